Source: an optimization exercise on an open RTL-to-GDS flow (aim: small area, a short achievable clock period and few clock cycles). Production flows keep margins and buffers that such runs may drop.
At most, simulation tests tie the RTL to the original design; equivalence was not proved.
The runs stand in the order in which they began. Some may have run side by side, so a run need not build on the results above it, and the first need not be the original design.
The series may have gaps, and a smaller design here may also do less where the tests do not look.
The RTL of runs 2 to 8, 11 to 13, 15, 16, 20 and 22 was laid out without a check of its function.
Power figures rest on the tool's default switching activity, not on a simulated workload.

$ cat design/flow/design.v
module mcp23x17_seq (
    input  wire        clk,
    input  wire        rst,             
    input  wire [7:0]   cfg_mode,       
    input  wire [11:0]  cfg_opcode,     
    input  wire [3:0]   cfg_bank,       
    input  wire [287:0] cfg_porta,      
    input  wire [255:0] cfg_portb,      
    input  wire [3:0]   cmd_valid,
    input  wire [63:0]  cmd_word,
    output wire [3:0]   cmd_ready,
    output wire [31:0]  ctx_status,     
    output wire [31:0]  rsp_data,       
    output wire [15:0]  fault_status,
    output wire [7:0]   fault_ctx,
    output wire [7:0]   fault_dev,
    output wire         escalate,
    output reg  [3:0]   cs,
    input  wire         spi_busy,
    output wire         spi_req,
    output wire [23:0]  spi_tx,
    input  wire         spi_ack,
    input  wire [23:0]  spi_rx,
    input  wire [1:0]   spi_st,
    output wire         i2c_req,
    output wire         i2c_rnw,
    output wire [1:0]   i2c_len,
    output wire [7:0]   i2c_sla,
    output wire [23:0]  i2c_wdata,
    input  wire         i2c_ack,
    input  wire [1:0]   i2c_st,
    input  wire [7:0]   i2c_rdata
);
    localparam [3:0] PH_IDLE           = 4'd0,
                     PH_LOCK_WAIT      = 4'd1,
                     PH_CS_ASSERT      = 4'd2,
                     PH_WAIT_IDLE_PRE  = 4'd3,
                     PH_SPI_XFER       = 4'd4,
                     PH_WAIT_IDLE_POST = 4'd5,
                     PH_CS_DEASSERT    = 4'd6,
                     PH_I2C_WRITE      = 4'd7,
                     PH_I2C_READ       = 4'd8,
                     PH_RELEASE        = 4'd9;
    localparam [1:0] CMD_INIT  = 2'd0,
                     CMD_READ  = 2'd1,
                     CMD_WRITE = 2'd2;
    localparam [1:0] MODE_SPI = 2'd1,
                     MODE_I2C = 2'd2;
    localparam [1:0] ST_OK      = 2'd0,
                     ST_ERROR   = 2'd1;
    localparam [3:0] F_SPI_ERR    = 4'd1,
                     F_SPI_TMO    = 4'd2,
                     F_I2C_TX_ERR = 4'd3,
                     F_I2C_TX_TMO = 4'd4,
                     F_I2C_RX_ERR = 4'd5,
                     F_I2C_RX_TMO = 4'd6,
                     F_MODE_UNDEF = 4'd7,
                     F_ILLEGAL    = 4'd8;
    localparam [4:0] INIT_LAST = 5'd18;
    function is_illegal(input [15:0] w);
        begin
            if (w[13])
                is_illegal = 1'b1;
            else case (w[15:14])
                2'b00:   is_illegal = (w[12:0] != 13'd0);
                2'b01:   is_illegal = (w[11:8] > 4'd10) || (w[7:0] != 8'd0);
                2'b10:   is_illegal = (w[11:8] > 4'd10);
                default: is_illegal = 1'b1;
            endcase
        end
    endfunction
    reg  [3:0]  phase      [0:3];
    reg  [1:0]  cmd_kind   [0:3];
    reg  [12:0] cmd_args   [0:3];   
    reg  [4:0]  txn_idx    [0:3];   
    reg  [7:0]  rd_byte    [0:3];
    reg         init_ok    [0:3];
    reg  [7:0]  rsp_byte   [0:3];
    reg         rsp_dvalid [0:3];
    reg         rsp_ok     [0:3];
    reg         rsp_okvalid[0:3];
    reg         lock_held;
    reg  [1:0]  lock_owner;
    reg  [1:0]  rr_next;            
    reg         flt_valid;
    reg  [3:0]  flt_cause;
    reg  [3:0]  flt_phase;
    reg  [1:0]  flt_ctx;
    wire [1:0]  own      = lock_owner;
    wire [3:0]  own_ph   = phase[own];
    wire [1:0]  own_mode = cfg_mode[2*own +: 2];
    wire [2:0]  own_op   = cfg_opcode[3*own +: 3];
    wire        own_bank = cfg_bank[own];
    wire [71:0] own_pa   = cfg_porta[72*own +: 72];
    wire [63:0] own_pb   = cfg_portb[64*own +: 64];
    wire [4:0]  own_idx  = txn_idx[own];
    function [3:0] eight_reg(input [2:0] k);
        case (k)
            3'd0: eight_reg = 4'd0;    
            3'd1: eight_reg = 4'd1;    
            3'd2: eight_reg = 4'd2;    
            3'd3: eight_reg = 4'd3;    
            3'd4: eight_reg = 4'd4;    
            3'd5: eight_reg = 4'd6;    
            3'd6: eight_reg = 4'd9;    
            default: eight_reg = 4'd10;  
        endcase
    endfunction
    reg        t_pulse;
    reg        t_read;
    reg        t_port;
    reg [3:0]  t_reg;
    reg [7:0]  t_data;
    reg        t_check;
    reg [2:0]  k8;
    always @(*) begin
        t_pulse = 1'b0;
        t_read  = 1'b0;
        t_port  = 1'b0;
        t_reg   = 4'd0;
        t_data  = 8'd0;
        t_check = 1'b0;
        k8      = 3'd0;
        case (cmd_kind[own])
            CMD_READ: begin
                t_read = 1'b1;
                t_port = cmd_args[own][12];
                t_reg  = cmd_args[own][11:8];
            end
            CMD_WRITE: begin
                t_port = cmd_args[own][12];
                t_reg  = cmd_args[own][11:8];
                t_data = cmd_args[own][7:0];
            end
            default: begin  
                if (own_idx == 5'd0) begin
                    t_pulse = 1'b1;
                    t_read  = 1'b1;
                end else if (own_idx == 5'd1) begin
                    t_reg  = 4'd5;
                    t_data = own_pa[64 +: 8];
                end else if (own_idx == 5'd2) begin
                    t_read  = 1'b1;
                    t_reg   = 4'd5;
                    t_check = 1'b1;
                end else if (own_idx < 5'd11) begin
                    k8     = own_idx[2:0] - 3'd3;
                    t_reg  = eight_reg(k8);
                    t_data = own_pa[8*k8 +: 8];
                end else begin
                    k8     = own_idx[2:0] - 3'd3;
                    t_port = 1'b1;
                    t_reg  = eight_reg(k8);
                    t_data = own_pb[8*k8 +: 8];
                end
            end
        endcase
    end
    wire [7:0] t_addr  = own_bank ? {3'b000, t_port, t_reg} : {3'b000, t_reg, t_port};
    wire [2:0] eff_op  = (own_mode == MODE_SPI) ? {1'b0, own_op[1:0]} : own_op;
    wire [7:0] t_ctrl  = {4'b0100, eff_op, t_read};
    assign spi_req   = lock_held && !flt_valid && (own_ph == PH_SPI_XFER);
    assign spi_tx    = {t_ctrl, t_addr, t_read ? 8'h00 : t_data};
    assign i2c_req   = lock_held && !flt_valid &&
                       ((own_ph == PH_I2C_WRITE) || (own_ph == PH_I2C_READ));
    assign i2c_rnw   = (own_ph == PH_I2C_READ);
    assign i2c_len   = (own_ph == PH_I2C_READ) ? 2'd1 : (t_read ? 2'd2 : 2'd3);
    assign i2c_sla   = {5'b00000, own_op};
    assign i2c_wdata = {t_ctrl, t_addr, t_read ? 8'h00 : t_data};
    wire spi_done = spi_req && spi_ack;
    wire i2c_done = i2c_req && i2c_ack;
    reg        new_flt;
    reg [3:0]  new_cause;
    reg [3:0]  new_phase;
    reg [1:0]  new_ctx;
    reg [3:0]  accept;
    integer    i;
    integer    k;
    assign cmd_ready[0] = (phase[0] == PH_IDLE) && !flt_valid;
    assign cmd_ready[1] = (phase[1] == PH_IDLE) && !flt_valid;
    assign cmd_ready[2] = (phase[2] == PH_IDLE) && !flt_valid;
    assign cmd_ready[3] = (phase[3] == PH_IDLE) && !flt_valid;
    always @(*) begin
        accept    = cmd_valid & cmd_ready;
        new_flt   = 1'b0;
        new_cause = 4'd0;
        new_phase = 4'd0;
        new_ctx   = 2'd0;
        if (spi_done && spi_st != ST_OK) begin
            new_flt   = 1'b1;
            new_cause = (spi_st == ST_ERROR) ? F_SPI_ERR : F_SPI_TMO;
            new_phase = PH_SPI_XFER;
            new_ctx   = own;
        end else if (i2c_done && i2c_st != ST_OK) begin
            new_flt   = 1'b1;
            new_phase = own_ph;
            new_ctx   = own;
            if (own_ph == PH_I2C_WRITE)
                new_cause = (i2c_st == ST_ERROR) ? F_I2C_TX_ERR : F_I2C_TX_TMO;
            else
                new_cause = (i2c_st == ST_ERROR) ? F_I2C_RX_ERR : F_I2C_RX_TMO;
        end else begin
            for (i = 3; i >= 0; i = i - 1) begin
                if (accept[i]) begin
                    if (is_illegal(cmd_word[16*i +: 16])) begin
                        new_flt   = 1'b1;
                        new_cause = F_ILLEGAL;
                        new_phase = PH_IDLE;
                        new_ctx   = i[1:0];
                    end else if (cfg_mode[2*i +: 2] != MODE_SPI &&
                                 cfg_mode[2*i +: 2] != MODE_I2C) begin
                        new_flt   = 1'b1;
                        new_cause = F_MODE_UNDEF;
                        new_phase = PH_IDLE;
                        new_ctx   = i[1:0];
                    end
                end
            end
        end
    end
    wire run = !flt_valid && !new_flt;
    reg        grant_valid;
    reg [1:0]  grant_ctx;
    reg [1:0]  cand;
    integer    j;
    always @(*) begin
        grant_valid = 1'b0;
        grant_ctx   = 2'd0;
        for (j = 3; j >= 0; j = j - 1) begin
            cand = rr_next + j[1:0];
            if (phase[cand] == PH_LOCK_WAIT) begin
                grant_valid = 1'b1;
                grant_ctx   = cand;
            end
        end
        if (lock_held)
            grant_valid = 1'b0;
    end
    wire last_txn = (cmd_kind[own] != CMD_INIT) || (own_idx == INIT_LAST);
    always @(posedge clk) begin
        if (rst) begin
            lock_held  <= 1'b0;
            lock_owner <= 2'd0;
            rr_next    <= 2'd0;
            cs         <= 4'd0;
            flt_valid  <= 1'b0;
            flt_cause  <= 4'd0;
            flt_phase  <= 4'd0;
            flt_ctx    <= 2'd0;
            for (k = 0; k < 4; k = k + 1) begin
                phase[k]       <= PH_IDLE;
                cmd_kind[k]    <= CMD_INIT;
                cmd_args[k]    <= 13'd0;
                txn_idx[k]     <= 5'd0;
                rd_byte[k]     <= 8'd0;
                init_ok[k]     <= 1'b0;
                rsp_dvalid[k]  <= 1'b0;
                rsp_ok[k]      <= 1'b0;
                rsp_okvalid[k] <= 1'b0;
            end
        end else if (new_flt) begin
            flt_valid <= 1'b1;
            flt_cause <= new_cause;
            flt_phase <= new_phase;
            flt_ctx   <= new_ctx;
        end else if (run) begin
            for (k = 0; k < 4; k = k + 1) begin
                if (accept[k]) begin
                    cmd_kind[k] <= cmd_word[16*k+14 +: 2];
                    cmd_args[k] <= cmd_word[16*k +: 13];
                    txn_idx[k]  <= (cfg_mode[2*k +: 2] == MODE_I2C) ? 5'd1 : 5'd0;
                    init_ok[k]  <= 1'b0;
                    phase[k]    <= PH_LOCK_WAIT;
                end
            end
            if (grant_valid) begin
                lock_held        <= 1'b1;
                lock_owner       <= grant_ctx;
                rr_next          <= grant_ctx + 2'd1;
                phase[grant_ctx] <= (cfg_mode[2*grant_ctx +: 2] == MODE_SPI) ?
                                    PH_CS_ASSERT : PH_I2C_WRITE;
            end
            if (lock_held) begin
                case (own_ph)
                    PH_CS_ASSERT: begin
                        cs[own]    <= 1'b1;
                        phase[own] <= t_pulse ? PH_CS_DEASSERT : PH_WAIT_IDLE_PRE;
                    end
                    PH_WAIT_IDLE_PRE: begin
                        if (!spi_busy)
                            phase[own] <= PH_SPI_XFER;
                    end
                    PH_SPI_XFER: begin
                        if (spi_done) begin
                            if (t_read)
                                rd_byte[own] <= spi_rx[7:0];
                            phase[own] <= PH_WAIT_IDLE_POST;
                        end
                    end
                    PH_WAIT_IDLE_POST: begin
                        if (!spi_busy)
                            phase[own] <= PH_CS_DEASSERT;
                    end
                    PH_CS_DEASSERT: begin
                        cs[own]    <= 1'b0;
                        phase[own] <= PH_RELEASE;
                    end
                    PH_I2C_WRITE: begin
                        if (i2c_done)
                            phase[own] <= t_read ? PH_I2C_READ : PH_RELEASE;
                    end
                    PH_I2C_READ: begin
                        if (i2c_done) begin
                            rd_byte[own] <= i2c_rdata;
                            phase[own]   <= PH_RELEASE;
                        end
                    end
                    PH_RELEASE: begin
                        lock_held <= 1'b0;
                        if (t_check)
                            init_ok[own] <= (rd_byte[own] == own_pa[64 +: 8]);
                        if (!last_txn) begin
                            txn_idx[own] <= own_idx + 5'd1;
                            phase[own]   <= PH_LOCK_WAIT;
                        end else begin
                            phase[own] <= PH_IDLE;
                            if (cmd_kind[own] == CMD_READ) begin
                                rsp_byte[own]   <= rd_byte[own];
                                rsp_dvalid[own] <= 1'b1;
                            end else if (cmd_kind[own] == CMD_INIT) begin
                                rsp_ok[own]      <= init_ok[own];
                                rsp_okvalid[own] <= 1'b1;
                            end
                        end
                    end
                    default: ;
                endcase
            end
        end
    end
    genvar g;
    generate
        for (g = 0; g < 4; g = g + 1) begin : g_status
            assign ctx_status[8*g +: 8] = {phase[g], rsp_ok[g], rsp_okvalid[g],
                                           rsp_dvalid[g], phase[g] != PH_IDLE};
            assign rsp_data[8*g +: 8]   = rsp_byte[g];
        end
    endgenerate
    assign fault_status = {4'b0000, flt_phase, 3'b000, flt_cause, flt_valid};
    assign fault_ctx    = {6'd0, flt_ctx};
    assign fault_dev    = {6'd0, flt_ctx};
    assign escalate     = flt_valid;
endmodule
$ cat design/flow/run.sh
#!/bin/bash
# synth_recipe.tcl (not shown) runs the flow's synth.tcl, then flattens the netlist and writes it again
# the make line also repeats each setting of config.mk as NAME=value (left out here)
make -C /OpenROAD-flow-scripts/flow DESIGN_CONFIG=/design/flow/config.mk WORK_HOME=/design/flow/orfs CLKGATE_MAP_FILE= SYNTH_SCRIPT=/design/flow/synth_recipe.tcl finish
$ cat design/flow/config.mk
export PLATFORM = sky130hd
export DESIGN_NAME = mcp23x17_seq
export DESIGN_NICKNAME = mcp23x17_seq
export VERILOG_FILES = /design/flow/design.v
export SDC_FILE = /design/flow/constraint.sdc
export NUM_CORES = 4
export LEC_CHECK = 0
export CAP_MARGIN = 20
export CORE_AREA = 5 5 325 325
export DIE_AREA = 0 0 330 330
export SLEW_MARGIN = 20
$ cat design/flow/constraint.sdc
create_clock -name core_clock -period 10.0 [get_ports {clk}]
set_input_delay 2.0000 -clock core_clock [delete_from_list [all_inputs] [get_ports {clk}]]
set_output_delay 2.0000 -clock core_clock [all_outputs]
set_load 0.01 [all_outputs]
==> results of run 1 <==
==> placed cells by master, fill, tap and decap left out, types with 7 or more instances in the layout <==
| cell type | n |
|---|---|
| o22ai_1 | 11 |
| a21oi_1 | 46 |
| inv_1 | 30 |
| nand2b_1 | 17 |
| ha_1 | 15 |
| or2_2 | 7 |
| a311oi_1 | 7 |
| nor3_1 | 12 |
| o21ai_0 | 34 |
| a22oi_1 | 23 |
| nand2_1 | 91 |
| dfxtp_1 | 82 |
| conb_1 | 38 |
| a22o_1 | 61 |
| a211oi_1 | 8 |
| nor2_1 | 119 |
| nor2b_1 | 10 |
| edfxtp_1 | 116 |
| diode_2 | 13 |
| xnor2_1 | 9 |
| clkdlybuf4s50_1 | 787 |
| buf_4 | 24 |
| nand3_1 | 22 |
| nor4_1 | 12 |
| clkbuf_16 | 17 |
| or4_1 | 10 |
| o31ai_1 | 8 |
| a31oi_1 | 18 |
| mux4_2 | 182 |
| mux2i_1 | 40 |
==> cell type report <==
class | instances | area, sq um
fillers | 10800 | 77200
multi-input cells | 924 | 8810
repair buffers | 814 | 8130
flip-flops and latches | 200 | 5170
well taps | 1368 | 1710
clock buffers | 18 | 429
clock inverters | 14 | 168
inverters | 32 | 120
diodes | 13 | 32.5
==> power by group <==
part,internal (mW),total [mW],switching [mW]
sequential,0.968,1.07,0.107
combinational,1.59,3.71,2.12
clock,0.339,0.705,0.367
total,2.90,5.49,2.59
==> cell families (layout without fill, tap and decap cells) <==
family                     count (synthesis)  count (layout)  share of synthesized area [%]
and+or+nand+nor                          358             358                           12.0
AOI/OAI and AO/OA                        271             271                           13.1
muxes                                    229             229                           30.7
DFF                                      200             200                           34.6
buffers and inverters                    196             878                           7.44
adders and majority gates                 16              16                           1.34
xor gates and xnor gates                  12              12                          0.704
other                                      2              51                         0.0503
==> final timing paths <==
path                                startpoint                            to  cells after the start  slack, ns
setup / recovery                      register                     spi_tx[1]                     12       2.27
hold / removal    cmd_args[0][11]$_SDFFE_PP0P_  cmd_args[0][11]$_SDFFE_PP0P_                      2       0.46
setup reg to reg                      register   rd_byte[0][3]$_SDFFCE_PN0P_                     11       4.82
hold reg to reg   cmd_args[0][11]$_SDFFE_PP0P_  cmd_args[0][11]$_SDFFE_PP0P_                      2       0.46
==> sequential cells by signal (all words and copies together), names as in the netlist, 2 cells and up, named ones only <==
name / flops
phase: 16
lock_owner: 2
txn_idx: 20
rd_byte: 32
rsp_okvalid: 4
flt_cause: 4
cmd_kind: 8
rsp_dvalid: 4
flt_ctx: 2
rr_next: 2
cmd_args: 52
flt_phase: 4
rsp_ok: 4
rsp_byte: 32
init_ok: 4
==> worst register-to-register path, delay by kind of cell, from the launching register on <==
| kind | cells | cell delay, ns |
|---|---|---|
| compound gates | 3 | 1.33 |
| fa+ha+maj | 1 | 0.42 |
| buf+inv | 3 | 1.27 |
| flops | 1 | 0.33 |
| mux | 1 | 0.56 |
| simple gates | 3 | 0.93 |
==> metrics by stage <==
step                      utilization [%]  std cells  total power [mW]
after floorplan                         -       1320              3.05
after global placement               23.5       3337              4.85
after detailed placement             23.5       3338              4.87
after CTS                            24.1       3370              5.59
after global routing                 24.1       3371              5.80
final                                24.1       3383              5.49
==> layer usage <==
metal / wire [um] / vias to the layer above
met5: 124 / -
met2: 41600 / 870
met4: 916 / 22
li1: - / 6419
met1: 41300 / 7400
met3: 9830 / 80
==> results.json, run 1 <==
{
  "ant_nets": 0,
  "drc": 0,
  "use_met3_pct": 5.67,
  "first_pass_iters": 5,
  "hpwlAfterDp_mm": 80.4,
  "finalSetupViolations": 0,
  "io_buffer_count": 788,
  "clock.fmax_mhz": 129,
  "clock_latency_ns": 0.47,
  "finalWeightedCongestion": 0.842,
  "fin_worst_skew_ns": 0.0149,
  "path_clk_slew_ns": 0.09,
  "row_count": 117,
  "holdWs_ns": 0.459,
  "synth_top_area_share_pct": 27.6,
  "setup_slack_ns": 2.27,
  "synth-seq-cells": 200,
  "h-tree-depth": 4,
  "synth.distinct_cells": 85,
  "cp_num_buf_inv": 3,
  "min_period_over_period_pct": 77.3,
  "cp.arrival_ns": 5.73,
  "drive_gt1_share_pct": 14.9,
  "crit_path_end_kind": "primary output",
  "die_w_um": 330,
  "clock_path_buffers": 2,
  "grt_max_degree": 91,
  "maxCapViolations": 0,
  "num_vias": 14800,
  "dp_slack_ns": 2.50,
  "initial_core_util_pct": 14.7,
  "required_ns": 8.00,
  "hold_viol_final": 0,
  "grtUsageMet1_pct": 22.3,
  "track_usage_pct": 16.1,
  "syn_inst": 1284,
  "synth_most_common_cell": "mux4_2",
  "synthArstFlopShare_pct": 0,
  "power-per-cell-area_mw_per_mm2": 223,
  "synth_edf_count": 116,
  "path_delay_family": "compound AO/OA/AOI/OAI gates",
  "top_usage_layer": "met2",
  "ys.flop_type": "edfxtp_1",
  "ctsRootBufferMaster": "clkbuf_16",
  "drt_iter0_markers": 1211,
  "dpl_cell_area_sq_mm": 0.0239,
  "ys_warn_count": 3,
  "wl_mm": 93.7,
  "syn_avg_cell_area_sq_um": 11.6,
  "crit_type": "reg2out",
  "critPathLaunchType": "register",
  "pin_count": 843,
  "drv_slew": 0,
  "p_leak_nw": 8.20,
  "nets": 2682,
  "wl_per_cell_um": 27.7,
  "final_cell_area_sq_mm": 0.0246,
  "cts_sinks": 200,
  "yosysTopAreaCell": "mux4_2",
  "grt_pass1_vias": 14800,
  "yosysSeqAreaShare_pct": 34.6,
  "die_h_um": 330,
  "cts_tree": "built",
  "crit_chain": "buf_4 > mux4_2 > ha_1 > ha_2 > buf_4 > nand2_1 > o21ai_0 > a22oi_1 > nand2_1 > o31ai_1 > a211oi_1 > clkdlybuf4s50_1",
  "post_cts_buffers": 0,
  "slew_headroom_pct": 26.7,
  "syn_to_final_growth_pct": 64.6,
  "grt_pass1_wl_mm": 121,
  "postCtsHoldBufs": 0,
  "slowest_delay_ns": 0.65,
  "grt_overflow": 0,
  "yosys-top-cells-count": "mux4_2 (183), nor2_1 (120), edfxtp_1 (116)",
  "crit_path_top_delay_cell": "clkdlybuf4s50_1",
  "numCtsBuffers": 17,
  "synthTopCellsByArea": "mux4_2 (28%), edfxtp_1 (23%), dfxtp_1 (11%), buf_4 (4.2%), a22o_1 (3.6%)",
  "syn-cell-area_sq_mm": 0.0149,
  "min_period_ns": 7.73,
  "crit_fanout": 27,
  "viasPerCell": 4.37,
  "ir_drop_uv": 196,
  "core_sq_mm": 0.102,
  "cts_resized": 0,
  "antenna_found_initial": 39,
  "setup-tns-final_ns": 0,
  "hold_path.class": "reg2reg",
  "dieArea_sq_mm": 0.109,
  "use_met2_pct": 25.0,
  "tightest_slew_ns": 1.09,
  "outcome": "no timing/DRC/antenna violations",
  "rsz0062_at_grt": "no"
}
Testbench counts, summed over its fixed seeds: cycles 12,020.
==> run 2: changes to the inputs <==
==> design/flow/design.v (replaced) <==
module mcp23x17_seq (
    input  wire        clk,
    input  wire        rst,             
    input  wire [7:0]   cfg_mode,       
    input  wire [11:0]  cfg_opcode,     
    input  wire [3:0]   cfg_bank,       
    input  wire [287:0] cfg_porta,      
    input  wire [255:0] cfg_portb,      
    input  wire [3:0]   cmd_valid,
    input  wire [63:0]  cmd_word,
    output wire [3:0]   cmd_ready,
    output wire [31:0]  ctx_status,     
    output wire [31:0]  rsp_data,       
    output wire [15:0]  fault_status,
    output wire [7:0]   fault_ctx,
    output wire [7:0]   fault_dev,
    output wire         escalate,
    output reg  [3:0]   cs,
    input  wire         spi_busy,
    output wire         spi_req,
    output wire [23:0]  spi_tx,
    input  wire         spi_ack,
    input  wire [23:0]  spi_rx,
    input  wire [1:0]   spi_st,
    output wire         i2c_req,
    output wire         i2c_rnw,
    output wire [1:0]   i2c_len,
    output wire [7:0]   i2c_sla,
    output wire [23:0]  i2c_wdata,
    input  wire         i2c_ack,
    input  wire [1:0]   i2c_st,
    input  wire [7:0]   i2c_rdata
);
    localparam [2:0] S_IDLE  = 3'd0,    
                     S_PRE   = 3'd1,    
                     S_SREQ  = 3'd2,    
                     S_POST  = 3'd3,    
                     S_PULSE = 3'd4,    
                     S_IW    = 3'd5,    
                     S_IR    = 3'd6;    
    localparam [1:0] CMD_INIT  = 2'd0,
                     CMD_READ  = 2'd1,
                     CMD_WRITE = 2'd2;
    localparam [1:0] MODE_SPI = 2'd1,
                     MODE_I2C = 2'd2;
    localparam [4:0] INIT_LAST = 5'd23;
    function is_illegal(input [15:0] w);
        begin
            if (w[13])
                is_illegal = 1'b1;
            else case (w[15:14])
                2'b00:   is_illegal = (w[12:0] != 13'd0);
                2'b01:   is_illegal = (w[11:8] > 4'd10) || (w[7:0] != 8'd0);
                2'b10:   is_illegal = (w[11:8] > 4'd10);
                default: is_illegal = 1'b1;
            endcase
        end
    endfunction
    function [3:0] eight_reg(input [2:0] k);
        case (k)
            3'd0: eight_reg = 4'd0;    
            3'd1: eight_reg = 4'd1;    
            3'd2: eight_reg = 4'd2;    
            3'd3: eight_reg = 4'd3;    
            3'd4: eight_reg = 4'd4;    
            3'd5: eight_reg = 4'd6;    
            3'd6: eight_reg = 4'd9;    
            default: eight_reg = 4'd10;  
        endcase
    endfunction
    reg  [3:0]  busy;
    reg  [1:0]  kind  [0:3];
    reg  [12:0] args  [0:3];    
    reg  [7:0]  rsp_b [0:3];
    reg  [3:0]  dval;
    reg  [3:0]  okval;
    reg  [3:0]  rok;
    reg         flt_valid;
    reg  [3:0]  flt_cause;
    reg  [1:0]  flt_ctx;
    reg  [2:0]  st;
    reg  [1:0]  own;
    reg  [2:0]  f_op;           
    reg         f_rw;           
    reg  [4:0]  f_addr;
    reg  [7:0]  f_data;         
    integer k;
    wire [7:0] f_ctrl = {4'b0100, f_op, f_rw};
    assign spi_req   = (st == S_SREQ) && !flt_valid;
    assign spi_tx    = {f_ctrl, 3'b000, f_addr, f_rw ? 8'h00 : f_data};
    assign i2c_req   = ((st == S_IW) || (st == S_IR)) && !flt_valid;
    assign i2c_rnw   = (st == S_IR);
    assign i2c_len   = (st == S_IR) ? 2'd1 : (f_rw ? 2'd2 : 2'd3);
    assign i2c_sla   = {5'b00000, f_op};
    assign i2c_wdata = {f_ctrl, 3'b000, f_addr, f_data};
    wire [3:0] acc = cmd_valid & ~busy & {4{~flt_valid}};
    wire spi_ackd = (st == S_SREQ) && spi_ack && !flt_valid;
    wire i2c_ackd = ((st == S_IW) || (st == S_IR)) && i2c_ack && !flt_valid;
    reg        new_flt;
    reg [3:0]  new_cause;
    reg [1:0]  new_ctx;
    integer    i;
    always @(*) begin
        new_flt   = 1'b0;
        new_cause = 4'd0;
        new_ctx   = own;
        if (spi_ackd && spi_st != 2'd0) begin
            new_flt   = 1'b1;
            new_cause = (spi_st == 2'd1) ? 4'd1 : 4'd2;
        end else if (i2c_ackd && i2c_st != 2'd0) begin
            new_flt   = 1'b1;
            if (st == S_IW)
                new_cause = (i2c_st == 2'd1) ? 4'd3 : 4'd4;
            else
                new_cause = (i2c_st == 2'd1) ? 4'd5 : 4'd6;
        end else begin
            for (i = 3; i >= 0; i = i - 1) begin
                if (acc[i]) begin
                    if (is_illegal(cmd_word[16*i +: 16])) begin
                        new_flt   = 1'b1;
                        new_cause = 4'd8;
                        new_ctx   = i[1:0];
                    end else if (cfg_mode[2*i +: 2] != MODE_SPI &&
                                 cfg_mode[2*i +: 2] != MODE_I2C) begin
                        new_flt   = 1'b1;
                        new_cause = 4'd7;
                        new_ctx   = i[1:0];
                    end
                end
            end
        end
    end
    wire upd = !flt_valid && !new_flt;
    wire [3:0] pend = busy & ~(((st != S_IDLE) ? 4'b0001 : 4'b0000) << own);
    reg        nx_valid;
    reg [1:0]  nx;
    reg [1:0]  cand;
    integer    j;
    always @(*) begin
        nx_valid = 1'b0;
        nx       = 2'd0;
        for (j = 4; j >= 1; j = j - 1) begin
            cand = own + j[1:0];
            if (pend[cand]) begin
                nx_valid = 1'b1;
                nx       = cand;
            end
        end
    end
    wire [1:0]  n_mode = cfg_mode[2*nx +: 2];
    wire [2:0]  n_opc  = cfg_opcode[3*nx +: 3];
    wire        n_bank = cfg_bank[nx];
    wire [71:0] n_pa   = cfg_porta[72*nx +: 72];
    wire [63:0] n_pb   = cfg_portb[64*nx +: 64];
    wire [1:0]  n_kind = kind[nx];
    wire [12:0] n_args = args[nx];
    wire [4:0]  n_idx  = n_args[4:0];
    wire        n_spi  = (n_mode == MODE_SPI);
    reg        n_rw;
    reg        n_pulse;
    reg        n_port;
    reg [3:0]  n_reg;
    reg [7:0]  n_data;
    always @(*) begin
        n_rw    = 1'b0;
        n_pulse = 1'b0;
        n_port  = n_args[12];
        n_reg   = n_args[11:8];
        n_data  = n_args[7:0];
        if (n_kind == CMD_READ) begin
            n_rw = 1'b1;
        end else if (n_kind == CMD_INIT) begin
            n_port = n_idx[4];
            if (n_idx[4:3] == 2'b00) begin
                n_pulse = (n_idx[1:0] == 2'd0);
                n_rw    = n_idx[1];
                n_reg   = 4'd5;
                n_data  = n_pa[64 +: 8];
            end else begin
                n_reg   = eight_reg(n_idx[2:0]);
                n_data  = n_idx[4] ? n_pb[8*n_idx[2:0] +: 8] : n_pa[8*n_idx[2:0] +: 8];
            end
        end
    end
    wire [4:0] n_addr = n_bank ? {n_port, n_reg} : {n_reg, n_port};
    wire fin = (st == S_PULSE) ||
               ((st == S_POST) && !spi_busy) ||
               ((st == S_IW) && i2c_ack && !f_rw) ||
               ((st == S_IR) && i2c_ack);
    wire go  = (st == S_IDLE) || fin;
    wire [1:0]  o_kind = kind[own];
    wire [12:0] o_args = args[own];
    wire        o_more = (o_kind == CMD_INIT) && (o_args[4:0] != INIT_LAST);
    wire [4:0]  o_next = (o_args[4:3] == 2'b00 && o_args[1]) ? 5'd8 : o_args[4:0] + 5'd1;
    wire [7:0]  o_rd   = (st == S_IR) ? i2c_rdata : f_data;
    always @(posedge clk) begin
        for (k = 0; k < 4; k = k + 1) begin
            if (acc[k]) begin
                kind[k] <= cmd_word[16*k+14 +: 2];
                args[k] <= {cmd_word[16*k+1 +: 12],
                            cmd_word[16*k] | (cmd_word[16*k+14 +: 2] == CMD_INIT &&
                                              cfg_mode[2*k +: 2] == MODE_I2C)};
            end
        end
        if (spi_ackd) begin
            if (f_rw)
                args[own][5] <= (spi_rx[7:0] == f_data);
            f_data <= spi_rx[7:0];
        end
        if (i2c_ackd && st == S_IR)
            args[own][5] <= (i2c_rdata == f_data);
        case (st)
            S_PRE:  if (!spi_busy) st <= S_SREQ;
            S_SREQ: if (spi_ack)   st <= S_POST;
            S_IW:   if (i2c_ack && f_rw) st <= S_IR;
            default: ;
        endcase
        if (fin) begin
            if (o_more)
                args[own][4:0] <= o_next;
            else if (upd) begin
                if (o_kind == CMD_READ) begin
                    rsp_b[own] <= o_rd;
                    dval[own]  <= 1'b1;
                end else if (o_kind == CMD_INIT) begin
                    rok[own]   <= o_args[5];
                    okval[own] <= 1'b1;
                end
            end
        end
        if (go) begin
            if (nx_valid) begin
                own    <= nx;
                f_op   <= n_spi ? {1'b0, n_opc[1:0]} : n_opc;
                f_rw   <= n_rw;
                f_addr <= n_addr;
                f_data <= n_data;
                st     <= n_spi ? (n_pulse ? S_PULSE : S_PRE) : S_IW;
                if (upd)
                    cs <= n_spi ? (4'b0001 << nx) : 4'b0000;
            end else begin
                st <= S_IDLE;
                if (upd)
                    cs <= 4'b0000;
            end
        end
        if (upd)
            busy <= (busy | acc) & ~((fin && !o_more) ? (4'b0001 << own) : 4'b0000);
        if (new_flt) begin
            flt_valid <= 1'b1;
            flt_cause <= new_cause;
            flt_ctx   <= new_ctx;
        end
        if (rst) begin
            busy      <= 4'd0;
            dval      <= 4'd0;
            okval     <= 4'd0;
            rok       <= 4'd0;
            flt_valid <= 1'b0;
            flt_cause <= 4'd0;
            flt_ctx   <= 2'd0;
            cs        <= 4'd0;
            st        <= S_IDLE;
            own       <= 2'd0;
        end
    end
    assign cmd_ready = ~busy & {4{~flt_valid}};
    genvar g;
    generate
        for (g = 0; g < 4; g = g + 1) begin : g_status
            assign ctx_status[8*g +: 8] = {3'b000, busy[g], rok[g], okval[g],
                                           dval[g], busy[g]};
            assign rsp_data[8*g +: 8]   = rsp_b[g];
        end
    endgenerate
    reg [3:0] flt_phase;
    always @(*) begin
        case (flt_cause)
            4'd1, 4'd2: flt_phase = 4'd4;
            4'd3, 4'd4: flt_phase = 4'd7;
            4'd5, 4'd6: flt_phase = 4'd8;
            default:    flt_phase = 4'd0;
        endcase
    end
    assign fault_status = {4'b0000, flt_phase, 3'b000, flt_cause, flt_valid};
    assign fault_ctx    = {6'd0, flt_ctx};
    assign fault_dev    = {6'd0, flt_ctx};
    assign escalate     = flt_valid;
endmodule
==> results.json, run 2 <==
{
  "rsz0062_at_grt": "no",
  "synth-seq-cells": 143,
  "ys_warn_count": 2,
  "critPathLaunchType": "register",
  "power-per-cell-area_mw_per_mm2": 190,
  "min_period_over_period_pct": 72.5,
  "cp.arrival_ns": 7.66,
  "sw_frac_of_total_pct": 50.3,
  "die_h_um": 330,
  "syn_avg_cell_area_sq_um": 7.82,
  "fin_worst_skew_ns": 0.0245,
  "whs_endpoint": "okval[0]$_SDFFE_PP0P_",
  "synth_top_area_share_pct": 22.6,
  "ctsRootBufferMaster": "clkbuf_16",
  "drive_gt1_share_pct": 5.41,
  "rrSetupSlack_ns": 2.75,
  "dp_cells": 3740,
  "drv_slew": 0,
  "p_comb_share_pct": 64.3,
  "antenna_found_initial": 29,
  "yosys-top-cells-count": "nand2_1 (451), nand3_1 (156), mux2i_1 (125)",
  "grt_max_degree": 159,
  "reg2reg_from": "own[0]$_SDFFE_PP0P_",
  "cts_resized": 0,
  "outcome": "no timing/DRC/antenna violations",
  "clock.fmax_mhz": 138,
  "numCtsBuffers": 17,
  "post_cts_buffers": 0,
  "path_clk_slew_ns": 0.09,
  "hold_start": "okval[0]$_SDFFE_PP0P_",
  "top_regs": "args x52, rsp_b x32",
  "p_clk_share_pct": 15.7,
  "largest_reg_flops": 52,
  "cts_sinks": 143,
  "slew_headroom_pct": 29.5,
  "initial_core_util_pct": 13.2,
  "io_buffer_count": 776,
  "synth.distinct_cells": 80,
  "wl_per_cell_um": 27.0,
  "p_int_mw": 2.17,
  "track_usage_pct": 17.5,
  "drt_iter0_markers": 1736,
  "synthTopCellsByArea": "edfxtp_1 (23%), nand2_1 (13%), mux2i_1 (9.3%), dfxtp_1 (6.3%), nand3_1 (5.8%)",
  "grt_pass1_vias": 16000,
  "maxCapViolations": 0,
  "viasPerCell": 4.32,
  "setup-tns-final_ns": 0,
  "syn_inst": 1719,
  "cts_tree": "built",
  "finalWeightedCongestion": 0.897,
  "crit_fanout": 49,
  "ys.flop_type": "edfxtp_1",
  "postCtsHoldBufs": 0,
  "pin_count": 843,
  "top_register": "args",
  "nets": 3079,
  "num_vias": 16300,
  "p_seq_share_pct": 20.0,
  "ant_nets": 0,
  "synth_edf_count": 101,
  "drc": 0,
  "tightest_slew_ns": 1.05,
  "rr_worst_depth": 13,
  "clock_path_buffers": 2,
  "first_pass_iters": 5,
  "p_sw_mw": 2.19,
  "grt_overflow": 0,
  "holdWs_ns": 0.446,
  "p_leak_nw": 8.47,
  "final_cell_mix": "clkdlybuf4s50_1 (776), nand2_1 (451), nand3_1 (156), mux2i_1 (124), edfxtp_1 (101)",
  "syn_to_final_growth_pct": 70.6,
  "post-route-util_pct": 22.5,
  "yosysSeqAreaShare_pct": 28.8,
  "h-tree-depth": 4,
  "hold_path_depth": 2,
  "required_ns": 10.41,
  "crit_path_end_kind": "register",
  "grt_pass1_wl_mm": 133,
  "hpwlAfterDp_mm": 84.8,
  "final_common_cell": "clkdlybuf4s50_1",
  "row_count": 117,
  "final_cells": 3784,
  "wl_mm": 102,
  "dieArea_sq_mm": 0.109,
  "ir_drop_uv": 155,
  "crit_type": "reg2reg",
  "synth_most_common_cell": "nand2_1",
  "synthArstFlopShare_pct": 0,
  "core_sq_mm": 0.102,
  "hold_path.class": "reg2reg",
  "clock_latency_ns": 0.46,
  "syn-cell-area_sq_mm": 0.0134,
  "r2r-end": "f_data[5]$_DFF_P_",
  "finalSetupViolations": 0,
  "min_period_ns": 7.25,
  "die_w_um": 330,
  "yosysTopAreaCell": "edfxtp_1",
  "hold_viol_final": 0
}
## run 2: cell count changes in the layout (fill, tap and decap cells not counted), moves of 21 or more
cell and change:
a22o_1 -59, a31oi_1 +21, nor2_1 -44, dfxtp_1 -40, nand3_1 +134, o21ai_0 +31, mux4_2 -157, and3_1 +29
mux2i_1 +84, nand2_1 +360
## run 2: power by group through the flow
| stage | registers, mW | clock network (mW) | logic (mW) |
|---|---|---|---|
| 6_report | 0.873 | 0.684 | 2.80 |
| 2_1_floorplan | 0.819 | 0 | 1.53 |
| 3_5_place_dp | 0.888 | 0 | 2.84 |
| 5_1_grt | 0.885 | 0.720 | 3.01 |
| 4_1_cts | 0.876 | 0.697 | 2.85 |
| 3_3_place_gp | 0.888 | 0 | 2.83 |
## run 2: worst max-delay path by stage
stage                              startpoint  cells after the start                    end  slack, ns
after floorplan                  cmd_word[42]                      7  rsp_b[0][0]$_DFFE_PP_       5.21
after global placement    own[0]$_SDFFE_PP0P_                     13      f_data[5]$_DFF_P_       2.96
after detailed placement  own[0]$_SDFFE_PP0P_                     13      f_data[5]$_DFF_P_       2.91
after CTS                 own[0]$_SDFFE_PP0P_                     13      f_data[5]$_DFF_P_       2.92
after global routing      own[0]$_SDFFE_PP0P_                     13      f_data[5]$_DFF_P_       2.62
final                     own[0]$_SDFFE_PP0P_                     13      f_data[5]$_DFF_P_       2.75
## run 2: final cells by class
cell class | instances | area, sq um
antenna | 11 | 27.5
clock buffer | 17 | 425
clock inverter | 15 | 174
fill | 11200 | 78800
inverter | 26 | 97.6
multi-input combinational | 1400 | 8620
sequential | 143 | 3870
tap | 1368 | 1710
timing repair buffer | 804 | 7990
## run 2: logic make-up after synthesis
group | Yosys count | share of synthesized area [%]
AO/OA/AOI/OAI | 320 | 15.8
XOR/XNOR | 13 | 0.847
adder cells (fa/ha/maj) | 10 | 0.931
buffers and inverters | 224 | 9.33
flip-flops | 143 | 28.8
multiplexers | 184 | 17.0
other | 2 | 0.0559
AND/OR/NAND/NOR | 823 | 27.2
## run 2: per-layer routing
metal  vias up  part of all wire, %  global-route usage (%)
li1       7497                    -                       -
met1      7878                   42                    23.3
met2       866                   48                    29.8
met3        73                  8.0                    3.68
met4        18                  1.4                    2.95
met5         -                 0.12                       0
## run 2: through the flow
step | power (mW) | cell area, sq um | setup WS [ns]
floorplan | 2.35 | 13600 | 5.21
global placement | 3.72 | 22300 | 2.96
detailed placement | 3.73 | 22300 | 2.91
CTS | 4.43 | 22900 | 2.92
global route | 4.62 | 22900 | 2.62
finish | 4.36 | 22900 | 2.75
## run 2: worst max-delay path, stage by stage (launching register included)
cell and delay [ns]:
dfxtp_1 0.72, inv_1 0.23, ha_1 0.52, mux4_2 0.57, nor4_2 0.42, o221a_4 0.89, mux2i_4 0.42, buf_4 0.72
mux2_2 0.85, a211oi_1 0.12, a211oi_1 0.90, o21ai_0 0.31, nand3_1 0.27, a41o_1 0.19
==> run 3: changes to the inputs <==
--- a/design/flow/design.v
+++ b/design/flow/design.v
@@ -131,68 +131,108 @@
         end
     end
     wire upd = !flt_valid && !new_flt;
-    wire [3:0] pend = busy & ~(((st != S_IDLE) ? 4'b0001 : 4'b0000) << own);
-    reg        nx_valid;
-    reg [1:0]  nx;
-    reg [1:0]  cand;
-    integer    j;
-    always @(*) begin
-        nx_valid = 1'b0;
-        nx       = 2'd0;
-        for (j = 4; j >= 1; j = j - 1) begin
-            cand = own + j[1:0];
-            if (pend[cand]) begin
-                nx_valid = 1'b1;
-                nx       = cand;
+    wire [3:0] c_spi;           
+    wire [3:0] c_rw;            
+    wire [3:0] c_pulse;         
+    wire [3:0] c_more;          
+    wire [4:0] c_addr [0:3];
+    wire [2:0] c_op   [0:3];
+    wire [7:0] c_data [0:3];
+    wire [4:0] c_next [0:3];
+    genvar c, b;
+    generate
+        for (c = 0; c < 4; c = c + 1) begin : g_ctx
+            wire [12:0] a     = args[c];
+            wire [4:0]  idx   = a[4:0];
+            wire        init  = (kind[c] == CMD_INIT);
+            wire        pre   = init && (idx[4:3] == 2'b00);
+            wire        port  = init ? idx[4] : a[12];
+            wire [3:0]  rg    = !init ? a[11:8] : (pre ? 4'd5 : eight_reg(idx[2:0]));
+            wire [2:0]  opc   = cfg_opcode[3*c +: 3];
+            assign c_spi[c]   = (cfg_mode[2*c +: 2] == MODE_SPI);
+            assign c_rw[c]    = (kind[c] == CMD_READ) || (pre && idx[1]);
+            assign c_pulse[c] = pre && (idx[1:0] == 2'd0);
+            assign c_more[c]  = init && (idx != INIT_LAST);
+            assign c_addr[c]  = cfg_bank[c] ? {port, rg} : {rg, port};
+            assign c_op[c]    = c_spi[c] ? {1'b0, opc[1:0]} : opc;
+            wire        carry = &idx[2:0];
+            assign c_next[c]  = (idx[4:3] == 2'b00 && idx[1]) ? 5'd8 :
+                                {idx[4] | (idx[3] & carry), idx[3] ^ carry,
+                                 idx[2] ^ (idx[1] & idx[0]), idx[1] ^ idx[0], ~idx[0]};
+            wire [16:0] sel;
+            assign sel[16] = pre;
+            for (b = 0; b < 8; b = b + 1) begin : g_sel
+                assign sel[b]     = init && (idx[4:3] == 2'b01) && (idx[2:0] == b);
+                assign sel[8 + b] = init && (idx[4:3] == 2'b10) && (idx[2:0] == b);
+            end
+            reg [7:0] d;
+            integer m;
+            always @(*) begin
+                d = init ? 8'h00 : a[7:0];
+                for (m = 0; m < 8; m = m + 1) begin
+                    d = d | ({8{sel[m]}}     & cfg_porta[72*c + 8*m +: 8])
+                          | ({8{sel[8 + m]}} & cfg_portb[64*c + 8*m +: 8]);
+                end
+                d = d | ({8{sel[16]}} & cfg_porta[72*c + 64 +: 8]);
             end
+            assign c_data[c] = d;
         end
+    endgenerate
+    wire [3:0] own_oh = 4'b0001 << own;
+    wire [3:0] pend   = busy & ~(own_oh & {4{st != S_IDLE}});
+    reg [3:0]  gnt;             
+    reg [1:0]  nx;
+    function [1:0] rr_pick(input [1:0] x, input [3:0] p);
+        reg [3:0] r;
+        reg [1:0] f;
+        begin
+            case (x)
+                2'd0: r = {p[0], p[3], p[2], p[1]};
+                2'd1: r = {p[1], p[0], p[3], p[2]};
+                2'd2: r = {p[2], p[1], p[0], p[3]};
+                default: r = p;
+            endcase
+            f = r[0] ? 2'd0 : r[1] ? 2'd1 : r[2] ? 2'd2 : 2'd3;
+            case ({x, f})
+                4'b0000: rr_pick = 2'd1; 4'b0001: rr_pick = 2'd2; 4'b0010: rr_pick = 2'd3; 4'b0011: rr_pick = 2'd0;
+                4'b0100: rr_pick = 2'd2; 4'b0101: rr_pick = 2'd3; 4'b0110: rr_pick = 2'd0; 4'b0111: rr_pick = 2'd1;
+                4'b1000: rr_pick = 2'd3; 4'b1001: rr_pick = 2'd0; 4'b1010: rr_pick = 2'd1; 4'b1011: rr_pick = 2'd2;
+                4'b1100: rr_pick = 2'd0; 4'b1101: rr_pick = 2'd1; 4'b1110: rr_pick = 2'd2; default: rr_pick = 2'd3;
+            endcase
+        end
+    endfunction
+    always @(*) begin
+        nx  = rr_pick(own, pend);
+        gnt = {nx == 2'd3, nx == 2'd2, nx == 2'd1, nx == 2'd0} & {4{|pend}};
     end
-    wire [1:0]  n_mode = cfg_mode[2*nx +: 2];
-    wire [2:0]  n_opc  = cfg_opcode[3*nx +: 3];
-    wire        n_bank = cfg_bank[nx];
-    wire [71:0] n_pa   = cfg_porta[72*nx +: 72];
-    wire [63:0] n_pb   = cfg_portb[64*nx +: 64];
-    wire [1:0]  n_kind = kind[nx];
-    wire [12:0] n_args = args[nx];
-    wire [4:0]  n_idx  = n_args[4:0];
-    wire        n_spi  = (n_mode == MODE_SPI);
-    reg        n_rw;
-    reg        n_pulse;
-    reg        n_port;
-    reg [3:0]  n_reg;
+    wire nx_valid = |pend;
+    reg        n_spi, n_rw, n_pulse;
+    reg [2:0]  n_op;
+    reg [4:0]  n_addr;
     reg [7:0]  n_data;
+    integer    q;
     always @(*) begin
-        n_rw    = 1'b0;
-        n_pulse = 1'b0;
-        n_port  = n_args[12];
-        n_reg   = n_args[11:8];
-        n_data  = n_args[7:0];
-        if (n_kind == CMD_READ) begin
-            n_rw = 1'b1;
-        end else if (n_kind == CMD_INIT) begin
-            n_port = n_idx[4];
-            if (n_idx[4:3] == 2'b00) begin
-                n_pulse = (n_idx[1:0] == 2'd0);
-                n_rw    = n_idx[1];
-                n_reg   = 4'd5;
-                n_data  = n_pa[64 +: 8];
-            end else begin
-                n_reg   = eight_reg(n_idx[2:0]);
-                n_data  = n_idx[4] ? n_pb[8*n_idx[2:0] +: 8] : n_pa[8*n_idx[2:0] +: 8];
-            end
+        n_spi = 1'b0; n_rw = 1'b0; n_pulse = 1'b0;
+        n_op = 3'd0; n_addr = 5'd0; n_data = 8'd0;
+        for (q = 0; q < 4; q = q + 1) begin
+            n_spi   = n_spi   | (gnt[q] & c_spi[q]);
+            n_rw    = n_rw    | (gnt[q] & c_rw[q]);
+            n_pulse = n_pulse | (gnt[q] & c_pulse[q]);
+            n_op    = n_op    | ({3{gnt[q]}} & c_op[q]);
+            n_addr  = n_addr  | ({5{gnt[q]}} & c_addr[q]);
+            n_data  = n_data  | ({8{gnt[q]}} & c_data[q]);
         end
     end
-    wire [4:0] n_addr = n_bank ? {n_port, n_reg} : {n_reg, n_port};
     wire fin = (st == S_PULSE) ||
                ((st == S_POST) && !spi_busy) ||
                ((st == S_IW) && i2c_ack && !f_rw) ||
                ((st == S_IR) && i2c_ack);
     wire go  = (st == S_IDLE) || fin;
-    wire [1:0]  o_kind = kind[own];
-    wire [12:0] o_args = args[own];
-    wire        o_more = (o_kind == CMD_INIT) && (o_args[4:0] != INIT_LAST);
-    wire [4:0]  o_next = (o_args[4:3] == 2'b00 && o_args[1]) ? 5'd8 : o_args[4:0] + 5'd1;
-    wire [7:0]  o_rd   = (st == S_IR) ? i2c_rdata : f_data;
+    wire       o_more = |(own_oh & c_more);
+    wire [3:0] done   = (fin && !o_more) ? own_oh : 4'd0;
+    wire [7:0] o_rd   = (st == S_IR) ? i2c_rdata : f_data;
+    wire       rd_ack = (spi_ackd && f_rw) || (i2c_ackd && st == S_IR);
+    wire       rd_eq  = (((st == S_IR) ? i2c_rdata : spi_rx[7:0]) == f_data);
     always @(posedge clk) begin
         for (k = 0; k < 4; k = k + 1) begin
             if (acc[k]) begin
@@ -200,44 +240,41 @@
                 args[k] <= {cmd_word[16*k+1 +: 12],
                             cmd_word[16*k] | (cmd_word[16*k+14 +: 2] == CMD_INIT &&
                                               cfg_mode[2*k +: 2] == MODE_I2C)};
+            end else if (own_oh[k]) begin
+                if (rd_ack)
+                    args[k][5] <= rd_eq;
+                if (fin && c_more[k])
+                    args[k][4:0] <= c_next[k];
+            end
+            if (upd && done[k]) begin
+                if (kind[k] == CMD_READ) begin
+                    rsp_b[k] <= o_rd;
+                    dval[k]  <= 1'b1;
+                end
+                if (kind[k] == CMD_INIT) begin
+                    rok[k]   <= args[k][5];
+                    okval[k] <= 1'b1;
+                end
             end
         end
-        if (spi_ackd) begin
-            if (f_rw)
-                args[own][5] <= (spi_rx[7:0] == f_data);
+        if (spi_ackd)
             f_data <= spi_rx[7:0];
-        end
-        if (i2c_ackd && st == S_IR)
-            args[own][5] <= (i2c_rdata == f_data);
         case (st)
             S_PRE:  if (!spi_busy) st <= S_SREQ;
             S_SREQ: if (spi_ack)   st <= S_POST;
             S_IW:   if (i2c_ack && f_rw) st <= S_IR;
             default: ;
         endcase
-        if (fin) begin
-            if (o_more)
-                args[own][4:0] <= o_next;
-            else if (upd) begin
-                if (o_kind == CMD_READ) begin
-                    rsp_b[own] <= o_rd;
-                    dval[own]  <= 1'b1;
-                end else if (o_kind == CMD_INIT) begin
-                    rok[own]   <= o_args[5];
-                    okval[own] <= 1'b1;
-                end
-            end
-        end
         if (go) begin
             if (nx_valid) begin
                 own    <= nx;
-                f_op   <= n_spi ? {1'b0, n_opc[1:0]} : n_opc;
+                f_op   <= n_op;
                 f_rw   <= n_rw;
                 f_addr <= n_addr;
                 f_data <= n_data;
                 st     <= n_spi ? (n_pulse ? S_PULSE : S_PRE) : S_IW;
                 if (upd)
-                    cs <= n_spi ? (4'b0001 << nx) : 4'b0000;
+                    cs <= {4{n_spi}} & gnt;
             end else begin
                 st <= S_IDLE;
                 if (upd)
@@ -245,7 +282,7 @@
             end
         end
         if (upd)
-            busy <= (busy | acc) & ~((fin && !o_more) ? (4'b0001 << own) : 4'b0000);
+            busy <= (busy | acc) & ~done;
         if (new_flt) begin
             flt_valid <= 1'b1;
             flt_cause <= new_cause;
@@ -265,12 +302,11 @@
         end
     end
     assign cmd_ready = ~busy & {4{~flt_valid}};
-    genvar g;
     generate
-        for (g = 0; g < 4; g = g + 1) begin : g_status
-            assign ctx_status[8*g +: 8] = {3'b000, busy[g], rok[g], okval[g],
-                                           dval[g], busy[g]};
-            assign rsp_data[8*g +: 8]   = rsp_b[g];
+        for (c = 0; c < 4; c = c + 1) begin : g_status
+            assign ctx_status[8*c +: 8] = {3'b000, busy[c], rok[c], okval[c],
+                                           dval[c], busy[c]};
+            assign rsp_data[8*c +: 8]   = rsp_b[c];
         end
     endgenerate
     reg [3:0] flt_phase;
==> design/flow/flow/run.sh (new file) <==
#!/bin/bash
set -euo pipefail
bash standard.sh "BUFFER_PORTS_ARGS=-buffer_cell sky130_fd_sc_hd__buf_1" finish > standard.log 2>&1
==> design/flow/standard.sh (new file) <==
#!/bin/bash
# synth_recipe.tcl (not shown) runs the flow's synth.tcl, then flattens the netlist and writes it again
# the make line also repeats each setting of config.mk as NAME=value (left out here)
make -C /OpenROAD-flow-scripts/flow DESIGN_CONFIG=/design/flow/config.mk WORK_HOME=/design/flow/orfs CLKGATE_MAP_FILE= SYNTH_SCRIPT=/design/flow/synth_recipe.tcl "${@:-finish}"
removed: design/flow/run.sh
==> results.json, run 3 <==
{
  "min_period_ns": 5.90,
  "slowest_delay_ns": 0.92,
  "grt_max_degree": 28,
  "viasPerCell": 4.65,
  "final_common_cell": "buf_1",
  "synth.distinct_cells": 77,
  "initial_core_util_pct": 12.1,
  "cp.arrival_ns": 6.01,
  "ir_drop_uv": 121,
  "antenna_found_initial": 46,
  "core_sq_mm": 0.102,
  "nets": 2909,
  "synth_top_area_share_pct": 24.6,
  "yosys-top-cells-count": "nand2_1 (170), a22oi_1 (124), edfxtp_1 (101)",
  "cts_sinks": 141,
  "drv_slew": 0,
  "p_leak_nw": 5.63,
  "post_cts_buffers": 0,
  "pin_count": 843,
  "ctsRootBufferMaster": "clkbuf_16",
  "finalSetupViolations": 0,
  "dieArea_sq_mm": 0.109,
  "ys.flop_type": "edfxtp_1",
  "top_regs": "args x52, rsp_b x32",
  "ys_warn_count": 4,
  "required_ns": 10.10,
  "path_delay_family": "simple AND/OR/NAND/NOR gates",
  "drc": 0,
  "fin_worst_skew_ns": 0.0218,
  "outcome": "no timing/DRC/antenna violations",
  "top_register": "args",
  "first_pass_iters": 9,
  "track_usage_pct": 18.3,
  "wl_mm": 107,
  "ant_nets": 0,
  "grt_overflow": 0,
  "cts_resized": 0,
  "crit_path_end_kind": "register",
  "grt_pass1_vias": 15700,
  "setup-tns-final_ns": 0,
  "clock_path_buffers": 2,
  "min_period_over_period_pct": 59.0,
  "cp_num_buf_inv": 1,
  "maxCapViolations": 0,
  "hpwlAfterDp_mm": 91.9,
  "clock.fmax_mhz": 169,
  "synth_most_common_cell": "nand2_1",
  "numCtsBuffers": 17,
  "dpl_cell_area_sq_mm": 0.0166,
  "row_count": 117,
  "slew_headroom_pct": 24.4,
  "rsz0062_at_grt": "no",
  "hold_path.class": "reg2reg",
  "crit_chain": "buf_1 > or4_1 > a21oi_1 > o221ai_1 > or2_2 > a211oi_2 > nand2_1 > nor2_1",
  "finalWeightedCongestion": 1.06,
  "synth_edf_count": 101,
  "syn_to_final_growth_pct": 40.7,
  "tightest_slew_ns": 1.13,
  "crit_path_top_delay_cell": "nor2_1",
  "postCtsHoldBufs": 0,
  "largest_reg_flops": 52,
  "die_h_um": 330,
  "yosysTopAreaCell": "edfxtp_1",
  "syn_avg_cell_area_sq_um": 8.30,
  "hold_viol_final": 0,
  "grt_pass1_wl_mm": 135,
  "drt_iter0_markers": 1878,
  "crit_fanout": 13,
  "num_vias": 16800,
  "critPathLaunchType": "primary input",
  "synth-seq-cells": 141,
  "final_cell_mix": "buf_1 (776), nand2_1 (170), a22oi_1 (124), edfxtp_1 (101), nor2_1 (77)",
  "syn-cell-area_sq_mm": 0.0123,
  "synthTopCellsByArea": "edfxtp_1 (25%), a22oi_1 (7.5%), dfxtp_1 (6.5%), nand2_1 (5.2%), buf_4 (4.4%)",
  "cts_tree": "built",
  "syn_inst": 1487,
  "setup_slack_ns": 4.10,
  "crit_type": "in2reg",
  "path_clk_slew_ns": 0.08,
  "power-per-cell-area_mw_per_mm2": 161,
  "drive_gt1_share_pct": 5.75,
  "final_cell_area_sq_mm": 0.0174,
  "h-tree-depth": 4,
  "clock_latency_ns": 0.50,
  "io_buffer_count": 776,
  "wl_per_cell_um": 29.5,
  "dp_slack_ns": 3.54,
  "yosysSeqAreaShare_pct": 31.1,
  "synthArstFlopShare_pct": 0,
  "die_w_um": 330
}
## run 3: changes by cell type after synthesis, moves of 21 or more
cell,delta
a32oi_1,+41
a22oi_1,+114
a311oi_1,-21
a222oi_1,+30
buf_2,-39
mux4_2,-25
clkbuf_1,+47
nand2_1,-281
nand4_1,+30
mux2i_1,-104
a31oi_1,-26
inv_1,+21
nand3_1,-106
ha_1,+27
## run 3: routing by layer
layer  wire [um]  GRT usage, %
met3       11500          6.09
met1       42600          22.9
met5         135             0
met4        4780          7.13
met2       47500          29.2
## run 3: worst min-delay path, stage by stage (launching register included)
cell and delay, ns:
dfxtp_1 0.32, inv_1 0.05, a21oi_1 0.05
## run 3: worst paths after layout
| check | depth (start not counted) | startpoint | slack, ns | to |
|---|---|---|---|---|
| setup / recovery | 8 | cmd_word[58] | 4.10 | rsp_b[3][4]$_DFFE_PP_ |
| hold / removal | 2 | okval[2]$_SDFFE_PP0P_ | 0.46 | okval[2]$_SDFFE_PP0P_ |
| setup reg to reg | 7 | flt_valid$_SDFFE_PP0P_ | 4.96 | rsp_b[3][4]$_DFFE_PP_ |
| hold reg to reg | 2 | okval[2]$_SDFFE_PP0P_ | 0.46 | okval[2]$_SDFFE_PP0P_ |
## run 3: area by class of cell
class                   count  area, sq um
repair buffers            827         3320
inverters                  46          173
flip-flops and latches    141         3830
clock inverters            12          120
fillers                 11700        84400
multi-input cells        1162         7630
well taps                1368         1710
clock buffers              20          500
diodes                     32         80.1
## run 3: kinds of logic after synthesis
group,after synthesis,share of synthesized area [%]
and+or+nand+nor,534,22.2
adders and majority gates,37,3.75
DFF,141,31.1
xor gates and xnor gates,11,0.781
buffers and inverters,232,9.28
other,2,0.0608
muxes,30,2.52
AOI/OAI and AO/OA,500,30.3
## run 3: stage by stage
step	power [mW]	hold WS [ns]	utilization [%]	instances
6_report	2.80	0.456	17.1	3608
4_1_cts	2.83	0.457	17.0	3574
3_5_place_dp	2.10	0.441	16.3	3542
2_1_floorplan	1.46	0.470	-	1535
3_3_place_gp	2.09	0.438	16.3	3542
5_1_grt	2.96	0.461	17.0	3587
## run 3: power breakdown
| part | switching [mW] | leakage (nW) | total (mW) | internal [mW] |
|---|---|---|---|---|
| clock | 0.329 | 0.309 | 0.704 | 0.375 |
| combinational | 0.793 | 4.05 | 1.17 | 0.380 |
| sequential | 0.180 | 1.27 | 0.925 | 0.745 |
==> run 4: changes to the inputs <==
--- a/design/flow/config.mk
+++ b/design/flow/config.mk
@@ -5,7 +5,9 @@
 export SDC_FILE = /design/flow/constraint.sdc
 export NUM_CORES = 4
 export LEC_CHECK = 0
+export ABC_CLOCK_PERIOD_IN_PS = 4000
 export CAP_MARGIN = 20
 export CORE_AREA = 5 5 325 325
 export DIE_AREA = 0 0 330 330
+export SETUP_SLACK_MARGIN = 5
 export SLEW_MARGIN = 20
==> results.json, run 4 <==
{
  "dp_slack_ns": 3.54,
  "synth_top_area_share_pct": 24.6,
  "first_pass_iters": 9,
  "track_usage_pct": 18.3,
  "grt_max_degree": 28,
  "met2_wirelength_mm": 47.6,
  "hold_start": "okval[2]$_SDFFE_PP0P_",
  "clock.fmax_mhz": 202,
  "setup_slack_ns": 5.04,
  "outcome": "no timing/DRC/antenna violations",
  "post-route-util_pct": 17.1,
  "dpl_cell_area_sq_mm": 0.0166,
  "antenna_found_initial": 46,
  "core_sq_mm": 0.102,
  "h-tree-depth": 4,
  "io_buffer_count": 776,
  "yosysTopAreaCell": "edfxtp_1",
  "syn_to_final_growth_pct": 40.9,
  "nets": 2910,
  "maxCapViolations": 0,
  "final_common_cell": "buf_1",
  "r2r-end": "rsp_b[0][3]$_DFFE_PP_",
  "min_period_ns": 4.96,
  "cts_tree": "built",
  "hold_path.class": "reg2reg",
  "cp.arrival_ns": 5.07,
  "num_vias": 16800,
  "hpwlAfterDp_mm": 91.9,
  "yosysSeqAreaShare_pct": 31.1,
  "whs_endpoint": "okval[2]$_SDFFE_PP0P_",
  "crit_path_end_kind": "register",
  "grt_overflow": 0,
  "syn_inst": 1487,
  "synth_edf_count": 101,
  "hold_viol_final": 0,
  "clock_path_buffers": 2,
  "fin_worst_skew_ns": 0.0217,
  "syn_avg_cell_area_sq_um": 8.30,
  "die_h_um": 330,
  "power-per-cell-area_mw_per_mm2": 161,
  "syn-cell-area_sq_mm": 0.0123,
  "drt_iter0_markers": 1995,
  "yosys-top-cells-count": "nand2_1 (170), a22oi_1 (124), edfxtp_1 (101)",
  "ys.flop_type": "edfxtp_1",
  "pin_count": 843,
  "met1_length_mm": 43.1,
  "synth_most_common_cell": "nand2_1",
  "setup-tns-final_ns": 0,
  "p_leak_nw": 5.64,
  "min_period_over_period_pct": 49.6,
  "ctsRootBufferMaster": "clkbuf_16",
  "synthTopCellsByArea": "edfxtp_1 (25%), a22oi_1 (7.5%), dfxtp_1 (6.5%), nand2_1 (5.2%), buf_4 (4.4%)",
  "crit_fanout": 16,
  "synth.distinct_cells": 77,
  "tightest_slew_ns": 1.14,
  "path_clk_slew_ns": 0.08,
  "dp_cells": 3542,
  "met3_length_mm": 11.1,
  "grt_pass1_vias": 15700,
  "drive_gt1_share_pct": 5.98,
  "holdWs_ns": 0.455,
  "largest_reg_flops": 52,
  "drv_slew": 0,
  "slew_headroom_pct": 23.8,
  "cts_sinks": 141,
  "grt_pass1_wl_mm": 135,
  "viasPerCell": 4.66,
  "clock_latency_ns": 0.50,
  "drc": 0,
  "cp_num_buf_inv": 2,
  "finalWeightedCongestion": 1.06,
  "initial_core_util_pct": 12.1,
  "slowest_delay_ns": 0.71,
  "crit_chain": "buf_1 > nand2_1 > clkinv_1 > a221o_1 > a2111o_4 > nor3_4",
  "final_cells": 3605,
  "synth-seq-cells": 141,
  "finalSetupViolations": 0,
  "rr_worst_depth": 6,
  "die_w_um": 330,
  "final_cell_area_sq_mm": 0.0174,
  "hold_path_depth": 2,
  "row_count": 117,
  "crit_type": "in2reg",
  "synthArstFlopShare_pct": 0,
  "postCtsHoldBufs": 0,
  "path_delay_family": "compound AO/OA/AOI/OAI gates",
  "reg2reg_from": "flt_valid$_SDFFE_PP0P_",
  "ir_drop_uv": 119,
  "top_regs": "args x52, rsp_b x32",
  "final_cell_mix": "buf_1 (776), nand2_1 (170), a22oi_1 (124), edfxtp_1 (101), nor2_1 (76)",
  "highest_layer": "met5",
  "required_ns": 10.11,
  "critPathLaunchType": "primary input",
  "top_register": "args",
  "rsz0062_at_grt": "no",
  "ys_warn_count": 4,
  "finalPower_mw": 2.80,
  "rrSetupSlack_ns": 5.77,
  "wl_per_cell_um": 29.6,
  "ant_nets": 0,
  "wl_mm": 107,
  "crit_path_top_delay_cell": "clkinv_1",
  "numCtsBuffers": 17,
  "dieArea_sq_mm": 0.109
}
[run 4: cell counts after synthesis]
No cell type changed its count.
[run 4: layer usage]
layer	vias up	global-route usage, %
met5	-	0
met4	18	7.27
met3	211	5.79
met2	1287	29.2
met1	8109	23.0
li1	7182	-
[run 4: worst max-delay path by stage]
stage | startpoint | endpoint | slack, ns | cells after the start
4_1_cts | cmd_word[15] | rsp_b[0][3]$_DFFE_PP_ | 5.07 | 7
2_1_floorplan | cmd_word[26] | rsp_b[0][0]$_DFFE_PP_ | 5.54 | 6
6_report | cmd_valid[0] | rsp_b[0][3]$_DFFE_PP_ | 5.04 | 6
5_1_grt | cmd_word[15] | rsp_b[1][2]$_DFFE_PP_ | 5.01 | 7
3_3_place_gp | cmd_word[26] | rsp_b[2][5]$_DFFE_PP_ | 3.54 | 8
3_5_place_dp | cmd_word[26] | rsp_b[3][0]$_DFFE_PP_ | 3.54 | 8
[run 4: worst reg2reg max path, stage by stage, from the launching register on]
cell and delay [ns]:
dfxtp_1 0.70, nor2_1 0.15, nand2_1 0.47, clkinv_1 0.71, a221o_1 0.59, a2111o_4 0.56, nor3_4 0.64
[run 4: kinds of logic (layout without fill, tap and decap cells)]
kind of cell	Yosys count	in the layout	synth area share, %
simple gates	534	534	22.2
compound gates	500	500	30.3
buf+inv	232	906	9.28
flops	141	141	31.1
fa+ha+maj	37	37	3.75
mux	30	30	2.52
xor+xnor	11	11	0.781
other cells	2	78	0.0608
[run 4: report_power, final]
part | total, mW | switching (mW) | internal, mW
registers | 0.925 | 0.179 | 0.745
clock network | 0.702 | 0.327 | 0.375
logic | 1.17 | 0.799 | 0.371
[run 4: area by class of cell]
class	instances	area, sq um
sequential	141	3830
clock buffer	20	500
tap	1368	1710
multi-input combinational	1162	7660
fill	11700	84300
antenna	28	70.1
inverter	46	173
timing repair buffer	828	3320
clock inverter	12	120
[run 4: timing repair]
action	CTS	global route
setup endpoints to repair	33	16
pin swaps	3	2
gates resized for setup	6	0
setup buffers	2	0
==> run 5: changes to the inputs <==
==> design/flow/flow/run.sh (replaced) <==
#!/bin/bash
set -euo pipefail
bash standard.sh "BUFFER_PORTS_ARGS=-buffer_cell sky130_fd_sc_hd__buf_1" \
  SETUP_SLACK_MARGIN=7 ABC_CLOCK_PERIOD_IN_PS=3000 finish > standard.log 2>&1
==> design/flow/config.mk (replaced) <==
export PLATFORM = sky130hd
export DESIGN_NAME = mcp23x17_seq
export DESIGN_NICKNAME = mcp23x17_seq
export VERILOG_FILES = /design/flow/design.v
export SDC_FILE = /design/flow/constraint.sdc
export NUM_CORES = 4
export LEC_CHECK = 0
export CAP_MARGIN = 20
export CORE_AREA = 5 5 325 325
export DIE_AREA = 0 0 330 330
export SLEW_MARGIN = 20
==> results.json, run 5 <==
{
  "outcome": "no timing/DRC/antenna violations",
  "top_regs": "args x52, rsp_b x32",
  "syn_to_final_growth_pct": 63.8,
  "critPathLaunchType": "primary input",
  "drc": 0,
  "p_leak_nw": 6.86,
  "first_pass_iters": 7,
  "syn_inst": 1487,
  "use_met2_pct": 32.8,
  "synth_adder_area_share_pct": 3.75,
  "track_usage_pct": 18.6,
  "nets": 3009,
  "crit_type": "in2reg",
  "synth_top_area_share_pct": 24.6,
  "fin_worst_skew_ns": 0.0127,
  "grt_max_degree": 29,
  "hpwlAfterDp_mm": 90.3,
  "maxCapViolations": 0,
  "cts_sinks": 141,
  "synthMuxAreaShare_pct": 2.52,
  "top_register": "args",
  "clock_latency_ns": 0.47,
  "synthTopCellsByArea": "edfxtp_1 (25%), a22oi_1 (7.5%), dfxtp_1 (6.5%), nand2_1 (5.2%), buf_4 (4.4%)",
  "hold_viol_final": 0,
  "drt_iter0_markers": 1531,
  "dp_cells": 3528,
  "rsz0062_at_grt": "yes",
  "yosys-top-cells-count": "nand2_1 (170), a22oi_1 (124), edfxtp_1 (101)",
  "row_count": 117,
  "num-fill-cells": 11500,
  "synth_most_common_cell": "nand2_1",
  "finalSetupViolations": 0,
  "tightest_slew_ns": 0.980,
  "h-tree-depth": 4,
  "setup-tns-final_ns": 0,
  "ant_nets": 0,
  "pin_count": 843,
  "drv_slew": 0,
  "initial_core_util_pct": 12.1,
  "grt_pass1_vias": 16500,
  "numCtsBuffers": 17,
  "postCtsHoldBufs": 0,
  "top_usage_layer": "met2",
  "final_common_cell": "buf_1",
  "path_clk_slew_ns": 0.06,
  "crit_path_end_kind": "register",
  "power-per-cell-area_mw_per_mm2": 161,
  "final_cell_mix": "buf_1 (662), nand2_1 (158), a22oi_1 (118), buf_4 (117), edfxtp_1 (101)",
  "synth-compound-area-share_pct": 30.3,
  "crit_chain": "buf_6 > or4_4 > a21oi_4 > o2111ai_4 > a221o_1 > a2111o_4 > nor3_4 > buf_12",
  "synth_comb_area_leader": "compound AO/OA/AOI/OAI gates",
  "cts_tree": "built",
  "die_w_um": 330,
  "hold_path.class": "reg2reg",
  "dp_slack_ns": 4.82,
  "clock_path_buffers": 2,
  "crit_path_top_delay_cell": "or4_4",
  "yosysTopAreaCell": "edfxtp_1",
  "core_sq_mm": 0.102,
  "synth_xor_area_share_pct": 0.781,
  "use_met3_pct": 3.53,
  "post-route-util_pct": 19.9,
  "syn-cell-area_sq_mm": 0.0123,
  "num_vias": 16900,
  "ys.flop_type": "edfxtp_1",
  "min_period_over_period_pct": 40.7,
  "viasPerCell": 4.58,
  "seq_area_sq_mm": 0.00393,
  "synth_edf_count": 101,
  "yosysSeqAreaShare_pct": 31.1,
  "synthArstFlopShare_pct": 0,
  "setup_slack_ns": 5.93,
  "finalWeightedCongestion": 0.918,
  "ctsRootBufferMaster": "clkbuf_16",
  "cp.arrival_ns": 4.24,
  "die_h_um": 330,
  "grtUsageMet1_pct": 23.4,
  "slew_headroom_pct": 34.5,
  "synth.distinct_cells": 77,
  "crit_fanout": 9,
  "io_buffer_count": 776,
  "slowest_delay_ns": 0.53,
  "wl_per_cell_um": 29.3,
  "largest_reg_flops": 52,
  "dpl_cell_area_sq_mm": 0.0167,
  "min_period_ns": 4.07,
  "synth-seq-cells": 141,
  "dieArea_sq_mm": 0.109,
  "drive_gt1_share_pct": 24.0,
  "antenna_found_initial": 54,
  "clock.fmax_mhz": 246,
  "wl_mm": 108,
  "ir_drop_uv": 146,
  "syn_avg_cell_area_sq_um": 8.30,
  "grt_overflow": 0,
  "multi_input_area_sq_mm": 0.00891,
  "synth-simple-area-share_pct": 22.2,
  "final_cell_area_sq_mm": 0.0202,
  "final_cells": 3694,
  "ys_warn_count": 4,
  "required_ns": 10.17,
  "grt_pass1_wl_mm": 138
}
-- run 5: cell counts after synthesis --
No cell type changed its count.
-- run 5: critical path: cells and delay by family --
kind	cells	cell delay (ns)
compound gates	4	1.19
simple gates	2	0.76
buf+inv	2	0.26
-- run 5: worst paths after layout --
path	startpoint	endpoint	slack (ns)	cells after the start
max	cmd_word[26]	rsp_b[1][7]$_DFFE_PP_	5.93	8
min	dval[1]$_SDFFE_PP0P_	dval[1]$_SDFFE_PP0P_	0.46	1
max reg2reg	kind[3][0]$_DFFE_PP_	f_data[7]$_DFF_P_	6.76	6
min reg2reg	dval[1]$_SDFFE_PP0P_	dval[1]$_SDFFE_PP0P_	0.46	1
-- run 5: layout make-up --
type	count	share of cell area [%]
multi-input combinational	1162	44.1
inverter	46	1.10
clock inverter	14	0.613
tap	1368	8.47
timing repair inverter	4	0.186
sequential	141	19.4
clock buffer	18	2.12
antenna	18	0.223
timing repair buffer	923	23.8
-- run 5: metrics by stage --
step | hold WS (ns) | power [mW]
2_1_floorplan | 0.474 | 1.52
3_3_place_gp | 0.438 | 2.11
3_5_place_dp | 0.442 | 2.12
4_1_cts | 0.456 | 3.18
5_1_grt | 0.484 | 3.41
6_report | 0.455 | 3.25
-- run 5: timing repair --
action	4_1_cts	5_1_grt
endpoints found under the setup margin	246	183
resized for setup	380	131
endpoints found under the hold margin	0	0
gates cloned	3	1
setup buffers	83	29
pin swaps	60	66
-- run 5: logic make-up (layout without fill, tap and decap cells) --
family	after synthesis	count (layout)
flops	141	141
compound gates	500	500
fa+ha+maj	37	37
xor+xnor	11	11
simple gates	534	534
buf+inv	232	1005
other cells	2	68
mux	30	30
-- run 5: layer usage --
| metal | share of wire, % | routed length, um |
|---|---|---|
| met4 | 2.2 | 2440 |
| met1 | 41 | 44600 |
| met5 | 0.051 | 55 |
| met2 | 49 | 53500 |
| met3 | 7.2 | 7770 |
-- run 5: report_power, final --
| part | switching (mW) | leakage (nW) | internal, mW |
|---|---|---|---|
| logic | 1.03 | 5.31 | 0.704 |
| registers | 0.119 | 1.29 | 0.761 |
| clock network | 0.313 | 0.268 | 0.326 |
| total | 1.46 | 6.86 | 1.79 |
==> run 6: changes to the inputs <==
--- a/design/flow/config.mk
+++ b/design/flow/config.mk
@@ -6,6 +6,7 @@
 export NUM_CORES = 4
 export LEC_CHECK = 0
 export CAP_MARGIN = 20
-export CORE_AREA = 5 5 325 325
-export DIE_AREA = 0 0 330 330
+export CORE_AREA = 5 5 165 165
+export CTS_BUF_LIST = sky130_fd_sc_hd__clkbuf_4 sky130_fd_sc_hd__clkbuf_8
+export DIE_AREA = 0 0 170 170
 export SLEW_MARGIN = 20
==> results.json, run 6 <==
{
  "syn_inst": 1487,
  "die_h_um": 170,
  "yosysSeqAreaShare_pct": 31.1,
  "tool.error": "[ERROR PPL-0024] Number of IO pins (843) exceeds maximum number of available positions (608). Increase the die perimeter from 680.00um to 1146.48um.",
  "syn_avg_cell_area_sq_um": 8.30,
  "synth-seq-cells": 141,
  "outcome": "stopped before the end",
  "row_count": 58,
  "synth_most_common_cell": "nand2_1",
  "initial_core_util_pct": 49.0,
  "ys_warn_count": 4,
  "yosys-top-cells-count": "nand2_1 (170), a22oi_1 (124), edfxtp_1 (101)",
  "synthArstFlopShare_pct": 0,
  "synth_top_area_share_pct": 24.6,
  "synthTopCellsByArea": "edfxtp_1 (25%), a22oi_1 (7.5%), dfxtp_1 (6.5%), nand2_1 (5.2%), buf_4 (4.4%)",
  "die_w_um": 170,
  "syn-cell-area_sq_mm": 0.0123,
  "synth_edf_count": 101,
  "stop_stage": "I/O pin placement (3_2_place_iop)",
  "ys.flop_type": "edfxtp_1",
  "yosysTopAreaCell": "edfxtp_1",
  "synth.distinct_cells": 77
}
## run 6: cell counts after synthesis
No cell type changed its count.
## run 6: logic make-up after synthesis
kind of cell / count (synthesis) / share of synthesized area (%)
buffers and inverters: 232 / 9.28
flip-flops: 141 / 31.1
AND/OR/NAND/NOR: 534 / 22.2
multiplexers: 30 / 2.52
XOR/XNOR: 11 / 0.781
adder cells (fa/ha/maj): 37 / 3.75
AO/OA/AOI/OAI: 500 / 30.3
other: 2 / 0.0608
==> run 7: changes to the inputs <==
==> design/flow/design.v (replaced) <==
module mcp23x17_seq (
    input  wire        clk,
    input  wire        rst,             
    input  wire [7:0]   cfg_mode,       
    input  wire [11:0]  cfg_opcode,     
    input  wire [3:0]   cfg_bank,       
    input  wire [287:0] cfg_porta,      
    input  wire [255:0] cfg_portb,      
    input  wire [3:0]   cmd_valid,
    input  wire [63:0]  cmd_word,
    output wire [3:0]   cmd_ready,
    output wire [31:0]  ctx_status,     
    output wire [31:0]  rsp_data,       
    output wire [15:0]  fault_status,
    output wire [7:0]   fault_ctx,
    output wire [7:0]   fault_dev,
    output wire         escalate,
    output reg  [3:0]   cs,
    input  wire         spi_busy,
    output wire         spi_req,
    output wire [23:0]  spi_tx,
    input  wire         spi_ack,
    input  wire [23:0]  spi_rx,
    input  wire [1:0]   spi_st,
    output wire         i2c_req,
    output wire         i2c_rnw,
    output wire [1:0]   i2c_len,
    output wire [7:0]   i2c_sla,
    output wire [23:0]  i2c_wdata,
    input  wire         i2c_ack,
    input  wire [1:0]   i2c_st,
    input  wire [7:0]   i2c_rdata
);
    localparam [1:0] CMD_INIT  = 2'd0,
                     CMD_READ  = 2'd1,
                     CMD_WRITE = 2'd2;
    localparam [1:0] MODE_SPI = 2'd1,
                     MODE_I2C = 2'd2;
    localparam [4:0] INIT_LAST = 5'd23;
    function is_illegal(input [15:0] w);
        reg lo, hi, gt;
        begin
            lo = |w[7:0];                          
            hi = |w[12:8];                         
            gt = w[11] & (w[10] | (w[9] & w[8]));  
            is_illegal = w[13] | (w[15] & w[14]) | gt |
                         (~w[15] & lo) | (~w[15] & ~w[14] & hi);
        end
    endfunction
    function [3:0] eight_reg(input [2:0] k);
        case (k)
            3'd0: eight_reg = 4'd0;    
            3'd1: eight_reg = 4'd1;    
            3'd2: eight_reg = 4'd2;    
            3'd3: eight_reg = 4'd3;    
            3'd4: eight_reg = 4'd4;    
            3'd5: eight_reg = 4'd6;    
            3'd6: eight_reg = 4'd9;    
            default: eight_reg = 4'd10;  
        endcase
    endfunction
    reg  [3:0]  busy;
    reg  [3:0]  rdy;            
    reg  [1:0]  kind  [0:3];
    reg  [12:0] args  [0:3];    
    reg  [7:0]  rsp_b [0:3];
    reg  [3:0]  dval;
    reg  [3:0]  okval;
    reg  [3:0]  rok;
    reg         flt_valid;
    reg         flt_out;        
    reg  [3:0]  flt_cause;
    reg  [2:0]  flt_ph;         
    reg  [1:0]  flt_ctx;
    reg         s_pre;          
    reg         s_sreq;         
    reg         s_post;         
    reg         s_pulse;        
    reg         s_iw;           
    reg         s_ir;           
    reg  [1:0]  own;
    reg  [2:0]  f_op;           
    reg         f_rw;           
    reg  [4:0]  f_addr;
    reg  [7:0]  f_data;         
    reg         o_spi_req;
    reg         o_i2c_req;
    reg         o_i2c_rnw;
    reg  [1:0]  o_i2c_len;
    integer k;
    wire s_idle = ~(s_pre | s_sreq | s_post | s_pulse | s_iw | s_ir);
    wire [3:0] acc = cmd_valid & rdy;
    wire spi_ackd = s_sreq && spi_ack;
    wire i2c_ackd = (s_iw || s_ir) && i2c_ack;
    wire t_err    = (spi_ackd && spi_st != 2'd0) || (i2c_ackd && i2c_st != 2'd0);
    wire [3:0] c_bad;
    genvar c, b;
    generate
        for (c = 0; c < 4; c = c + 1) begin : g_bad
            assign c_bad[c] = is_illegal(cmd_word[16*c +: 16]) ||
                              (cfg_mode[2*c +: 2] != MODE_SPI && cfg_mode[2*c +: 2] != MODE_I2C);
        end
    endgenerate
    wire cmd_flt = |(acc & c_bad);
    wire new_flt = t_err || cmd_flt;
    reg [3:0] new_cause;
    reg [1:0] new_ctx;
    integer   i;
    always @(*) begin
        new_cause = 4'd0;
        new_ctx   = own;
        if (spi_ackd && spi_st != 2'd0)
            new_cause = (spi_st == 2'd1) ? 4'd1 : 4'd2;
        else if (i2c_ackd && i2c_st != 2'd0) begin
            if (s_iw)
                new_cause = (i2c_st == 2'd1) ? 4'd3 : 4'd4;
            else
                new_cause = (i2c_st == 2'd1) ? 4'd5 : 4'd6;
        end else begin
            for (i = 3; i >= 0; i = i - 1) begin
                if (acc[i] && c_bad[i]) begin
                    new_ctx   = i[1:0];
                    new_cause = is_illegal(cmd_word[16*i +: 16]) ? 4'd8 : 4'd7;
                end
            end
        end
    end
    wire upd = !flt_valid && !new_flt;
    wire [3:0] c_spi;           
    wire [3:0] c_rw;            
    wire [3:0] c_pulse;         
    wire [3:0] c_more;          
    wire [4:0] c_addr [0:3];
    wire [2:0] c_op   [0:3];
    wire [7:0] c_data [0:3];
    wire [4:0] c_next [0:3];
    generate
        for (c = 0; c < 4; c = c + 1) begin : g_ctx
            wire [12:0] a     = args[c];
            wire [4:0]  idx   = a[4:0];
            wire        init  = (kind[c] == CMD_INIT);
            wire        pre   = init && (idx[4:3] == 2'b00);
            wire        port  = init ? idx[4] : a[12];
            wire [3:0]  rg    = !init ? a[11:8] : (pre ? 4'd5 : eight_reg(idx[2:0]));
            wire [2:0]  opc   = cfg_opcode[3*c +: 3];
            wire        carry = &idx[2:0];
            assign c_spi[c]   = (cfg_mode[2*c +: 2] == MODE_SPI);
            assign c_rw[c]    = (kind[c] == CMD_READ) || (pre && idx[1]);
            assign c_pulse[c] = pre && (idx[1:0] == 2'd0);
            assign c_more[c]  = init && (idx != INIT_LAST);
            assign c_addr[c]  = cfg_bank[c] ? {port, rg} : {rg, port};
            assign c_op[c]    = c_spi[c] ? {1'b0, opc[1:0]} : opc;
            assign c_next[c]  = (idx[4:3] == 2'b00 && idx[1]) ? 5'd8 :
                                {idx[4] | (idx[3] & carry), idx[3] ^ carry,
                                 idx[2] ^ (idx[1] & idx[0]), idx[1] ^ idx[0], ~idx[0]};
            wire [16:0] sel;
            assign sel[16] = pre && !idx[1];
            for (b = 0; b < 8; b = b + 1) begin : g_sel
                assign sel[b]     = init && (idx[4:3] == 2'b01) && (idx[2:0] == b);
                assign sel[8 + b] = init && (idx[4:3] == 2'b10) && (idx[2:0] == b);
            end
            reg [7:0] d;
            integer m;
            always @(*) begin
                d = init ? 8'h00 : a[7:0];
                for (m = 0; m < 8; m = m + 1) begin
                    d = d | ({8{sel[m]}}     & cfg_porta[72*c + 8*m +: 8])
                          | ({8{sel[8 + m]}} & cfg_portb[64*c + 8*m +: 8]);
                end
                d = d | ({8{sel[16]}} & cfg_porta[72*c + 64 +: 8]);
            end
            assign c_data[c] = d;
        end
    endgenerate
    wire [3:0] own_oh = {own == 2'd3, own == 2'd2, own == 2'd1, own == 2'd0};
    wire [3:0] pend   = busy & ~(own_oh & {4{~s_idle}});
    function [1:0] rr_pick(input [1:0] x, input [3:0] p);
        reg [3:0] r;
        reg [1:0] f;
        begin
            case (x)
                2'd0: r = {p[0], p[3], p[2], p[1]};
                2'd1: r = {p[1], p[0], p[3], p[2]};
                2'd2: r = {p[2], p[1], p[0], p[3]};
                default: r = p;
            endcase
            f = r[0] ? 2'd0 : r[1] ? 2'd1 : r[2] ? 2'd2 : 2'd3;
            case ({x, f})
                4'b0000: rr_pick = 2'd1; 4'b0001: rr_pick = 2'd2; 4'b0010: rr_pick = 2'd3; 4'b0011: rr_pick = 2'd0;
                4'b0100: rr_pick = 2'd2; 4'b0101: rr_pick = 2'd3; 4'b0110: rr_pick = 2'd0; 4'b0111: rr_pick = 2'd1;
                4'b1000: rr_pick = 2'd3; 4'b1001: rr_pick = 2'd0; 4'b1010: rr_pick = 2'd1; 4'b1011: rr_pick = 2'd2;
                4'b1100: rr_pick = 2'd0; 4'b1101: rr_pick = 2'd1; 4'b1110: rr_pick = 2'd2; default: rr_pick = 2'd3;
            endcase
        end
    endfunction
    wire [1:0] nx       = rr_pick(own, pend);
    wire       nx_valid = |pend;
    wire [3:0] gnt      = {nx == 2'd3, nx == 2'd2, nx == 2'd1, nx == 2'd0} & {4{nx_valid}};
    reg        n_spi, n_rw, n_pulse;
    reg [2:0]  n_op;
    reg [4:0]  n_addr;
    reg [7:0]  n_data;
    integer    q;
    always @(*) begin
        n_spi = 1'b0; n_rw = 1'b0; n_pulse = 1'b0;
        n_op = 3'd0; n_addr = 5'd0; n_data = 8'd0;
        for (q = 0; q < 4; q = q + 1) begin
            n_spi   = n_spi   | (gnt[q] & c_spi[q]);
            n_rw    = n_rw    | (gnt[q] & c_rw[q]);
            n_pulse = n_pulse | (gnt[q] & c_pulse[q]);
            n_op    = n_op    | ({3{gnt[q]}} & c_op[q]);
            n_addr  = n_addr  | ({5{gnt[q]}} & c_addr[q]);
            n_data  = n_data  | ({8{gnt[q]}} & c_data[q]);
        end
    end
    wire fin = s_pulse ||
               (s_post && !spi_busy) ||
               (s_iw && i2c_ack && !f_rw) ||
               (s_ir && i2c_ack);
    wire go  = s_idle || fin;
    wire       o_more = |(own_oh & c_more);
    wire [3:0] done   = (fin && !o_more) ? own_oh : 4'd0;
    wire [7:0] o_rd   = s_ir ? i2c_rdata : f_data;
    wire       rd_ack = (spi_ackd && f_rw) || (i2c_ackd && s_ir);
    wire [7:0] iocon  = own[1] ? (own[0] ? cfg_porta[280 +: 8] : cfg_porta[208 +: 8])
                               : (own[0] ? cfg_porta[136 +: 8] : cfg_porta[64 +: 8]);
    wire       rd_eq  = ((s_ir ? i2c_rdata : spi_rx[7:0]) == iocon);
    wire n_start = go && nx_valid;
    wire x_pre   = (n_start && n_spi && !n_pulse) || (s_pre && spi_busy);
    wire x_sreq  = (s_pre && !spi_busy) || (s_sreq && !spi_ack);
    wire x_post  = (s_sreq && spi_ack) || (s_post && spi_busy);
    wire x_pulse = n_start && n_spi && n_pulse;
    wire x_iw    = (n_start && !n_spi) || (s_iw && !i2c_ack);
    wire x_ir    = (s_iw && i2c_ack && f_rw) || (s_ir && !i2c_ack);
    wire x_rw    = go ? n_rw : f_rw;
    wire [3:0] busy_n = (busy | acc) & ~done;
    always @(posedge clk) begin
        for (k = 0; k < 4; k = k + 1) begin
            if (acc[k]) begin
                kind[k] <= cmd_word[16*k+14 +: 2];
                args[k] <= {cmd_word[16*k+1 +: 12],
                            cmd_word[16*k] | (cmd_word[16*k+14 +: 2] == CMD_INIT &&
                                              cfg_mode[2*k +: 2] == MODE_I2C)};
            end else if (own_oh[k]) begin
                if (rd_ack)
                    args[k][5] <= rd_eq;
                if (fin && c_more[k])
                    args[k][4:0] <= c_next[k];
            end
            if (upd && done[k]) begin
                if (kind[k] == CMD_READ) begin
                    rsp_b[k] <= o_rd;
                    dval[k]  <= 1'b1;
                end
                if (kind[k] == CMD_INIT) begin
                    rok[k]   <= args[k][5];
                    okval[k] <= 1'b1;
                end
            end
        end
        s_pre   <= x_pre;
        s_sreq  <= x_sreq;
        s_post  <= x_post;
        s_pulse <= x_pulse;
        s_iw    <= x_iw;
        s_ir    <= x_ir;
        o_spi_req    <= x_sreq && !new_flt && !flt_valid;
        o_i2c_req    <= (x_iw || x_ir) && !new_flt && !flt_valid;
        o_i2c_rnw    <= x_ir;
        o_i2c_len[1] <= !x_ir;
        o_i2c_len[0] <= x_ir || !x_rw;
        if (spi_ackd)
            f_data <= spi_rx[7:0];
        if (go) begin
            own    <= nx_valid ? nx : own;
            f_op   <= n_op;
            f_rw   <= n_rw;
            f_addr <= n_addr;
            f_data <= n_data;
            if (upd)
                cs <= {4{n_spi && nx_valid}} & gnt;
        end
        if (upd)
            busy <= busy_n;
        rdy <= ~busy_n & {4{upd}};
        if (new_flt && !flt_valid) begin
            flt_valid <= 1'b1;
            flt_out   <= 1'b1;
            flt_cause <= new_cause;
            flt_ctx   <= new_ctx;
            flt_ph    <= {new_cause == 4'd5 || new_cause == 4'd6,
                          new_cause == 4'd1 || new_cause == 4'd2 ||
                          new_cause == 4'd3 || new_cause == 4'd4,
                          new_cause == 4'd3 || new_cause == 4'd4};
        end
        if (rst) begin
            busy      <= 4'd0;
            rdy       <= 4'hf;
            dval      <= 4'd0;
            okval     <= 4'd0;
            rok       <= 4'd0;
            flt_valid <= 1'b0;
            flt_out   <= 1'b0;
            flt_cause <= 4'd0;
            flt_ph    <= 3'd0;
            flt_ctx   <= 2'd0;
            cs        <= 4'd0;
            s_pre     <= 1'b0;
            s_sreq    <= 1'b0;
            s_post    <= 1'b0;
            s_pulse   <= 1'b0;
            s_iw      <= 1'b0;
            s_ir      <= 1'b0;
            own       <= 2'd0;
            o_spi_req <= 1'b0;
            o_i2c_req <= 1'b0;
        end
    end
    wire [7:0] f_ctrl = {4'b0100, f_op, f_rw};
    assign spi_req   = o_spi_req;
    assign spi_tx    = {f_ctrl, 3'b000, f_addr, f_data};
    assign i2c_req   = o_i2c_req;
    assign i2c_rnw   = o_i2c_rnw;
    assign i2c_len   = o_i2c_len;
    assign i2c_sla   = {5'b00000, f_op};
    assign i2c_wdata = {f_ctrl, 3'b000, f_addr, f_data};
    assign cmd_ready = rdy;
    generate
        for (c = 0; c < 4; c = c + 1) begin : g_status
            assign ctx_status[8*c +: 8] = {3'b000, busy[c], rok[c], okval[c],
                                           dval[c], busy[c]};
            assign rsp_data[8*c +: 8]   = rsp_b[c];
        end
    endgenerate
    assign fault_status = {4'b0000, flt_ph[2], flt_ph[1], flt_ph[0], flt_ph[0],
                           3'b000, flt_cause, flt_out};
    assign fault_ctx    = {6'd0, flt_ctx};
    assign fault_dev    = {6'd0, flt_ctx};
    assign escalate     = flt_out;
endmodule
==> design/flow/flow/run.sh (replaced) <==
#!/bin/bash
set -euo pipefail
bash standard.sh "BUFFER_PORTS_ARGS=-buffer_cell sky130_fd_sc_hd__buf_1" \
  SETUP_SLACK_MARGIN=6.5 finish > standard.log 2>&1
==> design/flow/config.mk (replaced) <==
export PLATFORM = sky130hd
export DESIGN_NAME = mcp23x17_seq
export DESIGN_NICKNAME = mcp23x17_seq
export VERILOG_FILES = /design/flow/design.v
export SDC_FILE = /design/flow/constraint.sdc
export NUM_CORES = 4
export LEC_CHECK = 0
export CAP_MARGIN = 20
export CORE_AREA = 5 5 325 325
export DIE_AREA = 0 0 330 330
export SLEW_MARGIN = 20
==> results.json, run 7 <==
{
  "critPathLaunchType": "primary input",
  "p_clk_share_pct": 31.4,
  "crit_type": "in2reg",
  "synth_edf_count": 108,
  "clock_path_buffers": 2,
  "grt_max_degree": 38,
  "setup_slack_ns": 6.05,
  "final_cell_mix": "buf_1 (753), a22oi_1 (156), nand2_1 (131), edfxtp_1 (108), nor2_1 (80)",
  "required_ns": 10.20,
  "cp.arrival_ns": 4.16,
  "min_period_ns": 3.95,
  "yosysSeqAreaShare_pct": 31.8,
  "synth_most_common_cell": "a22oi_1",
  "first_pass_iters": 7,
  "drv_slew": 0,
  "yosys-top-cells-count": "a22oi_1 (157), nand2_1 (134), edfxtp_1 (108)",
  "synth.distinct_cells": 91,
  "wl_mm": 112,
  "outcome": "no timing/DRC/antenna violations",
  "num_vias": 16900,
  "slowest_delay_ns": 0.53,
  "largest_reg_flops": 52,
  "grt_pass1_wl_mm": 140,
  "drc": 0,
  "numCtsBuffers": 17,
  "syn_to_final_growth_pct": 40.9,
  "hold_path.class": "reg2reg",
  "final_cells": 3619,
  "drive_gt1_share_pct": 10.5,
  "ir_drop_uv": 125,
  "pin_count": 843,
  "power-per-cell-area_mw_per_mm2": 123,
  "viasPerCell": 4.67,
  "synth-seq-cells": 156,
  "clock_latency_ns": 0.50,
  "tightest_slew_ns": 1.23,
  "post-route-util_pct": 18.3,
  "maxCapViolations": 0,
  "finalSetupViolations": 0,
  "min_period_over_period_pct": 39.5,
  "fin_worst_skew_ns": 0.0235,
  "final_common_cell": "buf_1",
  "dp_cells": 3521,
  "crit_path_top_delay_cell": "or4_4",
  "crit_fanout": 8,
  "hold_viol_final": 0,
  "clock.fmax_mhz": 253,
  "crit_chain": "buf_1 > or4_4 > o21ai_2 > and4bb_4 > o21ai_4 > nor4_4 > buf_4 > nand3_4 > nor3b_4 > buf_12",
  "finalPower_mw": 2.30,
  "synthArstFlopShare_pct": 0,
  "antenna_found_initial": 37,
  "dp_slack_ns": 4.75,
  "grt_overflow": 0,
  "slew_headroom_pct": 18.0,
  "die_h_um": 330,
  "dieArea_sq_mm": 0.109,
  "ant_nets": 0,
  "cp_num_buf_inv": 3,
  "die_w_um": 330,
  "grt_pass1_vias": 16000,
  "p_int_mw": 1.39,
  "hpwlAfterDp_mm": 95.5,
  "path_clk_slew_ns": 0.08,
  "holdWs_ns": 0.462,
  "cts_tree": "built",
  "top_regs": "args x52, rsp_b x32",
  "h-tree-depth": 4,
  "initial_core_util_pct": 13.0,
  "syn-cell-area_sq_mm": 0.0132,
  "path_delay_family": "simple AND/OR/NAND/NOR gates",
  "finalWeightedCongestion": 1.00,
  "p_leak_nw": 6.11,
  "syn_avg_cell_area_sq_um": 8.75,
  "p_comb_share_pct": 31.4,
  "dpl_cell_area_sq_mm": 0.0172,
  "ys_warn_count": 4,
  "final_cell_area_sq_mm": 0.0186,
  "row_count": 117,
  "track_usage_pct": 19.0,
  "cts_sinks": 156,
  "ctsRootBufferMaster": "clkbuf_16",
  "yosysTopAreaCell": "edfxtp_1",
  "drt_iter0_markers": 2066,
  "wl_per_cell_um": 30.9,
  "nets": 2934,
  "core_sq_mm": 0.102,
  "crit_path_end_kind": "register",
  "rsz0062_at_grt": "yes",
  "synth_top_area_share_pct": 24.5,
  "io_buffer_count": 776,
  "setup-tns-final_ns": 0,
  "syn_inst": 1512,
  "synthTopCellsByArea": "edfxtp_1 (25%), a22oi_1 (8.9%), dfxtp_1 (7.3%), buf_4 (4.6%), nand2_1 (3.8%)",
  "sw_frac_of_total_pct": 39.4,
  "p_sw_mw": 0.905,
  "ys.flop_type": "edfxtp_1",
  "top_register": "args",
  "p_seq_share_pct": 37.2
}
-- run 7: cell count changes after synthesis, sizes merged, moves of 13 or more --
| cell | delta |
|---|---|
| nor3 | -24 |
| nor3b | +14 |
| nand3 | -13 |
| nand2 | -36 |
| buf | +15 |
| a22o | +13 |
| a22oi | +33 |
-- run 7: timing repair --
action,CTS,global route
pin swaps,26,19
gates cloned,1,2
resized for setup,63,34
setup buffers,27,18
hold buffers,0,0
endpoints found under the setup margin,95,83
-- run 7: path summary, 6_finish.rpt --
path / depth (start not counted) / slack, ns / endpoint / start
max: 10 / 6.05 / rsp_b[0][6]$_DFFE_PP_ / cmd_word[8]
min reg2reg: 2 / 0.46 / flt_cause[2]$_SDFFE_PP0P_ / flt_cause[2]$_SDFFE_PP0P_
max reg2reg: 7 / 6.45 / f_data[7]$_DFFE_PP_ / args[1][3]$_DFFE_PP_
min: 2 / 0.46 / flt_cause[2]$_SDFFE_PP0P_ / flt_cause[2]$_SDFFE_PP0P_
-- run 7: cells by family after synthesis --
| family | after synthesis | share of synthesized area (%) |
|---|---|---|
| AO/OA/AOI/OAI | 517 | 29.6 |
| XOR/XNOR | 9 | 0.596 |
| adder cells (fa/ha/maj) | 37 | 3.50 |
| buffers and inverters | 244 | 9.55 |
| flip-flops | 156 | 31.8 |
| multiplexers | 44 | 4.20 |
| other | 2 | 0.0568 |
| AND/OR/NAND/NOR | 503 | 20.7 |
-- run 7: metal layers --
metal / GRT usage, % / part of all wire, % / vias to the layer above
li1: - / - / 7282
met1: 23.4 / 40 / 8323
met2: 31.8 / 47 / 1076
met3: 6.11 / 9.6 / 184
met4: 5.70 / 3.2 / 18
met5: 0 / 0.11 / -
-- run 7: layout make-up --
class,count,area (sq um)
clock buffer,18,429
inverter,36,143
timing repair buffer,847,3650
tap,1368,1710
timing repair inverter,1,5.00
clock inverter,14,170
fill,11600,83100
sequential,156,4200
antenna,18,45.0
multi-input combinational,1161,8280
-- run 7: power by group through the flow --
stage | sequential, mW | combinational (mW) | clock, mW
after global routing | 0.863 | 0.771 | 0.764
final | 0.855 | 0.721 | 0.721
after CTS | 0.864 | 0.701 | 0.738
after floorplan | 0.819 | 0.356 | 0
after global placement | 0.878 | 0.671 | 0
after detailed placement | 0.877 | 0.674 | 0
-- run 7: worst register-to-register path: stages (launching register included) --
cell and delay, ns:
edfxtp_1 0.53, nor4b_2 1.09, and2_1 0.61, a22oi_1 0.20, nand3_1 0.29, a2111o_1 0.31, a22oi_1 0.14, a41oi_1 0.23
==> run 8: changes to the inputs <==
--- a/design/flow/config.mk
+++ b/design/flow/config.mk
@@ -7,5 +7,6 @@
 export LEC_CHECK = 0
 export CAP_MARGIN = 20
 export CORE_AREA = 5 5 325 325
+export CTS_BUF_LIST = sky130_fd_sc_hd__clkbuf_8
 export DIE_AREA = 0 0 330 330
 export SLEW_MARGIN = 20
==> results.json, run 8 <==
{
  "synth_most_common_cell": "a22oi_1",
  "rsz0062_at_grt": "yes",
  "power-per-cell-area_mw_per_mm2": 116,
  "slew_headroom_pct": 29.5,
  "ys_warn_count": 4,
  "final_cell_mix": "buf_1 (755), a22oi_1 (156), nand2_1 (129), edfxtp_1 (108), nor2_1 (80)",
  "drc": 0,
  "cp.arrival_ns": 4.16,
  "die_h_um": 330,
  "die_w_um": 330,
  "yosysSeqAreaShare_pct": 31.8,
  "crit_fanout": 8,
  "dieArea_sq_mm": 0.109,
  "synth-seq-cells": 156,
  "yosys-top-cells-count": "a22oi_1 (157), nand2_1 (134), edfxtp_1 (108)",
  "path_clk_slew_ns": 0.11,
  "final_common_cell": "buf_1",
  "io_buffer_count": 776,
  "syn_inst": 1512,
  "synth.distinct_cells": 91,
  "yosysTopAreaCell": "edfxtp_1",
  "wl_per_cell_um": 30.9,
  "hold_viol_final": 0,
  "tightest_slew_ns": 1.05,
  "first_pass_iters": 6,
  "grt_overflow": 0,
  "drive_gt1_share_pct": 10.7,
  "largest_reg_flops": 52,
  "synthArstFlopShare_pct": 0,
  "pin_count": 843,
  "track_usage_pct": 19.0,
  "ys.flop_type": "edfxtp_1",
  "hpwlAfterDp_mm": 95.5,
  "synth_edf_count": 108,
  "nets": 2936,
  "numCtsBuffers": 17,
  "viasPerCell": 4.64,
  "crit_path_end_kind": "register",
  "wl_mm": 112,
  "syn-cell-area_sq_mm": 0.0132,
  "core_sq_mm": 0.102,
  "grt_pass1_vias": 16100,
  "clock_latency_ns": 0.56,
  "crit_chain": "buf_6 > or4_4 > o21ai_2 > and4b_4 > o2bb2ai_4 > nor4_4 > buf_4 > nand3_4 > nor3b_4 > buf_12",
  "fin_worst_skew_ns": 0.0273,
  "met1_length_mm": 44.1,
  "cts_tree": "built",
  "maxCapViolations": 0,
  "slowest_delay_ns": 0.52,
  "grt_pass1_wl_mm": 140,
  "clock_path_buffers": 2,
  "syn_avg_cell_area_sq_um": 8.75,
  "met2_wirelength_mm": 52.6,
  "crit_path_top_delay_cell": "or4_4",
  "critPathLaunchType": "primary input",
  "finalWeightedCongestion": 1.00,
  "drt_iter0_markers": 1785,
  "p_leak_nw": 6.03,
  "final_cell_area_sq_mm": 0.0184,
  "num-fill-cells": 11600,
  "min_period_ns": 3.88,
  "ir_drop_uv": 92.5,
  "setup-tns-final_ns": 0,
  "initial_core_util_pct": 13.0,
  "clock.fmax_mhz": 258,
  "grt_max_degree": 38,
  "min_period_over_period_pct": 38.8,
  "met3_length_mm": 11.1,
  "synthTopCellsByArea": "edfxtp_1 (25%), a22oi_1 (8.9%), dfxtp_1 (7.3%), buf_4 (4.6%), nand2_1 (3.8%)",
  "drv_slew": 0,
  "num_vias": 16800,
  "row_count": 117,
  "highest_layer": "met5",
  "synth_top_area_share_pct": 24.5,
  "syn_to_final_growth_pct": 39.2,
  "antenna_found_initial": 36,
  "finalSetupViolations": 0,
  "ctsRootBufferMaster": "clkbuf_8",
  "dpl_cell_area_sq_mm": 0.0172,
  "path_delay_family": "simple AND/OR/NAND/NOR gates",
  "required_ns": 10.28,
  "hold_path.class": "reg2reg",
  "ant_nets": 0,
  "crit_type": "in2reg",
  "cp_num_buf_inv": 3,
  "cts_sinks": 156,
  "top_register": "args",
  "top_regs": "args x52, rsp_b x32",
  "h-tree-depth": 4,
  "outcome": "no timing/DRC/antenna violations"
}
==> run 8: final timing paths <==
kind / start / endpoint / slack [ns] / depth (start not counted)
hold / removal: dval[1]$_SDFFE_PP0P_ / dval[1]$_SDFFE_PP0P_ / 0.47 / 2
hold reg to reg: dval[1]$_SDFFE_PP0P_ / dval[1]$_SDFFE_PP0P_ / 0.47 / 2
setup reg to reg: args[0][1]$_DFFE_PP_ / f_data[2]$_DFFE_PP_ / 6.58 / 9
setup / recovery: cmd_word[24] / rsp_b[0][6]$_DFFE_PP_ / 6.12 / 10
==> run 8: cell families (layout without fill, tap and decap cells) <==
family / Yosys count / count (layout) / share of synthesized area (%)
and+or+nand+nor: 503 / 503 / 20.7
buffers and inverters: 244 / 918 / 9.55
muxes: 44 / 44 / 4.20
adders and majority gates: 37 / 37 / 3.50
DFF: 156 / 156 / 31.8
xor gates and xnor gates: 9 / 9 / 0.596
other: 2 / 65 / 0.0568
AOI/OAI and AO/OA: 517 / 518 / 29.6
==> run 8: final cells by class <==
cell class	count	area [sq um]	area share, %
repair inverters	1	5.00	0.0272
flip-flops and latches	156	4210	22.9
multi-input cells	1161	8250	44.8
well taps	1368	1710	9.30
repair buffers	849	3650	19.8
clock buffers	17	234	1.27
clock inverters	15	174	0.945
inverters	36	143	0.775
diodes	15	37.5	0.204
==> run 8: metrics by stage <==
step	hold WS, ns	utilization (%)	total power [mW]	instances	worst slack, ns
floorplan	0.461	-	1.18	1560	5.73
global placement	0.437	16.9	1.55	3521	4.77
detailed placement	0.447	16.9	1.55	3521	4.75
CTS	0.464	17.8	2.15	3585	6.18
global route	0.493	18.1	2.24	3611	6.08
finish	0.471	18.1	2.13	3618	6.12
==> run 8: report_power, final <==
part           internal (mW)  leakage [nW]  switching [mW]
clock network          0.230         0.205           0.318
registers              0.764          1.44          0.0746
logic                  0.261          4.39           0.488
total                   1.25          6.03           0.880
==> run 8: timing repair <==
| action | in CTS | in global routing |
|---|---|---|
| gates resized for setup | 58 | 36 |
| setup buffers | 31 | 16 |
| gates cloned | 1 | 2 |
| pin swaps | 24 | 18 |
| hold buffers | 0 | 0 |
| endpoints found under the setup margin | 94 | 91 |
==> run 8: routing by layer <==
layer	vias to the layer above	GRT usage (%)
met3	177	6.28
met4	18	5.95
met1	8292	23.3
met5	-	0
li1	7282	-
met2	1029	31.7
==> run 8: tightest hold or removal path: cells and delay by family, from the launching register on <==
kind / cells / cell delay [ns]
AO/OA/AOI/OAI: 1 / 0.05
flip-flops: 1 / 0.33
AND/OR/NAND/NOR: 1 / 0.06
==> run 9: changes to the inputs <==
--- a/design/flow/design.v
+++ b/design/flow/design.v
@@ -78,6 +78,7 @@
     reg         s_pulse;        
     reg         s_iw;           
     reg         s_ir;           
+    reg         s_fin;          
     reg  [1:0]  own;
     reg  [2:0]  f_op;           
     reg         f_rw;           
@@ -88,7 +89,7 @@
     reg         o_i2c_rnw;
     reg  [1:0]  o_i2c_len;
     integer k;
-    wire s_idle = ~(s_pre | s_sreq | s_post | s_pulse | s_iw | s_ir);
+    wire s_idle = ~(s_pre | s_sreq | s_post | s_pulse | s_iw | s_ir | s_fin);
     wire [3:0] acc = cmd_valid & rdy;
     wire spi_ackd = s_sreq && spi_ack;
     wire i2c_ackd = (s_iw || s_ir) && i2c_ack;
@@ -125,7 +126,9 @@
             end
         end
     end
-    wire upd = !flt_valid && !new_flt;
+    wire acc_any = |acc;
+    wire upd     = !flt_valid && !new_flt;
+    wire step    = !flt_valid && !acc_any && !t_err;
     wire [3:0] c_spi;           
     wire [3:0] c_rw;            
     wire [3:0] c_pulse;         
@@ -213,13 +216,14 @@
             n_data  = n_data  | ({8{gnt[q]}} & c_data[q]);
         end
     end
-    wire fin = s_pulse ||
+    wire fin = s_pulse || s_fin ||
                (s_post && !spi_busy) ||
                (s_iw && i2c_ack && !f_rw) ||
                (s_ir && i2c_ack);
-    wire go  = s_idle || fin;
+    wire fin_s = fin && step;                  
+    wire go    = (s_idle && step) || fin_s;    
     wire       o_more = |(own_oh & c_more);
-    wire [3:0] done   = (fin && !o_more) ? own_oh : 4'd0;
+    wire [3:0] done   = (fin_s && !o_more) ? own_oh : 4'd0;
     wire [7:0] o_rd   = s_ir ? i2c_rdata : f_data;
     wire       rd_ack = (spi_ackd && f_rw) || (i2c_ackd && s_ir);
     wire [7:0] iocon  = own[1] ? (own[0] ? cfg_porta[280 +: 8] : cfg_porta[208 +: 8])
@@ -228,12 +232,13 @@
     wire n_start = go && nx_valid;
     wire x_pre   = (n_start && n_spi && !n_pulse) || (s_pre && spi_busy);
     wire x_sreq  = (s_pre && !spi_busy) || (s_sreq && !spi_ack);
-    wire x_post  = (s_sreq && spi_ack) || (s_post && spi_busy);
-    wire x_pulse = n_start && n_spi && n_pulse;
+    wire x_post  = (s_sreq && spi_ack) || (s_post && !fin_s);
+    wire x_pulse = (n_start && n_spi && n_pulse) || (s_pulse && !fin_s);
     wire x_iw    = (n_start && !n_spi) || (s_iw && !i2c_ack);
     wire x_ir    = (s_iw && i2c_ack && f_rw) || (s_ir && !i2c_ack);
+    wire x_fin   = ((s_iw && !f_rw) || s_ir || s_fin) && fin && !step;
     wire x_rw    = go ? n_rw : f_rw;
-    wire [3:0] busy_n = (busy | acc) & ~done;
+    wire [3:0] busy_n = (busy | (acc & {4{upd}})) & ~done;
     always @(posedge clk) begin
         for (k = 0; k < 4; k = k + 1) begin
             if (acc[k]) begin
@@ -244,10 +249,10 @@
             end else if (own_oh[k]) begin
                 if (rd_ack)
                     args[k][5] <= rd_eq;
-                if (fin && c_more[k])
+                if (fin_s && c_more[k])
                     args[k][4:0] <= c_next[k];
             end
-            if (upd && done[k]) begin
+            if (done[k]) begin
                 if (kind[k] == CMD_READ) begin
                     rsp_b[k] <= o_rd;
                     dval[k]  <= 1'b1;
@@ -264,6 +269,7 @@
         s_pulse <= x_pulse;
         s_iw    <= x_iw;
         s_ir    <= x_ir;
+        s_fin   <= x_fin;
         o_spi_req    <= x_sreq && !new_flt && !flt_valid;
         o_i2c_req    <= (x_iw || x_ir) && !new_flt && !flt_valid;
         o_i2c_rnw    <= x_ir;
@@ -271,18 +277,18 @@
         o_i2c_len[0] <= x_ir || !x_rw;
         if (spi_ackd)
             f_data <= spi_rx[7:0];
+        if (i2c_ackd && s_ir)
+            f_data <= i2c_rdata;
         if (go) begin
             own    <= nx_valid ? nx : own;
             f_op   <= n_op;
             f_rw   <= n_rw;
             f_addr <= n_addr;
             f_data <= n_data;
-            if (upd)
-                cs <= {4{n_spi && nx_valid}} & gnt;
+            cs     <= {4{n_spi && nx_valid}} & gnt;
         end
-        if (upd)
-            busy <= busy_n;
-        rdy <= ~busy_n & {4{upd}};
+        busy <= busy_n;
+        rdy  <= ~busy_n & {4{upd}};
         if (new_flt && !flt_valid) begin
             flt_valid <= 1'b1;
             flt_out   <= 1'b1;
@@ -311,6 +317,7 @@
             s_pulse   <= 1'b0;
             s_iw      <= 1'b0;
             s_ir      <= 1'b0;
+            s_fin     <= 1'b0;
             own       <= 2'd0;
             o_spi_req <= 1'b0;
             o_i2c_req <= 1'b0;
--- a/design/flow/config.mk
+++ b/design/flow/config.mk
@@ -7,6 +7,5 @@
 export LEC_CHECK = 0
 export CAP_MARGIN = 20
 export CORE_AREA = 5 5 325 325
-export CTS_BUF_LIST = sky130_fd_sc_hd__clkbuf_8
 export DIE_AREA = 0 0 330 330
 export SLEW_MARGIN = 20
==> results.json, run 9 <==
{
  "outcome": "no timing/DRC/antenna violations",
  "die_w_um": 330,
  "grt_pass1_wl_mm": 156,
  "ant_nets": 0,
  "pin_count": 843,
  "grt_max_degree": 32,
  "syn_to_final_growth_pct": 42.3,
  "antenna_found_initial": 107,
  "p_seq_share_pct": 37.1,
  "path_clk_slew_ns": 0.07,
  "rrSetupSlack_ns": 6.42,
  "wl_per_cell_um": 33.7,
  "cp.arrival_ns": 4.18,
  "crit_fanout": 7,
  "finalSetupViolations": 0,
  "row_count": 117,
  "syn_avg_cell_area_sq_um": 8.79,
  "setup_slack_ns": 6.22,
  "nets": 2975,
  "synthArstFlopShare_pct": 0,
  "hold_path.class": "reg2reg",
  "hold_viol_final": 0,
  "hpwlAfterDp_mm": 109,
  "synth-seq-cells": 157,
  "crit_path_end_kind": "register",
  "fin_worst_skew_ns": 0.0133,
  "postCtsHoldBufs": 0,
  "slew_headroom_pct": 40.9,
  "synth.distinct_cells": 96,
  "core_sq_mm": 0.102,
  "finalWeightedCongestion": 0.972,
  "syn-cell-area_sq_mm": 0.0135,
  "yosys-top-cells-count": "nand2_1 (148), edfxtp_1 (108), clkbuf_1 (85)",
  "num_vias": 17500,
  "cts_sinks": 157,
  "ctsRootBufferMaster": "clkbuf_16",
  "drc": 0,
  "track_usage_pct": 21.5,
  "synth_edf_count": 108,
  "clock.fmax_mhz": 265,
  "ys_warn_count": 4,
  "critPathLaunchType": "primary input",
  "p_int_mw": 1.32,
  "yosysSeqAreaShare_pct": 31.3,
  "final_common_cell": "buf_1",
  "required_ns": 10.40,
  "final_cell_mix": "buf_1 (771), nand2_1 (141), edfxtp_1 (108), nor2_1 (79), a22oi_1 (73)",
  "die_h_um": 330,
  "drive_gt1_share_pct": 11.0,
  "num-fill-cells": 11500,
  "wl_mm": 124,
  "drv_slew": 0,
  "p_sw_mw": 0.815,
  "min_period_over_period_pct": 37.8,
  "io_buffer_count": 776,
  "top_regs": "args x52, rsp_b x32",
  "h-tree-depth": 4,
  "tightest_slew_ns": 0.885,
  "dpl_cell_area_sq_mm": 0.0178,
  "crit_type": "in2reg",
  "cts_tree": "built",
  "rsz0062_at_grt": "yes",
  "maxCapViolations": 0,
  "synth_most_common_cell": "nand2_1",
  "clock_path_buffers": 2,
  "viasPerCell": 4.73,
  "p_leak_nw": 6.27,
  "ir_drop_uv": 134,
  "setup-tns-final_ns": 0,
  "dieArea_sq_mm": 0.109,
  "clock_latency_ns": 0.48,
  "power-per-cell-area_mw_per_mm2": 111,
  "top_register": "args",
  "initial_core_util_pct": 13.3,
  "numCtsBuffers": 17,
  "synthTopCellsByArea": "edfxtp_1 (24%), dfxtp_1 (7.3%), buf_4 (4.4%), a32oi_1 (4.3%), a22oi_1 (4.2%)",
  "synth_top_area_share_pct": 24.0,
  "final_cell_area_sq_mm": 0.0192,
  "min_period_ns": 3.78,
  "yosysTopAreaCell": "edfxtp_1",
  "p_comb_share_pct": 30.1,
  "grt_overflow": 0,
  "largest_reg_flops": 52,
  "p_clk_share_pct": 32.8,
  "grt_pass1_vias": 16900,
  "syn_inst": 1535,
  "dp_slack_ns": 5.31,
  "first_pass_iters": 7,
  "ys.flop_type": "edfxtp_1",
  "drt_iter0_markers": 1852,
  "sw_frac_of_total_pct": 38.2
}
## run 9: kinds of logic after synthesis
logic type | count (synthesis) | share of synthesized area [%]
other cells | 2 | 0.0557
fa+ha+maj | 37 | 3.43
compound gates | 519 | 29.2
simple gates | 505 | 20.1
buf+inv | 231 | 8.88
xor+xnor | 8 | 0.519
flops | 157 | 31.3
mux | 76 | 6.55
## run 9: cell type report
| type | instances | area (sq um) | area share, % |
|---|---|---|---|
| well taps | 1368 | 1710 | 8.91 |
| diodes | 51 | 128 | 0.664 |
| clock inverters | 15 | 174 | 0.905 |
| repair buffers | 855 | 3610 | 18.8 |
| inverters | 34 | 136 | 0.710 |
| repair inverters | 1 | 5.00 | 0.0261 |
| multi-input cells | 1195 | 8790 | 45.8 |
| flip-flops and latches | 157 | 4230 | 22.0 |
| clock buffers | 17 | 425 | 2.21 |
## run 9: per-layer routing
layer | track usage [%] | part of all wire [%]
met5 | 0 | 0.31
met4 | 8.61 | 4.5
met3 | 6.62 | 9.6
met2 | 36.6 | 47
met1 | 25.2 | 38
## run 9: power groups by stage
stage,combinational [mW],sequential (mW),clock [mW]
after floorplan,0.311,0.774,0
after global placement,0.603,0.804,0
after detailed placement,0.608,0.804,0
after CTS,0.632,0.790,0.719
after global routing,0.682,0.795,0.736
final,0.643,0.791,0.700
## run 9: path summary, 6_finish.rpt
kind                                      startpoint                   endpoint  depth (start not counted)
worst max register to register  args[0][0]$_DFFE_PP_        f_data[7]$_DFFE_PP_                         10
worst min register to register    cs[1]$_SDFFE_PP0N_         cs[1]$_SDFFE_PP0N_                          2
worst max-delay path                     cfg_mode[0]  flt_cause[3]$_SDFFE_PP0P_                         10
worst min-delay path              cs[1]$_SDFFE_PP0N_         cs[1]$_SDFFE_PP0N_                          2
## run 9: critical path: stages
cell,delay (ns)
buf_1,0.10
inv_1,0.05
ha_1,0.34
nor2_1,0.07
a21o_1,0.29
o2bb2ai_2,0.43
o31ai_4,0.08
buf_6,0.14
or4b_1,0.49
a21oi_1,0.16
## run 9: stage by stage
step / std cells / total power [mW] / hold slack, ns / util, %
after floorplan: 1583 / 1.08 / 0.471 / -
after detailed placement: 3575 / 1.41 / 0.442 / 17.5
after CTS: 3638 / 2.14 / 0.453 / 18.6
after global placement: 3574 / 1.41 / 0.437 / 17.5
after global routing: 3669 / 2.21 / 0.482 / 18.8
final: 3693 / 2.13 / 0.453 / 18.9
## run 9: timing repair
| action | CTS | global route |
|---|---|---|
| setup buffers | 30 | 4 |
| cloned | 1 | 0 |
| pin swaps | 32 | 20 |
| gates resized for setup | 52 | 38 |
| setup endpoints to repair | 104 | 81 |
Testbench counts for the RTL of run 9, summed over its fixed seeds: cycles 8,296.
==> run 10: changes to the inputs <==
--- a/design/flow/config.mk
+++ b/design/flow/config.mk
@@ -7,5 +7,6 @@
 export LEC_CHECK = 0
 export CAP_MARGIN = 20
 export CORE_AREA = 5 5 325 325
+export CTS_BUF_LIST = sky130_fd_sc_hd__clkbuf_8
 export DIE_AREA = 0 0 330 330
 export SLEW_MARGIN = 20
==> results.json, run 10 <==
{
  "setup-tns-final_ns": 0,
  "finalWeightedCongestion": 0.972,
  "dp_slack_ns": 5.31,
  "drt_iter0_markers": 1913,
  "dp_cells": 3575,
  "p_comb_share_pct": 33.1,
  "crit_type": "in2reg",
  "synth_most_common_cell": "nand2_1",
  "first_pass_iters": 6,
  "slowest_delay_ns": 0.41,
  "p_leak_nw": 6.27,
  "grt_pass1_wl_mm": 156,
  "cp.arrival_ns": 3.97,
  "min_period_ns": 3.70,
  "antenna_found_initial": 110,
  "ys_warn_count": 4,
  "setup_slack_ns": 6.30,
  "p_clk_share_pct": 26.7,
  "ant_nets": 0,
  "finalSetupViolations": 0,
  "synth_top_area_share_pct": 24.0,
  "final_cell_area_sq_mm": 0.0192,
  "wl_mm": 125,
  "io_buffer_count": 776,
  "initial_core_util_pct": 13.3,
  "clock.fmax_mhz": 270,
  "ir_drop_uv": 88.7,
  "tightest_slew_ns": 0.914,
  "pin_count": 843,
  "crit_path_end_kind": "register",
  "finalPower_mw": 1.96,
  "wl_per_cell_um": 33.6,
  "drv_slew": 0,
  "num_vias": 17600,
  "required_ns": 10.27,
  "top_register": "args",
  "final_cell_mix": "buf_1 (769), nand2_1 (141), edfxtp_1 (108), nor2_1 (78), buf_4 (74)",
  "maxCapViolations": 0,
  "die_h_um": 330,
  "p_sw_mw": 0.785,
  "cts_sinks": 157,
  "dpl_cell_area_sq_mm": 0.0178,
  "syn_avg_cell_area_sq_um": 8.79,
  "hpwlAfterDp_mm": 109,
  "clock_latency_ns": 0.53,
  "synthTopCellsByArea": "edfxtp_1 (24%), dfxtp_1 (7.3%), buf_4 (4.4%), a32oi_1 (4.3%), a22oi_1 (4.2%)",
  "postCtsHoldBufs": 0,
  "dieArea_sq_mm": 0.109,
  "crit_path_top_delay_cell": "nand4_1",
  "syn_to_final_growth_pct": 42.3,
  "synth_edf_count": 108,
  "syn-cell-area_sq_mm": 0.0135,
  "sw_frac_of_total_pct": 40.1,
  "post-route-util_pct": 18.9,
  "drc": 0,
  "grt_max_degree": 32,
  "crit_chain": "buf_1 > a22o_1 > a22o_1 > a221o_1 > a2111oi_2 > nand4_1 > a2bb2oi_2 > a31oi_1",
  "track_usage_pct": 21.5,
  "crit_fanout": 1,
  "power-per-cell-area_mw_per_mm2": 102,
  "clock_path_buffers": 2,
  "hold_path.class": "reg2reg",
  "grt_pass1_vias": 16900,
  "nets": 2987,
  "syn_inst": 1535,
  "viasPerCell": 4.75,
  "die_w_um": 330,
  "yosys-top-cells-count": "nand2_1 (148), edfxtp_1 (108), clkbuf_1 (85)",
  "fin_worst_skew_ns": 0.0243,
  "outcome": "no timing/DRC/antenna violations",
  "critPathLaunchType": "primary input",
  "cts_tree": "built",
  "rsz0062_at_grt": "yes",
  "hold_viol_final": 0,
  "drive_gt1_share_pct": 11.8,
  "grt_overflow": 0,
  "synth.distinct_cells": 96,
  "synth-seq-cells": 157,
  "ys.flop_type": "edfxtp_1",
  "largest_reg_flops": 52,
  "core_sq_mm": 0.102,
  "top_regs": "args x52, rsp_b x32",
  "synthArstFlopShare_pct": 0,
  "yosysSeqAreaShare_pct": 31.3,
  "final_cells": 3706,
  "holdWs_ns": 0.457,
  "p_int_mw": 1.17,
  "path_clk_slew_ns": 0.11,
  "critPathMostFrequentCell": "a22o_1",
  "final_common_cell": "buf_1",
  "h-tree-depth": 4,
  "ctsRootBufferMaster": "clkbuf_8",
  "min_period_over_period_pct": 37.0,
  "numCtsBuffers": 17,
  "p_seq_share_pct": 40.2,
  "yosysTopAreaCell": "edfxtp_1",
  "row_count": 117,
  "slew_headroom_pct": 38.5
}
## run 10: logic make-up (layout without fill, tap and decap cells)
family                   count (synthesis)  count (layout)  synth area share (%)
AND/OR/NAND/NOR                        505             505                  20.1
buffers and inverters                  231             934                  8.88
AO/OA/AOI/OAI                          519             519                  29.2
XOR/XNOR                                 8               8                 0.519
other                                    2             102                0.0557
multiplexers                            76              76                  6.55
flip-flops                             157             157                  31.3
adder cells (fa/ha/maj)                 37              37                  3.43
## run 10: worst paths after layout
check / start / to / slack [ns] / cells past startpoint
setup / recovery: cfg_porta[31] / f_data[7]$_DFFE_PP_ / 6.30 / 8
hold / removal: cs[1]$_SDFFE_PP0N_ / cs[1]$_SDFFE_PP0N_ / 0.46 / 2
hold reg to reg: cs[1]$_SDFFE_PP0N_ / cs[1]$_SDFFE_PP0N_ / 0.46 / 2
setup reg to reg: args[0][0]$_DFFE_PP_ / f_data[7]$_DFFE_PP_ / 6.36 / 10
## run 10: power by group through the flow
stage                     clock, mW  sequential [mW]  combinational [mW]
after floorplan                   0            0.774               0.311
after global placement            0            0.804               0.603
after detailed placement          0            0.804               0.608
after CTS                     0.546            0.788               0.636
after global routing          0.567            0.791               0.689
final                         0.524            0.788               0.649
## run 10: repair_timing
| item | CTS | global route |
|---|---|---|
| endpoints found under the setup margin | 110 | 63 |
| pin swaps | 28 | 19 |
| cloned | 1 | 1 |
| setup buffers | 32 | 13 |
| hold endpoints to repair | 0 | 0 |
| resized for setup | 51 | 45 |
## run 10: layout make-up
cell class | instances | area [sq um]
fill | 11500 | 82500
multi-input combinational | 1195 | 8800
sequential | 157 | 4230
timing repair buffer | 867 | 3780
tap | 1368 | 1710
clock buffer | 17 | 234
clock inverter | 15 | 174
inverter | 34 | 136
antenna | 52 | 130
timing repair inverter | 1 | 5.00
## run 10: per-layer routing
layer	share of wire, %	global-route usage, %	up-vias
li1	-	-	7490
met1	38	25.2	8662
met2	48	36.5	1160
met3	9.3	6.55	250
met4	4.4	8.80	54
met5	0.30	0	-
## run 10: worst max-delay path, delay by kind of cell
kind | cells | cell delay (ns)
AO/OA/AOI/OAI | 6 | 1.48
AND/OR/NAND/NOR | 1 | 0.41
buffers and inverters | 1 | 0.08
==> run 11: changes to the inputs <==
--- a/design/flow/design.v
+++ b/design/flow/design.v
@@ -196,9 +196,15 @@
             endcase
         end
     endfunction
-    wire [1:0] nx       = rr_pick(own, pend);
-    wire       nx_valid = |pend;
-    wire [3:0] gnt      = {nx == 2'd3, nx == 2'd2, nx == 2'd1, nx == 2'd0} & {4{nx_valid}};
+    reg  [1:0] nq;
+    reg        nq_v;
+    wire [3:0] gnt = {nq == 2'd3, nq == 2'd2, nq == 2'd1, nq == 2'd0} & {4{nq_v}};
+    wire [3:0] pend2 = pend & ~gnt;
+    wire [1:0] nx_go = nq_v ? rr_pick(nq, pend2) : rr_pick(own, pend);
+    wire       nv_go = nq_v ? |pend2 : |pend;
+    wire [1:0] nx_hold = rr_pick(own, pend);
+    wire       nv_hold = |pend;
+    wire       nx_valid = nq_v;
     reg        n_spi, n_rw, n_pulse;
     reg [2:0]  n_op;
     reg [4:0]  n_addr;
@@ -279,8 +285,10 @@
             f_data <= spi_rx[7:0];
         if (i2c_ackd && s_ir)
             f_data <= i2c_rdata;
+        nq   <= go ? nx_go : nx_hold;
+        nq_v <= go ? nv_go : nv_hold;
         if (go) begin
-            own    <= nx_valid ? nx : own;
+            own    <= nx_valid ? nq : own;
             f_op   <= n_op;
             f_rw   <= n_rw;
             f_addr <= n_addr;
@@ -319,6 +327,7 @@
             s_ir      <= 1'b0;
             s_fin     <= 1'b0;
             own       <= 2'd0;
+            nq_v      <= 1'b0;
             o_spi_req <= 1'b0;
             o_i2c_req <= 1'b0;
         end
==> results.json, run 11 <==
{
  "fin_worst_skew_ns": 0.0342,
  "finalWeightedCongestion": 0.979,
  "crit_path_end_kind": "register",
  "hold_viol_final": 0,
  "dp_cells": 3606,
  "final_cells": 3722,
  "cts_tree": "built",
  "outcome": "no timing/DRC/antenna violations",
  "p_sw_mw": 0.748,
  "critPathLaunchType": "primary input",
  "largest_reg_flops": 52,
  "syn-cell-area_sq_mm": 0.0131,
  "ys_warn_count": 4,
  "final_cell_area_sq_mm": 0.0196,
  "p_clk_share_pct": 27.1,
  "hold_path.class": "reg2reg",
  "yosys-top-cells-count": "nand2_1 (158), a22oi_1 (139), nor2_1 (117)",
  "hold_start": "s_post$_SDFF_PP0_",
  "r2r-end": "f_data[3]$_DFFE_PP_",
  "synthTopCellsByArea": "edfxtp_1 (25%), a22oi_1 (7.9%), dfxtp_1 (7.9%), buf_4 (4.6%), nand2_1 (4.5%)",
  "p_seq_share_pct": 41.5,
  "crit_path_top_delay_cell": "a222oi_1",
  "core_sq_mm": 0.102,
  "clock_latency_ns": 0.55,
  "wl_per_cell_um": 32.2,
  "tightest_slew_ns": 0.998,
  "crit_chain": "buf_6 > a222oi_1 > nand4_1 > a21o_4 > nor4b_4 > buf_6 > nand2_8 > nor3b_4 > buf_6 > clkbuf_16",
  "synth_top_area_share_pct": 24.7,
  "power-per-cell-area_mw_per_mm2": 97.1,
  "yosysTopAreaCell": "edfxtp_1",
  "cp_num_buf_inv": 4,
  "crit_type": "in2reg",
  "row_count": 117,
  "track_usage_pct": 20.6,
  "synth_most_common_cell": "nand2_1",
  "ctsRootBufferMaster": "clkbuf_8",
  "final_cell_mix": "buf_1 (768), nand2_1 (145), a22oi_1 (135), edfxtp_1 (108), nor2_1 (100)",
  "top_register": "args",
  "slowest_delay_ns": 0.82,
  "path_clk_slew_ns": 0.11,
  "synth.distinct_cells": 88,
  "setup-tns-final_ns": 0,
  "num-fill-cells": 11500,
  "hpwlAfterDp_mm": 103,
  "min_period_over_period_pct": 43.1,
  "reg2reg_from": "args[1][2]$_DFFE_PP_",
  "dpl_cell_area_sq_mm": 0.0174,
  "min_period_ns": 4.31,
  "grt_pass1_vias": 16800,
  "hold_path_depth": 2,
  "drc": 0,
  "antenna_found_initial": 40,
  "cp.arrival_ns": 4.60,
  "grt_overflow": 0,
  "syn_avg_cell_area_sq_um": 8.54,
  "slew_headroom_pct": 32.4,
  "grt_pass1_wl_mm": 151,
  "numCtsBuffers": 17,
  "nets": 3039,
  "post-route-util_pct": 19.2,
  "drt_iter0_markers": 1978,
  "p_leak_nw": 6.30,
  "maxCapViolations": 0,
  "ant_nets": 0,
  "synthArstFlopShare_pct": 0,
  "drv_slew": 0,
  "grt_max_degree": 37,
  "finalPower_mw": 1.90,
  "whs_endpoint": "s_post$_SDFF_PP0_",
  "clock_path_buffers": 2,
  "critPathMostFrequentCell": "buf_6",
  "ir_drop_uv": 94.8,
  "rsz0062_at_grt": "yes",
  "h-tree-depth": 4,
  "pin_count": 843,
  "first_pass_iters": 8,
  "num_vias": 17400,
  "syn_inst": 1539,
  "p_comb_share_pct": 31.4,
  "drive_gt1_share_pct": 14.4,
  "syn_to_final_growth_pct": 48.9,
  "path_delay_family": "compound AO/OA/AOI/OAI gates",
  "sw_frac_of_total_pct": 39.4,
  "rr_worst_depth": 9,
  "p_int_mw": 1.15,
  "finalSetupViolations": 0,
  "die_h_um": 330,
  "rrSetupSlack_ns": 6.33,
  "viasPerCell": 4.68,
  "clock.fmax_mhz": 232,
  "cts_sinks": 160,
  "synth_edf_count": 108,
  "postCtsHoldBufs": 0,
  "required_ns": 10.28,
  "top_regs": "args x52, rsp_b x32",
  "crit_fanout": 5,
  "final_common_cell": "buf_1",
  "dieArea_sq_mm": 0.109,
  "wl_mm": 120,
  "io_buffer_count": 776,
  "ys.flop_type": "edfxtp_1",
  "initial_core_util_pct": 12.9,
  "yosysSeqAreaShare_pct": 32.6,
  "die_w_um": 330,
  "synth-seq-cells": 160
}
-- run 11: stage by stage --
step / worst slack [ns] / hold slack [ns]
floorplan: 5.95 / 0.434
global placement: 4.63 / 0.456
detailed placement: 4.59 / 0.464
CTS: 5.93 / 0.479
global route: 5.82 / 0.513
finish: 5.69 / 0.492
-- run 11: power groups by stage --
stage,Sequential (mW),Clock [mW],Combinational (mW)
after floorplan,0.778,0,0.259
after global placement,0.802,0,0.509
after detailed placement,0.802,0,0.512
after CTS,0.788,0.528,0.569
after global routing,0.793,0.545,0.634
final,0.789,0.515,0.597
-- run 11: per-layer routing --
| metal | global-route usage [%] | up-vias | part of all wire (%) |
|---|---|---|---|
| met2 | 35.7 | 1129 | 48 |
| met3 | 3.98 | 156 | 7.6 |
| met1 | 26.1 | 8582 | 41 |
| li1 | - | 7535 | - |
| met5 | 0 | - | 0.069 |
| met4 | 5.64 | 12 | 2.9 |
-- run 11: logic make-up (layout without fill, tap and decap cells) --
family	Yosys count	after routing	synth area share [%]
mux	58	58	5.34
fa+ha+maj	37	37	3.52
simple gates	494	494	18.5
flops	160	160	32.6
buf+inv	215	966	8.56
xor+xnor	9	9	0.600
compound gates	564	564	30.9
other cells	2	66	0.0572
-- run 11: worst min-delay path: cells and delay by family (launching register included) --
| kind | cells | cell delay, ns |
|---|---|---|
| simple gates | 1 | 0.06 |
| flops | 1 | 0.34 |
| compound gates | 1 | 0.06 |
-- run 11: cell type report --
cell class              count  area [sq um]  area share (%)
repair buffers            888          4100            20.9
well taps                1368          1710            8.75
multi-input cells        1212          8840            45.2
repair inverters            2          10.0          0.0511
diodes                     16          40.0           0.205
clock inverters            15           171           0.876
flip-flops and latches    160          4290            21.9
clock buffers              17           234            1.20
inverters                  44           185           0.946
-- run 11: timing repair --
action	4_1_cts	5_1_grt
setup buffers	49	14
gates cloned	4	1
gates resized for setup	163	86
pin swaps	47	31
endpoints found under the setup margin	125	129
-- run 11: worst max path at each step --
stage / start / end / slack (ns) / cells after the start
finish: cmd_valid[2] / rsp_b[0][7]$_DFFE_PP_ / 5.69 / 10
global route: cmd_valid[2] / rsp_b[0][0]$_DFFE_PP_ / 5.82 / 10
CTS: cmd_valid[2] / rsp_b[1][4]$_DFFE_PP_ / 5.93 / 9
detailed placement: cmd_valid[2] / rsp_b[1][1]$_DFFE_PP_ / 4.59 / 7
global placement: cmd_valid[2] / rsp_b[2][1]$_DFFE_PP_ / 4.63 / 7
floorplan: cmd_word[5] / flt_ph[2]$_SDFFE_PP0P_ / 5.95 / 8
==> run 12: changes to the inputs <==
==> design/flow/flow/run.sh (replaced) <==
#!/bin/bash
set -euo pipefail
bash standard.sh "BUFFER_PORTS_ARGS=-buffer_cell sky130_fd_sc_hd__buf_1" \
  "PLACE_PINS_ARGS=-min_distance 1 -min_distance_in_tracks" \
  SETUP_SLACK_MARGIN=6.5 finish > standard.log 2>&1
--- a/design/flow/config.mk
+++ b/design/flow/config.mk
@@ -6,7 +6,7 @@
 export NUM_CORES = 4
 export LEC_CHECK = 0
 export CAP_MARGIN = 20
-export CORE_AREA = 5 5 325 325
+export CORE_AREA = 5 5 195 195
 export CTS_BUF_LIST = sky130_fd_sc_hd__clkbuf_8
-export DIE_AREA = 0 0 330 330
+export DIE_AREA = 0 0 200 200
 export SLEW_MARGIN = 20
==> results.json, run 12 <==
{
  "final_cell_mix": "buf_1 (768), nand2_1 (150), a22oi_1 (139), edfxtp_1 (108), nor2_1 (104)",
  "p_sw_mw": 0.639,
  "yosysSeqAreaShare_pct": 32.6,
  "reg2reg_from": "own[1]$_SDFFE_PP0P_",
  "io_buffer_count": 776,
  "synth-seq-cells": 160,
  "dieArea_sq_mm": 0.0400,
  "clock_path_buffers": 2,
  "drive_gt1_share_pct": 10.1,
  "antenna_found_initial": 27,
  "dp_slack_ns": 5.08,
  "top_regs": "args x52, rsp_b x32",
  "hold_path.class": "reg2reg",
  "wl_per_cell_um": 28.8,
  "p_clk_share_pct": 29.2,
  "nets": 2995,
  "die_h_um": 200,
  "synth.distinct_cells": 88,
  "drv_slew": 0,
  "top_register": "args",
  "syn_to_final_growth_pct": 33.6,
  "crit_path_end_kind": "register",
  "outcome": "no timing/DRC/antenna violations",
  "largest_reg_flops": 52,
  "initial_core_util_pct": 36.9,
  "drt_iter0_markers": 2193,
  "viasPerCell": 6.31,
  "setup-tns-final_ns": 0,
  "ir_drop_uv": 103,
  "syn_inst": 1539,
  "crit_chain": "buf_1 > or4_1 > o21bai_2 > a31oi_4 > o21a_4 > a211oi_4 > a221oi_2 > or4b_1 > a21oi_1",
  "p_int_mw": 1.17,
  "sw_frac_of_total_pct": 35.3,
  "cts_sinks": 160,
  "synth_most_common_cell": "nand2_1",
  "p_leak_nw": 5.90,
  "drc": 0,
  "synthTopCellsByArea": "edfxtp_1 (25%), a22oi_1 (7.9%), dfxtp_1 (7.9%), buf_4 (4.6%), nand2_1 (4.5%)",
  "grt_pass1_wl_mm": 109,
  "ctsRootBufferMaster": "clkbuf_8",
  "yosysTopAreaCell": "edfxtp_1",
  "endpoint": "flt_ph[2]$_SDFFE_PP0P_",
  "final_common_cell": "buf_1",
  "critPathLaunchType": "primary input",
  "pin_count": 843,
  "grt_max_degree": 37,
  "num_vias": 17500,
  "core_sq_mm": 0.0356,
  "yosys-top-cells-count": "nand2_1 (158), a22oi_1 (139), nor2_1 (117)",
  "path_clk_slew_ns": 0.09,
  "p_seq_share_pct": 43.4,
  "hold_viol_final": 0,
  "rrSetupSlack_ns": 6.41,
  "r2r-end": "rsp_b[2][4]$_DFFE_PP_",
  "synthArstFlopShare_pct": 0,
  "crit_path_top_delay_cell": "or4_1",
  "grt_overflow": 0,
  "wl_mm": 80.1,
  "fin_worst_skew_ns": 0.0302,
  "power-per-cell-area_mw_per_mm2": 103,
  "numCtsBuffers": 17,
  "required_ns": 10.40,
  "ys.flop_type": "edfxtp_1",
  "grt_pass1_vias": 16800,
  "slowest_delay_ns": 0.58,
  "die_w_um": 200,
  "min_period_over_period_pct": 38.9,
  "finalPower_mw": 1.81,
  "synth_edf_count": 108,
  "min_period_ns": 3.89,
  "maxCapViolations": 0,
  "tightest_slew_ns": 1.22,
  "crit_fanout": 4,
  "syn-cell-area_sq_mm": 0.0131,
  "cts_tree": "built",
  "crit_type": "in2reg",
  "h-tree-depth": 4,
  "post-route-util_pct": 49.4,
  "track_usage_pct": 37.0,
  "slew_headroom_pct": 18.0,
  "setup_slack_ns": 6.11,
  "ant_nets": 0,
  "clock.fmax_mhz": 257,
  "finalWeightedCongestion": 1.07,
  "p_comb_share_pct": 27.4,
  "first_pass_iters": 9,
  "ys_warn_count": 4,
  "postCtsHoldBufs": 0,
  "row_count": 69,
  "critPathLaunch": "cmd_word[9]",
  "clock_latency_ns": 0.50,
  "syn_avg_cell_area_sq_um": 8.54,
  "synth_top_area_share_pct": 24.7,
  "num-fill-cells": 3635,
  "cp.arrival_ns": 4.29,
  "finalSetupViolations": 0,
  "hpwlAfterDp_mm": 64.9,
  "rr_worst_depth": 9,
  "rsz0062_at_grt": "yes"
}
-- run 12: final cells by class --
class	instances	area, sq um	share of cell area, %
multi-input cells	1212	8410	47.9
diodes	24	60.1	0.342
clock buffers	17	234	1.33
clock inverters	15	193	1.10
inverters	44	188	1.07
repair inverters	5	27.5	0.157
well taps	461	577	3.29
repair buffers	841	3590	20.4
flip-flops and latches	160	4280	24.4
-- run 12: worst min-delay path by stage --
| stage | from | endpoint | slack (ns) | cells past startpoint |
|---|---|---|---|---|
| after CTS | rok[0]$_SDFFE_PP0P_ | rok[0]$_SDFFE_PP0P_ | 0.48 | 2 |
| after global routing | rok[3]$_SDFFE_PP0P_ | rok[3]$_SDFFE_PP0P_ | 0.50 | 2 |
| after detailed placement | okval[0]$_SDFFE_PP0P_ | okval[0]$_SDFFE_PP0P_ | 0.46 | 2 |
| after global placement | dval[2]$_SDFFE_PP0P_ | dval[2]$_SDFFE_PP0P_ | 0.45 | 2 |
| final | rok[3]$_SDFFE_PP0P_ | rok[3]$_SDFFE_PP0P_ | 0.48 | 2 |
| after floorplan | s_pulse$_SDFF_PP0_ | s_pulse$_SDFF_PP0_ | 0.43 | 2 |
-- run 12: what timing repair did --
| action | in CTS | in global routing |
|---|---|---|
| setup buffers | 33 | 14 |
| cloned | 6 | 1 |
| pin swaps | 29 | 10 |
| gates resized for setup | 73 | 53 |
| setup endpoints to repair | 106 | 85 |
-- run 12: critical path, delay by kind of cell --
family / cells / cell delay [ns]
buffers and inverters: 1 / 0.10
AO/OA/AOI/OAI: 6 / 1.10
AND/OR/NAND/NOR: 2 / 1.09
-- run 12: metal layers --
layer  track usage [%]  wire, um  vias up
met1              42.5     28400     8309
met5                 0        50        -
met4              24.3      5970        8
met3              11.2      9490      338
met2              59.8     36300     1412
li1                  -         -     7458
-- run 12: metrics by stage --
| stage | std cells | cell area, sq um | hold WS [ns] |
|---|---|---|---|
| 2_1_floorplan | 1587 | 13400 | 0.434 |
| 3_3_place_gp | 2669 | 16100 | 0.453 |
| 3_5_place_dp | 2669 | 16100 | 0.458 |
| 4_1_cts | 2740 | 17200 | 0.483 |
| 5_1_grt | 2776 | 17600 | 0.499 |
| 6_report | 2779 | 17600 | 0.482 |
-- run 12: power by group through the flow --
| stage | Clock [mW] | Combinational [mW] | Sequential, mW |
|---|---|---|---|
| 6_report | 0.530 | 0.496 | 0.786 |
| 3_3_place_gp | 0 | 0.433 | 0.799 |
| 5_1_grt | 0.562 | 0.528 | 0.789 |
| 4_1_cts | 0.534 | 0.470 | 0.785 |
| 3_5_place_dp | 0 | 0.437 | 0.800 |
| 2_1_floorplan | 0 | 0.259 | 0.778 |
-- run 12: logic make-up (layout without fill, tap and decap cells) --
family	after synthesis	in the layout	synth area share, %
AOI/OAI and AO/OA	564	564	30.9
and+or+nand+nor	494	494	18.5
buffers and inverters	215	922	8.56
DFF	160	160	32.6
muxes	58	58	5.34
adders and majority gates	37	37	3.52
xor gates and xnor gates	9	9	0.600
other	2	74	0.0572
==> run 13: changes to the inputs <==
==> design/flow/flow/run.sh (replaced) <==
#!/bin/bash
set -euo pipefail
DU="sky130_fd_sc_hd__probe_p_8 sky130_fd_sc_hd__probec_p_8 sky130_fd_sc_hd__lpflow_bleeder_1 sky130_fd_sc_hd__lpflow_clkbufkapwr_1 sky130_fd_sc_hd__lpflow_clkbufkapwr_16 sky130_fd_sc_hd__lpflow_clkbufkapwr_2 sky130_fd_sc_hd__lpflow_clkbufkapwr_4 sky130_fd_sc_hd__lpflow_clkbufkapwr_8 sky130_fd_sc_hd__lpflow_clkinvkapwr_1 sky130_fd_sc_hd__lpflow_clkinvkapwr_16 sky130_fd_sc_hd__lpflow_clkinvkapwr_2 sky130_fd_sc_hd__lpflow_clkinvkapwr_4 sky130_fd_sc_hd__lpflow_clkinvkapwr_8 sky130_fd_sc_hd__lpflow_decapkapwr_12 sky130_fd_sc_hd__lpflow_decapkapwr_3 sky130_fd_sc_hd__lpflow_decapkapwr_4 sky130_fd_sc_hd__lpflow_decapkapwr_6 sky130_fd_sc_hd__lpflow_decapkapwr_8 sky130_fd_sc_hd__lpflow_inputiso0n_1 sky130_fd_sc_hd__lpflow_inputiso0p_1 sky130_fd_sc_hd__lpflow_inputiso1n_1 sky130_fd_sc_hd__lpflow_inputiso1p_1 sky130_fd_sc_hd__lpflow_inputisolatch_1 sky130_fd_sc_hd__lpflow_isobufsrc_1 sky130_fd_sc_hd__lpflow_isobufsrc_16 sky130_fd_sc_hd__lpflow_isobufsrc_2 sky130_fd_sc_hd__lpflow_isobufsrc_4 sky130_fd_sc_hd__lpflow_isobufsrc_8 sky130_fd_sc_hd__lpflow_isobufsrckapwr_16 sky130_fd_sc_hd__lpflow_lsbuf_lh_hl_isowell_tap_1 sky130_fd_sc_hd__lpflow_lsbuf_lh_hl_isowell_tap_2 sky130_fd_sc_hd__lpflow_lsbuf_lh_hl_isowell_tap_4 sky130_fd_sc_hd__lpflow_lsbuf_lh_isowell_4 sky130_fd_sc_hd__lpflow_lsbuf_lh_isowell_tap_1 sky130_fd_sc_hd__lpflow_lsbuf_lh_isowell_tap_2 sky130_fd_sc_hd__lpflow_lsbuf_lh_isowell_tap_4  sky130_fd_sc_hd__or4_0 sky130_fd_sc_hd__or4_1 sky130_fd_sc_hd__or4_2 sky130_fd_sc_hd__or4_4 sky130_fd_sc_hd__or4b_0 sky130_fd_sc_hd__or4b_1 sky130_fd_sc_hd__or4b_2 sky130_fd_sc_hd__or4b_4 sky130_fd_sc_hd__or4bb_0 sky130_fd_sc_hd__or4bb_1 sky130_fd_sc_hd__or4bb_2 sky130_fd_sc_hd__or4bb_4 sky130_fd_sc_hd__nor4_0 sky130_fd_sc_hd__nor4_1 sky130_fd_sc_hd__nor4_2 sky130_fd_sc_hd__nor4_4 sky130_fd_sc_hd__nor4b_0 sky130_fd_sc_hd__nor4b_1 sky130_fd_sc_hd__nor4b_2 sky130_fd_sc_hd__nor4b_4 sky130_fd_sc_hd__nor4bb_0 sky130_fd_sc_hd__nor4bb_1 sky130_fd_sc_hd__nor4bb_2 sky130_fd_sc_hd__nor4bb_4 sky130_fd_sc_hd__a2111oi_0 sky130_fd_sc_hd__a2111oi_1 sky130_fd_sc_hd__a2111oi_2 sky130_fd_sc_hd__a2111oi_4 sky130_fd_sc_hd__a2111o_0 sky130_fd_sc_hd__a2111o_1 sky130_fd_sc_hd__a2111o_2 sky130_fd_sc_hd__a2111o_4 sky130_fd_sc_hd__o2111ai_0 sky130_fd_sc_hd__o2111ai_1 sky130_fd_sc_hd__o2111ai_2 sky130_fd_sc_hd__o2111ai_4 sky130_fd_sc_hd__o2111a_0 sky130_fd_sc_hd__o2111a_1 sky130_fd_sc_hd__o2111a_2 sky130_fd_sc_hd__o2111a_4 sky130_fd_sc_hd__or3_0 sky130_fd_sc_hd__or3_1 sky130_fd_sc_hd__or3_2 sky130_fd_sc_hd__or3_4 sky130_fd_sc_hd__or3b_0 sky130_fd_sc_hd__or3b_1 sky130_fd_sc_hd__or3b_2 sky130_fd_sc_hd__or3b_4 sky130_fd_sc_hd__nor3b_0 sky130_fd_sc_hd__nor3b_1 sky130_fd_sc_hd__nor3b_2 sky130_fd_sc_hd__nor3b_4"
bash standard.sh "BUFFER_PORTS_ARGS=-buffer_cell sky130_fd_sc_hd__buf_1" \
  "PLACE_PINS_ARGS=-min_distance 1 -min_distance_in_tracks" \
  "DONT_USE_CELLS=$DU" \
  SETUP_SLACK_MARGIN=6.5 finish > standard.log 2>&1
==> results.json, run 13 <==
{
  "crit_type": "in2reg",
  "drv_slew": 0,
  "finalWeightedCongestion": 1.13,
  "track_usage_pct": 38.4,
  "syn_avg_cell_area_sq_um": 8.65,
  "hold_start": "flt_cause[3]$_SDFFE_PP0P_",
  "p_leak_nw": 5.99,
  "final_common_cell": "buf_1",
  "synth_most_common_cell": "nand2_1",
  "tightest_slew_ns": 1.08,
  "ys_warn_count": 4,
  "required_ns": 10.17,
  "setup-tns-final_ns": 0,
  "top_regs": "args x52, rsp_b x32",
  "num_vias": 17700,
  "rrSetupSlack_ns": 6.57,
  "slew_headroom_pct": 28.0,
  "io_buffer_count": 776,
  "fin_worst_skew_ns": 0.0303,
  "cp_num_buf_inv": 3,
  "slowest_delay_ns": 0.39,
  "finalSetupViolations": 0,
  "worst-path-stages": 9,
  "final_cell_mix": "buf_1 (769), nand2_1 (154), nor2_1 (111), a22oi_1 (111), edfxtp_1 (108)",
  "wl_per_cell_um": 30.0,
  "ctsRootBufferMaster": "clkbuf_8",
  "hold_path_depth": 2,
  "clock_path_buffers": 2,
  "path_clk_slew_ns": 0.10,
  "synth_top_area_share_pct": 24.1,
  "outcome": "no timing/DRC/antenna violations",
  "crit_path_top_delay_cell": "a222oi_1",
  "postCtsHoldBufs": 0,
  "path_delay_family": "simple AND/OR/NAND/NOR gates",
  "grt_pass1_wl_mm": 112,
  "grt_max_degree": 35,
  "die_h_um": 200,
  "crit_fanout": 5,
  "drc": 0,
  "drive_gt1_share_pct": 10.2,
  "clock.fmax_mhz": 268,
  "viasPerCell": 6.35,
  "largest_reg_flops": 52,
  "critPathMostFrequentCell": "nand4_1",
  "finalPower_mw": 1.82,
  "hold_viol_final": 0,
  "syn-cell-area_sq_mm": 0.0134,
  "nets": 2995,
  "dieArea_sq_mm": 0.0400,
  "min_period_over_period_pct": 37.4,
  "synth-seq-cells": 160,
  "min_period_ns": 3.74,
  "clock_latency_ns": 0.49,
  "pin_count": 843,
  "row_count": 69,
  "cp.arrival_ns": 3.91,
  "ir_drop_uv": 143,
  "maxCapViolations": 0,
  "crit_chain": "buf_6 > a222oi_1 > nand4_1 > a21oi_2 > nand4_1 > buf_4 > nor3_4 > buf_12 > and3b_4",
  "top_register": "args",
  "power-per-cell-area_mw_per_mm2": 104,
  "grt_overflow": 0,
  "synth.distinct_cells": 94,
  "grt_pass1_vias": 16400,
  "drt_iter0_markers": 2166,
  "critPathLaunchType": "primary input",
  "antenna_found_initial": 30,
  "synthTopCellsByArea": "edfxtp_1 (24%), dfxtp_1 (7.7%), a22oi_1 (6.5%), buf_4 (4.5%), nand2_1 (4.4%)",
  "r2r-end": "f_data[4]$_DFFE_PP_",
  "wl_mm": 83.6,
  "hold_path.class": "reg2reg",
  "crit_path_end_kind": "register",
  "cts_tree": "built",
  "whs_endpoint": "flt_cause[3]$_SDFFE_PP0P_",
  "syn_to_final_growth_pct": 30.1,
  "reg2reg_from": "args[0][1]$_DFFE_PP_",
  "yosysTopAreaCell": "edfxtp_1",
  "die_w_um": 200,
  "yosys-top-cells-count": "nand2_1 (157), a22oi_1 (116), nor2_1 (116)",
  "numCtsBuffers": 17,
  "rsz0062_at_grt": "yes",
  "h-tree-depth": 4,
  "first_pass_iters": 8,
  "initial_core_util_pct": 37.8,
  "hpwlAfterDp_mm": 67.9,
  "core_sq_mm": 0.0356,
  "ant_nets": 0,
  "cts_sinks": 160,
  "rr_worst_depth": 9,
  "synth_edf_count": 108,
  "yosysSeqAreaShare_pct": 31.9,
  "synthArstFlopShare_pct": 0,
  "critPathLaunch": "cmd_valid[2]",
  "num-fill-cells": 3657,
  "ys.flop_type": "edfxtp_1",
  "syn_inst": 1554
}
[run 13: cell count changes in the layout (fill, tap and decap cells not counted), moves of 10 or more]
cell,delta
nor3_2,+11
o21ai_0,-16
nand4_1,+15
a21oi_1,+15
a22oi_1,-28
nor4_1,-10
a22o_1,+11
[run 13: tightest hold or removal path: cells and delay by family, from the launching register on]
| kind | cells | cell delay, ns |
|---|---|---|
| AOI/OAI and AO/OA | 1 | 0.05 |
| DFF | 1 | 0.32 |
| and+or+nand+nor | 1 | 0.06 |
[run 13: where the power goes]
| part | switching (mW) | internal (mW) | total (mW) |
|---|---|---|---|
| clock | 0.275 | 0.266 | 0.541 |
| sequential | 0.0432 | 0.741 | 0.785 |
| combinational | 0.303 | 0.194 | 0.497 |
[run 13: layout make-up]
cell class                      count  area [sq um]  share of cell area, %
Timing Repair Buffer              837          3520                   20.1
Timing Repair inverter              3          15.0                 0.0859
Tap cell                          461           577                   3.30
Multi-Input combinational cell   1222          8420                   48.1
Clock buffer                       19           262                   1.50
Clock inverter                     13           174                  0.995
Inverter                           40           169                  0.966
Antenna cell                       28          70.1                  0.401
Sequential cell                   160          4280                   24.5
[run 13: layer usage]
metal | global-route usage [%] | share of wire (%)
met5 | 0 | 0.11
met4 | 22.6 | 7.1
met3 | 11.1 | 12
met2 | 58.1 | 43
met1 | 48.9 | 37
[run 13: timing repair]
item                                    in CTS  in global routing
endpoints found under the setup margin     116                 91
pin swaps                                   15                 32
setup buffers                               24                 23
cloned                                       6                  0
gates resized for setup                     32                 61
[run 13: worst max-delay path by stage]
stage | endpoint | slack, ns
2_1_floorplan | rsp_b[1][0]$_DFFE_PP_ | 6.30
3_3_place_gp | o_i2c_req$_SDFF_PP0_ | 4.94
3_5_place_dp | o_i2c_req$_SDFF_PP0_ | 4.88
4_1_cts | rsp_b[0][4]$_DFFE_PP_ | 6.29
5_1_grt | rsp_b[0][4]$_DFFE_PP_ | 6.18
6_report | rsp_b[0][4]$_DFFE_PP_ | 6.26
[run 13: logic make-up after synthesis]
logic type,count (synthesis),synth area share (%)
other cells,2,0.0559
mux,54,4.92
flops,160,31.9
fa+ha+maj,37,3.44
buf+inv,223,9.13
simple gates,513,19.3
xor+xnor,9,0.586
compound gates,556,30.7
[run 13: stage by stage]
| step | hold WS (ns) | utilization (%) | area [sq um] | worst slack [ns] | std cells |
|---|---|---|---|---|---|
| 2_1_floorplan | 0.437 | - | 13700 | 6.30 | 1602 |
| 3_3_place_gp | 0.448 | 45.5 | 16200 | 4.94 | 2669 |
| 3_5_place_dp | 0.451 | 45.5 | 16200 | 4.88 | 2670 |
| 4_1_cts | 0.470 | 47.7 | 17000 | 6.29 | 2732 |
| 5_1_grt | 0.483 | 49.1 | 17500 | 6.18 | 2772 |
| 6_report | 0.472 | 49.2 | 17500 | 6.26 | 2783 |
==> run 14: changes to the inputs <==
--- a/design/flow/design.v
+++ b/design/flow/design.v
@@ -196,15 +196,9 @@
             endcase
         end
     endfunction
-    reg  [1:0] nq;
-    reg        nq_v;
-    wire [3:0] gnt = {nq == 2'd3, nq == 2'd2, nq == 2'd1, nq == 2'd0} & {4{nq_v}};
-    wire [3:0] pend2 = pend & ~gnt;
-    wire [1:0] nx_go = nq_v ? rr_pick(nq, pend2) : rr_pick(own, pend);
-    wire       nv_go = nq_v ? |pend2 : |pend;
-    wire [1:0] nx_hold = rr_pick(own, pend);
-    wire       nv_hold = |pend;
-    wire       nx_valid = nq_v;
+    wire [1:0] nx       = rr_pick(own, pend);
+    wire       nx_valid = |pend;
+    wire [3:0] gnt      = {nx == 2'd3, nx == 2'd2, nx == 2'd1, nx == 2'd0} & {4{nx_valid}};
     reg        n_spi, n_rw, n_pulse;
     reg [2:0]  n_op;
     reg [4:0]  n_addr;
@@ -285,10 +279,8 @@
             f_data <= spi_rx[7:0];
         if (i2c_ackd && s_ir)
             f_data <= i2c_rdata;
-        nq   <= go ? nx_go : nx_hold;
-        nq_v <= go ? nv_go : nv_hold;
         if (go) begin
-            own    <= nx_valid ? nq : own;
+            own    <= nx_valid ? nx : own;
             f_op   <= n_op;
             f_rw   <= n_rw;
             f_addr <= n_addr;
@@ -327,7 +319,6 @@
             s_ir      <= 1'b0;
             s_fin     <= 1'b0;
             own       <= 2'd0;
-            nq_v      <= 1'b0;
             o_spi_req <= 1'b0;
             o_i2c_req <= 1'b0;
         end
==> design/flow/flow/run.sh (replaced) <==
#!/bin/bash
set -euo pipefail
bash standard.sh "BUFFER_PORTS_ARGS=-buffer_cell sky130_fd_sc_hd__buf_1" \
  "PLACE_PINS_ARGS=-min_distance 1 -min_distance_in_tracks" \
  SETUP_SLACK_MARGIN=6.5 finish > standard.log 2>&1
==> results.json, run 14 <==
{
  "ys.flop_type": "edfxtp_1",
  "syn-cell-area_sq_mm": 0.0135,
  "final_common_cell": "buf_1",
  "drt_iter0_markers": 1883,
  "synth-seq-cells": 157,
  "cp.arrival_ns": 4.07,
  "rsz0062_at_grt": "yes",
  "ant_nets": 0,
  "antenna_found_initial": 36,
  "multi_input_area_sq_mm": 0.00871,
  "crit_fanout": 6,
  "yosysSeqAreaShare_pct": 31.3,
  "min_period_over_period_pct": 36.6,
  "clock.fmax_mhz": 273,
  "min_period_ns": 3.66,
  "final_cell_mix": "buf_1 (769), nand2_1 (142), edfxtp_1 (108), nor2_1 (80), o21ai_0 (77)",
  "path_clk_slew_ns": 0.10,
  "syn_avg_cell_area_sq_um": 8.79,
  "hpwlAfterDp_mm": 65.5,
  "post-route-util_pct": 49.5,
  "pin_count": 843,
  "finalPower_mw": 1.84,
  "drv_slew": 0,
  "met3_length_mm": 8.70,
  "required_ns": 10.41,
  "hold_path.class": "reg2reg",
  "seq_area_sq_mm": 0.00422,
  "h-tree-depth": 4,
  "first_pass_iters": 8,
  "grt_overflow": 0,
  "track_usage_pct": 36.8,
  "clock_path_buffers": 2,
  "crit_path_top_delay_cell": "or4_4",
  "met2_wirelength_mm": 37.5,
  "holdWs_ns": 0.452,
  "numCtsBuffers": 17,
  "synth_top_area_share_pct": 24.0,
  "dp_slack_ns": 5.04,
  "synth_most_common_cell": "nand2_1",
  "fin_worst_skew_ns": 0.0213,
  "synthArstFlopShare_pct": 0,
  "hold_viol_final": 0,
  "grt_pass1_wl_mm": 108,
  "setup_slack_ns": 6.34,
  "dpl_cell_area_sq_mm": 0.0165,
  "die_h_um": 200,
  "num-fill-cells": 3675,
  "final_cell_area_sq_mm": 0.0176,
  "synth_edf_count": 108,
  "ys_warn_count": 4,
  "die_w_um": 200,
  "cts_sinks": 157,
  "wl_per_cell_um": 29.2,
  "slew_headroom_pct": 36.9,
  "io_buffer_count": 776,
  "num_vias": 17000,
  "synthTopCellsByArea": "edfxtp_1 (24%), dfxtp_1 (7.3%), buf_4 (4.4%), a32oi_1 (4.3%), a22oi_1 (4.2%)",
  "p_leak_nw": 6.05,
  "yosysTopAreaCell": "edfxtp_1",
  "grt_max_degree": 32,
  "synth.distinct_cells": 96,
  "setup-tns-final_ns": 0,
  "outcome": "no timing/DRC/antenna violations",
  "drc": 0,
  "crit_path_end_kind": "register",
  "tightest_slew_ns": 0.939,
  "yosys-top-cells-count": "nand2_1 (148), edfxtp_1 (108), clkbuf_1 (85)",
  "slowest_delay_ns": 0.62,
  "crit_chain": "buf_6 > or4_4 > a21oi_4 > nand4_1 > buf_6 > o2bb2ai_4 > or4_4 > a211oi_2",
  "ctsRootBufferMaster": "clkbuf_8",
  "viasPerCell": 6.20,
  "nets": 2951,
  "finalSetupViolations": 0,
  "ir_drop_uv": 103,
  "critPathLaunchType": "primary input",
  "row_count": 69,
  "top_register": "args",
  "largest_reg_flops": 52,
  "dieArea_sq_mm": 0.0400,
  "met1_length_mm": 28.7,
  "final_cells": 2748,
  "syn_to_final_growth_pct": 30.5,
  "initial_core_util_pct": 37.9,
  "top_regs": "args x52, rsp_b x32",
  "dp_cells": 2651,
  "wl_mm": 80.2,
  "drive_gt1_share_pct": 9.60,
  "syn_inst": 1535,
  "finalWeightedCongestion": 1.05,
  "power-per-cell-area_mw_per_mm2": 104,
  "core_sq_mm": 0.0356,
  "maxCapViolations": 0,
  "clock_latency_ns": 0.49,
  "cts_tree": "built",
  "highest_layer": "met5",
  "grt_pass1_vias": 16300,
  "crit_type": "in2reg"
}
run 14: cell count changes after synthesis, moves of 21 or more:
| cell | delta |
|---|---|
| a32oi_1 | +54 |
| nor2_1 | -36 |
| a22oi_1 | -41 |
| clkbuf_1 | +26 |
| a221oi_1 | -30 |
| mux2i_1 | +21 |
| a21oi_1 | -43 |
run 14: repair_timing:
action	in CTS	in global routing
gates cloned	1	0
resized for setup	38	30
hold buffers	0	0
pin swaps	36	20
setup buffers	21	6
endpoints found under the setup margin	85	62
run 14: logic make-up after synthesis:
kind of cell,Yosys count,share of synthesized area [%]
buf+inv,231,8.88
xor+xnor,8,0.519
other cells,2,0.0557
simple gates,505,20.1
flops,157,31.3
fa+ha+maj,37,3.43
compound gates,519,29.2
mux,76,6.55
run 14: worst paths after layout:
| check | from | to | slack [ns] | depth (start not counted) |
|---|---|---|---|---|
| worst max register to register | own[1]$_SDFFE_PP0P_ | f_data[0]$_DFFE_PP_ | 6.56 | 8 |
| worst min-delay path | cs[3]$_SDFFE_PP0N_ | cs[3]$_SDFFE_PP0N_ | 0.45 | 2 |
| worst max-delay path | cmd_word[25] | o_i2c_req$_SDFF_PP0_ | 6.34 | 8 |
| worst min register to register | cs[3]$_SDFFE_PP0N_ | cs[3]$_SDFFE_PP0N_ | 0.45 | 2 |
run 14: area by class of cell:
type | instances | area share [%]
Multi-Input combinational cell | 1195 | 49.5
Clock inverter | 15 | 0.966
Timing Repair Buffer | 832 | 19.6
Inverter | 34 | 0.817
Sequential cell | 157 | 24.0
Antenna cell | 37 | 0.526
Tap cell | 461 | 3.27
Clock buffer | 17 | 1.33
run 14: worst max-delay path: cells and delay by family:
| kind | cells | cell delay, ns |
|---|---|---|
| compound gates | 3 | 0.51 |
| simple gates | 3 | 1.29 |
| buf+inv | 2 | 0.28 |
run 14: power by group:
part | internal [mW] | total (mW) | switching, mW
Clock | 0.190 | 0.492 | 0.302
Combinational | 0.218 | 0.560 | 0.343
Sequential | 0.735 | 0.783 | 0.0483
Total | 1.14 | 1.84 | 0.693
run 14: routing by layer:
metal / up-vias / global-route usage, %
li1: 7406 / -
met1: 8118 / 43.3
met5: - / 0
met3: 262 / 8.79
met2: 1251 / 60.8
met4: 6 / 22.5
Testbench counts for the RTL of run 14, summed over its fixed seeds: cycles 8,296.
==> run 15: changes to the inputs <==
--- a/design/flow/design.v
+++ b/design/flow/design.v
@@ -61,7 +61,7 @@
     endfunction
     reg  [3:0]  busy;
     reg  [3:0]  rdy;            
-    reg  [1:0]  kind  [0:3];
+    reg  [3:0]  isrd;           
     reg  [12:0] args  [0:3];    
     reg  [7:0]  rsp_b [0:3];
     reg  [3:0]  dval;
@@ -91,6 +91,8 @@
     integer k;
     wire s_idle = ~(s_pre | s_sreq | s_post | s_pulse | s_iw | s_ir | s_fin);
     wire [3:0] acc = cmd_valid & rdy;
+    wire [3:0] c_isinit = {cmd_word[63:62] == 2'b00, cmd_word[47:46] == 2'b00,
+                           cmd_word[31:30] == 2'b00, cmd_word[15:14] == 2'b00};
     wire spi_ackd = s_sreq && spi_ack;
     wire i2c_ackd = (s_iw || s_ir) && i2c_ack;
     wire t_err    = (spi_ackd && spi_st != 2'd0) || (i2c_ackd && i2c_st != 2'd0);
@@ -135,20 +137,20 @@
     wire [3:0] c_more;          
     wire [4:0] c_addr [0:3];
     wire [2:0] c_op   [0:3];
-    wire [7:0] c_data [0:3];
+    wire [71:0] c_sel;
     wire [4:0] c_next [0:3];
     generate
         for (c = 0; c < 4; c = c + 1) begin : g_ctx
             wire [12:0] a     = args[c];
             wire [4:0]  idx   = a[4:0];
-            wire        init  = (kind[c] == CMD_INIT);
+            wire        init  = a[11] & a[10];     
             wire        pre   = init && (idx[4:3] == 2'b00);
             wire        port  = init ? idx[4] : a[12];
             wire [3:0]  rg    = !init ? a[11:8] : (pre ? 4'd5 : eight_reg(idx[2:0]));
             wire [2:0]  opc   = cfg_opcode[3*c +: 3];
             wire        carry = &idx[2:0];
             assign c_spi[c]   = (cfg_mode[2*c +: 2] == MODE_SPI);
-            assign c_rw[c]    = (kind[c] == CMD_READ) || (pre && idx[1]);
+            assign c_rw[c]    = isrd[c] || (pre && idx[1]);
             assign c_pulse[c] = pre && (idx[1:0] == 2'd0);
             assign c_more[c]  = init && (idx != INIT_LAST);
             assign c_addr[c]  = cfg_bank[c] ? {port, rg} : {rg, port};
@@ -157,22 +159,12 @@
                                 {idx[4] | (idx[3] & carry), idx[3] ^ carry,
                                  idx[2] ^ (idx[1] & idx[0]), idx[1] ^ idx[0], ~idx[0]};
             wire [16:0] sel;
-            assign sel[16] = pre && !idx[1];
+            assign sel[16] = pre;
             for (b = 0; b < 8; b = b + 1) begin : g_sel
                 assign sel[b]     = init && (idx[4:3] == 2'b01) && (idx[2:0] == b);
                 assign sel[8 + b] = init && (idx[4:3] == 2'b10) && (idx[2:0] == b);
             end
-            reg [7:0] d;
-            integer m;
-            always @(*) begin
-                d = init ? 8'h00 : a[7:0];
-                for (m = 0; m < 8; m = m + 1) begin
-                    d = d | ({8{sel[m]}}     & cfg_porta[72*c + 8*m +: 8])
-                          | ({8{sel[8 + m]}} & cfg_portb[64*c + 8*m +: 8]);
-                end
-                d = d | ({8{sel[16]}} & cfg_porta[72*c + 64 +: 8]);
-            end
-            assign c_data[c] = d;
+            assign c_sel[18*c +: 18] = {~init, sel};
         end
     endgenerate
     wire [3:0] own_oh = {own == 2'd3, own == 2'd2, own == 2'd1, own == 2'd0};
@@ -196,24 +188,42 @@
             endcase
         end
     endfunction
-    wire [1:0] nx       = rr_pick(own, pend);
-    wire       nx_valid = |pend;
-    wire [3:0] gnt      = {nx == 2'd3, nx == 2'd2, nx == 2'd1, nx == 2'd0} & {4{nx_valid}};
+    reg  [1:0] nq;
+    reg        nq_v;
+    wire [3:0] gnt = {nq == 2'd3, nq == 2'd2, nq == 2'd1, nq == 2'd0} & {4{nq_v}};
+    wire [3:0] pend2 = pend & ~gnt;
+    wire [1:0] nx_go = nq_v ? rr_pick(nq, pend2) : rr_pick(own, pend);
+    wire       nv_go = nq_v ? |pend2 : |pend;
+    wire [1:0] nx_hold = rr_pick(own, pend);
+    wire       nv_hold = |pend;
+    wire       nx_valid = nq_v;
     reg        n_spi, n_rw, n_pulse;
     reg [2:0]  n_op;
     reg [4:0]  n_addr;
-    reg [7:0]  n_data;
+    wire [71:0] gsel = c_sel & {{18{gnt[3]}}, {18{gnt[2]}}, {18{gnt[1]}}, {18{gnt[0]}}};
+    reg  [7:0]  n_data;
+    integer     u, v;
+    always @(*) begin
+        n_data = 8'd0;
+        for (u = 0; u < 4; u = u + 1) begin
+            for (v = 0; v < 8; v = v + 1) begin
+                n_data = n_data | ({8{gsel[18*u + v]}}     & cfg_porta[72*u + 8*v +: 8])
+                                | ({8{gsel[18*u + 8 + v]}} & cfg_portb[64*u + 8*v +: 8]);
+            end
+            n_data = n_data | ({8{gsel[18*u + 16]}} & cfg_porta[72*u + 64 +: 8])
+                            | ({8{gsel[18*u + 17]}} & args[u][7:0]);
+        end
+    end
     integer    q;
     always @(*) begin
         n_spi = 1'b0; n_rw = 1'b0; n_pulse = 1'b0;
-        n_op = 3'd0; n_addr = 5'd0; n_data = 8'd0;
+        n_op = 3'd0; n_addr = 5'd0;
         for (q = 0; q < 4; q = q + 1) begin
             n_spi   = n_spi   | (gnt[q] & c_spi[q]);
             n_rw    = n_rw    | (gnt[q] & c_rw[q]);
             n_pulse = n_pulse | (gnt[q] & c_pulse[q]);
             n_op    = n_op    | ({3{gnt[q]}} & c_op[q]);
             n_addr  = n_addr  | ({5{gnt[q]}} & c_addr[q]);
-            n_data  = n_data  | ({8{gnt[q]}} & c_data[q]);
         end
     end
     wire fin = s_pulse || s_fin ||
@@ -226,9 +236,7 @@
     wire [3:0] done   = (fin_s && !o_more) ? own_oh : 4'd0;
     wire [7:0] o_rd   = s_ir ? i2c_rdata : f_data;
     wire       rd_ack = (spi_ackd && f_rw) || (i2c_ackd && s_ir);
-    wire [7:0] iocon  = own[1] ? (own[0] ? cfg_porta[280 +: 8] : cfg_porta[208 +: 8])
-                               : (own[0] ? cfg_porta[136 +: 8] : cfg_porta[64 +: 8]);
-    wire       rd_eq  = ((s_ir ? i2c_rdata : spi_rx[7:0]) == iocon);
+    wire       rd_eq  = ((s_ir ? i2c_rdata : spi_rx[7:0]) == f_data);
     wire n_start = go && nx_valid;
     wire x_pre   = (n_start && n_spi && !n_pulse) || (s_pre && spi_busy);
     wire x_sreq  = (s_pre && !spi_busy) || (s_sreq && !spi_ack);
@@ -242,10 +250,12 @@
     always @(posedge clk) begin
         for (k = 0; k < 4; k = k + 1) begin
             if (acc[k]) begin
-                kind[k] <= cmd_word[16*k+14 +: 2];
-                args[k] <= {cmd_word[16*k+1 +: 12],
-                            cmd_word[16*k] | (cmd_word[16*k+14 +: 2] == CMD_INIT &&
-                                              cfg_mode[2*k +: 2] == MODE_I2C)};
+                isrd[k] <= cmd_word[16*k+14];
+                args[k] <= {cmd_word[16*k+12],
+                            cmd_word[16*k+11] | c_isinit[k],
+                            cmd_word[16*k+10] | c_isinit[k],
+                            cmd_word[16*k+1 +: 9],
+                            cmd_word[16*k] | (c_isinit[k] && cfg_mode[2*k +: 2] == MODE_I2C)};
             end else if (own_oh[k]) begin
                 if (rd_ack)
                     args[k][5] <= rd_eq;
@@ -253,11 +263,11 @@
                     args[k][4:0] <= c_next[k];
             end
             if (done[k]) begin
-                if (kind[k] == CMD_READ) begin
+                if (isrd[k]) begin
                     rsp_b[k] <= o_rd;
                     dval[k]  <= 1'b1;
                 end
-                if (kind[k] == CMD_INIT) begin
+                if (args[k][11] && args[k][10]) begin
                     rok[k]   <= args[k][5];
                     okval[k] <= 1'b1;
                 end
@@ -279,8 +289,10 @@
             f_data <= spi_rx[7:0];
         if (i2c_ackd && s_ir)
             f_data <= i2c_rdata;
+        nq   <= go ? nx_go : nx_hold;
+        nq_v <= go ? nv_go : nv_hold;
         if (go) begin
-            own    <= nx_valid ? nx : own;
+            own    <= nx_valid ? nq : own;
             f_op   <= n_op;
             f_rw   <= n_rw;
             f_addr <= n_addr;
@@ -319,13 +331,14 @@
             s_ir      <= 1'b0;
             s_fin     <= 1'b0;
             own       <= 2'd0;
+            nq_v      <= 1'b0;
             o_spi_req <= 1'b0;
             o_i2c_req <= 1'b0;
         end
     end
     wire [7:0] f_ctrl = {4'b0100, f_op, f_rw};
     assign spi_req   = o_spi_req;
-    assign spi_tx    = {f_ctrl, 3'b000, f_addr, f_data};
+    assign spi_tx    = {f_ctrl, 3'b000, f_addr, f_data & {8{~f_rw}}};
     assign i2c_req   = o_i2c_req;
     assign i2c_rnw   = o_i2c_rnw;
     assign i2c_len   = o_i2c_len;
==> results.json, run 15 <==
{
  "setup-tns-final_ns": 0,
  "holdWs_ns": 0.461,
  "drc": 0,
  "rsz0062_at_grt": "yes",
  "pin_count": 843,
  "drive_gt1_share_pct": 11.7,
  "critPathLaunchType": "primary input",
  "clock.fmax_mhz": 263,
  "yosys-top-cells-count": "a22oi_1 (141), nand2_1 (131), edfxtp_1 (104)",
  "yosysTopAreaCell": "edfxtp_1",
  "die_h_um": 200,
  "core_sq_mm": 0.0356,
  "h-tree-depth": 4,
  "grt_pass1_vias": 17500,
  "initial_core_util_pct": 36.7,
  "slew_headroom_pct": 16.5,
  "numCtsBuffers": 17,
  "required_ns": 10.22,
  "drv_slew": 0,
  "syn_to_final_growth_pct": 38.5,
  "syn_inst": 1537,
  "synth-seq-cells": 156,
  "crit_chain": "buf_6 > a222oi_1 > nand4_1 > buf_4 > a2111oi_4 > buf_4 > nor2b_4 > and2_4",
  "cp_num_buf_inv": 3,
  "wl_mm": 108,
  "crit_type": "in2reg",
  "top_register": "args",
  "yosysSeqAreaShare_pct": 31.9,
  "cts_tree": "built",
  "crit_fanout": 5,
  "hold_path.class": "reg2reg",
  "maxCapViolations": 0,
  "die_w_um": 200,
  "grt_pass1_wl_mm": 142,
  "syn_avg_cell_area_sq_um": 8.48,
  "min_period_over_period_pct": 38.0,
  "final_cell_mix": "buf_1 (772), a22oi_1 (137), nand2_1 (126), edfxtp_1 (104), nor2_1 (82)",
  "grt_overflow": 0,
  "synthArstFlopShare_pct": 0,
  "grt_max_degree": 36,
  "cts_sinks": 156,
  "p_leak_nw": 6.10,
  "fin_worst_skew_ns": 0.0200,
  "crit_path_end_kind": "register",
  "syn-cell-area_sq_mm": 0.0130,
  "viasPerCell": 6.79,
  "row_count": 69,
  "outcome": "no timing/DRC/antenna violations",
  "antenna_found_initial": 87,
  "min_period_ns": 3.80,
  "top_regs": "args x52, rsp_b x32, f_data x8",
  "wl_per_cell_um": 37.7,
  "crit_path_top_delay_cell": "a222oi_1",
  "ctsRootBufferMaster": "clkbuf_8",
  "num_vias": 19500,
  "dieArea_sq_mm": 0.0400,
  "finalWeightedCongestion": 1.21,
  "hpwlAfterDp_mm": 86.0,
  "synthTopCellsByArea": "edfxtp_1 (24%), a22oi_1 (8.1%), dfxtp_1 (8.0%), buf_4 (4.1%), nand2_1 (3.8%)",
  "clock_path_buffers": 2,
  "first_pass_iters": 12,
  "nets": 3017,
  "ys.flop_type": "edfxtp_1",
  "critPathMostFrequentCell": "buf_4",
  "final_common_cell": "buf_1",
  "synth_top_area_share_pct": 23.9,
  "tightest_slew_ns": 1.25,
  "finalSetupViolations": 0,
  "path_clk_slew_ns": 0.10,
  "ys_warn_count": 3,
  "clock_latency_ns": 0.51,
  "io_buffer_count": 776,
  "synth.distinct_cells": 73,
  "largest_reg_flops": 52,
  "cp.arrival_ns": 4.02,
  "drt_iter0_markers": 3295,
  "postCtsHoldBufs": 0,
  "synth_most_common_cell": "a22oi_1",
  "hold_viol_final": 0,
  "power-per-cell-area_mw_per_mm2": 97.8,
  "track_usage_pct": 51.4,
  "synth_edf_count": 104,
  "slowest_delay_ns": 0.41,
  "ant_nets": 0,
  "ir_drop_uv": 87.4,
  "path_delay_family": "simple AND/OR/NAND/NOR gates"
}
run 15: cell types whose count changed in the layout (fill, tap and decap cells not counted), sizes merged, moves of 11 or more:
| cell | change |
|---|---|
| o21ai | -30 |
| diode | +60 |
| mux2i | -28 |
| nand3 | +11 |
| a21oi | +32 |
| a22oi | +66 |
| nand2 | -17 |
| nor3 | -11 |
| nor4 | +20 |
| buf | +44 |
| inv | +17 |
| a32oi | -24 |
| a221oi | +17 |
| a222oi | -13 |
run 15: worst reg2reg max path: stages (launching register included):
cell and delay [ns]:
edfxtp_1 0.66, and4b_1 0.61, and4_1 0.61, a32oi_1 0.74
nand4_1 0.36, nor4_4 0.44, a32oi_1 0.09
run 15: where the power goes:
group	total, mW	switching, mW	internal (mW)	leakage, nW
Clock	0.516	0.300	0.216	0.213
Sequential	0.770	0.0483	0.722	1.39
Combinational	0.480	0.297	0.184	4.50
Total	1.77	0.644	1.12	6.10
run 15: metal layers:
metal	part of all wire, %	global-route usage (%)	vias to the layer above
li1	-	-	7673
met1	33	57.4	9329
met2	40	71.3	1870
met3	16	28.0	614
met4	10	40.4	28
met5	0.29	8.96	-
run 15: stage by stage:
| step | instances | power [mW] | setup slack (ns) | util, % | cell area (sq um) |
|---|---|---|---|---|---|
| after floorplan | 1585 | 0.979 | 5.98 | - | 13400 |
| after global placement | 2681 | 1.18 | 4.99 | 45.8 | 16300 |
| after detailed placement | 2681 | 1.19 | 4.95 | 45.8 | 16300 |
| after CTS | 2749 | 1.71 | 6.16 | 48.5 | 17300 |
| after global routing | 2840 | 1.82 | 6.18 | 50.5 | 18000 |
| final | 2874 | 1.77 | 6.20 | 50.8 | 18100 |
run 15: what timing repair did:
| action | 4_1_cts | 5_1_grt |
|---|---|---|
| setup endpoints to repair | 131 | 97 |
| setup buffers | 32 | 25 |
| cloned | 4 | 2 |
| pin swaps | 20 | 34 |
| gates resized for setup | 55 | 71 |
| hold endpoints to repair | 0 | 0 |
run 15: worst paths after layout:
| kind | from | endpoint | slack [ns] | depth (start not counted) |
|---|---|---|---|---|
| setup / recovery | cmd_valid[3] | rsp_b[3][3]$_DFFE_PP_ | 6.20 | 8 |
| hold / removal | okval[3]$_SDFFE_PP0P_ | okval[3]$_SDFFE_PP0P_ | 0.46 | 2 |
| setup reg to reg | args[3][11]$_DFFE_PP_ | f_data[6]$_DFFE_PP_ | 6.23 | 6 |
| hold reg to reg | okval[3]$_SDFFE_PP0P_ | okval[3]$_SDFFE_PP0P_ | 0.46 | 2 |
run 15: cell families (layout without fill, tap and decap cells):
| family | Yosys count | after routing | synth area share [%] |
|---|---|---|---|
| AOI/OAI and AO/OA | 549 | 550 | 30.9 |
| and+or+nand+nor | 516 | 519 | 20.9 |
| buffers and inverters | 228 | 955 | 8.86 |
| DFF | 156 | 156 | 31.9 |
| muxes | 40 | 40 | 3.24 |
| adders and majority gates | 37 | 37 | 3.55 |
| xor gates and xnor gates | 9 | 9 | 0.604 |
| other | 2 | 147 | 0.0576 |
run 15: layout make-up:
class | count | area, sq um
clock inverter | 15 | 194
timing repair buffer | 873 | 3810
sequential | 156 | 4170
multi-input combinational | 1205 | 8620
timing repair inverter | 2 | 10.0
clock buffer | 17 | 234
fill | 3570 | 17500
inverter | 48 | 200
antenna | 97 | 243
tap | 461 | 577
==> run 16: changes to the inputs <==
--- a/design/flow/design.v
+++ b/design/flow/design.v
@@ -60,7 +60,6 @@
         endcase
     endfunction
     reg  [3:0]  busy;
-    reg  [3:0]  rdy;            
     reg  [3:0]  isrd;           
     reg  [12:0] args  [0:3];    
     reg  [7:0]  rsp_b [0:3];
@@ -68,9 +67,7 @@
     reg  [3:0]  okval;
     reg  [3:0]  rok;
     reg         flt_valid;
-    reg         flt_out;        
     reg  [3:0]  flt_cause;
-    reg  [2:0]  flt_ph;         
     reg  [1:0]  flt_ctx;
     reg         s_pre;          
     reg         s_sreq;         
@@ -84,12 +81,9 @@
     reg         f_rw;           
     reg  [4:0]  f_addr;
     reg  [7:0]  f_data;         
-    reg         o_spi_req;
-    reg         o_i2c_req;
-    reg         o_i2c_rnw;
-    reg  [1:0]  o_i2c_len;
     integer k;
     wire s_idle = ~(s_pre | s_sreq | s_post | s_pulse | s_iw | s_ir | s_fin);
+    wire [3:0] rdy = ~busy & {4{~flt_valid}};
     wire [3:0] acc = cmd_valid & rdy;
     wire [3:0] c_isinit = {cmd_word[63:62] == 2'b00, cmd_word[47:46] == 2'b00,
                            cmd_word[31:30] == 2'b00, cmd_word[15:14] == 2'b00};
@@ -169,32 +163,13 @@
     endgenerate
     wire [3:0] own_oh = {own == 2'd3, own == 2'd2, own == 2'd1, own == 2'd0};
     wire [3:0] pend   = busy & ~(own_oh & {4{~s_idle}});
-    function [1:0] rr_pick(input [1:0] x, input [3:0] p);
-        reg [3:0] r;
-        reg [1:0] f;
-        begin
-            case (x)
-                2'd0: r = {p[0], p[3], p[2], p[1]};
-                2'd1: r = {p[1], p[0], p[3], p[2]};
-                2'd2: r = {p[2], p[1], p[0], p[3]};
-                default: r = p;
-            endcase
-            f = r[0] ? 2'd0 : r[1] ? 2'd1 : r[2] ? 2'd2 : 2'd3;
-            case ({x, f})
-                4'b0000: rr_pick = 2'd1; 4'b0001: rr_pick = 2'd2; 4'b0010: rr_pick = 2'd3; 4'b0011: rr_pick = 2'd0;
-                4'b0100: rr_pick = 2'd2; 4'b0101: rr_pick = 2'd3; 4'b0110: rr_pick = 2'd0; 4'b0111: rr_pick = 2'd1;
-                4'b1000: rr_pick = 2'd3; 4'b1001: rr_pick = 2'd0; 4'b1010: rr_pick = 2'd1; 4'b1011: rr_pick = 2'd2;
-                4'b1100: rr_pick = 2'd0; 4'b1101: rr_pick = 2'd1; 4'b1110: rr_pick = 2'd2; default: rr_pick = 2'd3;
-            endcase
-        end
-    endfunction
     reg  [1:0] nq;
     reg        nq_v;
     wire [3:0] gnt = {nq == 2'd3, nq == 2'd2, nq == 2'd1, nq == 2'd0} & {4{nq_v}};
     wire [3:0] pend2 = pend & ~gnt;
-    wire [1:0] nx_go = nq_v ? rr_pick(nq, pend2) : rr_pick(own, pend);
+    wire [1:0] nx_go = nq_v ? (pend2[0] ? 2'd0 : pend2[1] ? 2'd1 : pend2[2] ? 2'd2 : 2'd3) : (pend[0] ? 2'd0 : pend[1] ? 2'd1 : pend[2] ? 2'd2 : 2'd3);
     wire       nv_go = nq_v ? |pend2 : |pend;
-    wire [1:0] nx_hold = rr_pick(own, pend);
+    wire [1:0] nx_hold = pend[0] ? 2'd0 : pend[1] ? 2'd1 : pend[2] ? 2'd2 : 2'd3;
     wire       nv_hold = |pend;
     wire       nx_valid = nq_v;
     reg        n_spi, n_rw, n_pulse;
@@ -280,11 +255,6 @@
         s_iw    <= x_iw;
         s_ir    <= x_ir;
         s_fin   <= x_fin;
-        o_spi_req    <= x_sreq && !new_flt && !flt_valid;
-        o_i2c_req    <= (x_iw || x_ir) && !new_flt && !flt_valid;
-        o_i2c_rnw    <= x_ir;
-        o_i2c_len[1] <= !x_ir;
-        o_i2c_len[0] <= x_ir || !x_rw;
         if (spi_ackd)
             f_data <= spi_rx[7:0];
         if (i2c_ackd && s_ir)
@@ -300,27 +270,18 @@
             cs     <= {4{n_spi && nx_valid}} & gnt;
         end
         busy <= busy_n;
-        rdy  <= ~busy_n & {4{upd}};
         if (new_flt && !flt_valid) begin
             flt_valid <= 1'b1;
-            flt_out   <= 1'b1;
             flt_cause <= new_cause;
             flt_ctx   <= new_ctx;
-            flt_ph    <= {new_cause == 4'd5 || new_cause == 4'd6,
-                          new_cause == 4'd1 || new_cause == 4'd2 ||
-                          new_cause == 4'd3 || new_cause == 4'd4,
-                          new_cause == 4'd3 || new_cause == 4'd4};
         end
         if (rst) begin
             busy      <= 4'd0;
-            rdy       <= 4'hf;
             dval      <= 4'd0;
             okval     <= 4'd0;
             rok       <= 4'd0;
             flt_valid <= 1'b0;
-            flt_out   <= 1'b0;
             flt_cause <= 4'd0;
-            flt_ph    <= 3'd0;
             flt_ctx   <= 2'd0;
             cs        <= 4'd0;
             s_pre     <= 1'b0;
@@ -332,16 +293,14 @@
             s_fin     <= 1'b0;
             own       <= 2'd0;
             nq_v      <= 1'b0;
-            o_spi_req <= 1'b0;
-            o_i2c_req <= 1'b0;
         end
     end
     wire [7:0] f_ctrl = {4'b0100, f_op, f_rw};
-    assign spi_req   = o_spi_req;
+    assign spi_req   = s_sreq && !flt_valid;
     assign spi_tx    = {f_ctrl, 3'b000, f_addr, f_data & {8{~f_rw}}};
-    assign i2c_req   = o_i2c_req;
-    assign i2c_rnw   = o_i2c_rnw;
-    assign i2c_len   = o_i2c_len;
+    assign i2c_req   = (s_iw || s_ir) && !flt_valid;
+    assign i2c_rnw   = s_ir;
+    assign i2c_len   = {!s_ir, s_ir || !f_rw};
     assign i2c_sla   = {5'b00000, f_op};
     assign i2c_wdata = {f_ctrl, 3'b000, f_addr, f_data};
     assign cmd_ready = rdy;
@@ -352,9 +311,12 @@
             assign rsp_data[8*c +: 8]   = rsp_b[c];
         end
     endgenerate
-    assign fault_status = {4'b0000, flt_ph[2], flt_ph[1], flt_ph[0], flt_ph[0],
-                           3'b000, flt_cause, flt_out};
+    wire ph34 = (flt_cause == 4'd3) || (flt_cause == 4'd4);
+    wire [3:0] flt_phase = {(flt_cause == 4'd5) || (flt_cause == 4'd6),
+                            (flt_cause == 4'd1) || (flt_cause == 4'd2) || ph34,
+                            ph34, ph34};
+    assign fault_status = {4'b0000, flt_phase, 3'b000, flt_cause, flt_valid};
     assign fault_ctx    = {6'd0, flt_ctx};
     assign fault_dev    = {6'd0, flt_ctx};
-    assign escalate     = flt_out;
+    assign escalate     = flt_valid;
 endmodule
==> results.json, run 16 <==
{
  "finalSetupViolations": 0,
  "synth-compound-area-share_pct": 29.5,
  "numCtsBuffers": 17,
  "setup-tns-final_ns": 0,
  "synth_most_common_cell": "nand2_1",
  "finalWeightedCongestion": 1.24,
  "dieArea_sq_mm": 0.0400,
  "fin_worst_skew_ns": 0.0148,
  "largest_reg_flops": 52,
  "min_period_over_period_pct": 39.0,
  "grt_overflow": 0,
  "crit_path_end_kind": "register",
  "drc": 0,
  "num_vias": 19300,
  "ctsRootBufferMaster": "clkbuf_8",
  "synthArstFlopShare_pct": 0,
  "synth-seq-cells": 144,
  "cts_tree": "built",
  "synth_edf_count": 105,
  "h-tree-depth": 4,
  "pin_count": 843,
  "p_clk_share_pct": 26.6,
  "row_count": 69,
  "initial_core_util_pct": 35.7,
  "ys_warn_count": 3,
  "slowest_delay_ns": 0.73,
  "synthTopCellsByArea": "edfxtp_1 (25%), a22oi_1 (7.3%), dfxtp_1 (6.2%), buf_4 (4.3%), nand2_1 (3.7%)",
  "tightest_slew_ns": 1.24,
  "power-per-cell-area_mw_per_mm2": 104,
  "nets": 2990,
  "top_regs": "args x52, rsp_b x32, f_data x8",
  "cp.arrival_ns": 4.10,
  "cts_sinks": 144,
  "clock_path_buffers": 2,
  "yosysSeqAreaShare_pct": 31.0,
  "drive_gt1_share_pct": 14.1,
  "final_cell_mix": "buf_1 (757), nand2_1 (120), a22oi_1 (118), edfxtp_1 (105), nor2_1 (98)",
  "top_register": "args",
  "synth-simple-area-share_pct": 21.4,
  "syn-cell-area_sq_mm": 0.0127,
  "final_common_cell": "buf_1",
  "track_usage_pct": 51.3,
  "core_sq_mm": 0.0356,
  "wl_mm": 106,
  "grt_max_degree": 42,
  "maxCapViolations": 0,
  "synth_xor_area_share_pct": 0.759,
  "yosys-top-cells-count": "nand2_1 (126), a22oi_1 (123), nor2_1 (107)",
  "num-fill-cells": 3645,
  "synth.distinct_cells": 82,
  "critPathLaunchType": "primary input",
  "drt_iter0_markers": 3529,
  "p_leak_nw": 6.06,
  "viasPerCell": 6.73,
  "path_clk_slew_ns": 0.08,
  "drv_slew": 0,
  "first_pass_iters": 14,
  "p_comb_share_pct": 33.6,
  "slew_headroom_pct": 16.8,
  "wl_per_cell_um": 37.1,
  "crit_chain": "buf_1 > a222oi_1 > buf_2 > a21oi_2 > a221oi_2 > nand4_1 > nor4_4 > a32oi_1",
  "antenna_found_initial": 111,
  "io_buffer_count": 776,
  "synth_comb_area_leader": "compound AO/OA/AOI/OAI gates",
  "crit_type": "in2reg",
  "p_sw_mw": 0.707,
  "synth_adder_area_share_pct": 3.65,
  "postCtsHoldBufs": 0,
  "p_seq_share_pct": 39.8,
  "cp_num_buf_inv": 2,
  "min_period_ns": 3.90,
  "clock_latency_ns": 0.47,
  "hold_path.class": "reg2reg",
  "dpl_cell_area_sq_mm": 0.0157,
  "sw_frac_of_total_pct": 38.0,
  "path_delay_family": "compound AO/OA/AOI/OAI gates",
  "yosysTopAreaCell": "edfxtp_1",
  "ys.flop_type": "edfxtp_1",
  "clock.fmax_mhz": 256,
  "die_h_um": 200,
  "hold_viol_final": 0,
  "synthMuxAreaShare_pct": 4.70,
  "die_w_um": 200,
  "hpwlAfterDp_mm": 83.6,
  "crit_path_top_delay_cell": "a222oi_1",
  "grt_pass1_wl_mm": 142,
  "outcome": "no timing/DRC/antenna violations",
  "syn_inst": 1516,
  "syn_avg_cell_area_sq_um": 8.37,
  "crit_fanout": 1,
  "rsz0062_at_grt": "yes",
  "syn_to_final_growth_pct": 41.0,
  "final_cell_area_sq_mm": 0.0179,
  "ir_drop_uv": 102,
  "synth_top_area_share_pct": 24.9,
  "ant_nets": 0,
  "grt_pass1_vias": 17300,
  "p_int_mw": 1.15,
  "required_ns": 10.19
}
run 16: path summary, 6_finish.rpt:
path / from / endpoint / slack, ns / depth (start not counted)
setup / recovery: cfg_portb[26] / f_data[2]$_DFFE_PP_ / 6.10 / 8
hold / removal: dval[1]$_SDFFE_PP0P_ / dval[1]$_SDFFE_PP0P_ / 0.48 / 2
setup reg to reg: args[0][0]$_DFFE_PP_ / f_data[2]$_DFFE_PP_ / 6.29 / 10
hold reg to reg: dval[1]$_SDFFE_PP0P_ / dval[1]$_SDFFE_PP0P_ / 0.48 / 2
run 16: layer usage:
| metal | track usage (%) | vias up | wire length, um |
|---|---|---|---|
| li1 | - | 7525 | - |
| met1 | 59.8 | 9143 | 36200 |
| met2 | 69.7 | 1900 | 42100 |
| met3 | 27.8 | 652 | 16500 |
| met4 | 37.9 | 46 | 10900 |
| met5 | 8.12 | - | 694 |
run 16: repair_timing:
item                                    CTS  global route
hold endpoints to repair                  0             0
resized for setup                       114           112
endpoints found under the setup margin  126            91
setup buffers                            27            28
pin swaps                                43            52
gates cloned                              4             1
run 16: cell families after synthesis:
logic type	Yosys count
flops	144
compound gates	518
other cells	2
simple gates	526
fa+ha+maj	37
buf+inv	222
mux	56
xor+xnor	11
run 16: layout make-up:
| type | instances | area (sq um) | share of cell area [%] |
|---|---|---|---|
| diodes | 114 | 285 | 1.59 |
| clock buffers | 17 | 234 | 1.31 |
| clock inverters | 15 | 174 | 0.972 |
| inverters | 51 | 209 | 1.17 |
| multi-input cells | 1202 | 8730 | 48.8 |
| flip-flops and latches | 144 | 3940 | 22.0 |
| well taps | 461 | 577 | 3.22 |
| repair buffers | 860 | 3740 | 20.9 |
run 16: per-stage QoR:
stage / hold slack [ns] / power [mW] / worst slack (ns) / std cells / utilization, %
6_report: 0.479 / 1.86 / 6.10 / 2864 / 50.3
5_1_grt: 0.507 / 1.92 / 6.14 / 2826 / 50.0
4_1_cts: 0.481 / 1.79 / 6.22 / 2720 / 47.5
3_5_place_dp: 0.460 / 1.26 / 5.05 / 2657 / 44.2
3_3_place_gp: 0.450 / 1.25 / 5.08 / 2657 / 44.2
2_1_floorplan: 0.449 / 1.02 / 6.12 / 1564 / -
run 16: power by group through the flow:
stage	Clock (mW)	Combinational [mW]	Sequential [mW]
final	0.495	0.626	0.741
after global routing	0.522	0.655	0.744
after CTS	0.498	0.552	0.737
after detailed placement	0	0.507	0.750
after global placement	0	0.498	0.748
after floorplan	0	0.298	0.722
run 16: tightest hold or removal path, cell delays in order, from the launching register on:
cell and delay [ns]:
dfxtp_1 0.33, nor2_1 0.05, nor2_1 0.07
==> run 17: changes to the inputs <==
==> design/flow/design.v: back to that of run 9 <==
==> design/flow/flow/run.sh (replaced) <==
#!/bin/bash
set -euo pipefail
bash standard.sh "BUFFER_PORTS_ARGS=-buffer_cell sky130_fd_sc_hd__buf_1" \
  "PLACE_PINS_ARGS=-min_distance 1 -min_distance_in_tracks" \
  SETUP_SLACK_MARGIN=6.0 finish > standard.log 2>&1
==> results.json, run 17 <==
{
  "io_buffer_count": 776,
  "wl_per_cell_um": 28.4,
  "finalWeightedCongestion": 1.06,
  "drv_slew": 0,
  "ant_nets": 0,
  "row_count": 69,
  "grt_pass1_wl_mm": 106,
  "synth.distinct_cells": 96,
  "crit_type": "in2reg",
  "initial_core_util_pct": 37.9,
  "cts_tree": "built",
  "die_w_um": 200,
  "synthMuxAreaShare_pct": 6.55,
  "final_cell_mix": "buf_1 (775), nand2_1 (148), edfxtp_1 (108), nor2_1 (79), o21ai_0 (77)",
  "finalSetupViolations": 0,
  "drc": 0,
  "track_usage_pct": 35.5,
  "synth_top_area_share_pct": 24.0,
  "synth_xor_area_share_pct": 0.519,
  "largest_reg_flops": 52,
  "maxCapViolations": 0,
  "rr_worst_depth": 8,
  "path_clk_slew_ns": 0.10,
  "met3_length_mm": 9.40,
  "synth_comb_area_leader": "compound AO/OA/AOI/OAI gates",
  "grt_pass1_vias": 16400,
  "crit_path_top_delay_cell": "or4_1",
  "synth_most_common_cell": "nand2_1",
  "core_sq_mm": 0.0356,
  "syn-cell-area_sq_mm": 0.0135,
  "min_period_ns": 3.95,
  "synth-simple-area-share_pct": 20.1,
  "rsz0062_at_grt": "no",
  "cp.arrival_ns": 4.31,
  "synth_adder_area_share_pct": 3.43,
  "clock_path_buffers": 2,
  "hpwlAfterDp_mm": 63.0,
  "critPathLaunchType": "primary input",
  "synth_edf_count": 108,
  "synth-seq-cells": 157,
  "ys_warn_count": 4,
  "synth-compound-area-share_pct": 29.2,
  "grt_max_degree": 32,
  "whs_endpoint": "cs[1]$_SDFFE_PP0N_",
  "final_common_cell": "buf_1",
  "met1_length_mm": 27.2,
  "min_period_over_period_pct": 39.5,
  "hold_viol_final": 0,
  "met2_wirelength_mm": 34.8,
  "yosysSeqAreaShare_pct": 31.3,
  "wl_mm": 77.2,
  "drive_gt1_share_pct": 6.62,
  "required_ns": 10.36,
  "die_h_um": 200,
  "rrSetupSlack_ns": 6.15,
  "clock_latency_ns": 0.47,
  "tightest_slew_ns": 1.06,
  "first_pass_iters": 8,
  "path_delay_family": "compound AO/OA/AOI/OAI gates",
  "slew_headroom_pct": 29.5,
  "num_vias": 17000,
  "ctsRootBufferMaster": "clkbuf_8",
  "synthArstFlopShare_pct": 0,
  "syn_to_final_growth_pct": 26.0,
  "outcome": "no timing/DRC/antenna violations",
  "pin_count": 843,
  "clock.fmax_mhz": 253,
  "cp_num_buf_inv": 1,
  "hold_start": "cs[1]$_SDFFE_PP0N_",
  "setup-tns-final_ns": 0,
  "power-per-cell-area_mw_per_mm2": 107,
  "h-tree-depth": 4,
  "dieArea_sq_mm": 0.0400,
  "numCtsBuffers": 17,
  "synthTopCellsByArea": "edfxtp_1 (24%), dfxtp_1 (7.3%), buf_4 (4.4%), a32oi_1 (4.3%), a22oi_1 (4.2%)",
  "crit_fanout": 4,
  "r2r-end": "f_data[5]$_DFFE_PP_",
  "cts_sinks": 157,
  "antenna_found_initial": 37,
  "syn_inst": 1535,
  "p_leak_nw": 5.75,
  "yosysTopAreaCell": "edfxtp_1",
  "final_cells": 2718,
  "nets": 2922,
  "slowest_delay_ns": 0.53,
  "crit_chain": "buf_1 > or4_1 > a21oi_1 > nand4_1 > o2bb2ai_1 > o31ai_4 > and4b_1 > a32o_1",
  "reg2reg_from": "args[0][2]$_DFFE_PP_",
  "viasPerCell": 6.24,
  "grt_overflow": 0,
  "ir_drop_uv": 83.4,
  "hold_path_depth": 2,
  "hold_path.class": "reg2reg",
  "top_regs": "args x52, rsp_b x32",
  "highest_layer": "met5",
  "ys.flop_type": "edfxtp_1",
  "syn_avg_cell_area_sq_um": 8.79,
  "fin_worst_skew_ns": 0.0226,
  "crit_path_end_kind": "register",
  "yosys-top-cells-count": "nand2_1 (148), edfxtp_1 (108), clkbuf_1 (85)",
  "dp_cells": 2642,
  "drt_iter0_markers": 1762,
  "top_register": "args"
}
run 17: power breakdown:
| part | internal, mW | switching (mW) |
|---|---|---|
| clock network | 0.211 | 0.298 |
| registers | 0.735 | 0.0512 |
| logic | 0.201 | 0.326 |
run 17: cells by family after synthesis:
kind of cell | count (synthesis)
buffers and inverters | 231
XOR/XNOR | 8
adder cells (fa/ha/maj) | 37
AND/OR/NAND/NOR | 505
flip-flops | 157
AO/OA/AOI/OAI | 519
multiplexers | 76
other | 2
run 17: worst reg2reg max path: cells and delay by family, from the launching register on:
kind / cells / cell delay [ns]
compound gates: 4 / 1.09
flops: 1 / 0.81
fa+ha+maj: 1 / 0.48
simple gates: 2 / 0.94
buf+inv: 1 / 0.26
run 17: what timing repair did:
action | in CTS | in global routing
gates resized for setup | 10 | 10
pin swaps | 3 | 0
setup buffers | 6 | 0
endpoints found under the setup margin | 58 | 48
hold buffers | 0 | 0
gates cloned | 0 | 2
run 17: cell type report:
class                   instances  area [sq um]
diodes                         36          90.1
clock buffers                  17           234
clock inverters                15           174
fillers                      3670         18600
inverters                      34           138
multi-input cells            1195          8410
flip-flops and latches        157          4230
well taps                     461           577
repair buffers                801          3160
repair inverters                2          10.0
run 17: layer usage:
layer | track usage [%] | up-vias
met4 | 23.5 | 6
met2 | 57.5 | 1328
met3 | 9.06 | 294
met5 | 0 | -
li1 | - | 7336
met1 | 41.8 | 7992
run 17: per-stage QoR:
step | hold WS, ns | util, % | instance area [sq um] | power [mW] | worst slack [ns]
final | 0.458 | 47.8 | 17000 | 1.82 | 6.05
after global routing | 0.476 | 47.8 | 17000 | 1.89 | 6.05
after CTS | 0.461 | 47.4 | 16900 | 1.80 | 5.98
after detailed placement | 0.446 | 45.9 | 16300 | 1.30 | 5.15
after global placement | 0.442 | 45.9 | 16300 | 1.29 | 5.25
after floorplan | 0.471 | - | 13700 | 1.08 | 5.66
run 17: worst max-delay path by stage:
stage	startpoint	to	slack (ns)	depth (start not counted)
after floorplan	spi_st[0]	rsp_b[0][0]$_DFFE_PP_	5.66	5
after global placement	i2c_ack	rsp_b[1][2]$_DFFE_PP_	5.25	8
after detailed placement	i2c_ack	rsp_b[1][5]$_DFFE_PP_	5.15	8
after CTS	spi_st[0]	f_data[4]$_DFFE_PP_	5.98	8
after global routing	cmd_word[24]	flt_cause[2]$_SDFFE_PP0P_	6.05	8
final	cmd_word[25]	flt_cause[2]$_SDFFE_PP0P_	6.05	8
Testbench counts for the RTL of run 17, summed over its fixed seeds: cycles 8,296.
==> run 18: changes to the inputs <==
==> design/flow/flow/run.sh (replaced) <==
#!/bin/bash
set -euo pipefail
bash standard.sh "BUFFER_PORTS_ARGS=-buffer_cell sky130_fd_sc_hd__buf_1" \
  "PLACE_PINS_ARGS=-min_distance 1 -min_distance_in_tracks" \
  SETUP_SLACK_MARGIN=6.5 TNS_END_PERCENT=10 finish > standard.log 2>&1
==> results.json, run 18 <==
{
  "synthTopCellsByArea": "edfxtp_1 (24%), dfxtp_1 (7.3%), buf_4 (4.4%), a32oi_1 (4.3%), a22oi_1 (4.2%)",
  "multi_input_area_sq_mm": 0.00849,
  "largest_reg_flops": 52,
  "crit_fanout": 1,
  "syn_inst": 1535,
  "yosysTopAreaCell": "edfxtp_1",
  "ir_drop_uv": 83.6,
  "ys.flop_type": "edfxtp_1",
  "postCtsHoldBufs": 0,
  "seq_area_sq_mm": 0.00423,
  "critPathMostFrequentCell": "a221oi_1",
  "maxCapViolations": 0,
  "clock.fmax_mhz": 269,
  "grt_overflow": 0,
  "top_register": "args",
  "crit_path_top_delay_cell": "a221oi_1",
  "p_leak_nw": 5.83,
  "top_regs": "args x52, rsp_b x32",
  "hpwlAfterDp_mm": 63.7,
  "finalWeightedCongestion": 1.07,
  "synth_top_area_share_pct": 24.0,
  "die_h_um": 200,
  "synth_edf_count": 108,
  "synthArstFlopShare_pct": 0,
  "ant_nets": 0,
  "grt_pass1_wl_mm": 107,
  "synth.distinct_cells": 96,
  "viasPerCell": 6.23,
  "h-tree-depth": 4,
  "nets": 2935,
  "io_buffer_count": 776,
  "first_pass_iters": 8,
  "crit_type": "in2reg",
  "ys_warn_count": 4,
  "drt_iter0_markers": 1749,
  "final_cell_area_sq_mm": 0.0171,
  "cts_tree": "built",
  "cts_sinks": 157,
  "synth-seq-cells": 157,
  "yosys-top-cells-count": "nand2_1 (148), edfxtp_1 (108), clkbuf_1 (85)",
  "syn_avg_cell_area_sq_um": 8.79,
  "dieArea_sq_mm": 0.0400,
  "drive_gt1_share_pct": 7.74,
  "min_period_ns": 3.72,
  "slowest_delay_ns": 0.61,
  "num-fill-cells": 3667,
  "use_met3_pct": 10.6,
  "synth_most_common_cell": "nand2_1",
  "min_period_over_period_pct": 37.2,
  "clock_path_buffers": 2,
  "final_common_cell": "buf_1",
  "required_ns": 10.18,
  "ctsRootBufferMaster": "clkbuf_8",
  "crit_chain": "buf_1 > mux2i_1 > o2bb2ai_1 > a221oi_1 > nand4_1 > a221oi_1 > a32oi_1",
  "hold_path.class": "reg2reg",
  "crit_path_end_kind": "register",
  "critPathLaunchType": "primary input",
  "cp.arrival_ns": 3.90,
  "use_met2_pct": 57.7,
  "wl_per_cell_um": 28.6,
  "grt_max_degree": 32,
  "die_w_um": 200,
  "initial_core_util_pct": 37.9,
  "setup-tns-final_ns": 0,
  "drv_slew": 0,
  "numCtsBuffers": 17,
  "wl_mm": 78.0,
  "pin_count": 843,
  "syn-cell-area_sq_mm": 0.0135,
  "track_usage_pct": 36.0,
  "hold_viol_final": 0,
  "dpl_cell_area_sq_mm": 0.0164,
  "grt_pass1_vias": 16400,
  "outcome": "no timing/DRC/antenna violations",
  "path_clk_slew_ns": 0.10,
  "num_vias": 17000,
  "core_sq_mm": 0.0356,
  "yosysSeqAreaShare_pct": 31.3,
  "syn_to_final_growth_pct": 27.0,
  "tightest_slew_ns": 0.856,
  "finalSetupViolations": 0,
  "rsz0062_at_grt": "yes",
  "row_count": 69,
  "drc": 0,
  "antenna_found_initial": 37,
  "clock_latency_ns": 0.48,
  "fin_worst_skew_ns": 0.0338,
  "final_cell_mix": "buf_1 (771), nand2_1 (143), edfxtp_1 (108), nor2_1 (80), o21ai_0 (77)",
  "grtUsageMet1_pct": 42.8,
  "top_usage_layer": "met2",
  "power-per-cell-area_mw_per_mm2": 105,
  "slew_headroom_pct": 42.4
}
==> run 18: timing repair <==
| action | in CTS | in global routing |
|---|---|---|
| setup endpoints to repair | 116 | 85 |
| resized for setup | 6 | 26 |
| pin swaps | 6 | 15 |
| gates cloned | 0 | 2 |
| setup buffers | 9 | 5 |
==> run 18: cells by family after synthesis <==
family	synth area share, %
other	0.0557
adders and majority gates	3.43
buffers and inverters	8.88
DFF	31.3
xor gates and xnor gates	0.519
and+or+nand+nor	20.1
AOI/OAI and AO/OA	29.2
muxes	6.55
==> run 18: metrics by stage <==
stage          std cells  util [%]  hold WS, ns  setup WS, ns  power [mW]
6_report            2726      48.2        0.460          6.28        1.81
3_5_place_dp        2647      46.2        0.447          4.84        1.31
4_1_cts             2688      47.5        0.461          6.19        1.79
3_3_place_gp        2647      46.1        0.442          4.83        1.30
2_1_floorplan       1583         -        0.471          6.10        1.08
5_1_grt             2724      48.2        0.483          6.28        1.88
==> run 18: routing by layer <==
layer  routed length, um  share of wire (%)
met2               35300                 45
met4                4970                6.4
met5                  91               0.12
met3                9490                 12
met1               28100                 36
==> run 18: report_power, final <==
group / internal [mW] / leakage [nW] / switching [mW]
sequential: 0.735 / 1.40 / 0.0479
clock: 0.190 / 0.194 / 0.295
combinational: 0.207 / 4.23 / 0.332
total: 1.13 / 5.83 / 0.675
==> run 18: worst paths after layout <==
kind                          start                     end  slack (ns)  cells after the start
max                  cfg_porta[126]     f_data[6]$_DFFE_PP_        6.28                      7
min          flt_ph[1]$_SDFFE_PP0P_  flt_ph[1]$_SDFFE_PP0P_        0.46                      2
max reg2reg    args[0][2]$_DFFE_PP_     f_data[5]$_DFFE_PP_        6.43                      9
min reg2reg  flt_ph[1]$_SDFFE_PP0P_  flt_ph[1]$_SDFFE_PP0P_        0.46                      2
==> run 18: area by class of cell <==
cell class | instances | area share [%]
Timing Repair inverter | 2 | 0.0584
Tap cell | 461 | 3.36
Multi-Input combinational cell | 1195 | 49.5
Antenna cell | 31 | 0.452
Timing Repair Buffer | 814 | 18.8
Inverter | 34 | 0.788
Clock inverter | 15 | 0.993
Clock buffer | 17 | 1.36
Sequential cell | 157 | 24.6
==> run 18: critical path: cells and delay by family <==
family / cells / cell delay [ns]
buffers and inverters: 1 / 0.07
AOI/OAI and AO/OA: 4 / 1.32
muxes: 1 / 0.24
and+or+nand+nor: 1 / 0.27
==> run 19: changes to the inputs <==
==> design/flow/flow/run.sh (replaced) <==
#!/bin/bash
set -euo pipefail
bash standard.sh "BUFFER_PORTS_ARGS=-buffer_cell sky130_fd_sc_hd__buf_1" \
  "PLACE_PINS_ARGS=-min_distance 1 -min_distance_in_tracks" \
  SETUP_SLACK_MARGIN=7.0 TNS_END_PERCENT=10 finish > standard.log 2>&1
==> results.json, run 19 <==
{
  "synth-seq-cells": 157,
  "finalSetupViolations": 0,
  "reg2reg_from": "args[2][1]$_DFFE_PP_",
  "yosysSeqAreaShare_pct": 31.3,
  "synth_most_common_cell": "nand2_1",
  "rrSetupSlack_ns": 6.66,
  "nets": 2961,
  "min_period_ns": 3.64,
  "postCtsHoldBufs": 0,
  "drc": 0,
  "ys.flop_type": "edfxtp_1",
  "rsz0062_at_grt": "yes",
  "top_regs": "args x52, rsp_b x32",
  "largest_reg_flops": 52,
  "synth_top_area_share_pct": 24.0,
  "drt_iter0_markers": 1865,
  "path_delay_family": "simple AND/OR/NAND/NOR gates",
  "endpoint": "flt_cause[3]$_SDFFE_PP0P_",
  "critPathLaunch": "cmd_word[28]",
  "io_buffer_count": 776,
  "yosys-top-cells-count": "nand2_1 (148), edfxtp_1 (108), clkbuf_1 (85)",
  "numCtsBuffers": 17,
  "outcome": "no timing/DRC/antenna violations",
  "ant_nets": 0,
  "clock_path_buffers": 2,
  "slew_headroom_pct": 25.2,
  "cp_num_buf_inv": 2,
  "synth_comb_area_leader": "compound AO/OA/AOI/OAI gates",
  "min_period_over_period_pct": 36.4,
  "syn_inst": 1535,
  "syn_to_final_growth_pct": 32.6,
  "synth_xor_area_share_pct": 0.519,
  "maxCapViolations": 0,
  "crit_type": "in2reg",
  "first_pass_iters": 9,
  "wl_per_cell_um": 28.6,
  "cp.arrival_ns": 4.05,
  "clock.fmax_mhz": 275,
  "critPathMostFrequentCell": "buf_6",
  "synth_edf_count": 108,
  "p_leak_nw": 6.19,
  "grt_max_degree": 32,
  "grt_pass1_vias": 16500,
  "crit_path_end_kind": "register",
  "synthMuxAreaShare_pct": 6.55,
  "ctsRootBufferMaster": "clkbuf_8",
  "synth_adder_area_share_pct": 3.43,
  "die_w_um": 200,
  "h-tree-depth": 4,
  "syn-cell-area_sq_mm": 0.0135,
  "final_common_cell": "buf_1",
  "synth.distinct_cells": 96,
  "fin_worst_skew_ns": 0.0380,
  "pin_count": 843,
  "finalPower_mw": 1.85,
  "hpwlAfterDp_mm": 63.7,
  "synth-compound-area-share_pct": 29.2,
  "grt_pass1_wl_mm": 107,
  "synthArstFlopShare_pct": 0,
  "rr_worst_depth": 9,
  "antenna_found_initial": 38,
  "initial_core_util_pct": 37.9,
  "synth-simple-area-share_pct": 20.1,
  "drive_gt1_share_pct": 11.8,
  "crit_path_top_delay_cell": "or4b_1",
  "viasPerCell": 6.21,
  "cts_sinks": 157,
  "syn_avg_cell_area_sq_um": 8.79,
  "worst-path-stages": 9,
  "yosysTopAreaCell": "edfxtp_1",
  "wl_mm": 78.9,
  "synthTopCellsByArea": "edfxtp_1 (24%), dfxtp_1 (7.3%), buf_4 (4.4%), a32oi_1 (4.3%), a22oi_1 (4.2%)",
  "slowest_delay_ns": 0.55,
  "ys_warn_count": 4,
  "ir_drop_uv": 86.8,
  "holdWs_ns": 0.461,
  "crit_fanout": 3,
  "cts_tree": "built",
  "dieArea_sq_mm": 0.0400,
  "clock_latency_ns": 0.49,
  "r2r-end": "f_data[3]$_DFFE_PP_",
  "hold_path.class": "reg2reg",
  "row_count": 69,
  "critPathLaunchType": "primary input",
  "top_register": "args",
  "num_vias": 17100,
  "track_usage_pct": 36.3,
  "die_h_um": 200,
  "setup-tns-final_ns": 0,
  "crit_chain": "buf_6 > or4_4 > a21oi_2 > nand4_1 > buf_6 > a22oi_2 > a221oi_2 > or4b_1 > a21oi_1",
  "required_ns": 10.41,
  "drv_slew": 0,
  "finalWeightedCongestion": 1.07,
  "tightest_slew_ns": 1.12,
  "core_sq_mm": 0.0356,
  "num-fill-cells": 3593,
  "grt_overflow": 0,
  "hold_viol_final": 0,
  "final_cell_mix": "buf_1 (749), nand2_1 (142), edfxtp_1 (108), nor2_1 (79)",
  "path_clk_slew_ns": 0.10,
  "power-per-cell-area_mw_per_mm2": 104
}
-- run 19: cell counts after synthesis --
No cell type changed its count.
-- run 19: cells by family (layout without fill, tap and decap cells) --
kind of cell | count (synthesis) | after routing
AOI/OAI and AO/OA | 519 | 519
xor gates and xnor gates | 8 | 8
other | 2 | 87
adders and majority gates | 37 | 37
buffers and inverters | 231 | 908
and+or+nand+nor | 505 | 505
DFF | 157 | 157
muxes | 76 | 76
-- run 19: tightest hold or removal path: cells and delay by family, from the launching register on --
family / cells / cell delay [ns]
AND/OR/NAND/NOR: 1 / 0.05
flip-flops: 1 / 0.32
AO/OA/AOI/OAI: 1 / 0.05
-- run 19: report_power, final --
group	switching, mW	internal [mW]
combinational	0.351	0.233
sequential	0.0470	0.735
clock	0.297	0.190
-- run 19: area by class of cell --
class | instances | area, sq um | share of cell area, %
Multi-Input combinational cell | 1195 | 8850 | 49.4
Timing Repair inverter | 1 | 5.00 | 0.0280
Clock buffer | 17 | 234 | 1.31
Antenna cell | 37 | 92.6 | 0.517
Tap cell | 461 | 577 | 3.22
Sequential cell | 157 | 4230 | 23.6
Clock inverter | 15 | 170 | 0.951
Inverter | 34 | 140 | 0.783
Timing Repair Buffer | 841 | 3600 | 20.1
-- run 19: through the flow --
step                      util, %  instances  cell area, sq um  setup WS, ns
final                        50.3       2758             17900          6.36
after global routing         50.3       2752             17900          6.29
after CTS                    48.4       2704             17200          6.42
after detailed placement     46.2       2647             16400          4.84
after global placement       46.1       2647             16400          4.83
after floorplan                 -       1583             13800          6.10
-- run 19: per-layer routing --
layer / global-route usage (%) / wire [um] / vias up
met5: 0 / 80 / -
met4: 21.8 / 5170 / 10
met3: 10.8 / 9360 / 264
met2: 58.1 / 36000 / 1257
met1: 43.0 / 28300 / 8176
li1: - / - / 7409
-- run 19: how the worst min path moves through the flow --
stage | from | to | slack (ns) | depth (start not counted)
5_1_grt | flt_ph[1]$_SDFFE_PP0P_ | flt_ph[1]$_SDFFE_PP0P_ | 0.48 | 2
3_3_place_gp | cs[3]$_SDFFE_PP0N_ | cs[3]$_SDFFE_PP0N_ | 0.44 | 2
3_5_place_dp | cs[2]$_SDFFE_PP0N_ | cs[2]$_SDFFE_PP0N_ | 0.45 | 2
4_1_cts | cs[2]$_SDFFE_PP0N_ | cs[2]$_SDFFE_PP0N_ | 0.46 | 2
2_1_floorplan | cs[1]$_SDFFE_PP0N_ | cs[1]$_SDFFE_PP0N_ | 0.47 | 2
6_report | cs[3]$_SDFFE_PP0N_ | cs[3]$_SDFFE_PP0N_ | 0.46 | 2
-- run 19: timing repair --
action	CTS	global route
endpoints found under the hold margin	0	0
cloned	2	0
resized for setup	54	133
pin swaps	31	48
setup endpoints to repair	239	248
setup buffers	23	17
==> run 20: changes to the inputs <==
==> design/flow/design.v: back to that of run 16 <==
==> design/flow/flow/run.sh (replaced) <==
#!/bin/bash
set -euo pipefail
bash standard.sh "BUFFER_PORTS_ARGS=-buffer_cell sky130_fd_sc_hd__buf_1" \
  "PLACE_PINS_ARGS=-min_distance 1 -min_distance_in_tracks" \
  SETUP_SLACK_MARGIN=6.5 TNS_END_PERCENT=10 finish > standard.log 2>&1
==> results.json, run 20 <==
{
  "top_register": "args",
  "hold_viol_final": 0,
  "slew_headroom_pct": 26.4,
  "power-per-cell-area_mw_per_mm2": 102,
  "synth_top_area_share_pct": 24.9,
  "critPathLaunchType": "primary input",
  "io_buffer_count": 776,
  "grt_max_degree": 42,
  "finalSetupViolations": 0,
  "met1_length_mm": 34.9,
  "min_period_over_period_pct": 38.1,
  "pin_count": 843,
  "drive_gt1_share_pct": 9.95,
  "clock.fmax_mhz": 263,
  "crit_type": "in2reg",
  "syn-cell-area_sq_mm": 0.0127,
  "top_regs": "args x52, rsp_b x32, f_data x8",
  "tightest_slew_ns": 1.10,
  "min_period_ns": 3.81,
  "outcome": "no timing/DRC/antenna violations",
  "clock_path_buffers": 2,
  "numCtsBuffers": 17,
  "row_count": 69,
  "path_clk_slew_ns": 0.09,
  "drt_iter0_markers": 3438,
  "grt_overflow": 0,
  "synthArstFlopShare_pct": 0,
  "yosysTopAreaCell": "edfxtp_1",
  "yosysSeqAreaShare_pct": 31.0,
  "drv_slew": 0,
  "cts_tree": "built",
  "ys.flop_type": "edfxtp_1",
  "cts_sinks": 144,
  "yosys-top-cells-count": "nand2_1 (126), a22oi_1 (123), nor2_1 (107)",
  "syn_to_final_growth_pct": 34.8,
  "dieArea_sq_mm": 0.0400,
  "clock_latency_ns": 0.48,
  "synth-seq-cells": 144,
  "ir_drop_uv": 140,
  "syn_inst": 1516,
  "crit_fanout": 1,
  "finalWeightedCongestion": 1.17,
  "h-tree-depth": 4,
  "fin_worst_skew_ns": 0.0151,
  "grt_pass1_vias": 17100,
  "wl_mm": 103,
  "track_usage_pct": 49.3,
  "met3_length_mm": 15.5,
  "syn_avg_cell_area_sq_um": 8.37,
  "die_w_um": 200,
  "rsz0062_at_grt": "yes",
  "ctsRootBufferMaster": "clkbuf_8",
  "ys_warn_count": 3,
  "postCtsHoldBufs": 0,
  "cp.arrival_ns": 4.02,
  "hold_path.class": "reg2reg",
  "required_ns": 10.21,
  "grt_pass1_wl_mm": 136,
  "wl_per_cell_um": 36.4,
  "core_sq_mm": 0.0356,
  "final_cell_area_sq_mm": 0.0171,
  "initial_core_util_pct": 35.7,
  "p_leak_nw": 5.79,
  "die_h_um": 200,
  "highest_layer": "met5",
  "viasPerCell": 6.62,
  "final_cell_mix": "buf_1 (763), nand2_1 (121), a22oi_1 (121), nor2_1 (106), edfxtp_1 (105)",
  "maxCapViolations": 0,
  "hpwlAfterDp_mm": 81.8,
  "crit_path_end_kind": "register",
  "ant_nets": 0,
  "nets": 2963,
  "largest_reg_flops": 52,
  "synth_edf_count": 105,
  "antenna_found_initial": 101,
  "dpl_cell_area_sq_mm": 0.0157,
  "synthTopCellsByArea": "edfxtp_1 (25%), a22oi_1 (7.3%), dfxtp_1 (6.2%), buf_4 (4.3%), nand2_1 (3.7%)",
  "final_common_cell": "buf_1",
  "met2_wirelength_mm": 41.5,
  "post-route-util_pct": 48.1,
  "synth.distinct_cells": 82,
  "setup-tns-final_ns": 0,
  "drc": 0,
  "num_vias": 18600,
  "first_pass_iters": 10,
  "synth_most_common_cell": "nand2_1"
}
## run 20: area by class of cell
type	instances	area, sq um
diodes	93	233
repair inverters	1	5.00
fillers	3771	18500
flip-flops and latches	144	3940
well taps	461	577
inverters	51	204
clock buffers	17	234
repair buffers	836	3450
multi-input cells	1198	8330
clock inverters	15	125
## run 20: metrics by stage
step	total power [mW]	hold slack [ns]	setup WS (ns)	std cells
2_1_floorplan	1.02	0.449	6.12	1564
3_3_place_gp	1.24	0.452	4.82	2660
3_5_place_dp	1.25	0.466	4.79	2660
4_1_cts	1.69	0.487	6.18	2708
5_1_grt	1.81	0.508	6.19	2788
6_report	1.75	0.484	6.19	2816
## run 20: where the power goes
part / total [mW] / leakage (nW) / switching [mW] / internal [mW]
logic: 0.576 / 4.33 / 0.359 / 0.217
clock network: 0.434 / 0.173 / 0.256 / 0.178
registers: 0.742 / 1.29 / 0.0578 / 0.684
## run 20: cell families (layout without fill, tap and decap cells)
logic type               count (synthesis)  in the layout  share of synthesized area [%]
multiplexers                            56             56                           4.70
AO/OA/AOI/OAI                          518            518                           29.5
adder cells (fa/ha/maj)                 37             37                           3.65
flip-flops                             144            144                           31.0
AND/OR/NAND/NOR                        526            526                           21.4
buffers and inverters                  222            920                           8.88
other                                    2            143                         0.0592
XOR/XNOR                                11             11                          0.759
## run 20: timing repair
item,CTS,global route
cloned,1,0
resized for setup,45,92
setup buffers,15,15
endpoints found under the setup margin,124,124
pin swaps,8,31
## run 20: routing by layer
| metal | vias up | global-route usage [%] |
|---|---|---|
| met2 | 1695 | 67.7 |
| met1 | 8871 | 56.2 |
| met5 | - | 7.53 |
| met4 | 40 | 38.1 |
| met3 | 610 | 26.7 |
| li1 | 7421 | - |
## run 20: worst paths after layout
kind,startpoint,slack [ns],endpoint,cells past startpoint
setup / recovery,cfg_portb[9],6.19,f_data[1]$_DFFE_PP_,7
hold / removal,dval[2]$_SDFFE_PP0P_,0.48,dval[2]$_SDFFE_PP0P_,2
setup reg to reg,args[3][0]$_DFFE_PP_,6.22,f_data[4]$_DFFE_PP_,6
hold reg to reg,dval[2]$_SDFFE_PP0P_,0.48,dval[2]$_SDFFE_PP0P_,2
## run 20: critical path, cell delays in order
cell	delay, ns
buf_1	0.10
a222oi_1	0.42
a21oi_1	0.17
a2111oi_1	0.63
nand4_1	0.20
nor4_2	0.36
a31oi_1	0.13
==> run 21: changes to the inputs <==
==> design/flow/design.v: back to that of run 9 <==
--- a/design/flow/config.mk
+++ b/design/flow/config.mk
@@ -6,7 +6,7 @@
 export NUM_CORES = 4
 export LEC_CHECK = 0
 export CAP_MARGIN = 20
-export CORE_AREA = 5 5 195 195
+export CORE_AREA = 5 5 215 215
 export CTS_BUF_LIST = sky130_fd_sc_hd__clkbuf_8
-export DIE_AREA = 0 0 200 200
+export DIE_AREA = 0 0 220 220
 export SLEW_MARGIN = 20
==> results.json, run 21 <==
{
  "drc": 0,
  "ys_warn_count": 4,
  "initial_core_util_pct": 30.7,
  "h-tree-depth": 4,
  "final_cells": 2863,
  "cts_tree": "built",
  "finalSetupViolations": 0,
  "grt_pass1_vias": 16500,
  "hold_path_depth": 2,
  "crit_type": "in2reg",
  "rr_worst_depth": 8,
  "setup-tns-final_ns": 0,
  "viasPerCell": 5.96,
  "fin_worst_skew_ns": 0.0239,
  "cts_sinks": 157,
  "top_regs": "args x52, rsp_b x32",
  "hold_viol_final": 0,
  "required_ns": 10.36,
  "finalPower_mw": 1.85,
  "wl_mm": 82.7,
  "final_cell_mix": "buf_1 (773), nand2_1 (143), edfxtp_1 (108), nor2_1 (79), o21ai_0 (77)",
  "dpl_cell_area_sq_mm": 0.0166,
  "die_h_um": 220,
  "hold_start": "cs[1]$_SDFFE_PP0N_",
  "synth_edf_count": 108,
  "clock_latency_ns": 0.48,
  "critPathLaunchType": "primary input",
  "syn_to_final_growth_pct": 29.7,
  "die_w_um": 220,
  "reg2reg_from": "args[0][0]$_DFFE_PP_",
  "tightest_slew_ns": 0.879,
  "crit_path_end_kind": "register",
  "first_pass_iters": 8,
  "synth.distinct_cells": 96,
  "whs_endpoint": "cs[1]$_SDFFE_PP0N_",
  "nets": 2937,
  "io_buffer_count": 776,
  "numCtsBuffers": 17,
  "yosysTopAreaCell": "edfxtp_1",
  "core_sq_mm": 0.0439,
  "synth_most_common_cell": "nand2_1",
  "top_register": "args",
  "ctsRootBufferMaster": "clkbuf_8",
  "dp_cells": 2777,
  "row_count": 77,
  "clock_path_buffers": 2,
  "slew_headroom_pct": 41.1,
  "outcome": "no timing/DRC/antenna violations",
  "num_vias": 17100,
  "drive_gt1_share_pct": 8.05,
  "critPathLaunch": "cmd_word[28]",
  "synthTopCellsByArea": "edfxtp_1 (24%), dfxtp_1 (7.3%), buf_4 (4.4%), a32oi_1 (4.3%), a22oi_1 (4.2%)",
  "min_period_over_period_pct": 37.6,
  "dieArea_sq_mm": 0.0484,
  "holdWs_ns": 0.464,
  "ir_drop_uv": 104,
  "drv_slew": 0,
  "clock.fmax_mhz": 266,
  "track_usage_pct": 31.3,
  "hold_path.class": "reg2reg",
  "syn_avg_cell_area_sq_um": 8.79,
  "antenna_found_initial": 33,
  "drt_iter0_markers": 2027,
  "min_period_ns": 3.76,
  "yosysSeqAreaShare_pct": 31.3,
  "syn-cell-area_sq_mm": 0.0135,
  "grt_max_degree": 32,
  "maxCapViolations": 0,
  "final_cell_area_sq_mm": 0.0175,
  "largest_reg_flops": 52,
  "wl_per_cell_um": 28.9,
  "syn_inst": 1535,
  "p_leak_nw": 5.91,
  "grt_pass1_wl_mm": 111,
  "rrSetupSlack_ns": 6.61,
  "rsz0062_at_grt": "yes",
  "crit_fanout": 5,
  "grt_overflow": 0,
  "cp.arrival_ns": 4.12,
  "finalWeightedCongestion": 1.01,
  "ant_nets": 0,
  "synth-seq-cells": 157,
  "ys.flop_type": "edfxtp_1",
  "synth_top_area_share_pct": 24.0,
  "hpwlAfterDp_mm": 68.5,
  "yosys-top-cells-count": "nand2_1 (148), edfxtp_1 (108), clkbuf_1 (85)",
  "final_common_cell": "buf_1",
  "path_clk_slew_ns": 0.11,
  "power-per-cell-area_mw_per_mm2": 106,
  "synthArstFlopShare_pct": 0,
  "pin_count": 843,
  "r2r-end": "f_data[5]$_DFFE_PP_"
}
==> run 21: changes by cell type in the layout (fill, tap and decap cells not counted), sizes merged, moves of 24 or more <==
cell,previous run,this run
diode,93,35
nand3,61,37
a22oi,123,75
o21ai,71,96
a21oi,79,42
a32oi,38,66
nor2,107,80
==> run 21: where the power goes <==
group / total (mW) / switching [mW] / internal [mW]
registers: 0.785 / 0.0496 / 0.735
clock network: 0.505 / 0.312 / 0.193
logic: 0.559 / 0.345 / 0.214
total: 1.85 / 0.706 / 1.14
==> run 21: worst max path at each step <==
| stage | cells past startpoint | endpoint |
|---|---|---|
| after floorplan | 8 | flt_cause[1]$_SDFFE_PP0P_ |
| after global placement | 7 | rsp_b[1][6]$_DFFE_PP_ |
| after detailed placement | 7 | rsp_b[1][6]$_DFFE_PP_ |
| after CTS | 7 | s_pulse$_SDFF_PP0_ |
| after global routing | 10 | flt_cause[2]$_SDFFE_PP0P_ |
| final | 10 | flt_cause[2]$_SDFFE_PP0P_ |
==> run 21: cell families after synthesis <==
| family | synth area share [%] |
|---|---|
| compound gates | 29.2 |
| fa+ha+maj | 3.43 |
| mux | 6.55 |
| flops | 31.3 |
| other cells | 0.0557 |
| xor+xnor | 0.519 |
| simple gates | 20.1 |
| buf+inv | 8.88 |
==> run 21: final cells by class <==
type	count	area, sq um
Multi-Input combinational cell	1195	8550
Fill cell	4593	26400
Clock inverter	15	190
Antenna cell	35	87.6
Inverter	34	138
Timing Repair Buffer	818	3340
Clock buffer	17	234
Sequential cell	157	4230
Tap cell	592	741
==> run 21: per-stage QoR <==
step                utilization, %  setup slack [ns]
detailed placement            37.8              5.08
global route                  39.8              6.15
floorplan                        -              6.10
finish                        39.8              6.24
global placement              37.8              5.10
CTS                           39.1              6.16
==> run 21: critical path, stage by stage <==
cell and delay (ns):
buf_6 0.09, or4_4 0.54, a21oi_4 0.15, nand4_1 0.12
buf_6 0.17, o2bb2ai_4 0.13, o31ai_4 0.37, buf_12 0.16
and4b_1 0.18, a32o_1 0.20
==> run 21: per-layer routing <==
layer  share of wire (%)  routed length [um]  up-vias  GRT usage (%)
li1                    -                   -     7359              -
met1                  35               28700     8143           34.8
met2                  48               39600     1292           53.8
met3                 9.8                8070      278           6.58
met4                 7.5                6220        4           21.2
met5               0.028                  23        -              0
==> run 21: what timing repair did <==
| item | 4_1_cts | 5_1_grt |
|---|---|---|
| setup buffers | 12 | 6 |
| hold buffers | 0 | 0 |
| endpoints found under the hold margin | 0 | 0 |
| cloned | 0 | 1 |
| setup endpoints to repair | 100 | 104 |
| resized for setup | 6 | 38 |
| pin swaps | 8 | 13 |
Testbench counts for the RTL of run 21, summed over its fixed seeds: cycles 8,296.
==> run 22: changes to the inputs <==
==> design/flow/design.v: back to that of run 16 <==
==> design/flow/flow/run.sh (replaced) <==
#!/bin/bash
set -euo pipefail
DU="sky130_fd_sc_hd__probe_p_8 sky130_fd_sc_hd__probec_p_8 sky130_fd_sc_hd__lpflow_bleeder_1 sky130_fd_sc_hd__lpflow_clkbufkapwr_1 sky130_fd_sc_hd__lpflow_clkbufkapwr_16 sky130_fd_sc_hd__lpflow_clkbufkapwr_2 sky130_fd_sc_hd__lpflow_clkbufkapwr_4 sky130_fd_sc_hd__lpflow_clkbufkapwr_8 sky130_fd_sc_hd__lpflow_clkinvkapwr_1 sky130_fd_sc_hd__lpflow_clkinvkapwr_16 sky130_fd_sc_hd__lpflow_clkinvkapwr_2 sky130_fd_sc_hd__lpflow_clkinvkapwr_4 sky130_fd_sc_hd__lpflow_clkinvkapwr_8 sky130_fd_sc_hd__lpflow_decapkapwr_12 sky130_fd_sc_hd__lpflow_decapkapwr_3 sky130_fd_sc_hd__lpflow_decapkapwr_4 sky130_fd_sc_hd__lpflow_decapkapwr_6 sky130_fd_sc_hd__lpflow_decapkapwr_8 sky130_fd_sc_hd__lpflow_inputiso0n_1 sky130_fd_sc_hd__lpflow_inputiso0p_1 sky130_fd_sc_hd__lpflow_inputiso1n_1 sky130_fd_sc_hd__lpflow_inputiso1p_1 sky130_fd_sc_hd__lpflow_inputisolatch_1 sky130_fd_sc_hd__lpflow_isobufsrc_1 sky130_fd_sc_hd__lpflow_isobufsrc_16 sky130_fd_sc_hd__lpflow_isobufsrc_2 sky130_fd_sc_hd__lpflow_isobufsrc_4 sky130_fd_sc_hd__lpflow_isobufsrc_8 sky130_fd_sc_hd__lpflow_isobufsrckapwr_16 sky130_fd_sc_hd__lpflow_lsbuf_lh_hl_isowell_tap_1 sky130_fd_sc_hd__lpflow_lsbuf_lh_hl_isowell_tap_2 sky130_fd_sc_hd__lpflow_lsbuf_lh_hl_isowell_tap_4 sky130_fd_sc_hd__lpflow_lsbuf_lh_isowell_4 sky130_fd_sc_hd__lpflow_lsbuf_lh_isowell_tap_1 sky130_fd_sc_hd__lpflow_lsbuf_lh_isowell_tap_2 sky130_fd_sc_hd__lpflow_lsbuf_lh_isowell_tap_4  sky130_fd_sc_hd__or4_0 sky130_fd_sc_hd__or4_1 sky130_fd_sc_hd__or4_2 sky130_fd_sc_hd__or4_4 sky130_fd_sc_hd__or4b_0 sky130_fd_sc_hd__or4b_1 sky130_fd_sc_hd__or4b_2 sky130_fd_sc_hd__or4b_4 sky130_fd_sc_hd__or4bb_0 sky130_fd_sc_hd__or4bb_1 sky130_fd_sc_hd__or4bb_2 sky130_fd_sc_hd__or4bb_4 sky130_fd_sc_hd__nor4_0 sky130_fd_sc_hd__nor4_1 sky130_fd_sc_hd__nor4_2 sky130_fd_sc_hd__nor4_4 sky130_fd_sc_hd__nor4b_0 sky130_fd_sc_hd__nor4b_1 sky130_fd_sc_hd__nor4b_2 sky130_fd_sc_hd__nor4b_4 sky130_fd_sc_hd__nor4bb_0 sky130_fd_sc_hd__nor4bb_1 sky130_fd_sc_hd__nor4bb_2 sky130_fd_sc_hd__nor4bb_4 sky130_fd_sc_hd__a2111oi_0 sky130_fd_sc_hd__a2111oi_1 sky130_fd_sc_hd__a2111oi_2 sky130_fd_sc_hd__a2111oi_4 sky130_fd_sc_hd__a2111o_0 sky130_fd_sc_hd__a2111o_1 sky130_fd_sc_hd__a2111o_2 sky130_fd_sc_hd__a2111o_4 sky130_fd_sc_hd__o2111ai_0 sky130_fd_sc_hd__o2111ai_1 sky130_fd_sc_hd__o2111ai_2 sky130_fd_sc_hd__o2111ai_4 sky130_fd_sc_hd__o2111a_0 sky130_fd_sc_hd__o2111a_1 sky130_fd_sc_hd__o2111a_2 sky130_fd_sc_hd__o2111a_4 sky130_fd_sc_hd__or3_0 sky130_fd_sc_hd__or3_1 sky130_fd_sc_hd__or3_2 sky130_fd_sc_hd__or3_4 sky130_fd_sc_hd__or3b_0 sky130_fd_sc_hd__or3b_1 sky130_fd_sc_hd__or3b_2 sky130_fd_sc_hd__or3b_4 sky130_fd_sc_hd__nor3b_0 sky130_fd_sc_hd__nor3b_1 sky130_fd_sc_hd__nor3b_2 sky130_fd_sc_hd__nor3b_4"
bash standard.sh "BUFFER_PORTS_ARGS=-buffer_cell sky130_fd_sc_hd__buf_1" \
  "PLACE_PINS_ARGS=-min_distance 1 -min_distance_in_tracks" \
  "DONT_USE_CELLS=$DU" \
  SETUP_SLACK_MARGIN=6.5 TNS_END_PERCENT=10 finish > standard.log 2>&1
--- a/design/flow/config.mk
+++ b/design/flow/config.mk
@@ -6,7 +6,7 @@
 export NUM_CORES = 4
 export LEC_CHECK = 0
 export CAP_MARGIN = 20
-export CORE_AREA = 5 5 215 215
+export CORE_AREA = 5 5 195 195
 export CTS_BUF_LIST = sky130_fd_sc_hd__clkbuf_8
-export DIE_AREA = 0 0 220 220
+export DIE_AREA = 0 0 200 200
 export SLEW_MARGIN = 20
==> results.json, run 22 <==
{
  "outcome": "no timing/DRC/antenna violations",
  "grt_pass1_wl_mm": 144,
  "ctsRootBufferMaster": "clkbuf_8",
  "h-tree-depth": 4,
  "synthArstFlopShare_pct": 0,
  "clock.fmax_mhz": 261,
  "synth.distinct_cells": 75,
  "power-per-cell-area_mw_per_mm2": 106,
  "drv_slew": 0,
  "crit_chain": "nor2b_1 > nand4_1 > nor2_4 > a22oi_1 > nand4_1 > nor2_1 > a41o_1 > o21ai_0",
  "num_vias": 19100,
  "track_usage_pct": 52.9,
  "final_common_cell": "buf_1",
  "yosys-top-cells-count": "nor2_1 (125), nand2_1 (111), a22oi_1 (108)",
  "p_leak_nw": 5.76,
  "nets": 2943,
  "crit_type": "reg2reg",
  "synth_adder_area_share_pct": 3.61,
  "synth_edf_count": 105,
  "wl_mm": 111,
  "synth_most_common_cell": "nor2_1",
  "grt_overflow": 0,
  "clock_latency_ns": 0.51,
  "ir_drop_uv": 94.1,
  "hold_path_depth": 2,
  "dieArea_sq_mm": 0.0400,
  "largest_reg_flops": 52,
  "p_sw_mw": 0.705,
  "yosysSeqAreaShare_pct": 30.7,
  "synth-simple-area-share_pct": 20.6,
  "p_clk_share_pct": 25.8,
  "p_seq_share_pct": 41.8,
  "syn_inst": 1523,
  "seq_area_sq_mm": 0.00394,
  "crit_path_end_kind": "register",
  "viasPerCell": 6.83,
  "first_pass_iters": 10,
  "maxCapViolations": 0,
  "holdWs_ns": 0.485,
  "rsz0062_at_grt": "yes",
  "final_cell_area_sq_mm": 0.0167,
  "synth_comb_area_leader": "compound AO/OA/AOI/OAI gates",
  "sw_frac_of_total_pct": 39.6,
  "required_ns": 10.36,
  "postCtsHoldBufs": 0,
  "finalPower_mw": 1.78,
  "dp_cells": 2642,
  "drive_gt1_share_pct": 7.76,
  "final_cell_mix": "buf_1 (773), nor2_1 (120), nand2_1 (109), a22oi_1 (108), edfxtp_1 (105)",
  "critPathMostFrequentCell": "nand4_1",
  "p_int_mw": 1.07,
  "synth-seq-cells": 144,
  "p_comb_share_pct": 32.4,
  "top_register": "args",
  "ys_warn_count": 3,
  "ant_nets": 0,
  "top_regs": "args x52, rsp_b x32, f_data x8",
  "drt_iter0_markers": 3315,
  "finalWeightedCongestion": 1.25,
  "ys.flop_type": "edfxtp_1",
  "yosysTopAreaCell": "edfxtp_1",
  "antenna_found_initial": 111,
  "slew_headroom_pct": 14.8,
  "drc": 0,
  "core_sq_mm": 0.0356,
  "grt_max_degree": 40,
  "critPathLaunchType": "register",
  "row_count": 69,
  "wl_per_cell_um": 39.6,
  "die_w_um": 200,
  "min_period_ns": 3.83,
  "hpwlAfterDp_mm": 91.0,
  "crit_path_top_delay_cell": "edfxtp_1",
  "synthMuxAreaShare_pct": 5.03,
  "initial_core_util_pct": 36.1,
  "clock_path_buffers": 2,
  "min_period_over_period_pct": 38.3,
  "synth_top_area_share_pct": 24.6,
  "final_cells": 2799,
  "setup-tns-final_ns": 0,
  "fin_worst_skew_ns": 0.0195,
  "syn_to_final_growth_pct": 30.3,
  "dpl_cell_area_sq_mm": 0.0156,
  "hold_viol_final": 0,
  "numCtsBuffers": 17,
  "tightest_slew_ns": 1.27,
  "hold_path.class": "reg2reg",
  "grt_pass1_vias": 17200,
  "cts_tree": "built",
  "pin_count": 843,
  "crit_fanout": 11,
  "num-fill-cells": 3770,
  "synth_xor_area_share_pct": 0.751,
  "cp.arrival_ns": 4.19,
  "multi_input_area_sq_mm": 0.00803,
  "die_h_um": 200,
  "rr_worst_depth": 8,
  "slowest_delay_ns": 0.74,
  "cts_sinks": 144,
  "finalSetupViolations": 0,
  "syn-cell-area_sq_mm": 0.0128,
  "synthTopCellsByArea": "edfxtp_1 (25%), a22oi_1 (6.3%), dfxtp_1 (6.1%), buf_4 (4.6%), nor2_1 (3.7%)",
  "synth-compound-area-share_pct": 29.5,
  "io_buffer_count": 776,
  "syn_avg_cell_area_sq_um": 8.42,
  "path_clk_slew_ns": 0.10
}
[run 22: cell families after synthesis]
kind of cell	Yosys count
mux	61
flops	144
fa+ha+maj	37
other cells	2
compound gates	517
buf+inv	235
xor+xnor	11
simple gates	516
[run 22: worst max-delay path: cells and delay by family (launching register included)]
family           cells  cell delay [ns]
AND/OR/NAND/NOR      5             2.28
flip-flops           1             0.74
AO/OA/AOI/OAI        3             0.66
[run 22: power by group through the flow]
| stage | clock, mW | sequential, mW | combinational, mW |
|---|---|---|---|
| floorplan | 0 | 0.723 | 0.301 |
| global placement | 0 | 0.750 | 0.504 |
| detailed placement | 0 | 0.752 | 0.515 |
| CTS | 0.461 | 0.737 | 0.536 |
| global route | 0.485 | 0.745 | 0.601 |
| finish | 0.459 | 0.743 | 0.577 |
[run 22: path summary, 6_finish.rpt]
kind	startpoint	endpoint	slack [ns]
worst min-delay path	cs[3]$_SDFFE_PP0N_	cs[3]$_SDFFE_PP0N_	0.48
worst max register to register	args[0][4]$_DFFE_PP_	f_data[1]$_DFFE_PP_	6.17
worst min register to register	cs[3]$_SDFFE_PP0N_	cs[3]$_SDFFE_PP0N_	0.48
worst max-delay path	args[0][4]$_DFFE_PP_	f_data[1]$_DFFE_PP_	6.17
[run 22: stage by stage]
step	util (%)	setup slack, ns
final	47.0	6.17
after global routing	46.8	6.26
after CTS	45.7	6.27
after detailed placement	43.9	5.26
after global placement	43.9	5.35
after floorplan	-	6.28
[run 22: final cells by class]
class / count / share of cell area (%)
multi-input combinational: 1192 / 48.0
sequential: 144 / 23.5
timing repair buffer: 824 / 19.9
tap: 461 / 3.45
antenna: 96 / 1.44
clock buffer: 17 / 1.40
inverter: 49 / 1.29
clock inverter: 15 / 0.898
timing repair inverter: 1 / 0.0524
[run 22: routing by layer]
metal,GRT usage [%],vias up,wire length [um]
met2,75.3,2024,45100
met5,7.53,-,279
met4,42.1,42,11700
met3,27.9,653,17600
met1,58.0,9032,36000
li1,-,7357,-
[run 22: timing repair]
| item | CTS | global route |
|---|---|---|
| pin swaps | 6 | 16 |
| cloned | 1 | 0 |
| endpoints found under the setup margin | 100 | 99 |
| gates resized for setup | 28 | 33 |
| setup buffers | 14 | 14 |
==> run 23: changes to the inputs <==
==> design/flow/design.v: back to that of run 9 <==
==> results.json, run 23 <==
{
  "top_register": "args",
  "critPathLaunchType": "primary input",
  "grt_overflow": 0,
  "grt_max_degree": 35,
  "h-tree-depth": 4,
  "rsz0062_at_grt": "yes",
  "crit_fanout": 6,
  "setup-tns-final_ns": 0,
  "tightest_slew_ns": 1.09,
  "antenna_found_initial": 46,
  "numCtsBuffers": 17,
  "crit_path_end_kind": "register",
  "final_common_cell": "buf_1",
  "io_buffer_count": 776,
  "die_h_um": 200,
  "synthTopCellsByArea": "edfxtp_1 (25%), a22oi_1 (8.0%), dfxtp_1 (7.4%), buf_4 (4.5%), nand2_1 (4.2%)",
  "synth.distinct_cells": 72,
  "p_leak_nw": 5.93,
  "clock_latency_ns": 0.48,
  "holdWs_ns": 0.468,
  "num_vias": 17100,
  "core_sq_mm": 0.0356,
  "yosys-top-cells-count": "nand2_1 (149), a22oi_1 (141), edfxtp_1 (108)",
  "hold_path.class": "reg2reg",
  "hold_path_depth": 1,
  "synth-seq-cells": 157,
  "final_cell_mix": "buf_1 (773), nand2_1 (149), a22oi_1 (141), edfxtp_1 (108), nor2_1 (100)",
  "synth_edf_count": 108,
  "ctsRootBufferMaster": "clkbuf_8",
  "wl_mm": 81.7,
  "row_count": 69,
  "synthArstFlopShare_pct": 0,
  "initial_core_util_pct": 37.2,
  "cts_sinks": 157,
  "drt_iter0_markers": 2023,
  "track_usage_pct": 37.1,
  "slew_headroom_pct": 27.0,
  "ys_warn_count": 4,
  "synth_most_common_cell": "nand2_1",
  "ys.flop_type": "edfxtp_1",
  "hold_start": "dval[3]$_SDFFE_PP0P_",
  "p_comb_share_pct": 28.8,
  "die_w_um": 200,
  "fin_worst_skew_ns": 0.0237,
  "grt_pass1_wl_mm": 108,
  "grt_pass1_vias": 16100,
  "largest_reg_flops": 52,
  "yosysTopAreaCell": "edfxtp_1",
  "hpwlAfterDp_mm": 67.1,
  "synth_xor_area_share_pct": 0.530,
  "reg2reg_from": "args[2][0]$_DFFE_PP_",
  "top_regs": "args x52, rsp_b x32",
  "p_clk_share_pct": 28.1,
  "yosysSeqAreaShare_pct": 32.0,
  "first_pass_iters": 14,
  "min_period_ns": 3.69,
  "required_ns": 10.18,
  "crit_type": "in2reg",
  "sw_frac_of_total_pct": 37.5,
  "rr_worst_depth": 9,
  "syn_inst": 1519,
  "nets": 2943,
  "synth_top_area_share_pct": 24.5,
  "path_clk_slew_ns": 0.11,
  "synth-compound-area-share_pct": 29.7,
  "drive_gt1_share_pct": 7.67,
  "pin_count": 843,
  "synth_comb_area_leader": "compound AO/OA/AOI/OAI gates",
  "ir_drop_uv": 85.3,
  "syn_avg_cell_area_sq_um": 8.70,
  "outcome": "no timing/DRC/antenna violations",
  "rrSetupSlack_ns": 6.62,
  "wl_per_cell_um": 29.8,
  "post-route-util_pct": 47.9,
  "viasPerCell": 6.24,
  "p_int_mw": 1.13,
  "p_seq_share_pct": 43.1,
  "maxCapViolations": 0,
  "p_sw_mw": 0.676,
  "min_period_over_period_pct": 36.9,
  "drv_slew": 0,
  "cts_tree": "built",
  "r2r-end": "f_data[1]$_DFFE_PP_",
  "synth_adder_area_share_pct": 3.50,
  "num-fill-cells": 3755,
  "clock.fmax_mhz": 271,
  "power-per-cell-area_mw_per_mm2": 106,
  "syn-cell-area_sq_mm": 0.0132,
  "ant_nets": 0,
  "whs_endpoint": "dval[3]$_SDFFE_PP0P_",
  "drc": 0,
  "dieArea_sq_mm": 0.0400,
  "postCtsHoldBufs": 0,
  "finalWeightedCongestion": 1.11,
  "finalSetupViolations": 0,
  "hold_viol_final": 0,
  "synth-simple-area-share_pct": 18.9,
  "cp.arrival_ns": 3.87,
  "synthMuxAreaShare_pct": 6.74,
  "clock_path_buffers": 2,
  "syn_to_final_growth_pct": 28.9,
  "finalPower_mw": 1.80
}
-- run 23: cell type report --
cell class / instances / area (sq um) / share of cell area [%]
diodes: 42 / 105 / 0.617
flip-flops and latches: 157 / 4230 / 24.8
repair buffers: 821 / 3290 / 19.3
inverters: 37 / 146 / 0.860
multi-input cells: 1194 / 8250 / 48.5
clock buffers: 17 / 234 / 1.37
clock inverters: 15 / 190 / 1.12
repair inverters: 1 / 5.00 / 0.0294
well taps: 461 / 577 / 3.39
-- run 23: logic make-up after synthesis --
group / Yosys count
compound gates: 525
simple gates: 498
buf+inv: 219
flops: 157
mux: 73
fa+ha+maj: 37
xor+xnor: 8
other cells: 2
-- run 23: routing by layer --
metal	GRT usage, %	part of all wire (%)	up-vias
li1	-	-	7349
met1	43.4	36	8162
met4	24.8	7.5	12
met5	0.358	0.092	-
met2	59.2	45	1317
met3	10.8	12	297
-- run 23: power groups by stage --
stage	clock, mW	combinational, mW	sequential, mW
CTS	0.517	0.493	0.773
global placement	0	0.481	0.788
detailed placement	0	0.487	0.788
finish	0.507	0.519	0.776
floorplan	0	0.282	0.773
global route	0.544	0.554	0.779
-- run 23: worst max-delay path by stage --
stage          slack [ns]                      to          from
5_1_grt              6.32   rsp_b[2][5]$_DFFE_PP_     spi_st[1]
6_report             6.31   rsp_b[2][2]$_DFFE_PP_     spi_st[1]
2_1_floorplan        6.33  flt_ph[1]$_SDFFE_PP0P_  cmd_word[59]
3_5_place_dp         5.11      cs[2]$_SDFFE_PP0N_     spi_st[1]
3_3_place_gp         5.18        s_pre$_SDFF_PP0_     spi_st[1]
4_1_cts              6.30   rsp_b[0][0]$_DFFE_PP_     spi_st[0]
-- run 23: metrics by stage --
step,cell area [sq um],instances,setup slack [ns]
after global routing,17000,2742,6.32
after global placement,16100,2645,5.18
after floorplan,13500,1567,6.33
final,17000,2745,6.31
after CTS,16600,2682,6.30
after detailed placement,16200,2646,5.11
-- run 23: repair_timing --
action | 4_1_cts | 5_1_grt
setup buffers | 4 | 16
pin swaps | 2 | 18
endpoints found under the setup margin | 98 | 101
endpoints found under the hold margin | 0 | 0
gates cloned | 0 | 4
resized for setup | 8 | 27
-- run 23: critical path, stage by stage --
cell      delay [ns]
buf_6           0.09
o211ai_1        0.40
and4_4          0.36
o21ai_4         0.14
buf_4           0.23
nor3_4          0.13
buf_4           0.18
and3b_2         0.33
Testbench counts for the RTL of run 23, summed over its fixed seeds: cycles 8,296.
==> run 24: changes to the inputs <==
--- a/design/flow/design.v
+++ b/design/flow/design.v
@@ -109,10 +109,12 @@
     integer   i;
     always @(*) begin
         new_cause = 4'd0;
-        new_ctx   = own;
-        if (spi_ackd && spi_st != 2'd0)
+        new_ctx   = 2'd0;
+        if (spi_ackd && spi_st != 2'd0) begin
             new_cause = (spi_st == 2'd1) ? 4'd1 : 4'd2;
-        else if (i2c_ackd && i2c_st != 2'd0) begin
+            new_ctx   = own;
+        end else if (i2c_ackd && i2c_st != 2'd0) begin
+            new_ctx   = own;
             if (s_iw)
                 new_cause = (i2c_st == 2'd1) ? 4'd3 : 4'd4;
             else
@@ -270,8 +272,8 @@
         s_iw    <= x_iw;
         s_ir    <= x_ir;
         s_fin   <= x_fin;
-        o_spi_req    <= x_sreq && !new_flt && !flt_valid;
-        o_i2c_req    <= (x_iw || x_ir) && !new_flt && !flt_valid;
+        o_spi_req    <= x_sreq;
+        o_i2c_req    <= x_iw || x_ir;
         o_i2c_rnw    <= x_ir;
         o_i2c_len[1] <= !x_ir;
         o_i2c_len[0] <= x_ir || !x_rw;
@@ -289,9 +291,9 @@
         end
         busy <= busy_n;
         rdy  <= ~busy_n & {4{upd}};
-        if (new_flt && !flt_valid) begin
-            flt_valid <= 1'b1;
-            flt_out   <= 1'b1;
+        if (!flt_valid) begin
+            flt_valid <= new_flt;
+            flt_out   <= new_flt;
             flt_cause <= new_cause;
             flt_ctx   <= new_ctx;
             flt_ph    <= {new_cause == 4'd5 || new_cause == 4'd6,
@@ -324,9 +326,9 @@
         end
     end
     wire [7:0] f_ctrl = {4'b0100, f_op, f_rw};
-    assign spi_req   = o_spi_req;
+    assign spi_req   = o_spi_req && !flt_out;
     assign spi_tx    = {f_ctrl, 3'b000, f_addr, f_data};
-    assign i2c_req   = o_i2c_req;
+    assign i2c_req   = o_i2c_req && !flt_out;
     assign i2c_rnw   = o_i2c_rnw;
     assign i2c_len   = o_i2c_len;
     assign i2c_sla   = {5'b00000, f_op};
==> results.json, run 24 <==
{
  "outcome": "no timing/DRC/antenna violations",
  "drive_gt1_share_pct": 6.82,
  "syn_avg_cell_area_sq_um": 8.74,
  "grt_max_degree": 32,
  "min_period_over_period_pct": 36.6,
  "die_h_um": 200,
  "top_regs": "args x52, rsp_b x32",
  "rsz0062_at_grt": "yes",
  "clock_path_buffers": 2,
  "finalWeightedCongestion": 1.08,
  "p_clk_share_pct": 28.0,
  "slowest_delay_ns": 0.38,
  "power-per-cell-area_mw_per_mm2": 107,
  "syn_to_final_growth_pct": 26.4,
  "finalSetupViolations": 0,
  "drt_iter0_markers": 2027,
  "p_comb_share_pct": 27.7,
  "cp.arrival_ns": 3.86,
  "path_clk_slew_ns": 0.09,
  "ys_warn_count": 4,
  "largest_reg_flops": 52,
  "hpwlAfterDp_mm": 64.5,
  "slew_headroom_pct": 33.6,
  "crit_path_top_delay_cell": "a222oi_1",
  "yosysTopAreaCell": "edfxtp_1",
  "crit_type": "in2reg",
  "ir_drop_uv": 80.9,
  "final_cell_mix": "buf_1 (775), a22oi_1 (144), nand2_1 (136), edfxtp_1 (108), nor2_1 (82)",
  "grt_pass1_wl_mm": 105,
  "p_int_mw": 1.16,
  "setup-tns-final_ns": 0,
  "crit_path_end_kind": "register",
  "numCtsBuffers": 17,
  "sw_frac_of_total_pct": 34.8,
  "h-tree-depth": 4,
  "hold_viol_final": 0,
  "clock_latency_ns": 0.48,
  "drv_slew": 0,
  "pin_count": 843,
  "crit_chain": "buf_1 > a222oi_1 > and4_2 > o21ai_4 > nor3_4 > and3b_2 > buf_12",
  "required_ns": 10.19,
  "grt_overflow": 0,
  "synth_most_common_cell": "a22oi_1",
  "final_common_cell": "buf_1",
  "nets": 2886,
  "synthTopCellsByArea": "edfxtp_1 (25%), a22oi_1 (8.3%), dfxtp_1 (7.5%), buf_4 (4.6%), nand2_1 (4.0%)",
  "track_usage_pct": 35.8,
  "cp_num_buf_inv": 2,
  "yosys-top-cells-count": "a22oi_1 (144), nand2_1 (138), edfxtp_1 (108)",
  "viasPerCell": 6.32,
  "wl_mm": 78.3,
  "crit_fanout": 10,
  "dieArea_sq_mm": 0.0400,
  "ant_nets": 0,
  "grt_pass1_vias": 15700,
  "first_pass_iters": 10,
  "p_leak_nw": 5.75,
  "path_delay_family": "simple AND/OR/NAND/NOR gates",
  "num-fill-cells": 3772,
  "top_register": "args",
  "initial_core_util_pct": 36.8,
  "maxCapViolations": 0,
  "io_buffer_count": 776,
  "tightest_slew_ns": 0.992,
  "antenna_found_initial": 34,
  "cts_sinks": 157,
  "ctsRootBufferMaster": "clkbuf_8",
  "synth_edf_count": 108,
  "synthArstFlopShare_pct": 0,
  "critPathLaunchType": "primary input",
  "synth.distinct_cells": 75,
  "row_count": 69,
  "die_w_um": 200,
  "clock.fmax_mhz": 273,
  "min_period_ns": 3.66,
  "syn_inst": 1497,
  "hold_path.class": "reg2reg",
  "fin_worst_skew_ns": 0.0229,
  "synth_top_area_share_pct": 24.8,
  "p_sw_mw": 0.616,
  "wl_per_cell_um": 29.3,
  "synth-seq-cells": 157,
  "finalPower_mw": 1.77,
  "ys.flop_type": "edfxtp_1",
  "syn-cell-area_sq_mm": 0.0131,
  "postCtsHoldBufs": 0,
  "cts_tree": "built",
  "p_seq_share_pct": 44.3,
  "yosysSeqAreaShare_pct": 32.3,
  "num_vias": 16900,
  "drc": 0,
  "core_sq_mm": 0.0356
}
[run 24: changes by cell type after synthesis, sizes merged, moves of 6 or more]
cell / before / now
a32oi: 30 / 6
a22o: 33 / 51
o21ai: 81 / 72
a221oi: 17 / 41
a2bb2oi: 7 / 1
nand2: 149 / 138
mux2i: 35 / 20
and4: 14 / 27
nand3: 23 / 33
clkbuf: 73 / 94
nor2: 100 / 84
buf: 109 / 100
[run 24: logic make-up after synthesis]
kind of cell | count (synthesis) | share of synthesized area, %
buf+inv | 233 | 9.33
other cells | 2 | 0.0574
flops | 157 | 32.3
xor+xnor | 8 | 0.536
simple gates | 486 | 19.4
mux | 55 | 5.26
compound gates | 519 | 29.6
fa+ha+maj | 37 | 3.54
[run 24: repair_timing]
action / 4_1_cts / 5_1_grt
setup buffers: 7 / 10
pin swaps: 5 / 3
gates resized for setup: 8 / 20
endpoints found under the setup margin: 95 / 101
endpoints found under the hold margin: 0 / 0
gates cloned: 1 / 0
[run 24: power groups by stage]
| stage | Sequential, mW | Clock, mW | Combinational, mW |
|---|---|---|---|
| 2_1_floorplan | 0.776 | 0 | 0.274 |
| 3_3_place_gp | 0.795 | 0 | 0.459 |
| 3_5_place_dp | 0.796 | 0 | 0.463 |
| 4_1_cts | 0.782 | 0.504 | 0.469 |
| 5_1_grt | 0.788 | 0.532 | 0.526 |
| 6_report | 0.785 | 0.496 | 0.492 |
[run 24: worst register-to-register path: stages, from the launching register on]
cell	delay (ns)
edfxtp_1	0.55
nor2b_1	0.58
a311o_1	0.37
nand4_1	0.49
nor3_4	0.55
and3b_2	0.29
buf_12	0.14
[run 24: path summary, 6_finish.rpt]
check        slack (ns)                  from                     to  cells after the start
min                0.46   rok[0]$_SDFFE_PP0P_    rok[0]$_SDFFE_PP0P_                      2
max                6.34          cmd_valid[2]  rsp_b[0][3]$_DFFE_PP_                      7
min reg2reg        0.46   rok[0]$_SDFFE_PP0P_    rok[0]$_SDFFE_PP0P_                      2
max reg2reg        6.75  args[3][3]$_DFFE_PP_  rsp_b[0][3]$_DFFE_PP_                      6
[run 24: area by class of cell]
type / instances / area (sq um) / share of cell area (%)
diodes: 29 / 72.6 / 0.439
clock buffers: 18 / 248 / 1.50
clock inverters: 14 / 154 / 0.931
inverters: 39 / 158 / 0.953
multi-input cells: 1156 / 7960 / 48.1
flip-flops and latches: 157 / 4230 / 25.6
well taps: 461 / 577 / 3.49
repair buffers: 801 / 3140 / 19.0
[run 24: layer usage]
layer	vias to the layer above	routed length [um]	track usage (%)
met4	10	5190	19.9
li1	7173	-	-
met3	315	9110	10.4
met1	8137	29100	44.6
met5	-	62	0
met2	1275	34800	55.8
[run 24: through the flow]
stage	cells	hold slack (ns)	cell area, sq um	worst slack (ns)	util [%]
after floorplan	1545	0.449	13300	6.41	-
after global placement	2596	0.445	15800	5.47	44.4
after detailed placement	2596	0.451	15800	5.49	44.4
after CTS	2636	0.463	16300	6.35	45.9
after global routing	2671	0.492	16500	6.32	46.5
final	2675	0.465	16500	6.34	46.5
Testbench counts for the RTL of run 24, summed over its fixed seeds: cycles 8,296.
==> run 25: changes to the inputs <==
--- a/design/flow/design.v
+++ b/design/flow/design.v
@@ -60,7 +60,6 @@
         endcase
     endfunction
     reg  [3:0]  busy;
-    reg  [3:0]  rdy;            
     reg  [1:0]  kind  [0:3];
     reg  [12:0] args  [0:3];    
     reg  [7:0]  rsp_b [0:3];
@@ -68,9 +67,7 @@
     reg  [3:0]  okval;
     reg  [3:0]  rok;
     reg         flt_valid;
-    reg         flt_out;        
     reg  [3:0]  flt_cause;
-    reg  [2:0]  flt_ph;         
     reg  [1:0]  flt_ctx;
     reg         s_pre;          
     reg         s_sreq;         
@@ -84,12 +81,9 @@
     reg         f_rw;           
     reg  [4:0]  f_addr;
     reg  [7:0]  f_data;         
-    reg         o_spi_req;
-    reg         o_i2c_req;
-    reg         o_i2c_rnw;
-    reg  [1:0]  o_i2c_len;
     integer k;
     wire s_idle = ~(s_pre | s_sreq | s_post | s_pulse | s_iw | s_ir | s_fin);
+    wire [3:0] rdy = ~busy & {4{~flt_valid}};
     wire [3:0] acc = cmd_valid & rdy;
     wire spi_ackd = s_sreq && spi_ack;
     wire i2c_ackd = (s_iw || s_ir) && i2c_ack;
@@ -239,7 +233,6 @@
     wire x_iw    = (n_start && !n_spi) || (s_iw && !i2c_ack);
     wire x_ir    = (s_iw && i2c_ack && f_rw) || (s_ir && !i2c_ack);
     wire x_fin   = ((s_iw && !f_rw) || s_ir || s_fin) && fin && !step;
-    wire x_rw    = go ? n_rw : f_rw;
     wire [3:0] busy_n = (busy | (acc & {4{upd}})) & ~done;
     always @(posedge clk) begin
         for (k = 0; k < 4; k = k + 1) begin
@@ -272,11 +265,6 @@
         s_iw    <= x_iw;
         s_ir    <= x_ir;
         s_fin   <= x_fin;
-        o_spi_req    <= x_sreq;
-        o_i2c_req    <= x_iw || x_ir;
-        o_i2c_rnw    <= x_ir;
-        o_i2c_len[1] <= !x_ir;
-        o_i2c_len[0] <= x_ir || !x_rw;
         if (spi_ackd)
             f_data <= spi_rx[7:0];
         if (i2c_ackd && s_ir)
@@ -290,27 +278,18 @@
             cs     <= {4{n_spi && nx_valid}} & gnt;
         end
         busy <= busy_n;
-        rdy  <= ~busy_n & {4{upd}};
         if (!flt_valid) begin
             flt_valid <= new_flt;
-            flt_out   <= new_flt;
             flt_cause <= new_cause;
             flt_ctx   <= new_ctx;
-            flt_ph    <= {new_cause == 4'd5 || new_cause == 4'd6,
-                          new_cause == 4'd1 || new_cause == 4'd2 ||
-                          new_cause == 4'd3 || new_cause == 4'd4,
-                          new_cause == 4'd3 || new_cause == 4'd4};
         end
         if (rst) begin
             busy      <= 4'd0;
-            rdy       <= 4'hf;
             dval      <= 4'd0;
             okval     <= 4'd0;
             rok       <= 4'd0;
             flt_valid <= 1'b0;
-            flt_out   <= 1'b0;
             flt_cause <= 4'd0;
-            flt_ph    <= 3'd0;
             flt_ctx   <= 2'd0;
             cs        <= 4'd0;
             s_pre     <= 1'b0;
@@ -321,16 +300,14 @@
             s_ir      <= 1'b0;
             s_fin     <= 1'b0;
             own       <= 2'd0;
-            o_spi_req <= 1'b0;
-            o_i2c_req <= 1'b0;
         end
     end
     wire [7:0] f_ctrl = {4'b0100, f_op, f_rw};
-    assign spi_req   = o_spi_req && !flt_out;
+    assign spi_req   = s_sreq && !flt_valid;
     assign spi_tx    = {f_ctrl, 3'b000, f_addr, f_data};
-    assign i2c_req   = o_i2c_req && !flt_out;
-    assign i2c_rnw   = o_i2c_rnw;
-    assign i2c_len   = o_i2c_len;
+    assign i2c_req   = (s_iw || s_ir) && !flt_valid;
+    assign i2c_rnw   = s_ir;
+    assign i2c_len   = {!s_ir, s_ir || !f_rw};
     assign i2c_sla   = {5'b00000, f_op};
     assign i2c_wdata = {f_ctrl, 3'b000, f_addr, f_data};
     assign cmd_ready = rdy;
@@ -341,9 +318,12 @@
             assign rsp_data[8*c +: 8]   = rsp_b[c];
         end
     endgenerate
-    assign fault_status = {4'b0000, flt_ph[2], flt_ph[1], flt_ph[0], flt_ph[0],
-                           3'b000, flt_cause, flt_out};
+    wire ph34 = (flt_cause == 4'd3) || (flt_cause == 4'd4);
+    wire [3:0] flt_phase = {(flt_cause == 4'd5) || (flt_cause == 4'd6),
+                            (flt_cause == 4'd1) || (flt_cause == 4'd2) || ph34,
+                            ph34, ph34};
+    assign fault_status = {4'b0000, flt_phase, 3'b000, flt_cause, flt_valid};
     assign fault_ctx    = {6'd0, flt_ctx};
     assign fault_dev    = {6'd0, flt_ctx};
-    assign escalate     = flt_out;
+    assign escalate     = flt_valid;
 endmodule
==> results.json, run 25 <==
{
  "outcome": "no timing/DRC/antenna violations",
  "synth_top_area_share_pct": 25.1,
  "hpwlAfterDp_mm": 68.5,
  "p_clk_share_pct": 27.4,
  "drt_iter0_markers": 1829,
  "drive_gt1_share_pct": 7.22,
  "synthMuxAreaShare_pct": 4.88,
  "first_pass_iters": 9,
  "syn_avg_cell_area_sq_um": 8.77,
  "maxCapViolations": 0,
  "h-tree-depth": 4,
  "drc": 0,
  "syn_inst": 1489,
  "hold_start": "cs[3]$_SDFFE_PP0N_",
  "reg2reg_from": "args[3][1]$_DFFE_PP_",
  "crit_path_top_delay_cell": "and3b_4",
  "top_regs": "args x52, rsp_b x32",
  "clock.fmax_mhz": 272,
  "dp_slack_ns": 4.32,
  "ys_warn_count": 4,
  "ys.flop_type": "edfxtp_1",
  "grt_pass1_vias": 16100,
  "clock_path_buffers": 2,
  "yosysSeqAreaShare_pct": 30.6,
  "slew_headroom_pct": 29.1,
  "setup-tns-final_ns": 0,
  "hold_viol_final": 0,
  "rsz0062_at_grt": "yes",
  "num_vias": 16800,
  "row_count": 69,
  "grt_overflow": 0,
  "p_seq_share_pct": 41.7,
  "power-per-cell-area_mw_per_mm2": 108,
  "synth_edf_count": 109,
  "synth_adder_area_share_pct": 3.54,
  "p_comb_share_pct": 30.9,
  "setup_slack_ns": 6.33,
  "wl_per_cell_um": 30.7,
  "p_int_mw": 1.08,
  "cp.arrival_ns": 3.82,
  "crit_chain": "buf_1 > o221ai_4 > o21a_1 > and4_4 > nand3_4 > nor2_4 > and3b_4",
  "finalPower_mw": 1.78,
  "ctsRootBufferMaster": "clkbuf_8",
  "top_register": "args",
  "nets": 2890,
  "critPathLaunchType": "primary input",
  "die_h_um": 200,
  "synthTopCellsByArea": "edfxtp_1 (25%), a22oi_1 (8.2%), dfxtp_1 (5.5%), buf_4 (5.1%), nand2_1 (3.7%)",
  "fin_worst_skew_ns": 0.0326,
  "synth_comb_area_leader": "compound AO/OA/AOI/OAI gates",
  "drv_slew": 0,
  "grt_max_degree": 39,
  "synth-compound-area-share_pct": 29.3,
  "tightest_slew_ns": 1.05,
  "slowest_delay_ns": 0.38,
  "synth-seq-cells": 145,
  "ant_nets": 0,
  "numCtsBuffers": 17,
  "pin_count": 843,
  "finalSetupViolations": 0,
  "critPathLaunch": "i2c_st[0]",
  "crit_type": "in2reg",
  "grt_pass1_wl_mm": 111,
  "largest_reg_flops": 52,
  "track_usage_pct": 37.9,
  "synth_xor_area_share_pct": 0.671,
  "crit_fanout": 9,
  "crit_path_end_kind": "register",
  "initial_core_util_pct": 36.7,
  "hold_path.class": "reg2reg",
  "path_clk_slew_ns": 0.10,
  "yosys-top-cells-count": "a22oi_1 (143), nand2_1 (129), edfxtp_1 (109)",
  "p_leak_nw": 5.49,
  "synth.distinct_cells": 85,
  "clock_latency_ns": 0.47,
  "cts_sinks": 145,
  "die_w_um": 200,
  "antenna_found_initial": 25,
  "synthArstFlopShare_pct": 0,
  "required_ns": 10.15,
  "postCtsHoldBufs": 0,
  "cts_tree": "built",
  "synth_most_common_cell": "a22oi_1",
  "ir_drop_uv": 100,
  "min_period_ns": 3.67,
  "final_cell_mix": "buf_1 (774), a22oi_1 (143), nand2_1 (128), edfxtp_1 (109), nor2_1 (80)",
  "yosysTopAreaCell": "edfxtp_1",
  "dp_cells": 2611,
  "dieArea_sq_mm": 0.0400,
  "syn-cell-area_sq_mm": 0.0131,
  "final_cells": 2679,
  "core_sq_mm": 0.0356,
  "finalWeightedCongestion": 1.04,
  "min_period_over_period_pct": 36.7,
  "syn_to_final_growth_pct": 26.0,
  "synth-simple-area-share_pct": 21.7,
  "final_common_cell": "buf_1",
  "viasPerCell": 6.29,
  "wl_mm": 82.1,
  "p_sw_mw": 0.700,
  "io_buffer_count": 776,
  "sw_frac_of_total_pct": 39.4
}
-- run 25: cell type report --
type | instances | area [sq um]
diodes | 29 | 72.6
clock buffers | 17 | 234
clock inverters | 15 | 180
fillers | 3695 | 19100
inverters | 50 | 209
multi-input cells | 1173 | 8150
flip-flops and latches | 145 | 4000
well taps | 461 | 577
repair buffers | 788 | 3030
repair inverters | 1 | 8.76
-- run 25: routing by layer --
metal	share of wire [%]	vias up	routed length, um	GRT usage, %
met5	0.0085	-	7	0
met4	6.8	2	5610	22.6
met3	12	284	9780	10.1
met2	45	1351	36700	60.4
met1	37	8012	30100	46.2
li1	-	7196	-	-
-- run 25: worst max-delay path, delay by kind of cell --
family                 cells  cell delay, ns
AND/OR/NAND/NOR            4            1.20
buffers and inverters      1            0.11
AO/OA/AOI/OAI              2            0.49
-- run 25: cells by family after synthesis --
group	after synthesis
fa+ha+maj	37
flops	145
simple gates	510
xor+xnor	10
buf+inv	219
other cells	2
mux	51
compound gates	515
-- run 25: path summary, 6_finish.rpt --
check                                              to  slack, ns  cells after the start
worst max-delay path            rsp_b[2][0]$_DFFE_PP_       6.33                      7
worst min-delay path               cs[3]$_SDFFE_PP0N_       0.47                      2
worst max register to register    f_data[0]$_DFFE_PP_       6.40                      8
worst min register to register     cs[3]$_SDFFE_PP0N_       0.47                      2
-- run 25: power groups by stage --
stage	clock, mW	combinational, mW	sequential (mW)
after floorplan	0	0.325	0.724
after global placement	0	0.520	0.753
after detailed placement	0	0.525	0.754
after CTS	0.490	0.531	0.740
after global routing	0.516	0.588	0.744
final	0.487	0.550	0.741
-- run 25: timing repair --
item / in CTS / in global routing
setup buffers: 0 / 6
resized for setup: 15 / 14
cloned: 1 / 0
endpoints found under the hold margin: 0 / 0
setup endpoints to repair: 108 / 88
pin swaps: 0 / 1
-- run 25: per-stage QoR --
step | hold WS [ns] | utilization (%) | area (sq um)
2_1_floorplan | 0.449 | - | 13300
3_3_place_gp | 0.443 | 44.4 | 15800
3_5_place_dp | 0.449 | 44.4 | 15800
4_1_cts | 0.466 | 45.7 | 16300
5_1_grt | 0.499 | 46.2 | 16400
6_report | 0.466 | 46.3 | 16500
Testbench counts for the RTL of run 25, summed over its fixed seeds: cycles 8,296.
==> run 26: changes to the inputs <==
==> design/flow/design.v: back to that of run 24 <==
--- a/design/flow/flow/run.sh
+++ b/design/flow/flow/run.sh
@@ -4,4 +4,4 @@
 bash standard.sh "BUFFER_PORTS_ARGS=-buffer_cell sky130_fd_sc_hd__buf_1" \
   "PLACE_PINS_ARGS=-min_distance 1 -min_distance_in_tracks" \
   "DONT_USE_CELLS=$DU" \
-  SETUP_SLACK_MARGIN=6.5 TNS_END_PERCENT=10 finish > standard.log 2>&1
+  SETUP_SLACK_MARGIN=6.8 TNS_END_PERCENT=10 finish > standard.log 2>&1
==> results.json, run 26 <==
{
  "path_delay_family": "simple AND/OR/NAND/NOR gates",
  "tightest_slew_ns": 1.03,
  "drt_iter0_markers": 2051,
  "syn_inst": 1497,
  "clock_path_buffers": 2,
  "num-fill-cells": 3746,
  "ctsRootBufferMaster": "clkbuf_8",
  "initial_core_util_pct": 36.8,
  "finalSetupViolations": 0,
  "grt_pass1_vias": 15800,
  "rsz0062_at_grt": "yes",
  "pin_count": 843,
  "ir_drop_uv": 82.7,
  "critPathMostFrequentCell": "nand2_1",
  "yosysSeqAreaShare_pct": 32.3,
  "track_usage_pct": 36.2,
  "yosysTopAreaCell": "edfxtp_1",
  "syn-cell-area_sq_mm": 0.0131,
  "viasPerCell": 6.34,
  "top_register": "args",
  "cts_sinks": 157,
  "hold_viol_final": 0,
  "synth.distinct_cells": 75,
  "grt_overflow": 0,
  "syn_to_final_growth_pct": 28.8,
  "synth_top_area_share_pct": 24.8,
  "min_period_over_period_pct": 35.2,
  "hpwlAfterDp_mm": 64.5,
  "final_cell_mix": "buf_1 (768), a22oi_1 (144), nand2_1 (135), edfxtp_1 (108), nor2_1 (81)",
  "critPathLaunchType": "primary input",
  "clock_latency_ns": 0.48,
  "row_count": 69,
  "first_pass_iters": 7,
  "clock.fmax_mhz": 284,
  "crit_path_end_kind": "register",
  "die_h_um": 200,
  "ys_warn_count": 4,
  "maxCapViolations": 0,
  "ant_nets": 0,
  "crit_chain": "buf_1 > mux4_2 > xor2_1 > nand4_1 > nor2_1 > nand2_1 > nand2_1",
  "power-per-cell-area_mw_per_mm2": 106,
  "yosys-top-cells-count": "a22oi_1 (144), nand2_1 (138), edfxtp_1 (108)",
  "final_common_cell": "buf_1",
  "io_buffer_count": 776,
  "top_regs": "args x52, rsp_b x32",
  "drc": 0,
  "drive_gt1_share_pct": 8.70,
  "die_w_um": 200,
  "synthTopCellsByArea": "edfxtp_1 (25%), a22oi_1 (8.3%), dfxtp_1 (7.5%), buf_4 (4.6%), nand2_1 (4.0%)",
  "fin_worst_skew_ns": 0.0203,
  "cp_num_buf_inv": 1,
  "synth-seq-cells": 157,
  "crit_fanout": 4,
  "core_sq_mm": 0.0356,
  "crit_type": "in2reg",
  "largest_reg_flops": 52,
  "hold_path.class": "reg2reg",
  "wl_per_cell_um": 29.4,
  "required_ns": 10.36,
  "slowest_delay_ns": 0.60,
  "nets": 2897,
  "grt_pass1_wl_mm": 106,
  "min_period_ns": 3.52,
  "postCtsHoldBufs": 0,
  "antenna_found_initial": 32,
  "h-tree-depth": 4,
  "synth_most_common_cell": "a22oi_1",
  "dieArea_sq_mm": 0.0400,
  "num_vias": 17100,
  "drv_slew": 0,
  "holdWs_ns": 0.466,
  "synth_edf_count": 108,
  "numCtsBuffers": 17,
  "setup-tns-final_ns": 0,
  "synthArstFlopShare_pct": 0,
  "slew_headroom_pct": 31.0,
  "outcome": "no timing/DRC/antenna violations",
  "path_clk_slew_ns": 0.09,
  "syn_avg_cell_area_sq_um": 8.74,
  "grt_max_degree": 32,
  "post-route-util_pct": 47.4,
  "wl_mm": 79.1,
  "crit_path_top_delay_cell": "nor2_1",
  "p_leak_nw": 5.85,
  "finalWeightedCongestion": 1.08,
  "ys.flop_type": "edfxtp_1",
  "cp.arrival_ns": 3.87,
  "cts_tree": "built"
}
[run 26: cell types whose count changed after synthesis, moves of 14 or more]
| cell | delta |
|---|---|
| nor3_2 | -14 |
| nand3_1 | -15 |
| clkbuf_1 | +42 |
| and4_1 | +14 |
| a22o_1 | +22 |
| a32oi_1 | -20 |
[run 26: logic make-up (layout without fill, tap and decap cells)]
family | count (synthesis) | in the layout | share of synthesized area, %
fa+ha+maj | 37 | 37 | 3.54
mux | 55 | 55 | 5.26
simple gates | 486 | 488 | 19.4
buf+inv | 233 | 882 | 9.33
xor+xnor | 8 | 8 | 0.536
other cells | 2 | 84 | 0.0574
flops | 157 | 157 | 32.3
compound gates | 519 | 519 | 29.6
[run 26: what timing repair did]
action,CTS,global route
setup endpoints to repair,129,143
setup buffers,19,7
gates cloned,2,1
gates resized for setup,32,52
pin swaps,11,15
[run 26: per-stage QoR]
step / std cells / power (mW) / setup WS [ns] / area, sq um
finish: 2691 / 1.79 / 6.48 / 16900
global route: 2678 / 1.86 / 6.52 / 16800
CTS: 2649 / 1.76 / 6.52 / 16500
detailed placement: 2596 / 1.26 / 5.49 / 15800
global placement: 2596 / 1.25 / 5.47 / 15800
floorplan: 1545 / 1.05 / 6.41 / 13300
[run 26: final timing paths]
kind                           to  slack, ns                 start  depth (start not counted)
min reg2reg   rok[0]$_SDFFE_PP0P_       0.47   rok[0]$_SDFFE_PP0P_                          2
max reg2reg   f_data[0]$_DFFE_PP_       6.74  args[1][1]$_DFFE_PP_                          9
min           rok[0]$_SDFFE_PP0P_       0.47   rok[0]$_SDFFE_PP0P_                          2
max          args[1][5]$_DFFE_PP_       6.48        cfg_porta[136]                          7
[run 26: area by class of cell]
cell class | instances | area (sq um) | area share (%)
flip-flops and latches | 157 | 4230 | 25.1
inverters | 39 | 158 | 0.935
multi-input cells | 1157 | 8140 | 48.3
well taps | 461 | 577 | 3.42
diodes | 34 | 85.1 | 0.505
repair buffers | 811 | 3270 | 19.4
clock buffers | 18 | 248 | 1.47
clock inverters | 14 | 154 | 0.913
[run 26: worst reg2reg max path: stages (launching register included)]
cell      delay [ns]
edfxtp_1        0.49
inv_1           0.14
ha_1            0.26
and2_1          0.19
and3_1          0.29
a22o_1          0.29
a221oi_1        0.28
nand4_1         0.12
o21ai_0         0.69
a41oi_1         0.21
[run 26: routing by layer]
metal	track usage, %	up-vias	share of wire, %
li1	-	7199	-
met1	45.0	8153	37
met2	55.9	1353	44
met3	10.8	335	12
met4	20.8	10	7.0
met5	0	-	0.089
[run 26: power by group]
group	switching, mW	internal (mW)	total [mW]
sequential	0.0496	0.736	0.786
clock	0.265	0.233	0.498
combinational	0.311	0.194	0.505
Testbench counts for the RTL of run 26, summed over its fixed seeds: cycles 8,296.
==> run 27: changes to the inputs <==
==> design/flow/design.v: back to that of run 25 <==
==> results.json, run 27 <==
{
  "outcome": "no timing/DRC/antenna violations",
  "rsz0062_at_grt": "yes",
  "num_vias": 16900,
  "multi_input_area_sq_mm": 0.00837,
  "antenna_found_initial": 22,
  "post-route-util_pct": 47.6,
  "p_leak_nw": 5.70,
  "grt_max_degree": 39,
  "hold_start": "cs[0]$_SDFFE_PP0N_",
  "yosys-top-cells-count": "a22oi_1 (143), nand2_1 (129), edfxtp_1 (109)",
  "setup-tns-final_ns": 0,
  "grt_pass1_vias": 16000,
  "die_h_um": 200,
  "core_sq_mm": 0.0356,
  "grt_pass1_wl_mm": 107,
  "finalPower_mw": 1.80,
  "ys_warn_count": 4,
  "rrSetupSlack_ns": 6.72,
  "critPathLaunchType": "primary input",
  "io_buffer_count": 776,
  "drt_iter0_markers": 2005,
  "numCtsBuffers": 17,
  "ant_nets": 0,
  "dieArea_sq_mm": 0.0400,
  "final_cell_area_sq_mm": 0.0169,
  "r2r-end": "f_data[0]$_DFFE_PP_",
  "ir_drop_uv": 71.3,
  "syn_to_final_growth_pct": 29.6,
  "final_common_cell": "buf_1",
  "tightest_slew_ns": 0.974,
  "fin_worst_skew_ns": 0.0277,
  "grt_overflow": 0,
  "maxCapViolations": 0,
  "hold_viol_final": 0,
  "syn_avg_cell_area_sq_um": 8.77,
  "yosysTopAreaCell": "edfxtp_1",
  "cts_tree": "built",
  "drv_slew": 0,
  "die_w_um": 200,
  "power-per-cell-area_mw_per_mm2": 107,
  "row_count": 69,
  "top_register": "args",
  "cp.arrival_ns": 3.60,
  "wl_per_cell_um": 29.3,
  "finalSetupViolations": 0,
  "crit_fanout": 6,
  "crit_type": "in2reg",
  "largest_reg_flops": 52,
  "required_ns": 10.19,
  "setup_slack_ns": 6.59,
  "seq_area_sq_mm": 0.00402,
  "synth.distinct_cells": 85,
  "clock_path_buffers": 2,
  "initial_core_util_pct": 36.7,
  "reg2reg_from": "args[3][1]$_DFFE_PP_",
  "finalWeightedCongestion": 1.07,
  "dp_cells": 2610,
  "ys.flop_type": "edfxtp_1",
  "holdWs_ns": 0.469,
  "synth_most_common_cell": "a22oi_1",
  "final_cell_mix": "buf_1 (768), a22oi_1 (141), nand2_1 (122), edfxtp_1 (109), nor2_1 (77)",
  "h-tree-depth": 4,
  "top_regs": "args x52, rsp_b x32",
  "postCtsHoldBufs": 0,
  "syn_inst": 1489,
  "hold_path.class": "reg2reg",
  "hpwlAfterDp_mm": 64.3,
  "synth_edf_count": 109,
  "pin_count": 843,
  "wl_mm": 79.1,
  "path_clk_slew_ns": 0.10,
  "clock.fmax_mhz": 293,
  "min_period_ns": 3.41,
  "whs_endpoint": "cs[0]$_SDFFE_PP0N_",
  "track_usage_pct": 36.2,
  "synthArstFlopShare_pct": 0,
  "first_pass_iters": 6,
  "synth-seq-cells": 145,
  "dpl_cell_area_sq_mm": 0.0158,
  "yosysSeqAreaShare_pct": 30.6,
  "ctsRootBufferMaster": "clkbuf_8",
  "cts_sinks": 145,
  "slew_headroom_pct": 34.9,
  "rr_worst_depth": 8,
  "drive_gt1_share_pct": 10.6,
  "viasPerCell": 6.28,
  "syn-cell-area_sq_mm": 0.0131,
  "clock_latency_ns": 0.50,
  "hold_path_depth": 2,
  "final_cells": 2697,
  "crit_path_end_kind": "register",
  "min_period_over_period_pct": 34.1,
  "dp_slack_ns": 4.37,
  "num-fill-cells": 3718,
  "synth_top_area_share_pct": 25.1,
  "nets": 2912,
  "drc": 0,
  "synthTopCellsByArea": "edfxtp_1 (25%), a22oi_1 (8.2%), dfxtp_1 (5.5%), buf_4 (5.1%), nand2_1 (3.7%)"
}
[run 27: how the worst max path moves through the flow]
stage,startpoint,endpoint,slack (ns),cells past startpoint
after floorplan,i2c_st[0],rsp_b[2][0]$_DFFE_PP_,6.44,6
after global placement,i2c_ack,f_data[3]$_DFFE_PP_,4.45,8
after detailed placement,i2c_ack,f_data[2]$_DFFE_PP_,4.37,8
after CTS,flt_cause[2]$_SDFFE_PP0N_,fault_status[8],6.64,4
after global routing,flt_cause[1]$_SDFFE_PP0N_,fault_status[8],6.58,4
final,i2c_st[1],rsp_b[2][4]$_DFFE_PP_,6.59,8
[run 27: area by class of cell]
type,instances,share of cell area [%]
clock buffers,17,1.38
well taps,461,3.41
repair buffers,809,19.2
repair inverters,1,0.0517
multi-input cells,1174,49.4
clock inverters,15,1.11
diodes,25,0.370
flip-flops and latches,145,23.7
inverters,50,1.27
[run 27: repair_timing]
action / in CTS / in global routing
endpoints found under the hold margin: 0 / 0
pin swaps: 16 / 13
setup buffers: 17 / 10
gates cloned: 3 / 0
gates resized for setup: 70 / 31
setup endpoints to repair: 157 / 130
[run 27: cell families after synthesis]
kind of cell / after synthesis / synth area share, %
AO/OA/AOI/OAI: 515 / 29.3
AND/OR/NAND/NOR: 510 / 21.7
buffers and inverters: 219 / 9.32
flip-flops: 145 / 30.6
multiplexers: 51 / 4.88
adder cells (fa/ha/maj): 37 / 3.54
XOR/XNOR: 10 / 0.671
other: 2 / 0.0575
[run 27: worst max-delay path: stages]
cell,delay [ns]
buf_6,0.10
o221ai_4,0.17
o21a_1,0.18
and4_4,0.30
nand3_4,0.10
buf_12,0.18
nor2_4,0.20
and3b_4,0.35
[run 27: power by group]
group	total [mW]	switching (mW)	internal [mW]
combinational	0.565	0.354	0.211
clock	0.498	0.305	0.193
sequential	0.741	0.0537	0.688
[run 27: routing by layer]
metal	vias to the layer above	wire, um	global-route usage, %
met5	-	0	0
met4	0	5290	20.2
met3	261	9320	9.47
met1	8119	29000	44.5
met2	1334	35500	57.9
li1	7211	-	-
Testbench counts for the RTL of run 27, summed over its fixed seeds: cycles 8,296.
==> run 28: changes to the inputs <==
==> design/flow/design.v: back to that of run 24 <==
--- a/design/flow/flow/run.sh
+++ b/design/flow/flow/run.sh
@@ -4,4 +4,4 @@
 bash standard.sh "BUFFER_PORTS_ARGS=-buffer_cell sky130_fd_sc_hd__buf_1" \
   "PLACE_PINS_ARGS=-min_distance 1 -min_distance_in_tracks" \
   "DONT_USE_CELLS=$DU" \
-  SETUP_SLACK_MARGIN=6.8 TNS_END_PERCENT=10 finish > standard.log 2>&1
+  SETUP_SLACK_MARGIN=7.1 TNS_END_PERCENT=10 finish > standard.log 2>&1
==> results.json, run 28 <==
{
  "num-fill-cells": 3709,
  "crit_type": "in2reg",
  "final_cell_mix": "buf_1 (756), a22oi_1 (144), nand2_1 (135), edfxtp_1 (108), nor2_1 (80)",
  "top_regs": "args x52, rsp_b x32",
  "synth_most_common_cell": "a22oi_1",
  "grt_pass1_vias": 15900,
  "core_sq_mm": 0.0356,
  "rsz0062_at_grt": "yes",
  "yosysTopAreaCell": "edfxtp_1",
  "yosys-top-cells-count": "a22oi_1 (144), nand2_1 (138), edfxtp_1 (108)",
  "dpl_cell_area_sq_mm": 0.0158,
  "grt_overflow": 0,
  "synth_adder_area_share_pct": 3.54,
  "crit_path_end_kind": "register",
  "drc": 0,
  "ys_warn_count": 4,
  "cts_tree": "built",
  "grt_pass1_wl_mm": 106,
  "synthMuxAreaShare_pct": 5.26,
  "wl_mm": 79.2,
  "synth_comb_area_leader": "compound AO/OA/AOI/OAI gates",
  "synth-compound-area-share_pct": 29.6,
  "syn_avg_cell_area_sq_um": 8.74,
  "hold_path_depth": 2,
  "clock_path_buffers": 2,
  "initial_core_util_pct": 36.8,
  "p_leak_nw": 5.93,
  "largest_reg_flops": 52,
  "synth-simple-area-share_pct": 19.4,
  "nets": 2901,
  "setup_slack_ns": 6.47,
  "syn_to_final_growth_pct": 30.2,
  "dp_cells": 2596,
  "finalSetupViolations": 0,
  "row_count": 69,
  "ir_drop_uv": 83.0,
  "cp.arrival_ns": 3.89,
  "wl_per_cell_um": 29.4,
  "io_buffer_count": 776,
  "ant_nets": 0,
  "clock.fmax_mhz": 283,
  "synthTopCellsByArea": "edfxtp_1 (25%), a22oi_1 (8.3%), dfxtp_1 (7.5%), buf_4 (4.6%), nand2_1 (4.0%)",
  "hpwlAfterDp_mm": 64.5,
  "final_common_cell": "buf_1",
  "syn-cell-area_sq_mm": 0.0131,
  "final_cell_area_sq_mm": 0.0170,
  "min_period_over_period_pct": 35.3,
  "dieArea_sq_mm": 0.0400,
  "syn_inst": 1497,
  "maxCapViolations": 0,
  "hold_viol_final": 0,
  "crit_fanout": 4,
  "tightest_slew_ns": 1.01,
  "finalWeightedCongestion": 1.08,
  "slew_headroom_pct": 32.5,
  "h-tree-depth": 4,
  "final_cells": 2689,
  "synth-seq-cells": 157,
  "synth.distinct_cells": 75,
  "cts_sinks": 157,
  "top_register": "args",
  "finalPower_mw": 1.80,
  "drive_gt1_share_pct": 9.77,
  "drt_iter0_markers": 2095,
  "grt_max_degree": 32,
  "outcome": "no timing/DRC/antenna violations",
  "post-route-util_pct": 47.9,
  "viasPerCell": 6.38,
  "dp_slack_ns": 5.49,
  "drv_slew": 0,
  "required_ns": 10.36,
  "pin_count": 843,
  "holdWs_ns": 0.464,
  "synthArstFlopShare_pct": 0,
  "synth_top_area_share_pct": 24.8,
  "first_pass_iters": 9,
  "synth_xor_area_share_pct": 0.536,
  "critPathLaunchType": "primary input",
  "antenna_found_initial": 30,
  "clock_latency_ns": 0.49,
  "die_h_um": 200,
  "ctsRootBufferMaster": "clkbuf_8",
  "num_vias": 17200,
  "track_usage_pct": 36.2,
  "path_clk_slew_ns": 0.09,
  "postCtsHoldBufs": 0,
  "power-per-cell-area_mw_per_mm2": 106,
  "yosysSeqAreaShare_pct": 32.3,
  "min_period_ns": 3.53,
  "hold_path.class": "reg2reg",
  "synth_edf_count": 108,
  "ys.flop_type": "edfxtp_1",
  "die_w_um": 200,
  "numCtsBuffers": 17,
  "fin_worst_skew_ns": 0.0243,
  "setup-tns-final_ns": 0,
  "rr_worst_depth": 9
}
run 28: power breakdown:
group	leakage (nW)	internal [mW]	total [mW]	switching, mW
clock	0.210	0.233	0.500	0.266
combinational	4.32	0.201	0.515	0.314
sequential	1.41	0.736	0.786	0.0499
run 28: layer usage:
| layer | part of all wire (%) | vias to the layer above | track usage [%] |
|---|---|---|---|
| li1 | - | 7203 | - |
| met1 | 37 | 8259 | 44.8 |
| met2 | 44 | 1351 | 56.0 |
| met3 | 12 | 345 | 11.1 |
| met4 | 7.0 | 8 | 20.9 |
| met5 | 0.071 | - | 0 |
run 28: final cells by class:
cell class	count	area, sq um	share of cell area [%]
inverters	39	166	0.977
well taps	461	577	3.39
repair buffers	815	3380	19.8
diodes	28	70.1	0.411
flip-flops and latches	157	4230	24.8
clock inverters	14	154	0.904
clock buffers	18	248	1.45
multi-input cells	1157	8210	48.2
run 28: critical path: stages:
cell and delay, ns:
buf_1 0.22, mux4_2 0.54, xor2_1 0.17, nand4_1 0.12
nor2_1 0.62, nand2_1 0.12, nand2_1 0.09
run 28: cells by family after synthesis:
group	Yosys count
buffers and inverters	233
flip-flops	157
AND/OR/NAND/NOR	486
XOR/XNOR	8
multiplexers	55
other	2
AO/OA/AOI/OAI	519
adder cells (fa/ha/maj)	37
run 28: worst paths after layout:
path,startpoint,to,slack (ns)
worst max-delay path,cfg_porta[136],args[1][5]$_DFFE_PP_,6.47
worst max register to register,args[1][1]$_DFFE_PP_,f_data[0]$_DFFE_PP_,6.71
worst min register to register,rok[0]$_SDFFE_PP0P_,rok[0]$_SDFFE_PP0P_,0.46
worst min-delay path,rok[0]$_SDFFE_PP0P_,rok[0]$_SDFFE_PP0P_,0.46
run 28: what timing repair did:
| action | in CTS | in global routing |
|---|---|---|
| setup buffers | 20 | 10 |
| endpoints found under the setup margin | 249 | 253 |
| pin swaps | 15 | 26 |
| cloned | 2 | 1 |
| gates resized for setup | 54 | 79 |
Testbench counts for the RTL of run 28, summed over its fixed seeds: cycles 8,296.
==> run 29: changes to the inputs <==
==> design/flow/design.v: back to that of run 25 <==
==> results.json, run 29 <==
{
  "antenna_found_initial": 26,
  "min_period_over_period_pct": 33.9,
  "synth_most_common_cell": "a22oi_1",
  "largest_reg_flops": 52,
  "cts_tree": "built",
  "yosysTopAreaCell": "edfxtp_1",
  "row_count": 69,
  "drc": 0,
  "clock_path_buffers": 2,
  "synth_edf_count": 109,
  "rr_worst_depth": 8,
  "setup-tns-final_ns": 0,
  "final_cell_area_sq_mm": 0.0175,
  "finalWeightedCongestion": 1.07,
  "dp_slack_ns": 4.37,
  "syn_inst": 1489,
  "min_period_ns": 3.39,
  "final_common_cell": "buf_1",
  "final_cell_mix": "buf_1 (752), a22oi_1 (140), nand2_1 (121), edfxtp_1 (109), nor2_1 (74)",
  "drt_iter0_markers": 1980,
  "critPathLaunchType": "primary input",
  "dieArea_sq_mm": 0.0400,
  "grt_max_degree": 39,
  "p_leak_nw": 5.98,
  "grt_pass1_vias": 16100,
  "die_w_um": 200,
  "synth_top_area_share_pct": 25.1,
  "syn_avg_cell_area_sq_um": 8.77,
  "top_register": "args",
  "crit_type": "in2reg",
  "drive_gt1_share_pct": 13.2,
  "finalPower_mw": 1.84,
  "synthTopCellsByArea": "edfxtp_1 (25%), a22oi_1 (8.2%), dfxtp_1 (5.5%), buf_4 (5.1%), nand2_1 (3.7%)",
  "hold_path.class": "reg2reg",
  "hpwlAfterDp_mm": 64.3,
  "drv_slew": 0,
  "grt_pass1_wl_mm": 107,
  "maxCapViolations": 0,
  "first_pass_iters": 8,
  "wl_mm": 80.3,
  "track_usage_pct": 36.4,
  "rsz0062_at_grt": "yes",
  "outcome": "no timing/DRC/antenna violations",
  "r2r-end": "f_data[0]$_DFFE_PP_",
  "num-fill-cells": 3655,
  "power-per-cell-area_mw_per_mm2": 105,
  "path_clk_slew_ns": 0.10,
  "ys.flop_type": "edfxtp_1",
  "synth-seq-cells": 145,
  "cts_sinks": 145,
  "holdWs_ns": 0.471,
  "grt_overflow": 0,
  "syn_to_final_growth_pct": 33.9,
  "hold_viol_final": 0,
  "hold_start": "cs[0]$_SDFFE_PP0N_",
  "hold_path_depth": 2,
  "cp.arrival_ns": 3.55,
  "h-tree-depth": 4,
  "ir_drop_uv": 70.2,
  "critPathLaunch": "i2c_st[0]",
  "setup_slack_ns": 6.61,
  "clock_latency_ns": 0.49,
  "numCtsBuffers": 17,
  "dpl_cell_area_sq_mm": 0.0158,
  "ys_warn_count": 4,
  "rrSetupSlack_ns": 6.72,
  "crit_fanout": 6,
  "clock.fmax_mhz": 295,
  "fin_worst_skew_ns": 0.0259,
  "required_ns": 10.17,
  "num_vias": 17100,
  "finalSetupViolations": 0,
  "yosysSeqAreaShare_pct": 30.6,
  "synthArstFlopShare_pct": 0,
  "io_buffer_count": 776,
  "reg2reg_from": "args[3][1]$_DFFE_PP_",
  "pin_count": 843,
  "ant_nets": 0,
  "top_regs": "args x52, rsp_b x32",
  "tightest_slew_ns": 0.973,
  "nets": 2935,
  "wl_per_cell_um": 29.5,
  "synth.distinct_cells": 85,
  "whs_endpoint": "cs[0]$_SDFFE_PP0N_",
  "core_sq_mm": 0.0356,
  "slew_headroom_pct": 35.0,
  "initial_core_util_pct": 36.7,
  "viasPerCell": 6.27,
  "ctsRootBufferMaster": "clkbuf_8",
  "syn-cell-area_sq_mm": 0.0131,
  "yosys-top-cells-count": "a22oi_1 (143), nand2_1 (129), edfxtp_1 (109)",
  "crit_path_end_kind": "register",
  "die_h_um": 200
}
-- run 29: cell types whose count changed after synthesis, sizes merged, moves of 12 or more --
| cell | before | now |
|---|---|---|
| nor3 | 38 | 64 |
| buf | 100 | 119 |
| a32oi | 6 | 26 |
| a22o | 51 | 29 |
| nand3 | 33 | 49 |
| nand2b | 12 | 24 |
| o211ai | 19 | 7 |
| and4 | 27 | 13 |
| dfxtp | 49 | 36 |
| clkbuf | 94 | 50 |
-- run 29: worst max-delay path, stage by stage --
cell and delay, ns:
buf_8 0.10, o221ai_4 0.16, o21a_1 0.18, and4_4 0.26, nand3_4 0.09, buf_12 0.18
nor2_4 0.21, and3b_1 0.36
-- run 29: worst max-delay path by stage --
| stage | to | slack, ns | cells after the start |
|---|---|---|---|
| 2_1_floorplan | rsp_b[2][0]$_DFFE_PP_ | 6.44 | 6 |
| 3_3_place_gp | f_data[3]$_DFFE_PP_ | 4.45 | 8 |
| 3_5_place_dp | f_data[2]$_DFFE_PP_ | 4.37 | 8 |
| 4_1_cts | fault_status[8] | 6.64 | 4 |
| 5_1_grt | fault_status[8] | 6.58 | 4 |
| 6_report | rsp_b[0][0]$_DFFE_PP_ | 6.61 | 8 |
-- run 29: power by group --
| part | switching [mW] | internal (mW) | leakage (nW) |
|---|---|---|---|
| combinational | 0.369 | 0.230 | 4.46 |
| sequential | 0.0529 | 0.687 | 1.31 |
| clock | 0.305 | 0.193 | 0.207 |
-- run 29: stage by stage --
step | std cells | utilization [%]
2_1_floorplan | 1537 | -
3_3_place_gp | 2610 | 44.4
3_5_place_dp | 2610 | 44.4
4_1_cts | 2674 | 47.5
5_1_grt | 2718 | 49.1
6_report | 2727 | 49.2
-- run 29: cells by family (layout without fill, tap and decap cells) --
kind of cell             count (synthesis)  after routing  share of synthesized area, %
other                                    2             82                        0.0575
buffers and inverters                  219            914                          9.32
XOR/XNOR                                10             10                         0.671
AND/OR/NAND/NOR                        510            512                          21.7
AO/OA/AOI/OAI                          515            515                          29.3
multiplexers                            51             51                          4.88
flip-flops                             145            145                          30.6
adder cells (fa/ha/maj)                 37             37                          3.54
-- run 29: repair_timing --
item	in CTS	in global routing
pin swaps	33	36
cloned	4	1
setup endpoints to repair	274	249
resized for setup	101	93
hold buffers	0	0
setup buffers	28	20
hold endpoints to repair	0	0
-- run 29: layout make-up --
cell class | instances | area, sq um | area share [%]
multi-input combinational | 1175 | 8600 | 49.2
clock inverter | 15 | 188 | 1.07
sequential | 145 | 4030 | 23.0
inverter | 50 | 215 | 1.23
clock buffer | 17 | 234 | 1.34
antenna | 32 | 80.1 | 0.458
timing repair buffer | 830 | 3530 | 20.2
tap | 461 | 577 | 3.30
timing repair inverter | 2 | 32.5 | 0.186
-- run 29: layer usage --
| metal | GRT usage [%] | share of wire, % |
|---|---|---|
| met1 | 44.5 | 36 |
| met2 | 58.0 | 45 |
| met3 | 9.77 | 13 |
| met4 | 20.6 | 6.6 |
| met5 | 0 | 0.014 |
Testbench counts for the RTL of run 29, summed over its fixed seeds: cycles 8,296.

[what the ideal ports hide]
How much do the figures lean on ideal ports? The routed layouts below were timed once more, with nothing changed but the port constraints.
Step 1 sets driving cells, clkbuf_16 on the clock port and buf_2 on the other inputs (assumed; they add their load-dependent delay and slew).
Step 2, shift: input delay + t, output delay - t, t = (earliest + latest rising clock arrival at the registers) / 2. This alone moves slack from input paths to output paths.
Slacks: ideal ports / drivers / drivers and shift; pairs: ideal ports / drivers.
run | shift t [ns] | setup WS [ns] | worst slew at a driven data input, ns | cell pins on the clock port's net
run 1 | 0.516 | 2.272 / 2.216 / 2.477 | 0.34 | 1
run 2 | 0.495 | 2.748 / 2.748 / 2.748 | 0.23 | 1
run 3 | 0.551 | 4.097 / 4.124 / 3.573 | 0.28 | 1
run 4 | 0.548 | 5.040 / 5.074 / 4.526 | 0.25 | 1
run 5 | 0.519 | 5.933 / 5.888 / 5.369 | 0.16 | 1
run 7 | 0.548 | 6.047 / 6.036 / 5.488 | 0.19 | 1
run 8 | 0.603 | 6.124 / 6.126 / 5.524 | 0.19 | 1
run 9 | 0.532 | 6.222 / 6.236 / 5.703 | 0.24 | 1
run 10 | 0.583 | 6.301 / 6.322 / 5.740 | 0.25 | 1
run 11 | 0.582 | 5.687 / 5.697 / 5.115 | 0.18 | 1
run 12 | 0.536 | 6.110 / 6.125 / 5.589 | 0.20 | 1
run 13 | 0.524 | 6.262 / 6.273 / 5.748 | 0.18 | 1
run 14 | 0.524 | 6.336 / 6.333 / 5.809 | 0.17 | 1
run 15 | 0.547 | 6.196 / 6.208 / 5.661 | 0.35 | 1
run 16 | 0.512 | 6.096 / 6.106 / 5.594 | 0.37 | 1
run 17 | 0.508 | 6.049 / 6.052 / 5.543 | 0.15 | 1
run 18 | 0.511 | 6.276 / 6.295 / 5.784 | 0.17 | 1
run 19 | 0.517 | 6.362 / 6.361 / 5.844 | 0.15 | 1
run 20 | 0.520 | 6.191 / 6.201 / 5.680 | 0.39 | 1
run 21 | 0.514 | 6.242 / 6.243 / 5.729 | 0.14 | 1
run 22 | 0.544 | 6.169 / 6.169 / 5.745 | 0.36 | 1
run 23 | 0.520 | 6.315 / 6.328 / 5.808 | 0.16 | 1
run 24 | 0.518 | 6.337 / 6.321 / 5.803 | 0.15 | 1
run 25 | 0.499 | 6.327 / 6.331 / 5.832 | 0.15 | 1
run 26 | 0.519 | 6.482 / 6.498 / 5.979 | 0.14 | 1
run 27 | 0.530 | 6.593 / 6.562 / 6.060 | 0.14 | 1
run 28 | 0.521 | 6.469 / 6.484 / 5.963 | 0.15 | 1
run 29 | 0.521 | 6.615 / 6.577 / 6.083 | 0.15 | 1
After both steps every run listed still meets setup and hold. For run 8, which loses most, drivers alone change the setup slack by +0.002 ns; drivers and shift together by -0.600 ns.
